From an optimization exercise on the open Yosys and OpenROAD flow, aimed at small area, a short achievable clock period and few clock cycles per item; shortcuts taken in it are not production practice. RTL that was checked went through simulation tests only; none was proved equivalent to the original. The runs stand in the order in which they began. Some may have run side by side, so a run need not build on the results above it, and the first need not be the original design. The series may have gaps, and a smaller design here may also do less where the tests do not look. For run 2, only the layout was checked, not whether the RTL still works. Power is estimated from default activity; no workload was simulated.

==> flow/design.v <==
module icc2x_mod (
    input  wire        clk,
    input  wire        rst,
    input  wire        req_valid,
    input  wire        req_cmd,       
    input  wire [63:0] req_word,      
    output wire        req_ready,
    output reg         res_valid,
    output reg  [15:0] cmp_a,
    output reg  [15:0] cmp_b,
    output reg  [15:0] cmp_c,
    output reg  [15:0] prd,
    output reg  [9:0]  db,
    output wire [9:0]  ramp_cur,
    output wire [31:0] ang
);
    localparam [15:0] PWM_CLK_KHZ    = 16'd50000;
    localparam [31:0] RAMP_THRESHOLD = 32'd2;
    localparam [7:0]  RST_FSW_KHZ    = 8'd20;
    localparam [31:0] PH_OFF_B       = 32'h5555_5555;
    localparam [31:0] PH_OFF_C       = 32'hAAAA_AAAB;
    localparam [2:0] S_IDLE  = 3'd0,
                     S_DIV   = 3'd1,
                     S_PLOAD = 3'd2,
                     S_PDIV  = 3'd3,
                     S_DONE  = 3'd4,
                     S_ANG   = 3'd5,
                     S_SIN   = 3'd6,
                     S_MUL   = 3'd7;
    reg  [7:0]  fsw_khz;
    reg  [9:0]  depth_milli;
    reg  [11:0] dt_tenths;
    reg  [9:0]  ramp_tgt;
    reg  [9:0]  ramp_cur_r;
    reg  [31:0] ramp_cnt;
    reg  [31:0] ang_r;
    assign ramp_cur = ramp_cur_r;
    assign ang      = ang_r;
    reg  [2:0]  state;
    assign req_ready = (state == S_IDLE);
    wire accept = req_valid && req_ready;
    wire [7:0]  w_fsw   = req_word[63:56];
    wire [9:0]  w_depth = req_word[55:46];
    wire [11:0] w_dt    = req_word[45:34];
    wire [9:0]  w_fund  = req_word[33:24];
    wire [9:0]  w_depth_c = (w_depth > 10'd1000) ? 10'd1000 : w_depth;
    wire [9:0]  w_fund_c  = (w_fund  > 10'd500)  ? 10'd500  : w_fund;
    wire [31:0] cnt_inc = ramp_cnt + 32'd1;
    reg  [9:0]  cur_nxt;
    reg  [31:0] cnt_nxt;
    always @(*) begin
        cur_nxt = ramp_cur_r;
        cnt_nxt = ramp_cnt;
        if (ramp_cur_r < ramp_tgt) begin
            if (cnt_inc >= RAMP_THRESHOLD) begin
                cur_nxt = ramp_cur_r + 10'd1;
                cnt_nxt = 32'd0;
            end else begin
                cnt_nxt = cnt_inc;
            end
        end else if (ramp_cur_r > ramp_tgt) begin
            if (cnt_inc >= RAMP_THRESHOLD) begin
                cur_nxt = ramp_cur_r - 10'd1;
                cnt_nxt = 32'd0;
            end else begin
                cnt_nxt = cnt_inc;
            end
        end
    end
    reg  [5:0]  iter;
    reg  [15:0] pd_num;       
    reg  [8:0]  pd_rem;
    reg  [15:0] pd_q;
    wire [8:0]  pd_shift = {pd_rem[7:0], pd_num[15]};
    wire        pd_ge    = pd_shift >= {1'b0, fsw_khz};
    wire [8:0]  pd_sub   = pd_shift - {1'b0, fsw_khz};
    wire [17:0] fsw_hz   = fsw_khz * 10'd1000;
    reg  [18:0] ts_rem;
    reg  [31:0] ts_q;
    wire [18:0] ts_shift = {ts_rem[17:0], 1'b0};
    wire        ts_ge    = ts_shift >= {1'b0, fsw_hz};
    wire [18:0] ts_sub   = ts_shift - {1'b0, fsw_hz};
    reg  [9:0]  f_tick;
    reg  [1:0]  phase;
    reg  [31:0] ph_off;
    always @(*) begin
        case (phase)
            2'd1:    ph_off = PH_OFF_B;
            2'd2:    ph_off = PH_OFF_C;
            default: ph_off = 32'd0;
        endcase
    end
    wire [31:0] arg = ang_r + ph_off;
    wire signed [15:0] sine;
    icc2x_sine u_sine (.idx(arg[31:22]), .val(sine));
    reg  signed [15:0] sine_r;
    wire signed [26:0] dsin = $signed({1'b0, depth_milli}) * sine_r;
    reg         [25:0] duty_r;
    wire        [41:0] prod = prd * duty_r;
    reg  [15:0] cd_num;
    reg  [9:0]  cd_rem;
    reg  [15:0] cd_q;
    wire [10:0] cd_shift = {cd_rem, cd_num[15]};
    wire        cd_ge    = cd_shift >= 11'd1000;
    wire [10:0] cd_sub   = cd_shift - 11'd1000;
    always @(posedge clk) begin
        if (rst) begin
            state       <= S_IDLE;
            fsw_khz     <= RST_FSW_KHZ;
            depth_milli <= 10'd0;
            dt_tenths   <= 12'd0;
            ramp_tgt    <= 10'd0;
            ramp_cur_r  <= 10'd0;
            ramp_cnt    <= 32'd0;
            ang_r       <= 32'd0;
            res_valid   <= 1'b0;
            cmp_a       <= 16'd0;
            cmp_b       <= 16'd0;
            cmp_c       <= 16'd0;
            prd         <= 16'd0;
            db          <= 10'd0;
            iter        <= 6'd0;
            phase       <= 2'd0;
            f_tick      <= 10'd0;
            pd_num      <= 16'd0;
            pd_rem      <= 9'd0;
            pd_q        <= 16'd0;
            ts_rem      <= 19'd0;
            ts_q        <= 32'd0;
            cd_num      <= 16'd0;
            cd_rem      <= 10'd0;
            cd_q        <= 16'd0;
            sine_r      <= 16'sd0;
            duty_r      <= 26'd0;
        end else begin
            res_valid <= 1'b0;
            case (state)
                S_IDLE: begin
                    if (accept) begin
                        if (req_cmd) begin
                            if (w_fsw != 8'd0)
                                fsw_khz <= w_fsw;
                            depth_milli <= w_depth_c;
                            dt_tenths   <= w_dt;
                            ramp_tgt    <= w_fund_c;
                        end else begin
                            ramp_cur_r <= cur_nxt;
                            ramp_cnt   <= cnt_nxt;
                            f_tick     <= cur_nxt;
                            pd_num     <= PWM_CLK_KHZ;
                            pd_rem     <= 9'd0;
                            pd_q       <= 16'd0;
                            ts_rem     <= {9'd0, cur_nxt};
                            ts_q       <= 32'd0;
                            iter       <= 6'd0;
                            state      <= S_DIV;
                        end
                    end
                end
                S_DIV: begin
                    if (iter < 6'd16) begin
                        pd_num <= {pd_num[14:0], 1'b0};
                        pd_rem <= pd_ge ? pd_sub : pd_shift;
                        pd_q   <= {pd_q[14:0], pd_ge};
                    end
                    ts_rem <= ts_ge ? ts_sub : ts_shift;
                    ts_q   <= {ts_q[30:0], ts_ge};
                    iter   <= iter + 6'd1;
                    if (iter == 6'd31) begin
                        prd   <= pd_q;
                        db    <= dt_tenths / 12'd10;
                        state <= S_ANG;
                    end
                end
                S_ANG: begin
                    if (f_tick == 10'd0) begin
                        cmp_a <= {1'b0, prd[15:1]};
                        cmp_b <= {1'b0, prd[15:1]};
                        cmp_c <= {1'b0, prd[15:1]};
                        state <= S_DONE;
                    end else begin
                        ang_r <= ang_r + ts_q;
                        phase <= 2'd0;
                        state <= S_SIN;
                    end
                end
                S_SIN: begin
                    sine_r <= sine;
                    state  <= S_MUL;
                end
                S_MUL: begin
                    duty_r <= 26'd32768000 + dsin[25:0];
                    state  <= S_PLOAD;
                end
                S_PLOAD: begin
                    cd_num <= prod[31:16];
                    cd_rem <= prod[41:32];
                    cd_q   <= 16'd0;
                    iter   <= 6'd0;
                    state  <= S_PDIV;
                end
                S_PDIV: begin
                    cd_num <= {cd_num[14:0], 1'b0};
                    cd_rem <= cd_ge ? cd_sub[9:0] : cd_shift[9:0];
                    cd_q   <= {cd_q[14:0], cd_ge};
                    iter   <= iter + 6'd1;
                    if (iter == 6'd15) begin
                        case (phase)
                            2'd0:    cmp_a <= {cd_q[14:0], cd_ge};
                            2'd1:    cmp_b <= {cd_q[14:0], cd_ge};
                            default: cmp_c <= {cd_q[14:0], cd_ge};
                        endcase
                        if (phase == 2'd2) begin
                            state <= S_DONE;
                        end else begin
                            phase <= phase + 2'd1;
                            state <= S_SIN;
                        end
                    end
                end
                S_DONE: begin
                    res_valid <= 1'b1;
                    state     <= S_IDLE;
                end
                default: state <= S_IDLE;
            endcase
        end
    end
endmodule
module icc2x_sine (
    input  wire [9:0]         idx,
    output wire signed [15:0] val
);
    reg [15:0] rom [0:1023];
    initial $readmemh("icc2x_sine.hex", rom);
    assign val = rom[idx];
endmodule
==> flow/icc2x_sine.hex <==
0000
00c9
0192
025b
0324
03ed
04b6
057f
0648
0711
07d9
08a2
096a
0a33
0afb
0bc4
0c8c
0d54
0e1c
0ee3
0fab
1072
113a
1201
12c8
138f
1455
151c
15e2
16a8
176e
1833
18f9
19be
1a82
1b47
1c0b
1ccf
1d93
1e57
1f1a
1fdd
209f
2161
2223
22e5
23a6
2467
2528
25e8
26a8
2767
2826
28e5
29a3
2a61
2b1f
2bdc
2c99
2d55
2e11
2ecc
2f87
3041
30fb
31b5
326e
3326
33df
3496
354d
3604
36ba
376f
3824
38d9
398c
3a40
3af2
3ba5
3c56
3d07
3db8
3e68
3f17
3fc5
4073
4121
41ce
427a
4325
43d0
447a
4524
45cd
4675
471c
47c3
4869
490f
49b4
4a58
4afb
4b9d
4c3f
4ce0
4d81
4e20
4ebf
4f5d
4ffb
5097
5133
51ce
5268
5302
539b
5432
54c9
5560
55f5
568a
571d
57b0
5842
58d3
5964
59f3
5a82
5b0f
5b9c
5c28
5cb3
5d3e
5dc7
5e4f
5ed7
5f5d
5fe3
6068
60eb
616e
61f0
6271
62f1
6370
63ee
646c
64e8
6563
65dd
6656
66cf
6746
67bc
6832
68a6
6919
698b
69fd
6a6d
6adc
6b4a
6bb7
6c23
6c8e
6cf8
6d61
6dc9
6e30
6e96
6efb
6f5e
6fc1
7022
7083
70e2
7140
719d
71f9
7254
72ae
7307
735e
73b5
740a
745f
74b2
7504
7555
75a5
75f3
7641
768d
76d8
7722
776b
77b3
77fa
783f
7884
78c7
7909
794a
7989
79c8
7a05
7a41
7a7c
7ab6
7aee
7b26
7b5c
7b91
7bc5
7bf8
7c29
7c59
7c88
7cb6
7ce3
7d0e
7d39
7d62
7d89
7db0
7dd5
7dfa
7e1d
7e3e
7e5f
7e7e
7e9c
7eb9
7ed5
7eef
7f09
7f21
7f37
7f4d
7f61
7f74
7f86
7f97
7fa6
7fb4
7fc1
7fcd
7fd8
7fe1
7fe9
7ff0
7ff5
7ff9
7ffd
7ffe
7fff
7ffe
7ffd
7ff9
7ff5
7ff0
7fe9
7fe1
7fd8
7fcd
7fc1
7fb4
7fa6
7f97
7f86
7f74
7f61
7f4d
7f37
7f21
7f09
7eef
7ed5
7eb9
7e9c
7e7e
7e5f
7e3e
7e1d
7dfa
7dd5
7db0
7d89
7d62
7d39
7d0e
7ce3
7cb6
7c88
7c59
7c29
7bf8
7bc5
7b91
7b5c
7b26
7aee
7ab6
7a7c
7a41
7a05
79c8
7989
794a
7909
78c7
7884
783f
77fa
77b3
776b
7722
76d8
768d
7641
75f3
75a5
7555
7504
74b2
745f
740a
73b5
735e
7307
72ae
7254
71f9
719d
7140
70e2
7083
7022
6fc1
6f5e
6efb
6e96
6e30
6dc9
6d61
6cf8
6c8e
6c23
6bb7
6b4a
6adc
6a6d
69fd
698b
6919
68a6
6832
67bc
6746
66cf
6656
65dd
6563
64e8
646c
63ee
6370
62f1
6271
61f0
616e
60eb
6068
5fe3
5f5d
5ed7
5e4f
5dc7
5d3e
5cb3
5c28
5b9c
5b0f
5a82
59f3
5964
58d3
5842
57b0
571d
568a
55f5
5560
54c9
5432
539b
5302
5268
51ce
5133
5097
4ffb
4f5d
4ebf
4e20
4d81
4ce0
4c3f
4b9d
4afb
4a58
49b4
490f
4869
47c3
471c
4675
45cd
4524
447a
43d0
4325
427a
41ce
4121
4073
3fc5
3f17
3e68
3db8
3d07
3c56
3ba5
3af2
3a40
398c
38d9
3824
376f
36ba
3604
354d
3496
33df
3326
326e
31b5
30fb
3041
2f87
2ecc
2e11
2d55
2c99
2bdc
2b1f
2a61
29a3
28e5
2826
2767
26a8
25e8
2528
2467
23a6
22e5
2223
2161
209f
1fdd
1f1a
1e57
1d93
1ccf
1c0b
1b47
1a82
19be
18f9
1833
176e
16a8
15e2
151c
1455
138f
12c8
1201
113a
1072
0fab
0ee3
0e1c
0d54
0c8c
0bc4
0afb
0a33
096a
08a2
07d9
0711
0648
057f
04b6
03ed
0324
025b
0192
00c9
0000
ff37
fe6e
fda5
fcdc
fc13
fb4a
fa81
f9b8
f8ef
f827
f75e
f696
f5cd
f505
f43c
f374
f2ac
f1e4
f11d
f055
ef8e
eec6
edff
ed38
ec71
ebab
eae4
ea1e
e958
e892
e7cd
e707
e642
e57e
e4b9
e3f5
e331
e26d
e1a9
e0e6
e023
df61
de9f
dddd
dd1b
dc5a
db99
dad8
da18
d958
d899
d7da
d71b
d65d
d59f
d4e1
d424
d367
d2ab
d1ef
d134
d079
cfbf
cf05
ce4b
cd92
ccda
cc21
cb6a
cab3
c9fc
c946
c891
c7dc
c727
c674
c5c0
c50e
c45b
c3aa
c2f9
c248
c198
c0e9
c03b
bf8d
bedf
be32
bd86
bcdb
bc30
bb86
badc
ba33
b98b
b8e4
b83d
b797
b6f1
b64c
b5a8
b505
b463
b3c1
b320
b27f
b1e0
b141
b0a3
b005
af69
aecd
ae32
ad98
acfe
ac65
abce
ab37
aaa0
aa0b
a976
a8e3
a850
a7be
a72d
a69c
a60d
a57e
a4f1
a464
a3d8
a34d
a2c2
a239
a1b1
a129
a0a3
a01d
9f98
9f15
9e92
9e10
9d8f
9d0f
9c90
9c12
9b94
9b18
9a9d
9a23
99aa
9931
98ba
9844
97ce
975a
96e7
9675
9603
9593
9524
94b6
9449
93dd
9372
9308
929f
9237
91d0
916a
9105
90a2
903f
8fde
8f7d
8f1e
8ec0
8e63
8e07
8dac
8d52
8cf9
8ca2
8c4b
8bf6
8ba1
8b4e
8afc
8aab
8a5b
8a0d
89bf
8973
8928
88de
8895
884d
8806
87c1
877c
8739
86f7
86b6
8677
8638
85fb
85bf
8584
854a
8512
84da
84a4
846f
843b
8408
83d7
83a7
8378
834a
831d
82f2
82c7
829e
8277
8250
822b
8206
81e3
81c2
81a1
8182
8164
8147
812b
8111
80f7
80df
80c9
80b3
809f
808c
807a
8069
805a
804c
803f
8033
8028
801f
8017
8010
800b
8007
8003
8002
8001
8002
8003
8007
800b
8010
8017
801f
8028
8033
803f
804c
805a
8069
807a
808c
809f
80b3
80c9
80df
80f7
8111
812b
8147
8164
8182
81a1
81c2
81e3
8206
822b
8250
8277
829e
82c7
82f2
831d
834a
8378
83a7
83d7
8408
843b
846f
84a4
84da
8512
854a
8584
85bf
85fb
8638
8677
86b6
86f7
8739
877c
87c1
8806
884d
8895
88de
8928
8973
89bf
8a0d
8a5b
8aab
8afc
8b4e
8ba1
8bf6
8c4b
8ca2
8cf9
8d52
8dac
8e07
8e63
8ec0
8f1e
8f7d
8fde
903f
90a2
9105
916a
91d0
9237
929f
9308
9372
93dd
9449
94b6
9524
9593
9603
9675
96e7
975a
97ce
9844
98ba
9931
99aa
9a23
9a9d
9b18
9b94
9c12
9c90
9d0f
9d8f
9e10
9e92
9f15
9f98
a01d
a0a3
a129
a1b1
a239
a2c2
a34d
a3d8
a464
a4f1
a57e
a60d
a69c
a72d
a7be
a850
a8e3
a976
aa0b
aaa0
ab37
abce
ac65
acfe
ad98
ae32
aecd
af69
b005
b0a3
b141
b1e0
b27f
b320
b3c1
b463
b505
b5a8
b64c
b6f1
b797
b83d
b8e4
b98b
ba33
badc
bb86
bc30
bcdb
bd86
be32
bedf
bf8d
c03b
c0e9
c198
c248
c2f9
c3aa
c45b
c50e
c5c0
c674
c727
c7dc
c891
c946
c9fc
cab3
cb6a
cc21
ccda
cd92
ce4b
cf05
cfbf
d079
d134
d1ef
d2ab
d367
d424
d4e1
d59f
d65d
d71b
d7da
d899
d958
da18
dad8
db99
dc5a
dd1b
dddd
de9f
df61
e023
e0e6
e1a9
e26d
e331
e3f5
e4b9
e57e
e642
e707
e7cd
e892
e958
ea1e
eae4
ebab
ec71
ed38
edff
eec6
ef8e
f055
f11d
f1e4
f2ac
f374
f43c
f505
f5cd
f696
f75e
f827
f8ef
f9b8
fa81
fb4a
fc13
fcdc
fda5
fe6e
ff37
==> flow/run.sh <==
#!/bin/bash
# synth_recipe.tcl (not shown) runs the flow's synth.tcl, then flattens the netlist and writes it again
# the make line also repeats each setting of config.mk as NAME=value (left out here)
make -C /OpenROAD-flow-scripts/flow DESIGN_CONFIG=/design/flow/config.mk WORK_HOME=/design/flow/orfs CLKGATE_MAP_FILE= SYNTH_SCRIPT=/design/flow/synth_recipe.tcl finish
==> flow/config.mk <==
export PLATFORM = sky130hd
export DESIGN_NAME = icc2x_mod
export DESIGN_NICKNAME = icc2x_mod
export VERILOG_FILES = /design/flow/design.v
export SDC_FILE = /design/flow/constraint.sdc
export NUM_CORES = 4
export LEC_CHECK = 0
export CAP_MARGIN = 35
export CORE_MARGIN = 2
export CORE_UTILIZATION = 30
export SLEW_MARGIN = 35
export SYNTH_MEMORY_MAX_BITS = 32768
==> flow/constraint.sdc <==
create_clock -name core_clock -period 10.0 [get_ports {clk}]
set_input_delay 2.0000 -clock core_clock [delete_from_list [all_inputs] [get_ports {clk}]]
set_output_delay 2.0000 -clock core_clock [all_outputs]
set_load 0.01 [all_outputs]
==> impl_metrics.env, run 1 <==
export IMPL_synthArstFlopShare=0
export IMPL_yosys_warnings=2
export IMPL_p_leak_uw=0.0238
export IMPL_gp_congestion=1.09
export IMPL_period_share=0.817
export IMPL_fmax_ghz=0.122
export IMPL_wl_met2_um=120000
export IMPL_synth_ff_type="dfxtp_1"
export IMPL_drive_above_1_share=0.0808
export IMPL_fin_setup_tns_ns=0
export IMPL_overflow=0
export IMPL_portBuffers=160
export IMPL_via_per_inst=6.18
export IMPL_ys_seq_area_frac=0.145
export IMPL_clock_path_buffers=3
export IMPL_worstHoldPathType="flip-flop to flip-flop"
export IMPL_cts_clk_slew_worst_paths_ns=0.06
export IMPL_die_area_um2=173000
export IMPL_crit_path_end_kind="flip-flop"
export IMPL_grt_total_usage=0.321
export IMPL_dpl_cell_area_um2=55700
export IMPL_first_global_vias=52360
export IMPL_post_cts_buffers=0
export IMPL_layout_common_cells="804 x nand2_1, 626 x inv_1, 508 x fa_1"
export IMPL_yosys_top_cells_area="fa_1 20%, dfxtp_1 15%, ha_1 8.7%"
export IMPL_status="finished clean"
export IMPL_dr_pass1_iters=9
export IMPL_insertion_delay_ns=0.67
export IMPL_power_uw=4100
export IMPL_dr_wl_met3_um=29800
export IMPL_routed_top_layer="met5"
export IMPL_cap_violations=0
export IMPL_worst_setup_path_type="flip-flop to flip-flop"
export IMPL_wl_met1_um=111000
export IMPL_fin_area_um2=57500
export IMPL_ctsHoldBuffers=0
export IMPL_peakVddDrop_v=0.000125
export IMPL_cp_startpoint="phase[0]$_SDFFE_PP0P_"
export IMPL_die_h_um=416
export IMPL_cts_root_buf="clkbuf_16"
export IMPL_drc_errors=0
export IMPL_cellPowerDensity_nw_per_um2=71.4
export IMPL_wire_per_inst_um=32.1
export IMPL_pin_count=186
export IMPL_grt_max_degree=201
export IMPL_hold_viol_final=0
export IMPL_cts_sinks=368
export IMPL_fillers=17792
export IMPL_ys_ff_latch=368
export IMPL_ant_nets=0
export IMPL_die_x_um=416
export IMPL_layout_nets=7501
export IMPL_antenna_found_initial=30
export IMPL_cts_buffers=46
export IMPL_place_hpwl_um=201000
export IMPL_final_common_cell="nand2_1"
export IMPL_maxSlewViolCount=0
export IMPL_synth_edf_count=0
export IMPL_drt_iter0_drc=6946
export IMPL_start_util=0.301
export IMPL_fin_crit_ns=8.17
export IMPL_syn_cell_area_um2=50800
export IMPL_yosys_area_top_type="fa_1"
export IMPL_cp_arrival_ns=8.72
export IMPL_place_ws_ns=2.07
export IMPL_core_area_um2=169000
export IMPL_fin_ws_ns=1.83
export IMPL_synth_top_area_frac=0.200
export IMPL_final_setup_viol_count=0
export IMPL_wirelength_um=284000
export IMPL_hp_start="pd_q[15]$_SDFFE_PP0P_"
export IMPL_rsz0062_at_grt="no"
export IMPL_crit_required_ns=10.55
export IMPL_grt_pass1_wl_um=401000
export IMPL_ctsResizeCount=0
export IMPL_synth_distinct_cells=102
export IMPL_maxSlewHeadroom=0.182
export IMPL_cts_tree="done"
export IMPL_syn_to_final_growth_pct=13.1
export IMPL_h_tree_depth=2
export IMPL_worst_pin_slew_ns=1.22
export IMPL_rows=151
export IMPL_fin_worst_skew_ns=0.0700
export IMPL_vias=54609
export IMPL_cp_start_kind="flip-flop"
export IMPL_path_max_fanout=16
export IMPL_syn_avg_cell_area_um2=7.67
export IMPL_synth_cells=6625
export IMPL_timing_rr_start="phase[0]$_SDFFE_PP0P_"
cell type report:
cell class / instances / area, µm² / area share
multi-input cells: 5085 / 39500 / 0.687
flip-flops and latches: 368 / 7380 / 0.128
repair buffers: 438 / 3780 / 0.0657
well taps: 2218 / 2780 / 0.0483
inverters: 632 / 2380 / 0.0414
clock buffers: 61 / 1300 / 0.0226
clock inverters: 23 / 338 / 0.00588
diodes: 18 / 45.0 / 0.000784
synth_stat cells, types with 38 or more instances:
master	instances
a211oi_1	148
a21o_1	55
a21oi_1	484
a221oi_1	55
a22oi_1	88
a311oi_1	38
a31oi_1	91
and2_1	248
and3_1	76
buf_2	116
clkbuf_1	388
dfxtp_1	368
fa_1	508
ha_1	354
inv_1	628
mux2i_1	45
nand2_1	809
nand3_1	164
nor2_1	502
nor3_1	174
o211ai_1	86
o21ai_0	290
o21ai_1	44
o221ai_1	38
o22ai_1	45
o311ai_0	38
or3_1	42
xnor2_1	93
xor2_1	51
critical path, stage by stage, from the launching register on:
cell and delay [ns]:
dfxtp_1 0.33, inv_1 0.12, ha_1 0.72, ha_1 0.40, a2111o_1 0.41, a31oi_1 0.22
a211oi_1 0.20, o31ai_4 0.53, a211o_1 0.36, nand2_2 0.43, inv_1 0.15, buf_4 0.24
ha_1 0.93, clkinv_1 0.56, nor2_1 0.81, a21oi_1 0.15, o221a_2 0.29, a21oi_1 0.70
nor3_1 0.10, o32ai_1 0.29, a41o_1 0.13
final timing paths:
path,to,slack [ns],cells after the start
worst max-delay path,sine_r[8]$_SDFFE_PP0P_,1.83,20
worst min-delay path,pd_q[15]$_SDFFE_PP0P_,0.46,2
worst max register to register,sine_r[8]$_SDFFE_PP0P_,1.83,20
worst min register to register,pd_q[15]$_SDFFE_PP0P_,0.46,2
cells by family (layout without fill, tap and decap cells):
| kind of cell | Yosys count | after routing | share of synthesized area |
|---|---|---|---|
| DFF | 368 | 368 | 0.145 |
| and+or+nand+nor | 2204 | 2204 | 0.201 |
| buffers and inverters | 1172 | 1154 | 0.0900 |
| AOI/OAI and AO/OA | 1815 | 1815 | 0.239 |
| adders and majority gates | 866 | 866 | 0.288 |
| other | 1 | 19 | 0.0000738 |
| xor gates and xnor gates | 144 | 144 | 0.0248 |
| muxes | 55 | 55 | 0.0113 |
routing by layer:
layer / GRT usage / vias to the layer above
met5: 0 / -
met4: 0.214 / 26
met3: 0.0971 / 1084
met2: 0.475 / 3328
met1: 0.401 / 27186
li1: - / 22985
through the flow:
step           utilization  hold slack, ns  cells
2_1_floorplan            -           0.428   6625
3_3_place_gp         0.329           0.441   8739
3_5_place_dp         0.330           0.448   8740
4_1_cts              0.340           0.458   8824
5_1_grt              0.340           0.477   8827
6_report             0.341           0.462   8843
power breakdown:
group | switching (µW) | total [µW] | leakage, µW | internal (µW)
logic | 437 | 728 | 0.0200 | 291
clock network | 760 | 1840 | 0.000795 | 1080
registers | 47.2 | 1540 | 0.00297 | 1490
total | 1240 | 4100 | 0.0238 | 2860
registers in the layout (all words and copies together), names as in the netlist, 9 cells and up:
| name | cells |
|---|---|
| ang_r | 32 |
| cd_q | 15 |
| cmp_a | 16 |
| sine_r | 16 |
| ramp_tgt | 10 |
| ramp_cnt | 32 |
| pd_q | 16 |
| ts_rem | 18 |
| f_tick | 10 |
| depth_milli | 10 |
| dt_tenths | 12 |
| pd_num | 12 |
| ts_q | 32 |
| cd_rem | 10 |
| cmp_c | 16 |
| cmp_b | 16 |
| cd_num | 16 |
| db | 9 |
| prd | 16 |
| duty_r | 26 |
Testbench counts, summed over its fixed seeds: cycles 1,036,120, ticks 11,259.
==> run 2, diff against run 1 <==
==> flow/design.v (replaced) <==
module icc2x_mod (
    input  wire        clk,
    input  wire        rst,
    input  wire        req_valid,
    input  wire        req_cmd,       
    input  wire [63:0] req_word,      
    output wire        req_ready,
    output reg         res_valid,
    output reg  [15:0] cmp_a,
    output reg  [15:0] cmp_b,
    output reg  [15:0] cmp_c,
    output reg  [15:0] prd,
    output reg  [9:0]  db,
    output wire [9:0]  ramp_cur,
    output wire [31:0] ang
);
    localparam [7:0]  RST_FSW_KHZ = 8'd20;
    localparam [22:0] RST_QF      = 23'd214748;     
    localparam [7:0]  RST_RF      = 8'd7;           
    localparam [31:0] K_Y1        = 32'd4294967;    
    localparam [31:0] K_PWM       = 32'd50000;
    localparam [31:0] PH_OFF_B    = 32'h5555_5555;
    localparam [31:0] PH_OFF_C    = 32'hAAAA_AAAB;
    reg        rdy;
    assign req_ready = rdy;
    wire acc   = req_valid & rdy;
    wire acc_t = acc & ~req_cmd;
    wire acc_c = acc & req_cmd;
    wire [7:0]  w_fsw   = req_word[63:56];
    wire [9:0]  w_depth = req_word[55:46];
    wire [11:0] w_dt    = req_word[45:34];
    wire [9:0]  w_fund  = req_word[33:24];
    reg  [7:0]  fsw_fe;
    reg  [9:0]  cur_fe;
    reg         cnt_fe;
    reg  [9:0]  tgt_fe;
    wire [7:0]  in_fsw   = (w_fsw != 8'd0) ? w_fsw : fsw_fe;
    wire [9:0]  in_depth = (w_depth > 10'd1000) ? 10'd1000 : w_depth;
    wire [9:0]  in_tgt   = (w_fund > 10'd500) ? 10'd500 : w_fund;
    wire        fe_ne   = (cur_fe != tgt_fe);
    wire        fe_up   = (cur_fe < tgt_fe);
    wire [9:0]  fe_step = fe_up ? cur_fe + 10'd1 : cur_fe - 10'd1;
    reg         w_v;
    reg  [7:0]  w_fswr;
    reg  [9:0]  w_depthr;
    reg  [9:0]  w_tgtr;
    reg  [11:0] w_dtr;
    reg  [9:0]  w_f;
    reg  [5:0]  t0, t1;
    reg         d_busy;
    reg  [3:0]  d_cnt;
    reg  [7:0]  d_fsw;
    reg  [9:0]  d_depth;
    reg  [9:0]  d_tgt;
    reg  [11:0] d_dt;
    reg  [9:0]  r1;           
    reg  [7:0]  r2;           
    reg  [7:0]  r3;           
    reg  [7:0]  r4;           
    reg  [31:0] ts_q;
    reg  [22:0] qf_q;
    reg  [15:0] prd_q;
    reg  [3:0]  chunk;
    reg  [25:0] g_q;
    reg  [25:0] k1_q;
    reg  [9:0]  db_q;
    wire d_done = (d_cnt >= 4'd8);
    reg  [9:0]  n1;
    reg  [7:0]  n2, n3, n4;
    reg  [3:0]  qy, qt, qq, qp;
    reg  [3:0]  kb, pb;
    reg  [10:0] s1;
    reg  [8:0]  s2, s3, s4;
    integer     i;
    always @(*) begin
        case (d_cnt[2:0])
            3'd0: begin kb = K_Y1[31:28]; pb = K_PWM[31:28]; end
            3'd1: begin kb = K_Y1[27:24]; pb = K_PWM[27:24]; end
            3'd2: begin kb = K_Y1[23:20]; pb = K_PWM[23:20]; end
            3'd3: begin kb = K_Y1[19:16]; pb = K_PWM[19:16]; end
            3'd4: begin kb = K_Y1[15:12]; pb = K_PWM[15:12]; end
            3'd5: begin kb = K_Y1[11:8];  pb = K_PWM[11:8];  end
            3'd6: begin kb = K_Y1[7:4];   pb = K_PWM[7:4];   end
            default: begin kb = K_Y1[3:0]; pb = K_PWM[3:0]; end
        endcase
        n1 = r1; n2 = r2; n3 = r3; n4 = r4;
        for (i = 3; i >= 0; i = i - 1) begin
            s1 = {n1, 1'b0};
            qy[i] = (s1 >= 11'd1000);
            n1 = qy[i] ? (s1 - 11'd1000) : s1[9:0];
            s2 = {n2, qy[i]};
            qt[i] = (s2 >= {1'b0, d_fsw});
            n2 = qt[i] ? (s2 - {1'b0, d_fsw}) : s2[7:0];
            s3 = {n3, kb[i]};
            qq[i] = (s3 >= {1'b0, d_fsw});
            n3 = qq[i] ? (s3 - {1'b0, d_fsw}) : s3[7:0];
            s4 = {n4, pb[i]};
            qp[i] = (s4 >= {1'b0, d_fsw});
            n4 = qp[i] ? (s4 - {1'b0, d_fsw}) : s4[7:0];
        end
    end
    wire [13:0] chunk_depth = chunk * d_depth;
    wire [13:0] chunk_k1    = chunk * 10'd1000;
    reg  [9:0]  cur;
    reg         cnt;
    reg  [9:0]  tgt;
    reg  [6:0]  mf;           
    reg  [31:0] ts;
    reg  [7:0]  rr;
    reg  [22:0] qf;
    reg  [7:0]  rf;
    reg  [7:0]  fsw_b;
    reg  [31:0] ang_r;
    reg  [25:0] g_cur;
    reg  [25:0] k1_cur;
    reg         ap1, ap2, ap3;
    wire be_tick  = (t0 != 6'd0);
    wire be_apply = (t0 == 6'd0) & d_busy & d_done;
    wire        ne   = (cur != tgt);
    wire        up   = (cur < tgt);
    wire        step = ne & cnt;
    wire [9:0]  cur_n = step ? (up ? cur + 10'd1 : cur - 10'd1) : cur;
    wire [7:0]  mf_up   = (mf >= 7'd88) ? mf - 7'd88 : mf + 7'd37;
    wire [7:0]  mf_dn   = (mf >= 7'd37) ? mf - 7'd37 : mf + 7'd88;
    wire        dl_up   = (mf >= 7'd88);
    wire        dl_dn   = (mf < 7'd37);
    wire [8:0]  su      = {1'b0, rr} + {1'b0, rf} + {8'd0, dl_up};
    wire        su_ge   = (su >= {1'b0, fsw_b});
    wire [7:0]  rr_up   = su_ge ? su - {1'b0, fsw_b} : su[7:0];
    wire [9:0]  sd      = {2'b0, rr} - {2'b0, rf} - {9'd0, dl_dn};
    wire        sd_neg  = sd[9];
    wire [7:0]  rr_dn   = sd_neg ? sd[7:0] + fsw_b : sd[7:0];
    wire [31:0] dts_up  = {9'd0, qf} + {31'd0, su_ge};
    wire [31:0] dts_dn  = ~({9'd0, qf} + {31'd0, sd_neg}) + 32'd1;
    wire [31:0] dts     = step ? (up ? dts_up : dts_dn) : 32'd0;
    wire [31:0] ts_n    = ts + dts;
    wire [31:0] ang_n   = ang_r + ts_n;
    reg         va, vb, vc;
    reg         f0a;
    reg  [31:0] ang1, ang2, ang3;
    reg  [9:0]  f1, f2, f3;
    assign ang      = ang3;
    assign ramp_cur = f3;
    wire [31:0] arg_b = ang_r + PH_OFF_B;
    wire [31:0] arg_c = ang_r + PH_OFF_C;
    wire        sg_a, sg_b, sg_c;
    wire [14:0] mg_a, mg_b, mg_c;
    icc2x_sine u_sa (.idx(ang_r[31:22]), .sg(sg_a), .mag(mg_a));
    icc2x_sine u_sb (.idx(arg_b[31:22]), .sg(sg_b), .mag(mg_b));
    icc2x_sine u_sc (.idx(arg_c[31:22]), .sg(sg_c), .mag(mg_c));
    reg         s_sa, s_sb, s_sc;
    reg  [14:0] s_ma, s_mb, s_mc;
    wire [22:0] x_a, x_b, x_c;
    icc2x_mul u_ma (.g(g_cur), .sg(s_sa), .m(s_ma), .k1(k1_cur), .x(x_a));
    icc2x_mul u_mb (.g(g_cur), .sg(s_sb), .m(s_mb), .k1(k1_cur), .x(x_b));
    icc2x_mul u_mc (.g(g_cur), .sg(s_sc), .m(s_mc), .k1(k1_cur), .x(x_c));
    reg  [22:0] y_a, y_b, y_c;
    wire [15:0] q_a, q_b, q_c;
    icc2x_div u_da (.x(y_a), .q(q_a));
    icc2x_div u_db (.x(y_b), .q(q_b));
    icc2x_div u_dc (.x(y_c), .q(q_c));
    reg  [5:0]  t0_n, t1_n;
    reg         cq_after;
    always @(*) begin
        t0_n = t0; t1_n = t1;
        if (be_apply) begin
            t0_n = t1; t1_n = 6'd0;
        end else if (be_tick) begin
            t0_n = t0 - 6'd1;
        end
        cq_after = (d_busy & ~be_apply) | w_v;
        if (acc_t) begin
            if (cq_after) t1_n = t1_n + 6'd1;
            else          t0_n = t0_n + 6'd1;
        end
    end
    wire d_free   = ~d_busy | be_apply;
    wire load_w   = d_free & w_v;
    wire load_in  = d_free & ~w_v & acc_c;
    wire to_w     = acc_c & ~load_in;
    wire w_v_n    = (w_v & ~load_w) | to_w;
    wire d_busy_n = (d_busy & ~be_apply) | load_w | load_in;
    always @(posedge clk) begin
        if (rst) begin
            rdy    <= 1'b1;
            fsw_fe <= RST_FSW_KHZ;
            cur_fe <= 10'd0;
            cnt_fe <= 1'b0;
            tgt_fe <= 10'd0;
            w_v    <= 1'b0;
            t0     <= 6'd0;
            t1     <= 6'd0;
            d_busy <= 1'b0;
            d_cnt  <= 4'd9;
        end else begin
            rdy    <= ~(d_busy_n & w_v_n) & (t0_n < 6'd56) & (t1_n < 6'd56);
            t0     <= t0_n;
            t1     <= t1_n;
            w_v    <= w_v_n;
            d_busy <= d_busy_n;
            if (acc_t && fe_ne) begin
                cnt_fe <= ~cnt_fe;
                if (cnt_fe) cur_fe <= fe_step;
            end
            if (acc_c) begin
                fsw_fe <= in_fsw;
                tgt_fe <= in_tgt;
            end
            if (load_w | load_in)
                d_cnt <= 4'd0;
            else if (d_cnt != 4'd9)
                d_cnt <= d_cnt + 4'd1;
        end
    end
    always @(posedge clk) begin
        if (to_w) begin
            w_fswr   <= in_fsw;
            w_depthr <= in_depth;
            w_tgtr   <= in_tgt;
            w_dtr    <= w_dt;
            w_f      <= cur_fe;
        end
        if (load_w) begin
            d_fsw   <= w_fswr;
            d_depth <= w_depthr;
            d_tgt   <= w_tgtr;
            d_dt    <= w_dtr;
        end else if (load_in) begin
            d_fsw   <= in_fsw;
            d_depth <= in_depth;
            d_tgt   <= in_tgt;
            d_dt    <= w_dt;
        end
        if (load_w | load_in) begin
            r1 <= load_w ? w_f : cur_fe;
            r2 <= 8'd0;
            r3 <= 8'd0;
            r4 <= 8'd0;
        end else if (d_cnt < 4'd8) begin
            r1   <= n1;
            r2   <= n2;
            r3   <= n3;
            r4   <= n4;
            ts_q <= {ts_q[27:0], qt};
            qf_q <= {qf_q[18:0], qq};
            if (d_cnt >= 4'd4) begin
                prd_q <= {prd_q[11:0], qp};
                chunk <= qp;
            end
            if (d_cnt == 4'd4)
                db_q <= d_dt / 12'd10;
        end
        if (d_cnt == 4'd5) begin
            g_q  <= {12'd0, chunk_depth};
            k1_q <= {12'd0, chunk_k1};
        end else if (d_cnt >= 4'd6 && d_cnt <= 4'd8) begin
            g_q  <= {g_q[21:0], 4'd0} + {12'd0, chunk_depth};
            k1_q <= {k1_q[21:0], 4'd0} + {12'd0, chunk_k1};
        end
    end
    always @(posedge clk) begin
        if (rst) begin
            cur    <= 10'd0;
            cnt    <= 1'b0;
            tgt    <= 10'd0;
            mf     <= 7'd0;
            ts     <= 32'd0;
            rr     <= 8'd0;
            qf     <= RST_QF;
            rf     <= RST_RF;
            fsw_b  <= RST_FSW_KHZ;
            ang_r  <= 32'd0;
            g_cur  <= 26'd0;
            k1_cur <= 26'd2500000;
            prd    <= 16'd2500;
            db     <= 10'd0;
            ap1    <= 1'b0;
            ap2    <= 1'b0;
            ap3    <= 1'b0;
            va     <= 1'b0;
            vb     <= 1'b0;
            vc     <= 1'b0;
            res_valid <= 1'b0;
        end else begin
            ap1 <= be_apply;
            ap2 <= ap1;
            ap3 <= ap2;
            if (ap1) begin
                g_cur  <= g_q;
                k1_cur <= k1_q;
            end
            if (ap3) begin
                prd <= prd_q;
                db  <= db_q;
            end
            if (be_tick) begin
                if (ne) cnt <= ~cnt;
                cur   <= cur_n;
                if (step) mf <= up ? mf_up[6:0] : mf_dn[6:0];
                if (step) rr <= up ? rr_up : rr_dn;
                ts    <= ts_n;
                ang_r <= ang_n;
            end else if (be_apply) begin
                tgt   <= d_tgt;
                fsw_b <= d_fsw;
                qf    <= qf_q;
                rf    <= r3;
                ts    <= ts_q;
                rr    <= r2;
            end
            va <= be_tick;
            vb <= va;
            vc <= vb;
            res_valid <= vc;
        end
    end
    always @(posedge clk) begin
        f0a  <= (cur_n == 10'd0);
        s_sa <= sg_a & ~f0a;
        s_sb <= sg_b & ~f0a;
        s_sc <= sg_c & ~f0a;
        s_ma <= f0a ? 15'd0 : mg_a;
        s_mb <= f0a ? 15'd0 : mg_b;
        s_mc <= f0a ? 15'd0 : mg_c;
        ang1 <= ang_r;
        f1   <= cur;
        y_a  <= x_a;
        y_b  <= x_b;
        y_c  <= x_c;
        ang2 <= ang1;
        f2   <= f1;
        cmp_a <= q_a;
        cmp_b <= q_b;
        cmp_c <= q_c;
        ang3 <= ang2;
        f3   <= f2;
    end
endmodule
module icc2x_sine (
    input  wire [9:0]  idx,
    output wire        sg,
    output reg  [14:0] mag
);
    wire [8:0] j = idx[8] ? (9'd256 - {1'b0, idx[7:0]}) : {1'b0, idx[7:0]};
    assign sg = idx[9];
    always @(*) begin
        case (j)
            9'd0: mag = 15'd0;
            9'd1: mag = 15'd201;
            9'd2: mag = 15'd402;
            9'd3: mag = 15'd603;
            9'd4: mag = 15'd804;
            9'd5: mag = 15'd1005;
            9'd6: mag = 15'd1206;
            9'd7: mag = 15'd1407;
            9'd8: mag = 15'd1608;
            9'd9: mag = 15'd1809;
            9'd10: mag = 15'd2009;
            9'd11: mag = 15'd2210;
            9'd12: mag = 15'd2410;
            9'd13: mag = 15'd2611;
            9'd14: mag = 15'd2811;
            9'd15: mag = 15'd3012;
            9'd16: mag = 15'd3212;
            9'd17: mag = 15'd3412;
            9'd18: mag = 15'd3612;
            9'd19: mag = 15'd3811;
            9'd20: mag = 15'd4011;
            9'd21: mag = 15'd4210;
            9'd22: mag = 15'd4410;
            9'd23: mag = 15'd4609;
            9'd24: mag = 15'd4808;
            9'd25: mag = 15'd5007;
            9'd26: mag = 15'd5205;
            9'd27: mag = 15'd5404;
            9'd28: mag = 15'd5602;
            9'd29: mag = 15'd5800;
            9'd30: mag = 15'd5998;
            9'd31: mag = 15'd6195;
            9'd32: mag = 15'd6393;
            9'd33: mag = 15'd6590;
            9'd34: mag = 15'd6786;
            9'd35: mag = 15'd6983;
            9'd36: mag = 15'd7179;
            9'd37: mag = 15'd7375;
            9'd38: mag = 15'd7571;
            9'd39: mag = 15'd7767;
            9'd40: mag = 15'd7962;
            9'd41: mag = 15'd8157;
            9'd42: mag = 15'd8351;
            9'd43: mag = 15'd8545;
            9'd44: mag = 15'd8739;
            9'd45: mag = 15'd8933;
            9'd46: mag = 15'd9126;
            9'd47: mag = 15'd9319;
            9'd48: mag = 15'd9512;
            9'd49: mag = 15'd9704;
            9'd50: mag = 15'd9896;
            9'd51: mag = 15'd10087;
            9'd52: mag = 15'd10278;
            9'd53: mag = 15'd10469;
            9'd54: mag = 15'd10659;
            9'd55: mag = 15'd10849;
            9'd56: mag = 15'd11039;
            9'd57: mag = 15'd11228;
            9'd58: mag = 15'd11417;
            9'd59: mag = 15'd11605;
            9'd60: mag = 15'd11793;
            9'd61: mag = 15'd11980;
            9'd62: mag = 15'd12167;
            9'd63: mag = 15'd12353;
            9'd64: mag = 15'd12539;
            9'd65: mag = 15'd12725;
            9'd66: mag = 15'd12910;
            9'd67: mag = 15'd13094;
            9'd68: mag = 15'd13279;
            9'd69: mag = 15'd13462;
            9'd70: mag = 15'd13645;
            9'd71: mag = 15'd13828;
            9'd72: mag = 15'd14010;
            9'd73: mag = 15'd14191;
            9'd74: mag = 15'd14372;
            9'd75: mag = 15'd14553;
            9'd76: mag = 15'd14732;
            9'd77: mag = 15'd14912;
            9'd78: mag = 15'd15090;
            9'd79: mag = 15'd15269;
            9'd80: mag = 15'd15446;
            9'd81: mag = 15'd15623;
            9'd82: mag = 15'd15800;
            9'd83: mag = 15'd15976;
            9'd84: mag = 15'd16151;
            9'd85: mag = 15'd16325;
            9'd86: mag = 15'd16499;
            9'd87: mag = 15'd16673;
            9'd88: mag = 15'd16846;
            9'd89: mag = 15'd17018;
            9'd90: mag = 15'd17189;
            9'd91: mag = 15'd17360;
            9'd92: mag = 15'd17530;
            9'd93: mag = 15'd17700;
            9'd94: mag = 15'd17869;
            9'd95: mag = 15'd18037;
            9'd96: mag = 15'd18204;
            9'd97: mag = 15'd18371;
            9'd98: mag = 15'd18537;
            9'd99: mag = 15'd18703;
            9'd100: mag = 15'd18868;
            9'd101: mag = 15'd19032;
            9'd102: mag = 15'd19195;
            9'd103: mag = 15'd19357;
            9'd104: mag = 15'd19519;
            9'd105: mag = 15'd19680;
            9'd106: mag = 15'd19841;
            9'd107: mag = 15'd20000;
            9'd108: mag = 15'd20159;
            9'd109: mag = 15'd20317;
            9'd110: mag = 15'd20475;
            9'd111: mag = 15'd20631;
            9'd112: mag = 15'd20787;
            9'd113: mag = 15'd20942;
            9'd114: mag = 15'd21096;
            9'd115: mag = 15'd21250;
            9'd116: mag = 15'd21403;
            9'd117: mag = 15'd21554;
            9'd118: mag = 15'd21705;
            9'd119: mag = 15'd21856;
            9'd120: mag = 15'd22005;
            9'd121: mag = 15'd22154;
            9'd122: mag = 15'd22301;
            9'd123: mag = 15'd22448;
            9'd124: mag = 15'd22594;
            9'd125: mag = 15'd22739;
            9'd126: mag = 15'd22884;
            9'd127: mag = 15'd23027;
            9'd128: mag = 15'd23170;
            9'd129: mag = 15'd23311;
            9'd130: mag = 15'd23452;
            9'd131: mag = 15'd23592;
            9'd132: mag = 15'd23731;
            9'd133: mag = 15'd23870;
            9'd134: mag = 15'd24007;
            9'd135: mag = 15'd24143;
            9'd136: mag = 15'd24279;
            9'd137: mag = 15'd24413;
            9'd138: mag = 15'd24547;
            9'd139: mag = 15'd24680;
            9'd140: mag = 15'd24811;
            9'd141: mag = 15'd24942;
            9'd142: mag = 15'd25072;
            9'd143: mag = 15'd25201;
            9'd144: mag = 15'd25329;
            9'd145: mag = 15'd25456;
            9'd146: mag = 15'd25582;
            9'd147: mag = 15'd25708;
            9'd148: mag = 15'd25832;
            9'd149: mag = 15'd25955;
            9'd150: mag = 15'd26077;
            9'd151: mag = 15'd26198;
            9'd152: mag = 15'd26319;
            9'd153: mag = 15'd26438;
            9'd154: mag = 15'd26556;
            9'd155: mag = 15'd26674;
            9'd156: mag = 15'd26790;
            9'd157: mag = 15'd26905;
            9'd158: mag = 15'd27019;
            9'd159: mag = 15'd27133;
            9'd160: mag = 15'd27245;
            9'd161: mag = 15'd27356;
            9'd162: mag = 15'd27466;
            9'd163: mag = 15'd27575;
            9'd164: mag = 15'd27683;
            9'd165: mag = 15'd27790;
            9'd166: mag = 15'd27896;
            9'd167: mag = 15'd28001;
            9'd168: mag = 15'd28105;
            9'd169: mag = 15'd28208;
            9'd170: mag = 15'd28310;
            9'd171: mag = 15'd28411;
            9'd172: mag = 15'd28510;
            9'd173: mag = 15'd28609;
            9'd174: mag = 15'd28706;
            9'd175: mag = 15'd28803;
            9'd176: mag = 15'd28898;
            9'd177: mag = 15'd28992;
            9'd178: mag = 15'd29085;
            9'd179: mag = 15'd29177;
            9'd180: mag = 15'd29268;
            9'd181: mag = 15'd29358;
            9'd182: mag = 15'd29447;
            9'd183: mag = 15'd29534;
            9'd184: mag = 15'd29621;
            9'd185: mag = 15'd29706;
            9'd186: mag = 15'd29791;
            9'd187: mag = 15'd29874;
            9'd188: mag = 15'd29956;
            9'd189: mag = 15'd30037;
            9'd190: mag = 15'd30117;
            9'd191: mag = 15'd30195;
            9'd192: mag = 15'd30273;
            9'd193: mag = 15'd30349;
            9'd194: mag = 15'd30424;
            9'd195: mag = 15'd30498;
            9'd196: mag = 15'd30571;
            9'd197: mag = 15'd30643;
            9'd198: mag = 15'd30714;
            9'd199: mag = 15'd30783;
            9'd200: mag = 15'd30852;
            9'd201: mag = 15'd30919;
            9'd202: mag = 15'd30985;
            9'd203: mag = 15'd31050;
            9'd204: mag = 15'd31113;
            9'd205: mag = 15'd31176;
            9'd206: mag = 15'd31237;
            9'd207: mag = 15'd31297;
            9'd208: mag = 15'd31356;
            9'd209: mag = 15'd31414;
            9'd210: mag = 15'd31470;
            9'd211: mag = 15'd31526;
            9'd212: mag = 15'd31580;
            9'd213: mag = 15'd31633;
            9'd214: mag = 15'd31685;
            9'd215: mag = 15'd31736;
            9'd216: mag = 15'd31785;
            9'd217: mag = 15'd31833;
            9'd218: mag = 15'd31880;
            9'd219: mag = 15'd31926;
            9'd220: mag = 15'd31971;
            9'd221: mag = 15'd32014;
            9'd222: mag = 15'd32057;
            9'd223: mag = 15'd32098;
            9'd224: mag = 15'd32137;
            9'd225: mag = 15'd32176;
            9'd226: mag = 15'd32213;
            9'd227: mag = 15'd32250;
            9'd228: mag = 15'd32285;
            9'd229: mag = 15'd32318;
            9'd230: mag = 15'd32351;
            9'd231: mag = 15'd32382;
            9'd232: mag = 15'd32412;
            9'd233: mag = 15'd32441;
            9'd234: mag = 15'd32469;
            9'd235: mag = 15'd32495;
            9'd236: mag = 15'd32521;
            9'd237: mag = 15'd32545;
            9'd238: mag = 15'd32567;
            9'd239: mag = 15'd32589;
            9'd240: mag = 15'd32609;
            9'd241: mag = 15'd32628;
            9'd242: mag = 15'd32646;
            9'd243: mag = 15'd32663;
            9'd244: mag = 15'd32678;
            9'd245: mag = 15'd32692;
            9'd246: mag = 15'd32705;
            9'd247: mag = 15'd32717;
            9'd248: mag = 15'd32728;
            9'd249: mag = 15'd32737;
            9'd250: mag = 15'd32745;
            9'd251: mag = 15'd32752;
            9'd252: mag = 15'd32757;
            9'd253: mag = 15'd32761;
            9'd254: mag = 15'd32765;
            9'd255: mag = 15'd32766;
            9'd256: mag = 15'd32767;
            default: mag = 15'd0;
        endcase
    end
endmodule
module icc2x_mul (
    input  wire [25:0] g,
    input  wire        sg,
    input  wire [14:0] m,
    input  wire [25:0] k1,
    output wire [22:0] x
);
    wire [16:0] mm = {1'b0, 1'b0, m};
    wire [27:0] gg = {1'b0, g, 1'b0};    
    wire b0_one = mm[0] ^ 1'b0;
    wire b0_two = (mm[1] & ~mm[0] & ~1'b0) | (~mm[1] & mm[0] & 1'b0);
    wire b0_neg = mm[1] ^ sg;
    wire [26:0] p0;
    genvar gi0;
    generate for (gi0 = 0; gi0 < 27; gi0 = gi0 + 1) begin : pp0
        assign p0[gi0] = ((b0_one & gg[gi0+1]) | (b0_two & gg[gi0])) ^ b0_neg;
    end endgenerate
    wire b1_one = mm[2] ^ mm[1];
    wire b1_two = (mm[3] & ~mm[2] & ~mm[1]) | (~mm[3] & mm[2] & mm[1]);
    wire b1_neg = mm[3] ^ sg;
    wire [26:0] p1;
    genvar gi1;
    generate for (gi1 = 0; gi1 < 27; gi1 = gi1 + 1) begin : pp1
        assign p1[gi1] = ((b1_one & gg[gi1+1]) | (b1_two & gg[gi1])) ^ b1_neg;
    end endgenerate
    wire b2_one = mm[4] ^ mm[3];
    wire b2_two = (mm[5] & ~mm[4] & ~mm[3]) | (~mm[5] & mm[4] & mm[3]);
    wire b2_neg = mm[5] ^ sg;
    wire [26:0] p2;
    genvar gi2;
    generate for (gi2 = 0; gi2 < 27; gi2 = gi2 + 1) begin : pp2
        assign p2[gi2] = ((b2_one & gg[gi2+1]) | (b2_two & gg[gi2])) ^ b2_neg;
    end endgenerate
    wire b3_one = mm[6] ^ mm[5];
    wire b3_two = (mm[7] & ~mm[6] & ~mm[5]) | (~mm[7] & mm[6] & mm[5]);
    wire b3_neg = mm[7] ^ sg;
    wire [26:0] p3;
    genvar gi3;
    generate for (gi3 = 0; gi3 < 27; gi3 = gi3 + 1) begin : pp3
        assign p3[gi3] = ((b3_one & gg[gi3+1]) | (b3_two & gg[gi3])) ^ b3_neg;
    end endgenerate
    wire b4_one = mm[8] ^ mm[7];
    wire b4_two = (mm[9] & ~mm[8] & ~mm[7]) | (~mm[9] & mm[8] & mm[7]);
    wire b4_neg = mm[9] ^ sg;
    wire [26:0] p4;
    genvar gi4;
    generate for (gi4 = 0; gi4 < 27; gi4 = gi4 + 1) begin : pp4
        assign p4[gi4] = ((b4_one & gg[gi4+1]) | (b4_two & gg[gi4])) ^ b4_neg;
    end endgenerate
    wire b5_one = mm[10] ^ mm[9];
    wire b5_two = (mm[11] & ~mm[10] & ~mm[9]) | (~mm[11] & mm[10] & mm[9]);
    wire b5_neg = mm[11] ^ sg;
    wire [26:0] p5;
    genvar gi5;
    generate for (gi5 = 0; gi5 < 27; gi5 = gi5 + 1) begin : pp5
        assign p5[gi5] = ((b5_one & gg[gi5+1]) | (b5_two & gg[gi5])) ^ b5_neg;
    end endgenerate
    wire b6_one = mm[12] ^ mm[11];
    wire b6_two = (mm[13] & ~mm[12] & ~mm[11]) | (~mm[13] & mm[12] & mm[11]);
    wire b6_neg = mm[13] ^ sg;
    wire [26:0] p6;
    genvar gi6;
    generate for (gi6 = 0; gi6 < 27; gi6 = gi6 + 1) begin : pp6
        assign p6[gi6] = ((b6_one & gg[gi6+1]) | (b6_two & gg[gi6])) ^ b6_neg;
    end endgenerate
    wire b7_one = mm[14] ^ mm[13];
    wire b7_two = (mm[15] & ~mm[14] & ~mm[13]) | (~mm[15] & mm[14] & mm[13]);
    wire b7_neg = mm[15] ^ sg;
    wire [26:0] p7;
    genvar gi7;
    generate for (gi7 = 0; gi7 < 27; gi7 = gi7 + 1) begin : pp7
        assign p7[gi7] = ((b7_one & gg[gi7+1]) | (b7_two & gg[gi7])) ^ b7_neg;
    end endgenerate
    wire m1 = ~b0_neg ^ p1[25];
    wire m2 = ~b0_neg & p1[25];
    wire m3 = p1[26] ^ p2[24];
    wire m4 = p1[26] & p2[24];
    wire m5 = p0[10] ^ p1[8];
    wire m6 = p0[10] & p1[8];
    wire m7 = p0[11] ^ p1[9];
    wire m8 = p0[11] & p1[9];
    wire m9 = p0[12] ^ p1[10] ^ p2[8];
    wire m10 = (p0[12] & p1[10]) | (p2[8] & (p0[12] ^ p1[10]));
    wire m11 = p3[6] ^ p4[4];
    wire m12 = p3[6] & p4[4];
    wire m13 = p0[13] ^ p1[11] ^ p2[9];
    wire m14 = (p0[13] & p1[11]) | (p2[9] & (p0[13] ^ p1[11]));
    wire m15 = p3[7] ^ p4[5];
    wire m16 = p3[7] & p4[5];
    wire m17 = p0[14] ^ p1[12] ^ p2[10];
    wire m18 = (p0[14] & p1[12]) | (p2[10] & (p0[14] ^ p1[12]));
    wire m19 = p3[8] ^ p4[6] ^ p5[4];
    wire m20 = (p3[8] & p4[6]) | (p5[4] & (p3[8] ^ p4[6]));
    wire m21 = p6[2] ^ p7[0];
    wire m22 = p6[2] & p7[0];
    wire m23 = p0[15] ^ p1[13] ^ p2[11];
    wire m24 = (p0[15] & p1[13]) | (p2[11] & (p0[15] ^ p1[13]));
    wire m25 = p3[9] ^ p4[7] ^ p5[5];
    wire m26 = (p3[9] & p4[7]) | (p5[5] & (p3[9] ^ p4[7]));
    wire m27 = p6[3] ^ p7[1] ^ k1[0];
    wire m28 = (p6[3] & p7[1]) | (k1[0] & (p6[3] ^ p7[1]));
    wire m29 = p0[16] ^ p1[14] ^ p2[12];
    wire m30 = (p0[16] & p1[14]) | (p2[12] & (p0[16] ^ p1[14]));
    wire m31 = p3[10] ^ p4[8] ^ p5[6];
    wire m32 = (p3[10] & p4[8]) | (p5[6] & (p3[10] ^ p4[8]));
    wire m33 = p6[4] ^ p7[2] ^ k1[1];
    wire m34 = (p6[4] & p7[2]) | (k1[1] & (p6[4] ^ p7[2]));
    wire m35 = p0[17] ^ p1[15] ^ p2[13];
    wire m36 = (p0[17] & p1[15]) | (p2[13] & (p0[17] ^ p1[15]));
    wire m37 = p3[11] ^ p4[9] ^ p5[7];
    wire m38 = (p3[11] & p4[9]) | (p5[7] & (p3[11] ^ p4[9]));
    wire m39 = p6[5] ^ p7[3] ^ k1[2];
    wire m40 = (p6[5] & p7[3]) | (k1[2] & (p6[5] ^ p7[3]));
    wire m41 = p0[18] ^ p1[16] ^ p2[14];
    wire m42 = (p0[18] & p1[16]) | (p2[14] & (p0[18] ^ p1[16]));
    wire m43 = p3[12] ^ p4[10] ^ p5[8];
    wire m44 = (p3[12] & p4[10]) | (p5[8] & (p3[12] ^ p4[10]));
    wire m45 = p6[6] ^ p7[4] ^ k1[3];
    wire m46 = (p6[6] & p7[4]) | (k1[3] & (p6[6] ^ p7[4]));
    wire m47 = p0[19] ^ p1[17] ^ p2[15];
    wire m48 = (p0[19] & p1[17]) | (p2[15] & (p0[19] ^ p1[17]));
    wire m49 = p3[13] ^ p4[11] ^ p5[9];
    wire m50 = (p3[13] & p4[11]) | (p5[9] & (p3[13] ^ p4[11]));
    wire m51 = p6[7] ^ p7[5] ^ k1[4];
    wire m52 = (p6[7] & p7[5]) | (k1[4] & (p6[7] ^ p7[5]));
    wire m53 = p0[20] ^ p1[18] ^ p2[16];
    wire m54 = (p0[20] & p1[18]) | (p2[16] & (p0[20] ^ p1[18]));
    wire m55 = p3[14] ^ p4[12] ^ p5[10];
    wire m56 = (p3[14] & p4[12]) | (p5[10] & (p3[14] ^ p4[12]));
    wire m57 = p6[8] ^ p7[6] ^ k1[5];
    wire m58 = (p6[8] & p7[6]) | (k1[5] & (p6[8] ^ p7[6]));
    wire m59 = p0[21] ^ p1[19] ^ p2[17];
    wire m60 = (p0[21] & p1[19]) | (p2[17] & (p0[21] ^ p1[19]));
    wire m61 = p3[15] ^ p4[13] ^ p5[11];
    wire m62 = (p3[15] & p4[13]) | (p5[11] & (p3[15] ^ p4[13]));
    wire m63 = p6[9] ^ p7[7] ^ k1[6];
    wire m64 = (p6[9] & p7[7]) | (k1[6] & (p6[9] ^ p7[7]));
    wire m65 = p0[22] ^ p1[20] ^ p2[18];
    wire m66 = (p0[22] & p1[20]) | (p2[18] & (p0[22] ^ p1[20]));
    wire m67 = p3[16] ^ p4[14] ^ p5[12];
    wire m68 = (p3[16] & p4[14]) | (p5[12] & (p3[16] ^ p4[14]));
    wire m69 = p6[10] ^ p7[8] ^ k1[7];
    wire m70 = (p6[10] & p7[8]) | (k1[7] & (p6[10] ^ p7[8]));
    wire m71 = p0[23] ^ p1[21] ^ p2[19];
    wire m72 = (p0[23] & p1[21]) | (p2[19] & (p0[23] ^ p1[21]));
    wire m73 = p3[17] ^ p4[15] ^ p5[13];
    wire m74 = (p3[17] & p4[15]) | (p5[13] & (p3[17] ^ p4[15]));
    wire m75 = p6[11] ^ p7[9] ^ k1[8];
    wire m76 = (p6[11] & p7[9]) | (k1[8] & (p6[11] ^ p7[9]));
    wire m77 = p0[24] ^ p1[22] ^ p2[20];
    wire m78 = (p0[24] & p1[22]) | (p2[20] & (p0[24] ^ p1[22]));
    wire m79 = p3[18] ^ p4[16] ^ p5[14];
    wire m80 = (p3[18] & p4[16]) | (p5[14] & (p3[18] ^ p4[16]));
    wire m81 = p6[12] ^ p7[10] ^ k1[9];
    wire m82 = (p6[12] & p7[10]) | (k1[9] & (p6[12] ^ p7[10]));
    wire m83 = p0[25] ^ p1[23] ^ p2[21];
    wire m84 = (p0[25] & p1[23]) | (p2[21] & (p0[25] ^ p1[23]));
    wire m85 = p3[19] ^ p4[17] ^ p5[15];
    wire m86 = (p3[19] & p4[17]) | (p5[15] & (p3[19] ^ p4[17]));
    wire m87 = p6[13] ^ p7[11] ^ k1[10];
    wire m88 = (p6[13] & p7[11]) | (k1[10] & (p6[13] ^ p7[11]));
    wire m89 = p0[26] ^ p1[24] ^ p2[22];
    wire m90 = (p0[26] & p1[24]) | (p2[22] & (p0[26] ^ p1[24]));
    wire m91 = p3[20] ^ p4[18] ^ p5[16];
    wire m92 = (p3[20] & p4[18]) | (p5[16] & (p3[20] ^ p4[18]));
    wire m93 = p6[14] ^ p7[12] ^ k1[11];
    wire m94 = (p6[14] & p7[12]) | (k1[11] & (p6[14] ^ p7[12]));
    wire m95 = p2[23] ^ p3[21] ^ p4[19];
    wire m96 = (p2[23] & p3[21]) | (p4[19] & (p2[23] ^ p3[21]));
    wire m97 = p5[17] ^ p6[15] ^ p7[13];
    wire m98 = (p5[17] & p6[15]) | (p7[13] & (p5[17] ^ p6[15]));
    wire m99 = k1[12] ^ 1'b1 ^ m1;
    wire m100 = (k1[12] & 1'b1) | (m1 & (k1[12] ^ 1'b1));
    wire m101 = p3[22] ^ p4[20] ^ p5[18];
    wire m102 = (p3[22] & p4[20]) | (p5[18] & (p3[22] ^ p4[20]));
    wire m103 = p6[16] ^ p7[14] ^ k1[13];
    wire m104 = (p6[16] & p7[14]) | (k1[13] & (p6[16] ^ p7[14]));
    wire m105 = 1'b1 ^ m3 ^ m2;
    wire m106 = (1'b1 & m3) | (m2 & (1'b1 ^ m3));
    wire m107 = ~b1_neg ^ p2[25] ^ p3[23];
    wire m108 = (~b1_neg & p2[25]) | (p3[23] & (~b1_neg ^ p2[25]));
    wire m109 = p4[21] ^ p5[19] ^ p6[17];
    wire m110 = (p4[21] & p5[19]) | (p6[17] & (p4[21] ^ p5[19]));
    wire m111 = p7[15] ^ k1[14] ^ m4;
    wire m112 = (p7[15] & k1[14]) | (m4 & (p7[15] ^ k1[14]));
    wire m113 = p2[26] ^ p3[24] ^ p4[22];
    wire m114 = (p2[26] & p3[24]) | (p4[22] & (p2[26] ^ p3[24]));
    wire m115 = p5[20] ^ p6[18] ^ p7[16];
    wire m116 = (p5[20] & p6[18]) | (p7[16] & (p5[20] ^ p6[18]));
    wire m117 = k1[15] ^ 1'b1;
    wire m118 = k1[15] & 1'b1;
    wire m119 = ~b2_neg ^ p3[25] ^ p4[23];
    wire m120 = (~b2_neg & p3[25]) | (p4[23] & (~b2_neg ^ p3[25]));
    wire m121 = p5[21] ^ p6[19] ^ p7[17];
    wire m122 = (p5[21] & p6[19]) | (p7[17] & (p5[21] ^ p6[19]));
    wire m123 = p3[26] ^ p4[24] ^ p5[22];
    wire m124 = (p3[26] & p4[24]) | (p5[22] & (p3[26] ^ p4[24]));
    wire m125 = p6[20] ^ p7[18];
    wire m126 = p6[20] & p7[18];
    wire m127 = ~b3_neg ^ p4[25] ^ p5[23];
    wire m128 = (~b3_neg & p4[25]) | (p5[23] & (~b3_neg ^ p4[25]));
    wire m129 = p4[26] ^ p5[24];
    wire m130 = p4[26] & p5[24];
    wire m131 = p0[6] ^ p1[4];
    wire m132 = p0[6] & p1[4];
    wire m133 = p0[7] ^ p1[5];
    wire m134 = p0[7] & p1[5];
    wire m135 = p0[8] ^ p1[6] ^ p2[4];
    wire m136 = (p0[8] & p1[6]) | (p2[4] & (p0[8] ^ p1[6]));
    wire m137 = p3[2] ^ p4[0];
    wire m138 = p3[2] & p4[0];
    wire m139 = p0[9] ^ p1[7] ^ p2[5];
    wire m140 = (p0[9] & p1[7]) | (p2[5] & (p0[9] ^ p1[7]));
    wire m141 = p3[3] ^ p4[1];
    wire m142 = p3[3] & p4[1];
    wire m143 = p2[6] ^ p3[4] ^ p4[2];
    wire m144 = (p2[6] & p3[4]) | (p4[2] & (p2[6] ^ p3[4]));
    wire m145 = p5[0] ^ b5_neg ^ m5;
    wire m146 = (p5[0] & b5_neg) | (m5 & (p5[0] ^ b5_neg));
    wire m147 = p2[7] ^ p3[5] ^ p4[3];
    wire m148 = (p2[7] & p3[5]) | (p4[3] & (p2[7] ^ p3[5]));
    wire m149 = p5[1] ^ m7 ^ m6;
    wire m150 = (p5[1] & m7) | (m6 & (p5[1] ^ m7));
    wire m151 = p5[2] ^ p6[0] ^ b6_neg;
    wire m152 = (p5[2] & p6[0]) | (b6_neg & (p5[2] ^ p6[0]));
    wire m153 = m9 ^ m11 ^ m8;
    wire m154 = (m9 & m11) | (m8 & (m9 ^ m11));
    wire m155 = p5[3] ^ p6[1] ^ m13;
    wire m156 = (p5[3] & p6[1]) | (m13 & (p5[3] ^ p6[1]));
    wire m157 = m15 ^ m10 ^ m12;
    wire m158 = (m15 & m10) | (m12 & (m15 ^ m10));
    wire m159 = b7_neg ^ m17 ^ m19;
    wire m160 = (b7_neg & m17) | (m19 & (b7_neg ^ m17));
    wire m161 = m21 ^ m14 ^ m16;
    wire m162 = (m21 & m14) | (m16 & (m21 ^ m14));
    wire m163 = m23 ^ m25 ^ m27;
    wire m164 = (m23 & m25) | (m27 & (m23 ^ m25));
    wire m165 = m18 ^ m20 ^ m22;
    wire m166 = (m18 & m20) | (m22 & (m18 ^ m20));
    wire m167 = m29 ^ m31 ^ m33;
    wire m168 = (m29 & m31) | (m33 & (m29 ^ m31));
    wire m169 = m24 ^ m26 ^ m28;
    wire m170 = (m24 & m26) | (m28 & (m24 ^ m26));
    wire m171 = m35 ^ m37 ^ m39;
    wire m172 = (m35 & m37) | (m39 & (m35 ^ m37));
    wire m173 = m30 ^ m32 ^ m34;
    wire m174 = (m30 & m32) | (m34 & (m30 ^ m32));
    wire m175 = m41 ^ m43 ^ m45;
    wire m176 = (m41 & m43) | (m45 & (m41 ^ m43));
    wire m177 = m36 ^ m38 ^ m40;
    wire m178 = (m36 & m38) | (m40 & (m36 ^ m38));
    wire m179 = m47 ^ m49 ^ m51;
    wire m180 = (m47 & m49) | (m51 & (m47 ^ m49));
    wire m181 = m42 ^ m44 ^ m46;
    wire m182 = (m42 & m44) | (m46 & (m42 ^ m44));
    wire m183 = m53 ^ m55 ^ m57;
    wire m184 = (m53 & m55) | (m57 & (m53 ^ m55));
    wire m185 = m48 ^ m50 ^ m52;
    wire m186 = (m48 & m50) | (m52 & (m48 ^ m50));
    wire m187 = m59 ^ m61 ^ m63;
    wire m188 = (m59 & m61) | (m63 & (m59 ^ m61));
    wire m189 = m54 ^ m56 ^ m58;
    wire m190 = (m54 & m56) | (m58 & (m54 ^ m56));
    wire m191 = m65 ^ m67 ^ m69;
    wire m192 = (m65 & m67) | (m69 & (m65 ^ m67));
    wire m193 = m60 ^ m62 ^ m64;
    wire m194 = (m60 & m62) | (m64 & (m60 ^ m62));
    wire m195 = m71 ^ m73 ^ m75;
    wire m196 = (m71 & m73) | (m75 & (m71 ^ m73));
    wire m197 = m66 ^ m68 ^ m70;
    wire m198 = (m66 & m68) | (m70 & (m66 ^ m68));
    wire m199 = m77 ^ m79 ^ m81;
    wire m200 = (m77 & m79) | (m81 & (m77 ^ m79));
    wire m201 = m72 ^ m74 ^ m76;
    wire m202 = (m72 & m74) | (m76 & (m72 ^ m74));
    wire m203 = m83 ^ m85 ^ m87;
    wire m204 = (m83 & m85) | (m87 & (m83 ^ m85));
    wire m205 = m78 ^ m80 ^ m82;
    wire m206 = (m78 & m80) | (m82 & (m78 ^ m80));
    wire m207 = m89 ^ m91 ^ m93;
    wire m208 = (m89 & m91) | (m93 & (m89 ^ m91));
    wire m209 = m84 ^ m86 ^ m88;
    wire m210 = (m84 & m86) | (m88 & (m84 ^ m86));
    wire m211 = m95 ^ m97 ^ m99;
    wire m212 = (m95 & m97) | (m99 & (m95 ^ m97));
    wire m213 = m90 ^ m92 ^ m94;
    wire m214 = (m90 & m92) | (m94 & (m90 ^ m92));
    wire m215 = m101 ^ m103 ^ m105;
    wire m216 = (m101 & m103) | (m105 & (m101 ^ m103));
    wire m217 = m96 ^ m98 ^ m100;
    wire m218 = (m96 & m98) | (m100 & (m96 ^ m98));
    wire m219 = m107 ^ m109 ^ m111;
    wire m220 = (m107 & m109) | (m111 & (m107 ^ m109));
    wire m221 = m102 ^ m104 ^ m106;
    wire m222 = (m102 & m104) | (m106 & (m102 ^ m104));
    wire m223 = m113 ^ m115 ^ m117;
    wire m224 = (m113 & m115) | (m117 & (m113 ^ m115));
    wire m225 = m108 ^ m110 ^ m112;
    wire m226 = (m108 & m110) | (m112 & (m108 ^ m110));
    wire m227 = k1[16] ^ m119 ^ m121;
    wire m228 = (k1[16] & m119) | (m121 & (k1[16] ^ m119));
    wire m229 = m114 ^ m116 ^ m118;
    wire m230 = (m114 & m116) | (m118 & (m114 ^ m116));
    wire m231 = k1[17] ^ 1'b1 ^ m123;
    wire m232 = (k1[17] & 1'b1) | (m123 & (k1[17] ^ 1'b1));
    wire m233 = m125 ^ m120 ^ m122;
    wire m234 = (m125 & m120) | (m122 & (m125 ^ m120));
    wire m235 = p6[21] ^ p7[19] ^ k1[18];
    wire m236 = (p6[21] & p7[19]) | (k1[18] & (p6[21] ^ p7[19]));
    wire m237 = m127 ^ m124 ^ m126;
    wire m238 = (m127 & m124) | (m126 & (m127 ^ m124));
    wire m239 = p6[22] ^ p7[20] ^ k1[19];
    wire m240 = (p6[22] & p7[20]) | (k1[19] & (p6[22] ^ p7[20]));
    wire m241 = 1'b1 ^ m129 ^ m128;
    wire m242 = (1'b1 & m129) | (m128 & (1'b1 ^ m129));
    wire m243 = ~b4_neg ^ p5[25] ^ p6[23];
    wire m244 = (~b4_neg & p5[25]) | (p6[23] & (~b4_neg ^ p5[25]));
    wire m245 = p7[21] ^ k1[20] ^ m130;
    wire m246 = (p7[21] & k1[20]) | (m130 & (p7[21] ^ k1[20]));
    wire m247 = p5[26] ^ p6[24] ^ p7[22];
    wire m248 = (p5[26] & p6[24]) | (p7[22] & (p5[26] ^ p6[24]));
    wire m249 = k1[21] ^ 1'b1;
    wire m250 = k1[21] & 1'b1;
    wire m251 = ~b5_neg ^ p6[25] ^ p7[23];
    wire m252 = (~b5_neg & p6[25]) | (p7[23] & (~b5_neg ^ p6[25]));
    wire m253 = p6[26] ^ p7[24];
    wire m254 = p6[26] & p7[24];
    wire m255 = p0[4] ^ p1[2];
    wire m256 = p0[4] & p1[2];
    wire m257 = p0[5] ^ p1[3];
    wire m258 = p0[5] & p1[3];
    wire m259 = p2[2] ^ p3[0] ^ b3_neg;
    wire m260 = (p2[2] & p3[0]) | (b3_neg & (p2[2] ^ p3[0]));
    wire m261 = p2[3] ^ p3[1] ^ m133;
    wire m262 = (p2[3] & p3[1]) | (m133 & (p2[3] ^ p3[1]));
    wire m263 = b4_neg ^ m135 ^ m137;
    wire m264 = (b4_neg & m135) | (m137 & (b4_neg ^ m135));
    wire m265 = m139 ^ m141 ^ m136;
    wire m266 = (m139 & m141) | (m136 & (m139 ^ m141));
    wire m267 = m143 ^ m145 ^ m140;
    wire m268 = (m143 & m145) | (m140 & (m143 ^ m145));
    wire m269 = m147 ^ m149 ^ m144;
    wire m270 = (m147 & m149) | (m144 & (m147 ^ m149));
    wire m271 = m151 ^ m153 ^ m148;
    wire m272 = (m151 & m153) | (m148 & (m151 ^ m153));
    wire m273 = m155 ^ m157 ^ m152;
    wire m274 = (m155 & m157) | (m152 & (m155 ^ m157));
    wire m275 = m159 ^ m161 ^ m156;
    wire m276 = (m159 & m161) | (m156 & (m159 ^ m161));
    wire m277 = m163 ^ m165 ^ m160;
    wire m278 = (m163 & m165) | (m160 & (m163 ^ m165));
    wire m279 = m167 ^ m169 ^ m164;
    wire m280 = (m167 & m169) | (m164 & (m167 ^ m169));
    wire m281 = m171 ^ m173 ^ m168;
    wire m282 = (m171 & m173) | (m168 & (m171 ^ m173));
    wire m283 = m175 ^ m177 ^ m172;
    wire m284 = (m175 & m177) | (m172 & (m175 ^ m177));
    wire m285 = m179 ^ m181 ^ m176;
    wire m286 = (m179 & m181) | (m176 & (m179 ^ m181));
    wire m287 = m183 ^ m185 ^ m180;
    wire m288 = (m183 & m185) | (m180 & (m183 ^ m185));
    wire m289 = m187 ^ m189 ^ m184;
    wire m290 = (m187 & m189) | (m184 & (m187 ^ m189));
    wire m291 = m191 ^ m193 ^ m188;
    wire m292 = (m191 & m193) | (m188 & (m191 ^ m193));
    wire m293 = m195 ^ m197 ^ m192;
    wire m294 = (m195 & m197) | (m192 & (m195 ^ m197));
    wire m295 = m199 ^ m201 ^ m196;
    wire m296 = (m199 & m201) | (m196 & (m199 ^ m201));
    wire m297 = m203 ^ m205 ^ m200;
    wire m298 = (m203 & m205) | (m200 & (m203 ^ m205));
    wire m299 = m207 ^ m209 ^ m204;
    wire m300 = (m207 & m209) | (m204 & (m207 ^ m209));
    wire m301 = m211 ^ m213 ^ m208;
    wire m302 = (m211 & m213) | (m208 & (m211 ^ m213));
    wire m303 = m215 ^ m217 ^ m212;
    wire m304 = (m215 & m217) | (m212 & (m215 ^ m217));
    wire m305 = m219 ^ m221 ^ m216;
    wire m306 = (m219 & m221) | (m216 & (m219 ^ m221));
    wire m307 = m223 ^ m225 ^ m220;
    wire m308 = (m223 & m225) | (m220 & (m223 ^ m225));
    wire m309 = m227 ^ m229 ^ m224;
    wire m310 = (m227 & m229) | (m224 & (m227 ^ m229));
    wire m311 = m231 ^ m233 ^ m228;
    wire m312 = (m231 & m233) | (m228 & (m231 ^ m233));
    wire m313 = m235 ^ m237 ^ m232;
    wire m314 = (m235 & m237) | (m232 & (m235 ^ m237));
    wire m315 = m239 ^ m241 ^ m236;
    wire m316 = (m239 & m241) | (m236 & (m239 ^ m241));
    wire m317 = m243 ^ m245 ^ m240;
    wire m318 = (m243 & m245) | (m240 & (m243 ^ m245));
    wire m319 = m247 ^ m249 ^ m244;
    wire m320 = (m247 & m249) | (m244 & (m247 ^ m249));
    wire m321 = k1[22] ^ m251 ^ m248;
    wire m322 = (k1[22] & m251) | (m248 & (k1[22] ^ m251));
    wire m323 = k1[23] ^ 1'b1 ^ m253;
    wire m324 = (k1[23] & 1'b1) | (m253 & (k1[23] ^ 1'b1));
    wire m325 = ~b6_neg ^ p7[25] ^ k1[24];
    wire m326 = (~b6_neg & p7[25]) | (k1[24] & (~b6_neg ^ p7[25]));
    wire m327 = p7[26] ^ k1[25];
    wire m328 = p7[26] & k1[25];
    wire m329 = p0[2] ^ p1[0];
    wire m330 = p0[2] & p1[0];
    wire m331 = p0[3] ^ p1[1];
    wire m332 = p0[3] & p1[1];
    wire m333 = p2[0] ^ b2_neg ^ m255;
    wire m334 = (p2[0] & b2_neg) | (m255 & (p2[0] ^ b2_neg));
    wire m335 = p2[1] ^ m257 ^ m256;
    wire m336 = (p2[1] & m257) | (m256 & (p2[1] ^ m257));
    wire m337 = m131 ^ m259 ^ m258;
    wire m338 = (m131 & m259) | (m258 & (m131 ^ m259));
    wire m339 = m132 ^ m261 ^ m260;
    wire m340 = (m132 & m261) | (m260 & (m132 ^ m261));
    wire m341 = m134 ^ m263 ^ m262;
    wire m342 = (m134 & m263) | (m262 & (m134 ^ m263));
    wire m343 = m138 ^ m265 ^ m264;
    wire m344 = (m138 & m265) | (m264 & (m138 ^ m265));
    wire m345 = m142 ^ m267 ^ m266;
    wire m346 = (m142 & m267) | (m266 & (m142 ^ m267));
    wire m347 = m146 ^ m269 ^ m268;
    wire m348 = (m146 & m269) | (m268 & (m146 ^ m269));
    wire m349 = m150 ^ m271 ^ m270;
    wire m350 = (m150 & m271) | (m270 & (m150 ^ m271));
    wire m351 = m154 ^ m273 ^ m272;
    wire m352 = (m154 & m273) | (m272 & (m154 ^ m273));
    wire m353 = m158 ^ m275 ^ m274;
    wire m354 = (m158 & m275) | (m274 & (m158 ^ m275));
    wire m355 = m162 ^ m277 ^ m276;
    wire m356 = (m162 & m277) | (m276 & (m162 ^ m277));
    wire m357 = m166 ^ m279 ^ m278;
    wire m358 = (m166 & m279) | (m278 & (m166 ^ m279));
    wire m359 = m170 ^ m281 ^ m280;
    wire m360 = (m170 & m281) | (m280 & (m170 ^ m281));
    wire m361 = m174 ^ m283 ^ m282;
    wire m362 = (m174 & m283) | (m282 & (m174 ^ m283));
    wire m363 = m178 ^ m285 ^ m284;
    wire m364 = (m178 & m285) | (m284 & (m178 ^ m285));
    wire m365 = m182 ^ m287 ^ m286;
    wire m366 = (m182 & m287) | (m286 & (m182 ^ m287));
    wire m367 = m186 ^ m289 ^ m288;
    wire m368 = (m186 & m289) | (m288 & (m186 ^ m289));
    wire m369 = m190 ^ m291 ^ m290;
    wire m370 = (m190 & m291) | (m290 & (m190 ^ m291));
    wire m371 = m194 ^ m293 ^ m292;
    wire m372 = (m194 & m293) | (m292 & (m194 ^ m293));
    wire m373 = m198 ^ m295 ^ m294;
    wire m374 = (m198 & m295) | (m294 & (m198 ^ m295));
    wire m375 = m202 ^ m297 ^ m296;
    wire m376 = (m202 & m297) | (m296 & (m202 ^ m297));
    wire m377 = m206 ^ m299 ^ m298;
    wire m378 = (m206 & m299) | (m298 & (m206 ^ m299));
    wire m379 = m210 ^ m301 ^ m300;
    wire m380 = (m210 & m301) | (m300 & (m210 ^ m301));
    wire m381 = m214 ^ m303 ^ m302;
    wire m382 = (m214 & m303) | (m302 & (m214 ^ m303));
    wire m383 = m218 ^ m305 ^ m304;
    wire m384 = (m218 & m305) | (m304 & (m218 ^ m305));
    wire m385 = m222 ^ m307 ^ m306;
    wire m386 = (m222 & m307) | (m306 & (m222 ^ m307));
    wire m387 = m226 ^ m309 ^ m308;
    wire m388 = (m226 & m309) | (m308 & (m226 ^ m309));
    wire m389 = m230 ^ m311 ^ m310;
    wire m390 = (m230 & m311) | (m310 & (m230 ^ m311));
    wire m391 = m234 ^ m313 ^ m312;
    wire m392 = (m234 & m313) | (m312 & (m234 ^ m313));
    wire m393 = m238 ^ m315 ^ m314;
    wire m394 = (m238 & m315) | (m314 & (m238 ^ m315));
    wire m395 = m242 ^ m317 ^ m316;
    wire m396 = (m242 & m317) | (m316 & (m242 ^ m317));
    wire m397 = m246 ^ m319 ^ m318;
    wire m398 = (m246 & m319) | (m318 & (m246 ^ m319));
    wire m399 = m250 ^ m321 ^ m320;
    wire m400 = (m250 & m321) | (m320 & (m250 ^ m321));
    wire m401 = m252 ^ m323 ^ m322;
    wire m402 = (m252 & m323) | (m322 & (m252 ^ m323));
    wire m403 = m254 ^ m325 ^ m324;
    wire m404 = (m254 & m325) | (m324 & (m254 ^ m325));
    wire m405 = 1'b1 ^ m327 ^ m326;
    wire m406 = (1'b1 & m327) | (m326 & (1'b1 ^ m327));
    wire m407 = ~b7_neg ^ m328;
    wire m408 = ~b7_neg & m328;
    wire [41:0] m_a = {m407, m405, m403, m401, m399, m397, m395, m393, m391, m389, m387, m385, m383, m381, m379, m377, m375, m373, m371, m369, m367, m365, m363, m361, m359, m357, m355, m353, m351, m349, m347, m345, m343, m341, m339, m337, m335, m333, m331, b1_neg, p0[1], p0[0]};
    wire [41:0] m_b = {m406, m404, m402, m400, m398, m396, m394, m392, m390, m388, m386, m384, m382, m380, m378, m376, m374, m372, m370, m368, m366, m364, m362, m360, m358, m356, m354, m352, m350, m348, m346, m344, m342, m340, m338, m336, m334, m332, m330, m329, 1'b0, b0_neg};
    wire [41:0] m_s = m_a + m_b;
    assign x = m_s[41:19];
endmodule
module icc2x_div (
    input  wire [22:0] x,
    output wire [15:0] q
);
    wire d1 = ~x[19] ^ ~x[15] ^ x[12];
    wire d2 = (~x[19] & ~x[15]) | (x[12] & (~x[19] ^ ~x[15]));
    wire d3 = ~x[20] ^ ~x[16] ^ x[13];
    wire d4 = (~x[20] & ~x[16]) | (x[13] & (~x[20] ^ ~x[16]));
    wire d5 = x[11] ^ x[8];
    wire d6 = x[11] & x[8];
    wire d7 = ~x[21] ^ ~x[17] ^ x[14];
    wire d8 = (~x[21] & ~x[17]) | (x[14] & (~x[21] ^ ~x[17]));
    wire d9 = x[12] ^ x[9] ^ ~x[5];
    wire d10 = (x[12] & x[9]) | (~x[5] & (x[12] ^ x[9]));
    wire d11 = ~x[22] ^ ~x[18] ^ x[15];
    wire d12 = (~x[22] & ~x[18]) | (x[15] & (~x[22] ^ ~x[18]));
    wire d13 = x[13] ^ x[10];
    wire d14 = x[13] & x[10];
    wire d15 = ~x[19] ^ x[16] ^ x[14];
    wire d16 = (~x[19] & x[16]) | (x[14] & (~x[19] ^ x[16]));
    wire d17 = x[11] ^ ~x[7] ^ x[5];
    wire d18 = (x[11] & ~x[7]) | (x[5] & (x[11] ^ ~x[7]));
    wire d19 = ~x[20] ^ x[17] ^ x[15];
    wire d20 = (~x[20] & x[17]) | (x[15] & (~x[20] ^ x[17]));
    wire d21 = x[12] ^ ~x[8] ^ x[6];
    wire d22 = (x[12] & ~x[8]) | (x[6] & (x[12] ^ ~x[8]));
    wire d23 = ~x[21] ^ x[18] ^ x[16];
    wire d24 = (~x[21] & x[18]) | (x[16] & (~x[21] ^ x[18]));
    wire d25 = x[13] ^ ~x[9] ^ x[7];
    wire d26 = (x[13] & ~x[9]) | (x[7] & (x[13] ^ ~x[9]));
    wire d27 = ~x[22] ^ x[19] ^ x[17];
    wire d28 = (~x[22] & x[19]) | (x[17] & (~x[22] ^ x[19]));
    wire d29 = x[14] ^ ~x[10] ^ x[8];
    wire d30 = (x[14] & ~x[10]) | (x[8] & (x[14] ^ ~x[10]));
    wire d31 = x[20] ^ x[18] ^ x[15];
    wire d32 = (x[20] & x[18]) | (x[15] & (x[20] ^ x[18]));
    wire d33 = x[21] ^ x[19] ^ x[16];
    wire d34 = (x[21] & x[19]) | (x[16] & (x[21] ^ x[19]));
    wire d35 = x[22] ^ x[20] ^ x[17];
    wire d36 = (x[22] & x[20]) | (x[17] & (x[22] ^ x[20]));
    wire d37 = x[21] ^ x[18];
    wire d38 = x[21] & x[18];
    wire d39 = x[22] ^ x[19];
    wire d40 = x[22] & x[19];
    wire d41 = x[10] ^ x[7] ^ ~x[3];
    wire d42 = (x[10] & x[7]) | (~x[3] & (x[10] ^ x[7]));
    wire d43 = ~x[4] ^ x[2] ^ 1'b1;
    wire d44 = (~x[4] & x[2]) | (1'b1 & (~x[4] ^ x[2]));
    wire d45 = d3 ^ d5;
    wire d46 = d3 & d5;
    wire d47 = x[3] ^ 1'b1 ^ d7;
    wire d48 = (x[3] & 1'b1) | (d7 & (x[3] ^ 1'b1));
    wire d49 = d9 ^ d4 ^ d6;
    wire d50 = (d9 & d4) | (d6 & (d9 ^ d4));
    wire d51 = ~x[6] ^ x[4] ^ d11;
    wire d52 = (~x[6] & x[4]) | (d11 & (~x[6] ^ x[4]));
    wire d53 = d13 ^ d8 ^ d10;
    wire d54 = (d13 & d8) | (d10 & (d13 ^ d8));
    wire d55 = x[0] ^ 1'b1 ^ d15;
    wire d56 = (x[0] & 1'b1) | (d15 & (x[0] ^ 1'b1));
    wire d57 = d17 ^ d12 ^ d14;
    wire d58 = (d17 & d12) | (d14 & (d17 ^ d12));
    wire d59 = x[1] ^ 1'b1 ^ d19;
    wire d60 = (x[1] & 1'b1) | (d19 & (x[1] ^ 1'b1));
    wire d61 = d21 ^ d16 ^ d18;
    wire d62 = (d21 & d16) | (d18 & (d21 ^ d16));
    wire d63 = x[2] ^ 1'b1 ^ d23;
    wire d64 = (x[2] & 1'b1) | (d23 & (x[2] ^ 1'b1));
    wire d65 = d25 ^ d20 ^ d22;
    wire d66 = (d25 & d20) | (d22 & (d25 ^ d20));
    wire d67 = x[3] ^ 1'b1 ^ d27;
    wire d68 = (x[3] & 1'b1) | (d27 & (x[3] ^ 1'b1));
    wire d69 = d29 ^ d24 ^ d26;
    wire d70 = (d29 & d24) | (d26 & (d29 ^ d24));
    wire d71 = ~x[11] ^ x[9] ^ x[4];
    wire d72 = (~x[11] & x[9]) | (x[4] & (~x[11] ^ x[9]));
    wire d73 = d31 ^ d28 ^ d30;
    wire d74 = (d31 & d28) | (d30 & (d31 ^ d28));
    wire d75 = ~x[12] ^ x[10] ^ x[5];
    wire d76 = (~x[12] & x[10]) | (x[5] & (~x[12] ^ x[10]));
    wire d77 = 1'b1 ^ d33 ^ d32;
    wire d78 = (1'b1 & d33) | (d32 & (1'b1 ^ d33));
    wire d79 = ~x[13] ^ x[11] ^ x[6];
    wire d80 = (~x[13] & x[11]) | (x[6] & (~x[13] ^ x[11]));
    wire d81 = 1'b1 ^ d35 ^ d34;
    wire d82 = (1'b1 & d35) | (d34 & (1'b1 ^ d35));
    wire d83 = ~x[14] ^ x[12] ^ x[7];
    wire d84 = (~x[14] & x[12]) | (x[7] & (~x[14] ^ x[12]));
    wire d85 = 1'b1 ^ d37 ^ d36;
    wire d86 = (1'b1 & d37) | (d36 & (1'b1 ^ d37));
    wire d87 = ~x[15] ^ x[13] ^ x[8];
    wire d88 = (~x[15] & x[13]) | (x[8] & (~x[15] ^ x[13]));
    wire d89 = 1'b1 ^ d39 ^ d38;
    wire d90 = (1'b1 & d39) | (d38 & (1'b1 ^ d39));
    wire d91 = x[20] ^ ~x[16] ^ x[14];
    wire d92 = (x[20] & ~x[16]) | (x[14] & (x[20] ^ ~x[16]));
    wire d93 = x[9] ^ 1'b1 ^ d40;
    wire d94 = (x[9] & 1'b1) | (d40 & (x[9] ^ 1'b1));
    wire d95 = x[21] ^ ~x[17] ^ x[15];
    wire d96 = (x[21] & ~x[17]) | (x[15] & (x[21] ^ ~x[17]));
    wire d97 = x[10] ^ 1'b1;
    wire d98 = x[10] & 1'b1;
    wire d99 = x[22] ^ ~x[18] ^ x[16];
    wire d100 = (x[22] & ~x[18]) | (x[16] & (x[22] ^ ~x[18]));
    wire d101 = x[11] ^ 1'b1;
    wire d102 = x[11] & 1'b1;
    wire d103 = ~x[19] ^ x[17] ^ x[12];
    wire d104 = (~x[19] & x[17]) | (x[12] & (~x[19] ^ x[17]));
    wire d105 = ~x[20] ^ x[18];
    wire d106 = ~x[20] & x[18];
    wire d107 = ~x[21] ^ x[19];
    wire d108 = ~x[21] & x[19];
    wire d109 = ~x[22] ^ x[20];
    wire d110 = ~x[22] & x[20];
    wire d111 = x[1] ^ 1'b1;
    wire d112 = x[1] & 1'b1;
    wire d113 = d2 ^ d43 ^ d45;
    wire d114 = (d2 & d43) | (d45 & (d2 ^ d43));
    wire d115 = d47 ^ d49 ^ d44;
    wire d116 = (d47 & d49) | (d44 & (d47 ^ d49));
    wire d117 = d51 ^ d53 ^ d48;
    wire d118 = (d51 & d53) | (d48 & (d51 ^ d53));
    wire d119 = d55 ^ d57 ^ d52;
    wire d120 = (d55 & d57) | (d52 & (d55 ^ d57));
    wire d121 = d59 ^ d61 ^ d56;
    wire d122 = (d59 & d61) | (d56 & (d59 ^ d61));
    wire d123 = d63 ^ d65 ^ d60;
    wire d124 = (d63 & d65) | (d60 & (d63 ^ d65));
    wire d125 = d67 ^ d69 ^ d64;
    wire d126 = (d67 & d69) | (d64 & (d67 ^ d69));
    wire d127 = d71 ^ d73 ^ d68;
    wire d128 = (d71 & d73) | (d68 & (d71 ^ d73));
    wire d129 = d75 ^ d77 ^ d72;
    wire d130 = (d75 & d77) | (d72 & (d75 ^ d77));
    wire d131 = d79 ^ d81 ^ d76;
    wire d132 = (d79 & d81) | (d76 & (d79 ^ d81));
    wire d133 = d83 ^ d85 ^ d80;
    wire d134 = (d83 & d85) | (d80 & (d83 ^ d85));
    wire d135 = d87 ^ d89 ^ d84;
    wire d136 = (d87 & d89) | (d84 & (d87 ^ d89));
    wire d137 = d91 ^ d93 ^ d88;
    wire d138 = (d91 & d93) | (d88 & (d91 ^ d93));
    wire d139 = d95 ^ d97 ^ d92;
    wire d140 = (d95 & d97) | (d92 & (d95 ^ d97));
    wire d141 = d99 ^ d101 ^ d96;
    wire d142 = (d99 & d101) | (d96 & (d99 ^ d101));
    wire d143 = 1'b1 ^ d103 ^ d100;
    wire d144 = (1'b1 & d103) | (d100 & (1'b1 ^ d103));
    wire d145 = x[13] ^ 1'b1 ^ d105;
    wire d146 = (x[13] & 1'b1) | (d105 & (x[13] ^ 1'b1));
    wire d147 = x[14] ^ 1'b1 ^ d107;
    wire d148 = (x[14] & 1'b1) | (d107 & (x[14] ^ 1'b1));
    wire d149 = x[15] ^ 1'b1 ^ d109;
    wire d150 = (x[15] & 1'b1) | (d109 & (x[15] ^ 1'b1));
    wire d151 = x[21] ^ x[16];
    wire d152 = x[21] & x[16];
    wire d153 = x[22] ^ x[17];
    wire d154 = x[22] & x[17];
    wire d155 = d1 ^ d41;
    wire d156 = d1 & d41;
    wire d157 = d42 ^ d113 ^ d112;
    wire d158 = (d42 & d113) | (d112 & (d42 ^ d113));
    wire d159 = d46 ^ d115 ^ d114;
    wire d160 = (d46 & d115) | (d114 & (d46 ^ d115));
    wire d161 = d50 ^ d117 ^ d116;
    wire d162 = (d50 & d117) | (d116 & (d50 ^ d117));
    wire d163 = d54 ^ d119 ^ d118;
    wire d164 = (d54 & d119) | (d118 & (d54 ^ d119));
    wire d165 = d58 ^ d121 ^ d120;
    wire d166 = (d58 & d121) | (d120 & (d58 ^ d121));
    wire d167 = d62 ^ d123 ^ d122;
    wire d168 = (d62 & d123) | (d122 & (d62 ^ d123));
    wire d169 = d66 ^ d125 ^ d124;
    wire d170 = (d66 & d125) | (d124 & (d66 ^ d125));
    wire d171 = d70 ^ d127 ^ d126;
    wire d172 = (d70 & d127) | (d126 & (d70 ^ d127));
    wire d173 = d74 ^ d129 ^ d128;
    wire d174 = (d74 & d129) | (d128 & (d74 ^ d129));
    wire d175 = d78 ^ d131 ^ d130;
    wire d176 = (d78 & d131) | (d130 & (d78 ^ d131));
    wire d177 = d82 ^ d133 ^ d132;
    wire d178 = (d82 & d133) | (d132 & (d82 ^ d133));
    wire d179 = d86 ^ d135 ^ d134;
    wire d180 = (d86 & d135) | (d134 & (d86 ^ d135));
    wire d181 = d90 ^ d137 ^ d136;
    wire d182 = (d90 & d137) | (d136 & (d90 ^ d137));
    wire d183 = d94 ^ d139 ^ d138;
    wire d184 = (d94 & d139) | (d138 & (d94 ^ d139));
    wire d185 = d98 ^ d141 ^ d140;
    wire d186 = (d98 & d141) | (d140 & (d98 ^ d141));
    wire d187 = d102 ^ d143 ^ d142;
    wire d188 = (d102 & d143) | (d142 & (d102 ^ d143));
    wire d189 = d104 ^ d145 ^ d144;
    wire d190 = (d104 & d145) | (d144 & (d104 ^ d145));
    wire d191 = d106 ^ d147 ^ d146;
    wire d192 = (d106 & d147) | (d146 & (d106 ^ d147));
    wire d193 = d108 ^ d149 ^ d148;
    wire d194 = (d108 & d149) | (d148 & (d108 ^ d149));
    wire d195 = d110 ^ d151 ^ d150;
    wire d196 = (d110 & d151) | (d150 & (d110 ^ d151));
    wire d197 = 1'b1 ^ d153 ^ d152;
    wire d198 = (1'b1 & d153) | (d152 & (1'b1 ^ d153));
    wire d199 = x[18] ^ 1'b1 ^ d154;
    wire d200 = (x[18] & 1'b1) | (d154 & (x[18] ^ 1'b1));
    wire d201 = x[19] ^ 1'b1;
    wire d202 = x[19] & 1'b1;
    wire d203 = x[20] ^ 1'b1;
    wire d204 = x[20] & 1'b1;
    wire d205 = x[21] ^ 1'b1;
    wire d206 = x[21] & 1'b1;
    wire d207 = x[22] ^ 1'b1;
    wire d208 = x[22] & 1'b1;
    wire [45:0] d_a = {d207, d205, d203, d201, d199, d197, d195, d193, d191, d189, d187, d185, d183, d181, d179, d177, d175, d173, d171, d169, d167, d165, d163, d161, d159, d157, d111, 1'b0, 1'b0, 1'b0, 1'b0, 1'b0, 1'b0, 1'b0, 1'b0, 1'b0, 1'b0, 1'b0, 1'b0, 1'b0, 1'b0, 1'b0, 1'b0, 1'b0, 1'b0, 1'b0};
    wire [45:0] d_b = {d206, d204, d202, d200, d198, d196, d194, d192, d190, d188, d186, d184, d182, d180, d178, d176, d174, d172, d170, d168, d166, d164, d162, d160, d158, d156, d155, 1'b0, 1'b0, 1'b0, 1'b0, 1'b0, 1'b0, 1'b0, 1'b0, 1'b0, 1'b0, 1'b0, 1'b0, 1'b0, 1'b0, 1'b0, 1'b0, 1'b0, 1'b0, 1'b0};
    wire [45:0] d_s = d_a + d_b;
    assign q = d_s[45:30];
endmodule
removed: flow/icc2x_sine.hex
==> run 2 against run 1 <==
Compared with the run above:
- global-route usage shrank 13 points
- hold slack got worse by 0.14 ns
- register-to-register slack got worse by 1.4 ns
- core utilization shrank 0.22 points
- die area grew 83%
- critical path depth is 30 higher
- synthesized cell count increased by 69%
- critical endpoint is now ang_r[24]$_SDFFE_PP0N_
==> impl_metrics.env, run 2 <==
export IMPL_drive_above_1_share=0.0715
export IMPL_fmax_ghz=0.105
export IMPL_layout_nets=12573
export IMPL_rows=204
export IMPL_cts_tree="done"
export IMPL_die_h_um=562
export IMPL_antenna_found_initial=9
export IMPL_final_setup_viol_count=0
export IMPL_overflow=0
export IMPL_worstHoldPathType="flip-flop to flip-flop"
export IMPL_syn_avg_cell_area_um2=8.33
export IMPL_insertion_delay_ns=0.91
export IMPL_maxSlewViolCount=0
export IMPL_ys_seq_area_frac=0.196
export IMPL_cts_buffers=106
export IMPL_layoutNonFillerInstCount=15220
export IMPL_grt_total_usage=0.192
export IMPL_first_global_vias=80790
export IMPL_ant_nets=0
export IMPL_cpPeakStageDelay_ns=0.54
export IMPL_yosysMostFrequentCell="inv_1"
export IMPL_synthArstFlopShare=0
export IMPL_synth_cells=11208
export IMPL_crit_required_ns=10.81
export IMPL_wirelength_um=311000
export IMPL_drc_errors=0
export IMPL_worst_path_max_delay_cell="fa_1"
export IMPL_synth_distinct_cells=101
export IMPL_yosys_warnings=2
export IMPL_fin_worst_skew_ns=0.141
export IMPL_syn_to_final_growth_pct=12.0
export IMPL_ys_ff_latch=811
export IMPL_synth_edf_count=203
export IMPL_status="finished clean"
export IMPL_via_per_inst=5.41
export IMPL_dr_pass1_iters=7
export IMPL_yosys_area_top_type="fa_1"
export IMPL_grt_max_degree=130
export IMPL_wire_per_inst_um=20.4
export IMPL_synth_ff_type="dfxtp_1"
export IMPL_cts_root_buf="clkbuf_16"
export IMPL_hold_ws_ns=0.323
export IMPL_drt_iter0_drc=8335
export IMPL_layout_common_cells="1,161 x inv_1, 970 x nand2_1, 857 x xnor2_1"
export IMPL_worst_pin_slew_ns=1.02
export IMPL_hold_depth=0
export IMPL_portBuffers=159
export IMPL_r2r_cells=50
export IMPL_final_common_cell="inv_1"
export IMPL_core_area_um2=309000
export IMPL_fin_crit_ns=9.54
export IMPL_h_tree_depth=3
export IMPL_hold_viol_final=0
export IMPL_synth_top_area_frac=0.163
export IMPL_cts_clk_slew_worst_paths_ns=0.06
export IMPL_period_share=0.954
export IMPL_die_area_um2=316000
export IMPL_path_max_fanout=5
export IMPL_place_hpwl_um=220000
export IMPL_worst_setup_path_type="flip-flop to flip-flop"
export IMPL_gp_congestion=0.990
export IMPL_maxSlewHeadroom=0.318
export IMPL_syn_cell_area_um2=93400
export IMPL_start_util=0.302
export IMPL_vias=82371
export IMPL_dpl_cell_count=15005
export IMPL_clock_path_buffers=4
export IMPL_die_x_um=562
export IMPL_cp_start_kind="flip-flop"
export IMPL_yosys_top_cells_area="fa_1 16%, dfxtp_1 13%, ha_1 9.8%"
export IMPL_pin_count=186
export IMPL_cp_arrival_ns=10.35
export IMPL_cap_violations=0
export IMPL_crit_path_end_kind="flip-flop"
export IMPL_grt_pass1_wl_um=485000
export IMPL_cts_sinks=811
export IMPL_synth_common_cells="1,169 x inv_1, 973 x nand2_1, 871 x xnor2_1"
## run 2: changes by cell type after synthesis, moves of 252 or more
cell	delta
xor2_1	+270
a22oi_1	+459
nor2_1	+340
ha_1	+376
xnor2_1	+778
inv_1	+541
fa_1	+252
## run 2: kinds of logic after synthesis
logic type,synth area share
mux,0.0197
flops,0.196
xor+xnor,0.112
compound gates,0.205
other cells,0.0000401
simple gates,0.127
fa+ha+maj,0.261
buf+inv,0.0800
## run 2: critical path: cells and delay by family (launching register included)
| family | cells | cell delay, ns |
|---|---|---|
| flip-flops | 1 | 0.34 |
| AND/OR/NAND/NOR | 14 | 1.62 |
| AO/OA/AOI/OAI | 21 | 3.92 |
| adder cells (fa/ha/maj) | 8 | 2.67 |
| XOR/XNOR | 3 | 0.53 |
| buffers and inverters | 4 | 0.40 |
## run 2: per-layer routing
layer | GRT usage | share of wire | up-vias
met4 | 0.0762 | 0.043 | 6
met3 | 0.0381 | 0.089 | 844
li1 | - | - | 38203
met2 | 0.302 | 0.44 | 3777
met5 | 0 | 0.00013 | -
met1 | 0.258 | 0.43 | 39541
## run 2: final timing paths
| kind | endpoint | slack [ns] | start |
|---|---|---|---|
| worst max-delay path | ang_r[24]$_SDFFE_PP0N_ | 0.46 | mf[0]$_SDFFE_PP0P_ |
| worst min-delay path | ang2[23]$_DFF_P_ | 0.32 | ang1[23]$_DFF_P_ |
| worst max register to register | ang_r[24]$_SDFFE_PP0N_ | 0.46 | mf[0]$_SDFFE_PP0P_ |
| worst min register to register | ang2[23]$_DFF_P_ | 0.32 | ang1[23]$_DFF_P_ |
## run 2: final cells by class
class                   count  area [µm²]
repair buffers            486        4290
clock buffers             134        2990
clock inverters            57         636
multi-input cells        8418       68800
fillers                 32297      205000
diodes                      2        5.00
well taps                4120        5150
inverters                1192        4480
flip-flops and latches    811       18300
## run 2: repair_timing
action,CTS,global route
endpoints found under the hold margin,0,0
cloned,0,1
hold buffers,0,0
setup endpoints to repair,8,37
pin swaps,0,28
setup buffers,0,12
gates resized for setup,2,93
## run 2: through the flow
step	setup TNS [ns]	area, µm²	utilization	setup WS (ns)
after floorplan	-0.242	93500	-	-0.0898
after global placement	-1.05	100000	0.324	-0.142
after detailed placement	-0.315	100000	0.325	-0.0713
after CTS	0	104000	0.336	0.00906
after global routing	-0.876	105000	0.338	-0.0959
final	0	105000	0.338	0.465
Power of run 2 is not shown: default switching activity piles up to over one toggle a cycle in this logic, so the estimate is an artifact.
==> run 3, diff against run 2 <==
--- a/flow/design.v
+++ b/flow/design.v
@@ -51,4 +51,5 @@
     reg  [3:0]  d_cnt;
     reg  [7:0]  d_fsw;
+    reg  [9:0]  d_fsw3;       
     reg  [9:0]  d_depth;
     reg  [9:0]  d_tgt;
@@ -65,5 +66,8 @@
     reg  [25:0] k1_q;
     reg  [9:0]  db_q;
-    wire d_done = (d_cnt >= 4'd8);
+    wire d_done = (d_cnt >= 4'd7);
+    wire d_last = (d_cnt == 4'd7);
+    reg  [9:0]  g_depth;      
+    reg         g_last;       
     reg  [9:0]  n1;
     reg  [7:0]  n2, n3, n4;
@@ -71,6 +75,21 @@
     reg  [3:0]  kb, pb;
     reg  [10:0] s1;
-    reg  [8:0]  s2, s3, s4;
     integer     i;
+    function [9:0] r4step;       
+        input [9:0] sv;          
+        input [7:0] dv;
+        input [9:0] dv3;
+        reg   [10:0] t1, t2, t3;
+        begin
+            t1 = {1'b0, sv} - {3'b0, dv};
+            t2 = {1'b0, sv} - {2'b0, dv, 1'b0};
+            t3 = {1'b0, sv} - {1'b0, dv3};
+            if (!t3[10])      r4step = {2'd3, t3[7:0]};
+            else if (!t2[10]) r4step = {2'd2, t2[7:0]};
+            else if (!t1[10]) r4step = {2'd1, t1[7:0]};
+            else              r4step = {2'd0, sv[7:0]};
+        end
+    endfunction
+    reg  [9:0]  st;
     always @(*) begin
         case (d_cnt[2:0])
@@ -84,21 +103,27 @@
             default: begin kb = K_Y1[3:0]; pb = K_PWM[3:0]; end
         endcase
-        n1 = r1; n2 = r2; n3 = r3; n4 = r4;
+        n1 = r1;
         for (i = 3; i >= 0; i = i - 1) begin
             s1 = {n1, 1'b0};
             qy[i] = (s1 >= 11'd1000);
             n1 = qy[i] ? (s1 - 11'd1000) : s1[9:0];
-            s2 = {n2, qy[i]};
-            qt[i] = (s2 >= {1'b0, d_fsw});
-            n2 = qt[i] ? (s2 - {1'b0, d_fsw}) : s2[7:0];
-            s3 = {n3, kb[i]};
-            qq[i] = (s3 >= {1'b0, d_fsw});
-            n3 = qq[i] ? (s3 - {1'b0, d_fsw}) : s3[7:0];
-            s4 = {n4, pb[i]};
-            qp[i] = (s4 >= {1'b0, d_fsw});
-            n4 = qp[i] ? (s4 - {1'b0, d_fsw}) : s4[7:0];
         end
+        st = r4step({r2, qy[3:2]}, d_fsw, d_fsw3);
+        qt[3:2] = st[9:8];
+        st = r4step({st[7:0], qy[1:0]}, d_fsw, d_fsw3);
+        qt[1:0] = st[9:8];
+        n2 = st[7:0];
+        st = r4step({r3, kb[3:2]}, d_fsw, d_fsw3);
+        qq[3:2] = st[9:8];
+        st = r4step({st[7:0], kb[1:0]}, d_fsw, d_fsw3);
+        qq[1:0] = st[9:8];
+        n3 = st[7:0];
+        st = r4step({r4, pb[3:2]}, d_fsw, d_fsw3);
+        qp[3:2] = st[9:8];
+        st = r4step({st[7:0], pb[1:0]}, d_fsw, d_fsw3);
+        qp[1:0] = st[9:8];
+        n4 = st[7:0];
     end
-    wire [13:0] chunk_depth = chunk * d_depth;
+    wire [13:0] chunk_depth = chunk * g_depth;
     wire [13:0] chunk_k1    = chunk * 10'd1000;
     reg  [9:0]  cur;
@@ -114,5 +139,5 @@
     reg  [25:0] g_cur;
     reg  [25:0] k1_cur;
-    reg         ap1, ap2, ap3;
+    reg         ap1, ap2, ap3, ap4, ap5;
     wire be_tick  = (t0 != 6'd0);
     wire be_apply = (t0 == 6'd0) & d_busy & d_done;
@@ -131,9 +156,11 @@
     wire        sd_neg  = sd[9];
     wire [7:0]  rr_dn   = sd_neg ? sd[7:0] + fsw_b : sd[7:0];
-    wire [31:0] dts_up  = {9'd0, qf} + {31'd0, su_ge};
-    wire [31:0] dts_dn  = ~({9'd0, qf} + {31'd0, sd_neg}) + 32'd1;
-    wire [31:0] dts     = step ? (up ? dts_up : dts_dn) : 32'd0;
-    wire [31:0] ts_n    = ts + dts;
-    wire [31:0] ang_n   = ang_r + ts_n;
+    wire        ci      = step & (up ? su_ge : ~sd_neg);
+    reg         p1_v, p1_st, p1_up, p1_ci, p1_f0;
+    reg         p2_v, p2_f0;
+    reg  [9:0]  p2_f, fa;
+    wire [31:0] op      = p1_st ? (p1_up ? {9'd0, qf} : ~{9'd0, qf}) : 32'd0;
+    wire [31:0] ts_n    = ts + op + {31'd0, p1_ci};
+    wire [31:0] ang_n   = ang_r + ts;
     reg         va, vb, vc;
     reg         f0a;
@@ -223,4 +250,5 @@
         if (load_w) begin
             d_fsw   <= w_fswr;
+            d_fsw3  <= {2'b0, w_fswr} + {1'b0, w_fswr, 1'b0};
             d_depth <= w_depthr;
             d_tgt   <= w_tgtr;
@@ -228,4 +256,5 @@
         end else if (load_in) begin
             d_fsw   <= in_fsw;
+            d_fsw3  <= {2'b0, in_fsw} + {1'b0, in_fsw, 1'b0};
             d_depth <= in_depth;
             d_tgt   <= in_tgt;
@@ -242,4 +271,6 @@
             r3   <= n3;
             r4   <= n4;
+        end
+        if (d_cnt < 4'd8) begin
             ts_q <= {ts_q[27:0], qt};
             qf_q <= {qf_q[18:0], qq};
@@ -248,11 +279,14 @@
                 chunk <= qp;
             end
-            if (d_cnt == 4'd4)
-                db_q <= d_dt / 12'd10;
+            if (d_cnt == 4'd4) begin
+                db_q    <= d_dt / 12'd10;
+                g_depth <= d_depth;
+            end
         end
+        g_last <= d_last;
         if (d_cnt == 4'd5) begin
             g_q  <= {12'd0, chunk_depth};
             k1_q <= {12'd0, chunk_k1};
-        end else if (d_cnt >= 4'd6 && d_cnt <= 4'd8) begin
+        end else if (d_cnt == 4'd6 || d_cnt == 4'd7 || g_last) begin
             g_q  <= {g_q[21:0], 4'd0} + {12'd0, chunk_depth};
             k1_q <= {k1_q[21:0], 4'd0} + {12'd0, chunk_k1};
@@ -278,4 +312,8 @@
             ap2    <= 1'b0;
             ap3    <= 1'b0;
+            ap4    <= 1'b0;
+            ap5    <= 1'b0;
+            p1_v   <= 1'b0;
+            p2_v   <= 1'b0;
             va     <= 1'b0;
             vb     <= 1'b0;
@@ -286,9 +324,11 @@
             ap2 <= ap1;
             ap3 <= ap2;
-            if (ap1) begin
+            ap4 <= ap3;
+            ap5 <= ap4;
+            if (ap3) begin
                 g_cur  <= g_q;
                 k1_cur <= k1_q;
             end
-            if (ap3) begin
+            if (ap5) begin
                 prd <= prd_q;
                 db  <= db_q;
@@ -299,15 +339,20 @@
                 if (step) mf <= up ? mf_up[6:0] : mf_dn[6:0];
                 if (step) rr <= up ? rr_up : rr_dn;
-                ts    <= ts_n;
-                ang_r <= ang_n;
             end else if (be_apply) begin
                 tgt   <= d_tgt;
                 fsw_b <= d_fsw;
-                qf    <= qf_q;
-                rf    <= r3;
-                ts    <= ts_q;
-                rr    <= r2;
+                qf    <= d_last ? {qf_q[18:0], qq} : qf_q;
+                rf    <= d_last ? n3 : r3;
+                rr    <= d_last ? n2 : r2;
             end
-            va <= be_tick;
+            p1_v <= be_tick;
+            if (p1_v)
+                ts <= ts_n;
+            else if (ap1)
+                ts <= ts_q;
+            p2_v <= p1_v;
+            if (p2_v)
+                ang_r <= ang_n;
+            va <= p2_v;
             vb <= va;
             vc <= vb;
@@ -316,5 +361,12 @@
     end
     always @(posedge clk) begin
-        f0a  <= (cur_n == 10'd0);
+        p1_st <= step;
+        p1_up <= up;
+        p1_ci <= ci;
+        p1_f0 <= (cur_n == 10'd0);
+        p2_f0 <= p1_f0;
+        p2_f  <= cur;
+        f0a   <= p2_f0;
+        fa    <= p2_f;
         s_sa <= sg_a & ~f0a;
         s_sb <= sg_b & ~f0a;
@@ -324,5 +376,5 @@
         s_mc <= f0a ? 15'd0 : mg_c;
         ang1 <= ang_r;
-        f1   <= cur;
+        f1   <= fa;
         y_a  <= x_a;
         y_b  <= x_b;
--- a/flow/config.mk
+++ b/flow/config.mk
@@ -8,5 +8,6 @@
 export CAP_MARGIN = 35
 export CORE_MARGIN = 2
-export CORE_UTILIZATION = 30
+export CORE_UTILIZATION = 40
+export SETUP_SLACK_MARGIN = 5
 export SLEW_MARGIN = 35
 export SYNTH_MEMORY_MAX_BITS = 32768
==> run 3 against run 2 <==
Compared with the run above:
- core utilization grew 16 points
- register-to-register slack improved by 2.5 ns
- wire length grew 15%
- first-iteration DRC count up 3.8%
- final area grew 13%
- die area down 23%
- via count is 8.0% higher
- non-clock buffer count increased by 560
- largest cell class unchanged
==> impl_metrics.env, run 3 <==
export IMPL_cp_arrival_ns=7.75
export IMPL_rows=179
export IMPL_portBuffers=159
export IMPL_vias=88970
export IMPL_core_area_um2=238000
export IMPL_cp_start_kind="flip-flop"
export IMPL_crit_path_end_kind="flip-flop"
export IMPL_cts_root_buf="clkbuf_16"
export IMPL_synth_distinct_cells=109
export IMPL_hold_ws_ns=0.323
export IMPL_synth_top_area_frac=0.160
export IMPL_worst_path_max_delay_cell="o41ai_4"
export IMPL_period_share=0.707
export IMPL_final_common_cell="inv_1"
export IMPL_cpPeakStageDelay_ns=0.42
export IMPL_syn_avg_cell_area_um2=8.54
export IMPL_drc_errors=0
export IMPL_clock_path_buffers=3
export IMPL_ctsHoldBuffers=0
export IMPL_start_util=0.403
export IMPL_ys_ff_latch=860
export IMPL_die_x_um=494
export IMPL_gp_congestion=0.976
export IMPL_cts_clk_slew_worst_paths_ns=0.07
export IMPL_grt_pass1_wl_um=538000
export IMPL_grt_max_degree=72
export IMPL_antenna_found_initial=6
export IMPL_wirelength_um=356000
export IMPL_layout_common_cells="1,110 x inv_1, 782 x xnor2_1, 753 x nor2_1, 753 x fa_1, 730 x nand2_1"
export IMPL_yosys_warnings=2
export IMPL_first_global_vias=89311
export IMPL_fin_crit_ns=7.07
export IMPL_worst_pin_slew_ns=0.990
export IMPL_insertion_delay_ns=0.83
export IMPL_place_ws_ns=1.95
export IMPL_die_area_um2=244000
export IMPL_synth_cells=11254
export IMPL_fin_ws_ns=2.93
export IMPL_hold_viol_final=0
export IMPL_synth_edf_count=222
export IMPL_wire_per_inst_um=23.8
export IMPL_h_tree_depth=3
export IMPL_die_h_um=494
export IMPL_ys_seq_area_frac=0.202
export IMPL_syn_to_final_growth_pct=23.0
export IMPL_cts_sinks=860
export IMPL_drt_iter0_drc=8650
export IMPL_cts_buffers=99
export IMPL_pin_count=186
export IMPL_yosys_area_top_type="fa_1"
export IMPL_layout_nets=13309
export IMPL_grt_total_usage=0.281
export IMPL_place_hpwl_um=235000
export IMPL_final_setup_viol_count=0
export IMPL_crit_required_ns=10.68
export IMPL_rsz0062_at_grt="yes"
export IMPL_yosysMostFrequentCell="inv_1"
export IMPL_status="finished clean"
export IMPL_yosys_top_cells_area="fa_1 16%, dfxtp_1 13%, ha_1 10%"
export IMPL_synthArstFlopShare=0
export IMPL_overflow=0
export IMPL_cts_tree="done"
export IMPL_drive_above_1_share=0.185
export IMPL_worstHoldPathType="flip-flop to flip-flop"
export IMPL_fmax_ghz=0.141
export IMPL_cap_violations=0
export IMPL_dr_pass1_iters=7
export IMPL_ant_nets=0
export IMPL_syn_cell_area_um2=96100
export IMPL_path_max_fanout=7
export IMPL_worst_setup_path_type="flip-flop to flip-flop"
export IMPL_fin_worst_skew_ns=0.123
export IMPL_synth_common_cells="1,188 x inv_1, 861 x xnor2_1, 803 x nor2_1"
export IMPL_via_per_inst=5.95
export IMPL_maxSlewHeadroom=0.333
export IMPL_maxSlewViolCount=0
export IMPL_synth_ff_type="dfxtp_1"
export IMPL_fin_setup_tns_ns=0
==> run 3: per-layer routing <==
layer | up-vias | part of all wire | wire length, µm | track usage
met4 | 2 | 0.060 | 21500 | 0.148
met1 | 43495 | 0.39 | 139000 | 0.353
met3 | 1160 | 0.094 | 33400 | 0.0619
met5 | - | 0.000037 | 13 | 0
li1 | 39872 | - | - | -
met2 | 4441 | 0.46 | 162000 | 0.451
==> run 3: logic make-up (layout without fill, tap and decap cells) <==
family | after synthesis | count (layout) | share of synthesized area
AOI/OAI and AO/OA | 3055 | 3062 | 0.211
and+or+nand+nor | 2418 | 2424 | 0.113
buffers and inverters | 1965 | 2452 | 0.0775
adders and majority gates | 1568 | 1568 | 0.264
xor gates and xnor gates | 1178 | 1183 | 0.107
DFF | 860 | 860 | 0.202
muxes | 209 | 209 | 0.0237
other | 1 | 17 | 0.0000390
==> run 3: area by class of cell <==
class | count | area [µm²]
sequential | 860 | 19800
timing repair buffer | 1046 | 10700
clock buffer | 126 | 2840
multi-input combinational | 8448 | 75300
clock inverter | 59 | 667
fill | 21942 | 120000
timing repair inverter | 7 | 57.6
tap | 3167 | 3960
antenna | 15 | 37.5
inverter | 1214 | 4850
==> run 3: what timing repair did <==
action                     4_1_cts  5_1_grt
setup buffers                  475      170
pin swaps                      344      375
setup endpoints to repair      215      201
resized for setup              858      481
gates cloned                    39        7
==> run 3: metrics by stage <==
stage               std cells  utilization  area, µm²
floorplan               11255            -      98200
global placement        14038        0.429     102000
detailed placement      14050        0.430     102000
CTS                     14749        0.480     114000
global route            14942        0.496     118000
finish                  14942        0.496     118000
==> run 3: final timing paths <==
| kind | slack [ns] | from | cells past startpoint | to |
|---|---|---|---|---|
| setup / recovery | 2.93 | r1[3]$_DFFE_PP_ | 33 | rr[2]$_SDFFE_PP0P_ |
| hold / removal | 0.32 | p2_f[0]$_DFF_P_ | 0 | fa[0]$_DFF_P_ |
| setup reg to reg | 2.93 | r1[3]$_DFFE_PP_ | 33 | rr[2]$_SDFFE_PP0P_ |
| hold reg to reg | 0.32 | p2_f[0]$_DFF_P_ | 0 | fa[0]$_DFF_P_ |
==> run 3: critical path: cells and delay by family (launching register included) <==
kind | cells | cell delay [ns]
compound gates | 16 | 3.99
fa+ha+maj | 4 | 0.83
buf+inv | 7 | 0.82
simple gates | 5 | 0.74
flops | 1 | 0.40
xor+xnor | 1 | 0.12
Testbench counts for the RTL of run 3, summed over its fixed seeds: cycles 13,272, ticks 11,259.
Power of run 3 is left out for the same reason.
## Run 4: large edit since run 3, in outline
flow/design.v: 1363 -> 4062 lines; modules unchanged: 1
  icc2x_mod: edited, 390 -> 400 lines
  icc2x_sine: edited, 270 -> 9 lines
  icc2x_sine_rom: new, 2917 lines, shown in part
  icc2x_benc: new, 33 lines
  icc2x_mul: edited, 486 -> 486 lines
==> module icc2x_mod, changes in run 4 <==
@@ -70,10 +70,12 @@
     reg  [9:0]  g_depth;      
     reg         g_last;       
-    reg  [9:0]  n1;
+    reg  [3:0]  qy_r;
+    reg  [9:0]  n1, nf;
     reg  [7:0]  n2, n3, n4;
-    reg  [3:0]  qy, qt, qq, qp;
+    reg  [3:0]  qy, qyf, qt, qq, qp;
     reg  [3:0]  kb, pb;
     reg  [10:0] s1;
     integer     i;
+    wire [9:0]  f_ld = w_v ? w_f : cur_fe;
     function [9:0] r4step;       
         input [9:0] sv;          
@@ -109,7 +111,13 @@
             n1 = qy[i] ? (s1 - 11'd1000) : s1[9:0];
         end
-        st = r4step({r2, qy[3:2]}, d_fsw, d_fsw3);
+        nf = f_ld;
+        for (i = 3; i >= 0; i = i - 1) begin
+            s1 = {nf, 1'b0};
+            qyf[i] = (s1 >= 11'd1000);
+            nf = qyf[i] ? (s1 - 11'd1000) : s1[9:0];
+        end
+        st = r4step({r2, qy_r[3:2]}, d_fsw, d_fsw3);
         qt[3:2] = st[9:8];
-        st = r4step({st[7:0], qy[1:0]}, d_fsw, d_fsw3);
+        st = r4step({st[7:0], qy_r[1:0]}, d_fsw, d_fsw3);
         qt[1:0] = st[9:8];
         n2 = st[7:0];
@@ -176,10 +184,13 @@
     icc2x_sine u_sb (.idx(arg_b[31:22]), .sg(sg_b), .mag(mg_b));
     icc2x_sine u_sc (.idx(arg_c[31:22]), .sg(sg_c), .mag(mg_c));
-    reg         s_sa, s_sb, s_sc;
-    reg  [14:0] s_ma, s_mb, s_mc;
+    wire [7:0]  eo_a, et_a, en_a, eo_b, et_b, en_b, eo_c, et_c, en_c;
+    icc2x_benc u_ea (.sg(sg_a & ~f0a), .m(f0a ? 15'd0 : mg_a), .one(eo_a), .two(et_a), .neg(en_a));
+    icc2x_benc u_eb (.sg(sg_b & ~f0a), .m(f0a ? 15'd0 : mg_b), .one(eo_b), .two(et_b), .neg(en_b));
+    icc2x_benc u_ec (.sg(sg_c & ~f0a), .m(f0a ? 15'd0 : mg_c), .one(eo_c), .two(et_c), .neg(en_c));
+    reg  [7:0]  bo_a, bt_a, bn_a, bo_b, bt_b, bn_b, bo_c, bt_c, bn_c;
     wire [22:0] x_a, x_b, x_c;
-    icc2x_mul u_ma (.g(g_cur), .sg(s_sa), .m(s_ma), .k1(k1_cur), .x(x_a));
-    icc2x_mul u_mb (.g(g_cur), .sg(s_sb), .m(s_mb), .k1(k1_cur), .x(x_b));
-    icc2x_mul u_mc (.g(g_cur), .sg(s_sc), .m(s_mc), .k1(k1_cur), .x(x_c));
+    icc2x_mul u_ma (.g(g_cur), .one(bo_a), .two(bt_a), .neg(bn_a), .k1(k1_cur), .x(x_a));
+    icc2x_mul u_mb (.g(g_cur), .one(bo_b), .two(bt_b), .neg(bn_b), .k1(k1_cur), .x(x_b));
+    icc2x_mul u_mc (.g(g_cur), .one(bo_c), .two(bt_c), .neg(bn_c), .k1(k1_cur), .x(x_c));
     reg  [22:0] y_a, y_b, y_c;
     wire [15:0] q_a, q_b, q_c;
@@ -262,10 +273,12 @@
         end
         if (load_w | load_in) begin
-            r1 <= load_w ? w_f : cur_fe;
-            r2 <= 8'd0;
-            r3 <= 8'd0;
-            r4 <= 8'd0;
+            r1   <= nf;
+            qy_r <= qyf;
+            r2   <= 8'd0;
+            r3   <= 8'd0;
+            r4   <= 8'd0;
         end else if (d_cnt < 4'd8) begin
             r1   <= n1;
+            qy_r <= qy;
             r2   <= n2;
             r3   <= n3;
@@ -369,10 +382,7 @@
         f0a   <= p2_f0;
         fa    <= p2_f;
-        s_sa <= sg_a & ~f0a;
-        s_sb <= sg_b & ~f0a;
-        s_sc <= sg_c & ~f0a;
-        s_ma <= f0a ? 15'd0 : mg_a;
-        s_mb <= f0a ? 15'd0 : mg_b;
-        s_mc <= f0a ? 15'd0 : mg_c;
+        bo_a <= eo_a; bt_a <= et_a; bn_a <= en_a;
+        bo_b <= eo_b; bt_b <= et_b; bn_b <= en_b;
+        bo_c <= eo_c; bt_c <= et_c; bn_c <= en_c;
         ang1 <= ang_r;
         f1   <= fa;
==> module icc2x_sine as of run 4 <==
module icc2x_sine (
    input  wire [9:0]  idx,
    output wire        sg,
    output wire [14:0] mag
);
    wire [8:0] j = idx[8] ? (9'd256 - {1'b0, idx[7:0]}) : {1'b0, idx[7:0]};
    assign sg = idx[9];
    icc2x_sine_rom u_rom (.j(j), .m(mag));
endmodule
==> module icc2x_sine_rom as of run 4, first 119 of 2917 lines <==
module icc2x_sine_rom(j, m);
  input [8:0] j;
  wire [8:0] j;
  output [14:0] m;
  wire [14:0] m;
  wire _0_;
  wire _1000_;
  wire _1001_;
  wire _1002_;
  wire _1003_;
  wire _1004_;
  wire _1005_;
  wire _1006_;
  wire _1007_;
  wire _1008_;
  wire _1009_;
  wire _100_;
  wire _1010_;
  wire _1011_;
  wire _1012_;
  wire _1013_;
  wire _1014_;
  wire _1015_;
  wire _1016_;
  wire _1017_;
  wire _1018_;
  wire _1019_;
  wire _101_;
  wire _1020_;
  wire _1021_;
  wire _1022_;
  wire _1023_;
  wire _1024_;
  wire _1025_;
  wire _1026_;
  wire _1027_;
  wire _1028_;
  wire _1029_;
  wire _102_;
  wire _1030_;
  wire _1031_;
  wire _1032_;
  wire _1033_;
  wire _1034_;
  wire _1035_;
  wire _1036_;
  wire _1037_;
  wire _1038_;
  wire _1039_;
  wire _103_;
  wire _1040_;
  wire _1041_;
  wire _1042_;
  wire _1043_;
  wire _1044_;
  wire _1045_;
  wire _1046_;
  wire _1047_;
  wire _1048_;
  wire _1049_;
  wire _104_;
  wire _1050_;
  wire _1051_;
  wire _1052_;
  wire _1053_;
  wire _1054_;
  wire _1055_;
  wire _1056_;
  wire _1057_;
  wire _1058_;
  wire _1059_;
  wire _105_;
  wire _1060_;
  wire _1061_;
  wire _1062_;
  wire _1063_;
  wire _1064_;
  wire _1065_;
  wire _1066_;
  wire _1067_;
  wire _1068_;
  wire _1069_;
  wire _106_;
  wire _1070_;
  wire _1071_;
  wire _1072_;
  wire _1073_;
  wire _1074_;
  wire _1075_;
  wire _1076_;
  wire _1077_;
  wire _1078_;
  wire _1079_;
  wire _107_;
  wire _1080_;
  wire _1081_;
  wire _1082_;
  wire _1083_;
  wire _1084_;
  wire _1085_;
  wire _1086_;
  wire _1087_;
  wire _1088_;
  wire _1089_;
  wire _108_;
  wire _1090_;
  wire _1091_;
  wire _1092_;
  wire _1093_;
  wire _1094_;
  wire _1095_;
  wire _1096_;
  wire _1097_;
  wire _1098_;
  wire _1099_;
  wire _109_;
  wire _10_;
  wire _1100_;
  wire _1101_;
==> module icc2x_benc as of run 4 <==
module icc2x_benc (
    input  wire        sg,
    input  wire [14:0] m,
    output wire [7:0]  one,
    output wire [7:0]  two,
    output wire [7:0]  neg
);
    wire [16:0] mm = {1'b0, 1'b0, m};
    assign one[0] = mm[0] ^ 1'b0;
    assign two[0] = (mm[1] & ~mm[0] & ~1'b0) | (~mm[1] & mm[0] & 1'b0);
    assign neg[0] = mm[1] ^ sg;
    assign one[1] = mm[2] ^ mm[1];
    assign two[1] = (mm[3] & ~mm[2] & ~mm[1]) | (~mm[3] & mm[2] & mm[1]);
    assign neg[1] = mm[3] ^ sg;
    assign one[2] = mm[4] ^ mm[3];
    assign two[2] = (mm[5] & ~mm[4] & ~mm[3]) | (~mm[5] & mm[4] & mm[3]);
    assign neg[2] = mm[5] ^ sg;
    assign one[3] = mm[6] ^ mm[5];
    assign two[3] = (mm[7] & ~mm[6] & ~mm[5]) | (~mm[7] & mm[6] & mm[5]);
    assign neg[3] = mm[7] ^ sg;
    assign one[4] = mm[8] ^ mm[7];
    assign two[4] = (mm[9] & ~mm[8] & ~mm[7]) | (~mm[9] & mm[8] & mm[7]);
    assign neg[4] = mm[9] ^ sg;
    assign one[5] = mm[10] ^ mm[9];
    assign two[5] = (mm[11] & ~mm[10] & ~mm[9]) | (~mm[11] & mm[10] & mm[9]);
    assign neg[5] = mm[11] ^ sg;
    assign one[6] = mm[12] ^ mm[11];
    assign two[6] = (mm[13] & ~mm[12] & ~mm[11]) | (~mm[13] & mm[12] & mm[11]);
    assign neg[6] = mm[13] ^ sg;
    assign one[7] = mm[14] ^ mm[13];
    assign two[7] = (mm[15] & ~mm[14] & ~mm[13]) | (~mm[15] & mm[14] & mm[13]);
    assign neg[7] = mm[15] ^ sg;
endmodule
==> module icc2x_mul, changes in run 4 <==
@@ -1,14 +1,14 @@
 module icc2x_mul (
     input  wire [25:0] g,
-    input  wire        sg,
-    input  wire [14:0] m,
+    input  wire [7:0]  one,
+    input  wire [7:0]  two,
+    input  wire [7:0]  neg,
     input  wire [25:0] k1,
     output wire [22:0] x
 );
-    wire [16:0] mm = {1'b0, 1'b0, m};
     wire [27:0] gg = {1'b0, g, 1'b0};    
-    wire b0_one = mm[0] ^ 1'b0;
-    wire b0_two = (mm[1] & ~mm[0] & ~1'b0) | (~mm[1] & mm[0] & 1'b0);
-    wire b0_neg = mm[1] ^ sg;
+    wire b0_one = one[0];
+    wire b0_two = two[0];
+    wire b0_neg = neg[0];
     wire [26:0] p0;
     genvar gi0;
@@ -16,7 +16,7 @@
         assign p0[gi0] = ((b0_one & gg[gi0+1]) | (b0_two & gg[gi0])) ^ b0_neg;
     end endgenerate
-    wire b1_one = mm[2] ^ mm[1];
-    wire b1_two = (mm[3] & ~mm[2] & ~mm[1]) | (~mm[3] & mm[2] & mm[1]);
-    wire b1_neg = mm[3] ^ sg;
+    wire b1_one = one[1];
+    wire b1_two = two[1];
+    wire b1_neg = neg[1];
     wire [26:0] p1;
     genvar gi1;
@@ -24,7 +24,7 @@
         assign p1[gi1] = ((b1_one & gg[gi1+1]) | (b1_two & gg[gi1])) ^ b1_neg;
     end endgenerate
-    wire b2_one = mm[4] ^ mm[3];
-    wire b2_two = (mm[5] & ~mm[4] & ~mm[3]) | (~mm[5] & mm[4] & mm[3]);
-    wire b2_neg = mm[5] ^ sg;
+    wire b2_one = one[2];
+    wire b2_two = two[2];
+    wire b2_neg = neg[2];
     wire [26:0] p2;
     genvar gi2;
@@ -32,7 +32,7 @@
         assign p2[gi2] = ((b2_one & gg[gi2+1]) | (b2_two & gg[gi2])) ^ b2_neg;
     end endgenerate
-    wire b3_one = mm[6] ^ mm[5];
-    wire b3_two = (mm[7] & ~mm[6] & ~mm[5]) | (~mm[7] & mm[6] & mm[5]);
-    wire b3_neg = mm[7] ^ sg;
+    wire b3_one = one[3];
+    wire b3_two = two[3];
+    wire b3_neg = neg[3];
     wire [26:0] p3;
     genvar gi3;
@@ -40,7 +40,7 @@
         assign p3[gi3] = ((b3_one & gg[gi3+1]) | (b3_two & gg[gi3])) ^ b3_neg;
     end endgenerate
-    wire b4_one = mm[8] ^ mm[7];
-    wire b4_two = (mm[9] & ~mm[8] & ~mm[7]) | (~mm[9] & mm[8] & mm[7]);
-    wire b4_neg = mm[9] ^ sg;
+    wire b4_one = one[4];
+    wire b4_two = two[4];
+    wire b4_neg = neg[4];
     wire [26:0] p4;
     genvar gi4;
@@ -48,7 +48,7 @@
         assign p4[gi4] = ((b4_one & gg[gi4+1]) | (b4_two & gg[gi4])) ^ b4_neg;
     end endgenerate
-    wire b5_one = mm[10] ^ mm[9];
-    wire b5_two = (mm[11] & ~mm[10] & ~mm[9]) | (~mm[11] & mm[10] & mm[9]);
-    wire b5_neg = mm[11] ^ sg;
+    wire b5_one = one[5];
+    wire b5_two = two[5];
+    wire b5_neg = neg[5];
     wire [26:0] p5;
     genvar gi5;
@@ -56,7 +56,7 @@
         assign p5[gi5] = ((b5_one & gg[gi5+1]) | (b5_two & gg[gi5])) ^ b5_neg;
     end endgenerate
-    wire b6_one = mm[12] ^ mm[11];
-    wire b6_two = (mm[13] & ~mm[12] & ~mm[11]) | (~mm[13] & mm[12] & mm[11]);
-    wire b6_neg = mm[13] ^ sg;
+    wire b6_one = one[6];
+    wire b6_two = two[6];
+    wire b6_neg = neg[6];
     wire [26:0] p6;
     genvar gi6;
@@ -64,7 +64,7 @@
         assign p6[gi6] = ((b6_one & gg[gi6+1]) | (b6_two & gg[gi6])) ^ b6_neg;
     end endgenerate
-    wire b7_one = mm[14] ^ mm[13];
-    wire b7_two = (mm[15] & ~mm[14] & ~mm[13]) | (~mm[15] & mm[14] & mm[13]);
-    wire b7_neg = mm[15] ^ sg;
+    wire b7_one = one[7];
+    wire b7_two = two[7];
+    wire b7_neg = neg[7];
     wire [26:0] p7;
     genvar gi7;
==> run 4 against run 3 <==
Compared with the run above:
- sequential share of layout area up 0.14 points
- die area up 0.71%
- synthesized area is 0.72% higher
- hold slack worse by 0.0060 ns
- critical endpoint is now y_b[22]$_DFF_P_
==> impl_metrics.env, run 4 <==
export IMPL_status="finished clean"
export IMPL_period_share=0.614
export IMPL_die_h_um=496
export IMPL_synth_cells=11133
export IMPL_maxSlewViolCount=0
export IMPL_multiInputGateArea_um2=75800
export IMPL_portBuffers=159
export IMPL_layout_common_cells="1,168 x inv_1, 902 x xnor2_1, 753 x fa_1"
export IMPL_hp_start="f1[2]$_DFF_P_"
export IMPL_place_hpwl_um=235000
export IMPL_die_area_um2=246000
export IMPL_crit_required_ns=10.71
export IMPL_regArea_um2=20200
export IMPL_wire_per_inst_um=24.1
export IMPL_path_max_fanout=12
export IMPL_ys_ff_latch=884
export IMPL_cts_clk_slew_worst_paths_ns=0.06
export IMPL_cp_start_kind="flip-flop"
export IMPL_insertion_delay_ns=0.82
export IMPL_start_util=0.402
export IMPL_layout_nets=13248
export IMPL_cts_buffers=105
export IMPL_hold_ws_ns=0.317
export IMPL_cts_root_buf="clkbuf_16"
export IMPL_grt_total_usage=0.282
export IMPL_first_global_vias=88750
export IMPL_wirelength_um=359000
export IMPL_syn_cell_area_um2=96800
export IMPL_grt_pass1_wl_um=540000
export IMPL_pin_count=186
export IMPL_yosys_warnings=1
export IMPL_drt_iter0_drc=7848
export IMPL_worst_setup_path_type="flip-flop to flip-flop"
export IMPL_syn_to_final_growth_pct=23.7
export IMPL_cap_violations=0
export IMPL_fin_setup_tns_ns=0
export IMPL_grt_max_degree=147
export IMPL_dpl_cell_count=13941
export IMPL_crit_path_end_kind="flip-flop"
export IMPL_synth_common_cells="1,232 x inv_1, 951 x xnor2_1, 801 x ha_1"
export IMPL_final_common_cell="inv_1"
export IMPL_hold_viol_final=0
export IMPL_cp_arrival_ns=6.84
export IMPL_timing_rr_start="g_cur[10]$_SDFFE_PP0P_"
export IMPL_yosysMostFrequentCell="inv_1"
export IMPL_clock_path_buffers=3
export IMPL_yosys_top_cells_area="fa_1 16%, dfxtp_1 14%, ha_1 10%"
export IMPL_synth_distinct_cells=129
export IMPL_yosys_area_top_type="fa_1"
export IMPL_overflow=0
export IMPL_cp_startpoint="g_cur[10]$_SDFFE_PP0P_"
export IMPL_drive_above_1_share=0.205
export IMPL_layoutNonFillerInstCount=14891
export IMPL_gp_congestion=0.999
export IMPL_final_setup_viol_count=0
export IMPL_fmax_ghz=0.163
export IMPL_core_area_um2=241000
export IMPL_synthArstFlopShare=0
export IMPL_rsz0062_at_grt="yes"
export IMPL_cts_sinks=884
export IMPL_dr_pass1_iters=7
export IMPL_antenna_found_initial=5
export IMPL_ant_nets=0
export IMPL_worst_pin_slew_ns=1.07
export IMPL_fin_crit_ns=6.14
export IMPL_h_tree_depth=3
export IMPL_via_per_inst=5.91
export IMPL_synth_top_area_frac=0.159
export IMPL_syn_avg_cell_area_um2=8.69
export IMPL_rows=180
export IMPL_ys_seq_area_frac=0.206
export IMPL_die_x_um=496
export IMPL_vias=87992
export IMPL_worstHoldPathType="flip-flop to flip-flop"
export IMPL_drc_errors=0
export IMPL_cts_tree="done"
export IMPL_ctsHoldBuffers=0
export IMPL_synth_ff_type="dfxtp_1"
export IMPL_fin_worst_skew_ns=0.0897
export IMPL_fillers=21981
export IMPL_synth_edf_count=222
export IMPL_maxSlewHeadroom=0.285
## run 4: layout make-up
type | count | area share
antenna | 6 | 0.000125
clock buffer | 144 | 0.0253
clock inverter | 53 | 0.00544
inverter | 1250 | 0.0406
multi-input combinational | 8256 | 0.633
sequential | 884 | 0.169
tap | 3185 | 0.0333
timing repair buffer | 1112 | 0.0929
timing repair inverter | 1 | 0.0000627
## run 4: worst paths after layout
check | slack, ns | cells after the start | to
hold reg to reg | 0.32 | 0 | f2[2]$_DFF_P_
setup / recovery | 3.86 | 23 | y_b[22]$_DFF_P_
setup reg to reg | 3.86 | 23 | y_b[22]$_DFF_P_
hold / removal | 0.32 | 0 | f2[2]$_DFF_P_
## run 4: what timing repair did
| item | in CTS | in global routing |
|---|---|---|
| pin swaps | 375 | 406 |
| setup buffers | 507 | 213 |
| resized for setup | 952 | 613 |
| endpoints found under the setup margin | 255 | 237 |
| gates cloned | 22 | 4 |
## run 4: through the flow
step | setup WS [ns] | area [µm²] | utilization
after global routing | 3.66 | 120000 | 0.498
final | 3.86 | 120000 | 0.498
after CTS | 3.84 | 115000 | 0.479
after global placement | 2.76 | 103000 | 0.426
after detailed placement | 2.77 | 103000 | 0.427
after floorplan | 4.38 | 99600 | -
## run 4: kinds of logic after synthesis
family,after synthesis,synth area share
adders and majority gates,1575,0.263
other,1,0.0000387
xor gates and xnor gates,1105,0.100
and+or+nand+nor,2491,0.122
buffers and inverters,1998,0.0792
DFF,884,0.206
muxes,213,0.0236
AOI/OAI and AO/OA,2866,0.206
## run 4: worst max-delay path, stage by stage (launching register included)
cell      delay [ns]
dfxtp_4         0.39
buf_16          0.18
buf_4           0.16
a22oi_1         0.18
xnor2_1         0.17
fa_1            0.46
fa_1            0.47
fa_1            0.49
inv_1           0.04
fa_1            0.47
inv_1           0.04
ha_2            0.16
or3_4           0.39
a221oi_4        0.23
nor3b_4         0.28
a211oi_4        0.12
a41o_1          0.27
a21oi_4         0.19
o211ai_1        0.15
and3_1          0.20
o31a_1          0.25
or4_4           0.44
a31oi_2         0.16
xnor2_1         0.13
## run 4: layer usage
metal / global-route usage / up-vias / part of all wire / wire length, µm
met5: 0 / - / 0.00012 / 42
met2: 0.462 / 3990 / 0.46 / 166000
met4: 0.148 / 6 / 0.061 / 21900
li1: - / 39696 / - / -
met3: 0.0544 / 1131 / 0.083 / 29800
met1: 0.352 / 43169 / 0.39 / 141000
Testbench counts for the RTL of run 4, summed over its fixed seeds: cycles 13,272, ticks 11,259.
Power of run 4 is left out for the same reason.
==> run 5, diff against run 4 <==
--- a/flow/design.v
+++ b/flow/design.v
@@ -64,5 +64,5 @@
     reg  [3:0]  chunk;
     reg  [25:0] g_q;
-    reg  [25:0] k1_q;
+    reg  [27:0] g3_q;         
     reg  [9:0]  db_q;
     wire d_done = (d_cnt >= 4'd7);
@@ -73,6 +73,9 @@
     reg  [9:0]  n1, nf;
     reg  [7:0]  n2, n3, n4;
-    reg  [3:0]  qy, qyf, qt, qq, qp;
-    reg  [3:0]  kb, pb;
+    reg  [3:0]  qy, qyf, qt, qp;
+    reg  [2:0]  qq;           
+    reg  [3:0]  pb;
+    reg  [2:0]  kb;
+    reg  [8:0]  s3;
     reg  [10:0] s1;
     integer     i;
@@ -96,12 +99,12 @@
     always @(*) begin
         case (d_cnt[2:0])
-            3'd0: begin kb = K_Y1[31:28]; pb = K_PWM[31:28]; end
-            3'd1: begin kb = K_Y1[27:24]; pb = K_PWM[27:24]; end
-            3'd2: begin kb = K_Y1[23:20]; pb = K_PWM[23:20]; end
-            3'd3: begin kb = K_Y1[19:16]; pb = K_PWM[19:16]; end
-            3'd4: begin kb = K_Y1[15:12]; pb = K_PWM[15:12]; end
-            3'd5: begin kb = K_Y1[11:8];  pb = K_PWM[11:8];  end
-            3'd6: begin kb = K_Y1[7:4];   pb = K_PWM[7:4];   end
-            default: begin kb = K_Y1[3:0]; pb = K_PWM[3:0]; end
+            3'd0: begin kb = K_Y1[23:21]; pb = K_PWM[31:28]; end
+            3'd1: begin kb = K_Y1[20:18]; pb = K_PWM[27:24]; end
+            3'd2: begin kb = K_Y1[17:15]; pb = K_PWM[23:20]; end
+            3'd3: begin kb = K_Y1[14:12]; pb = K_PWM[19:16]; end
+            3'd4: begin kb = K_Y1[11:9];  pb = K_PWM[15:12]; end
+            3'd5: begin kb = K_Y1[8:6];   pb = K_PWM[11:8];  end
+            3'd6: begin kb = K_Y1[5:3];   pb = K_PWM[7:4];   end
+            default: begin kb = K_Y1[2:0]; pb = K_PWM[3:0]; end
         endcase
         n1 = r1;
@@ -122,9 +125,9 @@
         qt[1:0] = st[9:8];
         n2 = st[7:0];
-        st = r4step({r3, kb[3:2]}, d_fsw, d_fsw3);
-        qq[3:2] = st[9:8];
-        st = r4step({st[7:0], kb[1:0]}, d_fsw, d_fsw3);
-        qq[1:0] = st[9:8];
-        n3 = st[7:0];
+        st = r4step({r3, kb[2:1]}, d_fsw, d_fsw3);
+        qq[2:1] = st[9:8];
+        s3 = {st[7:0], kb[0]};
+        qq[0] = (s3 >= {1'b0, d_fsw});
+        n3 = qq[0] ? (s3 - {1'b0, d_fsw}) : s3[7:0];
         st = r4step({r4, pb[3:2]}, d_fsw, d_fsw3);
         qp[3:2] = st[9:8];
@@ -134,5 +137,6 @@
     end
     wire [13:0] chunk_depth = chunk * g_depth;
-    wire [13:0] chunk_k1    = chunk * 10'd1000;
+    wire [11:0] depth3      = {2'b0, g_depth} + {1'b0, g_depth, 1'b0};
+    wire [15:0] chunk_d3    = chunk * depth3;
     reg  [9:0]  cur;
     reg         cnt;
@@ -146,5 +150,6 @@
     reg  [31:0] ang_r;
     reg  [25:0] g_cur;
-    reg  [25:0] k1_cur;
+    reg  [27:0] g3_cur;
+    reg         po_cur;       
     reg         ap1, ap2, ap3, ap4, ap5;
     wire be_tick  = (t0 != 6'd0);
@@ -184,18 +189,22 @@
     icc2x_sine u_sb (.idx(arg_b[31:22]), .sg(sg_b), .mag(mg_b));
     icc2x_sine u_sc (.idx(arg_c[31:22]), .sg(sg_c), .mag(mg_c));
-    wire [7:0]  eo_a, et_a, en_a, eo_b, et_b, en_b, eo_c, et_c, en_c;
-    icc2x_benc u_ea (.sg(sg_a & ~f0a), .m(f0a ? 15'd0 : mg_a), .one(eo_a), .two(et_a), .neg(en_a));
-    icc2x_benc u_eb (.sg(sg_b & ~f0a), .m(f0a ? 15'd0 : mg_b), .one(eo_b), .two(et_b), .neg(en_b));
-    icc2x_benc u_ec (.sg(sg_c & ~f0a), .m(f0a ? 15'd0 : mg_c), .one(eo_c), .two(et_c), .neg(en_c));
-    reg  [7:0]  bo_a, bt_a, bn_a, bo_b, bt_b, bn_b, bo_c, bt_c, bn_c;
+    wire [19:0] es_a, es_b, es_c;
+    wire [4:0]  en_a, en_b, en_c;
+    wire        ed_a, ed_b, ed_c, e5_a, e5_b, e5_c;
+    icc2x_benc u_ea (.sg(sg_a & ~f0a), .m(f0a ? 15'd0 : mg_a), .sel(es_a), .neg(en_a), .d5(ed_a), .n5(e5_a));
+    icc2x_benc u_eb (.sg(sg_b & ~f0a), .m(f0a ? 15'd0 : mg_b), .sel(es_b), .neg(en_b), .d5(ed_b), .n5(e5_b));
+    icc2x_benc u_ec (.sg(sg_c & ~f0a), .m(f0a ? 15'd0 : mg_c), .sel(es_c), .neg(en_c), .d5(ed_c), .n5(e5_c));
+    reg  [19:0] bs_a, bs_b, bs_c;
+    reg  [4:0]  bn_a, bn_b, bn_c;
+    reg         bd_a, bd_b, bd_c, b5_a, b5_b, b5_c;
     wire [22:0] x_a, x_b, x_c;
-    icc2x_mul u_ma (.g(g_cur), .one(bo_a), .two(bt_a), .neg(bn_a), .k1(k1_cur), .x(x_a));
-    icc2x_mul u_mb (.g(g_cur), .one(bo_b), .two(bt_b), .neg(bn_b), .k1(k1_cur), .x(x_b));
-    icc2x_mul u_mc (.g(g_cur), .one(bo_c), .two(bt_c), .neg(bn_c), .k1(k1_cur), .x(x_c));
+    icc2x_mul u_ma (.g(g_cur), .g3(g3_cur), .sel(bs_a), .neg(bn_a), .d5(bd_a), .n5(b5_a), .po(po_cur), .x(x_a));
+    icc2x_mul u_mb (.g(g_cur), .g3(g3_cur), .sel(bs_b), .neg(bn_b), .d5(bd_b), .n5(b5_b), .po(po_cur), .x(x_b));
+    icc2x_mul u_mc (.g(g_cur), .g3(g3_cur), .sel(bs_c), .neg(bn_c), .d5(bd_c), .n5(b5_c), .po(po_cur), .x(x_c));
     reg  [22:0] y_a, y_b, y_c;
     wire [15:0] q_a, q_b, q_c;
-    icc2x_div u_da (.x(y_a), .q(q_a));
-    icc2x_div u_db (.x(y_b), .q(q_b));
-    icc2x_div u_dc (.x(y_c), .q(q_c));
+    icc2x_div u_da (.x(y_a), .h(prd[15:1]), .q(q_a));
+    icc2x_div u_db (.x(y_b), .h(prd[15:1]), .q(q_b));
+    icc2x_div u_dc (.x(y_c), .h(prd[15:1]), .q(q_c));
     reg  [5:0]  t0_n, t1_n;
     reg         cq_after;
@@ -287,5 +296,5 @@
         if (d_cnt < 4'd8) begin
             ts_q <= {ts_q[27:0], qt};
-            qf_q <= {qf_q[18:0], qq};
+            qf_q <= {qf_q[19:0], qq};
             if (d_cnt >= 4'd4) begin
                 prd_q <= {prd_q[11:0], qp};
@@ -300,8 +309,8 @@
         if (d_cnt == 4'd5) begin
             g_q  <= {12'd0, chunk_depth};
-            k1_q <= {12'd0, chunk_k1};
+            g3_q <= {12'd0, chunk_d3};
         end else if (d_cnt == 4'd6 || d_cnt == 4'd7 || g_last) begin
             g_q  <= {g_q[21:0], 4'd0} + {12'd0, chunk_depth};
-            k1_q <= {k1_q[21:0], 4'd0} + {12'd0, chunk_k1};
+            g3_q <= {g3_q[23:0], 4'd0} + {12'd0, chunk_d3};
         end
     end
@@ -319,5 +328,6 @@
             ang_r  <= 32'd0;
             g_cur  <= 26'd0;
-            k1_cur <= 26'd2500000;
+            g3_cur <= 28'd0;
+            po_cur <= 1'b0;
             prd    <= 16'd2500;
             db     <= 10'd0;
@@ -341,5 +351,6 @@
             if (ap3) begin
                 g_cur  <= g_q;
-                k1_cur <= k1_q;
+                g3_cur <= g3_q;
+                po_cur <= prd_q[0];
             end
             if (ap5) begin
@@ -355,5 +366,5 @@
                 tgt   <= d_tgt;
                 fsw_b <= d_fsw;
-                qf    <= d_last ? {qf_q[18:0], qq} : qf_q;
+                qf    <= d_last ? {qf_q[19:0], qq} : qf_q;
                 rf    <= d_last ? n3 : r3;
                 rr    <= d_last ? n2 : r2;
@@ -382,7 +393,7 @@
         f0a   <= p2_f0;
         fa    <= p2_f;
-        bo_a <= eo_a; bt_a <= et_a; bn_a <= en_a;
-        bo_b <= eo_b; bt_b <= et_b; bn_b <= en_b;
-        bo_c <= eo_c; bt_c <= et_c; bn_c <= en_c;
+        bs_a <= es_a; bn_a <= en_a; bd_a <= ed_a; b5_a <= e5_a;
+        bs_b <= es_b; bn_b <= en_b; bd_b <= ed_b; b5_b <= e5_b;
+        bs_c <= es_c; bn_c <= en_c; bd_c <= ed_c; b5_c <= e5_c;
         ang1 <= ang_r;
         f1   <= fa;
@@ -3328,517 +3339,366 @@
     input  wire        sg,
     input  wire [14:0] m,
-    output wire [7:0]  one,
-    output wire [7:0]  two,
-    output wire [7:0]  neg
+    output wire [19:0] sel,
+    output wire [4:0]  neg,
+    output wire        d5,
+    output wire        n5
 );
-    wire [16:0] mm = {1'b0, 1'b0, m};
-    assign one[0] = mm[0] ^ 1'b0;
-    assign two[0] = (mm[1] & ~mm[0] & ~1'b0) | (~mm[1] & mm[0] & 1'b0);
-    assign neg[0] = mm[1] ^ sg;
-    assign one[1] = mm[2] ^ mm[1];
-    assign two[1] = (mm[3] & ~mm[2] & ~mm[1]) | (~mm[3] & mm[2] & mm[1]);
-    assign neg[1] = mm[3] ^ sg;
-    assign one[2] = mm[4] ^ mm[3];
-    assign two[2] = (mm[5] & ~mm[4] & ~mm[3]) | (~mm[5] & mm[4] & mm[3]);
-    assign neg[2] = mm[5] ^ sg;
-    assign one[3] = mm[6] ^ mm[5];
-    assign two[3] = (mm[7] & ~mm[6] & ~mm[5]) | (~mm[7] & mm[6] & mm[5]);
-    assign neg[3] = mm[7] ^ sg;
-    assign one[4] = mm[8] ^ mm[7];
-    assign two[4] = (mm[9] & ~mm[8] & ~mm[7]) | (~mm[9] & mm[8] & mm[7]);
-    assign neg[4] = mm[9] ^ sg;
-    assign one[5] = mm[10] ^ mm[9];
-    assign two[5] = (mm[11] & ~mm[10] & ~mm[9]) | (~mm[11] & mm[10] & mm[9]);
-    assign neg[5] = mm[11] ^ sg;
-    assign one[6] = mm[12] ^ mm[11];
-    assign two[6] = (mm[13] & ~mm[12] & ~mm[11]) | (~mm[13] & mm[12] & mm[11]);
-    assign neg[6] = mm[13] ^ sg;
-    assign one[7] = mm[14] ^ mm[13];
-    assign two[7] = (mm[15] & ~mm[14] & ~mm[13]) | (~mm[15] & mm[14] & mm[13]);
-    assign neg[7] = mm[15] ^ sg;
+    wire [15:0] mm = {1'b0, m};
+    wire [3:0] e0 = {mm[2], mm[1], mm[0], 1'b0};
+    assign sel[0] = (e0 == 4'd1) | (e0 == 4'd2) | (e0 == 4'd13) | (e0 == 4'd14);
+    assign sel[1] = (e0 == 4'd3) | (e0 == 4'd4) | (e0 == 4'd11) | (e0 == 4'd12);
+    assign sel[2] = (e0 == 4'd5) | (e0 == 4'd6) | (e0 == 4'd9) | (e0 == 4'd10);
+    assign sel[3] = (e0 == 4'd7) | (e0 == 4'd8);
+    assign neg[0] = mm[2] ^ sg;
+    wire [3:0] e1 = {mm[5], mm[4], mm[3], mm[2]};
+    assign sel[4] = (e1 == 4'd1) | (e1 == 4'd2) | (e1 == 4'd13) | (e1 == 4'd14);
+    assign sel[5] = (e1 == 4'd3) | (e1 == 4'd4) | (e1 == 4'd11) | (e1 == 4'd12);
+    assign sel[6] = (e1 == 4'd5) | (e1 == 4'd6) | (e1 == 4'd9) | (e1 == 4'd10);
+    assign sel[7] = (e1 == 4'd7) | (e1 == 4'd8);
+    assign neg[1] = mm[5] ^ sg;
+    wire [3:0] e2 = {mm[8], mm[7], mm[6], mm[5]};
+    assign sel[8] = (e2 == 4'd1) | (e2 == 4'd2) | (e2 == 4'd13) | (e2 == 4'd14);
+    assign sel[9] = (e2 == 4'd3) | (e2 == 4'd4) | (e2 == 4'd11) | (e2 == 4'd12);
+    assign sel[10] = (e2 == 4'd5) | (e2 == 4'd6) | (e2 == 4'd9) | (e2 == 4'd10);
+    assign sel[11] = (e2 == 4'd7) | (e2 == 4'd8);
+    assign neg[2] = mm[8] ^ sg;
+    wire [3:0] e3 = {mm[11], mm[10], mm[9], mm[8]};
+    assign sel[12] = (e3 == 4'd1) | (e3 == 4'd2) | (e3 == 4'd13) | (e3 == 4'd14);
+    assign sel[13] = (e3 == 4'd3) | (e3 == 4'd4) | (e3 == 4'd11) | (e3 == 4'd12);
+    assign sel[14] = (e3 == 4'd5) | (e3 == 4'd6) | (e3 == 4'd9) | (e3 == 4'd10);
+    assign sel[15] = (e3 == 4'd7) | (e3 == 4'd8);
+    assign neg[3] = mm[11] ^ sg;
+    wire [3:0] e4 = {mm[14], mm[13], mm[12], mm[11]};
+    assign sel[16] = (e4 == 4'd1) | (e4 == 4'd2) | (e4 == 4'd13) | (e4 == 4'd14);
+    assign sel[17] = (e4 == 4'd3) | (e4 == 4'd4) | (e4 == 4'd11) | (e4 == 4'd12);
+    assign sel[18] = (e4 == 4'd5) | (e4 == 4'd6) | (e4 == 4'd9) | (e4 == 4'd10);
+    assign sel[19] = (e4 == 4'd7) | (e4 == 4'd8);
+    assign neg[4] = mm[14] ^ sg;
+    assign d5 = mm[14];
+    assign n5 = sg;
 endmodule
 module icc2x_mul (
     input  wire [25:0] g,
-    input  wire [7:0]  one,
-    input  wire [7:0]  two,
-    input  wire [7:0]  neg,
-    input  wire [25:0] k1,
+    input  wire [27:0] g3,        
+    input  wire [19:0] sel,
+    input  wire [4:0]  neg,
+    input  wire        d5,
+    input  wire        n5,
+    input  wire        po,
     output wire [22:0] x
 );
-    wire [27:0] gg = {1'b0, g, 1'b0};    
-    wire b0_one = one[0];
-    wire b0_two = two[0];
-    wire b0_neg = neg[0];
-    wire [26:0] p0;
+    wire [29:0] gx = {2'b0, g, 2'b0};    
+    wire [28:0] g3x = {1'b0, g3};
+    wire [27:0] p0;
     genvar gi0;
-    generate for (gi0 = 0; gi0 < 27; gi0 = gi0 + 1) begin : pp0
-        assign p0[gi0] = ((b0_one & gg[gi0+1]) | (b0_two & gg[gi0])) ^ b0_neg;
+    generate for (gi0 = 0; gi0 < 28; gi0 = gi0 + 1) begin : pp0
+        assign p0[gi0] = ((sel[0] & gx[gi0+2]) | (sel[1] & gx[gi0+1]) |
+                             (sel[2] & g3x[gi0]) | (sel[3] & gx[gi0])) ^ neg[0];
     end endgenerate
-    wire b1_one = one[1];
-    wire b1_two = two[1];
-    wire b1_neg = neg[1];
-    wire [26:0] p1;
+    wire [27:0] p1;
     genvar gi1;
-    generate for (gi1 = 0; gi1 < 27; gi1 = gi1 + 1) begin : pp1
-        assign p1[gi1] = ((b1_one & gg[gi1+1]) | (b1_two & gg[gi1])) ^ b1_neg;
+    generate for (gi1 = 0; gi1 < 28; gi1 = gi1 + 1) begin : pp1
+        assign p1[gi1] = ((sel[4] & gx[gi1+2]) | (sel[5] & gx[gi1+1]) |
+                             (sel[6] & g3x[gi1]) | (sel[7] & gx[gi1])) ^ neg[1];
     end endgenerate
-    wire b2_one = one[2];
-    wire b2_two = two[2];
-    wire b2_neg = neg[2];
-    wire [26:0] p2;
+    wire [27:0] p2;
     genvar gi2;
-    generate for (gi2 = 0; gi2 < 27; gi2 = gi2 + 1) begin : pp2
-        assign p2[gi2] = ((b2_one & gg[gi2+1]) | (b2_two & gg[gi2])) ^ b2_neg;
+    generate for (gi2 = 0; gi2 < 28; gi2 = gi2 + 1) begin : pp2
+        assign p2[gi2] = ((sel[8] & gx[gi2+2]) | (sel[9] & gx[gi2+1]) |
+                             (sel[10] & g3x[gi2]) | (sel[11] & gx[gi2])) ^ neg[2];
     end endgenerate
-    wire b3_one = one[3];
-    wire b3_two = two[3];
-    wire b3_neg = neg[3];
-    wire [26:0] p3;
+    wire [27:0] p3;
     genvar gi3;
-    generate for (gi3 = 0; gi3 < 27; gi3 = gi3 + 1) begin : pp3
-        assign p3[gi3] = ((b3_one & gg[gi3+1]) | (b3_two & gg[gi3])) ^ b3_neg;
+    generate for (gi3 = 0; gi3 < 28; gi3 = gi3 + 1) begin : pp3
+        assign p3[gi3] = ((sel[12] & gx[gi3+2]) | (sel[13] & gx[gi3+1]) |
+                             (sel[14] & g3x[gi3]) | (sel[15] & gx[gi3])) ^ neg[3];
     end endgenerate
-    wire b4_one = one[4];
-    wire b4_two = two[4];
-    wire b4_neg = neg[4];
-    wire [26:0] p4;
+    wire [27:0] p4;
     genvar gi4;
-    generate for (gi4 = 0; gi4 < 27; gi4 = gi4 + 1) begin : pp4
-        assign p4[gi4] = ((b4_one & gg[gi4+1]) | (b4_two & gg[gi4])) ^ b4_neg;
+    generate for (gi4 = 0; gi4 < 28; gi4 = gi4 + 1) begin : pp4
+        assign p4[gi4] = ((sel[16] & gx[gi4+2]) | (sel[17] & gx[gi4+1]) |
+                             (sel[18] & g3x[gi4]) | (sel[19] & gx[gi4])) ^ neg[4];
     end endgenerate
-    wire b5_one = one[5];
-    wire b5_two = two[5];
-    wire b5_neg = neg[5];
-    wire [26:0] p5;
-    genvar gi5;
-    generate for (gi5 = 0; gi5 < 27; gi5 = gi5 + 1) begin : pp5
-        assign p5[gi5] = ((b5_one & gg[gi5+1]) | (b5_two & gg[gi5])) ^ b5_neg;
-    end endgenerate
-    wire b6_one = one[6];
-    wire b6_two = two[6];
-    wire b6_neg = neg[6];
-    wire [26:0] p6;
-    genvar gi6;
-    generate for (gi6 = 0; gi6 < 27; gi6 = gi6 + 1) begin : pp6
-        assign p6[gi6] = ((b6_one & gg[gi6+1]) | (b6_two & gg[gi6])) ^ b6_neg;
-    end endgenerate
-    wire b7_one = one[7];
-    wire b7_two = two[7];
-    wire b7_neg = neg[7];
-    wire [26:0] p7;
-    genvar gi7;
-    generate for (gi7 = 0; gi7 < 27; gi7 = gi7 + 1) begin : pp7
-        assign p7[gi7] = ((b7_one & gg[gi7+1]) | (b7_two & gg[gi7])) ^ b7_neg;
-    end endgenerate
-    wire m1 = ~b0_neg ^ p1[25];
-    wire m2 = ~b0_neg & p1[25];
-    wire m3 = p1[26] ^ p2[24];
-    wire m4 = p1[26] & p2[24];
-    wire m5 = p0[10] ^ p1[8];
-    wire m6 = p0[10] & p1[8];
-    wire m7 = p0[11] ^ p1[9];
-    wire m8 = p0[11] & p1[9];
-    wire m9 = p0[12] ^ p1[10] ^ p2[8];
-    wire m10 = (p0[12] & p1[10]) | (p2[8] & (p0[12] ^ p1[10]));
-    wire m11 = p3[6] ^ p4[4];
-    wire m12 = p3[6] & p4[4];
-    wire m13 = p0[13] ^ p1[11] ^ p2[9];
-    wire m14 = (p0[13] & p1[11]) | (p2[9] & (p0[13] ^ p1[11]));
-    wire m15 = p3[7] ^ p4[5];
-    wire m16 = p3[7] & p4[5];
-    wire m17 = p0[14] ^ p1[12] ^ p2[10];
-    wire m18 = (p0[14] & p1[12]) | (p2[10] & (p0[14] ^ p1[12]));
-    wire m19 = p3[8] ^ p4[6] ^ p5[4];
-    wire m20 = (p3[8] & p4[6]) | (p5[4] & (p3[8] ^ p4[6]));
-    wire m21 = p6[2] ^ p7[0];
-    wire m22 = p6[2] & p7[0];
-    wire m23 = p0[15] ^ p1[13] ^ p2[11];
-    wire m24 = (p0[15] & p1[13]) | (p2[11] & (p0[15] ^ p1[13]));
-    wire m25 = p3[9] ^ p4[7] ^ p5[5];
-    wire m26 = (p3[9] & p4[7]) | (p5[5] & (p3[9] ^ p4[7]));
-    wire m27 = p6[3] ^ p7[1] ^ k1[0];
-    wire m28 = (p6[3] & p7[1]) | (k1[0] & (p6[3] ^ p7[1]));
-    wire m29 = p0[16] ^ p1[14] ^ p2[12];
-    wire m30 = (p0[16] & p1[14]) | (p2[12] & (p0[16] ^ p1[14]));
-    wire m31 = p3[10] ^ p4[8] ^ p5[6];
-    wire m32 = (p3[10] & p4[8]) | (p5[6] & (p3[10] ^ p4[8]));
-    wire m33 = p6[4] ^ p7[2] ^ k1[1];
-    wire m34 = (p6[4] & p7[2]) | (k1[1] & (p6[4] ^ p7[2]));
-    wire m35 = p0[17] ^ p1[15] ^ p2[13];
-    wire m36 = (p0[17] & p1[15]) | (p2[13] & (p0[17] ^ p1[15]));
-    wire m37 = p3[11] ^ p4[9] ^ p5[7];
-    wire m38 = (p3[11] & p4[9]) | (p5[7] & (p3[11] ^ p4[9]));
-    wire m39 = p6[5] ^ p7[3] ^ k1[2];
-    wire m40 = (p6[5] & p7[3]) | (k1[2] & (p6[5] ^ p7[3]));
-    wire m41 = p0[18] ^ p1[16] ^ p2[14];
-    wire m42 = (p0[18] & p1[16]) | (p2[14] & (p0[18] ^ p1[16]));
-    wire m43 = p3[12] ^ p4[10] ^ p5[8];
-    wire m44 = (p3[12] & p4[10]) | (p5[8] & (p3[12] ^ p4[10]));
-    wire m45 = p6[6] ^ p7[4] ^ k1[3];
-    wire m46 = (p6[6] & p7[4]) | (k1[3] & (p6[6] ^ p7[4]));
-    wire m47 = p0[19] ^ p1[17] ^ p2[15];
-    wire m48 = (p0[19] & p1[17]) | (p2[15] & (p0[19] ^ p1[17]));
-    wire m49 = p3[13] ^ p4[11] ^ p5[9];
-    wire m50 = (p3[13] & p4[11]) | (p5[9] & (p3[13] ^ p4[11]));
-    wire m51 = p6[7] ^ p7[5] ^ k1[4];
-    wire m52 = (p6[7] & p7[5]) | (k1[4] & (p6[7] ^ p7[5]));
-    wire m53 = p0[20] ^ p1[18] ^ p2[16];
-    wire m54 = (p0[20] & p1[18]) | (p2[16] & (p0[20] ^ p1[18]));
-    wire m55 = p3[14] ^ p4[12] ^ p5[10];
-    wire m56 = (p3[14] & p4[12]) | (p5[10] & (p3[14] ^ p4[12]));
-    wire m57 = p6[8] ^ p7[6] ^ k1[5];
-    wire m58 = (p6[8] & p7[6]) | (k1[5] & (p6[8] ^ p7[6]));
-    wire m59 = p0[21] ^ p1[19] ^ p2[17];
-    wire m60 = (p0[21] & p1[19]) | (p2[17] & (p0[21] ^ p1[19]));
-    wire m61 = p3[15] ^ p4[13] ^ p5[11];
-    wire m62 = (p3[15] & p4[13]) | (p5[11] & (p3[15] ^ p4[13]));
-    wire m63 = p6[9] ^ p7[7] ^ k1[6];
-    wire m64 = (p6[9] & p7[7]) | (k1[6] & (p6[9] ^ p7[7]));
-    wire m65 = p0[22] ^ p1[20] ^ p2[18];
-    wire m66 = (p0[22] & p1[20]) | (p2[18] & (p0[22] ^ p1[20]));
-    wire m67 = p3[16] ^ p4[14] ^ p5[12];
-    wire m68 = (p3[16] & p4[14]) | (p5[12] & (p3[16] ^ p4[14]));
-    wire m69 = p6[10] ^ p7[8] ^ k1[7];
-    wire m70 = (p6[10] & p7[8]) | (k1[7] & (p6[10] ^ p7[8]));
-    wire m71 = p0[23] ^ p1[21] ^ p2[19];
-    wire m72 = (p0[23] & p1[21]) | (p2[19] & (p0[23] ^ p1[21]));
-    wire m73 = p3[17] ^ p4[15] ^ p5[13];
-    wire m74 = (p3[17] & p4[15]) | (p5[13] & (p3[17] ^ p4[15]));
-    wire m75 = p6[11] ^ p7[9] ^ k1[8];
-    wire m76 = (p6[11] & p7[9]) | (k1[8] & (p6[11] ^ p7[9]));
-    wire m77 = p0[24] ^ p1[22] ^ p2[20];
-    wire m78 = (p0[24] & p1[22]) | (p2[20] & (p0[24] ^ p1[22]));
-    wire m79 = p3[18] ^ p4[16] ^ p5[14];
-    wire m80 = (p3[18] & p4[16]) | (p5[14] & (p3[18] ^ p4[16]));
-    wire m81 = p6[12] ^ p7[10] ^ k1[9];
-    wire m82 = (p6[12] & p7[10]) | (k1[9] & (p6[12] ^ p7[10]));
-    wire m83 = p0[25] ^ p1[23] ^ p2[21];
-    wire m84 = (p0[25] & p1[23]) | (p2[21] & (p0[25] ^ p1[23]));
-    wire m85 = p3[19] ^ p4[17] ^ p5[15];
-    wire m86 = (p3[19] & p4[17]) | (p5[15] & (p3[19] ^ p4[17]));
-    wire m87 = p6[13] ^ p7[11] ^ k1[10];
-    wire m88 = (p6[13] & p7[11]) | (k1[10] & (p6[13] ^ p7[11]));
-    wire m89 = p0[26] ^ p1[24] ^ p2[22];
-    wire m90 = (p0[26] & p1[24]) | (p2[22] & (p0[26] ^ p1[24]));
-    wire m91 = p3[20] ^ p4[18] ^ p5[16];
-    wire m92 = (p3[20] & p4[18]) | (p5[16] & (p3[20] ^ p4[18]));
-    wire m93 = p6[14] ^ p7[12] ^ k1[11];
-    wire m94 = (p6[14] & p7[12]) | (k1[11] & (p6[14] ^ p7[12]));
-    wire m95 = p2[23] ^ p3[21] ^ p4[19];
-    wire m96 = (p2[23] & p3[21]) | (p4[19] & (p2[23] ^ p3[21]));
-    wire m97 = p5[17] ^ p6[15] ^ p7[13];
-    wire m98 = (p5[17] & p6[15]) | (p7[13] & (p5[17] ^ p6[15]));
-    wire m99 = k1[12] ^ 1'b1 ^ m1;
-    wire m100 = (k1[12] & 1'b1) | (m1 & (k1[12] ^ 1'b1));
-    wire m101 = p3[22] ^ p4[20] ^ p5[18];
-    wire m102 = (p3[22] & p4[20]) | (p5[18] & (p3[22] ^ p4[20]));
-    wire m103 = p6[16] ^ p7[14] ^ k1[13];
-    wire m104 = (p6[16] & p7[14]) | (k1[13] & (p6[16] ^ p7[14]));
-    wire m105 = 1'b1 ^ m3 ^ m2;
-    wire m106 = (1'b1 & m3) | (m2 & (1'b1 ^ m3));
-    wire m107 = ~b1_neg ^ p2[25] ^ p3[23];
-    wire m108 = (~b1_neg & p2[25]) | (p3[23] & (~b1_neg ^ p2[25]));
-    wire m109 = p4[21] ^ p5[19] ^ p6[17];
-    wire m110 = (p4[21] & p5[19]) | (p6[17] & (p4[21] ^ p5[19]));
-    wire m111 = p7[15] ^ k1[14] ^ m4;
-    wire m112 = (p7[15] & k1[14]) | (m4 & (p7[15] ^ k1[14]));
-    wire m113 = p2[26] ^ p3[24] ^ p4[22];
-    wire m114 = (p2[26] & p3[24]) | (p4[22] & (p2[26] ^ p3[24]));
-    wire m115 = p5[20] ^ p6[18] ^ p7[16];
-    wire m116 = (p5[20] & p6[18]) | (p7[16] & (p5[20] ^ p6[18]));
-    wire m117 = k1[15] ^ 1'b1;
-    wire m118 = k1[15] & 1'b1;
-    wire m119 = ~b2_neg ^ p3[25] ^ p4[23];
-    wire m120 = (~b2_neg & p3[25]) | (p4[23] & (~b2_neg ^ p3[25]));
-    wire m121 = p5[21] ^ p6[19] ^ p7[17];
-    wire m122 = (p5[21] & p6[19]) | (p7[17] & (p5[21] ^ p6[19]));
-    wire m123 = p3[26] ^ p4[24] ^ p5[22];
-    wire m124 = (p3[26] & p4[24]) | (p5[22] & (p3[26] ^ p4[24]));
-    wire m125 = p6[20] ^ p7[18];
-    wire m126 = p6[20] & p7[18];
-    wire m127 = ~b3_neg ^ p4[25] ^ p5[23];
-    wire m128 = (~b3_neg & p4[25]) | (p5[23] & (~b3_neg ^ p4[25]));
-    wire m129 = p4[26] ^ p5[24];
-    wire m130 = p4[26] & p5[24];
-    wire m131 = p0[6] ^ p1[4];
-    wire m132 = p0[6] & p1[4];
-    wire m133 = p0[7] ^ p1[5];
-    wire m134 = p0[7] & p1[5];
-    wire m135 = p0[8] ^ p1[6] ^ p2[4];
-    wire m136 = (p0[8] & p1[6]) | (p2[4] & (p0[8] ^ p1[6]));
-    wire m137 = p3[2] ^ p4[0];
-    wire m138 = p3[2] & p4[0];
-    wire m139 = p0[9] ^ p1[7] ^ p2[5];
-    wire m140 = (p0[9] & p1[7]) | (p2[5] & (p0[9] ^ p1[7]));
-    wire m141 = p3[3] ^ p4[1];
-    wire m142 = p3[3] & p4[1];
-    wire m143 = p2[6] ^ p3[4] ^ p4[2];
-    wire m144 = (p2[6] & p3[4]) | (p4[2] & (p2[6] ^ p3[4]));
-    wire m145 = p5[0] ^ b5_neg ^ m5;
-    wire m146 = (p5[0] & b5_neg) | (m5 & (p5[0] ^ b5_neg));
-    wire m147 = p2[7] ^ p3[5] ^ p4[3];
-    wire m148 = (p2[7] & p3[5]) | (p4[3] & (p2[7] ^ p3[5]));
-    wire m149 = p5[1] ^ m7 ^ m6;
-    wire m150 = (p5[1] & m7) | (m6 & (p5[1] ^ m7));
-    wire m151 = p5[2] ^ p6[0] ^ b6_neg;
-    wire m152 = (p5[2] & p6[0]) | (b6_neg & (p5[2] ^ p6[0]));
-    wire m153 = m9 ^ m11 ^ m8;
-    wire m154 = (m9 & m11) | (m8 & (m9 ^ m11));
-    wire m155 = p5[3] ^ p6[1] ^ m13;
-    wire m156 = (p5[3] & p6[1]) | (m13 & (p5[3] ^ p6[1]));
-    wire m157 = m15 ^ m10 ^ m12;
-    wire m158 = (m15 & m10) | (m12 & (m15 ^ m10));
-    wire m159 = b7_neg ^ m17 ^ m19;
-    wire m160 = (b7_neg & m17) | (m19 & (b7_neg ^ m17));
-    wire m161 = m21 ^ m14 ^ m16;
-    wire m162 = (m21 & m14) | (m16 & (m21 ^ m14));
-    wire m163 = m23 ^ m25 ^ m27;
-    wire m164 = (m23 & m25) | (m27 & (m23 ^ m25));
-    wire m165 = m18 ^ m20 ^ m22;
-    wire m166 = (m18 & m20) | (m22 & (m18 ^ m20));
-    wire m167 = m29 ^ m31 ^ m33;
-    wire m168 = (m29 & m31) | (m33 & (m29 ^ m31));
-    wire m169 = m24 ^ m26 ^ m28;
-    wire m170 = (m24 & m26) | (m28 & (m24 ^ m26));
-    wire m171 = m35 ^ m37 ^ m39;
-    wire m172 = (m35 & m37) | (m39 & (m35 ^ m37));
-    wire m173 = m30 ^ m32 ^ m34;
-    wire m174 = (m30 & m32) | (m34 & (m30 ^ m32));
-    wire m175 = m41 ^ m43 ^ m45;
-    wire m176 = (m41 & m43) | (m45 & (m41 ^ m43));
-    wire m177 = m36 ^ m38 ^ m40;
-    wire m178 = (m36 & m38) | (m40 & (m36 ^ m38));
-    wire m179 = m47 ^ m49 ^ m51;
-    wire m180 = (m47 & m49) | (m51 & (m47 ^ m49));
-    wire m181 = m42 ^ m44 ^ m46;
-    wire m182 = (m42 & m44) | (m46 & (m42 ^ m44));
-    wire m183 = m53 ^ m55 ^ m57;
-    wire m184 = (m53 & m55) | (m57 & (m53 ^ m55));
-    wire m185 = m48 ^ m50 ^ m52;
-    wire m186 = (m48 & m50) | (m52 & (m48 ^ m50));
-    wire m187 = m59 ^ m61 ^ m63;
-    wire m188 = (m59 & m61) | (m63 & (m59 ^ m61));
-    wire m189 = m54 ^ m56 ^ m58;
-    wire m190 = (m54 & m56) | (m58 & (m54 ^ m56));
-    wire m191 = m65 ^ m67 ^ m69;
-    wire m192 = (m65 & m67) | (m69 & (m65 ^ m67));
-    wire m193 = m60 ^ m62 ^ m64;
-    wire m194 = (m60 & m62) | (m64 & (m60 ^ m62));
-    wire m195 = m71 ^ m73 ^ m75;
-    wire m196 = (m71 & m73) | (m75 & (m71 ^ m73));
-    wire m197 = m66 ^ m68 ^ m70;
-    wire m198 = (m66 & m68) | (m70 & (m66 ^ m68));
-    wire m199 = m77 ^ m79 ^ m81;
-    wire m200 = (m77 & m79) | (m81 & (m77 ^ m79));
-    wire m201 = m72 ^ m74 ^ m76;
-    wire m202 = (m72 & m74) | (m76 & (m72 ^ m74));
-    wire m203 = m83 ^ m85 ^ m87;
-    wire m204 = (m83 & m85) | (m87 & (m83 ^ m85));
-    wire m205 = m78 ^ m80 ^ m82;
-    wire m206 = (m78 & m80) | (m82 & (m78 ^ m80));
-    wire m207 = m89 ^ m91 ^ m93;
-    wire m208 = (m89 & m91) | (m93 & (m89 ^ m91));
-    wire m209 = m84 ^ m86 ^ m88;
-    wire m210 = (m84 & m86) | (m88 & (m84 ^ m86));
-    wire m211 = m95 ^ m97 ^ m99;
-    wire m212 = (m95 & m97) | (m99 & (m95 ^ m97));
-    wire m213 = m90 ^ m92 ^ m94;
-    wire m214 = (m90 & m92) | (m94 & (m90 ^ m92));
-    wire m215 = m101 ^ m103 ^ m105;
-    wire m216 = (m101 & m103) | (m105 & (m101 ^ m103));
-    wire m217 = m96 ^ m98 ^ m100;
-    wire m218 = (m96 & m98) | (m100 & (m96 ^ m98));
-    wire m219 = m107 ^ m109 ^ m111;
-    wire m220 = (m107 & m109) | (m111 & (m107 ^ m109));
-    wire m221 = m102 ^ m104 ^ m106;
-    wire m222 = (m102 & m104) | (m106 & (m102 ^ m104));
-    wire m223 = m113 ^ m115 ^ m117;
-    wire m224 = (m113 & m115) | (m117 & (m113 ^ m115));
-    wire m225 = m108 ^ m110 ^ m112;
-    wire m226 = (m108 & m110) | (m112 & (m108 ^ m110));
-    wire m227 = k1[16] ^ m119 ^ m121;
-    wire m228 = (k1[16] & m119) | (m121 & (k1[16] ^ m119));
-    wire m229 = m114 ^ m116 ^ m118;
-    wire m230 = (m114 & m116) | (m118 & (m114 ^ m116));
-    wire m231 = k1[17] ^ 1'b1 ^ m123;
-    wire m232 = (k1[17] & 1'b1) | (m123 & (k1[17] ^ 1'b1));
-    wire m233 = m125 ^ m120 ^ m122;
-    wire m234 = (m125 & m120) | (m122 & (m125 ^ m120));
-    wire m235 = p6[21] ^ p7[19] ^ k1[18];
-    wire m236 = (p6[21] & p7[19]) | (k1[18] & (p6[21] ^ p7[19]));
-    wire m237 = m127 ^ m124 ^ m126;
-    wire m238 = (m127 & m124) | (m126 & (m127 ^ m124));
-    wire m239 = p6[22] ^ p7[20] ^ k1[19];
-    wire m240 = (p6[22] & p7[20]) | (k1[19] & (p6[22] ^ p7[20]));
-    wire m241 = 1'b1 ^ m129 ^ m128;
-    wire m242 = (1'b1 & m129) | (m128 & (1'b1 ^ m129));
-    wire m243 = ~b4_neg ^ p5[25] ^ p6[23];
-    wire m244 = (~b4_neg & p5[25]) | (p6[23] & (~b4_neg ^ p5[25]));
-    wire m245 = p7[21] ^ k1[20] ^ m130;
-    wire m246 = (p7[21] & k1[20]) | (m130 & (p7[21] ^ k1[20]));
-    wire m247 = p5[26] ^ p6[24] ^ p7[22];
-    wire m248 = (p5[26] & p6[24]) | (p7[22] & (p5[26] ^ p6[24]));
-    wire m249 = k1[21] ^ 1'b1;
-    wire m250 = k1[21] & 1'b1;
-    wire m251 = ~b5_neg ^ p6[25] ^ p7[23];
-    wire m252 = (~b5_neg & p6[25]) | (p7[23] & (~b5_neg ^ p6[25]));
-    wire m253 = p6[26] ^ p7[24];
-    wire m254 = p6[26] & p7[24];
-    wire m255 = p0[4] ^ p1[2];
-    wire m256 = p0[4] & p1[2];
-    wire m257 = p0[5] ^ p1[3];
-    wire m258 = p0[5] & p1[3];
-    wire m259 = p2[2] ^ p3[0] ^ b3_neg;
-    wire m260 = (p2[2] & p3[0]) | (b3_neg & (p2[2] ^ p3[0]));
-    wire m261 = p2[3] ^ p3[1] ^ m133;
-    wire m262 = (p2[3] & p3[1]) | (m133 & (p2[3] ^ p3[1]));
-    wire m263 = b4_neg ^ m135 ^ m137;
-    wire m264 = (b4_neg & m135) | (m137 & (b4_neg ^ m135));
-    wire m265 = m139 ^ m141 ^ m136;
-    wire m266 = (m139 & m141) | (m136 & (m139 ^ m141));
-    wire m267 = m143 ^ m145 ^ m140;
-    wire m268 = (m143 & m145) | (m140 & (m143 ^ m145));
-    wire m269 = m147 ^ m149 ^ m144;
-    wire m270 = (m147 & m149) | (m144 & (m147 ^ m149));
-    wire m271 = m151 ^ m153 ^ m148;
-    wire m272 = (m151 & m153) | (m148 & (m151 ^ m153));
-    wire m273 = m155 ^ m157 ^ m152;
-    wire m274 = (m155 & m157) | (m152 & (m155 ^ m157));
-    wire m275 = m159 ^ m161 ^ m156;
-    wire m276 = (m159 & m161) | (m156 & (m159 ^ m161));
-    wire m277 = m163 ^ m165 ^ m160;
-    wire m278 = (m163 & m165) | (m160 & (m163 ^ m165));
-    wire m279 = m167 ^ m169 ^ m164;
-    wire m280 = (m167 & m169) | (m164 & (m167 ^ m169));
-    wire m281 = m171 ^ m173 ^ m168;
-    wire m282 = (m171 & m173) | (m168 & (m171 ^ m173));
-    wire m283 = m175 ^ m177 ^ m172;
-    wire m284 = (m175 & m177) | (m172 & (m175 ^ m177));
-    wire m285 = m179 ^ m181 ^ m176;
-    wire m286 = (m179 & m181) | (m176 & (m179 ^ m181));
-    wire m287 = m183 ^ m185 ^ m180;
-    wire m288 = (m183 & m185) | (m180 & (m183 ^ m185));
-    wire m289 = m187 ^ m189 ^ m184;
-    wire m290 = (m187 & m189) | (m184 & (m187 ^ m189));
-    wire m291 = m191 ^ m193 ^ m188;
-    wire m292 = (m191 & m193) | (m188 & (m191 ^ m193));
-    wire m293 = m195 ^ m197 ^ m192;
-    wire m294 = (m195 & m197) | (m192 & (m195 ^ m197));
-    wire m295 = m199 ^ m201 ^ m196;
-    wire m296 = (m199 & m201) | (m196 & (m199 ^ m201));
-    wire m297 = m203 ^ m205 ^ m200;
-    wire m298 = (m203 & m205) | (m200 & (m203 ^ m205));
-    wire m299 = m207 ^ m209 ^ m204;
-    wire m300 = (m207 & m209) | (m204 & (m207 ^ m209));
-    wire m301 = m211 ^ m213 ^ m208;
-    wire m302 = (m211 & m213) | (m208 & (m211 ^ m213));
-    wire m303 = m215 ^ m217 ^ m212;
-    wire m304 = (m215 & m217) | (m212 & (m215 ^ m217));
-    wire m305 = m219 ^ m221 ^ m216;
-    wire m306 = (m219 & m221) | (m216 & (m219 ^ m221));
-    wire m307 = m223 ^ m225 ^ m220;
-    wire m308 = (m223 & m225) | (m220 & (m223 ^ m225));
-    wire m309 = m227 ^ m229 ^ m224;
-    wire m310 = (m227 & m229) | (m224 & (m227 ^ m229));
-    wire m311 = m231 ^ m233 ^ m228;
-    wire m312 = (m231 & m233) | (m228 & (m231 ^ m233));
-    wire m313 = m235 ^ m237 ^ m232;
-    wire m314 = (m235 & m237) | (m232 & (m235 ^ m237));
-    wire m315 = m239 ^ m241 ^ m236;
-    wire m316 = (m239 & m241) | (m236 & (m239 ^ m241));
-    wire m317 = m243 ^ m245 ^ m240;
-    wire m318 = (m243 & m245) | (m240 & (m243 ^ m245));
-    wire m319 = m247 ^ m249 ^ m244;
-    wire m320 = (m247 & m249) | (m244 & (m247 ^ m249));
-    wire m321 = k1[22] ^ m251 ^ m248;
-    wire m322 = (k1[22] & m251) | (m248 & (k1[22] ^ m251));
-    wire m323 = k1[23] ^ 1'b1 ^ m253;
-    wire m324 = (k1[23] & 1'b1) | (m253 & (k1[23] ^ 1'b1));
-    wire m325 = ~b6_neg ^ p7[25] ^ k1[24];
-    wire m326 = (~b6_neg & p7[25]) | (k1[24] & (~b6_neg ^ p7[25]));
-    wire m327 = p7[26] ^ k1[25];
-    wire m328 = p7[26] & k1[25];
-    wire m329 = p0[2] ^ p1[0];
-    wire m330 = p0[2] & p1[0];
-    wire m331 = p0[3] ^ p1[1];
-    wire m332 = p0[3] & p1[1];
-    wire m333 = p2[0] ^ b2_neg ^ m255;
-    wire m334 = (p2[0] & b2_neg) | (m255 & (p2[0] ^ b2_neg));
-    wire m335 = p2[1] ^ m257 ^ m256;
-    wire m336 = (p2[1] & m257) | (m256 & (p2[1] ^ m257));
-    wire m337 = m131 ^ m259 ^ m258;
-    wire m338 = (m131 & m259) | (m258 & (m131 ^ m259));
-    wire m339 = m132 ^ m261 ^ m260;
-    wire m340 = (m132 & m261) | (m260 & (m132 ^ m261));
-    wire m341 = m134 ^ m263 ^ m262;
-    wire m342 = (m134 & m263) | (m262 & (m134 ^ m263));
-    wire m343 = m138 ^ m265 ^ m264;
-    wire m344 = (m138 & m265) | (m264 & (m138 ^ m265));
-    wire m345 = m142 ^ m267 ^ m266;
-    wire m346 = (m142 & m267) | (m266 & (m142 ^ m267));
-    wire m347 = m146 ^ m269 ^ m268;
-    wire m348 = (m146 & m269) | (m268 & (m146 ^ m269));
-    wire m349 = m150 ^ m271 ^ m270;
-    wire m350 = (m150 & m271) | (m270 & (m150 ^ m271));
-    wire m351 = m154 ^ m273 ^ m272;
-    wire m352 = (m154 & m273) | (m272 & (m154 ^ m273));
-    wire m353 = m158 ^ m275 ^ m274;
-    wire m354 = (m158 & m275) | (m274 & (m158 ^ m275));
-    wire m355 = m162 ^ m277 ^ m276;
-    wire m356 = (m162 & m277) | (m276 & (m162 ^ m277));
-    wire m357 = m166 ^ m279 ^ m278;
-    wire m358 = (m166 & m279) | (m278 & (m166 ^ m279));
-    wire m359 = m170 ^ m281 ^ m280;
-    wire m360 = (m170 & m281) | (m280 & (m170 ^ m281));
-    wire m361 = m174 ^ m283 ^ m282;
-    wire m362 = (m174 & m283) | (m282 & (m174 ^ m283));
-    wire m363 = m178 ^ m285 ^ m284;
-    wire m364 = (m178 & m285) | (m284 & (m178 ^ m285));
-    wire m365 = m182 ^ m287 ^ m286;
-    wire m366 = (m182 & m287) | (m286 & (m182 ^ m287));
-    wire m367 = m186 ^ m289 ^ m288;
-    wire m368 = (m186 & m289) | (m288 & (m186 ^ m289));
-    wire m369 = m190 ^ m291 ^ m290;
-    wire m370 = (m190 & m291) | (m290 & (m190 ^ m291));
-    wire m371 = m194 ^ m293 ^ m292;
-    wire m372 = (m194 & m293) | (m292 & (m194 ^ m293));
-    wire m373 = m198 ^ m295 ^ m294;
-    wire m374 = (m198 & m295) | (m294 & (m198 ^ m295));
-    wire m375 = m202 ^ m297 ^ m296;
-    wire m376 = (m202 & m297) | (m296 & (m202 ^ m297));
-    wire m377 = m206 ^ m299 ^ m298;
-    wire m378 = (m206 & m299) | (m298 & (m206 ^ m299));
-    wire m379 = m210 ^ m301 ^ m300;
-    wire m380 = (m210 & m301) | (m300 & (m210 ^ m301));
-    wire m381 = m214 ^ m303 ^ m302;
-    wire m382 = (m214 & m303) | (m302 & (m214 ^ m303));
-    wire m383 = m218 ^ m305 ^ m304;
-    wire m384 = (m218 & m305) | (m304 & (m218 ^ m305));
-    wire m385 = m222 ^ m307 ^ m306;
-    wire m386 = (m222 & m307) | (m306 & (m222 ^ m307));
-    wire m387 = m226 ^ m309 ^ m308;
-    wire m388 = (m226 & m309) | (m308 & (m226 ^ m309));
-    wire m389 = m230 ^ m311 ^ m310;
-    wire m390 = (m230 & m311) | (m310 & (m230 ^ m311));
-    wire m391 = m234 ^ m313 ^ m312;
-    wire m392 = (m234 & m313) | (m312 & (m234 ^ m313));
-    wire m393 = m238 ^ m315 ^ m314;
-    wire m394 = (m238 & m315) | (m314 & (m238 ^ m315));
-    wire m395 = m242 ^ m317 ^ m316;
-    wire m396 = (m242 & m317) | (m316 & (m242 ^ m317));
-    wire m397 = m246 ^ m319 ^ m318;
-    wire m398 = (m246 & m319) | (m318 & (m246 ^ m319));
-    wire m399 = m250 ^ m321 ^ m320;
-    wire m400 = (m250 & m321) | (m320 & (m250 ^ m321));
-    wire m401 = m252 ^ m323 ^ m322;
-    wire m402 = (m252 & m323) | (m322 & (m252 ^ m323));
-    wire m403 = m254 ^ m325 ^ m324;
-    wire m404 = (m254 & m325) | (m324 & (m254 ^ m325));
-    wire m405 = 1'b1 ^ m327 ^ m326;
-    wire m406 = (1'b1 & m327) | (m326 & (1'b1 ^ m327));
-    wire m407 = ~b7_neg ^ m328;
-    wire m408 = ~b7_neg & m328;
-    wire [41:0] m_a = {m407, m405, m403, m401, m399, m397, m395, m393, m391, m389, m387, m385, m383, m381, m379, m377, m375, m373, m371, m369, m367, m365, m363, m361, m359, m357, m355, m353, m351, m349, m347, m345, m343, m341, m339, m337, m335, m333, m331, b1_neg, p0[1], p0[0]};
-    wire [41:0] m_b = {m406, m404, m402, m400, m398, m396, m394, m392, m390, m388, m386, m384, m382, m380, m378, m376, m374, m372, m370, m368, m366, m364, m362, m360, m358, m356, m354, m352, m350, m348, m346, m344, m342, m340, m338, m336, m334, m332, m330, m329, 1'b0, b0_neg};
+    wire [25:0] p5 = {26{d5}} & g ^ {26{n5}};
+    wire m1 = p0[15] ^ p1[12];
+    wire m2 = p0[15] & p1[12];
+    wire m3 = p0[16] ^ p1[13];
+    wire m4 = p0[16] & p1[13];
+    wire m5 = p0[17] ^ p1[14];
+    wire m6 = p0[17] & p1[14];
+    wire m7 = p0[18] ^ p1[15] ^ p2[12];
+    wire m8 = (p0[18] & p1[15]) | (p2[12] & (p0[18] ^ p1[15]));
+    wire m9 = p0[19] ^ p1[16];
+    wire m10 = p0[19] & p1[16];
+    wire m11 = p0[20] ^ p1[17] ^ p2[14];
+    wire m12 = (p0[20] & p1[17]) | (p2[14] & (p0[20] ^ p1[17]));
+    wire m13 = p0[21] ^ p1[18] ^ p2[15];
+    wire m14 = (p0[21] & p1[18]) | (p2[15] & (p0[21] ^ p1[18]));
+    wire m15 = p0[22] ^ p1[19] ^ p2[16];
+    wire m16 = (p0[22] & p1[19]) | (p2[16] & (p0[22] ^ p1[19]));
+    wire m17 = p0[23] ^ p1[20] ^ p2[17];
+    wire m18 = (p0[23] & p1[20]) | (p2[17] & (p0[23] ^ p1[20]));
+    wire m19 = p0[24] ^ p1[21] ^ p2[18];
+    wire m20 = (p0[24] & p1[21]) | (p2[18] & (p0[24] ^ p1[21]));
+    wire m21 = p0[25] ^ p1[22];
+    wire m22 = p0[25] & p1[22];
+    wire m23 = p0[26] ^ p1[23];
+    wire m24 = p0[26] & p1[23];
+    wire m25 = p0[27] ^ p1[24];
+    wire m26 = p0[27] & p1[24];
+    wire m27 = ~neg[0] ^ p1[25] ^ p2[22];
+    wire m28 = (~neg[0] & p1[25]) | (p2[22] & (~neg[0] ^ p1[25]));
+    wire m29 = p1[26] ^ p2[23];
+    wire m30 = p1[26] & p2[23];
+    wire m31 = p1[27] ^ p2[24];
+    wire m32 = p1[27] & p2[24];
+    wire m33 = p0[9] ^ p1[6];
+    wire m34 = p0[9] & p1[6];
+    wire m35 = p0[10] ^ p1[7];
+    wire m36 = p0[10] & p1[7];
+    wire m37 = p0[11] ^ p1[8];
+    wire m38 = p0[11] & p1[8];
+    wire m39 = p0[12] ^ p1[9] ^ p2[6];
+    wire m40 = (p0[12] & p1[9]) | (p2[6] & (p0[12] ^ p1[9]));
+    wire m41 = p3[3] ^ p4[0];
+    wire m42 = p3[3] & p4[0];
+    wire m43 = p0[13] ^ p1[10] ^ p2[7];
+    wire m44 = (p0[13] & p1[10]) | (p2[7] & (p0[13] ^ p1[10]));
+    wire m45 = p3[4] ^ p4[1];
+    wire m46 = p3[4] & p4[1];
+    wire m47 = p0[14] ^ p1[11] ^ p2[8];
+    wire m48 = (p0[14] & p1[11]) | (p2[8] & (p0[14] ^ p1[11]));
+    wire m49 = p3[5] ^ p4[2];
+    wire m50 = p3[5] & p4[2];
+    wire m51 = p2[9] ^ p3[6] ^ p4[3];
+    wire m52 = (p2[9] & p3[6]) | (p4[3] & (p2[9] ^ p3[6]));
+    wire m53 = p5[0] ^ n5 ^ m1;
+    wire m54 = (p5[0] & n5) | (m1 & (p5[0] ^ n5));
+    wire m55 = p2[10] ^ p3[7] ^ p4[4];
+    wire m56 = (p2[10] & p3[7]) | (p4[4] & (p2[10] ^ p3[7]));
+    wire m57 = p5[1] ^ m3 ^ m2;
+    wire m58 = (p5[1] & m3) | (m2 & (p5[1] ^ m3));
+    wire m59 = p2[11] ^ p3[8] ^ p4[5];
+    wire m60 = (p2[11] & p3[8]) | (p4[5] & (p2[11] ^ p3[8]));
+    wire m61 = p5[2] ^ m5 ^ m4;
+    wire m62 = (p5[2] & m5) | (m4 & (p5[2] ^ m5));
+    wire m63 = p3[9] ^ p4[6] ^ p5[3];
+    wire m64 = (p3[9] & p4[6]) | (p5[3] & (p3[9] ^ p4[6]));
+    wire m65 = po ^ m7 ^ m6;
+    wire m66 = (po & m7) | (m6 & (po ^ m7));
+    wire m67 = p2[13] ^ p3[10] ^ p4[7];
+    wire m68 = (p2[13] & p3[10]) | (p4[7] & (p2[13] ^ p3[10]));
+    wire m69 = p5[4] ^ m9 ^ m8;
+    wire m70 = (p5[4] & m9) | (m8 & (p5[4] ^ m9));
+    wire m71 = p3[11] ^ p4[8] ^ p5[5];
+    wire m72 = (p3[11] & p4[8]) | (p5[5] & (p3[11] ^ p4[8]));
+    wire m73 = po ^ m11 ^ m10;
+    wire m74 = (po & m11) | (m10 & (po ^ m11));
+    wire m75 = p3[12] ^ p4[9] ^ p5[6];
+    wire m76 = (p3[12] & p4[9]) | (p5[6] & (p3[12] ^ p4[9]));
+    wire m77 = po ^ m13 ^ m12;
+    wire m78 = (po & m13) | (m12 & (po ^ m13));
+    wire m79 = p3[13] ^ p4[10] ^ p5[7];
+    wire m80 = (p3[13] & p4[10]) | (p5[7] & (p3[13] ^ p4[10]));
+    wire m81 = po ^ m15 ^ m14;
+    wire m82 = (po & m15) | (m14 & (po ^ m15));
+    wire m83 = p3[14] ^ p4[11] ^ p5[8];
+    wire m84 = (p3[14] & p4[11]) | (p5[8] & (p3[14] ^ p4[11]));
+    wire m85 = po ^ m17 ^ m16;
+    wire m86 = (po & m17) | (m16 & (po ^ m17));
+    wire m87 = p3[15] ^ p4[12] ^ p5[9];
+    wire m88 = (p3[15] & p4[12]) | (p5[9] & (p3[15] ^ p4[12]));
+    wire m89 = po ^ m19 ^ m18;
+    wire m90 = (po & m19) | (m18 & (po ^ m19));
+    wire m91 = p2[19] ^ p3[16] ^ p4[13];
+    wire m92 = (p2[19] & p3[16]) | (p4[13] & (p2[19] ^ p3[16]));
+    wire m93 = p5[10] ^ m21 ^ m20;
+    wire m94 = (p5[10] & m21) | (m20 & (p5[10] ^ m21));
+    wire m95 = p2[20] ^ p3[17] ^ p4[14];
+    wire m96 = (p2[20] & p3[17]) | (p4[14] & (p2[20] ^ p3[17]));
+    wire m97 = p5[11] ^ m23 ^ m22;
+    wire m98 = (p5[11] & m23) | (m22 & (p5[11] ^ m23));
+    wire m99 = p2[21] ^ p3[18] ^ p4[15];
+    wire m100 = (p2[21] & p3[18]) | (p4[15] & (p2[21] ^ p3[18]));
+    wire m101 = p5[12] ^ m25 ^ m24;
+    wire m102 = (p5[12] & m25) | (m24 & (p5[12] ^ m25));
+    wire m103 = p3[19] ^ p4[16] ^ p5[13];
+    wire m104 = (p3[19] & p4[16]) | (p5[13] & (p3[19] ^ p4[16]));
+    wire m105 = 1'b1 ^ m27 ^ m26;
+    wire m106 = (1'b1 & m27) | (m26 & (1'b1 ^ m27));
+    wire m107 = p3[20] ^ p4[17] ^ p5[14];
+    wire m108 = (p3[20] & p4[17]) | (p5[14] & (p3[20] ^ p4[17]));
+    wire m109 = 1'b1 ^ m29 ^ m28;
+    wire m110 = (1'b1 & m29) | (m28 & (1'b1 ^ m29));
+    wire m111 = p3[21] ^ p4[18] ^ p5[15];
+    wire m112 = (p3[21] & p4[18]) | (p5[15] & (p3[21] ^ p4[18]));
+    wire m113 = 1'b1 ^ m31 ^ m30;
+    wire m114 = (1'b1 & m31) | (m30 & (1'b1 ^ m31));
+    wire m115 = ~neg[1] ^ p2[25] ^ p3[22];
+    wire m116 = (~neg[1] & p2[25]) | (p3[22] & (~neg[1] ^ p2[25]));
+    wire m117 = p4[19] ^ p5[16] ^ m32;
+    wire m118 = (p4[19] & p5[16]) | (m32 & (p4[19] ^ p5[16]));
+    wire m119 = p2[26] ^ p3[23] ^ p4[20];
+    wire m120 = (p2[26] & p3[23]) | (p4[20] & (p2[26] ^ p3[23]));
+    wire m121 = p5[17] ^ 1'b1;
+    wire m122 = p5[17] & 1'b1;
+    wire m123 = p2[27] ^ p3[24] ^ p4[21];
+    wire m124 = (p2[27] & p3[24]) | (p4[21] & (p2[27] ^ p3[24]));
+    wire m125 = p5[18] ^ 1'b1;
+    wire m126 = p5[18] & 1'b1;
+    wire m127 = ~neg[2] ^ p3[25] ^ p4[22];
+    wire m128 = (~neg[2] & p3[25]) | (p4[22] & (~neg[2] ^ p3[25]));
+    wire m129 = p5[19] ^ 1'b1;
+    wire m130 = p5[19] & 1'b1;
+    wire m131 = p3[26] ^ p4[23] ^ p5[20];
+    wire m132 = (p3[26] & p4[23]) | (p5[20] & (p3[26] ^ p4[23]));
+    wire m133 = p0[6] ^ p1[3];
+    wire m134 = p0[6] & p1[3];
+    wire m135 = p0[7] ^ p1[4];
+    wire m136 = p0[7] & p1[4];
+    wire m137 = p0[8] ^ p1[5];
+    wire m138 = p0[8] & p1[5];
+    wire m139 = p2[3] ^ p3[0] ^ neg[3];
+    wire m140 = (p2[3] & p3[0]) | (neg[3] & (p2[3] ^ p3[0]));
+    wire m141 = p2[4] ^ p3[1] ^ m35;
+    wire m142 = (p2[4] & p3[1]) | (m35 & (p2[4] ^ p3[1]));
+    wire m143 = p2[5] ^ p3[2] ^ m37;
+    wire m144 = (p2[5] & p3[2]) | (m37 & (p2[5] ^ p3[2]));
+    wire m145 = neg[4] ^ m39 ^ m41;
+    wire m146 = (neg[4] & m39) | (m41 & (neg[4] ^ m39));
+    wire m147 = m43 ^ m45 ^ m40;
+    wire m148 = (m43 & m45) | (m40 & (m43 ^ m45));
+    wire m149 = m47 ^ m49 ^ m44;
+    wire m150 = (m47 & m49) | (m44 & (m47 ^ m49));
+    wire m151 = m51 ^ m53 ^ m48;
+    wire m152 = (m51 & m53) | (m48 & (m51 ^ m53));
+    wire m153 = m55 ^ m57 ^ m52;
+    wire m154 = (m55 & m57) | (m52 & (m55 ^ m57));
+    wire m155 = m59 ^ m61 ^ m56;
+    wire m156 = (m59 & m61) | (m56 & (m59 ^ m61));
+    wire m157 = m63 ^ m65 ^ m60;
+    wire m158 = (m63 & m65) | (m60 & (m63 ^ m65));
+    wire m159 = m67 ^ m69 ^ m64;
+    wire m160 = (m67 & m69) | (m64 & (m67 ^ m69));
+    wire m161 = m71 ^ m73 ^ m68;
+    wire m162 = (m71 & m73) | (m68 & (m71 ^ m73));
+    wire m163 = m75 ^ m77 ^ m72;
+    wire m164 = (m75 & m77) | (m72 & (m75 ^ m77));
+    wire m165 = m79 ^ m81 ^ m76;
+    wire m166 = (m79 & m81) | (m76 & (m79 ^ m81));
+    wire m167 = m83 ^ m85 ^ m80;
+    wire m168 = (m83 & m85) | (m80 & (m83 ^ m85));
+    wire m169 = m87 ^ m89 ^ m84;
+    wire m170 = (m87 & m89) | (m84 & (m87 ^ m89));
+    wire m171 = m91 ^ m93 ^ m88;
+    wire m172 = (m91 & m93) | (m88 & (m91 ^ m93));
+    wire m173 = m95 ^ m97 ^ m92;
+    wire m174 = (m95 & m97) | (m92 & (m95 ^ m97));
+    wire m175 = m99 ^ m101 ^ m96;
+    wire m176 = (m99 & m101) | (m96 & (m99 ^ m101));
+    wire m177 = m103 ^ m105 ^ m100;
+    wire m178 = (m103 & m105) | (m100 & (m103 ^ m105));
+    wire m179 = m107 ^ m109 ^ m104;
+    wire m180 = (m107 & m109) | (m104 & (m107 ^ m109));
+    wire m181 = m111 ^ m113 ^ m108;
+    wire m182 = (m111 & m113) | (m108 & (m111 ^ m113));
+    wire m183 = m115 ^ m117 ^ m112;
+    wire m184 = (m115 & m117) | (m112 & (m115 ^ m117));
+    wire m185 = m119 ^ m121 ^ m116;
+    wire m186 = (m119 & m121) | (m116 & (m119 ^ m121));
+    wire m187 = m123 ^ m125 ^ m120;
+    wire m188 = (m123 & m125) | (m120 & (m123 ^ m125));
+    wire m189 = m127 ^ m129 ^ m124;
+    wire m190 = (m127 & m129) | (m124 & (m127 ^ m129));
+    wire m191 = 1'b1 ^ m131 ^ m128;
+    wire m192 = (1'b1 & m131) | (m128 & (1'b1 ^ m131));
+    wire m193 = p3[27] ^ p4[24] ^ p5[21];
+    wire m194 = (p3[27] & p4[24]) | (p5[21] & (p3[27] ^ p4[24]));
+    wire m195 = ~neg[3] ^ p4[25];
+    wire m196 = ~neg[3] & p4[25];
+    wire m197 = p4[26] ^ p5[23];
+    wire m198 = p4[26] & p5[23];
+    wire m199 = p4[27] ^ p5[24];
+    wire m200 = p4[27] & p5[24];
+    wire m201 = p0[3] ^ p1[0];
+    wire m202 = p0[3] & p1[0];
+    wire m203 = p0[4] ^ p1[1];
+    wire m204 = p0[4] & p1[1];
+    wire m205 = p0[5] ^ p1[2];
+    wire m206 = p0[5] & p1[2];
+    wire m207 = p2[0] ^ neg[2] ^ m133;
+    wire m208 = (p2[0] & neg[2]) | (m133 & (p2[0] ^ neg[2]));
+    wire m209 = p2[1] ^ m135 ^ m134;
+    wire m210 = (p2[1] & m135) | (m134 & (p2[1] ^ m135));
+    wire m211 = p2[2] ^ m137 ^ m136;
+    wire m212 = (p2[2] & m137) | (m136 & (p2[2] ^ m137));
+    wire m213 = m33 ^ m139 ^ m138;
+    wire m214 = (m33 & m139) | (m138 & (m33 ^ m139));
+    wire m215 = m34 ^ m141 ^ m140;
+    wire m216 = (m34 & m141) | (m140 & (m34 ^ m141));
+    wire m217 = m36 ^ m143 ^ m142;
+    wire m218 = (m36 & m143) | (m142 & (m36 ^ m143));
+    wire m219 = m38 ^ m145 ^ m144;
+    wire m220 = (m38 & m145) | (m144 & (m38 ^ m145));
+    wire m221 = m42 ^ m147 ^ m146;
+    wire m222 = (m42 & m147) | (m146 & (m42 ^ m147));
+    wire m223 = m46 ^ m149 ^ m148;
+    wire m224 = (m46 & m149) | (m148 & (m46 ^ m149));
+    wire m225 = m50 ^ m151 ^ m150;
+    wire m226 = (m50 & m151) | (m150 & (m50 ^ m151));
+    wire m227 = m54 ^ m153 ^ m152;
+    wire m228 = (m54 & m153) | (m152 & (m54 ^ m153));
+    wire m229 = m58 ^ m155 ^ m154;
+    wire m230 = (m58 & m155) | (m154 & (m58 ^ m155));
+    wire m231 = m62 ^ m157 ^ m156;
+    wire m232 = (m62 & m157) | (m156 & (m62 ^ m157));
+    wire m233 = m66 ^ m159 ^ m158;
+    wire m234 = (m66 & m159) | (m158 & (m66 ^ m159));
+    wire m235 = m70 ^ m161 ^ m160;
+    wire m236 = (m70 & m161) | (m160 & (m70 ^ m161));
+    wire m237 = m74 ^ m163 ^ m162;
+    wire m238 = (m74 & m163) | (m162 & (m74 ^ m163));
+    wire m239 = m78 ^ m165 ^ m164;
+    wire m240 = (m78 & m165) | (m164 & (m78 ^ m165));
+    wire m241 = m82 ^ m167 ^ m166;
+    wire m242 = (m82 & m167) | (m166 & (m82 ^ m167));
+    wire m243 = m86 ^ m169 ^ m168;
+    wire m244 = (m86 & m169) | (m168 & (m86 ^ m169));
+    wire m245 = m90 ^ m171 ^ m170;
+    wire m246 = (m90 & m171) | (m170 & (m90 ^ m171));
+    wire m247 = m94 ^ m173 ^ m172;
+    wire m248 = (m94 & m173) | (m172 & (m94 ^ m173));
+    wire m249 = m98 ^ m175 ^ m174;
+    wire m250 = (m98 & m175) | (m174 & (m98 ^ m175));
+    wire m251 = m102 ^ m177 ^ m176;
+    wire m252 = (m102 & m177) | (m176 & (m102 ^ m177));
+    wire m253 = m106 ^ m179 ^ m178;
+    wire m254 = (m106 & m179) | (m178 & (m106 ^ m179));
+    wire m255 = m110 ^ m181 ^ m180;
+    wire m256 = (m110 & m181) | (m180 & (m110 ^ m181));
+    wire m257 = m114 ^ m183 ^ m182;
+    wire m258 = (m114 & m183) | (m182 & (m114 ^ m183));
+    wire m259 = m118 ^ m185 ^ m184;
+    wire m260 = (m118 & m185) | (m184 & (m118 ^ m185));
+    wire m261 = m122 ^ m187 ^ m186;
+    wire m262 = (m122 & m187) | (m186 & (m122 ^ m187));
+    wire m263 = m126 ^ m189 ^ m188;
+    wire m264 = (m126 & m189) | (m188 & (m126 ^ m189));
+    wire m265 = m130 ^ m191 ^ m190;
+    wire m266 = (m130 & m191) | (m190 & (m130 ^ m191));
+    wire m267 = m132 ^ m193 ^ m192;
+    wire m268 = (m132 & m193) | (m192 & (m132 ^ m193));
+    wire m269 = p5[22] ^ m195 ^ m194;
+    wire m270 = (p5[22] & m195) | (m194 & (p5[22] ^ m195));
+    wire m271 = 1'b1 ^ m197 ^ m196;
+    wire m272 = (1'b1 & m197) | (m196 & (1'b1 ^ m197));
+    wire m273 = 1'b1 ^ m199 ^ m198;
+    wire m274 = (1'b1 & m199) | (m198 & (1'b1 ^ m199));
+    wire m275 = ~neg[4] ^ p5[25] ^ m200;
+    wire m276 = (~neg[4] & p5[25]) | (m200 & (~neg[4] ^ p5[25]));
+    wire m277 = ~n5 ^ 1'b1;
+    wire m278 = ~n5 & 1'b1;
+    wire [41:0] m_a = {m277, m275, m273, m271, m269, m267, m265, m263, m261, m259, m257, m255, m253, m251, m249, m247, m245, m243, m241, m239, m237, m235, m233, m231, m229, m227, m225, m223, m221, m219, m217, m215, m213, m211, m209, m207, m205, m203, neg[1], p0[2], p0[1], p0[0]};
+    wire [41:0] m_b = {m276, m274, m272, m270, m268, m266, m264, m262, m260, m258, m256, m254, m252, m250, m248, m246, m244, m242, m240, m238, m236, m234, m232, m230, m228, m226, m224, m222, m220, m218, m216, m214, m212, m210, m208, m206, m204, m202, m201, 1'b0, 1'b0, neg[0]};
     wire [41:0] m_s = m_a + m_b;
     assign x = m_s[41:19];
@@ -3846,4 +3706,5 @@
 module icc2x_div (
     input  wire [22:0] x,
+    input  wire [14:0] h,
     output wire [15:0] q
 );
@@ -3884,178 +3745,204 @@
     wire d35 = x[22] ^ x[20] ^ x[17];
     wire d36 = (x[22] & x[20]) | (x[17] & (x[22] ^ x[20]));
-    wire d37 = x[21] ^ x[18];
-    wire d38 = x[21] & x[18];
-    wire d39 = x[22] ^ x[19];
-    wire d40 = x[22] & x[19];
-    wire d41 = x[10] ^ x[7] ^ ~x[3];
-    wire d42 = (x[10] & x[7]) | (~x[3] & (x[10] ^ x[7]));
-    wire d43 = ~x[4] ^ x[2] ^ 1'b1;
-    wire d44 = (~x[4] & x[2]) | (1'b1 & (~x[4] ^ x[2]));
-    wire d45 = d3 ^ d5;
-    wire d46 = d3 & d5;
-    wire d47 = x[3] ^ 1'b1 ^ d7;
-    wire d48 = (x[3] & 1'b1) | (d7 & (x[3] ^ 1'b1));
-    wire d49 = d9 ^ d4 ^ d6;
-    wire d50 = (d9 & d4) | (d6 & (d9 ^ d4));
-    wire d51 = ~x[6] ^ x[4] ^ d11;
-    wire d52 = (~x[6] & x[4]) | (d11 & (~x[6] ^ x[4]));
-    wire d53 = d13 ^ d8 ^ d10;
-    wire d54 = (d13 & d8) | (d10 & (d13 ^ d8));
-    wire d55 = x[0] ^ 1'b1 ^ d15;
-    wire d56 = (x[0] & 1'b1) | (d15 & (x[0] ^ 1'b1));
-    wire d57 = d17 ^ d12 ^ d14;
-    wire d58 = (d17 & d12) | (d14 & (d17 ^ d12));
-    wire d59 = x[1] ^ 1'b1 ^ d19;
-    wire d60 = (x[1] & 1'b1) | (d19 & (x[1] ^ 1'b1));
-    wire d61 = d21 ^ d16 ^ d18;
-    wire d62 = (d21 & d16) | (d18 & (d21 ^ d16));
-    wire d63 = x[2] ^ 1'b1 ^ d23;
-    wire d64 = (x[2] & 1'b1) | (d23 & (x[2] ^ 1'b1));
-    wire d65 = d25 ^ d20 ^ d22;
-    wire d66 = (d25 & d20) | (d22 & (d25 ^ d20));
-    wire d67 = x[3] ^ 1'b1 ^ d27;
-    wire d68 = (x[3] & 1'b1) | (d27 & (x[3] ^ 1'b1));
-    wire d69 = d29 ^ d24 ^ d26;
-    wire d70 = (d29 & d24) | (d26 & (d29 ^ d24));
-    wire d71 = ~x[11] ^ x[9] ^ x[4];
-    wire d72 = (~x[11] & x[9]) | (x[4] & (~x[11] ^ x[9]));
-    wire d73 = d31 ^ d28 ^ d30;
-    wire d74 = (d31 & d28) | (d30 & (d31 ^ d28));
-    wire d75 = ~x[12] ^ x[10] ^ x[5];
-    wire d76 = (~x[12] & x[10]) | (x[5] & (~x[12] ^ x[10]));
-    wire d77 = 1'b1 ^ d33 ^ d32;
-    wire d78 = (1'b1 & d33) | (d32 & (1'b1 ^ d33));
-    wire d79 = ~x[13] ^ x[11] ^ x[6];
-    wire d80 = (~x[13] & x[11]) | (x[6] & (~x[13] ^ x[11]));
-    wire d81 = 1'b1 ^ d35 ^ d34;
-    wire d82 = (1'b1 & d35) | (d34 & (1'b1 ^ d35));
-    wire d83 = ~x[14] ^ x[12] ^ x[7];
-    wire d84 = (~x[14] & x[12]) | (x[7] & (~x[14] ^ x[12]));
-    wire d85 = 1'b1 ^ d37 ^ d36;
-    wire d86 = (1'b1 & d37) | (d36 & (1'b1 ^ d37));
-    wire d87 = ~x[15] ^ x[13] ^ x[8];
-    wire d88 = (~x[15] & x[13]) | (x[8] & (~x[15] ^ x[13]));
-    wire d89 = 1'b1 ^ d39 ^ d38;
-    wire d90 = (1'b1 & d39) | (d38 & (1'b1 ^ d39));
-    wire d91 = x[20] ^ ~x[16] ^ x[14];
-    wire d92 = (x[20] & ~x[16]) | (x[14] & (x[20] ^ ~x[16]));
-    wire d93 = x[9] ^ 1'b1 ^ d40;
-    wire d94 = (x[9] & 1'b1) | (d40 & (x[9] ^ 1'b1));
-    wire d95 = x[21] ^ ~x[17] ^ x[15];
-    wire d96 = (x[21] & ~x[17]) | (x[15] & (x[21] ^ ~x[17]));
-    wire d97 = x[10] ^ 1'b1;
-    wire d98 = x[10] & 1'b1;
-    wire d99 = x[22] ^ ~x[18] ^ x[16];
-    wire d100 = (x[22] & ~x[18]) | (x[16] & (x[22] ^ ~x[18]));
-    wire d101 = x[11] ^ 1'b1;
-    wire d102 = x[11] & 1'b1;
-    wire d103 = ~x[19] ^ x[17] ^ x[12];
-    wire d104 = (~x[19] & x[17]) | (x[12] & (~x[19] ^ x[17]));
-    wire d105 = ~x[20] ^ x[18];
-    wire d106 = ~x[20] & x[18];
-    wire d107 = ~x[21] ^ x[19];
-    wire d108 = ~x[21] & x[19];
-    wire d109 = ~x[22] ^ x[20];
-    wire d110 = ~x[22] & x[20];
-    wire d111 = x[1] ^ 1'b1;
-    wire d112 = x[1] & 1'b1;
-    wire d113 = d2 ^ d43 ^ d45;
-    wire d114 = (d2 & d43) | (d45 & (d2 ^ d43));
-    wire d115 = d47 ^ d49 ^ d44;
-    wire d116 = (d47 & d49) | (d44 & (d47 ^ d49));
-    wire d117 = d51 ^ d53 ^ d48;
-    wire d118 = (d51 & d53) | (d48 & (d51 ^ d53));
-    wire d119 = d55 ^ d57 ^ d52;
-    wire d120 = (d55 & d57) | (d52 & (d55 ^ d57));
-    wire d121 = d59 ^ d61 ^ d56;
-    wire d122 = (d59 & d61) | (d56 & (d59 ^ d61));
-    wire d123 = d63 ^ d65 ^ d60;
-    wire d124 = (d63 & d65) | (d60 & (d63 ^ d65));
-    wire d125 = d67 ^ d69 ^ d64;
-    wire d126 = (d67 & d69) | (d64 & (d67 ^ d69));
-    wire d127 = d71 ^ d73 ^ d68;
-    wire d128 = (d71 & d73) | (d68 & (d71 ^ d73));
-    wire d129 = d75 ^ d77 ^ d72;
-    wire d130 = (d75 & d77) | (d72 & (d75 ^ d77));
-    wire d131 = d79 ^ d81 ^ d76;
-    wire d132 = (d79 & d81) | (d76 & (d79 ^ d81));
-    wire d133 = d83 ^ d85 ^ d80;
-    wire d134 = (d83 & d85) | (d80 & (d83 ^ d85));
-    wire d135 = d87 ^ d89 ^ d84;
-    wire d136 = (d87 & d89) | (d84 & (d87 ^ d89));
-    wire d137 = d91 ^ d93 ^ d88;
-    wire d138 = (d91 & d93) | (d88 & (d91 ^ d93));
-    wire d139 = d95 ^ d97 ^ d92;
-    wire d140 = (d95 & d97) | (d92 & (d95 ^ d97));
-    wire d141 = d99 ^ d101 ^ d96;
-    wire d142 = (d99 & d101) | (d96 & (d99 ^ d101));
-    wire d143 = 1'b1 ^ d103 ^ d100;
-    wire d144 = (1'b1 & d103) | (d100 & (1'b1 ^ d103));
-    wire d145 = x[13] ^ 1'b1 ^ d105;
-    wire d146 = (x[13] & 1'b1) | (d105 & (x[13] ^ 1'b1));
-    wire d147 = x[14] ^ 1'b1 ^ d107;
-    wire d148 = (x[14] & 1'b1) | (d107 & (x[14] ^ 1'b1));
-    wire d149 = x[15] ^ 1'b1 ^ d109;
-    wire d150 = (x[15] & 1'b1) | (d109 & (x[15] ^ 1'b1));
-    wire d151 = x[21] ^ x[16];
-    wire d152 = x[21] & x[16];
-    wire d153 = x[22] ^ x[17];
-    wire d154 = x[22] & x[17];
-    wire d155 = d1 ^ d41;
-    wire d156 = d1 & d41;
-    wire d157 = d42 ^ d113 ^ d112;
-    wire d158 = (d42 & d113) | (d112 & (d42 ^ d113));
-    wire d159 = d46 ^ d115 ^ d114;
-    wire d160 = (d46 & d115) | (d114 & (d46 ^ d115));
-    wire d161 = d50 ^ d117 ^ d116;
-    wire d162 = (d50 & d117) | (d116 & (d50 ^ d117));
-    wire d163 = d54 ^ d119 ^ d118;
-    wire d164 = (d54 & d119) | (d118 & (d54 ^ d119));
-    wire d165 = d58 ^ d121 ^ d120;
-    wire d166 = (d58 & d121) | (d120 & (d58 ^ d121));
-    wire d167 = d62 ^ d123 ^ d122;
-    wire d168 = (d62 & d123) | (d122 & (d62 ^ d123));
-    wire d169 = d66 ^ d125 ^ d124;
-    wire d170 = (d66 & d125) | (d124 & (d66 ^ d125));
-    wire d171 = d70 ^ d127 ^ d126;
-    wire d172 = (d70 & d127) | (d126 & (d70 ^ d127));
-    wire d173 = d74 ^ d129 ^ d128;
-    wire d174 = (d74 & d129) | (d128 & (d74 ^ d129));
-    wire d175 = d78 ^ d131 ^ d130;
-    wire d176 = (d78 & d131) | (d130 & (d78 ^ d131));
-    wire d177 = d82 ^ d133 ^ d132;
-    wire d178 = (d82 & d133) | (d132 & (d82 ^ d133));
-    wire d179 = d86 ^ d135 ^ d134;
-    wire d180 = (d86 & d135) | (d134 & (d86 ^ d135));
-    wire d181 = d90 ^ d137 ^ d136;
-    wire d182 = (d90 & d137) | (d136 & (d90 ^ d137));
-    wire d183 = d94 ^ d139 ^ d138;
-    wire d184 = (d94 & d139) | (d138 & (d94 ^ d139));
-    wire d185 = d98 ^ d141 ^ d140;
-    wire d186 = (d98 & d141) | (d140 & (d98 ^ d141));
-    wire d187 = d102 ^ d143 ^ d142;
-    wire d188 = (d102 & d143) | (d142 & (d102 ^ d143));
-    wire d189 = d104 ^ d145 ^ d144;
-    wire d190 = (d104 & d145) | (d144 & (d104 ^ d145));
-    wire d191 = d106 ^ d147 ^ d146;
-    wire d192 = (d106 & d147) | (d146 & (d106 ^ d147));
-    wire d193 = d108 ^ d149 ^ d148;
-    wire d194 = (d108 & d149) | (d148 & (d108 ^ d149));
-    wire d195 = d110 ^ d151 ^ d150;
-    wire d196 = (d110 & d151) | (d150 & (d110 ^ d151));
-    wire d197 = 1'b1 ^ d153 ^ d152;
-    wire d198 = (1'b1 & d153) | (d152 & (1'b1 ^ d153));
-    wire d199 = x[18] ^ 1'b1 ^ d154;
-    wire d200 = (x[18] & 1'b1) | (d154 & (x[18] ^ 1'b1));
-    wire d201 = x[19] ^ 1'b1;
-    wire d202 = x[19] & 1'b1;
-    wire d203 = x[20] ^ 1'b1;
-    wire d204 = x[20] & 1'b1;
-    wire d205 = x[21] ^ 1'b1;
-    wire d206 = x[21] & 1'b1;
-    wire d207 = x[22] ^ 1'b1;
-    wire d208 = x[22] & 1'b1;
-    wire [45:0] d_a = {d207, d205, d203, d201, d199, d197, d195, d193, d191, d189, d187, d185, d183, d181, d179, d177, d175, d173, d171, d169, d167, d165, d163, d161, d159, d157, d111, 1'b0, 1'b0, 1'b0, 1'b0, 1'b0, 1'b0, 1'b0, 1'b0, 1'b0, 1'b0, 1'b0, 1'b0, 1'b0, 1'b0, 1'b0, 1'b0, 1'b0, 1'b0, 1'b0};
-    wire [45:0] d_b = {d206, d204, d202, d200, d198, d196, d194, d192, d190, d188, d186, d184, d182, d180, d178, d176, d174, d172, d170, d168, d166, d164, d162, d160, d158, d156, d155, 1'b0, 1'b0, 1'b0, 1'b0, 1'b0, 1'b0, 1'b0, 1'b0, 1'b0, 1'b0, 1'b0, 1'b0, 1'b0, 1'b0, 1'b0, 1'b0, 1'b0, 1'b0, 1'b0};
+    wire d37 = x[21] ^ x[18] ^ ~x[14];
+    wire d38 = (x[21] & x[18]) | (~x[14] & (x[21] ^ x[18]));
+    wire d39 = x[22] ^ x[19] ^ ~x[15];
+    wire d40 = (x[22] & x[19]) | (~x[15] & (x[22] ^ x[19]));
+    wire d41 = x[20] ^ ~x[16];
+    wire d42 = x[20] & ~x[16];
+    wire d43 = x[21] ^ ~x[17];
+    wire d44 = x[21] & ~x[17];
+    wire d45 = x[22] ^ ~x[18];
+    wire d46 = x[22] & ~x[18];
+    wire d47 = x[10] ^ x[7] ^ ~x[3];
+    wire d48 = (x[10] & x[7]) | (~x[3] & (x[10] ^ x[7]));
+    wire d49 = ~x[4] ^ x[2] ^ 1'b1;
+    wire d50 = (~x[4] & x[2]) | (1'b1 & (~x[4] ^ x[2]));
+    wire d51 = d3 ^ d5;
+    wire d52 = d3 & d5;
+    wire d53 = x[3] ^ 1'b1 ^ d7;
+    wire d54 = (x[3] & 1'b1) | (d7 & (x[3] ^ 1'b1));
+    wire d55 = d9 ^ d4 ^ d6;
+    wire d56 = (d9 & d4) | (d6 & (d9 ^ d4));
+    wire d57 = ~x[6] ^ x[4] ^ d11;
+    wire d58 = (~x[6] & x[4]) | (d11 & (~x[6] ^ x[4]));
+    wire d59 = d13 ^ d8 ^ d10;
+    wire d60 = (d13 & d8) | (d10 & (d13 ^ d8));
+    wire d61 = x[0] ^ 1'b1 ^ d15;
+    wire d62 = (x[0] & 1'b1) | (d15 & (x[0] ^ 1'b1));
+    wire d63 = d17 ^ d12 ^ d14;
+    wire d64 = (d17 & d12) | (d14 & (d17 ^ d12));
+    wire d65 = x[1] ^ 1'b1 ^ d19;
+    wire d66 = (x[1] & 1'b1) | (d19 & (x[1] ^ 1'b1));
+    wire d67 = d21 ^ d16 ^ d18;
+    wire d68 = (d21 & d16) | (d18 & (d21 ^ d16));
+    wire d69 = x[2] ^ 1'b1 ^ d23;
+    wire d70 = (x[2] & 1'b1) | (d23 & (x[2] ^ 1'b1));
+    wire d71 = d25 ^ d20 ^ d22;
+    wire d72 = (d25 & d20) | (d22 & (d25 ^ d20));
+    wire d73 = x[3] ^ 1'b1 ^ d27;
+    wire d74 = (x[3] & 1'b1) | (d27 & (x[3] ^ 1'b1));
+    wire d75 = d29 ^ d24 ^ d26;
+    wire d76 = (d29 & d24) | (d26 & (d29 ^ d24));
+    wire d77 = ~x[11] ^ x[9] ^ x[4];
+    wire d78 = (~x[11] & x[9]) | (x[4] & (~x[11] ^ x[9]));
+    wire d79 = d31 ^ d28 ^ d30;
+    wire d80 = (d31 & d28) | (d30 & (d31 ^ d28));
+    wire d81 = ~x[12] ^ x[10] ^ x[5];
+    wire d82 = (~x[12] & x[10]) | (x[5] & (~x[12] ^ x[10]));
+    wire d83 = 1'b1 ^ d33 ^ d32;
+    wire d84 = (1'b1 & d33) | (d32 & (1'b1 ^ d33));
+    wire d85 = ~x[13] ^ x[11] ^ x[6];
+    wire d86 = (~x[13] & x[11]) | (x[6] & (~x[13] ^ x[11]));
+    wire d87 = 1'b1 ^ d35 ^ d34;
+    wire d88 = (1'b1 & d35) | (d34 & (1'b1 ^ d35));
+    wire d89 = x[12] ^ x[7] ^ h[0];
+    wire d90 = (x[12] & x[7]) | (h[0] & (x[12] ^ x[7]));
+    wire d91 = 1'b1 ^ d37 ^ d36;
+    wire d92 = (1'b1 & d37) | (d36 & (1'b1 ^ d37));
+    wire d93 = x[13] ^ x[8] ^ h[1];
+    wire d94 = (x[13] & x[8]) | (h[1] & (x[13] ^ x[8]));
+    wire d95 = 1'b1 ^ d39 ^ d38;
+    wire d96 = (1'b1 & d39) | (d38 & (1'b1 ^ d39));
+    wire d97 = x[14] ^ x[9] ^ h[2];
+    wire d98 = (x[14] & x[9]) | (h[2] & (x[14] ^ x[9]));
+    wire d99 = 1'b1 ^ d41 ^ d40;
+    wire d100 = (1'b1 & d41) | (d40 & (1'b1 ^ d41));
+    wire d101 = x[15] ^ x[10] ^ h[3];
+    wire d102 = (x[15] & x[10]) | (h[3] & (x[15] ^ x[10]));
+    wire d103 = 1'b1 ^ d43 ^ d42;
+    wire d104 = (1'b1 & d43) | (d42 & (1'b1 ^ d43));
+    wire d105 = x[16] ^ x[11] ^ h[4];
+    wire d106 = (x[16] & x[11]) | (h[4] & (x[16] ^ x[11]));
+    wire d107 = 1'b1 ^ d45 ^ d44;
+    wire d108 = (1'b1 & d45) | (d44 & (1'b1 ^ d45));
+    wire d109 = ~x[19] ^ x[17] ^ x[12];
+    wire d110 = (~x[19] & x[17]) | (x[12] & (~x[19] ^ x[17]));
+    wire d111 = h[5] ^ 1'b1 ^ d46;
+    wire d112 = (h[5] & 1'b1) | (d46 & (h[5] ^ 1'b1));
+    wire d113 = ~x[20] ^ x[18] ^ x[13];
+    wire d114 = (~x[20] & x[18]) | (x[13] & (~x[20] ^ x[18]));
+    wire d115 = h[6] ^ 1'b1;
+    wire d116 = h[6] & 1'b1;
+    wire d117 = ~x[21] ^ x[19] ^ x[14];
+    wire d118 = (~x[21] & x[19]) | (x[14] & (~x[21] ^ x[19]));
+    wire d119 = h[7] ^ 1'b1;
+    wire d120 = h[7] & 1'b1;
+    wire d121 = ~x[22] ^ x[20] ^ x[15];
+    wire d122 = (~x[22] & x[20]) | (x[15] & (~x[22] ^ x[20]));
+    wire d123 = h[8] ^ 1'b1;
+    wire d124 = h[8] & 1'b1;
+    wire d125 = x[21] ^ x[16];
+    wire d126 = x[21] & x[16];
+    wire d127 = x[22] ^ x[17];
+    wire d128 = x[22] & x[17];
+    wire d129 = x[1] ^ 1'b1;
+    wire d130 = x[1] & 1'b1;
+    wire d131 = d2 ^ d49 ^ d51;
+    wire d132 = (d2 & d49) | (d51 & (d2 ^ d49));
+    wire d133 = d53 ^ d55 ^ d50;
+    wire d134 = (d53 & d55) | (d50 & (d53 ^ d55));
+    wire d135 = d57 ^ d59 ^ d54;
+    wire d136 = (d57 & d59) | (d54 & (d57 ^ d59));
+    wire d137 = d61 ^ d63 ^ d58;
+    wire d138 = (d61 & d63) | (d58 & (d61 ^ d63));
+    wire d139 = d65 ^ d67 ^ d62;
+    wire d140 = (d65 & d67) | (d62 & (d65 ^ d67));
+    wire d141 = d69 ^ d71 ^ d66;
+    wire d142 = (d69 & d71) | (d66 & (d69 ^ d71));
+    wire d143 = d73 ^ d75 ^ d70;
+    wire d144 = (d73 & d75) | (d70 & (d73 ^ d75));
+    wire d145 = d77 ^ d79 ^ d74;
+    wire d146 = (d77 & d79) | (d74 & (d77 ^ d79));
+    wire d147 = d81 ^ d83 ^ d78;
+    wire d148 = (d81 & d83) | (d78 & (d81 ^ d83));
+    wire d149 = d85 ^ d87 ^ d82;
+    wire d150 = (d85 & d87) | (d82 & (d85 ^ d87));
+    wire d151 = d89 ^ d91 ^ d86;
+    wire d152 = (d89 & d91) | (d86 & (d89 ^ d91));
+    wire d153 = d93 ^ d95 ^ d90;
+    wire d154 = (d93 & d95) | (d90 & (d93 ^ d95));
+    wire d155 = d97 ^ d99 ^ d94;
+    wire d156 = (d97 & d99) | (d94 & (d97 ^ d99));
+    wire d157 = d101 ^ d103 ^ d98;
+    wire d158 = (d101 & d103) | (d98 & (d101 ^ d103));
+    wire d159 = d105 ^ d107 ^ d102;
+    wire d160 = (d105 & d107) | (d102 & (d105 ^ d107));
+    wire d161 = d109 ^ d111 ^ d106;
+    wire d162 = (d109 & d111) | (d106 & (d109 ^ d111));
+    wire d163 = d113 ^ d115 ^ d110;
+    wire d164 = (d113 & d115) | (d110 & (d113 ^ d115));
+    wire d165 = d117 ^ d119 ^ d114;
+    wire d166 = (d117 & d119) | (d114 & (d117 ^ d119));
+    wire d167 = d121 ^ d123 ^ d118;
+    wire d168 = (d121 & d123) | (d118 & (d121 ^ d123));
+    wire d169 = h[9] ^ d125 ^ d122;
+    wire d170 = (h[9] & d125) | (d122 & (h[9] ^ d125));
+    wire d171 = h[10] ^ 1'b1 ^ d127;
+    wire d172 = (h[10] & 1'b1) | (d127 & (h[10] ^ 1'b1));
+    wire d173 = x[18] ^ h[11] ^ 1'b1;
+    wire d174 = (x[18] & h[11]) | (1'b1 & (x[18] ^ h[11]));
+    wire d175 = x[19] ^ h[12];
+    wire d176 = x[19] & h[12];
+    wire d177 = x[20] ^ h[13];
+    wire d178 = x[20] & h[13];
+    wire d179 = x[21] ^ h[14];
+    wire d180 = x[21] & h[14];
+    wire d181 = d1 ^ d47;
+    wire d182 = d1 & d47;
+    wire d183 = d48 ^ d131 ^ d130;
+    wire d184 = (d48 & d131) | (d130 & (d48 ^ d131));
+    wire d185 = d52 ^ d133 ^ d132;
+    wire d186 = (d52 & d133) | (d132 & (d52 ^ d133));
+    wire d187 = d56 ^ d135 ^ d134;
+    wire d188 = (d56 & d135) | (d134 & (d56 ^ d135));
+    wire d189 = d60 ^ d137 ^ d136;
+    wire d190 = (d60 & d137) | (d136 & (d60 ^ d137));
+    wire d191 = d64 ^ d139 ^ d138;
+    wire d192 = (d64 & d139) | (d138 & (d64 ^ d139));
+    wire d193 = d68 ^ d141 ^ d140;
+    wire d194 = (d68 & d141) | (d140 & (d68 ^ d141));
+    wire d195 = d72 ^ d143 ^ d142;
+    wire d196 = (d72 & d143) | (d142 & (d72 ^ d143));
+    wire d197 = d76 ^ d145 ^ d144;
+    wire d198 = (d76 & d145) | (d144 & (d76 ^ d145));
+    wire d199 = d80 ^ d147 ^ d146;
+    wire d200 = (d80 & d147) | (d146 & (d80 ^ d147));
+    wire d201 = d84 ^ d149 ^ d148;
+    wire d202 = (d84 & d149) | (d148 & (d84 ^ d149));
+    wire d203 = d88 ^ d151 ^ d150;
+    wire d204 = (d88 & d151) | (d150 & (d88 ^ d151));
+    wire d205 = d92 ^ d153 ^ d152;
+    wire d206 = (d92 & d153) | (d152 & (d92 ^ d153));
+    wire d207 = d96 ^ d155 ^ d154;
+    wire d208 = (d96 & d155) | (d154 & (d96 ^ d155));
+    wire d209 = d100 ^ d157 ^ d156;
+    wire d210 = (d100 & d157) | (d156 & (d100 ^ d157));
+    wire d211 = d104 ^ d159 ^ d158;
+    wire d212 = (d104 & d159) | (d158 & (d104 ^ d159));
+    wire d213 = d108 ^ d161 ^ d160;
+    wire d214 = (d108 & d161) | (d160 & (d108 ^ d161));
+    wire d215 = d112 ^ d163 ^ d162;
+    wire d216 = (d112 & d163) | (d162 & (d112 ^ d163));
+    wire d217 = d116 ^ d165 ^ d164;
+    wire d218 = (d116 & d165) | (d164 & (d116 ^ d165));
+    wire d219 = d120 ^ d167 ^ d166;
+    wire d220 = (d120 & d167) | (d166 & (d120 ^ d167));
+    wire d221 = d124 ^ d169 ^ d168;
+    wire d222 = (d124 & d169) | (d168 & (d124 ^ d169));
+    wire d223 = d126 ^ d171 ^ d170;
+    wire d224 = (d126 & d171) | (d170 & (d126 ^ d171));
+    wire d225 = d128 ^ d173 ^ d172;
+    wire d226 = (d128 & d173) | (d172 & (d128 ^ d173));
+    wire d227 = 1'b1 ^ d175 ^ d174;
+    wire d228 = (1'b1 & d175) | (d174 & (1'b1 ^ d175));
+    wire d229 = 1'b1 ^ d177 ^ d176;
+    wire d230 = (1'b1 & d177) | (d176 & (1'b1 ^ d177));
+    wire d231 = 1'b1 ^ d179 ^ d178;
+    wire d232 = (1'b1 & d179) | (d178 & (1'b1 ^ d179));
+    wire d233 = x[22] ^ d180;
+    wire d234 = x[22] & d180;
+    wire [45:0] d_a = {d233, d231, d229, d227, d225, d223, d221, d219, d217, d215, d213, d211, d209, d207, d205, d203, d201, d199, d197, d195, d193, d191, d189, d187, d185, d183, d129, 1'b0, 1'b0, 1'b0, 1'b0, 1'b0, 1'b0, 1'b0, 1'b0, 1'b0, 1'b0, 1'b0, 1'b0, 1'b0, 1'b0, 1'b0, 1'b0, 1'b0, 1'b0, 1'b0};
+    wire [45:0] d_b = {d232, d230, d228, d226, d224, d222, d220, d218, d216, d214, d212, d210, d208, d206, d204, d202, d200, d198, d196, d194, d192, d190, d188, d186, d184, d182, d181, 1'b0, 1'b0, 1'b0, 1'b0, 1'b0, 1'b0, 1'b0, 1'b0, 1'b0, 1'b0, 1'b0, 1'b0, 1'b0, 1'b0, 1'b0, 1'b0, 1'b0, 1'b0, 1'b0};
     wire [45:0] d_s = d_a + d_b;
     assign q = d_s[45:30];
==> run 5 against run 4 <==
Compared with the run above:
- highest routed layer unchanged
- clock skew decreased by 0.027 ns
- critical path type unchanged
- first-iteration DRC count up 16%
- setup slack improved by 0.063 ns
- non-clock buffer count up 89
- flip-flop and latch count increased by 18
- critical path depth grew 3
- final cell count is 0.59% lower
- hold slack gained 0.0039 ns
- count of clock-buffer cells in the layout decreased by 1
- still clean
- maximum frequency rose by 1.0%
==> impl_metrics.env, run 5 <==
export IMPL_synth_ff_type="dfxtp_1"
export IMPL_wirelength_um=349000
export IMPL_drt_iter0_drc=9133
export IMPL_layout_common_cells="1,094 x inv_1, 775 x xnor2_1, 729 x buf_4"
export IMPL_pin_count=186
export IMPL_wire_per_inst_um=23.6
export IMPL_antenna_found_initial=6
export IMPL_yosys_top_cells_area="dfxtp_1 14%, fa_1 13%, ha_1 11%"
export IMPL_crit_required_ns=10.63
export IMPL_synthArstFlopShare=0
export IMPL_maxSlewViolCount=0
export IMPL_muxShareOfSynthArea=0.0271
export IMPL_cap_violations=0
export IMPL_synth_comb_area_leader="adder cells"
export IMPL_rows=179
export IMPL_portBuffers=159
export IMPL_dr_pass1_iters=8
export IMPL_grt_pass1_wl_um=527000
export IMPL_die_x_um=492
export IMPL_grt_max_degree=156
export IMPL_path_max_fanout=11
export IMPL_h_tree_depth=3
export IMPL_synth_common_cells="1,183 x inv_1, 839 x xnor2_1, 820 x ha_1"
export IMPL_worst_setup_path_type="flip-flop to flip-flop"
export IMPL_cp_start_kind="flip-flop"
export IMPL_gp_congestion=0.966
export IMPL_fillers=21570
export IMPL_ctsHoldBuffers=0
export IMPL_syn_to_final_growth_pct=26.3
export IMPL_fin_worst_skew_ns=0.0629
export IMPL_maxSlewHeadroom=0.259
export IMPL_overflow=0
export IMPL_rsz0062_at_grt="yes"
export IMPL_worst_path_max_delay_cell="fa_1"
export IMPL_start_util=0.401
export IMPL_cpPeakStageDelay_ns=0.52
export IMPL_die_h_um=492
export IMPL_core_area_um2=237000
export IMPL_clock_path_buffers=3
export IMPL_cp_arrival_ns=6.71
export IMPL_cpMostUsedCell="fa_1"
export IMPL_synth_simple_area_share=0.121
export IMPL_use_met3=0.0542
export IMPL_status="finished clean"
export IMPL_cts_sinks=902
export IMPL_via_per_inst=6.03
export IMPL_synth_cells=11038
export IMPL_synth_edf_count=226
export IMPL_insertion_delay_ns=0.80
export IMPL_syn_avg_cell_area_um2=8.63
export IMPL_ant_nets=0
export IMPL_synth_distinct_cells=133
export IMPL_fin_setup_tns_ns=0
export IMPL_synth_compound_area_frac=0.229
export IMPL_cts_buffers=108
export IMPL_yosys_warnings=1
export IMPL_ys_ff_latch=902
export IMPL_die_area_um2=242000
export IMPL_cts_root_buf="clkbuf_16"
export IMPL_syn_cell_area_um2=95200
export IMPL_busiest_layer="met2"
export IMPL_drive_above_1_share=0.228
export IMPL_layout_nets=13046
export IMPL_yosysMostFrequentCell="inv_1"
export IMPL_synth_xor_area_share=0.0912
export IMPL_ys_seq_area_frac=0.213
export IMPL_drc_errors=0
export IMPL_worst_pin_slew_ns=1.11
export IMPL_place_hpwl_um=225000
export IMPL_final_setup_viol_count=0
export IMPL_yosys_area_top_type="dfxtp_1"
export IMPL_worstHoldPathType="flip-flop to flip-flop"
export IMPL_fin_crit_ns=6.08
export IMPL_final_common_cell="inv_1"
export IMPL_crit_path_end_kind="flip-flop"
export IMPL_met1_usage=0.350
export IMPL_period_share=0.608
export IMPL_first_global_vias=88233
export IMPL_vias=89327
export IMPL_hold_viol_final=0
export IMPL_synth_top_area_frac=0.142
export IMPL_synthAdderAreaFrac=0.238
export IMPL_cts_tree="done"
export IMPL_grt_total_usage=0.274
export IMPL_fmax_ghz=0.165
export IMPL_grtUsageMet2=0.435
export IMPL_cts_clk_slew_worst_paths_ns=0.06
## run 5: changes by cell type after synthesis, sizes merged, moves of 103 or more
cell and delta:
clkbuf +103, xnor2 -112, a221oi +349, fa -153, a22oi -585, a22o +355
## run 5: per-layer routing
layer / wire length, µm / share of wire / up-vias
li1: - / - / 40058
met1: 140000 / 0.40 / 43507
met2: 158000 / 0.45 / 4519
met3: 29800 / 0.085 / 1241
met4: 21400 / 0.061 / 2
met5: 14 / 0.000040 / -
## run 5: cells by family (layout without fill, tap and decap cells)
group,after synthesis,in the layout
simple gates,2451,2452
flops,902,902
xor+xnor,985,985
buf+inv,2020,2612
other cells,1,5
fa+ha+maj,1439,1439
mux,248,248
compound gates,2992,2993
## run 5: final timing paths
kind                                              start         endpoint  slack, ns  cells past startpoint
worst max-delay path            g3_cur[15]$_SDFFE_PP0P_  y_b[22]$_DFF_P_       3.92                     26
worst min-delay path                      f2[8]$_DFF_P_    f3[8]$_DFF_P_       0.32                      0
worst max register to register  g3_cur[15]$_SDFFE_PP0P_  y_b[22]$_DFF_P_       3.92                     26
worst min register to register            f2[8]$_DFF_P_    f3[8]$_DFF_P_       0.32                      0
## run 5: worst max-delay path, delay by kind of cell, from the launching register on
kind            cells  cell delay (ns)
buf+inv             4             0.43
compound gates     11             2.01
fa+ha+maj           5             2.25
flops               1             0.37
simple gates        4             0.58
xor+xnor            2             0.28
## run 5: cell type report
| cell class | instances | area [µm²] | area share |
|---|---|---|---|
| well taps | 3167 | 3960 | 0.0329 |
| inverters | 1205 | 4790 | 0.0398 |
| clock inverters | 58 | 746 | 0.00620 |
| diodes | 3 | 7.51 | 0.0000624 |
| multi-input cells | 8119 | 75000 | 0.624 |
| repair buffers | 1201 | 12000 | 0.0994 |
| flip-flops and latches | 902 | 20700 | 0.172 |
| clock buffers | 143 | 3080 | 0.0256 |
| repair inverters | 5 | 33.8 | 0.000281 |
## run 5: what timing repair did
action	in CTS	in global routing
resized for setup	1075	703
setup endpoints to repair	353	324
cloned	24	9
setup buffers	524	283
pin swaps	382	448
## run 5: through the flow
step                      area (µm²)  hold WS [ns]   util  setup WS (ns)  cells
after floorplan                97400         0.310      -           4.29  11039
after global placement        101000         0.310  0.425           2.54  13755
after detailed placement      101000         0.312  0.425           2.53  13757
after CTS                     114000         0.321  0.481           3.93  14506
after global routing          120000         0.328  0.507           3.71  14802
final                         120000         0.321  0.507           3.92  14803
Testbench counts for the RTL of run 5, summed over its fixed seeds: cycles 13,272, ticks 11,259.
Power of run 5 is not shown: the default activity estimate is doubtful for this run.
==> run 6, diff against run 5 <==
--- a/flow/design.v
+++ b/flow/design.v
@@ -64,5 +64,4 @@
     reg  [3:0]  chunk;
     reg  [25:0] g_q;
-    reg  [27:0] g3_q;         
     reg  [9:0]  db_q;
     wire d_done = (d_cnt >= 4'd7);
@@ -137,6 +136,4 @@
     end
     wire [13:0] chunk_depth = chunk * g_depth;
-    wire [11:0] depth3      = {2'b0, g_depth} + {1'b0, g_depth, 1'b0};
-    wire [15:0] chunk_d3    = chunk * depth3;
     reg  [9:0]  cur;
     reg         cnt;
@@ -150,7 +147,6 @@
     reg  [31:0] ang_r;
     reg  [25:0] g_cur;
-    reg  [27:0] g3_cur;
     reg         po_cur;       
-    reg         ap1, ap2, ap3, ap4, ap5;
+    reg         ap1, ap2, ap3, ap4;
     wire be_tick  = (t0 != 6'd0);
     wire be_apply = (t0 == 6'd0) & d_busy & d_done;
@@ -163,43 +159,48 @@
     wire        dl_up   = (mf >= 7'd88);
     wire        dl_dn   = (mf < 7'd37);
-    wire [8:0]  su      = {1'b0, rr} + {1'b0, rf} + {8'd0, dl_up};
-    wire        su_ge   = (su >= {1'b0, fsw_b});
-    wire [7:0]  rr_up   = su_ge ? su - {1'b0, fsw_b} : su[7:0];
-    wire [9:0]  sd      = {2'b0, rr} - {2'b0, rf} - {9'd0, dl_dn};
+    wire [9:0]  su      = {2'b0, rr} + {2'b0, rf} + {9'd0, dl_up};
+    wire [9:0]  u3_s    = {2'b0, rr} ^ {2'b0, rf} ^ {2'b11, ~fsw_b};
+    wire [9:0]  u3_c    = ({2'b0, rr} & {2'b0, rf}) | ({2'b11, ~fsw_b} & ({2'b0, rr} ^ {2'b0, rf}));
+    wire [9:0]  su2     = u3_s + {u3_c[8:0], dl_up} + 10'd1;      
+    wire        su_ge   = ~su2[9];
+    wire [7:0]  rr_up   = su_ge ? su2[7:0] : su[7:0];
+    wire [9:0]  sd      = {2'b0, rr} + {2'b11, ~rf} + {9'd0, ~dl_dn};  
+    wire [9:0]  d3_s    = {2'b0, rr} ^ {2'b11, ~rf} ^ {2'b0, fsw_b};
+    wire [9:0]  d3_c    = ({2'b0, rr} & {2'b11, ~rf}) | ({2'b0, fsw_b} & ({2'b0, rr} ^ {2'b11, ~rf}));
+    wire [9:0]  sd2     = d3_s + {d3_c[8:0], ~dl_dn};             
     wire        sd_neg  = sd[9];
-    wire [7:0]  rr_dn   = sd_neg ? sd[7:0] + fsw_b : sd[7:0];
+    wire [7:0]  rr_dn   = sd_neg ? sd2[7:0] : sd[7:0];
     wire        ci      = step & (up ? su_ge : ~sd_neg);
     reg         p1_v, p1_st, p1_up, p1_ci, p1_f0;
-    reg         p2_v, p2_f0;
-    reg  [9:0]  p2_f, fa;
+    reg  [9:0]  fa;
     wire [31:0] op      = p1_st ? (p1_up ? {9'd0, qf} : ~{9'd0, qf}) : 32'd0;
     wire [31:0] ts_n    = ts + op + {31'd0, p1_ci};
-    wire [31:0] ang_n   = ang_r + ts;
+    wire [31:0] ang_n   = ang_r + ts;      
     reg         va, vb, vc;
     reg         f0a;
-    reg  [31:0] ang1, ang2, ang3;
+    reg  [31:0] ang2, ang3;
     reg  [9:0]  f1, f2, f3;
     assign ang      = ang3;
     assign ramp_cur = f3;
-    wire [31:0] arg_b = ang_r + PH_OFF_B;
-    wire [31:0] arg_c = ang_r + PH_OFF_C;
+    wire [31:0] cb_s  = ang_r ^ ts ^ PH_OFF_B;
+    wire [31:0] cb_c  = (ang_r & ts) | (PH_OFF_B & (ang_r ^ ts));
+    wire [31:0] cc_s  = ang_r ^ ts ^ PH_OFF_C;
+    wire [31:0] cc_c  = (ang_r & ts) | (PH_OFF_C & (ang_r ^ ts));
+    wire [31:0] arg_b = cb_s + {cb_c[30:0], 1'b0};
+    wire [31:0] arg_c = cc_s + {cc_c[30:0], 1'b0};
     wire        sg_a, sg_b, sg_c;
     wire [14:0] mg_a, mg_b, mg_c;
-    icc2x_sine u_sa (.idx(ang_r[31:22]), .sg(sg_a), .mag(mg_a));
+    icc2x_sine u_sa (.idx(ang_n[31:22]), .sg(sg_a), .mag(mg_a));
     icc2x_sine u_sb (.idx(arg_b[31:22]), .sg(sg_b), .mag(mg_b));
     icc2x_sine u_sc (.idx(arg_c[31:22]), .sg(sg_c), .mag(mg_c));
-    wire [19:0] es_a, es_b, es_c;
-    wire [4:0]  en_a, en_b, en_c;
-    wire        ed_a, ed_b, ed_c, e5_a, e5_b, e5_c;
-    icc2x_benc u_ea (.sg(sg_a & ~f0a), .m(f0a ? 15'd0 : mg_a), .sel(es_a), .neg(en_a), .d5(ed_a), .n5(e5_a));
-    icc2x_benc u_eb (.sg(sg_b & ~f0a), .m(f0a ? 15'd0 : mg_b), .sel(es_b), .neg(en_b), .d5(ed_b), .n5(e5_b));
-    icc2x_benc u_ec (.sg(sg_c & ~f0a), .m(f0a ? 15'd0 : mg_c), .sel(es_c), .neg(en_c), .d5(ed_c), .n5(e5_c));
-    reg  [19:0] bs_a, bs_b, bs_c;
-    reg  [4:0]  bn_a, bn_b, bn_c;
-    reg         bd_a, bd_b, bd_c, b5_a, b5_b, b5_c;
+    wire [7:0]  eo_a, et_a, en_a, eo_b, et_b, en_b, eo_c, et_c, en_c;
+    icc2x_benc u_ea (.sg(sg_a & ~f0a), .m(f0a ? 15'd0 : mg_a), .one(eo_a), .two(et_a), .neg(en_a));
+    icc2x_benc u_eb (.sg(sg_b & ~f0a), .m(f0a ? 15'd0 : mg_b), .one(eo_b), .two(et_b), .neg(en_b));
+    icc2x_benc u_ec (.sg(sg_c & ~f0a), .m(f0a ? 15'd0 : mg_c), .one(eo_c), .two(et_c), .neg(en_c));
+    reg  [7:0]  bo_a, bt_a, bn_a, bo_b, bt_b, bn_b, bo_c, bt_c, bn_c;
     wire [22:0] x_a, x_b, x_c;
-    icc2x_mul u_ma (.g(g_cur), .g3(g3_cur), .sel(bs_a), .neg(bn_a), .d5(bd_a), .n5(b5_a), .po(po_cur), .x(x_a));
-    icc2x_mul u_mb (.g(g_cur), .g3(g3_cur), .sel(bs_b), .neg(bn_b), .d5(bd_b), .n5(b5_b), .po(po_cur), .x(x_b));
-    icc2x_mul u_mc (.g(g_cur), .g3(g3_cur), .sel(bs_c), .neg(bn_c), .d5(bd_c), .n5(b5_c), .po(po_cur), .x(x_c));
+    icc2x_mul u_ma (.g(g_cur), .one(bo_a), .two(bt_a), .neg(bn_a), .po(po_cur), .x(x_a));
+    icc2x_mul u_mb (.g(g_cur), .one(bo_b), .two(bt_b), .neg(bn_b), .po(po_cur), .x(x_b));
+    icc2x_mul u_mc (.g(g_cur), .one(bo_c), .two(bt_c), .neg(bn_c), .po(po_cur), .x(x_c));
     reg  [22:0] y_a, y_b, y_c;
     wire [15:0] q_a, q_b, q_c;
@@ -309,8 +310,6 @@
         if (d_cnt == 4'd5) begin
             g_q  <= {12'd0, chunk_depth};
-            g3_q <= {12'd0, chunk_d3};
         end else if (d_cnt == 4'd6 || d_cnt == 4'd7 || g_last) begin
             g_q  <= {g_q[21:0], 4'd0} + {12'd0, chunk_depth};
-            g3_q <= {g3_q[23:0], 4'd0} + {12'd0, chunk_d3};
         end
     end
@@ -328,5 +327,4 @@
             ang_r  <= 32'd0;
             g_cur  <= 26'd0;
-            g3_cur <= 28'd0;
             po_cur <= 1'b0;
             prd    <= 16'd2500;
@@ -336,7 +334,5 @@
             ap3    <= 1'b0;
             ap4    <= 1'b0;
-            ap5    <= 1'b0;
             p1_v   <= 1'b0;
-            p2_v   <= 1'b0;
             va     <= 1'b0;
             vb     <= 1'b0;
@@ -348,11 +344,9 @@
             ap3 <= ap2;
             ap4 <= ap3;
-            ap5 <= ap4;
             if (ap3) begin
                 g_cur  <= g_q;
-                g3_cur <= g3_q;
                 po_cur <= prd_q[0];
             end
-            if (ap5) begin
+            if (ap4) begin
                 prd <= prd_q;
                 db  <= db_q;
@@ -375,8 +369,7 @@
             else if (ap1)
                 ts <= ts_q;
-            p2_v <= p1_v;
-            if (p2_v)
+            va <= p1_v;
+            if (va)
                 ang_r <= ang_n;
-            va <= p2_v;
             vb <= va;
             vc <= vb;
@@ -389,17 +382,14 @@
         p1_ci <= ci;
         p1_f0 <= (cur_n == 10'd0);
-        p2_f0 <= p1_f0;
-        p2_f  <= cur;
-        f0a   <= p2_f0;
-        fa    <= p2_f;
-        bs_a <= es_a; bn_a <= en_a; bd_a <= ed_a; b5_a <= e5_a;
-        bs_b <= es_b; bn_b <= en_b; bd_b <= ed_b; b5_b <= e5_b;
-        bs_c <= es_c; bn_c <= en_c; bd_c <= ed_c; b5_c <= e5_c;
-        ang1 <= ang_r;
+        f0a   <= p1_f0;
+        fa    <= cur;
+        bo_a <= eo_a; bt_a <= et_a; bn_a <= en_a;
+        bo_b <= eo_b; bt_b <= et_b; bn_b <= en_b;
+        bo_c <= eo_c; bt_c <= et_c; bn_c <= en_c;
         f1   <= fa;
         y_a  <= x_a;
         y_b  <= x_b;
         y_c  <= x_c;
-        ang2 <= ang1;
+        ang2 <= ang_r;
         f2   <= f1;
         cmp_a <= q_a;
@@ -3339,366 +3329,485 @@
     input  wire        sg,
     input  wire [14:0] m,
-    output wire [19:0] sel,
-    output wire [4:0]  neg,
-    output wire        d5,
-    output wire        n5
+    output wire [7:0]  one,
+    output wire [7:0]  two,
+    output wire [7:0]  neg
 );
-    wire [15:0] mm = {1'b0, m};
-    wire [3:0] e0 = {mm[2], mm[1], mm[0], 1'b0};
-    assign sel[0] = (e0 == 4'd1) | (e0 == 4'd2) | (e0 == 4'd13) | (e0 == 4'd14);
-    assign sel[1] = (e0 == 4'd3) | (e0 == 4'd4) | (e0 == 4'd11) | (e0 == 4'd12);
-    assign sel[2] = (e0 == 4'd5) | (e0 == 4'd6) | (e0 == 4'd9) | (e0 == 4'd10);
-    assign sel[3] = (e0 == 4'd7) | (e0 == 4'd8);
-    assign neg[0] = mm[2] ^ sg;
-    wire [3:0] e1 = {mm[5], mm[4], mm[3], mm[2]};
-    assign sel[4] = (e1 == 4'd1) | (e1 == 4'd2) | (e1 == 4'd13) | (e1 == 4'd14);
-    assign sel[5] = (e1 == 4'd3) | (e1 == 4'd4) | (e1 == 4'd11) | (e1 == 4'd12);
-    assign sel[6] = (e1 == 4'd5) | (e1 == 4'd6) | (e1 == 4'd9) | (e1 == 4'd10);
-    assign sel[7] = (e1 == 4'd7) | (e1 == 4'd8);
-    assign neg[1] = mm[5] ^ sg;
-    wire [3:0] e2 = {mm[8], mm[7], mm[6], mm[5]};
-    assign sel[8] = (e2 == 4'd1) | (e2 == 4'd2) | (e2 == 4'd13) | (e2 == 4'd14);
-    assign sel[9] = (e2 == 4'd3) | (e2 == 4'd4) | (e2 == 4'd11) | (e2 == 4'd12);
-    assign sel[10] = (e2 == 4'd5) | (e2 == 4'd6) | (e2 == 4'd9) | (e2 == 4'd10);
-    assign sel[11] = (e2 == 4'd7) | (e2 == 4'd8);
-    assign neg[2] = mm[8] ^ sg;
-    wire [3:0] e3 = {mm[11], mm[10], mm[9], mm[8]};
-    assign sel[12] = (e3 == 4'd1) | (e3 == 4'd2) | (e3 == 4'd13) | (e3 == 4'd14);
-    assign sel[13] = (e3 == 4'd3) | (e3 == 4'd4) | (e3 == 4'd11) | (e3 == 4'd12);
-    assign sel[14] = (e3 == 4'd5) | (e3 == 4'd6) | (e3 == 4'd9) | (e3 == 4'd10);
-    assign sel[15] = (e3 == 4'd7) | (e3 == 4'd8);
-    assign neg[3] = mm[11] ^ sg;
-    wire [3:0] e4 = {mm[14], mm[13], mm[12], mm[11]};
-    assign sel[16] = (e4 == 4'd1) | (e4 == 4'd2) | (e4 == 4'd13) | (e4 == 4'd14);
-    assign sel[17] = (e4 == 4'd3) | (e4 == 4'd4) | (e4 == 4'd11) | (e4 == 4'd12);
-    assign sel[18] = (e4 == 4'd5) | (e4 == 4'd6) | (e4 == 4'd9) | (e4 == 4'd10);
-    assign sel[19] = (e4 == 4'd7) | (e4 == 4'd8);
-    assign neg[4] = mm[14] ^ sg;
-    assign d5 = mm[14];
-    assign n5 = sg;
+    wire [16:0] mm = {1'b0, 1'b0, m};
+    assign one[0] = mm[0] ^ 1'b0;
+    assign two[0] = (mm[1] & ~mm[0] & ~1'b0) | (~mm[1] & mm[0] & 1'b0);
+    assign neg[0] = mm[1] ^ sg;
+    assign one[1] = mm[2] ^ mm[1];
+    assign two[1] = (mm[3] & ~mm[2] & ~mm[1]) | (~mm[3] & mm[2] & mm[1]);
+    assign neg[1] = mm[3] ^ sg;
+    assign one[2] = mm[4] ^ mm[3];
+    assign two[2] = (mm[5] & ~mm[4] & ~mm[3]) | (~mm[5] & mm[4] & mm[3]);
+    assign neg[2] = mm[5] ^ sg;
+    assign one[3] = mm[6] ^ mm[5];
+    assign two[3] = (mm[7] & ~mm[6] & ~mm[5]) | (~mm[7] & mm[6] & mm[5]);
+    assign neg[3] = mm[7] ^ sg;
+    assign one[4] = mm[8] ^ mm[7];
+    assign two[4] = (mm[9] & ~mm[8] & ~mm[7]) | (~mm[9] & mm[8] & mm[7]);
+    assign neg[4] = mm[9] ^ sg;
+    assign one[5] = mm[10] ^ mm[9];
+    assign two[5] = (mm[11] & ~mm[10] & ~mm[9]) | (~mm[11] & mm[10] & mm[9]);
+    assign neg[5] = mm[11] ^ sg;
+    assign one[6] = mm[12] ^ mm[11];
+    assign two[6] = (mm[13] & ~mm[12] & ~mm[11]) | (~mm[13] & mm[12] & mm[11]);
+    assign neg[6] = mm[13] ^ sg;
+    assign one[7] = mm[14] ^ mm[13];
+    assign two[7] = (mm[15] & ~mm[14] & ~mm[13]) | (~mm[15] & mm[14] & mm[13]);
+    assign neg[7] = mm[15] ^ sg;
 endmodule
 module icc2x_mul (
     input  wire [25:0] g,
-    input  wire [27:0] g3,        
-    input  wire [19:0] sel,
-    input  wire [4:0]  neg,
-    input  wire        d5,
-    input  wire        n5,
+    input  wire [7:0]  one,
+    input  wire [7:0]  two,
+    input  wire [7:0]  neg,
     input  wire        po,
     output wire [22:0] x
 );
-    wire [29:0] gx = {2'b0, g, 2'b0};    
-    wire [28:0] g3x = {1'b0, g3};
-    wire [27:0] p0;
+    wire [27:0] gg = {1'b0, g, 1'b0};    
+    wire b0_one = one[0];
+    wire b0_two = two[0];
+    wire b0_neg = neg[0];
+    wire [26:0] p0;
     genvar gi0;
-    generate for (gi0 = 0; gi0 < 28; gi0 = gi0 + 1) begin : pp0
-        assign p0[gi0] = ((sel[0] & gx[gi0+2]) | (sel[1] & gx[gi0+1]) |
-                             (sel[2] & g3x[gi0]) | (sel[3] & gx[gi0])) ^ neg[0];
+    generate for (gi0 = 0; gi0 < 27; gi0 = gi0 + 1) begin : pp0
+        assign p0[gi0] = ((b0_one & gg[gi0+1]) | (b0_two & gg[gi0])) ^ b0_neg;
     end endgenerate
-    wire [27:0] p1;
+    wire b1_one = one[1];
+    wire b1_two = two[1];
+    wire b1_neg = neg[1];
+    wire [26:0] p1;
     genvar gi1;
-    generate for (gi1 = 0; gi1 < 28; gi1 = gi1 + 1) begin : pp1
-        assign p1[gi1] = ((sel[4] & gx[gi1+2]) | (sel[5] & gx[gi1+1]) |
-                             (sel[6] & g3x[gi1]) | (sel[7] & gx[gi1])) ^ neg[1];
+    generate for (gi1 = 0; gi1 < 27; gi1 = gi1 + 1) begin : pp1
+        assign p1[gi1] = ((b1_one & gg[gi1+1]) | (b1_two & gg[gi1])) ^ b1_neg;
     end endgenerate
-    wire [27:0] p2;
+    wire b2_one = one[2];
+    wire b2_two = two[2];
+    wire b2_neg = neg[2];
+    wire [26:0] p2;
     genvar gi2;
-    generate for (gi2 = 0; gi2 < 28; gi2 = gi2 + 1) begin : pp2
-        assign p2[gi2] = ((sel[8] & gx[gi2+2]) | (sel[9] & gx[gi2+1]) |
-                             (sel[10] & g3x[gi2]) | (sel[11] & gx[gi2])) ^ neg[2];
+    generate for (gi2 = 0; gi2 < 27; gi2 = gi2 + 1) begin : pp2
+        assign p2[gi2] = ((b2_one & gg[gi2+1]) | (b2_two & gg[gi2])) ^ b2_neg;
     end endgenerate
-    wire [27:0] p3;
+    wire b3_one = one[3];
+    wire b3_two = two[3];
+    wire b3_neg = neg[3];
+    wire [26:0] p3;
     genvar gi3;
-    generate for (gi3 = 0; gi3 < 28; gi3 = gi3 + 1) begin : pp3
-        assign p3[gi3] = ((sel[12] & gx[gi3+2]) | (sel[13] & gx[gi3+1]) |
-                             (sel[14] & g3x[gi3]) | (sel[15] & gx[gi3])) ^ neg[3];
+    generate for (gi3 = 0; gi3 < 27; gi3 = gi3 + 1) begin : pp3
+        assign p3[gi3] = ((b3_one & gg[gi3+1]) | (b3_two & gg[gi3])) ^ b3_neg;
     end endgenerate
-    wire [27:0] p4;
+    wire b4_one = one[4];
+    wire b4_two = two[4];
+    wire b4_neg = neg[4];
+    wire [26:0] p4;
     genvar gi4;
-    generate for (gi4 = 0; gi4 < 28; gi4 = gi4 + 1) begin : pp4
-        assign p4[gi4] = ((sel[16] & gx[gi4+2]) | (sel[17] & gx[gi4+1]) |
-                             (sel[18] & g3x[gi4]) | (sel[19] & gx[gi4])) ^ neg[4];
+    generate for (gi4 = 0; gi4 < 27; gi4 = gi4 + 1) begin : pp4
+        assign p4[gi4] = ((b4_one & gg[gi4+1]) | (b4_two & gg[gi4])) ^ b4_neg;
     end endgenerate
-    wire [25:0] p5 = {26{d5}} & g ^ {26{n5}};
-    wire m1 = p0[15] ^ p1[12];
-    wire m2 = p0[15] & p1[12];
-    wire m3 = p0[16] ^ p1[13];
-    wire m4 = p0[16] & p1[13];
-    wire m5 = p0[17] ^ p1[14];
-    wire m6 = p0[17] & p1[14];
-    wire m7 = p0[18] ^ p1[15] ^ p2[12];
-    wire m8 = (p0[18] & p1[15]) | (p2[12] & (p0[18] ^ p1[15]));
-    wire m9 = p0[19] ^ p1[16];
-    wire m10 = p0[19] & p1[16];
-    wire m11 = p0[20] ^ p1[17] ^ p2[14];
-    wire m12 = (p0[20] & p1[17]) | (p2[14] & (p0[20] ^ p1[17]));
-    wire m13 = p0[21] ^ p1[18] ^ p2[15];
-    wire m14 = (p0[21] & p1[18]) | (p2[15] & (p0[21] ^ p1[18]));
-    wire m15 = p0[22] ^ p1[19] ^ p2[16];
-    wire m16 = (p0[22] & p1[19]) | (p2[16] & (p0[22] ^ p1[19]));
-    wire m17 = p0[23] ^ p1[20] ^ p2[17];
-    wire m18 = (p0[23] & p1[20]) | (p2[17] & (p0[23] ^ p1[20]));
-    wire m19 = p0[24] ^ p1[21] ^ p2[18];
-    wire m20 = (p0[24] & p1[21]) | (p2[18] & (p0[24] ^ p1[21]));
-    wire m21 = p0[25] ^ p1[22];
-    wire m22 = p0[25] & p1[22];
-    wire m23 = p0[26] ^ p1[23];
-    wire m24 = p0[26] & p1[23];
-    wire m25 = p0[27] ^ p1[24];
-    wire m26 = p0[27] & p1[24];
-    wire m27 = ~neg[0] ^ p1[25] ^ p2[22];
-    wire m28 = (~neg[0] & p1[25]) | (p2[22] & (~neg[0] ^ p1[25]));
-    wire m29 = p1[26] ^ p2[23];
-    wire m30 = p1[26] & p2[23];
-    wire m31 = p1[27] ^ p2[24];
-    wire m32 = p1[27] & p2[24];
-    wire m33 = p0[9] ^ p1[6];
-    wire m34 = p0[9] & p1[6];
-    wire m35 = p0[10] ^ p1[7];
-    wire m36 = p0[10] & p1[7];
-    wire m37 = p0[11] ^ p1[8];
-    wire m38 = p0[11] & p1[8];
-    wire m39 = p0[12] ^ p1[9] ^ p2[6];
-    wire m40 = (p0[12] & p1[9]) | (p2[6] & (p0[12] ^ p1[9]));
-    wire m41 = p3[3] ^ p4[0];
-    wire m42 = p3[3] & p4[0];
-    wire m43 = p0[13] ^ p1[10] ^ p2[7];
-    wire m44 = (p0[13] & p1[10]) | (p2[7] & (p0[13] ^ p1[10]));
-    wire m45 = p3[4] ^ p4[1];
-    wire m46 = p3[4] & p4[1];
-    wire m47 = p0[14] ^ p1[11] ^ p2[8];
-    wire m48 = (p0[14] & p1[11]) | (p2[8] & (p0[14] ^ p1[11]));
-    wire m49 = p3[5] ^ p4[2];
-    wire m50 = p3[5] & p4[2];
-    wire m51 = p2[9] ^ p3[6] ^ p4[3];
-    wire m52 = (p2[9] & p3[6]) | (p4[3] & (p2[9] ^ p3[6]));
-    wire m53 = p5[0] ^ n5 ^ m1;
-    wire m54 = (p5[0] & n5) | (m1 & (p5[0] ^ n5));
-    wire m55 = p2[10] ^ p3[7] ^ p4[4];
-    wire m56 = (p2[10] & p3[7]) | (p4[4] & (p2[10] ^ p3[7]));
-    wire m57 = p5[1] ^ m3 ^ m2;
-    wire m58 = (p5[1] & m3) | (m2 & (p5[1] ^ m3));
-    wire m59 = p2[11] ^ p3[8] ^ p4[5];
-    wire m60 = (p2[11] & p3[8]) | (p4[5] & (p2[11] ^ p3[8]));
-    wire m61 = p5[2] ^ m5 ^ m4;
-    wire m62 = (p5[2] & m5) | (m4 & (p5[2] ^ m5));
-    wire m63 = p3[9] ^ p4[6] ^ p5[3];
-    wire m64 = (p3[9] & p4[6]) | (p5[3] & (p3[9] ^ p4[6]));
-    wire m65 = po ^ m7 ^ m6;
-    wire m66 = (po & m7) | (m6 & (po ^ m7));
-    wire m67 = p2[13] ^ p3[10] ^ p4[7];
-    wire m68 = (p2[13] & p3[10]) | (p4[7] & (p2[13] ^ p3[10]));
-    wire m69 = p5[4] ^ m9 ^ m8;
-    wire m70 = (p5[4] & m9) | (m8 & (p5[4] ^ m9));
-    wire m71 = p3[11] ^ p4[8] ^ p5[5];
-    wire m72 = (p3[11] & p4[8]) | (p5[5] & (p3[11] ^ p4[8]));
-    wire m73 = po ^ m11 ^ m10;
-    wire m74 = (po & m11) | (m10 & (po ^ m11));
-    wire m75 = p3[12] ^ p4[9] ^ p5[6];
-    wire m76 = (p3[12] & p4[9]) | (p5[6] & (p3[12] ^ p4[9]));
-    wire m77 = po ^ m13 ^ m12;
-    wire m78 = (po & m13) | (m12 & (po ^ m13));
-    wire m79 = p3[13] ^ p4[10] ^ p5[7];
-    wire m80 = (p3[13] & p4[10]) | (p5[7] & (p3[13] ^ p4[10]));
-    wire m81 = po ^ m15 ^ m14;
-    wire m82 = (po & m15) | (m14 & (po ^ m15));
-    wire m83 = p3[14] ^ p4[11] ^ p5[8];
-    wire m84 = (p3[14] & p4[11]) | (p5[8] & (p3[14] ^ p4[11]));
-    wire m85 = po ^ m17 ^ m16;
-    wire m86 = (po & m17) | (m16 & (po ^ m17));
-    wire m87 = p3[15] ^ p4[12] ^ p5[9];
-    wire m88 = (p3[15] & p4[12]) | (p5[9] & (p3[15] ^ p4[12]));
-    wire m89 = po ^ m19 ^ m18;
-    wire m90 = (po & m19) | (m18 & (po ^ m19));
-    wire m91 = p2[19] ^ p3[16] ^ p4[13];
-    wire m92 = (p2[19] & p3[16]) | (p4[13] & (p2[19] ^ p3[16]));
-    wire m93 = p5[10] ^ m21 ^ m20;
-    wire m94 = (p5[10] & m21) | (m20 & (p5[10] ^ m21));
-    wire m95 = p2[20] ^ p3[17] ^ p4[14];
-    wire m96 = (p2[20] & p3[17]) | (p4[14] & (p2[20] ^ p3[17]));
-    wire m97 = p5[11] ^ m23 ^ m22;
-    wire m98 = (p5[11] & m23) | (m22 & (p5[11] ^ m23));
-    wire m99 = p2[21] ^ p3[18] ^ p4[15];
-    wire m100 = (p2[21] & p3[18]) | (p4[15] & (p2[21] ^ p3[18]));
-    wire m101 = p5[12] ^ m25 ^ m24;
-    wire m102 = (p5[12] & m25) | (m24 & (p5[12] ^ m25));
-    wire m103 = p3[19] ^ p4[16] ^ p5[13];
-    wire m104 = (p3[19] & p4[16]) | (p5[13] & (p3[19] ^ p4[16]));
-    wire m105 = 1'b1 ^ m27 ^ m26;
-    wire m106 = (1'b1 & m27) | (m26 & (1'b1 ^ m27));
-    wire m107 = p3[20] ^ p4[17] ^ p5[14];
-    wire m108 = (p3[20] & p4[17]) | (p5[14] & (p3[20] ^ p4[17]));
-    wire m109 = 1'b1 ^ m29 ^ m28;
-    wire m110 = (1'b1 & m29) | (m28 & (1'b1 ^ m29));
-    wire m111 = p3[21] ^ p4[18] ^ p5[15];
-    wire m112 = (p3[21] & p4[18]) | (p5[15] & (p3[21] ^ p4[18]));
-    wire m113 = 1'b1 ^ m31 ^ m30;
-    wire m114 = (1'b1 & m31) | (m30 & (1'b1 ^ m31));
-    wire m115 = ~neg[1] ^ p2[25] ^ p3[22];
-    wire m116 = (~neg[1] & p2[25]) | (p3[22] & (~neg[1] ^ p2[25]));
-    wire m117 = p4[19] ^ p5[16] ^ m32;
-    wire m118 = (p4[19] & p5[16]) | (m32 & (p4[19] ^ p5[16]));
-    wire m119 = p2[26] ^ p3[23] ^ p4[20];
-    wire m120 = (p2[26] & p3[23]) | (p4[20] & (p2[26] ^ p3[23]));
-    wire m121 = p5[17] ^ 1'b1;
-    wire m122 = p5[17] & 1'b1;
-    wire m123 = p2[27] ^ p3[24] ^ p4[21];
-    wire m124 = (p2[27] & p3[24]) | (p4[21] & (p2[27] ^ p3[24]));
-    wire m125 = p5[18] ^ 1'b1;
-    wire m126 = p5[18] & 1'b1;
-    wire m127 = ~neg[2] ^ p3[25] ^ p4[22];
-    wire m128 = (~neg[2] & p3[25]) | (p4[22] & (~neg[2] ^ p3[25]));
-    wire m129 = p5[19] ^ 1'b1;
-    wire m130 = p5[19] & 1'b1;
-    wire m131 = p3[26] ^ p4[23] ^ p5[20];
-    wire m132 = (p3[26] & p4[23]) | (p5[20] & (p3[26] ^ p4[23]));
-    wire m133 = p0[6] ^ p1[3];
-    wire m134 = p0[6] & p1[3];
-    wire m135 = p0[7] ^ p1[4];
-    wire m136 = p0[7] & p1[4];
-    wire m137 = p0[8] ^ p1[5];
-    wire m138 = p0[8] & p1[5];
-    wire m139 = p2[3] ^ p3[0] ^ neg[3];
-    wire m140 = (p2[3] & p3[0]) | (neg[3] & (p2[3] ^ p3[0]));
-    wire m141 = p2[4] ^ p3[1] ^ m35;
-    wire m142 = (p2[4] & p3[1]) | (m35 & (p2[4] ^ p3[1]));
-    wire m143 = p2[5] ^ p3[2] ^ m37;
-    wire m144 = (p2[5] & p3[2]) | (m37 & (p2[5] ^ p3[2]));
-    wire m145 = neg[4] ^ m39 ^ m41;
-    wire m146 = (neg[4] & m39) | (m41 & (neg[4] ^ m39));
-    wire m147 = m43 ^ m45 ^ m40;
-    wire m148 = (m43 & m45) | (m40 & (m43 ^ m45));
-    wire m149 = m47 ^ m49 ^ m44;
-    wire m150 = (m47 & m49) | (m44 & (m47 ^ m49));
-    wire m151 = m51 ^ m53 ^ m48;
-    wire m152 = (m51 & m53) | (m48 & (m51 ^ m53));
-    wire m153 = m55 ^ m57 ^ m52;
-    wire m154 = (m55 & m57) | (m52 & (m55 ^ m57));
-    wire m155 = m59 ^ m61 ^ m56;
-    wire m156 = (m59 & m61) | (m56 & (m59 ^ m61));
-    wire m157 = m63 ^ m65 ^ m60;
-    wire m158 = (m63 & m65) | (m60 & (m63 ^ m65));
-    wire m159 = m67 ^ m69 ^ m64;
-    wire m160 = (m67 & m69) | (m64 & (m67 ^ m69));
-    wire m161 = m71 ^ m73 ^ m68;
-    wire m162 = (m71 & m73) | (m68 & (m71 ^ m73));
-    wire m163 = m75 ^ m77 ^ m72;
-    wire m164 = (m75 & m77) | (m72 & (m75 ^ m77));
-    wire m165 = m79 ^ m81 ^ m76;
-    wire m166 = (m79 & m81) | (m76 & (m79 ^ m81));
-    wire m167 = m83 ^ m85 ^ m80;
-    wire m168 = (m83 & m85) | (m80 & (m83 ^ m85));
-    wire m169 = m87 ^ m89 ^ m84;
-    wire m170 = (m87 & m89) | (m84 & (m87 ^ m89));
-    wire m171 = m91 ^ m93 ^ m88;
-    wire m172 = (m91 & m93) | (m88 & (m91 ^ m93));
-    wire m173 = m95 ^ m97 ^ m92;
-    wire m174 = (m95 & m97) | (m92 & (m95 ^ m97));
-    wire m175 = m99 ^ m101 ^ m96;
-    wire m176 = (m99 & m101) | (m96 & (m99 ^ m101));
-    wire m177 = m103 ^ m105 ^ m100;
-    wire m178 = (m103 & m105) | (m100 & (m103 ^ m105));
-    wire m179 = m107 ^ m109 ^ m104;
-    wire m180 = (m107 & m109) | (m104 & (m107 ^ m109));
-    wire m181 = m111 ^ m113 ^ m108;
-    wire m182 = (m111 & m113) | (m108 & (m111 ^ m113));
-    wire m183 = m115 ^ m117 ^ m112;
-    wire m184 = (m115 & m117) | (m112 & (m115 ^ m117));
-    wire m185 = m119 ^ m121 ^ m116;
-    wire m186 = (m119 & m121) | (m116 & (m119 ^ m121));
-    wire m187 = m123 ^ m125 ^ m120;
-    wire m188 = (m123 & m125) | (m120 & (m123 ^ m125));
-    wire m189 = m127 ^ m129 ^ m124;
-    wire m190 = (m127 & m129) | (m124 & (m127 ^ m129));
-    wire m191 = 1'b1 ^ m131 ^ m128;
-    wire m192 = (1'b1 & m131) | (m128 & (1'b1 ^ m131));
-    wire m193 = p3[27] ^ p4[24] ^ p5[21];
-    wire m194 = (p3[27] & p4[24]) | (p5[21] & (p3[27] ^ p4[24]));
-    wire m195 = ~neg[3] ^ p4[25];
-    wire m196 = ~neg[3] & p4[25];
-    wire m197 = p4[26] ^ p5[23];
-    wire m198 = p4[26] & p5[23];
-    wire m199 = p4[27] ^ p5[24];
-    wire m200 = p4[27] & p5[24];
-    wire m201 = p0[3] ^ p1[0];
-    wire m202 = p0[3] & p1[0];
-    wire m203 = p0[4] ^ p1[1];
-    wire m204 = p0[4] & p1[1];
-    wire m205 = p0[5] ^ p1[2];
-    wire m206 = p0[5] & p1[2];
-    wire m207 = p2[0] ^ neg[2] ^ m133;
-    wire m208 = (p2[0] & neg[2]) | (m133 & (p2[0] ^ neg[2]));
-    wire m209 = p2[1] ^ m135 ^ m134;
-    wire m210 = (p2[1] & m135) | (m134 & (p2[1] ^ m135));
-    wire m211 = p2[2] ^ m137 ^ m136;
-    wire m212 = (p2[2] & m137) | (m136 & (p2[2] ^ m137));
-    wire m213 = m33 ^ m139 ^ m138;
-    wire m214 = (m33 & m139) | (m138 & (m33 ^ m139));
-    wire m215 = m34 ^ m141 ^ m140;
-    wire m216 = (m34 & m141) | (m140 & (m34 ^ m141));
-    wire m217 = m36 ^ m143 ^ m142;
-    wire m218 = (m36 & m143) | (m142 & (m36 ^ m143));
-    wire m219 = m38 ^ m145 ^ m144;
-    wire m220 = (m38 & m145) | (m144 & (m38 ^ m145));
-    wire m221 = m42 ^ m147 ^ m146;
-    wire m222 = (m42 & m147) | (m146 & (m42 ^ m147));
-    wire m223 = m46 ^ m149 ^ m148;
-    wire m224 = (m46 & m149) | (m148 & (m46 ^ m149));
-    wire m225 = m50 ^ m151 ^ m150;
-    wire m226 = (m50 & m151) | (m150 & (m50 ^ m151));
-    wire m227 = m54 ^ m153 ^ m152;
-    wire m228 = (m54 & m153) | (m152 & (m54 ^ m153));
-    wire m229 = m58 ^ m155 ^ m154;
-    wire m230 = (m58 & m155) | (m154 & (m58 ^ m155));
-    wire m231 = m62 ^ m157 ^ m156;
-    wire m232 = (m62 & m157) | (m156 & (m62 ^ m157));
-    wire m233 = m66 ^ m159 ^ m158;
-    wire m234 = (m66 & m159) | (m158 & (m66 ^ m159));
-    wire m235 = m70 ^ m161 ^ m160;
-    wire m236 = (m70 & m161) | (m160 & (m70 ^ m161));
-    wire m237 = m74 ^ m163 ^ m162;
-    wire m238 = (m74 & m163) | (m162 & (m74 ^ m163));
-    wire m239 = m78 ^ m165 ^ m164;
-    wire m240 = (m78 & m165) | (m164 & (m78 ^ m165));
-    wire m241 = m82 ^ m167 ^ m166;
-    wire m242 = (m82 & m167) | (m166 & (m82 ^ m167));
-    wire m243 = m86 ^ m169 ^ m168;
-    wire m244 = (m86 & m169) | (m168 & (m86 ^ m169));
-    wire m245 = m90 ^ m171 ^ m170;
-    wire m246 = (m90 & m171) | (m170 & (m90 ^ m171));
-    wire m247 = m94 ^ m173 ^ m172;
-    wire m248 = (m94 & m173) | (m172 & (m94 ^ m173));
-    wire m249 = m98 ^ m175 ^ m174;
-    wire m250 = (m98 & m175) | (m174 & (m98 ^ m175));
-    wire m251 = m102 ^ m177 ^ m176;
-    wire m252 = (m102 & m177) | (m176 & (m102 ^ m177));
-    wire m253 = m106 ^ m179 ^ m178;
-    wire m254 = (m106 & m179) | (m178 & (m106 ^ m179));
-    wire m255 = m110 ^ m181 ^ m180;
-    wire m256 = (m110 & m181) | (m180 & (m110 ^ m181));
-    wire m257 = m114 ^ m183 ^ m182;
-    wire m258 = (m114 & m183) | (m182 & (m114 ^ m183));
-    wire m259 = m118 ^ m185 ^ m184;
-    wire m260 = (m118 & m185) | (m184 & (m118 ^ m185));
-    wire m261 = m122 ^ m187 ^ m186;
-    wire m262 = (m122 & m187) | (m186 & (m122 ^ m187));
-    wire m263 = m126 ^ m189 ^ m188;
-    wire m264 = (m126 & m189) | (m188 & (m126 ^ m189));
-    wire m265 = m130 ^ m191 ^ m190;
-    wire m266 = (m130 & m191) | (m190 & (m130 ^ m191));
-    wire m267 = m132 ^ m193 ^ m192;
-    wire m268 = (m132 & m193) | (m192 & (m132 ^ m193));
-    wire m269 = p5[22] ^ m195 ^ m194;
-    wire m270 = (p5[22] & m195) | (m194 & (p5[22] ^ m195));
-    wire m271 = 1'b1 ^ m197 ^ m196;
-    wire m272 = (1'b1 & m197) | (m196 & (1'b1 ^ m197));
-    wire m273 = 1'b1 ^ m199 ^ m198;
-    wire m274 = (1'b1 & m199) | (m198 & (1'b1 ^ m199));
-    wire m275 = ~neg[4] ^ p5[25] ^ m200;
-    wire m276 = (~neg[4] & p5[25]) | (m200 & (~neg[4] ^ p5[25]));
-    wire m277 = ~n5 ^ 1'b1;
-    wire m278 = ~n5 & 1'b1;
-    wire [41:0] m_a = {m277, m275, m273, m271, m269, m267, m265, m263, m261, m259, m257, m255, m253, m251, m249, m247, m245, m243, m241, m239, m237, m235, m233, m231, m229, m227, m225, m223, m221, m219, m217, m215, m213, m211, m209, m207, m205, m203, neg[1], p0[2], p0[1], p0[0]};
-    wire [41:0] m_b = {m276, m274, m272, m270, m268, m266, m264, m262, m260, m258, m256, m254, m252, m250, m248, m246, m244, m242, m240, m238, m236, m234, m232, m230, m228, m226, m224, m222, m220, m218, m216, m214, m212, m210, m208, m206, m204, m202, m201, 1'b0, 1'b0, neg[0]};
+    wire b5_one = one[5];
+    wire b5_two = two[5];
+    wire b5_neg = neg[5];
+    wire [26:0] p5;
+    genvar gi5;
+    generate for (gi5 = 0; gi5 < 27; gi5 = gi5 + 1) begin : pp5
+        assign p5[gi5] = ((b5_one & gg[gi5+1]) | (b5_two & gg[gi5])) ^ b5_neg;
+    end endgenerate
+    wire b6_one = one[6];
+    wire b6_two = two[6];
+    wire b6_neg = neg[6];
+    wire [26:0] p6;
+    genvar gi6;
+    generate for (gi6 = 0; gi6 < 27; gi6 = gi6 + 1) begin : pp6
+        assign p6[gi6] = ((b6_one & gg[gi6+1]) | (b6_two & gg[gi6])) ^ b6_neg;
+    end endgenerate
+    wire b7_one = one[7];
+    wire b7_two = two[7];
+    wire b7_neg = neg[7];
+    wire [26:0] p7;
+    genvar gi7;
+    generate for (gi7 = 0; gi7 < 27; gi7 = gi7 + 1) begin : pp7
+        assign p7[gi7] = ((b7_one & gg[gi7+1]) | (b7_two & gg[gi7])) ^ b7_neg;
+    end endgenerate
+    wire m1 = p0[10] ^ p1[8];
+    wire m2 = p0[10] & p1[8];
+    wire m3 = p0[11] ^ p1[9];
+    wire m4 = p0[11] & p1[9];
+    wire m5 = p0[12] ^ p1[10] ^ p2[8];
+    wire m6 = (p0[12] & p1[10]) | (p2[8] & (p0[12] ^ p1[10]));
+    wire m7 = p3[6] ^ p4[4];
+    wire m8 = p3[6] & p4[4];
+    wire m9 = p0[13] ^ p1[11] ^ p2[9];
+    wire m10 = (p0[13] & p1[11]) | (p2[9] & (p0[13] ^ p1[11]));
+    wire m11 = p3[7] ^ p4[5];
+    wire m12 = p3[7] & p4[5];
+    wire m13 = p0[14] ^ p1[12] ^ p2[10];
+    wire m14 = (p0[14] & p1[12]) | (p2[10] & (p0[14] ^ p1[12]));
+    wire m15 = p3[8] ^ p4[6] ^ p5[4];
+    wire m16 = (p3[8] & p4[6]) | (p5[4] & (p3[8] ^ p4[6]));
+    wire m17 = p6[2] ^ p7[0];
+    wire m18 = p6[2] & p7[0];
+    wire m19 = p0[15] ^ p1[13] ^ p2[11];
+    wire m20 = (p0[15] & p1[13]) | (p2[11] & (p0[15] ^ p1[13]));
+    wire m21 = p3[9] ^ p4[7] ^ p5[5];
+    wire m22 = (p3[9] & p4[7]) | (p5[5] & (p3[9] ^ p4[7]));
+    wire m23 = p6[3] ^ p7[1];
+    wire m24 = p6[3] & p7[1];
+    wire m25 = p0[16] ^ p1[14] ^ p2[12];
+    wire m26 = (p0[16] & p1[14]) | (p2[12] & (p0[16] ^ p1[14]));
+    wire m27 = p3[10] ^ p4[8] ^ p5[6];
+    wire m28 = (p3[10] & p4[8]) | (p5[6] & (p3[10] ^ p4[8]));
+    wire m29 = p6[4] ^ p7[2];
+    wire m30 = p6[4] & p7[2];
+    wire m31 = p0[17] ^ p1[15] ^ p2[13];
+    wire m32 = (p0[17] & p1[15]) | (p2[13] & (p0[17] ^ p1[15]));
+    wire m33 = p3[11] ^ p4[9] ^ p5[7];
+    wire m34 = (p3[11] & p4[9]) | (p5[7] & (p3[11] ^ p4[9]));
+    wire m35 = p6[5] ^ p7[3];
+    wire m36 = p6[5] & p7[3];
+    wire m37 = p0[18] ^ p1[16] ^ p2[14];
+    wire m38 = (p0[18] & p1[16]) | (p2[14] & (p0[18] ^ p1[16]));
+    wire m39 = p3[12] ^ p4[10] ^ p5[8];
+    wire m40 = (p3[12] & p4[10]) | (p5[8] & (p3[12] ^ p4[10]));
+    wire m41 = p6[6] ^ p7[4] ^ po;
+    wire m42 = (p6[6] & p7[4]) | (po & (p6[6] ^ p7[4]));
+    wire m43 = p0[19] ^ p1[17] ^ p2[15];
+    wire m44 = (p0[19] & p1[17]) | (p2[15] & (p0[19] ^ p1[17]));
+    wire m45 = p3[13] ^ p4[11] ^ p5[9];
+    wire m46 = (p3[13] & p4[11]) | (p5[9] & (p3[13] ^ p4[11]));
+    wire m47 = p6[7] ^ p7[5];
+    wire m48 = p6[7] & p7[5];
+    wire m49 = p0[20] ^ p1[18] ^ p2[16];
+    wire m50 = (p0[20] & p1[18]) | (p2[16] & (p0[20] ^ p1[18]));
+    wire m51 = p3[14] ^ p4[12] ^ p5[10];
+    wire m52 = (p3[14] & p4[12]) | (p5[10] & (p3[14] ^ p4[12]));
+    wire m53 = p6[8] ^ p7[6] ^ po;
+    wire m54 = (p6[8] & p7[6]) | (po & (p6[8] ^ p7[6]));
+    wire m55 = p0[21] ^ p1[19] ^ p2[17];
+    wire m56 = (p0[21] & p1[19]) | (p2[17] & (p0[21] ^ p1[19]));
+    wire m57 = p3[15] ^ p4[13] ^ p5[11];
+    wire m58 = (p3[15] & p4[13]) | (p5[11] & (p3[15] ^ p4[13]));
+    wire m59 = p6[9] ^ p7[7] ^ po;
+    wire m60 = (p6[9] & p7[7]) | (po & (p6[9] ^ p7[7]));
+    wire m61 = p0[22] ^ p1[20] ^ p2[18];
+    wire m62 = (p0[22] & p1[20]) | (p2[18] & (p0[22] ^ p1[20]));
+    wire m63 = p3[16] ^ p4[14] ^ p5[12];
+    wire m64 = (p3[16] & p4[14]) | (p5[12] & (p3[16] ^ p4[14]));
+    wire m65 = p6[10] ^ p7[8] ^ po;
+    wire m66 = (p6[10] & p7[8]) | (po & (p6[10] ^ p7[8]));
+    wire m67 = p0[23] ^ p1[21] ^ p2[19];
+    wire m68 = (p0[23] & p1[21]) | (p2[19] & (p0[23] ^ p1[21]));
+    wire m69 = p3[17] ^ p4[15] ^ p5[13];
+    wire m70 = (p3[17] & p4[15]) | (p5[13] & (p3[17] ^ p4[15]));
+    wire m71 = p6[11] ^ p7[9] ^ po;
+    wire m72 = (p6[11] & p7[9]) | (po & (p6[11] ^ p7[9]));
+    wire m73 = p0[24] ^ p1[22] ^ p2[20];
+    wire m74 = (p0[24] & p1[22]) | (p2[20] & (p0[24] ^ p1[22]));
+    wire m75 = p3[18] ^ p4[16] ^ p5[14];
+    wire m76 = (p3[18] & p4[16]) | (p5[14] & (p3[18] ^ p4[16]));
+    wire m77 = p6[12] ^ p7[10] ^ po;
+    wire m78 = (p6[12] & p7[10]) | (po & (p6[12] ^ p7[10]));
+    wire m79 = p0[25] ^ p1[23] ^ p2[21];
+    wire m80 = (p0[25] & p1[23]) | (p2[21] & (p0[25] ^ p1[23]));
+    wire m81 = p3[19] ^ p4[17] ^ p5[15];
+    wire m82 = (p3[19] & p4[17]) | (p5[15] & (p3[19] ^ p4[17]));
+    wire m83 = p6[13] ^ p7[11];
+    wire m84 = p6[13] & p7[11];
+    wire m85 = p0[26] ^ p1[24] ^ p2[22];
+    wire m86 = (p0[26] & p1[24]) | (p2[22] & (p0[26] ^ p1[24]));
+    wire m87 = p3[20] ^ p4[18] ^ p5[16];
+    wire m88 = (p3[20] & p4[18]) | (p5[16] & (p3[20] ^ p4[18]));
+    wire m89 = p6[14] ^ p7[12];
+    wire m90 = p6[14] & p7[12];
+    wire m91 = ~b0_neg ^ p1[25] ^ p2[23];
+    wire m92 = (~b0_neg & p1[25]) | (p2[23] & (~b0_neg ^ p1[25]));
+    wire m93 = p3[21] ^ p4[19] ^ p5[17];
+    wire m94 = (p3[21] & p4[19]) | (p5[17] & (p3[21] ^ p4[19]));
+    wire m95 = p6[15] ^ p7[13] ^ 1'b1;
+    wire m96 = (p6[15] & p7[13]) | (1'b1 & (p6[15] ^ p7[13]));
+    wire m97 = p1[26] ^ p2[24] ^ p3[22];
+    wire m98 = (p1[26] & p2[24]) | (p3[22] & (p1[26] ^ p2[24]));
+    wire m99 = p4[20] ^ p5[18] ^ p6[16];
+    wire m100 = (p4[20] & p5[18]) | (p6[16] & (p4[20] ^ p5[18]));
+    wire m101 = p7[14] ^ 1'b1;
+    wire m102 = p7[14] & 1'b1;
+    wire m103 = ~b1_neg ^ p2[25] ^ p3[23];
+    wire m104 = (~b1_neg & p2[25]) | (p3[23] & (~b1_neg ^ p2[25]));
+    wire m105 = p4[21] ^ p5[19] ^ p6[17];
+    wire m106 = (p4[21] & p5[19]) | (p6[17] & (p4[21] ^ p5[19]));
+    wire m107 = p2[26] ^ p3[24] ^ p4[22];
+    wire m108 = (p2[26] & p3[24]) | (p4[22] & (p2[26] ^ p3[24]));
+    wire m109 = p5[20] ^ p6[18];
+    wire m110 = p5[20] & p6[18];
+    wire m111 = ~b2_neg ^ p3[25] ^ p4[23];
+    wire m112 = (~b2_neg & p3[25]) | (p4[23] & (~b2_neg ^ p3[25]));
+    wire m113 = p3[26] ^ p4[24];
+    wire m114 = p3[26] & p4[24];
+    wire m115 = p0[6] ^ p1[4];
+    wire m116 = p0[6] & p1[4];
+    wire m117 = p0[7] ^ p1[5];
+    wire m118 = p0[7] & p1[5];
+    wire m119 = p0[8] ^ p1[6] ^ p2[4];
+    wire m120 = (p0[8] & p1[6]) | (p2[4] & (p0[8] ^ p1[6]));
+    wire m121 = p3[2] ^ p4[0];
+    wire m122 = p3[2] & p4[0];
+    wire m123 = p0[9] ^ p1[7] ^ p2[5];
+    wire m124 = (p0[9] & p1[7]) | (p2[5] & (p0[9] ^ p1[7]));
+    wire m125 = p3[3] ^ p4[1];
+    wire m126 = p3[3] & p4[1];
+    wire m127 = p2[6] ^ p3[4] ^ p4[2];
+    wire m128 = (p2[6] & p3[4]) | (p4[2] & (p2[6] ^ p3[4]));
+    wire m129 = p5[0] ^ b5_neg ^ m1;
+    wire m130 = (p5[0] & b5_neg) | (m1 & (p5[0] ^ b5_neg));
+    wire m131 = p2[7] ^ p3[5] ^ p4[3];
+    wire m132 = (p2[7] & p3[5]) | (p4[3] & (p2[7] ^ p3[5]));
+    wire m133 = p5[1] ^ m3 ^ m2;
+    wire m134 = (p5[1] & m3) | (m2 & (p5[1] ^ m3));
+    wire m135 = p5[2] ^ p6[0] ^ b6_neg;
+    wire m136 = (p5[2] & p6[0]) | (b6_neg & (p5[2] ^ p6[0]));
+    wire m137 = m5 ^ m7 ^ m4;
+    wire m138 = (m5 & m7) | (m4 & (m5 ^ m7));
+    wire m139 = p5[3] ^ p6[1] ^ m9;
+    wire m140 = (p5[3] & p6[1]) | (m9 & (p5[3] ^ p6[1]));
+    wire m141 = m11 ^ m6 ^ m8;
+    wire m142 = (m11 & m6) | (m8 & (m11 ^ m6));
+    wire m143 = b7_neg ^ m13 ^ m15;
+    wire m144 = (b7_neg & m13) | (m15 & (b7_neg ^ m13));
+    wire m145 = m17 ^ m10 ^ m12;
+    wire m146 = (m17 & m10) | (m12 & (m17 ^ m10));
+    wire m147 = m19 ^ m21 ^ m23;
+    wire m148 = (m19 & m21) | (m23 & (m19 ^ m21));
+    wire m149 = m14 ^ m16 ^ m18;
+    wire m150 = (m14 & m16) | (m18 & (m14 ^ m16));
+    wire m151 = m25 ^ m27 ^ m29;
+    wire m152 = (m25 & m27) | (m29 & (m25 ^ m27));
+    wire m153 = m20 ^ m22 ^ m24;
+    wire m154 = (m20 & m22) | (m24 & (m20 ^ m22));
+    wire m155 = m31 ^ m33 ^ m35;
+    wire m156 = (m31 & m33) | (m35 & (m31 ^ m33));
+    wire m157 = m26 ^ m28 ^ m30;
+    wire m158 = (m26 & m28) | (m30 & (m26 ^ m28));
+    wire m159 = m37 ^ m39 ^ m41;
+    wire m160 = (m37 & m39) | (m41 & (m37 ^ m39));
+    wire m161 = m32 ^ m34 ^ m36;
+    wire m162 = (m32 & m34) | (m36 & (m32 ^ m34));
+    wire m163 = m43 ^ m45 ^ m47;
+    wire m164 = (m43 & m45) | (m47 & (m43 ^ m45));
+    wire m165 = m38 ^ m40 ^ m42;
+    wire m166 = (m38 & m40) | (m42 & (m38 ^ m40));
+    wire m167 = m49 ^ m51 ^ m53;
+    wire m168 = (m49 & m51) | (m53 & (m49 ^ m51));
+    wire m169 = m44 ^ m46 ^ m48;
+    wire m170 = (m44 & m46) | (m48 & (m44 ^ m46));
+    wire m171 = m55 ^ m57 ^ m59;
+    wire m172 = (m55 & m57) | (m59 & (m55 ^ m57));
+    wire m173 = m50 ^ m52 ^ m54;
+    wire m174 = (m50 & m52) | (m54 & (m50 ^ m52));
+    wire m175 = m61 ^ m63 ^ m65;
+    wire m176 = (m61 & m63) | (m65 & (m61 ^ m63));
+    wire m177 = m56 ^ m58 ^ m60;
+    wire m178 = (m56 & m58) | (m60 & (m56 ^ m58));
+    wire m179 = m67 ^ m69 ^ m71;
+    wire m180 = (m67 & m69) | (m71 & (m67 ^ m69));
+    wire m181 = m62 ^ m64 ^ m66;
+    wire m182 = (m62 & m64) | (m66 & (m62 ^ m64));
+    wire m183 = m73 ^ m75 ^ m77;
+    wire m184 = (m73 & m75) | (m77 & (m73 ^ m75));
+    wire m185 = m68 ^ m70 ^ m72;
+    wire m186 = (m68 & m70) | (m72 & (m68 ^ m70));
+    wire m187 = m79 ^ m81 ^ m83;
+    wire m188 = (m79 & m81) | (m83 & (m79 ^ m81));
+    wire m189 = m74 ^ m76 ^ m78;
+    wire m190 = (m74 & m76) | (m78 & (m74 ^ m76));
+    wire m191 = m85 ^ m87 ^ m89;
+    wire m192 = (m85 & m87) | (m89 & (m85 ^ m87));
+    wire m193 = m80 ^ m82 ^ m84;
+    wire m194 = (m80 & m82) | (m84 & (m80 ^ m82));
+    wire m195 = m91 ^ m93 ^ m95;
+    wire m196 = (m91 & m93) | (m95 & (m91 ^ m93));
+    wire m197 = m86 ^ m88 ^ m90;
+    wire m198 = (m86 & m88) | (m90 & (m86 ^ m88));
+    wire m199 = m97 ^ m99 ^ m101;
+    wire m200 = (m97 & m99) | (m101 & (m97 ^ m99));
+    wire m201 = m92 ^ m94 ^ m96;
+    wire m202 = (m92 & m94) | (m96 & (m92 ^ m94));
+    wire m203 = p7[15] ^ m103 ^ m105;
+    wire m204 = (p7[15] & m103) | (m105 & (p7[15] ^ m103));
+    wire m205 = m98 ^ m100 ^ m102;
+    wire m206 = (m98 & m100) | (m102 & (m98 ^ m100));
+    wire m207 = p7[16] ^ 1'b1 ^ m107;
+    wire m208 = (p7[16] & 1'b1) | (m107 & (p7[16] ^ 1'b1));
+    wire m209 = m109 ^ m104 ^ m106;
+    wire m210 = (m109 & m104) | (m106 & (m109 ^ m104));
+    wire m211 = p5[21] ^ p6[19] ^ p7[17];
+    wire m212 = (p5[21] & p6[19]) | (p7[17] & (p5[21] ^ p6[19]));
+    wire m213 = m111 ^ m108 ^ m110;
+    wire m214 = (m111 & m108) | (m110 & (m111 ^ m108));
+    wire m215 = p5[22] ^ p6[20] ^ p7[18];
+    wire m216 = (p5[22] & p6[20]) | (p7[18] & (p5[22] ^ p6[20]));
+    wire m217 = 1'b1 ^ m113 ^ m112;
+    wire m218 = (1'b1 & m113) | (m112 & (1'b1 ^ m113));
+    wire m219 = ~b3_neg ^ p4[25] ^ p5[23];
+    wire m220 = (~b3_neg & p4[25]) | (p5[23] & (~b3_neg ^ p4[25]));
+    wire m221 = p6[21] ^ p7[19] ^ m114;
+    wire m222 = (p6[21] & p7[19]) | (m114 & (p6[21] ^ p7[19]));
+    wire m223 = p4[26] ^ p5[24] ^ p6[22];
+    wire m224 = (p4[26] & p5[24]) | (p6[22] & (p4[26] ^ p5[24]));
+    wire m225 = ~b4_neg ^ p5[25] ^ p6[23];
+    wire m226 = (~b4_neg & p5[25]) | (p6[23] & (~b4_neg ^ p5[25]));
+    wire m227 = p0[4] ^ p1[2];
+    wire m228 = p0[4] & p1[2];
+    wire m229 = p0[5] ^ p1[3];
+    wire m230 = p0[5] & p1[3];
+    wire m231 = p2[2] ^ p3[0] ^ b3_neg;
+    wire m232 = (p2[2] & p3[0]) | (b3_neg & (p2[2] ^ p3[0]));
+    wire m233 = p2[3] ^ p3[1] ^ m117;
+    wire m234 = (p2[3] & p3[1]) | (m117 & (p2[3] ^ p3[1]));
+    wire m235 = b4_neg ^ m119 ^ m121;
+    wire m236 = (b4_neg & m119) | (m121 & (b4_neg ^ m119));
+    wire m237 = m123 ^ m125 ^ m120;
+    wire m238 = (m123 & m125) | (m120 & (m123 ^ m125));
+    wire m239 = m127 ^ m129 ^ m124;
+    wire m240 = (m127 & m129) | (m124 & (m127 ^ m129));
+    wire m241 = m131 ^ m133 ^ m128;
+    wire m242 = (m131 & m133) | (m128 & (m131 ^ m133));
+    wire m243 = m135 ^ m137 ^ m132;
+    wire m244 = (m135 & m137) | (m132 & (m135 ^ m137));
+    wire m245 = m139 ^ m141 ^ m136;
+    wire m246 = (m139 & m141) | (m136 & (m139 ^ m141));
+    wire m247 = m143 ^ m145 ^ m140;
+    wire m248 = (m143 & m145) | (m140 & (m143 ^ m145));
+    wire m249 = m147 ^ m149 ^ m144;
+    wire m250 = (m147 & m149) | (m144 & (m147 ^ m149));
+    wire m251 = m151 ^ m153 ^ m148;
+    wire m252 = (m151 & m153) | (m148 & (m151 ^ m153));
+    wire m253 = m155 ^ m157 ^ m152;
+    wire m254 = (m155 & m157) | (m152 & (m155 ^ m157));
+    wire m255 = m159 ^ m161 ^ m156;
+    wire m256 = (m159 & m161) | (m156 & (m159 ^ m161));
+    wire m257 = m163 ^ m165 ^ m160;
+    wire m258 = (m163 & m165) | (m160 & (m163 ^ m165));
+    wire m259 = m167 ^ m169 ^ m164;
+    wire m260 = (m167 & m169) | (m164 & (m167 ^ m169));
+    wire m261 = m171 ^ m173 ^ m168;
+    wire m262 = (m171 & m173) | (m168 & (m171 ^ m173));
+    wire m263 = m175 ^ m177 ^ m172;
+    wire m264 = (m175 & m177) | (m172 & (m175 ^ m177));
+    wire m265 = m179 ^ m181 ^ m176;
+    wire m266 = (m179 & m181) | (m176 & (m179 ^ m181));
+    wire m267 = m183 ^ m185 ^ m180;
+    wire m268 = (m183 & m185) | (m180 & (m183 ^ m185));
+    wire m269 = m187 ^ m189 ^ m184;
+    wire m270 = (m187 & m189) | (m184 & (m187 ^ m189));
+    wire m271 = m191 ^ m193 ^ m188;
+    wire m272 = (m191 & m193) | (m188 & (m191 ^ m193));
+    wire m273 = m195 ^ m197 ^ m192;
+    wire m274 = (m195 & m197) | (m192 & (m195 ^ m197));
+    wire m275 = m199 ^ m201 ^ m196;
+    wire m276 = (m199 & m201) | (m196 & (m199 ^ m201));
+    wire m277 = m203 ^ m205 ^ m200;
+    wire m278 = (m203 & m205) | (m200 & (m203 ^ m205));
+    wire m279 = m207 ^ m209 ^ m204;
+    wire m280 = (m207 & m209) | (m204 & (m207 ^ m209));
+    wire m281 = m211 ^ m213 ^ m208;
+    wire m282 = (m211 & m213) | (m208 & (m211 ^ m213));
+    wire m283 = m215 ^ m217 ^ m212;
+    wire m284 = (m215 & m217) | (m212 & (m215 ^ m217));
+    wire m285 = m219 ^ m221 ^ m216;
+    wire m286 = (m219 & m221) | (m216 & (m219 ^ m221));
+    wire m287 = p7[20] ^ m223 ^ m220;
+    wire m288 = (p7[20] & m223) | (m220 & (p7[20] ^ m223));
+    wire m289 = p7[21] ^ 1'b1 ^ m225;
+    wire m290 = (p7[21] & 1'b1) | (m225 & (p7[21] ^ 1'b1));
+    wire m291 = p5[26] ^ p6[24] ^ p7[22];
+    wire m292 = (p5[26] & p6[24]) | (p7[22] & (p5[26] ^ p6[24]));
+    wire m293 = ~b5_neg ^ p6[25];
+    wire m294 = ~b5_neg & p6[25];
+    wire m295 = p6[26] ^ p7[24];
+    wire m296 = p6[26] & p7[24];
+    wire m297 = p0[2] ^ p1[0];
+    wire m298 = p0[2] & p1[0];
+    wire m299 = p0[3] ^ p1[1];
+    wire m300 = p0[3] & p1[1];
+    wire m301 = p2[0] ^ b2_neg ^ m227;
+    wire m302 = (p2[0] & b2_neg) | (m227 & (p2[0] ^ b2_neg));
+    wire m303 = p2[1] ^ m229 ^ m228;
+    wire m304 = (p2[1] & m229) | (m228 & (p2[1] ^ m229));
+    wire m305 = m115 ^ m231 ^ m230;
+    wire m306 = (m115 & m231) | (m230 & (m115 ^ m231));
+    wire m307 = m116 ^ m233 ^ m232;
+    wire m308 = (m116 & m233) | (m232 & (m116 ^ m233));
+    wire m309 = m118 ^ m235 ^ m234;
+    wire m310 = (m118 & m235) | (m234 & (m118 ^ m235));
+    wire m311 = m122 ^ m237 ^ m236;
+    wire m312 = (m122 & m237) | (m236 & (m122 ^ m237));
+    wire m313 = m126 ^ m239 ^ m238;
+    wire m314 = (m126 & m239) | (m238 & (m126 ^ m239));
+    wire m315 = m130 ^ m241 ^ m240;
+    wire m316 = (m130 & m241) | (m240 & (m130 ^ m241));
+    wire m317 = m134 ^ m243 ^ m242;
+    wire m318 = (m134 & m243) | (m242 & (m134 ^ m243));
+    wire m319 = m138 ^ m245 ^ m244;
+    wire m320 = (m138 & m245) | (m244 & (m138 ^ m245));
+    wire m321 = m142 ^ m247 ^ m246;
+    wire m322 = (m142 & m247) | (m246 & (m142 ^ m247));
+    wire m323 = m146 ^ m249 ^ m248;
+    wire m324 = (m146 & m249) | (m248 & (m146 ^ m249));
+    wire m325 = m150 ^ m251 ^ m250;
+    wire m326 = (m150 & m251) | (m250 & (m150 ^ m251));
+    wire m327 = m154 ^ m253 ^ m252;
+    wire m328 = (m154 & m253) | (m252 & (m154 ^ m253));
+    wire m329 = m158 ^ m255 ^ m254;
+    wire m330 = (m158 & m255) | (m254 & (m158 ^ m255));
+    wire m331 = m162 ^ m257 ^ m256;
+    wire m332 = (m162 & m257) | (m256 & (m162 ^ m257));
+    wire m333 = m166 ^ m259 ^ m258;
+    wire m334 = (m166 & m259) | (m258 & (m166 ^ m259));
+    wire m335 = m170 ^ m261 ^ m260;
+    wire m336 = (m170 & m261) | (m260 & (m170 ^ m261));
+    wire m337 = m174 ^ m263 ^ m262;
+    wire m338 = (m174 & m263) | (m262 & (m174 ^ m263));
+    wire m339 = m178 ^ m265 ^ m264;
+    wire m340 = (m178 & m265) | (m264 & (m178 ^ m265));
+    wire m341 = m182 ^ m267 ^ m266;
+    wire m342 = (m182 & m267) | (m266 & (m182 ^ m267));
+    wire m343 = m186 ^ m269 ^ m268;
+    wire m344 = (m186 & m269) | (m268 & (m186 ^ m269));
+    wire m345 = m190 ^ m271 ^ m270;
+    wire m346 = (m190 & m271) | (m270 & (m190 ^ m271));
+    wire m347 = m194 ^ m273 ^ m272;
+    wire m348 = (m194 & m273) | (m272 & (m194 ^ m273));
+    wire m349 = m198 ^ m275 ^ m274;
+    wire m350 = (m198 & m275) | (m274 & (m198 ^ m275));
+    wire m351 = m202 ^ m277 ^ m276;
+    wire m352 = (m202 & m277) | (m276 & (m202 ^ m277));
+    wire m353 = m206 ^ m279 ^ m278;
+    wire m354 = (m206 & m279) | (m278 & (m206 ^ m279));
+    wire m355 = m210 ^ m281 ^ m280;
+    wire m356 = (m210 & m281) | (m280 & (m210 ^ m281));
+    wire m357 = m214 ^ m283 ^ m282;
+    wire m358 = (m214 & m283) | (m282 & (m214 ^ m283));
+    wire m359 = m218 ^ m285 ^ m284;
+    wire m360 = (m218 & m285) | (m284 & (m218 ^ m285));
+    wire m361 = m222 ^ m287 ^ m286;
+    wire m362 = (m222 & m287) | (m286 & (m222 ^ m287));
+    wire m363 = m224 ^ m289 ^ m288;
+    wire m364 = (m224 & m289) | (m288 & (m224 ^ m289));
+    wire m365 = m226 ^ m291 ^ m290;
+    wire m366 = (m226 & m291) | (m290 & (m226 ^ m291));
+    wire m367 = p7[23] ^ m293 ^ m292;
+    wire m368 = (p7[23] & m293) | (m292 & (p7[23] ^ m293));
+    wire m369 = 1'b1 ^ m295 ^ m294;
+    wire m370 = (1'b1 & m295) | (m294 & (1'b1 ^ m295));
+    wire m371 = ~b6_neg ^ p7[25] ^ m296;
+    wire m372 = (~b6_neg & p7[25]) | (m296 & (~b6_neg ^ p7[25]));
+    wire m373 = p7[26] ^ 1'b1;
+    wire m374 = p7[26] & 1'b1;
+    wire m375 = ~b7_neg ^ 1'b1;
+    wire m376 = ~b7_neg & 1'b1;
+    wire [41:0] m_a = {m375, m373, m371, m369, m367, m365, m363, m361, m359, m357, m355, m353, m351, m349, m347, m345, m343, m341, m339, m337, m335, m333, m331, m329, m327, m325, m323, m321, m319, m317, m315, m313, m311, m309, m307, m305, m303, m301, m299, b1_neg, p0[1], p0[0]};
+    wire [41:0] m_b = {m374, m372, m370, m368, m366, m364, m362, m360, m358, m356, m354, m352, m350, m348, m346, m344, m342, m340, m338, m336, m334, m332, m330, m328, m326, m324, m322, m320, m318, m316, m314, m312, m310, m308, m306, m304, m302, m300, m298, m297, 1'b0, b0_neg};
     wire [41:0] m_s = m_a + m_b;
     assign x = m_s[41:19];
--- a/flow/config.mk
+++ b/flow/config.mk
@@ -6,8 +6,9 @@
 export NUM_CORES = 4
 export LEC_CHECK = 0
-export CAP_MARGIN = 35
+export CAP_MARGIN = 20
 export CORE_MARGIN = 2
-export CORE_UTILIZATION = 40
+export CORE_UTILIZATION = 55
 export SETUP_SLACK_MARGIN = 5
-export SLEW_MARGIN = 35
+export SLEW_MARGIN = 20
 export SYNTH_MEMORY_MAX_BITS = 32768
+export TNS_END_PERCENT = 5
==> run 6 against run 5 <==
Compared with the run above:
- final cell count decreased by 9.8%
- flip-flop and latch count decreased by 108
- wire length fell by 7.1%
- core utilization increased by 15 points
- count of clock-buffer cells in the layout shrank 18
- critical path depth decreased by 2
- hold slack got worse by 0.014 ns
- critical path type unchanged
- die area is 28% lower
- register-to-register slack got worse by 0.20 ns
- clock skew down 0.011 ns
==> impl_metrics.env, run 6 <==
export IMPL_cts_tree="done"
export IMPL_crit_path_end_kind="flip-flop"
export IMPL_fmax_ghz=0.159
export IMPL_yosys_top_cells_area="fa_1 17%, dfxtp_1 12%, ha_1 11%"
export IMPL_drt_iter0_drc=8625
export IMPL_insertion_delay_ns=0.79
export IMPL_met1_usage=0.449
export IMPL_cts_buffers=92
export IMPL_cts_clk_slew_worst_paths_ns=0.09
export IMPL_start_util=0.554
export IMPL_ys_seq_area_frac=0.192
export IMPL_worstHoldPathType="flip-flop to flip-flop"
export IMPL_rsz0062_at_grt="yes"
export IMPL_die_x_um=417
export IMPL_dpl_cell_count=12671
export IMPL_synth_cells=10800
export IMPL_synthArstFlopShare=0
export IMPL_worst_pin_slew_ns=1.22
export IMPL_fin_crit_ns=6.28
export IMPL_pin_count=186
export IMPL_synth_top_area_frac=0.170
export IMPL_layout_common_cells="1,290 x inv_1, 896 x xnor2_1, 784 x fa_1"
export IMPL_worst_setup_path_type="flip-flop to flip-flop"
export IMPL_cp_start_kind="flip-flop"
export IMPL_grt_total_usage=0.362
export IMPL_first_global_vias=85046
export IMPL_rows=151
export IMPL_hold_viol_final=0
export IMPL_antenna_found_initial=3
export IMPL_final_setup_viol_count=0
export IMPL_fin_setup_tns_ns=0
export IMPL_synth_ff_type="dfxtp_1"
export IMPL_syn_cell_area_um2=93900
export IMPL_h_tree_depth=3
export IMPL_wire_per_inst_um=24.3
export IMPL_period_share=0.628
export IMPL_via_per_inst=6.34
export IMPL_core_area_um2=169000
export IMPL_cts_sinks=794
export IMPL_drive_above_1_share=0.155
export IMPL_die_h_um=417
export IMPL_clock_path_buffers=3
export IMPL_ys_ff_latch=794
export IMPL_layout_nets=12773
export IMPL_vias=84624
export IMPL_synth_distinct_cells=128
export IMPL_syn_avg_cell_area_um2=8.69
export IMPL_yosysMostFrequentCell="inv_1"
export IMPL_busiest_layer="met2"
export IMPL_cts_root_buf="clkbuf_16"
export IMPL_grtUsageMet2=0.587
export IMPL_layoutNonFillerInstCount=13348
export IMPL_syn_to_final_growth_pct=17.7
export IMPL_portBuffers=159
export IMPL_gp_congestion=0.979
export IMPL_status="finished clean"
export IMPL_use_met3=0.0849
export IMPL_drc_errors=0
export IMPL_yosys_area_top_type="fa_1"
export IMPL_grt_pass1_wl_um=495000
export IMPL_maxSlewViolCount=0
export IMPL_place_hpwl_um=217000
export IMPL_crit_required_ns=10.63
export IMPL_cap_violations=0
export IMPL_synth_common_cells="1,338 x inv_1, 912 x xnor2_1, 860 x ha_1"
export IMPL_die_area_um2=174000
export IMPL_ant_nets=0
export IMPL_yosys_warnings=1
export IMPL_final_common_cell="inv_1"
export IMPL_grt_max_degree=145
export IMPL_fin_util=0.652
export IMPL_wirelength_um=325000
export IMPL_synth_edf_count=211
export IMPL_path_max_fanout=8
export IMPL_ctsHoldBuffers=0
export IMPL_dr_pass1_iters=9
export IMPL_fin_worst_skew_ns=0.0521
export IMPL_maxSlewHeadroom=0.186
export IMPL_cp_arrival_ns=6.90
export IMPL_overflow=0
-- run 6: cell types whose count changed after synthesis, moves of 110 or more --
cell / delta
a22oi_1: +577
a22o_1: -358
a221oi_1: -348
fa_1: +182
inv_1: +155
clkbuf_1: -110
-- run 6: path summary, 6_finish.rpt --
check	from	endpoint	slack (ns)	cells after the start
max	g_cur[13]$_SDFFE_PP0P_	y_b[22]$_DFF_P_	3.72	24
min	ang2[30]$_DFF_P_	ang3[30]$_DFF_P_	0.31	0
max reg2reg	g_cur[13]$_SDFFE_PP0P_	y_b[22]$_DFF_P_	3.72	24
min reg2reg	ang2[30]$_DFF_P_	ang3[30]$_DFF_P_	0.31	0
-- run 6: layout make-up --
cell class                 count  area, µm²
clock inverter                47        586
inverter                    1354       5260
multi-input combinational   7945      72400
antenna                        5       12.5
timing repair inverter         2       10.0
fill                       14047      59000
tap                         2218       2780
sequential                   794      18200
clock buffer                 125       2720
timing repair buffer         858       8450
-- run 6: through the flow --
stage,area [µm²],hold WS [ns],worst slack [ns]
2_1_floorplan,96000,0.310,4.03
3_3_place_gp,98500,0.310,2.18
3_5_place_dp,98500,0.312,2.21
4_1_cts,107000,0.314,3.85
5_1_grt,110000,0.314,3.50
6_report,110000,0.307,3.72
-- run 6: worst max-delay path: stages (launching register included) --
cell	delay, ns
dfxtp_4	0.44
buf_12	0.18
buf_16	0.17
a22oi_2	0.09
xnor2_1	0.16
fa_1	0.58
fa_1	0.43
fa_1	0.53
fa_1	0.43
ha_1	0.28
and4_1	0.20
o21ai_2	0.08
nor3_1	0.17
a21bo_2	0.28
a31oi_4	0.24
o2111ai_4	0.19
a311oi_4	0.32
a211oi_4	0.13
o31a_1	0.33
o21a_1	0.21
o211a_1	0.21
nand2b_1	0.09
or3_1	0.13
a31oi_1	0.09
xor2_1	0.14
-- run 6: cell families after synthesis --
logic type / share of synthesized area
compound gates: 0.200
other cells: 0.0000399
buf+inv: 0.0842
mux: 0.0243
xor+xnor: 0.101
fa+ha+maj: 0.285
simple gates: 0.114
flops: 0.192
-- run 6: layer usage --
layer | share of wire | routed length, µm | vias up
met5 | 0.000040 | 13 | -
met4 | 0.060 | 19600 | 2
met3 | 0.096 | 31200 | 1218
met2 | 0.46 | 149000 | 4497
met1 | 0.38 | 125000 | 41162
li1 | - | - | 37745
-- run 6: repair_timing --
item	4_1_cts	5_1_grt
cloned	12	9
setup buffers	312	167
endpoints found under the setup margin	252	262
pin swaps	179	181
gates resized for setup	654	324
Testbench counts for the RTL of run 6, summed over its fixed seeds: cycles 13,264, ticks 11,259.
Power of run 6 is left out: the tool's default activity adds up to more than one toggle a clock period on the data nets, which glitch-free logic cannot reach.
==> run 7, diff against run 6 <==
--- a/flow/config.mk
+++ b/flow/config.mk
@@ -12,3 +12,3 @@
 export SLEW_MARGIN = 20
 export SYNTH_MEMORY_MAX_BITS = 32768
-export TNS_END_PERCENT = 5
+export TNS_END_PERCENT = 0
==> run 7 against run 6 <==
Compared with the run above:
- die area did not move
- via count fell by 2.2%
- clock skew fell by 0.0023 ns
- flip-flop and latch count did not move
- synthesized area did not move
- sequential share of layout area rose by 0.73 points
- count of clock-buffer cells in the layout rose by 2
- critical endpoint is now bo_a[6]$_DFF_P_
==> impl_metrics.env, run 7 <==
export IMPL_drt_iter0_drc=7656
export IMPL_period_share=0.637
export IMPL_yosys_area_top_type="fa_1"
export IMPL_dr_pass1_iters=10
export IMPL_ys_ff_latch=794
export IMPL_via_per_inst=6.31
export IMPL_ys_seq_area_frac=0.192
export IMPL_cts_root_buf="clkbuf_16"
export IMPL_final_common_cell="inv_1"
export IMPL_synth_edf_count=211
export IMPL_insertion_delay_ns=0.76
export IMPL_layout_common_cells="1,325 x inv_1, 904 x xnor2_1, 811 x ha_1"
export IMPL_clock_path_buffers=3
export IMPL_crit_required_ns=10.61
export IMPL_wire_per_inst_um=24.1
export IMPL_die_x_um=417
export IMPL_yosys_warnings=1
export IMPL_maxSlewHeadroom=0.237
export IMPL_drive_above_1_share=0.109
export IMPL_synthArstFlopShare=0
export IMPL_die_area_um2=174000
export IMPL_final_setup_viol_count=0
export IMPL_syn_cell_area_um2=93900
export IMPL_vias=82741
export IMPL_synth_distinct_cells=128
export IMPL_cap_violations=0
export IMPL_h_tree_depth=3
export IMPL_worst_setup_path_type="flip-flop to flip-flop"
export IMPL_synth_ff_type="dfxtp_1"
export IMPL_cpLargestDelayFamily="compound AO/OA/AOI/OAI gates"
export IMPL_maxSlewViolCount=0
export IMPL_overflow=0
export IMPL_cp_arrival_ns=6.98
export IMPL_yosys_top_cells_area="fa_1 17%, dfxtp_1 12%, ha_1 11%"
export IMPL_first_global_vias=83775
export IMPL_drc_errors=0
export IMPL_place_hpwl_um=218000
export IMPL_start_util=0.554
export IMPL_fin_crit_ns=6.37
export IMPL_cpMostUsedCell="inv_1"
export IMPL_gp_congestion=0.973
export IMPL_yosysMostFrequentCell="inv_1"
export IMPL_syn_avg_cell_area_um2=8.69
export IMPL_hold_viol_final=0
export IMPL_worst_path_max_delay_cell="nor4_1"
export IMPL_fin_worst_skew_ns=0.0499
export IMPL_cts_tree="done"
export IMPL_fin_util=0.624
export IMPL_worst_pin_slew_ns=1.14
export IMPL_grt_total_usage=0.357
export IMPL_portBuffers=159
export IMPL_synth_cells=10800
export IMPL_die_h_um=417
export IMPL_worstHoldPathType="flip-flop to flip-flop"
export IMPL_cts_sinks=794
export IMPL_crit_buf_inv=6
export IMPL_pin_count=186
export IMPL_rows=151
export IMPL_synth_common_cells="1,338 x inv_1, 912 x xnor2_1, 860 x ha_1"
export IMPL_layout_nets=12548
export IMPL_path_max_fanout=43
export IMPL_antenna_found_initial=4
export IMPL_rsz0062_at_grt="yes"
export IMPL_cts_buffers=93
export IMPL_grt_max_degree=80
export IMPL_fin_setup_tns_ns=0
export IMPL_cpPeakStageDelay_ns=0.70
export IMPL_ant_nets=0
export IMPL_crit_path_end_kind="flip-flop"
export IMPL_status="finished clean"
export IMPL_grt_pass1_wl_um=488000
export IMPL_fmax_ghz=0.157
export IMPL_core_area_um2=169000
export IMPL_syn_to_final_growth_pct=12.6
export IMPL_cp_start_kind="flip-flop"
export IMPL_synth_top_area_frac=0.170
export IMPL_cts_clk_slew_worst_paths_ns=0.06
export IMPL_wirelength_um=316000
run 7: routing by layer:
metal	global-route usage	wire (µm)	part of all wire
met1	0.442	122000	0.39
met2	0.581	145000	0.46
met3	0.0757	29000	0.092
met4	0.195	20000	0.063
met5	0	0	0
run 7: final cells by class:
| type | instances | area [µm²] |
|---|---|---|
| inverter | 1354 | 5160 |
| timing repair inverter | 3 | 20.0 |
| clock buffer | 127 | 2730 |
| timing repair buffer | 632 | 6080 |
| tap | 2218 | 2780 |
| sequential | 794 | 18200 |
| multi-input combinational | 7944 | 70100 |
| clock inverter | 49 | 599 |
| antenna | 2 | 5.00 |
| fill | 14472 | 63800 |
run 7: logic make-up after synthesis:
family / synth area share
xor gates and xnor gates: 0.101
other: 0.0000399
muxes: 0.0243
DFF: 0.192
AOI/OAI and AO/OA: 0.200
and+or+nand+nor: 0.114
buffers and inverters: 0.0842
adders and majority gates: 0.285
run 7: what timing repair did:
item,in CTS,in global routing
hold buffers,0,0
hold endpoints to repair,0,0
gates cloned,6,3
pin swaps,101,28
setup buffers,198,39
gates resized for setup,535,69
setup endpoints to repair,250,261
run 7: metrics by stage:
| stage | hold slack [ns] | instances | setup WS, ns | area, µm² |
|---|---|---|---|---|
| after global placement | 0.311 | 12699 | 1.69 | 97700 |
| final | 0.318 | 13123 | 3.63 | 106000 |
| after CTS | 0.322 | 13079 | 3.82 | 105000 |
| after floorplan | 0.310 | 10801 | 4.03 | 94600 |
| after global routing | 0.328 | 13123 | 3.43 | 106000 |
| after detailed placement | 0.312 | 12699 | 1.79 | 97700 |
run 7: path summary, 6_finish.rpt:
path                                    startpoint  slack [ns]  cells past startpoint                to
worst min-delay path              ang2[18]$_DFF_P_        0.32                      0  ang3[18]$_DFF_P_
worst max register to register  ts[3]$_SDFFE_PP0P_        3.63                     25   bo_a[6]$_DFF_P_
worst min register to register    ang2[18]$_DFF_P_        0.32                      0  ang3[18]$_DFF_P_
worst max-delay path            ts[3]$_SDFFE_PP0P_        3.63                     25   bo_a[6]$_DFF_P_
run 7: worst reg2reg max path, stage by stage, from the launching register on:
cell	delay [ns]
dfxtp_2	0.39
ha_1	0.20
inv_1	0.06
fa_1	0.40
a21boi_0	0.16
o31ai_1	0.28
o2111a_2	0.29
a21oi_2	0.12
o21a_1	0.28
o311a_4	0.43
inv_1	0.14
ha_1	0.19
a21boi_2	0.29
a21oi_2	0.17
xnor2_4	0.14
buf_4	0.33
buf_8	0.35
ha_4	0.32
inv_1	0.23
o32ai_1	0.17
a221oi_1	0.12
nor4_1	0.70
or2_1	0.22
inv_1	0.04
mux2i_1	0.14
nor2_1	0.06
Power of run 7 is left out for the same reason.
==> run 8, diff against run 7 <==
--- a/flow/config.mk
+++ b/flow/config.mk
@@ -8,7 +8,7 @@
 export CAP_MARGIN = 20
 export CORE_MARGIN = 2
-export CORE_UTILIZATION = 55
+export CORE_UTILIZATION = 45
 export SETUP_SLACK_MARGIN = 5
 export SLEW_MARGIN = 20
 export SYNTH_MEMORY_MAX_BITS = 32768
-export TNS_END_PERCENT = 0
+export TNS_END_PERCENT = 5
==> run 8 against run 7 <==
Compared with the run above:
- still clean
- final area increased by 4.4%
- core utilization is 9.1 points lower
- via count grew 0.61%
- global-route usage decreased by 5.5 points
- maximum frequency down 1.5%
- setup slack worse by 0.094 ns
- wire length rose by 3.8%
- register-to-register slack worse by 0.09 ns
- final cell count up 5.5%
- critical path type unchanged
- largest cell class unchanged
==> impl_metrics.env, run 8 <==
export IMPL_crit_buf_inv=2
export IMPL_path_max_fanout=10
export IMPL_cts_clk_slew_worst_paths_ns=0.06
export IMPL_ant_nets=0
export IMPL_yosys_warnings=1
export IMPL_maxSlewHeadroom=0.237
export IMPL_worst_setup_path_type="flip-flop to flip-flop"
export IMPL_cp_startpoint="g_cur[8]$_SDFFE_PP0P_"
export IMPL_die_area_um2=212000
export IMPL_die_x_um=461
export IMPL_cts_sinks=794
export IMPL_wire_per_inst_um=23.7
export IMPL_cap_violations=0
export IMPL_synth_cells=10800
export IMPL_layout_nets=12695
export IMPL_fin_util=0.532
export IMPL_drc_errors=0
export IMPL_fin_worst_skew_ns=0.0487
export IMPL_crit_path_cell_trace="buf_12, buf_4, a22oi_2, xnor2_1, fa_1, fa_1, fa_1, fa_2, ha_4, and4_4, o21ai_4, nor3_2, a21bo_4, a31oi_4, o2111ai_4, a311oi_4, a211oi_2, o31a_1, o21a_2, o211a_1, nand2b_1, or3_4, a31oi_1, xor2_1"
export IMPL_fin_crit_ns=6.47
export IMPL_overflow=0
export IMPL_fin_setup_tns_ns=0
export IMPL_worst_path_max_delay_cell="fa_1"
export IMPL_syn_to_final_growth_pct=17.5
export IMPL_first_global_vias=84048
export IMPL_maxSlewViolCount=0
export IMPL_grt_pass1_wl_um=502000
export IMPL_r2r_cells=24
export IMPL_rsz0062_at_grt="yes"
export IMPL_antenna_found_initial=8
export IMPL_die_h_um=461
export IMPL_vias=83245
export IMPL_rows=167
export IMPL_grt_total_usage=0.302
export IMPL_crit_required_ns=10.62
export IMPL_hp_start="f1[7]$_DFF_P_"
export IMPL_synth_top_area_frac=0.170
export IMPL_layout_common_cells="1,301 x inv_1, 895 x xnor2_1, 788 x fa_1"
export IMPL_fmax_ghz=0.155
export IMPL_cts_buffers=93
export IMPL_yosys_top_cells_area="fa_1 17%, dfxtp_1 12%, ha_1 11%"
export IMPL_cpLargestDelayFamily="compound AO/OA/AOI/OAI gates"
export IMPL_place_hpwl_um=221000
export IMPL_cp_arrival_ns=7.09
export IMPL_final_setup_viol_count=0
export IMPL_portBuffers=159
export IMPL_cpPeakStageDelay_ns=0.59
export IMPL_crit_path_end_kind="flip-flop"
export IMPL_cts_root_buf="clkbuf_16"
export IMPL_clock_path_buffers=3
export IMPL_h_tree_depth=3
export IMPL_synth_edf_count=211
export IMPL_worstHoldPathType="flip-flop to flip-flop"
export IMPL_status="finished clean"
export IMPL_cts_tree="done"
export IMPL_start_util=0.453
export IMPL_timing_rr_start="g_cur[8]$_SDFFE_PP0P_"
export IMPL_synthArstFlopShare=0
export IMPL_synth_ff_type="dfxtp_1"
export IMPL_drive_above_1_share=0.147
export IMPL_cp_depth=24
export IMPL_period_share=0.647
export IMPL_worst_pin_slew_ns=1.14
export IMPL_ctsHoldBuffers=0
export IMPL_hold_viol_final=0
export IMPL_drt_iter0_drc=8190
export IMPL_grt_max_degree=132
export IMPL_cpMostUsedCell="fa_1"
export IMPL_insertion_delay_ns=0.78
export IMPL_pin_count=186
export IMPL_hold_depth=0
export IMPL_dr_pass1_iters=8
export IMPL_wirelength_um=328000
export IMPL_fin_ws_ns=3.53
export IMPL_gp_congestion=0.978
export IMPL_yosys_area_top_type="fa_1"
export IMPL_syn_avg_cell_area_um2=8.69
export IMPL_yosysMostFrequentCell="inv_1"
export IMPL_ys_seq_area_frac=0.192
export IMPL_final_common_cell="inv_1"
export IMPL_synth_common_cells="1,338 x inv_1, 912 x xnor2_1, 860 x ha_1"
export IMPL_syn_cell_area_um2=93900
export IMPL_cp_start_kind="flip-flop"
export IMPL_via_per_inst=6.01
export IMPL_core_area_um2=207000
export IMPL_ys_ff_latch=794
export IMPL_synth_distinct_cells=128
export IMPL_place_ws_ns=2.15
run 8: repair_timing:
item,in CTS,in global routing
gates cloned,18,3
gates resized for setup,585,259
setup buffers,291,121
pin swaps,167,128
endpoints found under the setup margin,245,259
run 8: cell type report:
cell class / count / area, µm²
Timing Repair Buffer: 776 / 7550
Antenna cell: 2 / 5.00
Inverter: 1354 / 5240
Timing Repair inverter: 1 / 5.00
Clock inverter: 49 / 587
Fill cell: 19026 / 96900
Tap cell: 2788 / 3490
Sequential cell: 794 / 18200
Multi-Input combinational cell: 7949 / 72400
Clock buffer: 127 / 2790
run 8: cells by family after synthesis:
logic type	after synthesis	share of synthesized area
AOI/OAI and AO/OA	2711	0.200
and+or+nand+nor	2278	0.114
buffers and inverters	2064	0.0842
adders and majority gates	1660	0.285
xor gates and xnor gates	1075	0.101
DFF	794	0.192
muxes	217	0.0243
other	1	0.0000399
run 8: worst reg2reg max path: stages (launching register included):
cell	delay, ns
dfxtp_4	0.39
buf_12	0.17
buf_4	0.17
a22oi_2	0.15
xnor2_1	0.16
fa_1	0.46
fa_1	0.48
fa_1	0.59
fa_2	0.49
ha_4	0.29
and4_4	0.24
o21ai_4	0.08
nor3_2	0.15
a21bo_4	0.27
a31oi_4	0.21
o2111ai_4	0.18
a311oi_4	0.44
a211oi_2	0.16
o31a_1	0.36
o21a_2	0.24
o211a_1	0.23
nand2b_1	0.10
or3_4	0.12
a31oi_1	0.07
xor2_1	0.16
run 8: final timing paths:
path | to | slack (ns)
max | y_b[22]$_DFF_P_ | 3.53
min | f2[7]$_DFF_P_ | 0.33
max reg2reg | y_b[22]$_DFF_P_ | 3.53
min reg2reg | f2[7]$_DFF_P_ | 0.33
run 8: through the flow:
step / hold slack [ns] / instance area [µm²] / cells
after floorplan: 0.310 / 96000 / 10801
after global placement: 0.313 / 99200 / 13229
after detailed placement: 0.312 / 99200 / 13229
after CTS: 0.327 / 108000 / 13714
after global routing: 0.333 / 110000 / 13839
final: 0.325 / 110000 / 13840
run 8: metal layers:
metal	wire (µm)	vias to the layer above	global-route usage
met1	133000	40796	0.387
li1	-	37649	-
met3	28000	1021	0.0612
met2	151000	3769	0.492
met5	68	-	0
met4	16700	10	0.132
Power of run 8 is left out for the same reason.
==> run 9, diff against run 8 <==
--- a/flow/config.mk
+++ b/flow/config.mk
@@ -8,7 +8,7 @@
 export CAP_MARGIN = 20
 export CORE_MARGIN = 2
-export CORE_UTILIZATION = 45
+export CORE_UTILIZATION = 65
 export SETUP_SLACK_MARGIN = 5
 export SLEW_MARGIN = 20
 export SYNTH_MEMORY_MAX_BITS = 32768
-export TNS_END_PERCENT = 5
+export TNS_END_PERCENT = 0
==> run 9 against run 8 <==
Compared with the run above:
- still clean
- synthesized area stayed put
- via count is 3.0% higher
- maximum frequency is 0.38% higher
- sequential share of layout area is 0.72 points higher
- final area is 4.5% lower
- non-clock buffer count is 152 lower
- hold slack worse by 0.0085 ns
- die area is 31% lower
- critical path depth is 1 lower
- final cell count is 7.5% lower
- setup slack better by 0.024 ns
- largest cell class unchanged
- highest routed layer unchanged
==> impl_metrics.env, run 9 <==
export IMPL_syn_avg_cell_area_um2=8.69
export IMPL_crit_required_ns=10.63
export IMPL_rows=139
export IMPL_worstReg2RegEnd="y_b[22]$_DFF_P_"
export IMPL_portBuffers=159
export IMPL_hold_depth=0
export IMPL_syn_cell_area_um2=93900
export IMPL_ctsHoldBuffers=0
export IMPL_h_tree_depth=3
export IMPL_synthArstFlopShare=0
export IMPL_synth_cells=10800
export IMPL_cts_root_buf="clkbuf_16"
export IMPL_die_x_um=384
export IMPL_die_area_um2=148000
export IMPL_overflow=0
export IMPL_cts_sinks=794
export IMPL_synth_edf_count=211
export IMPL_final_common_cell="inv_1"
export IMPL_cp_arrival_ns=7.08
export IMPL_clock_path_buffers=3
export IMPL_maxSlewHeadroom=0.273
export IMPL_cts_clk_slew_worst_paths_ns=0.06
export IMPL_cts_tree="done"
export IMPL_timing_rr_start="g_cur[6]$_SDFFE_PP0P_"
export IMPL_rsz0062_at_grt="yes"
export IMPL_cts_buffers=92
export IMPL_fin_util=0.735
export IMPL_start_util=0.654
export IMPL_drive_above_1_share=0.111
export IMPL_wire_per_inst_um=24.8
export IMPL_min_to="ang3[22]$_DFF_P_"
export IMPL_grt_total_usage=0.417
export IMPL_die_h_um=384
export IMPL_layout_nets=12540
export IMPL_hp_start="ang2[22]$_DFF_P_"
export IMPL_dr_pass1_iters=11
export IMPL_syn_to_final_growth_pct=12.3
export IMPL_core_area_um2=143000
export IMPL_gp_congestion=1.04
export IMPL_first_global_vias=86199
export IMPL_met1_usage=0.507
export IMPL_busiest_layer="met2"
export IMPL_maxSlewViolCount=0
export IMPL_cp_start_kind="flip-flop"
export IMPL_synth_distinct_cells=128
export IMPL_grtUsageMet2=0.665
export IMPL_fmax_ghz=0.155
export IMPL_cap_violations=0
export IMPL_worst_pin_slew_ns=1.09
export IMPL_yosys_warnings=1
export IMPL_fin_crit_ns=6.44
export IMPL_synth_ff_type="dfxtp_1"
export IMPL_place_hpwl_um=213000
export IMPL_pin_count=186
export IMPL_synth_top_area_frac=0.170
export IMPL_ant_nets=0
export IMPL_vias=85709
export IMPL_status="finished clean"
export IMPL_fillers=10267
export IMPL_insertion_delay_ns=0.75
export IMPL_drt_iter0_drc=10438
export IMPL_path_max_fanout=14
export IMPL_yosys_area_top_type="fa_1"
export IMPL_drc_errors=0
export IMPL_antenna_found_initial=5
export IMPL_hold_viol_final=0
export IMPL_worstHoldPathType="flip-flop to flip-flop"
export IMPL_worst_setup_path_type="flip-flop to flip-flop"
export IMPL_fin_setup_tns_ns=0
export IMPL_use_met3=0.106
export IMPL_via_per_inst=6.70
export IMPL_fin_worst_skew_ns=0.0465
export IMPL_wirelength_um=318000
export IMPL_period_share=0.644
export IMPL_ys_seq_area_frac=0.192
export IMPL_grt_max_degree=74
export IMPL_synth_common_cells="1,338 x inv_1, 912 x xnor2_1, 860 x ha_1"
export IMPL_layout_common_cells="1,321 x inv_1, 899 x xnor2_1, 809 x ha_1"
export IMPL_grt_pass1_wl_um=484000
export IMPL_yosysMostFrequentCell="inv_1"
export IMPL_final_setup_viol_count=0
export IMPL_crit_path_end_kind="flip-flop"
export IMPL_ys_ff_latch=794
export IMPL_rrSetupSlack_ns=3.56
export IMPL_r2r_cells=23
export IMPL_yosys_top_cells_area="fa_1 17%, dfxtp_1 12%, ha_1 11%"
-- run 9: final cells by class --
cell class                      count  area [µm²]  area share
Antenna cell                        4        10.0   0.0000950
Multi-Input combinational cell   7945       70400       0.668
Sequential cell                   794       18200       0.173
Timing Repair Buffer              624        6090      0.0578
Inverter                         1354        5160      0.0489
Clock buffer                      118        2580      0.0244
Clock inverter                     52         583     0.00553
Timing Repair inverter              3        16.3    0.000154
Tap cell                         1903        2380      0.0226
-- run 9: cells by family after synthesis --
| logic type | count (synthesis) | synth area share |
|---|---|---|
| AO/OA/AOI/OAI | 2711 | 0.200 |
| AND/OR/NAND/NOR | 2278 | 0.114 |
| buffers and inverters | 2064 | 0.0842 |
| adder cells (fa/ha/maj) | 1660 | 0.285 |
| XOR/XNOR | 1075 | 0.101 |
| flip-flops | 794 | 0.192 |
| multiplexers | 217 | 0.0243 |
| other | 1 | 0.0000399 |
-- run 9: worst max path at each step --
| stage | start | end | slack (ns) | cells past startpoint |
|---|---|---|---|---|
| 2_1_floorplan | g_cur[8]$_SDFFE_PP0P_ | y_b[22]$_DFF_P_ | 4.03 | 26 |
| 3_3_place_gp | ts[6]$_SDFFE_PP0P_ | bt_c[2]$_DFF_P_ | 1.87 | 24 |
| 3_5_place_dp | ts[6]$_SDFFE_PP0P_ | bt_c[2]$_DFF_P_ | 1.90 | 28 |
| 4_1_cts | g_cur[10]$_SDFFE_PP0P_ | y_b[22]$_DFF_P_ | 3.84 | 25 |
| 5_1_grt | d_cnt[1]$_SDFFE_PP0N_ | r4[1]$_SDFFE_PN0N_ | 3.38 | 29 |
| 6_report | g_cur[6]$_SDFFE_PP0P_ | y_b[22]$_DFF_P_ | 3.56 | 23 |
-- run 9: critical path, cell delays in order, from the launching register on --
cell       delay (ns)
dfxtp_4          0.41
buf_12           0.21
buf_8            0.23
a22oi_1          0.11
xnor2_1          0.22
fa_1             0.49
fa_1             0.54
inv_1            0.06
fa_1             0.50
inv_1            0.05
ha_1             0.19
a2111oi_0        0.71
a21bo_2          0.32
a31oi_4          0.14
o2111ai_4        0.27
a311oi_4         0.18
a211oi_4         0.34
o31a_1           0.21
o21a_1           0.19
o211a_1          0.18
nand2b_1         0.07
or3_1            0.33
a31oi_1          0.21
xor2_1           0.16
-- run 9: metal layers --
metal / vias to the layer above / wire length (µm)
met5: - / 38
met4: 4 / 23900
li1: 37283 / -
met1: 41191 / 115000
met3: 1662 / 36100
met2: 5569 / 142000
-- run 9: through the flow --
step | cell area [µm²] | hold slack, ns | setup slack [ns] | std cells
after floorplan | 94600 | 0.310 | 4.03 | 10801
final | 105000 | 0.317 | 3.56 | 12797
after global routing | 105000 | 0.324 | 3.38 | 12793
after CTS | 104000 | 0.322 | 3.84 | 12723
after detailed placement | 97200 | 0.312 | 1.90 | 12374
after global placement | 97200 | 0.310 | 1.87 | 12374
-- run 9: timing repair --
| action | 4_1_cts | 5_1_grt |
|---|---|---|
| pin swaps | 90 | 58 |
| cloned | 7 | 5 |
| setup endpoints to repair | 247 | 259 |
| setup buffers | 172 | 65 |
| resized for setup | 504 | 153 |
Power of run 9 is left out for the same reason.
==> run 10, diff against run 9 <==
--- a/flow/config.mk
+++ b/flow/config.mk
@@ -8,5 +8,6 @@
 export CAP_MARGIN = 20
 export CORE_MARGIN = 2
-export CORE_UTILIZATION = 65
+export CORE_UTILIZATION = 55
+export PLACE_DENSITY = 0.7
 export SETUP_SLACK_MARGIN = 5
 export SLEW_MARGIN = 20
==> run 10 against run 9 <==
Compared with the run above:
- first-iteration DRC count decreased by 20%
- register-to-register slack improved by 0.08 ns
- via count decreased by 2.3%
- still clean on timing, DRC and antenna
- wire length increased by 1.0%
- synthesized area unchanged
- setup slack improved by 0.082 ns
- maximum frequency increased by 1.3%
- final cell count increased by 2.6%
- core utilization decreased by 11 points
- global-route usage decreased by 5.5 points
- die area increased by 18%
- flip-flop and latch count unchanged
==> impl_metrics.env, run 10 <==
export IMPL_final_common_cell="inv_1"
export IMPL_synth_ff_type="dfxtp_1"
export IMPL_wire_per_inst_um=24.4
export IMPL_h_tree_depth=3
export IMPL_yosysMostFrequentCell="inv_1"
export IMPL_maxSlewViolCount=0
export IMPL_wirelength_um=321000
export IMPL_portBuffers=159
export IMPL_rsz0062_at_grt="yes"
export IMPL_grt_pass1_wl_um=495000
export IMPL_core_area_um2=169000
export IMPL_synth_distinct_cells=128
export IMPL_cp_arrival_ns=6.97
export IMPL_cts_root_buf="clkbuf_16"
export IMPL_drt_iter0_drc=8348
export IMPL_syn_avg_cell_area_um2=8.69
export IMPL_synth_cells=10800
export IMPL_pin_count=186
export IMPL_syn_cell_area_um2=93900
export IMPL_drc_errors=0
export IMPL_worstHoldPathType="flip-flop to flip-flop"
export IMPL_crit_required_ns=10.61
export IMPL_insertion_delay_ns=0.77
export IMPL_vias=83776
export IMPL_yosys_area_top_type="fa_1"
export IMPL_path_max_fanout=41
export IMPL_ys_seq_area_frac=0.192
export IMPL_yosys_warnings=1
export IMPL_syn_to_final_growth_pct=13.3
export IMPL_cts_tree="done"
export IMPL_start_util=0.554
export IMPL_status="finished clean"
export IMPL_synthArstFlopShare=0
export IMPL_antenna_found_initial=7
export IMPL_layout_common_cells="1,321 x inv_1, 900 x xnor2_1, 806 x ha_1"
export IMPL_hold_viol_final=0
export IMPL_fmax_ghz=0.157
export IMPL_overflow=0
export IMPL_cts_sinks=794
export IMPL_worst_setup_path_type="flip-flop to flip-flop"
export IMPL_synth_common_cells="1,338 x inv_1, 912 x xnor2_1, 860 x ha_1"
export IMPL_dr_pass1_iters=8
export IMPL_cp_start_kind="flip-flop"
export IMPL_ctsHoldBuffers=0
export IMPL_ys_ff_latch=794
export IMPL_maxSlewHeadroom=0.223
export IMPL_die_h_um=417
export IMPL_ant_nets=0
export IMPL_grt_max_degree=79
export IMPL_gp_congestion=1.01
export IMPL_cts_buffers=92
export IMPL_fin_worst_skew_ns=0.0505
export IMPL_layout_nets=12562
export IMPL_cts_clk_slew_worst_paths_ns=0.09
export IMPL_fin_crit_ns=6.36
export IMPL_clock_path_buffers=3
export IMPL_final_setup_viol_count=0
export IMPL_grt_total_usage=0.362
export IMPL_place_hpwl_um=221000
export IMPL_first_global_vias=85029
export IMPL_synth_edf_count=211
export IMPL_fin_setup_tns_ns=0
export IMPL_synth_top_area_frac=0.170
export IMPL_drive_above_1_share=0.114
export IMPL_period_share=0.636
export IMPL_yosys_top_cells_area="fa_1 17%, dfxtp_1 12%, ha_1 11%"
export IMPL_via_per_inst=6.38
export IMPL_cap_violations=0
export IMPL_crit_path_end_kind="flip-flop"
export IMPL_rows=151
export IMPL_die_area_um2=174000
export IMPL_die_x_um=417
export IMPL_worst_pin_slew_ns=1.17
run 10: cell counts after synthesis:
Identical to the previous run, type by type.
run 10: cell type report:
class	count	area, µm²
diodes	2	5.00
clock buffers	130	2780
clock inverters	42	523
fillers	14215	63100
inverters	1354	5130
multi-input cells	7945	70500
flip-flops and latches	794	18200
well taps	2218	2780
repair buffers	648	6450
repair inverters	1	5.00
run 10: worst max-delay path: stages (launching register included):
cell and delay, ns:
dfxtp_4 0.37, ha_1 0.17, inv_1 0.06, fa_2 0.35, a21boi_0 0.13, o31ai_1 0.29
o2111a_2 0.31, a21oi_4 0.10, a211o_1 0.44, o21ba_2 0.32, xnor2_4 0.33, nand3_4 0.30
nand2_4 0.26, inv_1 0.08, buf_4 0.29, ha_1 0.39, and2_1 0.27, a2111oi_1 0.54
o32ai_1 0.18, mux2i_2 0.35, o22ai_2 0.20, and2_1 0.22, mux2i_1 0.12, nor2_1 0.08
run 10: per-stage QoR:
stage | hold WS (ns) | area [µm²] | std cells | util | setup slack (ns)
floorplan | 0.310 | 94600 | 10801 | - | 4.03
global placement | 0.311 | 98000 | 12739 | 0.578 | 1.75
detailed placement | 0.312 | 98000 | 12739 | 0.578 | 1.88
CTS | 0.318 | 106000 | 13098 | 0.623 | 3.86
global route | 0.325 | 106000 | 13132 | 0.628 | 3.54
finish | 0.313 | 106000 | 13134 | 0.628 | 3.64
run 10: repair_timing:
action,CTS,global route
gates resized for setup,595,92
pin swaps,101,31
endpoints found under the setup margin,300,395
hold endpoints to repair,0,0
cloned,7,1
setup buffers,180,33
run 10: path summary, 6_finish.rpt:
check / startpoint / endpoint / slack (ns) / cells past startpoint
max: ts[3]$_SDFFE_PP0P_ / bt_a[3]$_DFF_P_ / 3.64 / 23
min: ang2[29]$_DFF_P_ / ang3[29]$_DFF_P_ / 0.31 / 0
max reg2reg: ts[3]$_SDFFE_PP0P_ / bt_a[3]$_DFF_P_ / 3.64 / 23
min reg2reg: ang2[29]$_DFF_P_ / ang3[29]$_DFF_P_ / 0.31 / 0
run 10: per-layer routing:
metal,GRT usage,part of all wire,up-vias
met5,0.00194,0.00034,-
met1,0.450,0.39,40969
met2,0.587,0.46,4288
met4,0.189,0.060,8
li1,-,-,37312
met3,0.0798,0.094,1199
run 10: logic make-up after synthesis:
family	Yosys count	synth area share
AOI/OAI and AO/OA	2711	0.200
and+or+nand+nor	2278	0.114
buffers and inverters	2064	0.0842
adders and majority gates	1660	0.285
xor gates and xnor gates	1075	0.101
DFF	794	0.192
muxes	217	0.0243
other	1	0.0000399
Power of run 10 is left out for the same reason.

## afterwards: timing with drivers on the ports
The results above use ideal ports. As a check the final layouts listed here were re-extracted and re-timed, cells and wires unchanged. Step 1, drivers: a clkbuf_16 drives clk and a buf_2 each remaining input, both assumed. Step 2 moves the port delays by t, midway between the first and last clock arrival at a register: inputs arrive t later, outputs are due t later. That takes back most of the time a late clock gives input paths. Three values: ideal, step 1, step 2; two values: the first two.
| run | shift t [ns] | setup WS [ns] | worst data-port slew with drivers (ns) |
|---|---|---|---|
| run 1 | 0.702 | 1.829 / 1.829 / 1.829 | 0.06 |
| run 2 | 0.929 | 0.465 / 0.465 / 0.465 | 0.08 |
| run 3 | 0.873 | 2.931 / 2.931 / 2.931 | 0.06 |
| run 4 | 0.862 | 3.861 / 3.861 / 3.861 | 0.10 |
| run 5 | 0.873 | 3.924 / 3.924 / 3.924 | 0.05 |
| run 6 | 0.843 | 3.722 / 3.722 / 3.722 | 0.07 |
| run 7 | 0.825 | 3.627 / 3.627 / 3.627 | 0.06 |
| run 8 | 0.845 | 3.532 / 3.532 / 3.532 | 0.07 |
| run 9 | 0.819 | 3.556 / 3.556 / 3.556 | 0.06 |
| run 10 | 0.831 | 3.638 / 3.638 / 3.638 | 0.06 |
After both steps setup and hold are still met in every run listed.
